Background: an optimization exercise with open tools, aiming at small area, a short achievable clock period and few clock cycles per item. Do not read the settings as production practice.
Only simulation tests tie the RTL to the original design; equivalence was not proved.
Runs are listed by start time; runs that overlapped did not see each other's results, and the first one shown may already differ from the original design.
Some runs may be left out. An edit can pass the tests and still lose a function that they never use.

## config.mk

```make
export PLATFORM = sky130hd
export DESIGN_NAME = fpu
export DESIGN_NICKNAME = fpu
export VERILOG_FILES = /design/flow/design.v
export SDC_FILE = /design/flow/constraint.sdc
export NUM_CORES = 4
export LEC_CHECK = 0
export ABC_CLOCK_PERIOD_IN_PS = 4000
export CAP_MARGIN = 20
export CORE_MARGIN = 2
export CORE_UTILIZATION = 50
export SLEW_MARGIN = 20
```

## constraint.sdc

```tcl
create_clock -name core_clock -period 17.0 [get_ports {clk}]
set_input_delay 3.4000 -clock core_clock [delete_from_list [all_inputs] [get_ports {clk}]]
set_output_delay 3.4000 -clock core_clock [all_outputs]
set_load 0.01 [all_outputs]
```

## design.v

```verilog
module fp_rnd (
    input  wire              sign,
    input  wire signed [10:0] be,
    input  wire              den,
    input  wire [4:0]        rs,
    input  wire [25:0]       m,
    input  wire              sticky,
    output reg  [31:0]       y
);
    reg [25:0] md;
    reg        st;
    reg [24:0] r;
    reg        rnd;
    reg signed [10:0] bef;
    always @* begin
        md  = m >> rs;
        st  = sticky | |(m & ~(26'h3FFFFFF << rs));
        rnd = md[1] & (md[0] | st | md[2]);
        r   = {1'b0, md[25:2]} + {24'd0, rnd};
        bef = be + {10'd0, r[24]};
        if (den)
            y = {sign, 7'd0, r[23], r[22:0]};
        else if (bef >= 11'sd255)
            y = {sign, 8'hFF, 23'd0};
        else
            y = {sign, bef[7:0], r[22:0]};
    end
endmodule
module fp_add_align (
    input  wire [31:0] a,
    input  wire [31:0] b,
    output wire [23:0] m1,       
    output reg  [26:0] m2al,     
    output wire [7:0]  e1,       
    output wire        sres,
    output wire        effsub
);
    wire [7:0] ea = a[30:23], eb = b[30:23];
    wire [7:0] eaf = (ea == 8'd0) ? 8'd1 : ea;
    wire [7:0] ebf = (eb == 8'd0) ? 8'd1 : eb;
    wire [23:0] ma = {ea != 8'd0, a[22:0]};
    wire [23:0] mb = {eb != 8'd0, b[22:0]};
    wire swap = a[30:0] < b[30:0];
    wire [7:0] dab = eaf - ebf;
    wire [7:0] dba = ebf - eaf;
    wire [7:0] d8 = swap ? dba : dab;
    wire [4:0] d = (d8 > 8'd31) ? 5'd31 : d8[4:0];
    wire [23:0] m2 = swap ? ma : mb;
    assign m1 = swap ? mb : ma;
    assign e1 = swap ? ebf : eaf;
    assign sres = swap ? b[31] : a[31];
    assign effsub = a[31] ^ b[31];
    wire [26:0] m2x = {m2, 3'b000};
    always @* begin
        m2al = (m2x >> d) | {26'd0, |(m2x & ~(27'h7FFFFFF << d))};
    end
endmodule
module fp_add_sum (
    input  wire [23:0] m1,
    input  wire [26:0] m2al,
    input  wire        effsub,
    output wire [27:0] sum
);
    assign sum = effsub ? ({1'b0, m1, 3'b000} - {1'b0, m2al})
                        : ({1'b0, m1, 3'b000} + {1'b0, m2al});
endmodule
module fp_add_norm (
    input  wire [27:0]        sum,
    input  wire [7:0]         e1,
    output wire [25:0]        m,
    output wire               sticky,
    output wire signed [10:0] be,
    output wire               den,
    output wire [4:0]         rs,
    output wire               zero
);
    integer i;
    reg [4:0] lz;
    always @* begin
        lz = 5'd0;
        for (i = 0; i < 28; i = i + 1)
            if (sum[i]) lz = 27 - i;
    end
    wire [27:0] sn = sum << lz;
    assign m = sn[27:2];
    assign sticky = |sn[1:0];
    assign be = $signed({3'd0, e1}) + 11'sd1 - $signed({6'd0, lz});
    assign den = (be <= 11'sd0);
    wire [5:0] rsw = {1'b0, lz} - {1'b0, e1[4:0]};
    assign rs = den ? rsw[4:0] : 5'd0;
    assign zero = (sum == 28'd0);
endmodule
module fp_mul_tree (
    input  wire [23:0] x,
    input  wire [23:0] y,
    output wire [47:0] p0,
    output wire [47:0] p1
);
    wire pp0_0;
    wire pp0_1;
    wire pp0_2;
    wire pp0_3;
    wire pp0_4;
    wire pp0_5;
    wire pp0_6;
    wire pp0_7;
    wire pp0_8;
    wire pp0_9;
    wire pp0_10;
    wire pp0_11;
    wire pp0_12;
    wire pp0_13;
    wire pp0_14;
    wire pp0_15;
    wire pp0_16;
    wire pp0_17;
    wire pp0_18;
    wire pp0_19;
    wire pp0_20;
    wire pp0_21;
    wire pp0_22;
    wire pp0_23;
    wire pp1_0;
    wire pp1_1;
    wire pp1_2;
    wire pp1_3;
    wire pp1_4;
    wire pp1_5;
    wire pp1_6;
    wire pp1_7;
    wire pp1_8;
    wire pp1_9;
    wire pp1_10;
    wire pp1_11;
    wire pp1_12;
    wire pp1_13;
    wire pp1_14;
    wire pp1_15;
    wire pp1_16;
    wire pp1_17;
    wire pp1_18;
    wire pp1_19;
    wire pp1_20;
    wire pp1_21;
    wire pp1_22;
    wire pp1_23;
    wire pp2_0;
    wire pp2_1;
    wire pp2_2;
    wire pp2_3;
    wire pp2_4;
    wire pp2_5;
    wire pp2_6;
    wire pp2_7;
    wire pp2_8;
    wire pp2_9;
    wire pp2_10;
    wire pp2_11;
    wire pp2_12;
    wire pp2_13;
    wire pp2_14;
    wire pp2_15;
    wire pp2_16;
    wire pp2_17;
    wire pp2_18;
    wire pp2_19;
    wire pp2_20;
    wire pp2_21;
    wire pp2_22;
    wire pp2_23;
    wire pp3_0;
    wire pp3_1;
    wire pp3_2;
    wire pp3_3;
    wire pp3_4;
    wire pp3_5;
    wire pp3_6;
    wire pp3_7;
    wire pp3_8;
    wire pp3_9;
    wire pp3_10;
    wire pp3_11;
    wire pp3_12;
    wire pp3_13;
    wire pp3_14;
    wire pp3_15;
    wire pp3_16;
    wire pp3_17;
    wire pp3_18;
    wire pp3_19;
    wire pp3_20;
    wire pp3_21;
    wire pp3_22;
    wire pp3_23;
    wire pp4_0;
    wire pp4_1;
    wire pp4_2;
    wire pp4_3;
    wire pp4_4;
    wire pp4_5;
    wire pp4_6;
    wire pp4_7;
    wire pp4_8;
    wire pp4_9;
    wire pp4_10;
    wire pp4_11;
    wire pp4_12;
    wire pp4_13;
    wire pp4_14;
    wire pp4_15;
    wire pp4_16;
    wire pp4_17;
    wire pp4_18;
    wire pp4_19;
    wire pp4_20;
    wire pp4_21;
    wire pp4_22;
    wire pp4_23;
    wire pp5_0;
    wire pp5_1;
    wire pp5_2;
    wire pp5_3;
    wire pp5_4;
    wire pp5_5;
    wire pp5_6;
    wire pp5_7;
    wire pp5_8;
    wire pp5_9;
    wire pp5_10;
    wire pp5_11;
    wire pp5_12;
    wire pp5_13;
    wire pp5_14;
    wire pp5_15;
    wire pp5_16;
    wire pp5_17;
    wire pp5_18;
    wire pp5_19;
    wire pp5_20;
    wire pp5_21;
    wire pp5_22;
    wire pp5_23;
    wire pp6_0;
    wire pp6_1;
    wire pp6_2;
    wire pp6_3;
    wire pp6_4;
    wire pp6_5;
    wire pp6_6;
    wire pp6_7;
    wire pp6_8;
    wire pp6_9;
    wire pp6_10;
    wire pp6_11;
    wire pp6_12;
    wire pp6_13;
    wire pp6_14;
    wire pp6_15;
    wire pp6_16;
    wire pp6_17;
    wire pp6_18;
    wire pp6_19;
    wire pp6_20;
    wire pp6_21;
    wire pp6_22;
    wire pp6_23;
    wire pp7_0;
    wire pp7_1;
    wire pp7_2;
    wire pp7_3;
    wire pp7_4;
    wire pp7_5;
    wire pp7_6;
    wire pp7_7;
    wire pp7_8;
    wire pp7_9;
    wire pp7_10;
    wire pp7_11;
    wire pp7_12;
    wire pp7_13;
    wire pp7_14;
    wire pp7_15;
    wire pp7_16;
    wire pp7_17;
    wire pp7_18;
    wire pp7_19;
    wire pp7_20;
    wire pp7_21;
    wire pp7_22;
    wire pp7_23;
    wire pp8_0;
    wire pp8_1;
    wire pp8_2;
    wire pp8_3;
    wire pp8_4;
    wire pp8_5;
    wire pp8_6;
    wire pp8_7;
    wire pp8_8;
    wire pp8_9;
    wire pp8_10;
    wire pp8_11;
    wire pp8_12;
    wire pp8_13;
    wire pp8_14;
    wire pp8_15;
    wire pp8_16;
    wire pp8_17;
    wire pp8_18;
    wire pp8_19;
    wire pp8_20;
    wire pp8_21;
    wire pp8_22;
    wire pp8_23;
    wire pp9_0;
    wire pp9_1;
    wire pp9_2;
    wire pp9_3;
    wire pp9_4;
    wire pp9_5;
    wire pp9_6;
    wire pp9_7;
    wire pp9_8;
    wire pp9_9;
    wire pp9_10;
    wire pp9_11;
    wire pp9_12;
    wire pp9_13;
    wire pp9_14;
    wire pp9_15;
    wire pp9_16;
    wire pp9_17;
    wire pp9_18;
    wire pp9_19;
    wire pp9_20;
    wire pp9_21;
    wire pp9_22;
    wire pp9_23;
    wire pp10_0;
    wire pp10_1;
    wire pp10_2;
    wire pp10_3;
    wire pp10_4;
    wire pp10_5;
    wire pp10_6;
    wire pp10_7;
    wire pp10_8;
    wire pp10_9;
    wire pp10_10;
    wire pp10_11;
    wire pp10_12;
    wire pp10_13;
    wire pp10_14;
    wire pp10_15;
    wire pp10_16;
    wire pp10_17;
    wire pp10_18;
    wire pp10_19;
    wire pp10_20;
    wire pp10_21;
    wire pp10_22;
    wire pp10_23;
    wire pp11_0;
    wire pp11_1;
    wire pp11_2;
    wire pp11_3;
    wire pp11_4;
    wire pp11_5;
    wire pp11_6;
    wire pp11_7;
    wire pp11_8;
    wire pp11_9;
    wire pp11_10;
    wire pp11_11;
    wire pp11_12;
    wire pp11_13;
    wire pp11_14;
    wire pp11_15;
    wire pp11_16;
    wire pp11_17;
    wire pp11_18;
    wire pp11_19;
    wire pp11_20;
    wire pp11_21;
    wire pp11_22;
    wire pp11_23;
    wire pp12_0;
    wire pp12_1;
    wire pp12_2;
    wire pp12_3;
    wire pp12_4;
    wire pp12_5;
    wire pp12_6;
    wire pp12_7;
    wire pp12_8;
    wire pp12_9;
    wire pp12_10;
    wire pp12_11;
    wire pp12_12;
    wire pp12_13;
    wire pp12_14;
    wire pp12_15;
    wire pp12_16;
    wire pp12_17;
    wire pp12_18;
    wire pp12_19;
    wire pp12_20;
    wire pp12_21;
    wire pp12_22;
    wire pp12_23;
    wire pp13_0;
    wire pp13_1;
    wire pp13_2;
    wire pp13_3;
    wire pp13_4;
    wire pp13_5;
    wire pp13_6;
    wire pp13_7;
    wire pp13_8;
    wire pp13_9;
    wire pp13_10;
    wire pp13_11;
    wire pp13_12;
    wire pp13_13;
    wire pp13_14;
    wire pp13_15;
    wire pp13_16;
    wire pp13_17;
    wire pp13_18;
    wire pp13_19;
    wire pp13_20;
    wire pp13_21;
    wire pp13_22;
    wire pp13_23;
    wire pp14_0;
    wire pp14_1;
    wire pp14_2;
    wire pp14_3;
    wire pp14_4;
    wire pp14_5;
    wire pp14_6;
    wire pp14_7;
    wire pp14_8;
    wire pp14_9;
    wire pp14_10;
    wire pp14_11;
    wire pp14_12;
    wire pp14_13;
    wire pp14_14;
    wire pp14_15;
    wire pp14_16;
    wire pp14_17;
    wire pp14_18;
    wire pp14_19;
    wire pp14_20;
    wire pp14_21;
    wire pp14_22;
    wire pp14_23;
    wire pp15_0;
    wire pp15_1;
    wire pp15_2;
    wire pp15_3;
    wire pp15_4;
    wire pp15_5;
    wire pp15_6;
    wire pp15_7;
    wire pp15_8;
    wire pp15_9;
    wire pp15_10;
    wire pp15_11;
    wire pp15_12;
    wire pp15_13;
    wire pp15_14;
    wire pp15_15;
    wire pp15_16;
    wire pp15_17;
    wire pp15_18;
    wire pp15_19;
    wire pp15_20;
    wire pp15_21;
    wire pp15_22;
    wire pp15_23;
    wire pp16_0;
    wire pp16_1;
    wire pp16_2;
    wire pp16_3;
    wire pp16_4;
    wire pp16_5;
    wire pp16_6;
    wire pp16_7;
    wire pp16_8;
    wire pp16_9;
    wire pp16_10;
    wire pp16_11;
    wire pp16_12;
    wire pp16_13;
    wire pp16_14;
    wire pp16_15;
    wire pp16_16;
    wire pp16_17;
    wire pp16_18;
    wire pp16_19;
    wire pp16_20;
    wire pp16_21;
    wire pp16_22;
    wire pp16_23;
    wire pp17_0;
    wire pp17_1;
    wire pp17_2;
    wire pp17_3;
    wire pp17_4;
    wire pp17_5;
    wire pp17_6;
    wire pp17_7;
    wire pp17_8;
    wire pp17_9;
    wire pp17_10;
    wire pp17_11;
    wire pp17_12;
    wire pp17_13;
    wire pp17_14;
    wire pp17_15;
    wire pp17_16;
    wire pp17_17;
    wire pp17_18;
    wire pp17_19;
    wire pp17_20;
    wire pp17_21;
    wire pp17_22;
    wire pp17_23;
    wire pp18_0;
    wire pp18_1;
    wire pp18_2;
    wire pp18_3;
    wire pp18_4;
    wire pp18_5;
    wire pp18_6;
    wire pp18_7;
    wire pp18_8;
    wire pp18_9;
    wire pp18_10;
    wire pp18_11;
    wire pp18_12;
    wire pp18_13;
    wire pp18_14;
    wire pp18_15;
    wire pp18_16;
    wire pp18_17;
    wire pp18_18;
    wire pp18_19;
    wire pp18_20;
    wire pp18_21;
    wire pp18_22;
    wire pp18_23;
    wire pp19_0;
    wire pp19_1;
    wire pp19_2;
    wire pp19_3;
    wire pp19_4;
    wire pp19_5;
    wire pp19_6;
    wire pp19_7;
    wire pp19_8;
    wire pp19_9;
    wire pp19_10;
    wire pp19_11;
    wire pp19_12;
    wire pp19_13;
    wire pp19_14;
    wire pp19_15;
    wire pp19_16;
    wire pp19_17;
    wire pp19_18;
    wire pp19_19;
    wire pp19_20;
    wire pp19_21;
    wire pp19_22;
    wire pp19_23;
    wire pp20_0;
    wire pp20_1;
    wire pp20_2;
    wire pp20_3;
    wire pp20_4;
    wire pp20_5;
    wire pp20_6;
    wire pp20_7;
    wire pp20_8;
    wire pp20_9;
    wire pp20_10;
    wire pp20_11;
    wire pp20_12;
    wire pp20_13;
    wire pp20_14;
    wire pp20_15;
    wire pp20_16;
    wire pp20_17;
    wire pp20_18;
    wire pp20_19;
    wire pp20_20;
    wire pp20_21;
    wire pp20_22;
    wire pp20_23;
    wire pp21_0;
    wire pp21_1;
    wire pp21_2;
    wire pp21_3;
    wire pp21_4;
    wire pp21_5;
    wire pp21_6;
    wire pp21_7;
    wire pp21_8;
    wire pp21_9;
    wire pp21_10;
    wire pp21_11;
    wire pp21_12;
    wire pp21_13;
    wire pp21_14;
    wire pp21_15;
    wire pp21_16;
    wire pp21_17;
    wire pp21_18;
    wire pp21_19;
    wire pp21_20;
    wire pp21_21;
    wire pp21_22;
    wire pp21_23;
    wire pp22_0;
    wire pp22_1;
    wire pp22_2;
    wire pp22_3;
    wire pp22_4;
    wire pp22_5;
    wire pp22_6;
    wire pp22_7;
    wire pp22_8;
    wire pp22_9;
    wire pp22_10;
    wire pp22_11;
    wire pp22_12;
    wire pp22_13;
    wire pp22_14;
    wire pp22_15;
    wire pp22_16;
    wire pp22_17;
    wire pp22_18;
    wire pp22_19;
    wire pp22_20;
    wire pp22_21;
    wire pp22_22;
    wire pp22_23;
    wire pp23_0;
    wire pp23_1;
    wire pp23_2;
    wire pp23_3;
    wire pp23_4;
    wire pp23_5;
    wire pp23_6;
    wire pp23_7;
    wire pp23_8;
    wire pp23_9;
    wire pp23_10;
    wire pp23_11;
    wire pp23_12;
    wire pp23_13;
    wire pp23_14;
    wire pp23_15;
    wire pp23_16;
    wire pp23_17;
    wire pp23_18;
    wire pp23_19;
    wire pp23_20;
    wire pp23_21;
    wire pp23_22;
    wire pp23_23;
    wire s0;
    wire c0;
    wire s1;
    wire c1;
    wire s2;
    wire c2;
    wire s3;
    wire c3;
    wire s4;
    wire c4;
    wire s5;
    wire c5;
    wire s6;
    wire c6;
    wire s7;
    wire c7;
    wire s8;
    wire c8;
    wire s9;
    wire c9;
    wire s10;
    wire c10;
    wire s11;
    wire c11;
    wire s12;
    wire c12;
    wire s13;
    wire c13;
    wire s14;
    wire c14;
    wire s15;
    wire c15;
    wire s16;
    wire c16;
    wire s17;
    wire c17;
    wire s18;
    wire c18;
    wire s19;
    wire c19;
    wire s20;
    wire c20;
    wire s21;
    wire c21;
    wire s22;
    wire c22;
    wire s23;
    wire c23;
    wire s24;
    wire c24;
    wire s25;
    wire c25;
    wire s26;
    wire c26;
    wire s27;
    wire c27;
    wire s28;
    wire c28;
    wire s29;
    wire c29;
    wire s30;
    wire c30;
    wire s31;
    wire c31;
    wire s32;
    wire c32;
    wire s33;
    wire c33;
    wire s34;
    wire c34;
    wire s35;
    wire c35;
    wire s36;
    wire c36;
    wire s37;
    wire c37;
    wire s38;
    wire c38;
    wire s39;
    wire c39;
    wire s40;
    wire c40;
    wire s41;
    wire c41;
    wire s42;
    wire c42;
    wire s43;
    wire c43;
    wire s44;
    wire c44;
    wire s45;
    wire c45;
    wire s46;
    wire c46;
    wire s47;
    wire c47;
    wire s48;
    wire c48;
    wire s49;
    wire c49;
    wire s50;
    wire c50;
    wire s51;
    wire c51;
    wire s52;
    wire c52;
    wire s53;
    wire c53;
    wire s54;
    wire c54;
    wire s55;
    wire c55;
    wire s56;
    wire c56;
    wire s57;
    wire c57;
    wire s58;
    wire c58;
    wire s59;
    wire c59;
    wire s60;
    wire c60;
    wire s61;
    wire c61;
    wire s62;
    wire c62;
    wire s63;
    wire c63;
    wire s64;
    wire c64;
    wire s65;
    wire c65;
    wire s66;
    wire c66;
    wire s67;
    wire c67;
    wire s68;
    wire c68;
    wire s69;
    wire c69;
    wire s70;
    wire c70;
    wire s71;
    wire c71;
    wire s72;
    wire c72;
    wire s73;
    wire c73;
    wire s74;
    wire c74;
    wire s75;
    wire c75;
    wire s76;
    wire c76;
    wire s77;
    wire c77;
    wire s78;
    wire c78;
    wire s79;
    wire c79;
    wire s80;
    wire c80;
    wire s81;
    wire c81;
    wire s82;
    wire c82;
    wire s83;
    wire c83;
    wire s84;
    wire c84;
    wire s85;
    wire c85;
    wire s86;
    wire c86;
    wire s87;
    wire c87;
    wire s88;
    wire c88;
    wire s89;
    wire c89;
    wire s90;
    wire c90;
    wire s91;
    wire c91;
    wire s92;
    wire c92;
    wire s93;
    wire c93;
    wire s94;
    wire c94;
    wire s95;
    wire c95;
    wire s96;
    wire c96;
    wire s97;
    wire c97;
    wire s98;
    wire c98;
    wire s99;
    wire c99;
    wire s100;
    wire c100;
    wire s101;
    wire c101;
    wire s102;
    wire c102;
    wire s103;
    wire c103;
    wire s104;
    wire c104;
    wire s105;
    wire c105;
    wire s106;
    wire c106;
    wire s107;
    wire c107;
    wire s108;
    wire c108;
    wire s109;
    wire c109;
    wire s110;
    wire c110;
    wire s111;
    wire c111;
    wire s112;
    wire c112;
    wire s113;
    wire c113;
    wire s114;
    wire c114;
    wire s115;
    wire c115;
    wire s116;
    wire c116;
    wire s117;
    wire c117;
    wire s118;
    wire c118;
    wire s119;
    wire c119;
    wire s120;
    wire c120;
    wire s121;
    wire c121;
    wire s122;
    wire c122;
    wire s123;
    wire c123;
    wire s124;
    wire c124;
    wire s125;
    wire c125;
    wire s126;
    wire c126;
    wire s127;
    wire c127;
    wire s128;
    wire c128;
    wire s129;
    wire c129;
    wire s130;
    wire c130;
    wire s131;
    wire c131;
    wire s132;
    wire c132;
    wire s133;
    wire c133;
    wire s134;
    wire c134;
    wire s135;
    wire c135;
    wire s136;
    wire c136;
    wire s137;
    wire c137;
    wire s138;
    wire c138;
    wire s139;
    wire c139;
    wire s140;
    wire c140;
    wire s141;
    wire c141;
    wire s142;
    wire c142;
    wire s143;
    wire c143;
    wire s144;
    wire c144;
    wire s145;
    wire c145;
    wire s146;
    wire c146;
    wire s147;
    wire c147;
    wire s148;
    wire c148;
    wire s149;
    wire c149;
    wire s150;
    wire c150;
    wire s151;
    wire c151;
    wire s152;
    wire c152;
    wire s153;
    wire c153;
    wire s154;
    wire c154;
    wire s155;
    wire c155;
    wire s156;
    wire c156;
    wire s157;
    wire c157;
    wire s158;
    wire c158;
    wire s159;
    wire c159;
    wire s160;
    wire c160;
    wire s161;
    wire c161;
    wire s162;
    wire c162;
    wire s163;
    wire c163;
    wire s164;
    wire c164;
    wire s165;
    wire c165;
    wire s166;
    wire c166;
    wire s167;
    wire c167;
    wire s168;
    wire c168;
    wire s169;
    wire c169;
    wire s170;
    wire c170;
    wire s171;
    wire c171;
    wire s172;
    wire c172;
    wire s173;
    wire c173;
    wire s174;
    wire c174;
    wire s175;
    wire c175;
    wire s176;
    wire c176;
    wire s177;
    wire c177;
    wire s178;
    wire c178;
    wire s179;
    wire c179;
    wire s180;
    wire c180;
    wire s181;
    wire c181;
    wire s182;
    wire c182;
    wire s183;
    wire c183;
    wire s184;
    wire c184;
    wire s185;
    wire c185;
    wire s186;
    wire c186;
    wire s187;
    wire c187;
    wire s188;
    wire c188;
    wire s189;
    wire c189;
    wire s190;
    wire c190;
    wire s191;
    wire c191;
    wire s192;
    wire c192;
    wire s193;
    wire c193;
    wire s194;
    wire c194;
    wire s195;
    wire c195;
    wire s196;
    wire c196;
    wire s197;
    wire c197;
    wire s198;
    wire c198;
    wire s199;
    wire c199;
    wire s200;
    wire c200;
    wire s201;
    wire c201;
    wire s202;
    wire c202;
    wire s203;
    wire c203;
    wire s204;
    wire c204;
    wire s205;
    wire c205;
    wire s206;
    wire c206;
    wire s207;
    wire c207;
    wire s208;
    wire c208;
    wire s209;
    wire c209;
    wire s210;
    wire c210;
    wire s211;
    wire c211;
    wire s212;
    wire c212;
    wire s213;
    wire c213;
    wire s214;
    wire c214;
    wire s215;
    wire c215;
    wire s216;
    wire c216;
    wire s217;
    wire c217;
    wire s218;
    wire c218;
    wire s219;
    wire c219;
    wire s220;
    wire c220;
    wire s221;
    wire c221;
    wire s222;
    wire c222;
    wire s223;
    wire c223;
    wire s224;
    wire c224;
    wire s225;
    wire c225;
    wire s226;
    wire c226;
    wire s227;
    wire c227;
    wire s228;
    wire c228;
    wire s229;
    wire c229;
    wire s230;
    wire c230;
    wire s231;
    wire c231;
    wire s232;
    wire c232;
    wire s233;
    wire c233;
    wire s234;
    wire c234;
    wire s235;
    wire c235;
    wire s236;
    wire c236;
    wire s237;
    wire c237;
    wire s238;
    wire c238;
    wire s239;
    wire c239;
    wire s240;
    wire c240;
    wire s241;
    wire c241;
    wire s242;
    wire c242;
    wire s243;
    wire c243;
    wire s244;
    wire c244;
    wire s245;
    wire c245;
    wire s246;
    wire c246;
    wire s247;
    wire c247;
    wire s248;
    wire c248;
    wire s249;
    wire c249;
    wire s250;
    wire c250;
    wire s251;
    wire c251;
    wire s252;
    wire c252;
    wire s253;
    wire c253;
    wire s254;
    wire c254;
    wire s255;
    wire c255;
    wire s256;
    wire c256;
    wire s257;
    wire c257;
    wire s258;
    wire c258;
    wire s259;
    wire c259;
    wire s260;
    wire c260;
    wire s261;
    wire c261;
    wire s262;
    wire c262;
    wire s263;
    wire c263;
    wire s264;
    wire c264;
    wire s265;
    wire c265;
    wire s266;
    wire c266;
    wire s267;
    wire c267;
    wire s268;
    wire c268;
    wire s269;
    wire c269;
    wire s270;
    wire c270;
    wire s271;
    wire c271;
    wire s272;
    wire c272;
    wire s273;
    wire c273;
    wire s274;
    wire c274;
    wire s275;
    wire c275;
    wire s276;
    wire c276;
    wire s277;
    wire c277;
    wire s278;
    wire c278;
    wire s279;
    wire c279;
    wire s280;
    wire c280;
    wire s281;
    wire c281;
    wire s282;
    wire c282;
    wire s283;
    wire c283;
    wire s284;
    wire c284;
    wire s285;
    wire c285;
    wire s286;
    wire c286;
    wire s287;
    wire c287;
    wire s288;
    wire c288;
    wire s289;
    wire c289;
    wire s290;
    wire c290;
    wire s291;
    wire c291;
    wire s292;
    wire c292;
    wire s293;
    wire c293;
    wire s294;
    wire c294;
    wire s295;
    wire c295;
    wire s296;
    wire c296;
    wire s297;
    wire c297;
    wire s298;
    wire c298;
    wire s299;
    wire c299;
    wire s300;
    wire c300;
    wire s301;
    wire c301;
    wire s302;
    wire c302;
    wire s303;
    wire c303;
    wire s304;
    wire c304;
    wire s305;
    wire c305;
    wire s306;
    wire c306;
    wire s307;
    wire c307;
    wire s308;
    wire c308;
    wire s309;
    wire c309;
    wire s310;
    wire c310;
    wire s311;
    wire c311;
    wire s312;
    wire c312;
    wire s313;
    wire c313;
    wire s314;
    wire c314;
    wire s315;
    wire c315;
    wire s316;
    wire c316;
    wire s317;
    wire c317;
    wire s318;
    wire c318;
    wire s319;
    wire c319;
    wire s320;
    wire c320;
    wire s321;
    wire c321;
    wire s322;
    wire c322;
    wire s323;
    wire c323;
    wire s324;
    wire c324;
    wire s325;
    wire c325;
    wire s326;
    wire c326;
    wire s327;
    wire c327;
    wire s328;
    wire c328;
    wire s329;
    wire c329;
    wire s330;
    wire c330;
    wire s331;
    wire c331;
    wire s332;
    wire c332;
    wire s333;
    wire c333;
    wire s334;
    wire c334;
    wire s335;
    wire c335;
    wire s336;
    wire c336;
    wire s337;
    wire c337;
    wire s338;
    wire c338;
    wire s339;
    wire c339;
    wire s340;
    wire c340;
    wire s341;
    wire c341;
    wire s342;
    wire c342;
    wire s343;
    wire c343;
    wire s344;
    wire c344;
    wire s345;
    wire c345;
    wire s346;
    wire c346;
    wire s347;
    wire c347;
    wire s348;
    wire c348;
    wire s349;
    wire c349;
    wire s350;
    wire c350;
    wire s351;
    wire c351;
    wire s352;
    wire c352;
    wire s353;
    wire c353;
    wire s354;
    wire c354;
    wire s355;
    wire c355;
    wire s356;
    wire c356;
    wire s357;
    wire c357;
    wire s358;
    wire c358;
    wire s359;
    wire c359;
    wire s360;
    wire c360;
    wire s361;
    wire c361;
    wire s362;
    wire c362;
    wire s363;
    wire c363;
    wire s364;
    wire c364;
    wire s365;
    wire c365;
    wire s366;
    wire c366;
    wire s367;
    wire c367;
    wire s368;
    wire c368;
    wire s369;
    wire c369;
    wire s370;
    wire c370;
    wire s371;
    wire c371;
    wire s372;
    wire c372;
    wire s373;
    wire c373;
    wire s374;
    wire c374;
    wire s375;
    wire c375;
    wire s376;
    wire c376;
    wire s377;
    wire c377;
    wire s378;
    wire c378;
    wire s379;
    wire c379;
    wire s380;
    wire c380;
    wire s381;
    wire c381;
    wire s382;
    wire c382;
    wire s383;
    wire c383;
    wire s384;
    wire c384;
    wire s385;
    wire c385;
    wire s386;
    wire c386;
    wire s387;
    wire c387;
    wire s388;
    wire c388;
    wire s389;
    wire c389;
    wire s390;
    wire c390;
    wire s391;
    wire c391;
    wire s392;
    wire c392;
    wire s393;
    wire c393;
    wire s394;
    wire c394;
    wire s395;
    wire c395;
    wire s396;
    wire c396;
    wire s397;
    wire c397;
    wire s398;
    wire c398;
    wire s399;
    wire c399;
    wire s400;
    wire c400;
    wire s401;
    wire c401;
    wire s402;
    wire c402;
    wire s403;
    wire c403;
    wire s404;
    wire c404;
    wire s405;
    wire c405;
    wire s406;
    wire c406;
    wire s407;
    wire c407;
    wire s408;
    wire c408;
    wire s409;
    wire c409;
    wire s410;
    wire c410;
    wire s411;
    wire c411;
    wire s412;
    wire c412;
    wire s413;
    wire c413;
    wire s414;
    wire c414;
    wire s415;
    wire c415;
    wire s416;
    wire c416;
    wire s417;
    wire c417;
    wire s418;
    wire c418;
    wire s419;
    wire c419;
    wire s420;
    wire c420;
    wire s421;
    wire c421;
    wire s422;
    wire c422;
    wire s423;
    wire c423;
    wire s424;
    wire c424;
    wire s425;
    wire c425;
    wire s426;
    wire c426;
    wire s427;
    wire c427;
    wire s428;
    wire c428;
    wire s429;
    wire c429;
    wire s430;
    wire c430;
    wire s431;
    wire c431;
    wire s432;
    wire c432;
    wire s433;
    wire c433;
    wire s434;
    wire c434;
    wire s435;
    wire c435;
    wire s436;
    wire c436;
    wire s437;
    wire c437;
    wire s438;
    wire c438;
    wire s439;
    wire c439;
    wire s440;
    wire c440;
    wire s441;
    wire c441;
    wire s442;
    wire c442;
    wire s443;
    wire c443;
    wire s444;
    wire c444;
    wire s445;
    wire c445;
    wire s446;
    wire c446;
    wire s447;
    wire c447;
    wire s448;
    wire c448;
    wire s449;
    wire c449;
    wire s450;
    wire c450;
    wire s451;
    wire c451;
    wire s452;
    wire c452;
    wire s453;
    wire c453;
    wire s454;
    wire c454;
    wire s455;
    wire c455;
    wire s456;
    wire c456;
    wire s457;
    wire c457;
    wire s458;
    wire c458;
    wire s459;
    wire c459;
    wire s460;
    wire c460;
    wire s461;
    wire c461;
    wire s462;
    wire c462;
    wire s463;
    wire c463;
    wire s464;
    wire c464;
    wire s465;
    wire c465;
    wire s466;
    wire c466;
    wire s467;
    wire c467;
    wire s468;
    wire c468;
    wire s469;
    wire c469;
    wire s470;
    wire c470;
    wire s471;
    wire c471;
    wire s472;
    wire c472;
    wire s473;
    wire c473;
    wire s474;
    wire c474;
    wire s475;
    wire c475;
    wire s476;
    wire c476;
    wire s477;
    wire c477;
    wire s478;
    wire c478;
    wire s479;
    wire c479;
    wire s480;
    wire c480;
    wire s481;
    wire c481;
    wire s482;
    wire c482;
    wire s483;
    wire c483;
    wire s484;
    wire c484;
    wire s485;
    wire c485;
    wire s486;
    wire c486;
    wire s487;
    wire c487;
    wire s488;
    wire c488;
    wire s489;
    wire c489;
    wire s490;
    wire c490;
    wire s491;
    wire c491;
    wire s492;
    wire c492;
    wire s493;
    wire c493;
    wire s494;
    wire c494;
    wire s495;
    wire c495;
    wire s496;
    wire c496;
    wire s497;
    wire c497;
    wire s498;
    wire c498;
    wire s499;
    wire c499;
    wire s500;
    wire c500;
    wire s501;
    wire c501;
    wire s502;
    wire c502;
    wire s503;
    wire c503;
    wire s504;
    wire c504;
    wire s505;
    wire c505;
    assign pp0_0 = x[0] & y[0];
    assign pp0_1 = x[0] & y[1];
    assign pp0_2 = x[0] & y[2];
    assign pp0_3 = x[0] & y[3];
    assign pp0_4 = x[0] & y[4];
    assign pp0_5 = x[0] & y[5];
    assign pp0_6 = x[0] & y[6];
    assign pp0_7 = x[0] & y[7];
    assign pp0_8 = x[0] & y[8];
    assign pp0_9 = x[0] & y[9];
    assign pp0_10 = x[0] & y[10];
    assign pp0_11 = x[0] & y[11];
    assign pp0_12 = x[0] & y[12];
    assign pp0_13 = x[0] & y[13];
    assign pp0_14 = x[0] & y[14];
    assign pp0_15 = x[0] & y[15];
    assign pp0_16 = x[0] & y[16];
    assign pp0_17 = x[0] & y[17];
    assign pp0_18 = x[0] & y[18];
    assign pp0_19 = x[0] & y[19];
    assign pp0_20 = x[0] & y[20];
    assign pp0_21 = x[0] & y[21];
    assign pp0_22 = x[0] & y[22];
    assign pp0_23 = x[0] & y[23];
    assign pp1_0 = x[1] & y[0];
    assign pp1_1 = x[1] & y[1];
    assign pp1_2 = x[1] & y[2];
    assign pp1_3 = x[1] & y[3];
    assign pp1_4 = x[1] & y[4];
    assign pp1_5 = x[1] & y[5];
    assign pp1_6 = x[1] & y[6];
    assign pp1_7 = x[1] & y[7];
    assign pp1_8 = x[1] & y[8];
    assign pp1_9 = x[1] & y[9];
    assign pp1_10 = x[1] & y[10];
    assign pp1_11 = x[1] & y[11];
    assign pp1_12 = x[1] & y[12];
    assign pp1_13 = x[1] & y[13];
    assign pp1_14 = x[1] & y[14];
    assign pp1_15 = x[1] & y[15];
    assign pp1_16 = x[1] & y[16];
    assign pp1_17 = x[1] & y[17];
    assign pp1_18 = x[1] & y[18];
    assign pp1_19 = x[1] & y[19];
    assign pp1_20 = x[1] & y[20];
    assign pp1_21 = x[1] & y[21];
    assign pp1_22 = x[1] & y[22];
    assign pp1_23 = x[1] & y[23];
    assign pp2_0 = x[2] & y[0];
    assign pp2_1 = x[2] & y[1];
    assign pp2_2 = x[2] & y[2];
    assign pp2_3 = x[2] & y[3];
    assign pp2_4 = x[2] & y[4];
    assign pp2_5 = x[2] & y[5];
    assign pp2_6 = x[2] & y[6];
    assign pp2_7 = x[2] & y[7];
    assign pp2_8 = x[2] & y[8];
    assign pp2_9 = x[2] & y[9];
    assign pp2_10 = x[2] & y[10];
    assign pp2_11 = x[2] & y[11];
    assign pp2_12 = x[2] & y[12];
    assign pp2_13 = x[2] & y[13];
    assign pp2_14 = x[2] & y[14];
    assign pp2_15 = x[2] & y[15];
    assign pp2_16 = x[2] & y[16];
    assign pp2_17 = x[2] & y[17];
    assign pp2_18 = x[2] & y[18];
    assign pp2_19 = x[2] & y[19];
    assign pp2_20 = x[2] & y[20];
    assign pp2_21 = x[2] & y[21];
    assign pp2_22 = x[2] & y[22];
    assign pp2_23 = x[2] & y[23];
    assign pp3_0 = x[3] & y[0];
    assign pp3_1 = x[3] & y[1];
    assign pp3_2 = x[3] & y[2];
    assign pp3_3 = x[3] & y[3];
    assign pp3_4 = x[3] & y[4];
    assign pp3_5 = x[3] & y[5];
    assign pp3_6 = x[3] & y[6];
    assign pp3_7 = x[3] & y[7];
    assign pp3_8 = x[3] & y[8];
    assign pp3_9 = x[3] & y[9];
    assign pp3_10 = x[3] & y[10];
    assign pp3_11 = x[3] & y[11];
    assign pp3_12 = x[3] & y[12];
    assign pp3_13 = x[3] & y[13];
    assign pp3_14 = x[3] & y[14];
    assign pp3_15 = x[3] & y[15];
    assign pp3_16 = x[3] & y[16];
    assign pp3_17 = x[3] & y[17];
    assign pp3_18 = x[3] & y[18];
    assign pp3_19 = x[3] & y[19];
    assign pp3_20 = x[3] & y[20];
    assign pp3_21 = x[3] & y[21];
    assign pp3_22 = x[3] & y[22];
    assign pp3_23 = x[3] & y[23];
    assign pp4_0 = x[4] & y[0];
    assign pp4_1 = x[4] & y[1];
    assign pp4_2 = x[4] & y[2];
    assign pp4_3 = x[4] & y[3];
    assign pp4_4 = x[4] & y[4];
    assign pp4_5 = x[4] & y[5];
    assign pp4_6 = x[4] & y[6];
    assign pp4_7 = x[4] & y[7];
    assign pp4_8 = x[4] & y[8];
    assign pp4_9 = x[4] & y[9];
    assign pp4_10 = x[4] & y[10];
    assign pp4_11 = x[4] & y[11];
    assign pp4_12 = x[4] & y[12];
    assign pp4_13 = x[4] & y[13];
    assign pp4_14 = x[4] & y[14];
    assign pp4_15 = x[4] & y[15];
    assign pp4_16 = x[4] & y[16];
    assign pp4_17 = x[4] & y[17];
    assign pp4_18 = x[4] & y[18];
    assign pp4_19 = x[4] & y[19];
    assign pp4_20 = x[4] & y[20];
    assign pp4_21 = x[4] & y[21];
    assign pp4_22 = x[4] & y[22];
    assign pp4_23 = x[4] & y[23];
    assign pp5_0 = x[5] & y[0];
    assign pp5_1 = x[5] & y[1];
    assign pp5_2 = x[5] & y[2];
    assign pp5_3 = x[5] & y[3];
    assign pp5_4 = x[5] & y[4];
    assign pp5_5 = x[5] & y[5];
    assign pp5_6 = x[5] & y[6];
    assign pp5_7 = x[5] & y[7];
    assign pp5_8 = x[5] & y[8];
    assign pp5_9 = x[5] & y[9];
    assign pp5_10 = x[5] & y[10];
    assign pp5_11 = x[5] & y[11];
    assign pp5_12 = x[5] & y[12];
    assign pp5_13 = x[5] & y[13];
    assign pp5_14 = x[5] & y[14];
    assign pp5_15 = x[5] & y[15];
    assign pp5_16 = x[5] & y[16];
    assign pp5_17 = x[5] & y[17];
    assign pp5_18 = x[5] & y[18];
    assign pp5_19 = x[5] & y[19];
    assign pp5_20 = x[5] & y[20];
    assign pp5_21 = x[5] & y[21];
    assign pp5_22 = x[5] & y[22];
    assign pp5_23 = x[5] & y[23];
    assign pp6_0 = x[6] & y[0];
    assign pp6_1 = x[6] & y[1];
    assign pp6_2 = x[6] & y[2];
    assign pp6_3 = x[6] & y[3];
    assign pp6_4 = x[6] & y[4];
    assign pp6_5 = x[6] & y[5];
    assign pp6_6 = x[6] & y[6];
    assign pp6_7 = x[6] & y[7];
    assign pp6_8 = x[6] & y[8];
    assign pp6_9 = x[6] & y[9];
    assign pp6_10 = x[6] & y[10];
    assign pp6_11 = x[6] & y[11];
    assign pp6_12 = x[6] & y[12];
    assign pp6_13 = x[6] & y[13];
    assign pp6_14 = x[6] & y[14];
    assign pp6_15 = x[6] & y[15];
    assign pp6_16 = x[6] & y[16];
    assign pp6_17 = x[6] & y[17];
    assign pp6_18 = x[6] & y[18];
    assign pp6_19 = x[6] & y[19];
    assign pp6_20 = x[6] & y[20];
    assign pp6_21 = x[6] & y[21];
    assign pp6_22 = x[6] & y[22];
    assign pp6_23 = x[6] & y[23];
    assign pp7_0 = x[7] & y[0];
    assign pp7_1 = x[7] & y[1];
    assign pp7_2 = x[7] & y[2];
    assign pp7_3 = x[7] & y[3];
    assign pp7_4 = x[7] & y[4];
    assign pp7_5 = x[7] & y[5];
    assign pp7_6 = x[7] & y[6];
    assign pp7_7 = x[7] & y[7];
    assign pp7_8 = x[7] & y[8];
    assign pp7_9 = x[7] & y[9];
    assign pp7_10 = x[7] & y[10];
    assign pp7_11 = x[7] & y[11];
    assign pp7_12 = x[7] & y[12];
    assign pp7_13 = x[7] & y[13];
    assign pp7_14 = x[7] & y[14];
    assign pp7_15 = x[7] & y[15];
    assign pp7_16 = x[7] & y[16];
    assign pp7_17 = x[7] & y[17];
    assign pp7_18 = x[7] & y[18];
    assign pp7_19 = x[7] & y[19];
    assign pp7_20 = x[7] & y[20];
    assign pp7_21 = x[7] & y[21];
    assign pp7_22 = x[7] & y[22];
    assign pp7_23 = x[7] & y[23];
    assign pp8_0 = x[8] & y[0];
    assign pp8_1 = x[8] & y[1];
    assign pp8_2 = x[8] & y[2];
    assign pp8_3 = x[8] & y[3];
    assign pp8_4 = x[8] & y[4];
    assign pp8_5 = x[8] & y[5];
    assign pp8_6 = x[8] & y[6];
    assign pp8_7 = x[8] & y[7];
    assign pp8_8 = x[8] & y[8];
    assign pp8_9 = x[8] & y[9];
    assign pp8_10 = x[8] & y[10];
    assign pp8_11 = x[8] & y[11];
    assign pp8_12 = x[8] & y[12];
    assign pp8_13 = x[8] & y[13];
    assign pp8_14 = x[8] & y[14];
    assign pp8_15 = x[8] & y[15];
    assign pp8_16 = x[8] & y[16];
    assign pp8_17 = x[8] & y[17];
    assign pp8_18 = x[8] & y[18];
    assign pp8_19 = x[8] & y[19];
    assign pp8_20 = x[8] & y[20];
    assign pp8_21 = x[8] & y[21];
    assign pp8_22 = x[8] & y[22];
    assign pp8_23 = x[8] & y[23];
    assign pp9_0 = x[9] & y[0];
    assign pp9_1 = x[9] & y[1];
    assign pp9_2 = x[9] & y[2];
    assign pp9_3 = x[9] & y[3];
    assign pp9_4 = x[9] & y[4];
    assign pp9_5 = x[9] & y[5];
    assign pp9_6 = x[9] & y[6];
    assign pp9_7 = x[9] & y[7];
    assign pp9_8 = x[9] & y[8];
    assign pp9_9 = x[9] & y[9];
    assign pp9_10 = x[9] & y[10];
    assign pp9_11 = x[9] & y[11];
    assign pp9_12 = x[9] & y[12];
    assign pp9_13 = x[9] & y[13];
    assign pp9_14 = x[9] & y[14];
    assign pp9_15 = x[9] & y[15];
    assign pp9_16 = x[9] & y[16];
    assign pp9_17 = x[9] & y[17];
    assign pp9_18 = x[9] & y[18];
    assign pp9_19 = x[9] & y[19];
    assign pp9_20 = x[9] & y[20];
    assign pp9_21 = x[9] & y[21];
    assign pp9_22 = x[9] & y[22];
    assign pp9_23 = x[9] & y[23];
    assign pp10_0 = x[10] & y[0];
    assign pp10_1 = x[10] & y[1];
    assign pp10_2 = x[10] & y[2];
    assign pp10_3 = x[10] & y[3];
    assign pp10_4 = x[10] & y[4];
    assign pp10_5 = x[10] & y[5];
    assign pp10_6 = x[10] & y[6];
    assign pp10_7 = x[10] & y[7];
    assign pp10_8 = x[10] & y[8];
    assign pp10_9 = x[10] & y[9];
    assign pp10_10 = x[10] & y[10];
    assign pp10_11 = x[10] & y[11];
    assign pp10_12 = x[10] & y[12];
    assign pp10_13 = x[10] & y[13];
    assign pp10_14 = x[10] & y[14];
    assign pp10_15 = x[10] & y[15];
    assign pp10_16 = x[10] & y[16];
    assign pp10_17 = x[10] & y[17];
    assign pp10_18 = x[10] & y[18];
    assign pp10_19 = x[10] & y[19];
    assign pp10_20 = x[10] & y[20];
    assign pp10_21 = x[10] & y[21];
    assign pp10_22 = x[10] & y[22];
    assign pp10_23 = x[10] & y[23];
    assign pp11_0 = x[11] & y[0];
    assign pp11_1 = x[11] & y[1];
    assign pp11_2 = x[11] & y[2];
    assign pp11_3 = x[11] & y[3];
    assign pp11_4 = x[11] & y[4];
    assign pp11_5 = x[11] & y[5];
    assign pp11_6 = x[11] & y[6];
    assign pp11_7 = x[11] & y[7];
    assign pp11_8 = x[11] & y[8];
    assign pp11_9 = x[11] & y[9];
    assign pp11_10 = x[11] & y[10];
    assign pp11_11 = x[11] & y[11];
    assign pp11_12 = x[11] & y[12];
    assign pp11_13 = x[11] & y[13];
    assign pp11_14 = x[11] & y[14];
    assign pp11_15 = x[11] & y[15];
    assign pp11_16 = x[11] & y[16];
    assign pp11_17 = x[11] & y[17];
    assign pp11_18 = x[11] & y[18];
    assign pp11_19 = x[11] & y[19];
    assign pp11_20 = x[11] & y[20];
    assign pp11_21 = x[11] & y[21];
    assign pp11_22 = x[11] & y[22];
    assign pp11_23 = x[11] & y[23];
    assign pp12_0 = x[12] & y[0];
    assign pp12_1 = x[12] & y[1];
    assign pp12_2 = x[12] & y[2];
    assign pp12_3 = x[12] & y[3];
    assign pp12_4 = x[12] & y[4];
    assign pp12_5 = x[12] & y[5];
    assign pp12_6 = x[12] & y[6];
    assign pp12_7 = x[12] & y[7];
    assign pp12_8 = x[12] & y[8];
    assign pp12_9 = x[12] & y[9];
    assign pp12_10 = x[12] & y[10];
    assign pp12_11 = x[12] & y[11];
    assign pp12_12 = x[12] & y[12];
    assign pp12_13 = x[12] & y[13];
    assign pp12_14 = x[12] & y[14];
    assign pp12_15 = x[12] & y[15];
    assign pp12_16 = x[12] & y[16];
    assign pp12_17 = x[12] & y[17];
    assign pp12_18 = x[12] & y[18];
    assign pp12_19 = x[12] & y[19];
    assign pp12_20 = x[12] & y[20];
    assign pp12_21 = x[12] & y[21];
    assign pp12_22 = x[12] & y[22];
    assign pp12_23 = x[12] & y[23];
    assign pp13_0 = x[13] & y[0];
    assign pp13_1 = x[13] & y[1];
    assign pp13_2 = x[13] & y[2];
    assign pp13_3 = x[13] & y[3];
    assign pp13_4 = x[13] & y[4];
    assign pp13_5 = x[13] & y[5];
    assign pp13_6 = x[13] & y[6];
    assign pp13_7 = x[13] & y[7];
    assign pp13_8 = x[13] & y[8];
    assign pp13_9 = x[13] & y[9];
    assign pp13_10 = x[13] & y[10];
    assign pp13_11 = x[13] & y[11];
    assign pp13_12 = x[13] & y[12];
    assign pp13_13 = x[13] & y[13];
    assign pp13_14 = x[13] & y[14];
    assign pp13_15 = x[13] & y[15];
    assign pp13_16 = x[13] & y[16];
    assign pp13_17 = x[13] & y[17];
    assign pp13_18 = x[13] & y[18];
    assign pp13_19 = x[13] & y[19];
    assign pp13_20 = x[13] & y[20];
    assign pp13_21 = x[13] & y[21];
    assign pp13_22 = x[13] & y[22];
    assign pp13_23 = x[13] & y[23];
    assign pp14_0 = x[14] & y[0];
    assign pp14_1 = x[14] & y[1];
    assign pp14_2 = x[14] & y[2];
    assign pp14_3 = x[14] & y[3];
    assign pp14_4 = x[14] & y[4];
    assign pp14_5 = x[14] & y[5];
    assign pp14_6 = x[14] & y[6];
    assign pp14_7 = x[14] & y[7];
    assign pp14_8 = x[14] & y[8];
    assign pp14_9 = x[14] & y[9];
    assign pp14_10 = x[14] & y[10];
    assign pp14_11 = x[14] & y[11];
    assign pp14_12 = x[14] & y[12];
    assign pp14_13 = x[14] & y[13];
    assign pp14_14 = x[14] & y[14];
    assign pp14_15 = x[14] & y[15];
    assign pp14_16 = x[14] & y[16];
    assign pp14_17 = x[14] & y[17];
    assign pp14_18 = x[14] & y[18];
    assign pp14_19 = x[14] & y[19];
    assign pp14_20 = x[14] & y[20];
    assign pp14_21 = x[14] & y[21];
    assign pp14_22 = x[14] & y[22];
    assign pp14_23 = x[14] & y[23];
    assign pp15_0 = x[15] & y[0];
    assign pp15_1 = x[15] & y[1];
    assign pp15_2 = x[15] & y[2];
    assign pp15_3 = x[15] & y[3];
    assign pp15_4 = x[15] & y[4];
    assign pp15_5 = x[15] & y[5];
    assign pp15_6 = x[15] & y[6];
    assign pp15_7 = x[15] & y[7];
    assign pp15_8 = x[15] & y[8];
    assign pp15_9 = x[15] & y[9];
    assign pp15_10 = x[15] & y[10];
    assign pp15_11 = x[15] & y[11];
    assign pp15_12 = x[15] & y[12];
    assign pp15_13 = x[15] & y[13];
    assign pp15_14 = x[15] & y[14];
    assign pp15_15 = x[15] & y[15];
    assign pp15_16 = x[15] & y[16];
    assign pp15_17 = x[15] & y[17];
    assign pp15_18 = x[15] & y[18];
    assign pp15_19 = x[15] & y[19];
    assign pp15_20 = x[15] & y[20];
    assign pp15_21 = x[15] & y[21];
    assign pp15_22 = x[15] & y[22];
    assign pp15_23 = x[15] & y[23];
    assign pp16_0 = x[16] & y[0];
    assign pp16_1 = x[16] & y[1];
    assign pp16_2 = x[16] & y[2];
    assign pp16_3 = x[16] & y[3];
    assign pp16_4 = x[16] & y[4];
    assign pp16_5 = x[16] & y[5];
    assign pp16_6 = x[16] & y[6];
    assign pp16_7 = x[16] & y[7];
    assign pp16_8 = x[16] & y[8];
    assign pp16_9 = x[16] & y[9];
    assign pp16_10 = x[16] & y[10];
    assign pp16_11 = x[16] & y[11];
    assign pp16_12 = x[16] & y[12];
    assign pp16_13 = x[16] & y[13];
    assign pp16_14 = x[16] & y[14];
    assign pp16_15 = x[16] & y[15];
    assign pp16_16 = x[16] & y[16];
    assign pp16_17 = x[16] & y[17];
    assign pp16_18 = x[16] & y[18];
    assign pp16_19 = x[16] & y[19];
    assign pp16_20 = x[16] & y[20];
    assign pp16_21 = x[16] & y[21];
    assign pp16_22 = x[16] & y[22];
    assign pp16_23 = x[16] & y[23];
    assign pp17_0 = x[17] & y[0];
    assign pp17_1 = x[17] & y[1];
    assign pp17_2 = x[17] & y[2];
    assign pp17_3 = x[17] & y[3];
    assign pp17_4 = x[17] & y[4];
    assign pp17_5 = x[17] & y[5];
    assign pp17_6 = x[17] & y[6];
    assign pp17_7 = x[17] & y[7];
    assign pp17_8 = x[17] & y[8];
    assign pp17_9 = x[17] & y[9];
    assign pp17_10 = x[17] & y[10];
    assign pp17_11 = x[17] & y[11];
    assign pp17_12 = x[17] & y[12];
    assign pp17_13 = x[17] & y[13];
    assign pp17_14 = x[17] & y[14];
    assign pp17_15 = x[17] & y[15];
    assign pp17_16 = x[17] & y[16];
    assign pp17_17 = x[17] & y[17];
    assign pp17_18 = x[17] & y[18];
    assign pp17_19 = x[17] & y[19];
    assign pp17_20 = x[17] & y[20];
    assign pp17_21 = x[17] & y[21];
    assign pp17_22 = x[17] & y[22];
    assign pp17_23 = x[17] & y[23];
    assign pp18_0 = x[18] & y[0];
    assign pp18_1 = x[18] & y[1];
    assign pp18_2 = x[18] & y[2];
    assign pp18_3 = x[18] & y[3];
    assign pp18_4 = x[18] & y[4];
    assign pp18_5 = x[18] & y[5];
    assign pp18_6 = x[18] & y[6];
    assign pp18_7 = x[18] & y[7];
    assign pp18_8 = x[18] & y[8];
    assign pp18_9 = x[18] & y[9];
    assign pp18_10 = x[18] & y[10];
    assign pp18_11 = x[18] & y[11];
    assign pp18_12 = x[18] & y[12];
    assign pp18_13 = x[18] & y[13];
    assign pp18_14 = x[18] & y[14];
    assign pp18_15 = x[18] & y[15];
    assign pp18_16 = x[18] & y[16];
    assign pp18_17 = x[18] & y[17];
    assign pp18_18 = x[18] & y[18];
    assign pp18_19 = x[18] & y[19];
    assign pp18_20 = x[18] & y[20];
    assign pp18_21 = x[18] & y[21];
    assign pp18_22 = x[18] & y[22];
    assign pp18_23 = x[18] & y[23];
    assign pp19_0 = x[19] & y[0];
    assign pp19_1 = x[19] & y[1];
    assign pp19_2 = x[19] & y[2];
    assign pp19_3 = x[19] & y[3];
    assign pp19_4 = x[19] & y[4];
    assign pp19_5 = x[19] & y[5];
    assign pp19_6 = x[19] & y[6];
    assign pp19_7 = x[19] & y[7];
    assign pp19_8 = x[19] & y[8];
    assign pp19_9 = x[19] & y[9];
    assign pp19_10 = x[19] & y[10];
    assign pp19_11 = x[19] & y[11];
    assign pp19_12 = x[19] & y[12];
    assign pp19_13 = x[19] & y[13];
    assign pp19_14 = x[19] & y[14];
    assign pp19_15 = x[19] & y[15];
    assign pp19_16 = x[19] & y[16];
    assign pp19_17 = x[19] & y[17];
    assign pp19_18 = x[19] & y[18];
    assign pp19_19 = x[19] & y[19];
    assign pp19_20 = x[19] & y[20];
    assign pp19_21 = x[19] & y[21];
    assign pp19_22 = x[19] & y[22];
    assign pp19_23 = x[19] & y[23];
    assign pp20_0 = x[20] & y[0];
    assign pp20_1 = x[20] & y[1];
    assign pp20_2 = x[20] & y[2];
    assign pp20_3 = x[20] & y[3];
    assign pp20_4 = x[20] & y[4];
    assign pp20_5 = x[20] & y[5];
    assign pp20_6 = x[20] & y[6];
    assign pp20_7 = x[20] & y[7];
    assign pp20_8 = x[20] & y[8];
    assign pp20_9 = x[20] & y[9];
    assign pp20_10 = x[20] & y[10];
    assign pp20_11 = x[20] & y[11];
    assign pp20_12 = x[20] & y[12];
    assign pp20_13 = x[20] & y[13];
    assign pp20_14 = x[20] & y[14];
    assign pp20_15 = x[20] & y[15];
    assign pp20_16 = x[20] & y[16];
    assign pp20_17 = x[20] & y[17];
    assign pp20_18 = x[20] & y[18];
    assign pp20_19 = x[20] & y[19];
    assign pp20_20 = x[20] & y[20];
    assign pp20_21 = x[20] & y[21];
    assign pp20_22 = x[20] & y[22];
    assign pp20_23 = x[20] & y[23];
    assign pp21_0 = x[21] & y[0];
    assign pp21_1 = x[21] & y[1];
    assign pp21_2 = x[21] & y[2];
    assign pp21_3 = x[21] & y[3];
    assign pp21_4 = x[21] & y[4];
    assign pp21_5 = x[21] & y[5];
    assign pp21_6 = x[21] & y[6];
    assign pp21_7 = x[21] & y[7];
    assign pp21_8 = x[21] & y[8];
    assign pp21_9 = x[21] & y[9];
    assign pp21_10 = x[21] & y[10];
    assign pp21_11 = x[21] & y[11];
    assign pp21_12 = x[21] & y[12];
    assign pp21_13 = x[21] & y[13];
    assign pp21_14 = x[21] & y[14];
    assign pp21_15 = x[21] & y[15];
    assign pp21_16 = x[21] & y[16];
    assign pp21_17 = x[21] & y[17];
    assign pp21_18 = x[21] & y[18];
    assign pp21_19 = x[21] & y[19];
    assign pp21_20 = x[21] & y[20];
    assign pp21_21 = x[21] & y[21];
    assign pp21_22 = x[21] & y[22];
    assign pp21_23 = x[21] & y[23];
    assign pp22_0 = x[22] & y[0];
    assign pp22_1 = x[22] & y[1];
    assign pp22_2 = x[22] & y[2];
    assign pp22_3 = x[22] & y[3];
    assign pp22_4 = x[22] & y[4];
    assign pp22_5 = x[22] & y[5];
    assign pp22_6 = x[22] & y[6];
    assign pp22_7 = x[22] & y[7];
    assign pp22_8 = x[22] & y[8];
    assign pp22_9 = x[22] & y[9];
    assign pp22_10 = x[22] & y[10];
    assign pp22_11 = x[22] & y[11];
    assign pp22_12 = x[22] & y[12];
    assign pp22_13 = x[22] & y[13];
    assign pp22_14 = x[22] & y[14];
    assign pp22_15 = x[22] & y[15];
    assign pp22_16 = x[22] & y[16];
    assign pp22_17 = x[22] & y[17];
    assign pp22_18 = x[22] & y[18];
    assign pp22_19 = x[22] & y[19];
    assign pp22_20 = x[22] & y[20];
    assign pp22_21 = x[22] & y[21];
    assign pp22_22 = x[22] & y[22];
    assign pp22_23 = x[22] & y[23];
    assign pp23_0 = x[23] & y[0];
    assign pp23_1 = x[23] & y[1];
    assign pp23_2 = x[23] & y[2];
    assign pp23_3 = x[23] & y[3];
    assign pp23_4 = x[23] & y[4];
    assign pp23_5 = x[23] & y[5];
    assign pp23_6 = x[23] & y[6];
    assign pp23_7 = x[23] & y[7];
    assign pp23_8 = x[23] & y[8];
    assign pp23_9 = x[23] & y[9];
    assign pp23_10 = x[23] & y[10];
    assign pp23_11 = x[23] & y[11];
    assign pp23_12 = x[23] & y[12];
    assign pp23_13 = x[23] & y[13];
    assign pp23_14 = x[23] & y[14];
    assign pp23_15 = x[23] & y[15];
    assign pp23_16 = x[23] & y[16];
    assign pp23_17 = x[23] & y[17];
    assign pp23_18 = x[23] & y[18];
    assign pp23_19 = x[23] & y[19];
    assign pp23_20 = x[23] & y[20];
    assign pp23_21 = x[23] & y[21];
    assign pp23_22 = x[23] & y[22];
    assign pp23_23 = x[23] & y[23];
    assign s0 = pp0_19 ^ pp1_18;
    assign c0 = pp0_19 & pp1_18;
    assign s1 = pp0_20 ^ pp1_19 ^ pp2_18;
    assign c1 = (pp0_20 & pp1_19) | (pp0_20 & pp2_18) | (pp1_19 & pp2_18);
    assign s2 = pp3_17 ^ pp4_16;
    assign c2 = pp3_17 & pp4_16;
    assign s3 = pp0_21 ^ pp1_20 ^ pp2_19;
    assign c3 = (pp0_21 & pp1_20) | (pp0_21 & pp2_19) | (pp1_20 & pp2_19);
    assign s4 = pp3_18 ^ pp4_17 ^ pp5_16;
    assign c4 = (pp3_18 & pp4_17) | (pp3_18 & pp5_16) | (pp4_17 & pp5_16);
    assign s5 = pp6_15 ^ pp7_14;
    assign c5 = pp6_15 & pp7_14;
    assign s6 = pp0_22 ^ pp1_21 ^ pp2_20;
    assign c6 = (pp0_22 & pp1_21) | (pp0_22 & pp2_20) | (pp1_21 & pp2_20);
    assign s7 = pp3_19 ^ pp4_18 ^ pp5_17;
    assign c7 = (pp3_19 & pp4_18) | (pp3_19 & pp5_17) | (pp4_18 & pp5_17);
    assign s8 = pp6_16 ^ pp7_15 ^ pp8_14;
    assign c8 = (pp6_16 & pp7_15) | (pp6_16 & pp8_14) | (pp7_15 & pp8_14);
    assign s9 = pp9_13 ^ pp10_12;
    assign c9 = pp9_13 & pp10_12;
    assign s10 = pp0_23 ^ pp1_22 ^ pp2_21;
    assign c10 = (pp0_23 & pp1_22) | (pp0_23 & pp2_21) | (pp1_22 & pp2_21);
    assign s11 = pp3_20 ^ pp4_19 ^ pp5_18;
    assign c11 = (pp3_20 & pp4_19) | (pp3_20 & pp5_18) | (pp4_19 & pp5_18);
    assign s12 = pp6_17 ^ pp7_16 ^ pp8_15;
    assign c12 = (pp6_17 & pp7_16) | (pp6_17 & pp8_15) | (pp7_16 & pp8_15);
    assign s13 = pp9_14 ^ pp10_13 ^ pp11_12;
    assign c13 = (pp9_14 & pp10_13) | (pp9_14 & pp11_12) | (pp10_13 & pp11_12);
    assign s14 = pp12_11 ^ pp13_10;
    assign c14 = pp12_11 & pp13_10;
    assign s15 = pp1_23 ^ pp2_22 ^ pp3_21;
    assign c15 = (pp1_23 & pp2_22) | (pp1_23 & pp3_21) | (pp2_22 & pp3_21);
    assign s16 = pp4_20 ^ pp5_19 ^ pp6_18;
    assign c16 = (pp4_20 & pp5_19) | (pp4_20 & pp6_18) | (pp5_19 & pp6_18);
    assign s17 = pp7_17 ^ pp8_16 ^ pp9_15;
    assign c17 = (pp7_17 & pp8_16) | (pp7_17 & pp9_15) | (pp8_16 & pp9_15);
    assign s18 = pp10_14 ^ pp11_13 ^ pp12_12;
    assign c18 = (pp10_14 & pp11_13) | (pp10_14 & pp12_12) | (pp11_13 & pp12_12);
    assign s19 = pp13_11 ^ pp14_10;
    assign c19 = pp13_11 & pp14_10;
    assign s20 = pp2_23 ^ pp3_22 ^ pp4_21;
    assign c20 = (pp2_23 & pp3_22) | (pp2_23 & pp4_21) | (pp3_22 & pp4_21);
    assign s21 = pp5_20 ^ pp6_19 ^ pp7_18;
    assign c21 = (pp5_20 & pp6_19) | (pp5_20 & pp7_18) | (pp6_19 & pp7_18);
    assign s22 = pp8_17 ^ pp9_16 ^ pp10_15;
    assign c22 = (pp8_17 & pp9_16) | (pp8_17 & pp10_15) | (pp9_16 & pp10_15);
    assign s23 = pp11_14 ^ pp12_13 ^ pp13_12;
    assign c23 = (pp11_14 & pp12_13) | (pp11_14 & pp13_12) | (pp12_13 & pp13_12);
    assign s24 = pp3_23 ^ pp4_22 ^ pp5_21;
    assign c24 = (pp3_23 & pp4_22) | (pp3_23 & pp5_21) | (pp4_22 & pp5_21);
    assign s25 = pp6_20 ^ pp7_19 ^ pp8_18;
    assign c25 = (pp6_20 & pp7_19) | (pp6_20 & pp8_18) | (pp7_19 & pp8_18);
    assign s26 = pp9_17 ^ pp10_16 ^ pp11_15;
    assign c26 = (pp9_17 & pp10_16) | (pp9_17 & pp11_15) | (pp10_16 & pp11_15);
    assign s27 = pp4_23 ^ pp5_22 ^ pp6_21;
    assign c27 = (pp4_23 & pp5_22) | (pp4_23 & pp6_21) | (pp5_22 & pp6_21);
    assign s28 = pp7_20 ^ pp8_19 ^ pp9_18;
    assign c28 = (pp7_20 & pp8_19) | (pp7_20 & pp9_18) | (pp8_19 & pp9_18);
    assign s29 = pp5_23 ^ pp6_22 ^ pp7_21;
    assign c29 = (pp5_23 & pp6_22) | (pp5_23 & pp7_21) | (pp6_22 & pp7_21);
    assign s30 = pp0_13 ^ pp1_12;
    assign c30 = pp0_13 & pp1_12;
    assign s31 = pp0_14 ^ pp1_13 ^ pp2_12;
    assign c31 = (pp0_14 & pp1_13) | (pp0_14 & pp2_12) | (pp1_13 & pp2_12);
    assign s32 = pp3_11 ^ pp4_10;
    assign c32 = pp3_11 & pp4_10;
    assign s33 = pp0_15 ^ pp1_14 ^ pp2_13;
    assign c33 = (pp0_15 & pp1_14) | (pp0_15 & pp2_13) | (pp1_14 & pp2_13);
    assign s34 = pp3_12 ^ pp4_11 ^ pp5_10;
    assign c34 = (pp3_12 & pp4_11) | (pp3_12 & pp5_10) | (pp4_11 & pp5_10);
    assign s35 = pp6_9 ^ pp7_8;
    assign c35 = pp6_9 & pp7_8;
    assign s36 = pp0_16 ^ pp1_15 ^ pp2_14;
    assign c36 = (pp0_16 & pp1_15) | (pp0_16 & pp2_14) | (pp1_15 & pp2_14);
    assign s37 = pp3_13 ^ pp4_12 ^ pp5_11;
    assign c37 = (pp3_13 & pp4_12) | (pp3_13 & pp5_11) | (pp4_12 & pp5_11);
    assign s38 = pp6_10 ^ pp7_9 ^ pp8_8;
    assign c38 = (pp6_10 & pp7_9) | (pp6_10 & pp8_8) | (pp7_9 & pp8_8);
    assign s39 = pp9_7 ^ pp10_6;
    assign c39 = pp9_7 & pp10_6;
    assign s40 = pp0_17 ^ pp1_16 ^ pp2_15;
    assign c40 = (pp0_17 & pp1_16) | (pp0_17 & pp2_15) | (pp1_16 & pp2_15);
    assign s41 = pp3_14 ^ pp4_13 ^ pp5_12;
    assign c41 = (pp3_14 & pp4_13) | (pp3_14 & pp5_12) | (pp4_13 & pp5_12);
    assign s42 = pp6_11 ^ pp7_10 ^ pp8_9;
    assign c42 = (pp6_11 & pp7_10) | (pp6_11 & pp8_9) | (pp7_10 & pp8_9);
    assign s43 = pp9_8 ^ pp10_7 ^ pp11_6;
    assign c43 = (pp9_8 & pp10_7) | (pp9_8 & pp11_6) | (pp10_7 & pp11_6);
    assign s44 = pp12_5 ^ pp13_4;
    assign c44 = pp12_5 & pp13_4;
    assign s45 = pp0_18 ^ pp1_17 ^ pp2_16;
    assign c45 = (pp0_18 & pp1_17) | (pp0_18 & pp2_16) | (pp1_17 & pp2_16);
    assign s46 = pp3_15 ^ pp4_14 ^ pp5_13;
    assign c46 = (pp3_15 & pp4_14) | (pp3_15 & pp5_13) | (pp4_14 & pp5_13);
    assign s47 = pp6_12 ^ pp7_11 ^ pp8_10;
    assign c47 = (pp6_12 & pp7_11) | (pp6_12 & pp8_10) | (pp7_11 & pp8_10);
    assign s48 = pp9_9 ^ pp10_8 ^ pp11_7;
    assign c48 = (pp9_9 & pp10_8) | (pp9_9 & pp11_7) | (pp10_8 & pp11_7);
    assign s49 = pp12_6 ^ pp13_5 ^ pp14_4;
    assign c49 = (pp12_6 & pp13_5) | (pp12_6 & pp14_4) | (pp13_5 & pp14_4);
    assign s50 = pp15_3 ^ pp16_2;
    assign c50 = pp15_3 & pp16_2;
    assign s51 = s0 ^ pp2_17 ^ pp3_16;
    assign c51 = (s0 & pp2_17) | (s0 & pp3_16) | (pp2_17 & pp3_16);
    assign s52 = pp4_15 ^ pp5_14 ^ pp6_13;
    assign c52 = (pp4_15 & pp5_14) | (pp4_15 & pp6_13) | (pp5_14 & pp6_13);
    assign s53 = pp7_12 ^ pp8_11 ^ pp9_10;
    assign c53 = (pp7_12 & pp8_11) | (pp7_12 & pp9_10) | (pp8_11 & pp9_10);
    assign s54 = pp10_9 ^ pp11_8 ^ pp12_7;
    assign c54 = (pp10_9 & pp11_8) | (pp10_9 & pp12_7) | (pp11_8 & pp12_7);
    assign s55 = pp13_6 ^ pp14_5 ^ pp15_4;
    assign c55 = (pp13_6 & pp14_5) | (pp13_6 & pp15_4) | (pp14_5 & pp15_4);
    assign s56 = pp16_3 ^ pp17_2 ^ pp18_1;
    assign c56 = (pp16_3 & pp17_2) | (pp16_3 & pp18_1) | (pp17_2 & pp18_1);
    assign s57 = c0 ^ s1 ^ s2;
    assign c57 = (c0 & s1) | (c0 & s2) | (s1 & s2);
    assign s58 = pp5_15 ^ pp6_14 ^ pp7_13;
    assign c58 = (pp5_15 & pp6_14) | (pp5_15 & pp7_13) | (pp6_14 & pp7_13);
    assign s59 = pp8_12 ^ pp9_11 ^ pp10_10;
    assign c59 = (pp8_12 & pp9_11) | (pp8_12 & pp10_10) | (pp9_11 & pp10_10);
    assign s60 = pp11_9 ^ pp12_8 ^ pp13_7;
    assign c60 = (pp11_9 & pp12_8) | (pp11_9 & pp13_7) | (pp12_8 & pp13_7);
    assign s61 = pp14_6 ^ pp15_5 ^ pp16_4;
    assign c61 = (pp14_6 & pp15_5) | (pp14_6 & pp16_4) | (pp15_5 & pp16_4);
    assign s62 = pp17_3 ^ pp18_2 ^ pp19_1;
    assign c62 = (pp17_3 & pp18_2) | (pp17_3 & pp19_1) | (pp18_2 & pp19_1);
    assign s63 = c1 ^ c2 ^ s3;
    assign c63 = (c1 & c2) | (c1 & s3) | (c2 & s3);
    assign s64 = s4 ^ s5 ^ pp8_13;
    assign c64 = (s4 & s5) | (s4 & pp8_13) | (s5 & pp8_13);
    assign s65 = pp9_12 ^ pp10_11 ^ pp11_10;
    assign c65 = (pp9_12 & pp10_11) | (pp9_12 & pp11_10) | (pp10_11 & pp11_10);
    assign s66 = pp12_9 ^ pp13_8 ^ pp14_7;
    assign c66 = (pp12_9 & pp13_8) | (pp12_9 & pp14_7) | (pp13_8 & pp14_7);
    assign s67 = pp15_6 ^ pp16_5 ^ pp17_4;
    assign c67 = (pp15_6 & pp16_5) | (pp15_6 & pp17_4) | (pp16_5 & pp17_4);
    assign s68 = pp18_3 ^ pp19_2 ^ pp20_1;
    assign c68 = (pp18_3 & pp19_2) | (pp18_3 & pp20_1) | (pp19_2 & pp20_1);
    assign s69 = c3 ^ c4 ^ c5;
    assign c69 = (c3 & c4) | (c3 & c5) | (c4 & c5);
    assign s70 = s6 ^ s7 ^ s8;
    assign c70 = (s6 & s7) | (s6 & s8) | (s7 & s8);
    assign s71 = s9 ^ pp11_11 ^ pp12_10;
    assign c71 = (s9 & pp11_11) | (s9 & pp12_10) | (pp11_11 & pp12_10);
    assign s72 = pp13_9 ^ pp14_8 ^ pp15_7;
    assign c72 = (pp13_9 & pp14_8) | (pp13_9 & pp15_7) | (pp14_8 & pp15_7);
    assign s73 = pp16_6 ^ pp17_5 ^ pp18_4;
    assign c73 = (pp16_6 & pp17_5) | (pp16_6 & pp18_4) | (pp17_5 & pp18_4);
    assign s74 = pp19_3 ^ pp20_2 ^ pp21_1;
    assign c74 = (pp19_3 & pp20_2) | (pp19_3 & pp21_1) | (pp20_2 & pp21_1);
    assign s75 = c6 ^ c7 ^ c8;
    assign c75 = (c6 & c7) | (c6 & c8) | (c7 & c8);
    assign s76 = c9 ^ s10 ^ s11;
    assign c76 = (c9 & s10) | (c9 & s11) | (s10 & s11);
    assign s77 = s12 ^ s13 ^ s14;
    assign c77 = (s12 & s13) | (s12 & s14) | (s13 & s14);
    assign s78 = pp14_9 ^ pp15_8 ^ pp16_7;
    assign c78 = (pp14_9 & pp15_8) | (pp14_9 & pp16_7) | (pp15_8 & pp16_7);
    assign s79 = pp17_6 ^ pp18_5 ^ pp19_4;
    assign c79 = (pp17_6 & pp18_5) | (pp17_6 & pp19_4) | (pp18_5 & pp19_4);
    assign s80 = pp20_3 ^ pp21_2 ^ pp22_1;
    assign c80 = (pp20_3 & pp21_2) | (pp20_3 & pp22_1) | (pp21_2 & pp22_1);
    assign s81 = c10 ^ c11 ^ c12;
    assign c81 = (c10 & c11) | (c10 & c12) | (c11 & c12);
    assign s82 = c13 ^ c14 ^ s15;
    assign c82 = (c13 & c14) | (c13 & s15) | (c14 & s15);
    assign s83 = s16 ^ s17 ^ s18;
    assign c83 = (s16 & s17) | (s16 & s18) | (s17 & s18);
    assign s84 = s19 ^ pp15_9 ^ pp16_8;
    assign c84 = (s19 & pp15_9) | (s19 & pp16_8) | (pp15_9 & pp16_8);
    assign s85 = pp17_7 ^ pp18_6 ^ pp19_5;
    assign c85 = (pp17_7 & pp18_6) | (pp17_7 & pp19_5) | (pp18_6 & pp19_5);
    assign s86 = pp20_4 ^ pp21_3 ^ pp22_2;
    assign c86 = (pp20_4 & pp21_3) | (pp20_4 & pp22_2) | (pp21_3 & pp22_2);
    assign s87 = c15 ^ c16 ^ c17;
    assign c87 = (c15 & c16) | (c15 & c17) | (c16 & c17);
    assign s88 = c18 ^ c19 ^ s20;
    assign c88 = (c18 & c19) | (c18 & s20) | (c19 & s20);
    assign s89 = s21 ^ s22 ^ s23;
    assign c89 = (s21 & s22) | (s21 & s23) | (s22 & s23);
    assign s90 = pp14_11 ^ pp15_10 ^ pp16_9;
    assign c90 = (pp14_11 & pp15_10) | (pp14_11 & pp16_9) | (pp15_10 & pp16_9);
    assign s91 = pp17_8 ^ pp18_7 ^ pp19_6;
    assign c91 = (pp17_8 & pp18_7) | (pp17_8 & pp19_6) | (pp18_7 & pp19_6);
    assign s92 = pp20_5 ^ pp21_4 ^ pp22_3;
    assign c92 = (pp20_5 & pp21_4) | (pp20_5 & pp22_3) | (pp21_4 & pp22_3);
    assign s93 = c20 ^ c21 ^ c22;
    assign c93 = (c20 & c21) | (c20 & c22) | (c21 & c22);
    assign s94 = c23 ^ s24 ^ s25;
    assign c94 = (c23 & s24) | (c23 & s25) | (s24 & s25);
    assign s95 = s26 ^ pp12_14 ^ pp13_13;
    assign c95 = (s26 & pp12_14) | (s26 & pp13_13) | (pp12_14 & pp13_13);
    assign s96 = pp14_12 ^ pp15_11 ^ pp16_10;
    assign c96 = (pp14_12 & pp15_11) | (pp14_12 & pp16_10) | (pp15_11 & pp16_10);
    assign s97 = pp17_9 ^ pp18_8 ^ pp19_7;
    assign c97 = (pp17_9 & pp18_8) | (pp17_9 & pp19_7) | (pp18_8 & pp19_7);
    assign s98 = pp20_6 ^ pp21_5 ^ pp22_4;
    assign c98 = (pp20_6 & pp21_5) | (pp20_6 & pp22_4) | (pp21_5 & pp22_4);
    assign s99 = c24 ^ c25 ^ c26;
    assign c99 = (c24 & c25) | (c24 & c26) | (c25 & c26);
    assign s100 = s27 ^ s28 ^ pp10_17;
    assign c100 = (s27 & s28) | (s27 & pp10_17) | (s28 & pp10_17);
    assign s101 = pp11_16 ^ pp12_15 ^ pp13_14;
    assign c101 = (pp11_16 & pp12_15) | (pp11_16 & pp13_14) | (pp12_15 & pp13_14);
    assign s102 = pp14_13 ^ pp15_12 ^ pp16_11;
    assign c102 = (pp14_13 & pp15_12) | (pp14_13 & pp16_11) | (pp15_12 & pp16_11);
    assign s103 = pp17_10 ^ pp18_9 ^ pp19_8;
    assign c103 = (pp17_10 & pp18_9) | (pp17_10 & pp19_8) | (pp18_9 & pp19_8);
    assign s104 = pp20_7 ^ pp21_6 ^ pp22_5;
    assign c104 = (pp20_7 & pp21_6) | (pp20_7 & pp22_5) | (pp21_6 & pp22_5);
    assign s105 = c27 ^ c28 ^ s29;
    assign c105 = (c27 & c28) | (c27 & s29) | (c28 & s29);
    assign s106 = pp8_20 ^ pp9_19 ^ pp10_18;
    assign c106 = (pp8_20 & pp9_19) | (pp8_20 & pp10_18) | (pp9_19 & pp10_18);
    assign s107 = pp11_17 ^ pp12_16 ^ pp13_15;
    assign c107 = (pp11_17 & pp12_16) | (pp11_17 & pp13_15) | (pp12_16 & pp13_15);
    assign s108 = pp14_14 ^ pp15_13 ^ pp16_12;
    assign c108 = (pp14_14 & pp15_13) | (pp14_14 & pp16_12) | (pp15_13 & pp16_12);
    assign s109 = pp17_11 ^ pp18_10 ^ pp19_9;
    assign c109 = (pp17_11 & pp18_10) | (pp17_11 & pp19_9) | (pp18_10 & pp19_9);
    assign s110 = pp20_8 ^ pp21_7 ^ pp22_6;
    assign c110 = (pp20_8 & pp21_7) | (pp20_8 & pp22_6) | (pp21_7 & pp22_6);
    assign s111 = c29 ^ pp6_23 ^ pp7_22;
    assign c111 = (c29 & pp6_23) | (c29 & pp7_22) | (pp6_23 & pp7_22);
    assign s112 = pp8_21 ^ pp9_20 ^ pp10_19;
    assign c112 = (pp8_21 & pp9_20) | (pp8_21 & pp10_19) | (pp9_20 & pp10_19);
    assign s113 = pp11_18 ^ pp12_17 ^ pp13_16;
    assign c113 = (pp11_18 & pp12_17) | (pp11_18 & pp13_16) | (pp12_17 & pp13_16);
    assign s114 = pp14_15 ^ pp15_14 ^ pp16_13;
    assign c114 = (pp14_15 & pp15_14) | (pp14_15 & pp16_13) | (pp15_14 & pp16_13);
    assign s115 = pp17_12 ^ pp18_11 ^ pp19_10;
    assign c115 = (pp17_12 & pp18_11) | (pp17_12 & pp19_10) | (pp18_11 & pp19_10);
    assign s116 = pp20_9 ^ pp21_8 ^ pp22_7;
    assign c116 = (pp20_9 & pp21_8) | (pp20_9 & pp22_7) | (pp21_8 & pp22_7);
    assign s117 = pp7_23 ^ pp8_22 ^ pp9_21;
    assign c117 = (pp7_23 & pp8_22) | (pp7_23 & pp9_21) | (pp8_22 & pp9_21);
    assign s118 = pp10_20 ^ pp11_19 ^ pp12_18;
    assign c118 = (pp10_20 & pp11_19) | (pp10_20 & pp12_18) | (pp11_19 & pp12_18);
    assign s119 = pp13_17 ^ pp14_16 ^ pp15_15;
    assign c119 = (pp13_17 & pp14_16) | (pp13_17 & pp15_15) | (pp14_16 & pp15_15);
    assign s120 = pp16_14 ^ pp17_13 ^ pp18_12;
    assign c120 = (pp16_14 & pp17_13) | (pp16_14 & pp18_12) | (pp17_13 & pp18_12);
    assign s121 = pp19_11 ^ pp20_10 ^ pp21_9;
    assign c121 = (pp19_11 & pp20_10) | (pp19_11 & pp21_9) | (pp20_10 & pp21_9);
    assign s122 = pp8_23 ^ pp9_22 ^ pp10_21;
    assign c122 = (pp8_23 & pp9_22) | (pp8_23 & pp10_21) | (pp9_22 & pp10_21);
    assign s123 = pp11_20 ^ pp12_19 ^ pp13_18;
    assign c123 = (pp11_20 & pp12_19) | (pp11_20 & pp13_18) | (pp12_19 & pp13_18);
    assign s124 = pp14_17 ^ pp15_16 ^ pp16_15;
    assign c124 = (pp14_17 & pp15_16) | (pp14_17 & pp16_15) | (pp15_16 & pp16_15);
    assign s125 = pp17_14 ^ pp18_13 ^ pp19_12;
    assign c125 = (pp17_14 & pp18_13) | (pp17_14 & pp19_12) | (pp18_13 & pp19_12);
    assign s126 = pp9_23 ^ pp10_22 ^ pp11_21;
    assign c126 = (pp9_23 & pp10_22) | (pp9_23 & pp11_21) | (pp10_22 & pp11_21);
    assign s127 = pp12_20 ^ pp13_19 ^ pp14_18;
    assign c127 = (pp12_20 & pp13_19) | (pp12_20 & pp14_18) | (pp13_19 & pp14_18);
    assign s128 = pp15_17 ^ pp16_16 ^ pp17_15;
    assign c128 = (pp15_17 & pp16_16) | (pp15_17 & pp17_15) | (pp16_16 & pp17_15);
    assign s129 = pp10_23 ^ pp11_22 ^ pp12_21;
    assign c129 = (pp10_23 & pp11_22) | (pp10_23 & pp12_21) | (pp11_22 & pp12_21);
    assign s130 = pp13_20 ^ pp14_19 ^ pp15_18;
    assign c130 = (pp13_20 & pp14_19) | (pp13_20 & pp15_18) | (pp14_19 & pp15_18);
    assign s131 = pp11_23 ^ pp12_22 ^ pp13_21;
    assign c131 = (pp11_23 & pp12_22) | (pp11_23 & pp13_21) | (pp12_22 & pp13_21);
    assign s132 = pp0_9 ^ pp1_8;
    assign c132 = pp0_9 & pp1_8;
    assign s133 = pp0_10 ^ pp1_9 ^ pp2_8;
    assign c133 = (pp0_10 & pp1_9) | (pp0_10 & pp2_8) | (pp1_9 & pp2_8);
    assign s134 = pp3_7 ^ pp4_6;
    assign c134 = pp3_7 & pp4_6;
    assign s135 = pp0_11 ^ pp1_10 ^ pp2_9;
    assign c135 = (pp0_11 & pp1_10) | (pp0_11 & pp2_9) | (pp1_10 & pp2_9);
    assign s136 = pp3_8 ^ pp4_7 ^ pp5_6;
    assign c136 = (pp3_8 & pp4_7) | (pp3_8 & pp5_6) | (pp4_7 & pp5_6);
    assign s137 = pp6_5 ^ pp7_4;
    assign c137 = pp6_5 & pp7_4;
    assign s138 = pp0_12 ^ pp1_11 ^ pp2_10;
    assign c138 = (pp0_12 & pp1_11) | (pp0_12 & pp2_10) | (pp1_11 & pp2_10);
    assign s139 = pp3_9 ^ pp4_8 ^ pp5_7;
    assign c139 = (pp3_9 & pp4_8) | (pp3_9 & pp5_7) | (pp4_8 & pp5_7);
    assign s140 = pp6_6 ^ pp7_5 ^ pp8_4;
    assign c140 = (pp6_6 & pp7_5) | (pp6_6 & pp8_4) | (pp7_5 & pp8_4);
    assign s141 = pp9_3 ^ pp10_2;
    assign c141 = pp9_3 & pp10_2;
    assign s142 = s30 ^ pp2_11 ^ pp3_10;
    assign c142 = (s30 & pp2_11) | (s30 & pp3_10) | (pp2_11 & pp3_10);
    assign s143 = pp4_9 ^ pp5_8 ^ pp6_7;
    assign c143 = (pp4_9 & pp5_8) | (pp4_9 & pp6_7) | (pp5_8 & pp6_7);
    assign s144 = pp7_6 ^ pp8_5 ^ pp9_4;
    assign c144 = (pp7_6 & pp8_5) | (pp7_6 & pp9_4) | (pp8_5 & pp9_4);
    assign s145 = pp10_3 ^ pp11_2 ^ pp12_1;
    assign c145 = (pp10_3 & pp11_2) | (pp10_3 & pp12_1) | (pp11_2 & pp12_1);
    assign s146 = c30 ^ s31 ^ s32;
    assign c146 = (c30 & s31) | (c30 & s32) | (s31 & s32);
    assign s147 = pp5_9 ^ pp6_8 ^ pp7_7;
    assign c147 = (pp5_9 & pp6_8) | (pp5_9 & pp7_7) | (pp6_8 & pp7_7);
    assign s148 = pp8_6 ^ pp9_5 ^ pp10_4;
    assign c148 = (pp8_6 & pp9_5) | (pp8_6 & pp10_4) | (pp9_5 & pp10_4);
    assign s149 = pp11_3 ^ pp12_2 ^ pp13_1;
    assign c149 = (pp11_3 & pp12_2) | (pp11_3 & pp13_1) | (pp12_2 & pp13_1);
    assign s150 = c31 ^ c32 ^ s33;
    assign c150 = (c31 & c32) | (c31 & s33) | (c32 & s33);
    assign s151 = s34 ^ s35 ^ pp8_7;
    assign c151 = (s34 & s35) | (s34 & pp8_7) | (s35 & pp8_7);
    assign s152 = pp9_6 ^ pp10_5 ^ pp11_4;
    assign c152 = (pp9_6 & pp10_5) | (pp9_6 & pp11_4) | (pp10_5 & pp11_4);
    assign s153 = pp12_3 ^ pp13_2 ^ pp14_1;
    assign c153 = (pp12_3 & pp13_2) | (pp12_3 & pp14_1) | (pp13_2 & pp14_1);
    assign s154 = c33 ^ c34 ^ c35;
    assign c154 = (c33 & c34) | (c33 & c35) | (c34 & c35);
    assign s155 = s36 ^ s37 ^ s38;
    assign c155 = (s36 & s37) | (s36 & s38) | (s37 & s38);
    assign s156 = s39 ^ pp11_5 ^ pp12_4;
    assign c156 = (s39 & pp11_5) | (s39 & pp12_4) | (pp11_5 & pp12_4);
    assign s157 = pp13_3 ^ pp14_2 ^ pp15_1;
    assign c157 = (pp13_3 & pp14_2) | (pp13_3 & pp15_1) | (pp14_2 & pp15_1);
    assign s158 = c36 ^ c37 ^ c38;
    assign c158 = (c36 & c37) | (c36 & c38) | (c37 & c38);
    assign s159 = c39 ^ s40 ^ s41;
    assign c159 = (c39 & s40) | (c39 & s41) | (s40 & s41);
    assign s160 = s42 ^ s43 ^ s44;
    assign c160 = (s42 & s43) | (s42 & s44) | (s43 & s44);
    assign s161 = pp14_3 ^ pp15_2 ^ pp16_1;
    assign c161 = (pp14_3 & pp15_2) | (pp14_3 & pp16_1) | (pp15_2 & pp16_1);
    assign s162 = c40 ^ c41 ^ c42;
    assign c162 = (c40 & c41) | (c40 & c42) | (c41 & c42);
    assign s163 = c43 ^ c44 ^ s45;
    assign c163 = (c43 & c44) | (c43 & s45) | (c44 & s45);
    assign s164 = s46 ^ s47 ^ s48;
    assign c164 = (s46 & s47) | (s46 & s48) | (s47 & s48);
    assign s165 = s49 ^ s50 ^ pp17_1;
    assign c165 = (s49 & s50) | (s49 & pp17_1) | (s50 & pp17_1);
    assign s166 = c45 ^ c46 ^ c47;
    assign c166 = (c45 & c46) | (c45 & c47) | (c46 & c47);
    assign s167 = c48 ^ c49 ^ c50;
    assign c167 = (c48 & c49) | (c48 & c50) | (c49 & c50);
    assign s168 = s51 ^ s52 ^ s53;
    assign c168 = (s51 & s52) | (s51 & s53) | (s52 & s53);
    assign s169 = s54 ^ s55 ^ s56;
    assign c169 = (s54 & s55) | (s54 & s56) | (s55 & s56);
    assign s170 = c51 ^ c52 ^ c53;
    assign c170 = (c51 & c52) | (c51 & c53) | (c52 & c53);
    assign s171 = c54 ^ c55 ^ c56;
    assign c171 = (c54 & c55) | (c54 & c56) | (c55 & c56);
    assign s172 = s57 ^ s58 ^ s59;
    assign c172 = (s57 & s58) | (s57 & s59) | (s58 & s59);
    assign s173 = s60 ^ s61 ^ s62;
    assign c173 = (s60 & s61) | (s60 & s62) | (s61 & s62);
    assign s174 = c57 ^ c58 ^ c59;
    assign c174 = (c57 & c58) | (c57 & c59) | (c58 & c59);
    assign s175 = c60 ^ c61 ^ c62;
    assign c175 = (c60 & c61) | (c60 & c62) | (c61 & c62);
    assign s176 = s63 ^ s64 ^ s65;
    assign c176 = (s63 & s64) | (s63 & s65) | (s64 & s65);
    assign s177 = s66 ^ s67 ^ s68;
    assign c177 = (s66 & s67) | (s66 & s68) | (s67 & s68);
    assign s178 = c63 ^ c64 ^ c65;
    assign c178 = (c63 & c64) | (c63 & c65) | (c64 & c65);
    assign s179 = c66 ^ c67 ^ c68;
    assign c179 = (c66 & c67) | (c66 & c68) | (c67 & c68);
    assign s180 = s69 ^ s70 ^ s71;
    assign c180 = (s69 & s70) | (s69 & s71) | (s70 & s71);
    assign s181 = s72 ^ s73 ^ s74;
    assign c181 = (s72 & s73) | (s72 & s74) | (s73 & s74);
    assign s182 = c69 ^ c70 ^ c71;
    assign c182 = (c69 & c70) | (c69 & c71) | (c70 & c71);
    assign s183 = c72 ^ c73 ^ c74;
    assign c183 = (c72 & c73) | (c72 & c74) | (c73 & c74);
    assign s184 = s75 ^ s76 ^ s77;
    assign c184 = (s75 & s76) | (s75 & s77) | (s76 & s77);
    assign s185 = s78 ^ s79 ^ s80;
    assign c185 = (s78 & s79) | (s78 & s80) | (s79 & s80);
    assign s186 = c75 ^ c76 ^ c77;
    assign c186 = (c75 & c76) | (c75 & c77) | (c76 & c77);
    assign s187 = c78 ^ c79 ^ c80;
    assign c187 = (c78 & c79) | (c78 & c80) | (c79 & c80);
    assign s188 = s81 ^ s82 ^ s83;
    assign c188 = (s81 & s82) | (s81 & s83) | (s82 & s83);
    assign s189 = s84 ^ s85 ^ s86;
    assign c189 = (s84 & s85) | (s84 & s86) | (s85 & s86);
    assign s190 = c81 ^ c82 ^ c83;
    assign c190 = (c81 & c82) | (c81 & c83) | (c82 & c83);
    assign s191 = c84 ^ c85 ^ c86;
    assign c191 = (c84 & c85) | (c84 & c86) | (c85 & c86);
    assign s192 = s87 ^ s88 ^ s89;
    assign c192 = (s87 & s88) | (s87 & s89) | (s88 & s89);
    assign s193 = s90 ^ s91 ^ s92;
    assign c193 = (s90 & s91) | (s90 & s92) | (s91 & s92);
    assign s194 = c87 ^ c88 ^ c89;
    assign c194 = (c87 & c88) | (c87 & c89) | (c88 & c89);
    assign s195 = c90 ^ c91 ^ c92;
    assign c195 = (c90 & c91) | (c90 & c92) | (c91 & c92);
    assign s196 = s93 ^ s94 ^ s95;
    assign c196 = (s93 & s94) | (s93 & s95) | (s94 & s95);
    assign s197 = s96 ^ s97 ^ s98;
    assign c197 = (s96 & s97) | (s96 & s98) | (s97 & s98);
    assign s198 = c93 ^ c94 ^ c95;
    assign c198 = (c93 & c94) | (c93 & c95) | (c94 & c95);
    assign s199 = c96 ^ c97 ^ c98;
    assign c199 = (c96 & c97) | (c96 & c98) | (c97 & c98);
    assign s200 = s99 ^ s100 ^ s101;
    assign c200 = (s99 & s100) | (s99 & s101) | (s100 & s101);
    assign s201 = s102 ^ s103 ^ s104;
    assign c201 = (s102 & s103) | (s102 & s104) | (s103 & s104);
    assign s202 = c99 ^ c100 ^ c101;
    assign c202 = (c99 & c100) | (c99 & c101) | (c100 & c101);
    assign s203 = c102 ^ c103 ^ c104;
    assign c203 = (c102 & c103) | (c102 & c104) | (c103 & c104);
    assign s204 = s105 ^ s106 ^ s107;
    assign c204 = (s105 & s106) | (s105 & s107) | (s106 & s107);
    assign s205 = s108 ^ s109 ^ s110;
    assign c205 = (s108 & s109) | (s108 & s110) | (s109 & s110);
    assign s206 = c105 ^ c106 ^ c107;
    assign c206 = (c105 & c106) | (c105 & c107) | (c106 & c107);
    assign s207 = c108 ^ c109 ^ c110;
    assign c207 = (c108 & c109) | (c108 & c110) | (c109 & c110);
    assign s208 = s111 ^ s112 ^ s113;
    assign c208 = (s111 & s112) | (s111 & s113) | (s112 & s113);
    assign s209 = s114 ^ s115 ^ s116;
    assign c209 = (s114 & s115) | (s114 & s116) | (s115 & s116);
    assign s210 = c111 ^ c112 ^ c113;
    assign c210 = (c111 & c112) | (c111 & c113) | (c112 & c113);
    assign s211 = c114 ^ c115 ^ c116;
    assign c211 = (c114 & c115) | (c114 & c116) | (c115 & c116);
    assign s212 = s117 ^ s118 ^ s119;
    assign c212 = (s117 & s118) | (s117 & s119) | (s118 & s119);
    assign s213 = s120 ^ s121 ^ pp22_8;
    assign c213 = (s120 & s121) | (s120 & pp22_8) | (s121 & pp22_8);
    assign s214 = c117 ^ c118 ^ c119;
    assign c214 = (c117 & c118) | (c117 & c119) | (c118 & c119);
    assign s215 = c120 ^ c121 ^ s122;
    assign c215 = (c120 & c121) | (c120 & s122) | (c121 & s122);
    assign s216 = s123 ^ s124 ^ s125;
    assign c216 = (s123 & s124) | (s123 & s125) | (s124 & s125);
    assign s217 = pp20_11 ^ pp21_10 ^ pp22_9;
    assign c217 = (pp20_11 & pp21_10) | (pp20_11 & pp22_9) | (pp21_10 & pp22_9);
    assign s218 = c122 ^ c123 ^ c124;
    assign c218 = (c122 & c123) | (c122 & c124) | (c123 & c124);
    assign s219 = c125 ^ s126 ^ s127;
    assign c219 = (c125 & s126) | (c125 & s127) | (s126 & s127);
    assign s220 = s128 ^ pp18_14 ^ pp19_13;
    assign c220 = (s128 & pp18_14) | (s128 & pp19_13) | (pp18_14 & pp19_13);
    assign s221 = pp20_12 ^ pp21_11 ^ pp22_10;
    assign c221 = (pp20_12 & pp21_11) | (pp20_12 & pp22_10) | (pp21_11 & pp22_10);
    assign s222 = c126 ^ c127 ^ c128;
    assign c222 = (c126 & c127) | (c126 & c128) | (c127 & c128);
    assign s223 = s129 ^ s130 ^ pp16_17;
    assign c223 = (s129 & s130) | (s129 & pp16_17) | (s130 & pp16_17);
    assign s224 = pp17_16 ^ pp18_15 ^ pp19_14;
    assign c224 = (pp17_16 & pp18_15) | (pp17_16 & pp19_14) | (pp18_15 & pp19_14);
    assign s225 = pp20_13 ^ pp21_12 ^ pp22_11;
    assign c225 = (pp20_13 & pp21_12) | (pp20_13 & pp22_11) | (pp21_12 & pp22_11);
    assign s226 = c129 ^ c130 ^ s131;
    assign c226 = (c129 & c130) | (c129 & s131) | (c130 & s131);
    assign s227 = pp14_20 ^ pp15_19 ^ pp16_18;
    assign c227 = (pp14_20 & pp15_19) | (pp14_20 & pp16_18) | (pp15_19 & pp16_18);
    assign s228 = pp17_17 ^ pp18_16 ^ pp19_15;
    assign c228 = (pp17_17 & pp18_16) | (pp17_17 & pp19_15) | (pp18_16 & pp19_15);
    assign s229 = pp20_14 ^ pp21_13 ^ pp22_12;
    assign c229 = (pp20_14 & pp21_13) | (pp20_14 & pp22_12) | (pp21_13 & pp22_12);
    assign s230 = c131 ^ pp12_23 ^ pp13_22;
    assign c230 = (c131 & pp12_23) | (c131 & pp13_22) | (pp12_23 & pp13_22);
    assign s231 = pp14_21 ^ pp15_20 ^ pp16_19;
    assign c231 = (pp14_21 & pp15_20) | (pp14_21 & pp16_19) | (pp15_20 & pp16_19);
    assign s232 = pp17_18 ^ pp18_17 ^ pp19_16;
    assign c232 = (pp17_18 & pp18_17) | (pp17_18 & pp19_16) | (pp18_17 & pp19_16);
    assign s233 = pp20_15 ^ pp21_14 ^ pp22_13;
    assign c233 = (pp20_15 & pp21_14) | (pp20_15 & pp22_13) | (pp21_14 & pp22_13);
    assign s234 = pp13_23 ^ pp14_22 ^ pp15_21;
    assign c234 = (pp13_23 & pp14_22) | (pp13_23 & pp15_21) | (pp14_22 & pp15_21);
    assign s235 = pp16_20 ^ pp17_19 ^ pp18_18;
    assign c235 = (pp16_20 & pp17_19) | (pp16_20 & pp18_18) | (pp17_19 & pp18_18);
    assign s236 = pp19_17 ^ pp20_16 ^ pp21_15;
    assign c236 = (pp19_17 & pp20_16) | (pp19_17 & pp21_15) | (pp20_16 & pp21_15);
    assign s237 = pp14_23 ^ pp15_22 ^ pp16_21;
    assign c237 = (pp14_23 & pp15_22) | (pp14_23 & pp16_21) | (pp15_22 & pp16_21);
    assign s238 = pp17_20 ^ pp18_19 ^ pp19_18;
    assign c238 = (pp17_20 & pp18_19) | (pp17_20 & pp19_18) | (pp18_19 & pp19_18);
    assign s239 = pp15_23 ^ pp16_22 ^ pp17_21;
    assign c239 = (pp15_23 & pp16_22) | (pp15_23 & pp17_21) | (pp16_22 & pp17_21);
    assign s240 = pp0_6 ^ pp1_5;
    assign c240 = pp0_6 & pp1_5;
    assign s241 = pp0_7 ^ pp1_6 ^ pp2_5;
    assign c241 = (pp0_7 & pp1_6) | (pp0_7 & pp2_5) | (pp1_6 & pp2_5);
    assign s242 = pp3_4 ^ pp4_3;
    assign c242 = pp3_4 & pp4_3;
    assign s243 = pp0_8 ^ pp1_7 ^ pp2_6;
    assign c243 = (pp0_8 & pp1_7) | (pp0_8 & pp2_6) | (pp1_7 & pp2_6);
    assign s244 = pp3_5 ^ pp4_4 ^ pp5_3;
    assign c244 = (pp3_5 & pp4_4) | (pp3_5 & pp5_3) | (pp4_4 & pp5_3);
    assign s245 = pp6_2 ^ pp7_1;
    assign c245 = pp6_2 & pp7_1;
    assign s246 = s132 ^ pp2_7 ^ pp3_6;
    assign c246 = (s132 & pp2_7) | (s132 & pp3_6) | (pp2_7 & pp3_6);
    assign s247 = pp4_5 ^ pp5_4 ^ pp6_3;
    assign c247 = (pp4_5 & pp5_4) | (pp4_5 & pp6_3) | (pp5_4 & pp6_3);
    assign s248 = pp7_2 ^ pp8_1 ^ pp9_0;
    assign c248 = (pp7_2 & pp8_1) | (pp7_2 & pp9_0) | (pp8_1 & pp9_0);
    assign s249 = c132 ^ s133 ^ s134;
    assign c249 = (c132 & s133) | (c132 & s134) | (s133 & s134);
    assign s250 = pp5_5 ^ pp6_4 ^ pp7_3;
    assign c250 = (pp5_5 & pp6_4) | (pp5_5 & pp7_3) | (pp6_4 & pp7_3);
    assign s251 = pp8_2 ^ pp9_1 ^ pp10_0;
    assign c251 = (pp8_2 & pp9_1) | (pp8_2 & pp10_0) | (pp9_1 & pp10_0);
    assign s252 = c133 ^ c134 ^ s135;
    assign c252 = (c133 & c134) | (c133 & s135) | (c134 & s135);
    assign s253 = s136 ^ s137 ^ pp8_3;
    assign c253 = (s136 & s137) | (s136 & pp8_3) | (s137 & pp8_3);
    assign s254 = pp9_2 ^ pp10_1 ^ pp11_0;
    assign c254 = (pp9_2 & pp10_1) | (pp9_2 & pp11_0) | (pp10_1 & pp11_0);
    assign s255 = c135 ^ c136 ^ c137;
    assign c255 = (c135 & c136) | (c135 & c137) | (c136 & c137);
    assign s256 = s138 ^ s139 ^ s140;
    assign c256 = (s138 & s139) | (s138 & s140) | (s139 & s140);
    assign s257 = s141 ^ pp11_1 ^ pp12_0;
    assign c257 = (s141 & pp11_1) | (s141 & pp12_0) | (pp11_1 & pp12_0);
    assign s258 = c138 ^ c139 ^ c140;
    assign c258 = (c138 & c139) | (c138 & c140) | (c139 & c140);
    assign s259 = c141 ^ s142 ^ s143;
    assign c259 = (c141 & s142) | (c141 & s143) | (s142 & s143);
    assign s260 = s144 ^ s145 ^ pp13_0;
    assign c260 = (s144 & s145) | (s144 & pp13_0) | (s145 & pp13_0);
    assign s261 = c142 ^ c143 ^ c144;
    assign c261 = (c142 & c143) | (c142 & c144) | (c143 & c144);
    assign s262 = c145 ^ s146 ^ s147;
    assign c262 = (c145 & s146) | (c145 & s147) | (s146 & s147);
    assign s263 = s148 ^ s149 ^ pp14_0;
    assign c263 = (s148 & s149) | (s148 & pp14_0) | (s149 & pp14_0);
    assign s264 = c146 ^ c147 ^ c148;
    assign c264 = (c146 & c147) | (c146 & c148) | (c147 & c148);
    assign s265 = c149 ^ s150 ^ s151;
    assign c265 = (c149 & s150) | (c149 & s151) | (s150 & s151);
    assign s266 = s152 ^ s153 ^ pp15_0;
    assign c266 = (s152 & s153) | (s152 & pp15_0) | (s153 & pp15_0);
    assign s267 = c150 ^ c151 ^ c152;
    assign c267 = (c150 & c151) | (c150 & c152) | (c151 & c152);
    assign s268 = c153 ^ s154 ^ s155;
    assign c268 = (c153 & s154) | (c153 & s155) | (s154 & s155);
    assign s269 = s156 ^ s157 ^ pp16_0;
    assign c269 = (s156 & s157) | (s156 & pp16_0) | (s157 & pp16_0);
    assign s270 = c154 ^ c155 ^ c156;
    assign c270 = (c154 & c155) | (c154 & c156) | (c155 & c156);
    assign s271 = c157 ^ s158 ^ s159;
    assign c271 = (c157 & s158) | (c157 & s159) | (s158 & s159);
    assign s272 = s160 ^ s161 ^ pp17_0;
    assign c272 = (s160 & s161) | (s160 & pp17_0) | (s161 & pp17_0);
    assign s273 = c158 ^ c159 ^ c160;
    assign c273 = (c158 & c159) | (c158 & c160) | (c159 & c160);
    assign s274 = c161 ^ s162 ^ s163;
    assign c274 = (c161 & s162) | (c161 & s163) | (s162 & s163);
    assign s275 = s164 ^ s165 ^ pp18_0;
    assign c275 = (s164 & s165) | (s164 & pp18_0) | (s165 & pp18_0);
    assign s276 = c162 ^ c163 ^ c164;
    assign c276 = (c162 & c163) | (c162 & c164) | (c163 & c164);
    assign s277 = c165 ^ s166 ^ s167;
    assign c277 = (c165 & s166) | (c165 & s167) | (s166 & s167);
    assign s278 = s168 ^ s169 ^ pp19_0;
    assign c278 = (s168 & s169) | (s168 & pp19_0) | (s169 & pp19_0);
    assign s279 = c166 ^ c167 ^ c168;
    assign c279 = (c166 & c167) | (c166 & c168) | (c167 & c168);
    assign s280 = c169 ^ s170 ^ s171;
    assign c280 = (c169 & s170) | (c169 & s171) | (s170 & s171);
    assign s281 = s172 ^ s173 ^ pp20_0;
    assign c281 = (s172 & s173) | (s172 & pp20_0) | (s173 & pp20_0);
    assign s282 = c170 ^ c171 ^ c172;
    assign c282 = (c170 & c171) | (c170 & c172) | (c171 & c172);
    assign s283 = c173 ^ s174 ^ s175;
    assign c283 = (c173 & s174) | (c173 & s175) | (s174 & s175);
    assign s284 = s176 ^ s177 ^ pp21_0;
    assign c284 = (s176 & s177) | (s176 & pp21_0) | (s177 & pp21_0);
    assign s285 = c174 ^ c175 ^ c176;
    assign c285 = (c174 & c175) | (c174 & c176) | (c175 & c176);
    assign s286 = c177 ^ s178 ^ s179;
    assign c286 = (c177 & s178) | (c177 & s179) | (s178 & s179);
    assign s287 = s180 ^ s181 ^ pp22_0;
    assign c287 = (s180 & s181) | (s180 & pp22_0) | (s181 & pp22_0);
    assign s288 = c178 ^ c179 ^ c180;
    assign c288 = (c178 & c179) | (c178 & c180) | (c179 & c180);
    assign s289 = c181 ^ s182 ^ s183;
    assign c289 = (c181 & s182) | (c181 & s183) | (s182 & s183);
    assign s290 = s184 ^ s185 ^ pp23_0;
    assign c290 = (s184 & s185) | (s184 & pp23_0) | (s185 & pp23_0);
    assign s291 = c182 ^ c183 ^ c184;
    assign c291 = (c182 & c183) | (c182 & c184) | (c183 & c184);
    assign s292 = c185 ^ s186 ^ s187;
    assign c292 = (c185 & s186) | (c185 & s187) | (s186 & s187);
    assign s293 = s188 ^ s189 ^ pp23_1;
    assign c293 = (s188 & s189) | (s188 & pp23_1) | (s189 & pp23_1);
    assign s294 = c186 ^ c187 ^ c188;
    assign c294 = (c186 & c187) | (c186 & c188) | (c187 & c188);
    assign s295 = c189 ^ s190 ^ s191;
    assign c295 = (c189 & s190) | (c189 & s191) | (s190 & s191);
    assign s296 = s192 ^ s193 ^ pp23_2;
    assign c296 = (s192 & s193) | (s192 & pp23_2) | (s193 & pp23_2);
    assign s297 = c190 ^ c191 ^ c192;
    assign c297 = (c190 & c191) | (c190 & c192) | (c191 & c192);
    assign s298 = c193 ^ s194 ^ s195;
    assign c298 = (c193 & s194) | (c193 & s195) | (s194 & s195);
    assign s299 = s196 ^ s197 ^ pp23_3;
    assign c299 = (s196 & s197) | (s196 & pp23_3) | (s197 & pp23_3);
    assign s300 = c194 ^ c195 ^ c196;
    assign c300 = (c194 & c195) | (c194 & c196) | (c195 & c196);
    assign s301 = c197 ^ s198 ^ s199;
    assign c301 = (c197 & s198) | (c197 & s199) | (s198 & s199);
    assign s302 = s200 ^ s201 ^ pp23_4;
    assign c302 = (s200 & s201) | (s200 & pp23_4) | (s201 & pp23_4);
    assign s303 = c198 ^ c199 ^ c200;
    assign c303 = (c198 & c199) | (c198 & c200) | (c199 & c200);
    assign s304 = c201 ^ s202 ^ s203;
    assign c304 = (c201 & s202) | (c201 & s203) | (s202 & s203);
    assign s305 = s204 ^ s205 ^ pp23_5;
    assign c305 = (s204 & s205) | (s204 & pp23_5) | (s205 & pp23_5);
    assign s306 = c202 ^ c203 ^ c204;
    assign c306 = (c202 & c203) | (c202 & c204) | (c203 & c204);
    assign s307 = c205 ^ s206 ^ s207;
    assign c307 = (c205 & s206) | (c205 & s207) | (s206 & s207);
    assign s308 = s208 ^ s209 ^ pp23_6;
    assign c308 = (s208 & s209) | (s208 & pp23_6) | (s209 & pp23_6);
    assign s309 = c206 ^ c207 ^ c208;
    assign c309 = (c206 & c207) | (c206 & c208) | (c207 & c208);
    assign s310 = c209 ^ s210 ^ s211;
    assign c310 = (c209 & s210) | (c209 & s211) | (s210 & s211);
    assign s311 = s212 ^ s213 ^ pp23_7;
    assign c311 = (s212 & s213) | (s212 & pp23_7) | (s213 & pp23_7);
    assign s312 = c210 ^ c211 ^ c212;
    assign c312 = (c210 & c211) | (c210 & c212) | (c211 & c212);
    assign s313 = c213 ^ s214 ^ s215;
    assign c313 = (c213 & s214) | (c213 & s215) | (s214 & s215);
    assign s314 = s216 ^ s217 ^ pp23_8;
    assign c314 = (s216 & s217) | (s216 & pp23_8) | (s217 & pp23_8);
    assign s315 = c214 ^ c215 ^ c216;
    assign c315 = (c214 & c215) | (c214 & c216) | (c215 & c216);
    assign s316 = c217 ^ s218 ^ s219;
    assign c316 = (c217 & s218) | (c217 & s219) | (s218 & s219);
    assign s317 = s220 ^ s221 ^ pp23_9;
    assign c317 = (s220 & s221) | (s220 & pp23_9) | (s221 & pp23_9);
    assign s318 = c218 ^ c219 ^ c220;
    assign c318 = (c218 & c219) | (c218 & c220) | (c219 & c220);
    assign s319 = c221 ^ s222 ^ s223;
    assign c319 = (c221 & s222) | (c221 & s223) | (s222 & s223);
    assign s320 = s224 ^ s225 ^ pp23_10;
    assign c320 = (s224 & s225) | (s224 & pp23_10) | (s225 & pp23_10);
    assign s321 = c222 ^ c223 ^ c224;
    assign c321 = (c222 & c223) | (c222 & c224) | (c223 & c224);
    assign s322 = c225 ^ s226 ^ s227;
    assign c322 = (c225 & s226) | (c225 & s227) | (s226 & s227);
    assign s323 = s228 ^ s229 ^ pp23_11;
    assign c323 = (s228 & s229) | (s228 & pp23_11) | (s229 & pp23_11);
    assign s324 = c226 ^ c227 ^ c228;
    assign c324 = (c226 & c227) | (c226 & c228) | (c227 & c228);
    assign s325 = c229 ^ s230 ^ s231;
    assign c325 = (c229 & s230) | (c229 & s231) | (s230 & s231);
    assign s326 = s232 ^ s233 ^ pp23_12;
    assign c326 = (s232 & s233) | (s232 & pp23_12) | (s233 & pp23_12);
    assign s327 = c230 ^ c231 ^ c232;
    assign c327 = (c230 & c231) | (c230 & c232) | (c231 & c232);
    assign s328 = c233 ^ s234 ^ s235;
    assign c328 = (c233 & s234) | (c233 & s235) | (s234 & s235);
    assign s329 = s236 ^ pp22_14 ^ pp23_13;
    assign c329 = (s236 & pp22_14) | (s236 & pp23_13) | (pp22_14 & pp23_13);
    assign s330 = c234 ^ c235 ^ c236;
    assign c330 = (c234 & c235) | (c234 & c236) | (c235 & c236);
    assign s331 = s237 ^ s238 ^ pp20_17;
    assign c331 = (s237 & s238) | (s237 & pp20_17) | (s238 & pp20_17);
    assign s332 = pp21_16 ^ pp22_15 ^ pp23_14;
    assign c332 = (pp21_16 & pp22_15) | (pp21_16 & pp23_14) | (pp22_15 & pp23_14);
    assign s333 = c237 ^ c238 ^ s239;
    assign c333 = (c237 & c238) | (c237 & s239) | (c238 & s239);
    assign s334 = pp18_20 ^ pp19_19 ^ pp20_18;
    assign c334 = (pp18_20 & pp19_19) | (pp18_20 & pp20_18) | (pp19_19 & pp20_18);
    assign s335 = pp21_17 ^ pp22_16 ^ pp23_15;
    assign c335 = (pp21_17 & pp22_16) | (pp21_17 & pp23_15) | (pp22_16 & pp23_15);
    assign s336 = c239 ^ pp16_23 ^ pp17_22;
    assign c336 = (c239 & pp16_23) | (c239 & pp17_22) | (pp16_23 & pp17_22);
    assign s337 = pp18_21 ^ pp19_20 ^ pp20_19;
    assign c337 = (pp18_21 & pp19_20) | (pp18_21 & pp20_19) | (pp19_20 & pp20_19);
    assign s338 = pp21_18 ^ pp22_17 ^ pp23_16;
    assign c338 = (pp21_18 & pp22_17) | (pp21_18 & pp23_16) | (pp22_17 & pp23_16);
    assign s339 = pp17_23 ^ pp18_22 ^ pp19_21;
    assign c339 = (pp17_23 & pp18_22) | (pp17_23 & pp19_21) | (pp18_22 & pp19_21);
    assign s340 = pp20_20 ^ pp21_19 ^ pp22_18;
    assign c340 = (pp20_20 & pp21_19) | (pp20_20 & pp22_18) | (pp21_19 & pp22_18);
    assign s341 = pp18_23 ^ pp19_22 ^ pp20_21;
    assign c341 = (pp18_23 & pp19_22) | (pp18_23 & pp20_21) | (pp19_22 & pp20_21);
    assign s342 = pp0_4 ^ pp1_3;
    assign c342 = pp0_4 & pp1_3;
    assign s343 = pp0_5 ^ pp1_4 ^ pp2_3;
    assign c343 = (pp0_5 & pp1_4) | (pp0_5 & pp2_3) | (pp1_4 & pp2_3);
    assign s344 = pp3_2 ^ pp4_1;
    assign c344 = pp3_2 & pp4_1;
    assign s345 = s240 ^ pp2_4 ^ pp3_3;
    assign c345 = (s240 & pp2_4) | (s240 & pp3_3) | (pp2_4 & pp3_3);
    assign s346 = pp4_2 ^ pp5_1 ^ pp6_0;
    assign c346 = (pp4_2 & pp5_1) | (pp4_2 & pp6_0) | (pp5_1 & pp6_0);
    assign s347 = c240 ^ s241 ^ s242;
    assign c347 = (c240 & s241) | (c240 & s242) | (s241 & s242);
    assign s348 = pp5_2 ^ pp6_1 ^ pp7_0;
    assign c348 = (pp5_2 & pp6_1) | (pp5_2 & pp7_0) | (pp6_1 & pp7_0);
    assign s349 = c241 ^ c242 ^ s243;
    assign c349 = (c241 & c242) | (c241 & s243) | (c242 & s243);
    assign s350 = s244 ^ s245 ^ pp8_0;
    assign c350 = (s244 & s245) | (s244 & pp8_0) | (s245 & pp8_0);
    assign s351 = c243 ^ c244 ^ c245;
    assign c351 = (c243 & c244) | (c243 & c245) | (c244 & c245);
    assign s352 = s246 ^ s247 ^ s248;
    assign c352 = (s246 & s247) | (s246 & s248) | (s247 & s248);
    assign s353 = c246 ^ c247 ^ c248;
    assign c353 = (c246 & c247) | (c246 & c248) | (c247 & c248);
    assign s354 = s249 ^ s250 ^ s251;
    assign c354 = (s249 & s250) | (s249 & s251) | (s250 & s251);
    assign s355 = c249 ^ c250 ^ c251;
    assign c355 = (c249 & c250) | (c249 & c251) | (c250 & c251);
    assign s356 = s252 ^ s253 ^ s254;
    assign c356 = (s252 & s253) | (s252 & s254) | (s253 & s254);
    assign s357 = c252 ^ c253 ^ c254;
    assign c357 = (c252 & c253) | (c252 & c254) | (c253 & c254);
    assign s358 = s255 ^ s256 ^ s257;
    assign c358 = (s255 & s256) | (s255 & s257) | (s256 & s257);
    assign s359 = c255 ^ c256 ^ c257;
    assign c359 = (c255 & c256) | (c255 & c257) | (c256 & c257);
    assign s360 = s258 ^ s259 ^ s260;
    assign c360 = (s258 & s259) | (s258 & s260) | (s259 & s260);
    assign s361 = c258 ^ c259 ^ c260;
    assign c361 = (c258 & c259) | (c258 & c260) | (c259 & c260);
    assign s362 = s261 ^ s262 ^ s263;
    assign c362 = (s261 & s262) | (s261 & s263) | (s262 & s263);
    assign s363 = c261 ^ c262 ^ c263;
    assign c363 = (c261 & c262) | (c261 & c263) | (c262 & c263);
    assign s364 = s264 ^ s265 ^ s266;
    assign c364 = (s264 & s265) | (s264 & s266) | (s265 & s266);
    assign s365 = c264 ^ c265 ^ c266;
    assign c365 = (c264 & c265) | (c264 & c266) | (c265 & c266);
    assign s366 = s267 ^ s268 ^ s269;
    assign c366 = (s267 & s268) | (s267 & s269) | (s268 & s269);
    assign s367 = c267 ^ c268 ^ c269;
    assign c367 = (c267 & c268) | (c267 & c269) | (c268 & c269);
    assign s368 = s270 ^ s271 ^ s272;
    assign c368 = (s270 & s271) | (s270 & s272) | (s271 & s272);
    assign s369 = c270 ^ c271 ^ c272;
    assign c369 = (c270 & c271) | (c270 & c272) | (c271 & c272);
    assign s370 = s273 ^ s274 ^ s275;
    assign c370 = (s273 & s274) | (s273 & s275) | (s274 & s275);
    assign s371 = c273 ^ c274 ^ c275;
    assign c371 = (c273 & c274) | (c273 & c275) | (c274 & c275);
    assign s372 = s276 ^ s277 ^ s278;
    assign c372 = (s276 & s277) | (s276 & s278) | (s277 & s278);
    assign s373 = c276 ^ c277 ^ c278;
    assign c373 = (c276 & c277) | (c276 & c278) | (c277 & c278);
    assign s374 = s279 ^ s280 ^ s281;
    assign c374 = (s279 & s280) | (s279 & s281) | (s280 & s281);
    assign s375 = c279 ^ c280 ^ c281;
    assign c375 = (c279 & c280) | (c279 & c281) | (c280 & c281);
    assign s376 = s282 ^ s283 ^ s284;
    assign c376 = (s282 & s283) | (s282 & s284) | (s283 & s284);
    assign s377 = c282 ^ c283 ^ c284;
    assign c377 = (c282 & c283) | (c282 & c284) | (c283 & c284);
    assign s378 = s285 ^ s286 ^ s287;
    assign c378 = (s285 & s286) | (s285 & s287) | (s286 & s287);
    assign s379 = c285 ^ c286 ^ c287;
    assign c379 = (c285 & c286) | (c285 & c287) | (c286 & c287);
    assign s380 = s288 ^ s289 ^ s290;
    assign c380 = (s288 & s289) | (s288 & s290) | (s289 & s290);
    assign s381 = c288 ^ c289 ^ c290;
    assign c381 = (c288 & c289) | (c288 & c290) | (c289 & c290);
    assign s382 = s291 ^ s292 ^ s293;
    assign c382 = (s291 & s292) | (s291 & s293) | (s292 & s293);
    assign s383 = c291 ^ c292 ^ c293;
    assign c383 = (c291 & c292) | (c291 & c293) | (c292 & c293);
    assign s384 = s294 ^ s295 ^ s296;
    assign c384 = (s294 & s295) | (s294 & s296) | (s295 & s296);
    assign s385 = c294 ^ c295 ^ c296;
    assign c385 = (c294 & c295) | (c294 & c296) | (c295 & c296);
    assign s386 = s297 ^ s298 ^ s299;
    assign c386 = (s297 & s298) | (s297 & s299) | (s298 & s299);
    assign s387 = c297 ^ c298 ^ c299;
    assign c387 = (c297 & c298) | (c297 & c299) | (c298 & c299);
    assign s388 = s300 ^ s301 ^ s302;
    assign c388 = (s300 & s301) | (s300 & s302) | (s301 & s302);
    assign s389 = c300 ^ c301 ^ c302;
    assign c389 = (c300 & c301) | (c300 & c302) | (c301 & c302);
    assign s390 = s303 ^ s304 ^ s305;
    assign c390 = (s303 & s304) | (s303 & s305) | (s304 & s305);
    assign s391 = c303 ^ c304 ^ c305;
    assign c391 = (c303 & c304) | (c303 & c305) | (c304 & c305);
    assign s392 = s306 ^ s307 ^ s308;
    assign c392 = (s306 & s307) | (s306 & s308) | (s307 & s308);
    assign s393 = c306 ^ c307 ^ c308;
    assign c393 = (c306 & c307) | (c306 & c308) | (c307 & c308);
    assign s394 = s309 ^ s310 ^ s311;
    assign c394 = (s309 & s310) | (s309 & s311) | (s310 & s311);
    assign s395 = c309 ^ c310 ^ c311;
    assign c395 = (c309 & c310) | (c309 & c311) | (c310 & c311);
    assign s396 = s312 ^ s313 ^ s314;
    assign c396 = (s312 & s313) | (s312 & s314) | (s313 & s314);
    assign s397 = c312 ^ c313 ^ c314;
    assign c397 = (c312 & c313) | (c312 & c314) | (c313 & c314);
    assign s398 = s315 ^ s316 ^ s317;
    assign c398 = (s315 & s316) | (s315 & s317) | (s316 & s317);
    assign s399 = c315 ^ c316 ^ c317;
    assign c399 = (c315 & c316) | (c315 & c317) | (c316 & c317);
    assign s400 = s318 ^ s319 ^ s320;
    assign c400 = (s318 & s319) | (s318 & s320) | (s319 & s320);
    assign s401 = c318 ^ c319 ^ c320;
    assign c401 = (c318 & c319) | (c318 & c320) | (c319 & c320);
    assign s402 = s321 ^ s322 ^ s323;
    assign c402 = (s321 & s322) | (s321 & s323) | (s322 & s323);
    assign s403 = c321 ^ c322 ^ c323;
    assign c403 = (c321 & c322) | (c321 & c323) | (c322 & c323);
    assign s404 = s324 ^ s325 ^ s326;
    assign c404 = (s324 & s325) | (s324 & s326) | (s325 & s326);
    assign s405 = c324 ^ c325 ^ c326;
    assign c405 = (c324 & c325) | (c324 & c326) | (c325 & c326);
    assign s406 = s327 ^ s328 ^ s329;
    assign c406 = (s327 & s328) | (s327 & s329) | (s328 & s329);
    assign s407 = c327 ^ c328 ^ c329;
    assign c407 = (c327 & c328) | (c327 & c329) | (c328 & c329);
    assign s408 = s330 ^ s331 ^ s332;
    assign c408 = (s330 & s331) | (s330 & s332) | (s331 & s332);
    assign s409 = c330 ^ c331 ^ c332;
    assign c409 = (c330 & c331) | (c330 & c332) | (c331 & c332);
    assign s410 = s333 ^ s334 ^ s335;
    assign c410 = (s333 & s334) | (s333 & s335) | (s334 & s335);
    assign s411 = c333 ^ c334 ^ c335;
    assign c411 = (c333 & c334) | (c333 & c335) | (c334 & c335);
    assign s412 = s336 ^ s337 ^ s338;
    assign c412 = (s336 & s337) | (s336 & s338) | (s337 & s338);
    assign s413 = c336 ^ c337 ^ c338;
    assign c413 = (c336 & c337) | (c336 & c338) | (c337 & c338);
    assign s414 = s339 ^ s340 ^ pp23_17;
    assign c414 = (s339 & s340) | (s339 & pp23_17) | (s340 & pp23_17);
    assign s415 = c339 ^ c340 ^ s341;
    assign c415 = (c339 & c340) | (c339 & s341) | (c340 & s341);
    assign s416 = pp21_20 ^ pp22_19 ^ pp23_18;
    assign c416 = (pp21_20 & pp22_19) | (pp21_20 & pp23_18) | (pp22_19 & pp23_18);
    assign s417 = c341 ^ pp19_23 ^ pp20_22;
    assign c417 = (c341 & pp19_23) | (c341 & pp20_22) | (pp19_23 & pp20_22);
    assign s418 = pp21_21 ^ pp22_20 ^ pp23_19;
    assign c418 = (pp21_21 & pp22_20) | (pp21_21 & pp23_19) | (pp22_20 & pp23_19);
    assign s419 = pp20_23 ^ pp21_22 ^ pp22_21;
    assign c419 = (pp20_23 & pp21_22) | (pp20_23 & pp22_21) | (pp21_22 & pp22_21);
    assign s420 = pp0_3 ^ pp1_2;
    assign c420 = pp0_3 & pp1_2;
    assign s421 = s342 ^ pp2_2 ^ pp3_1;
    assign c421 = (s342 & pp2_2) | (s342 & pp3_1) | (pp2_2 & pp3_1);
    assign s422 = c342 ^ s343 ^ s344;
    assign c422 = (c342 & s343) | (c342 & s344) | (s343 & s344);
    assign s423 = c343 ^ c344 ^ s345;
    assign c423 = (c343 & c344) | (c343 & s345) | (c344 & s345);
    assign s424 = c345 ^ c346 ^ s347;
    assign c424 = (c345 & c346) | (c345 & s347) | (c346 & s347);
    assign s425 = c347 ^ c348 ^ s349;
    assign c425 = (c347 & c348) | (c347 & s349) | (c348 & s349);
    assign s426 = c349 ^ c350 ^ s351;
    assign c426 = (c349 & c350) | (c349 & s351) | (c350 & s351);
    assign s427 = c351 ^ c352 ^ s353;
    assign c427 = (c351 & c352) | (c351 & s353) | (c352 & s353);
    assign s428 = c353 ^ c354 ^ s355;
    assign c428 = (c353 & c354) | (c353 & s355) | (c354 & s355);
    assign s429 = c355 ^ c356 ^ s357;
    assign c429 = (c355 & c356) | (c355 & s357) | (c356 & s357);
    assign s430 = c357 ^ c358 ^ s359;
    assign c430 = (c357 & c358) | (c357 & s359) | (c358 & s359);
    assign s431 = c359 ^ c360 ^ s361;
    assign c431 = (c359 & c360) | (c359 & s361) | (c360 & s361);
    assign s432 = c361 ^ c362 ^ s363;
    assign c432 = (c361 & c362) | (c361 & s363) | (c362 & s363);
    assign s433 = c363 ^ c364 ^ s365;
    assign c433 = (c363 & c364) | (c363 & s365) | (c364 & s365);
    assign s434 = c365 ^ c366 ^ s367;
    assign c434 = (c365 & c366) | (c365 & s367) | (c366 & s367);
    assign s435 = c367 ^ c368 ^ s369;
    assign c435 = (c367 & c368) | (c367 & s369) | (c368 & s369);
    assign s436 = c369 ^ c370 ^ s371;
    assign c436 = (c369 & c370) | (c369 & s371) | (c370 & s371);
    assign s437 = c371 ^ c372 ^ s373;
    assign c437 = (c371 & c372) | (c371 & s373) | (c372 & s373);
    assign s438 = c373 ^ c374 ^ s375;
    assign c438 = (c373 & c374) | (c373 & s375) | (c374 & s375);
    assign s439 = c375 ^ c376 ^ s377;
    assign c439 = (c375 & c376) | (c375 & s377) | (c376 & s377);
    assign s440 = c377 ^ c378 ^ s379;
    assign c440 = (c377 & c378) | (c377 & s379) | (c378 & s379);
    assign s441 = c379 ^ c380 ^ s381;
    assign c441 = (c379 & c380) | (c379 & s381) | (c380 & s381);
    assign s442 = c381 ^ c382 ^ s383;
    assign c442 = (c381 & c382) | (c381 & s383) | (c382 & s383);
    assign s443 = c383 ^ c384 ^ s385;
    assign c443 = (c383 & c384) | (c383 & s385) | (c384 & s385);
    assign s444 = c385 ^ c386 ^ s387;
    assign c444 = (c385 & c386) | (c385 & s387) | (c386 & s387);
    assign s445 = c387 ^ c388 ^ s389;
    assign c445 = (c387 & c388) | (c387 & s389) | (c388 & s389);
    assign s446 = c389 ^ c390 ^ s391;
    assign c446 = (c389 & c390) | (c389 & s391) | (c390 & s391);
    assign s447 = c391 ^ c392 ^ s393;
    assign c447 = (c391 & c392) | (c391 & s393) | (c392 & s393);
    assign s448 = c393 ^ c394 ^ s395;
    assign c448 = (c393 & c394) | (c393 & s395) | (c394 & s395);
    assign s449 = c395 ^ c396 ^ s397;
    assign c449 = (c395 & c396) | (c395 & s397) | (c396 & s397);
    assign s450 = c397 ^ c398 ^ s399;
    assign c450 = (c397 & c398) | (c397 & s399) | (c398 & s399);
    assign s451 = c399 ^ c400 ^ s401;
    assign c451 = (c399 & c400) | (c399 & s401) | (c400 & s401);
    assign s452 = c401 ^ c402 ^ s403;
    assign c452 = (c401 & c402) | (c401 & s403) | (c402 & s403);
    assign s453 = c403 ^ c404 ^ s405;
    assign c453 = (c403 & c404) | (c403 & s405) | (c404 & s405);
    assign s454 = c405 ^ c406 ^ s407;
    assign c454 = (c405 & c406) | (c405 & s407) | (c406 & s407);
    assign s455 = c407 ^ c408 ^ s409;
    assign c455 = (c407 & c408) | (c407 & s409) | (c408 & s409);
    assign s456 = c409 ^ c410 ^ s411;
    assign c456 = (c409 & c410) | (c409 & s411) | (c410 & s411);
    assign s457 = c411 ^ c412 ^ s413;
    assign c457 = (c411 & c412) | (c411 & s413) | (c412 & s413);
    assign s458 = c413 ^ c414 ^ s415;
    assign c458 = (c413 & c414) | (c413 & s415) | (c414 & s415);
    assign s459 = c415 ^ c416 ^ s417;
    assign c459 = (c415 & c416) | (c415 & s417) | (c416 & s417);
    assign s460 = c417 ^ c418 ^ s419;
    assign c460 = (c417 & c418) | (c417 & s419) | (c418 & s419);
    assign s461 = c419 ^ pp21_23 ^ pp22_22;
    assign c461 = (c419 & pp21_23) | (c419 & pp22_22) | (pp21_23 & pp22_22);
    assign s462 = pp0_2 ^ pp1_1;
    assign c462 = pp0_2 & pp1_1;
    assign s463 = s420 ^ pp2_1 ^ pp3_0;
    assign c463 = (s420 & pp2_1) | (s420 & pp3_0) | (pp2_1 & pp3_0);
    assign s464 = c420 ^ s421 ^ pp4_0;
    assign c464 = (c420 & s421) | (c420 & pp4_0) | (s421 & pp4_0);
    assign s465 = c421 ^ s422 ^ pp5_0;
    assign c465 = (c421 & s422) | (c421 & pp5_0) | (s422 & pp5_0);
    assign s466 = c422 ^ s423 ^ s346;
    assign c466 = (c422 & s423) | (c422 & s346) | (s423 & s346);
    assign s467 = c423 ^ s424 ^ s348;
    assign c467 = (c423 & s424) | (c423 & s348) | (s424 & s348);
    assign s468 = c424 ^ s425 ^ s350;
    assign c468 = (c424 & s425) | (c424 & s350) | (s425 & s350);
    assign s469 = c425 ^ s426 ^ s352;
    assign c469 = (c425 & s426) | (c425 & s352) | (s426 & s352);
    assign s470 = c426 ^ s427 ^ s354;
    assign c470 = (c426 & s427) | (c426 & s354) | (s427 & s354);
    assign s471 = c427 ^ s428 ^ s356;
    assign c471 = (c427 & s428) | (c427 & s356) | (s428 & s356);
    assign s472 = c428 ^ s429 ^ s358;
    assign c472 = (c428 & s429) | (c428 & s358) | (s429 & s358);
    assign s473 = c429 ^ s430 ^ s360;
    assign c473 = (c429 & s430) | (c429 & s360) | (s430 & s360);
    assign s474 = c430 ^ s431 ^ s362;
    assign c474 = (c430 & s431) | (c430 & s362) | (s431 & s362);
    assign s475 = c431 ^ s432 ^ s364;
    assign c475 = (c431 & s432) | (c431 & s364) | (s432 & s364);
    assign s476 = c432 ^ s433 ^ s366;
    assign c476 = (c432 & s433) | (c432 & s366) | (s433 & s366);
    assign s477 = c433 ^ s434 ^ s368;
    assign c477 = (c433 & s434) | (c433 & s368) | (s434 & s368);
    assign s478 = c434 ^ s435 ^ s370;
    assign c478 = (c434 & s435) | (c434 & s370) | (s435 & s370);
    assign s479 = c435 ^ s436 ^ s372;
    assign c479 = (c435 & s436) | (c435 & s372) | (s436 & s372);
    assign s480 = c436 ^ s437 ^ s374;
    assign c480 = (c436 & s437) | (c436 & s374) | (s437 & s374);
    assign s481 = c437 ^ s438 ^ s376;
    assign c481 = (c437 & s438) | (c437 & s376) | (s438 & s376);
    assign s482 = c438 ^ s439 ^ s378;
    assign c482 = (c438 & s439) | (c438 & s378) | (s439 & s378);
    assign s483 = c439 ^ s440 ^ s380;
    assign c483 = (c439 & s440) | (c439 & s380) | (s440 & s380);
    assign s484 = c440 ^ s441 ^ s382;
    assign c484 = (c440 & s441) | (c440 & s382) | (s441 & s382);
    assign s485 = c441 ^ s442 ^ s384;
    assign c485 = (c441 & s442) | (c441 & s384) | (s442 & s384);
    assign s486 = c442 ^ s443 ^ s386;
    assign c486 = (c442 & s443) | (c442 & s386) | (s443 & s386);
    assign s487 = c443 ^ s444 ^ s388;
    assign c487 = (c443 & s444) | (c443 & s388) | (s444 & s388);
    assign s488 = c444 ^ s445 ^ s390;
    assign c488 = (c444 & s445) | (c444 & s390) | (s445 & s390);
    assign s489 = c445 ^ s446 ^ s392;
    assign c489 = (c445 & s446) | (c445 & s392) | (s446 & s392);
    assign s490 = c446 ^ s447 ^ s394;
    assign c490 = (c446 & s447) | (c446 & s394) | (s447 & s394);
    assign s491 = c447 ^ s448 ^ s396;
    assign c491 = (c447 & s448) | (c447 & s396) | (s448 & s396);
    assign s492 = c448 ^ s449 ^ s398;
    assign c492 = (c448 & s449) | (c448 & s398) | (s449 & s398);
    assign s493 = c449 ^ s450 ^ s400;
    assign c493 = (c449 & s450) | (c449 & s400) | (s450 & s400);
    assign s494 = c450 ^ s451 ^ s402;
    assign c494 = (c450 & s451) | (c450 & s402) | (s451 & s402);
    assign s495 = c451 ^ s452 ^ s404;
    assign c495 = (c451 & s452) | (c451 & s404) | (s452 & s404);
    assign s496 = c452 ^ s453 ^ s406;
    assign c496 = (c452 & s453) | (c452 & s406) | (s453 & s406);
    assign s497 = c453 ^ s454 ^ s408;
    assign c497 = (c453 & s454) | (c453 & s408) | (s454 & s408);
    assign s498 = c454 ^ s455 ^ s410;
    assign c498 = (c454 & s455) | (c454 & s410) | (s455 & s410);
    assign s499 = c455 ^ s456 ^ s412;
    assign c499 = (c455 & s456) | (c455 & s412) | (s456 & s412);
    assign s500 = c456 ^ s457 ^ s414;
    assign c500 = (c456 & s457) | (c456 & s414) | (s457 & s414);
    assign s501 = c457 ^ s458 ^ s416;
    assign c501 = (c457 & s458) | (c457 & s416) | (s458 & s416);
    assign s502 = c458 ^ s459 ^ s418;
    assign c502 = (c458 & s459) | (c458 & s418) | (s459 & s418);
    assign s503 = c459 ^ s460 ^ pp23_20;
    assign c503 = (c459 & s460) | (c459 & pp23_20) | (s460 & pp23_20);
    assign s504 = c460 ^ s461 ^ pp23_21;
    assign c504 = (c460 & s461) | (c460 & pp23_21) | (s461 & pp23_21);
    assign s505 = c461 ^ pp22_23 ^ pp23_22;
    assign c505 = (c461 & pp22_23) | (c461 & pp23_22) | (pp22_23 & pp23_22);
    assign p0[0] = pp0_0;
    assign p1[0] = 1'b0;
    assign p0[1] = pp0_1;
    assign p1[1] = pp1_0;
    assign p0[2] = s462;
    assign p1[2] = pp2_0;
    assign p0[3] = c462;
    assign p1[3] = s463;
    assign p0[4] = c463;
    assign p1[4] = s464;
    assign p0[5] = c464;
    assign p1[5] = s465;
    assign p0[6] = c465;
    assign p1[6] = s466;
    assign p0[7] = c466;
    assign p1[7] = s467;
    assign p0[8] = c467;
    assign p1[8] = s468;
    assign p0[9] = c468;
    assign p1[9] = s469;
    assign p0[10] = c469;
    assign p1[10] = s470;
    assign p0[11] = c470;
    assign p1[11] = s471;
    assign p0[12] = c471;
    assign p1[12] = s472;
    assign p0[13] = c472;
    assign p1[13] = s473;
    assign p0[14] = c473;
    assign p1[14] = s474;
    assign p0[15] = c474;
    assign p1[15] = s475;
    assign p0[16] = c475;
    assign p1[16] = s476;
    assign p0[17] = c476;
    assign p1[17] = s477;
    assign p0[18] = c477;
    assign p1[18] = s478;
    assign p0[19] = c478;
    assign p1[19] = s479;
    assign p0[20] = c479;
    assign p1[20] = s480;
    assign p0[21] = c480;
    assign p1[21] = s481;
    assign p0[22] = c481;
    assign p1[22] = s482;
    assign p0[23] = c482;
    assign p1[23] = s483;
    assign p0[24] = c483;
    assign p1[24] = s484;
    assign p0[25] = c484;
    assign p1[25] = s485;
    assign p0[26] = c485;
    assign p1[26] = s486;
    assign p0[27] = c486;
    assign p1[27] = s487;
    assign p0[28] = c487;
    assign p1[28] = s488;
    assign p0[29] = c488;
    assign p1[29] = s489;
    assign p0[30] = c489;
    assign p1[30] = s490;
    assign p0[31] = c490;
    assign p1[31] = s491;
    assign p0[32] = c491;
    assign p1[32] = s492;
    assign p0[33] = c492;
    assign p1[33] = s493;
    assign p0[34] = c493;
    assign p1[34] = s494;
    assign p0[35] = c494;
    assign p1[35] = s495;
    assign p0[36] = c495;
    assign p1[36] = s496;
    assign p0[37] = c496;
    assign p1[37] = s497;
    assign p0[38] = c497;
    assign p1[38] = s498;
    assign p0[39] = c498;
    assign p1[39] = s499;
    assign p0[40] = c499;
    assign p1[40] = s500;
    assign p0[41] = c500;
    assign p1[41] = s501;
    assign p0[42] = c501;
    assign p1[42] = s502;
    assign p0[43] = c502;
    assign p1[43] = s503;
    assign p0[44] = c503;
    assign p1[44] = s504;
    assign p0[45] = c504;
    assign p1[45] = s505;
    assign p0[46] = c505;
    assign p1[46] = pp23_23;
    assign p0[47] = 1'b0;
    assign p1[47] = 1'b0;
endmodule
module fp_div #(
    parameter R = 4,
    parameter K = 7
) (
    input  wire              clk,
    input  wire              rst,
    input  wire              load,
    input  wire [23:0]       na,
    input  wire [23:0]       nb,
    input  wire signed [9:0] ediff,    
    input  wire              sign,
    output wire              ready,    
    output wire [31:0]       y
);
    localparam N = R * K;
    reg [3:0]          cnt;
    reg [27:0]         ws, wc;
    reg [23:0]         dv;
    reg [N-1:0]        qp, qn;
    reg signed [9:0]   ex;
    reg                sg;
    assign ready = (cnt <= 4'd1);
    wire [27:0] dd = {3'b000, dv, 1'b0};
    integer i;
    reg [27:0] s, c, s2, c2, x;
    reg [3:0]  est;
    reg        pos, neg;
    reg [R-1:0] qpi, qni;
    always @* begin
        s = ws;
        c = wc;
        for (i = 0; i < R; i = i + 1) begin
            s2  = {s[26:0], 1'b0};
            c2  = {c[26:0], 1'b0};
            est = s2[27:24] + c2[27:24];
            pos = !est[3];
            neg = est[3] && (est != 4'hF);
            x   = pos ? ~dd : (neg ? dd : 28'd0);
            s   = s2 ^ c2 ^ x;
            c   = {((s2 & c2) | (s2 & x) | (c2 & x)), pos} ;
            qpi[R-1-i] = pos;
            qni[R-1-i] = neg;
        end
    end
    reg [27:0]        pq;
    reg               prem;
    reg signed [9:0]  pex;
    reg               psg;
    wire [27:0] w    = ws + wc;
    wire        wneg = w[27];
    wire [27:0] wd   = w + dd;
    wire        rnz  = wneg ? (wd != 28'd0) : (w != 28'd0);
    wire [27:0] qv   = qp - qn - {27'd0, wneg};
    always @(posedge clk) begin
        if (rst) begin
            cnt <= 4'd0;
        end else if (load) begin
            cnt <= K + 1;
        end else if (cnt != 4'd0) begin
            cnt <= cnt - 4'd1;
        end
        if (load) begin
            ws <= {4'd0, na};
            wc <= 28'd0;
            dv <= nb;
            ex <= ediff;
            sg <= sign;
        end else if (cnt >= 4'd2) begin
            ws <= s;
            wc <= c;
            qp <= {qp[N-R-1:0], qpi};
            qn <= {qn[N-R-1:0], qni};
        end
        if (cnt == 4'd1) begin
            pq   <= qv;
            prem <= rnz;
            pex  <= ex;
            psg  <= sg;
        end
    end
    wire signed [10:0] be  = $signed({pex[9], pex}) + (pq[27] ? 11'sd127 : 11'sd126);
    wire               den = (be <= 11'sd0);
    wire signed [10:0] rsw = 11'sd1 - be;
    wire [4:0]         rs  = !den ? 5'd0 : (rsw > 11'sd31) ? 5'd31 : rsw[4:0];
    wire [25:0]        m   = pq[27] ? pq[27:2] : pq[26:1];
    wire               st  = prem | (pq[27] ? |pq[1:0] : pq[0]);
    fp_rnd u_rnd (
        .sign(psg), .be(be), .den(den), .rs(rs), .m(m), .sticky(st), .y(y)
    );
endmodule
module fpu (
    input  wire        clk,
    input  wire        rst,
    input  wire        in_valid,
    output wire        in_ready,
    input  wire [3:0]  op,
    input  wire [31:0] a,
    input  wire [31:0] b,
    output reg         out_valid,
    output reg  [31:0] y,
    output reg         fault
);
    localparam [3:0] OP_ADD = 4'd0, OP_SUB = 4'd1, OP_MUL = 4'd2, OP_DIV = 4'd3,
                     OP_XOR = 4'd4, OP_AND = 4'd5, OP_FROMBITS = 4'd6,
                     OP_TOBITS = 4'd7, OP_FLIPSIGN = 4'd12;
    localparam [31:0] QNAN = 32'h7FC00000;
    localparam K = 7;                
    localparam R = 4;                
    localparam NDL = K - 2;          
    reg        v0;
    reg [3:0]  op0;
    reg [31:0] a0, b0;
    reg        div0;
    wire       div_ready;
    wire       go0 = v0 && (!div0 || div_ready);
    assign in_ready = !v0 || go0;
    always @(posedge clk) begin
        if (rst) v0 <= 1'b0;
        else if (in_ready) v0 <= in_valid;
        if (in_ready) begin
            op0  <= op;
            a0   <= a;
            b0   <= b;
            div0 <= (op == OP_DIV);
        end
    end
    wire is_add = (op0 == OP_ADD) || (op0 == OP_SUB);
    wire is_mul = (op0 == OP_MUL);
    wire is_div = div0;
    wire [31:0] bf = (op0 == OP_SUB) ? {~b0[31], b0[30:0]} : b0;
    wire [7:0]  ea = a0[30:23], eb = b0[30:23];
    wire a_nan  = (ea == 8'hFF) && (a0[22:0] != 0);
    wire b_nan  = (eb == 8'hFF) && (b0[22:0] != 0);
    wire a_inf  = (ea == 8'hFF) && (a0[22:0] == 0);
    wire b_inf  = (eb == 8'hFF) && (b0[22:0] == 0);
    wire a_zero = (a0[30:0] == 31'd0);
    wire b_zero = (b0[30:0] == 31'd0);
    wire sx     = a0[31] ^ b0[31];
    reg        ey_use, ey_fault;
    reg [31:0] ey;
    always @* begin
        ey_use   = 1'b1;
        ey_fault = 1'b0;
        ey       = 32'd0;
        case (op0)
            OP_ADD, OP_SUB: begin
                if (a_nan)                 ey = a0;
                else if (b_nan)            ey = bf;
                else if (a_inf && b_inf)   ey = (a0[31] == bf[31]) ? a0 : QNAN;
                else if (a_inf)            ey = a0;
                else if (b_inf)            ey = bf;
                else if (a_zero && b_zero) ey = (a0[31] == bf[31]) ? a0 : 32'd0;
                else if (a_zero)           ey = bf;
                else if (b_zero)           ey = a0;
                else                       ey_use = 1'b0;
            end
            OP_MUL: begin
                if (a_nan)                 ey = a0;
                else if (b_nan)            ey = b0;
                else if (a_inf || b_inf)   ey = (a_zero || b_zero) ? QNAN : {sx, 8'hFF, 23'd0};
                else if (a_zero || b_zero) ey = {sx, 31'd0};
                else                       ey_use = 1'b0;
            end
            OP_DIV: begin
                if (a_nan)                 ey = a0;
                else if (b_nan)            ey = b0;
                else if (a_inf)            ey = b_inf ? QNAN : {sx, 8'hFF, 23'd0};
                else if (b_inf)            ey = {sx, 31'd0};
                else if (b_zero)           ey = a_zero ? QNAN : {sx, 8'hFF, 23'd0};
                else if (a_zero)           ey = {sx, 31'd0};
                else                       ey_use = 1'b0;
            end
            OP_XOR:                 ey = a0 ^ b0;
            OP_AND:                 ey = a0 & b0;
            OP_FROMBITS, OP_TOBITS: ey = a0;
            OP_FLIPSIGN:            ey = {~a0[31], a0[30:0]};
            default:                ey_fault = 1'b1;
        endcase
    end
    wire [23:0] na, nb;
    wire signed [9:0] xa, xb;
    fp_prenorm u_pna (.e(ea), .f(a0[22:0]), .n(na), .x(xa));
    fp_prenorm u_pnb (.e(eb), .f(b0[22:0]), .n(nb), .x(xb));
    wire [23:0] am1;
    wire [26:0] am2;
    wire [7:0]  ae1;
    wire        asres, aeffsub;
    fp_add_align u_aal (
        .a(a0), .b(bf), .m1(am1), .m2al(am2), .e1(ae1), .sres(asres), .effsub(aeffsub)
    );
    wire [31:0] div_y;
    fp_div #(.R(R), .K(K)) u_div (
        .clk(clk), .rst(rst), .load(go0 && div0),
        .na(na), .nb(nb), .ediff(xa - xb), .sign(sx),
        .ready(div_ready), .y(div_y)
    );
    reg        v1, add1, div1, use1, flt1, sg1;
    reg [31:0] ey1;
    reg [23:0] na1, nb1;
    reg signed [9:0] xs1;
    reg [23:0] am1_1;
    reg [26:0] am2_1;
    reg [7:0]  ae1_1;
    reg        aeff1;
    always @(posedge clk) begin
        if (rst) v1 <= 1'b0;
        else     v1 <= go0;
        add1 <= is_add;
        div1 <= is_div;
        use1 <= ey_use;
        flt1 <= ey_fault;
        ey1  <= ey;
        sg1  <= is_add ? asres : sx;
        na1  <= na;
        nb1  <= nb;
        xs1  <= xa + xb;
        am1_1 <= am1;
        am2_1 <= am2;
        ae1_1 <= ae1;
        aeff1 <= aeffsub;
    end
    wire [47:0] p0, p1;
    fp_mul_tree u_mt (.x(na1), .y(nb1), .p0(p0), .p1(p1));
    wire [27:0] asum;
    fp_add_sum u_as (.m1(am1_1), .m2al(am2_1), .effsub(aeff1), .sum(asum));
    reg        v2, add2, div2, use2, flt2, sg2;
    reg [31:0] ey2;
    reg [47:0] p0_2, p1_2;
    reg signed [10:0] mbe2;      
    reg [27:0] asum2;
    reg [7:0]  ae1_2;
    always @(posedge clk) begin
        if (rst) v2 <= 1'b0;
        else     v2 <= v1;
        add2 <= add1;
        div2 <= div1;
        use2 <= use1;
        flt2 <= flt1;
        ey2  <= ey1;
        sg2  <= sg1;
        p0_2 <= p0;
        p1_2 <= p1;
        mbe2 <= $signed({xs1[9], xs1}) + 11'sd127;
        asum2 <= asum;
        ae1_2 <= ae1_1;
    end
    wire [47:0] prod = p0_2 + p1_2;
    wire        ph   = prod[47];
    wire [25:0] mm   = ph ? prod[47:22] : prod[46:21];
    wire        mst  = ph ? |prod[21:0] : |prod[20:0];
    wire signed [10:0] mbe = mbe2 + {10'd0, ph};
    wire        mden = (mbe <= 11'sd0);
    wire signed [10:0] mrsw = 11'sd1 - mbe;
    wire [4:0]  mrs  = !mden ? 5'd0 : (mrsw > 11'sd31) ? 5'd31 : mrsw[4:0];
    wire [25:0] am;
    wire        ast, aden, azero;
    wire signed [10:0] abe;
    wire [4:0]  ars;
    fp_add_norm u_an (
        .sum(asum2), .e1(ae1_2), .m(am), .sticky(ast), .be(abe), .den(aden),
        .rs(ars), .zero(azero)
    );
    reg        v3, div3, use3, flt3, sg3, den3, st3, zero3;
    reg [31:0] ey3;
    reg [25:0] m3;
    reg signed [10:0] be3;
    reg [4:0]  rs3;
    always @(posedge clk) begin
        if (rst) v3 <= 1'b0;
        else     v3 <= v2;
        div3  <= div2;
        use3  <= use2;
        flt3  <= flt2;
        ey3   <= ey2;
        sg3   <= sg2;
        m3    <= add2 ? am : mm;
        st3   <= add2 ? ast : mst;
        be3   <= add2 ? abe : mbe;
        den3  <= add2 ? aden : mden;
        rs3   <= add2 ? ars : mrs;
        zero3 <= add2 && azero;
    end
    wire [31:0] ry;
    fp_rnd u_rnd (
        .sign(sg3), .be(be3), .den(den3), .rs(rs3), .m(m3), .sticky(st3), .y(ry)
    );
    reg [NDL:0] dl_v, dl_d, dl_f;
    reg [31:0]  dl_y [0:NDL];
    integer j;
    always @(posedge clk) begin
        if (rst) dl_v <= 0;
        else     dl_v <= {dl_v[NDL-1:0], v3};
        dl_d <= {dl_d[NDL-1:0], div3 && !use3};
        dl_f <= {dl_f[NDL-1:0], flt3};
        dl_y[0] <= use3 ? ey3 : (zero3 ? 32'd0 : ry);
        for (j = 1; j <= NDL; j = j + 1)
            dl_y[j] <= dl_y[j-1];
    end
    always @(posedge clk) begin
        if (rst) out_valid <= 1'b0;
        else     out_valid <= dl_v[NDL];
        y     <= dl_d[NDL] ? div_y : dl_y[NDL];
        fault <= dl_f[NDL];
    end
endmodule
module fp_prenorm (
    input  wire [7:0]        e,
    input  wire [22:0]       f,
    output wire [23:0]       n,
    output wire signed [9:0] x
);
    integer i;
    reg [4:0] lz;
    always @* begin
        lz = 5'd0;
        if (e == 8'd0) begin
            lz = 5'd24;
            for (i = 0; i < 23; i = i + 1)
                if (f[i]) lz = 23 - i;
        end
    end
    assign n = {e != 8'd0, f} << lz;
    assign x = ((e == 8'd0) ? -10'sd126 : $signed({2'd0, e}) - 10'sd127) - $signed({5'd0, lz});
endmodule
```

## run.sh

```bash
#!/bin/bash
# synth_recipe.tcl (not shown) runs the flow's synth.tcl, then flattens the netlist and writes it again
# the make line also repeats each setting of config.mk as NAME=value (left out here)
make -C /OpenROAD-flow-scripts/flow DESIGN_CONFIG=/design/flow/config.mk WORK_HOME=/design/flow/orfs CLKGATE_MAP_FILE= SYNTH_SCRIPT=/design/flow/synth_recipe.tcl finish
```

==> results_dict.tcl, run 1 <==
set metrics [dict create \
    status "finished clean" \
    routabilityCongestion 0.972 \
    synth_area_mm2 0.0696 \
    path_max_fanout 29 \
    synth_mux_area_frac 0.0464 \
    final_common_cell "inv_1" \
    synth_xor_xnor_area_share 0.0349 \
    synth_comb_area_leader "adder cells" \
    netlist_instances 7757 \
    grt_max_degree 72 \
    coreArea_mm2 0.138 \
    gr-usage-all-layers 0.309 \
    grt_pass1_wl_um 336000 \
    area_growth_pct 9.00 \
    min_period_over_period 0.740 \
    drive_above_1_share 0.0627 \
    rsz0062_at_grt "no" \
    yosys_warnings 7 \
    cts_tree "built" \
    drv_slew 0 \
    synth-compound-area-share 0.145 \
    hold_viol 0 \
    drtPass1Iterations 6 \
    rows 136 \
    period_minus_slack_ns 12.57 \
    dr_total_vias 55600 \
    antenna_found_initial 14 \
    fillers 12600 \
    cp_slowest_cell "xnor2_4" \
    hold_path_class "reg -> reg" \
    die_w_um 377 \
    postCtsHoldBufs 0 \
    path_clk_slew_ns 0.07 \
    synth_edf_count 224 \
    max_freq_ghz 0.0795 \
    die_area_mm2 0.142 \
    ant_nets 0 \
    num_io_pins 106 \
    cts.root.buffer_cell "clkbuf_16" \
    tightest_slew_ns 1.19 \
    synthDistinctLibCells 115 \
    cp-end-kind "flip-flop" \
    routedWlPerCell_um 23.1 \
    drc 0 \
    fin_setup_tns_ns 0 \
    maxSlewHeadroom 0.209 \
    cts_num_sinks 920 \
    postCtsSetupRepairBufs 0 \
    start_util 0.505 \
    grt_pass1_vias 55300 \
    synthSimpleGateAreaFrac 0.163 \
    crit_type "reg -> reg" \
    clock_path_buffers 3 \
    start_kind "flip-flop" \
    io_buffers 105 \
    die_height_um 377 \
    cp.required_ns 17.46 \
    avgViaCountPerCell 5.82 \
    cts_resized 0 \
    synthFlopType "dfxtp_1" \
    cap_viol_max_count 0 \
    nets 8694 \
    h-tree-depth 3 \
    syn_nets 8789 \
    cp_slowest_stage_delay_ns 0.81 \
    ys_seq_area_frac 0.297 \
    ys_ff_latch 920 \
    overflow 0 \
    dp_hpwl_um 164000 \
    clock_skew_ns 0.0381 \
    setup_viol 0 \
    cts_buffers 100 \
    worstSkewPairLatency_ns 0.72 \
    synthAdderAreaFrac 0.237 \
    syn_avg_cell_area_um2 8.97 \
    ys_async_sr_fraction 0 \
    routed_wl_um 220000 \
    drt_iter0_drc 5179 \
    crit_arrival_ns 13.03 \
    final_cell_mix "inv_1, nand2_1, dfxtp_1" \
]
cell usage after synthesis, drive strengths merged (45+ instances only):
| library cell | instances | area share |
|---|---|---|
| nor2 | 506 | 0.027 |
| a21o | 90 | 0.0097 |
| buf | 61 | 0.0046 |
| nor2b | 45 | 0.0040 |
| nand2 | 724 | 0.039 |
| edfxtp | 224 | 0.097 |
| clkbuf | 352 | 0.019 |
| xor2 | 95 | 0.012 |
| or3 | 47 | 0.0042 |
| mux2i | 229 | 0.033 |
| a211oi | 63 | 0.0068 |
| mux2 | 65 | 0.011 |
| a31oi | 47 | 0.0045 |
| fa | 594 | 0.17 |
| nand3 | 134 | 0.0098 |
| inv | 980 | 0.053 |
| and2 | 457 | 0.041 |
| nor4 | 53 | 0.0055 |
| o21ai | 400 | 0.029 |
| a21oi | 460 | 0.033 |
| nand2b | 57 | 0.0051 |
| nor3 | 147 | 0.011 |
| dfxtp | 696 | 0.20 |
| a221oi | 46 | 0.0060 |
| xnor2 | 182 | 0.023 |
| ha | 367 | 0.066 |
final timing paths:
path,startpoint,endpoint,slack [ns],cells past startpoint
worst max-delay path,u_div.wc[24],u_div.ws[11],4.43,45
worst min-delay path,ae1_1[6],ae1_2[6],0.30,0
worst max register to register,u_div.wc[24],u_div.ws[11],4.43,45
worst min register to register,ae1_1[6],ae1_2[6],0.30,0
cell families after synthesis:
logic type               Yosys count
XOR/XNOR                         277
AND/OR/NAND/NOR                 2329
multiplexers                     303
adder cells (fa/ha/maj)          962
buffers and inverters           1394
AO/OA/AOI/OAI                   1572
flip-flops                       920
final cells by class:
cell class,count,area [µm²],share of cell area
diodes,6,15.0,0.000198
clock buffers,133,2810,0.0371
clock inverters,54,708,0.00934
inverters,981,3680,0.0486
multi-input cells,5443,43800,0.578
flip-flops and latches,920,20700,0.273
well taps,1794,2240,0.0296
repair buffers,216,1880,0.0248
worst max-delay path: cells and delay by family, from the launching register on:
kind                     cells  cell delay [ns]
buffers and inverters       10             2.58
AND/OR/NAND/NOR              3             0.29
AO/OA/AOI/OAI               16             3.78
XOR/XNOR                     7             1.80
adder cells (fa/ha/maj)      8             3.09
multiplexers                 1             0.27
flip-flops                   1             0.44
layer usage:
| metal | up-vias | global-route usage | share of wire |
|---|---|---|---|
| li1 | 25700 | - | - |
| met1 | 27300 | 0.427 | 0.43 |
| met2 | 2159 | 0.485 | 0.45 |
| met3 | 420 | 0.0523 | 0.075 |
| met4 | 0 | 0.118 | 0.043 |
| met5 | - | 0 | 0 |
state kept, by name, summed over array words and instances, names as in the netlist, 26 cells and up:
| name | count |
|---|---|
| p1_2 | 46 |
| dl_y | 192 |
| a0 | 32 |
| ey1 | 32 |
| b0 | 32 |
| u_div.qp | 28 |
| ey2 | 32 |
| u_div.ws | 28 |
| y | 32 |
| p0_2 | 47 |
| ey3 | 32 |
| u_div.qn | 28 |
| m3 | 26 |
| asum2 | 28 |
| u_div.pq | 28 |
| u_div.wc | 27 |
| am2_1 | 27 |
through the flow:
stage / utilization / cells / hold WS [ns] / worst slack, ns / instance area (µm²)
after floorplan: - / 7757 / 0.310 / 5.97 / 69600
after global placement: 0.524 / 9353 / 0.310 / 4.58 / 72300
after detailed placement: 0.525 / 9354 / 0.312 / 4.37 / 72300
after CTS: 0.550 / 9541 / 0.295 / 4.31 / 75800
after global routing: 0.550 / 9543 / 0.306 / 3.33 / 75800
final: 0.550 / 9547 / 0.303 / 4.43 / 75800
Testbench counts, summed over its fixed seeds: cycles 12,687, items 9,600.
Power of run 1 is left out: the tool's default activity adds up to more than one toggle a clock period on the data nets, which glitch-free logic cannot reach.
==> inputs of run 2 (changes only) <==
--- a/design.v
+++ b/design.v
@@ -9,21 +9,24 @@
 );
     reg [25:0] md;
     reg        st;
+    reg [23:0] kept;
     reg [24:0] r;
     reg        rnd;
-    reg signed [10:0] bef;
+    wire [10:0] be1 = be + 11'sd1;
+    wire        ov0 = (be >= 11'sd255);
+    wire        ov1 = (be >= 11'sd254);
     always @* begin
-        md  = m >> rs;
-        st  = sticky | |(m & ~(26'h3FFFFFF << rs));
-        rnd = md[1] & (md[0] | st | md[2]);
-        r   = {1'b0, md[25:2]} + {24'd0, rnd};
-        bef = be + {10'd0, r[24]};
+        md   = m >> rs;
+        st   = sticky | |(m & ~(26'h3FFFFFF << rs));
+        kept = md[25:2];
+        rnd  = md[1] & (md[0] | st | md[2]);
+        r    = rnd ? ({1'b0, kept} + 25'd1) : {1'b0, kept};
         if (den)
             y = {sign, 7'd0, r[23], r[22:0]};
-        else if (bef >= 11'sd255)
+        else if (r[24] ? ov1 : ov0)
             y = {sign, 8'hFF, 23'd0};
         else
-            y = {sign, bef[7:0], r[22:0]};
+            y = {sign, r[24] ? be1[7:0] : be[7:0], r[22:0]};
     end
 endmodule
 module fp_add_align (
@@ -41,19 +44,27 @@
     wire [23:0] ma = {ea != 8'd0, a[22:0]};
     wire [23:0] mb = {eb != 8'd0, b[22:0]};
     wire swap = a[30:0] < b[30:0];
-    wire [7:0] dab = eaf - ebf;
-    wire [7:0] dba = ebf - eaf;
-    wire [7:0] d8 = swap ? dba : dab;
-    wire [4:0] d = (d8 > 8'd31) ? 5'd31 : d8[4:0];
-    wire [23:0] m2 = swap ? ma : mb;
+    wire [8:0] dab = {1'b0, eaf} - {1'b0, ebf};
+    wire [8:0] dba = {1'b0, ebf} - {1'b0, eaf};
+    wire [4:0] sab = (dab > 9'd31) ? 5'd31 : dab[4:0];
+    wire [4:0] sba = (dba > 9'd31) ? 5'd31 : dba[4:0];
+    integer i;
+    reg [4:0] tza, tzb;
+    always @* begin
+        tza = 5'd24;
+        tzb = 5'd24;
+        for (i = 23; i >= 0; i = i - 1) begin
+            if (ma[i]) tza = i;
+            if (mb[i]) tzb = i;
+        end
+    end
+    wire [26:0] mbs = ({mb, 3'b000} >> sab) | {26'd0, ({1'b0, sab} > {1'b0, tzb} + 6'd3)};
+    wire [26:0] mas = ({ma, 3'b000} >> sba) | {26'd0, ({1'b0, sba} > {1'b0, tza} + 6'd3)};
     assign m1 = swap ? mb : ma;
     assign e1 = swap ? ebf : eaf;
     assign sres = swap ? b[31] : a[31];
     assign effsub = a[31] ^ b[31];
-    wire [26:0] m2x = {m2, 3'b000};
-    always @* begin
-        m2al = (m2x >> d) | {26'd0, |(m2x & ~(27'h7FFFFFF << d))};
-    end
+    always @* m2al = swap ? mas : mbs;
 endmodule
 module fp_add_sum (
     input  wire [23:0] m1,
@@ -3370,93 +3381,132 @@
     assign p1[47] = 1'b0;
 endmodule
 module fp_div #(
-    parameter R = 4,
-    parameter K = 7
+    parameter R = 5,
+    parameter K = 5
 ) (
     input  wire              clk,
     input  wire              rst,
-    input  wire              load,
-    input  wire [23:0]       na,
-    input  wire [23:0]       nb,
+    input  wire              start,
+    input  wire [23:0]       na,       
+    input  wire [23:0]       nb,       
+    input  wire              alb,      
     input  wire signed [9:0] ediff,    
     input  wire              sign,
-    output wire              ready,    
+    output wire              busy,     
     output wire [31:0]       y
 );
-    localparam N = R * K;
-    reg [3:0]          cnt;
+    localparam N = R * K;              
+    reg [2:0]          cnt;            
     reg [27:0]         ws, wc;
     reg [23:0]         dv;
+    reg                dp, dn;         
     reg [N-1:0]        qp, qn;
     reg signed [9:0]   ex;
     reg                sg;
-    assign ready = (cnt <= 4'd1);
-    wire [27:0] dd = {3'b000, dv, 1'b0};
+    assign busy = (cnt > 3'd1);
+    wire [27:0] s0  = start ? (alb ? {3'd0, na, 1'b0} : {4'd0, na}) : ws;
+    wire [27:0] c0  = start ? 28'd0 : wc;
+    wire [23:0] d0  = start ? nb : dv;
+    wire        p0  = start ? 1'b1 : dp;
+    wire        n0  = start ? 1'b0 : dn;
+    wire [27:0] dd  = {3'b000, d0, 1'b0};
+    function [1:0] sel;                
+        input [3:0] a, b;
+        reg [3:0] e;
+        begin
+            e   = a + b;
+            sel = {~e[3], e[3] & ~(&e)};
+        end
+    endfunction
     integer i;
-    reg [27:0] s, c, s2, c2, x;
-    reg [3:0]  est;
+    reg [27:0] s, c, s2, c2, x, sp, cp, sz, cz, sn, cn, mp, mz, mn, mx;
     reg        pos, neg;
+    reg [1:0]  qa, qz, qm;
     reg [R-1:0] qpi, qni;
     always @* begin
-        s = ws;
-        c = wc;
+        s   = s0;
+        c   = c0;
+        pos = p0;
+        neg = n0;
         for (i = 0; i < R; i = i + 1) begin
-            s2  = {s[26:0], 1'b0};
-            c2  = {c[26:0], 1'b0};
-            est = s2[27:24] + c2[27:24];
-            pos = !est[3];
-            neg = est[3] && (est != 4'hF);
-            x   = pos ? ~dd : (neg ? dd : 28'd0);
-            s   = s2 ^ c2 ^ x;
-            c   = {((s2 & c2) | (s2 & x) | (c2 & x)), pos} ;
             qpi[R-1-i] = pos;
             qni[R-1-i] = neg;
+            s2 = {s[26:0], 1'b0};
+            c2 = {c[26:0], 1'b0};
+            sp = s2 ^ c2 ^ ~dd;
+            mp = (s2 & c2) | ((s2 | c2) & ~dd);
+            cp = {mp[26:0], 1'b1};
+            sz = s2 ^ c2;
+            mz = s2 & c2;
+            cz = {mz[26:0], 1'b0};
+            sn = s2 ^ c2 ^ dd;
+            mn = (s2 & c2) | ((s2 | c2) & dd);
+            cn = {mn[26:0], 1'b0};
+            qa = sel(sp[26:23], cp[26:23]);
+            qz = sel(sz[26:23], cz[26:23]);
+            qm = sel(sn[26:23], cn[26:23]);
+            x  = pos ? ~dd : (neg ? dd : 28'd0);
+            s  = s2 ^ c2 ^ x;
+            mx = (s2 & c2) | ((s2 | c2) & x);
+            c  = {mx[26:0], pos};
+            {pos, neg} = pos ? qa : (neg ? qm : qz);
         end
     end
-    reg [27:0]        pq;
-    reg               prem;
-    reg signed [9:0]  pex;
-    reg               psg;
-    wire [27:0] w    = ws + wc;
-    wire        wneg = w[27];
-    wire [27:0] wd   = w + dd;
-    wire        rnz  = wneg ? (wd != 28'd0) : (w != 28'd0);
-    wire [27:0] qv   = qp - qn - {27'd0, wneg};
+    wire run = start || (cnt != 3'd0);
     always @(posedge clk) begin
         if (rst) begin
-            cnt <= 4'd0;
-        end else if (load) begin
-            cnt <= K + 1;
-        end else if (cnt != 4'd0) begin
-            cnt <= cnt - 4'd1;
+            cnt <= 3'd0;
+        end else if (start) begin
+            cnt <= K - 1;
+        end else if (cnt != 3'd0) begin
+            cnt <= cnt - 3'd1;
         end
-        if (load) begin
-            ws <= {4'd0, na};
-            wc <= 28'd0;
-            dv <= nb;
-            ex <= ediff;
-            sg <= sign;
-        end else if (cnt >= 4'd2) begin
+        if (run) begin
             ws <= s;
             wc <= c;
+            dp <= pos;
+            dn <= neg;
             qp <= {qp[N-R-1:0], qpi};
             qn <= {qn[N-R-1:0], qni};
         end
-        if (cnt == 4'd1) begin
-            pq   <= qv;
-            prem <= rnz;
-            pex  <= ex;
-            psg  <= sg;
+        if (start) begin
+            dv <= nb;
+            ex <= alb ? ediff - 10'sd1 : ediff;
+            sg <= sign;
         end
     end
-    wire signed [10:0] be  = $signed({pex[9], pex}) + (pq[27] ? 11'sd127 : 11'sd126);
-    wire               den = (be <= 11'sd0);
-    wire signed [10:0] rsw = 11'sd1 - be;
-    wire [4:0]         rs  = !den ? 5'd0 : (rsw > 11'sd31) ? 5'd31 : rsw[4:0];
-    wire [25:0]        m   = pq[27] ? pq[27:2] : pq[26:1];
-    wire               st  = prem | (pq[27] ? |pq[1:0] : pq[0]);
+    wire        fin = !start && (cnt == 3'd0);
+    reg [N-1:0] p1q;
+    reg         p1neg, p1nz, p1nzd;
+    reg signed [9:0] p1ex;
+    reg         p1sg;
+    wire [27:0] ddv = {3'b000, dv, 1'b0};
+    wire [27:0] w   = ws + wc;
+    always @(posedge clk) begin
+        p1q   <= qp - qn;
+        p1neg <= w[27];
+        p1nz  <= (w != 28'd0);
+        p1nzd <= ((ws + wc + ddv) != 28'd0);
+        p1ex  <= ex;
+        p1sg  <= sg;
+    end
+    reg [N-1:0]       p2q;
+    reg               p2st, p2den, p2ov0, p2ov1;
+    reg [4:0]         p2rs;
+    reg signed [10:0] p2be;
+    reg               p2sg;
+    wire signed [10:0] be2  = $signed({p1ex[9], p1ex}) + 11'sd127;
+    wire signed [10:0] rsw2 = 11'sd1 - be2;
+    always @(posedge clk) begin
+        p2q   <= p1q - {24'd0, p1neg};
+        p2st  <= p1neg ? p1nzd : p1nz;
+        p2den <= (be2 <= 11'sd0);
+        p2rs  <= (be2 > 11'sd0) ? 5'd0 : (rsw2 > 11'sd31) ? 5'd31 : rsw2[4:0];
+        p2be  <= be2;
+        p2sg  <= p1sg;
+    end
     fp_rnd u_rnd (
-        .sign(psg), .be(be), .den(den), .rs(rs), .m(m), .sticky(st), .y(y)
+        .sign(p2sg), .be(p2be), .den(p2den), .rs(p2rs), .m({p2q, 1'b0}), .sticky(p2st), .y(y)
     );
 endmodule
 module fpu (
@@ -3475,15 +3525,16 @@
                      OP_XOR = 4'd4, OP_AND = 4'd5, OP_FROMBITS = 4'd6,
                      OP_TOBITS = 4'd7, OP_FLIPSIGN = 4'd12;
     localparam [31:0] QNAN = 32'h7FC00000;
-    localparam K = 7;                
-    localparam R = 4;                
-    localparam NDL = K - 2;          
+    localparam K = 5;                
+    localparam R = 5;                
+    localparam NDL = K - 1;          
     reg        v0;
     reg [3:0]  op0;
     reg [31:0] a0, b0;
     reg        div0;
-    wire       div_ready;
-    wire       go0 = v0 && (!div0 || div_ready);
+    wire       div_busy;
+    reg        v1, div1;
+    wire       go0 = v0 && (!div0 || !(div_busy || (v1 && div1)));
     assign in_ready = !v0 || go0;
     always @(posedge clk) begin
         if (rst) v0 <= 1'b0;
@@ -3559,13 +3610,8 @@
     fp_add_align u_aal (
         .a(a0), .b(bf), .m1(am1), .m2al(am2), .e1(ae1), .sres(asres), .effsub(aeffsub)
     );
-    wire [31:0] div_y;
-    fp_div #(.R(R), .K(K)) u_div (
-        .clk(clk), .rst(rst), .load(go0 && div0),
-        .na(na), .nb(nb), .ediff(xa - xb), .sign(sx),
-        .ready(div_ready), .y(div_y)
-    );
-    reg        v1, add1, div1, use1, flt1, sg1;
+    reg        add1, use1, flt1, sg1, alb1;
+    reg signed [9:0] xd1;
     reg [31:0] ey1;
     reg [23:0] na1, nb1;
     reg signed [9:0] xs1;
@@ -3585,11 +3631,23 @@
         na1  <= na;
         nb1  <= nb;
         xs1  <= xa + xb;
+        xd1  <= xa - xb;
+        alb1 <= na < nb;
         am1_1 <= am1;
         am2_1 <= am2;
         ae1_1 <= ae1;
         aeff1 <= aeffsub;
     end
+    wire [31:0] div_y;
+    fp_div #(.R(R), .K(K)) u_div (
+        .clk(clk), .rst(rst), .start(v1 && div1),
+        .na(na1), .nb(nb1), .alb(alb1), .ediff(xd1), .sign(sg1),
+        .busy(div_busy), .y(div_y)
+    );
+    wire signed [10:0] mbl = $signed({xs1[9], xs1}) + 11'sd127;
+    wire signed [10:0] mbh = $signed({xs1[9], xs1}) + 11'sd128;
+    wire signed [10:0] mrl = 11'sd1 - mbl;
+    wire signed [10:0] mrh = 11'sd1 - mbh;
     wire [47:0] p0, p1;
     fp_mul_tree u_mt (.x(na1), .y(nb1), .p0(p0), .p1(p1));
     wire [27:0] asum;
@@ -3597,7 +3655,9 @@
     reg        v2, add2, div2, use2, flt2, sg2;
     reg [31:0] ey2;
     reg [47:0] p0_2, p1_2;
-    reg signed [10:0] mbe2;      
+    reg signed [10:0] mbe2, mbh2;
+    reg        mdl2, mdh2;
+    reg [4:0]  mrl2, mrh2;
     reg [27:0] asum2;
     reg [7:0]  ae1_2;
     always @(posedge clk) begin
@@ -3611,7 +3671,12 @@
         sg2  <= sg1;
         p0_2 <= p0;
         p1_2 <= p1;
-        mbe2 <= $signed({xs1[9], xs1}) + 11'sd127;
+        mbe2 <= mbl;
+        mbh2 <= mbh;
+        mdl2 <= (mbl <= 11'sd0);
+        mdh2 <= (mbh <= 11'sd0);
+        mrl2 <= (mbl > 11'sd0) ? 5'd0 : (mrl > 11'sd31) ? 5'd31 : mrl[4:0];
+        mrh2 <= (mbh > 11'sd0) ? 5'd0 : (mrh > 11'sd31) ? 5'd31 : mrh[4:0];
         asum2 <= asum;
         ae1_2 <= ae1_1;
     end
@@ -3619,10 +3684,9 @@
     wire        ph   = prod[47];
     wire [25:0] mm   = ph ? prod[47:22] : prod[46:21];
     wire        mst  = ph ? |prod[21:0] : |prod[20:0];
-    wire signed [10:0] mbe = mbe2 + {10'd0, ph};
-    wire        mden = (mbe <= 11'sd0);
-    wire signed [10:0] mrsw = 11'sd1 - mbe;
-    wire [4:0]  mrs  = !mden ? 5'd0 : (mrsw > 11'sd31) ? 5'd31 : mrsw[4:0];
+    wire signed [10:0] mbe = ph ? mbh2 : mbe2;
+    wire        mden = ph ? mdh2 : mdl2;
+    wire [4:0]  mrs  = ph ? mrh2 : mrl2;
     wire [25:0] am;
     wire        ast, aden, azero;
     wire signed [10:0] abe;
--- a/config.mk
+++ b/config.mk
@@ -8,5 +8,5 @@
 export ABC_CLOCK_PERIOD_IN_PS = 4000
 export CAP_MARGIN = 20
 export CORE_MARGIN = 2
-export CORE_UTILIZATION = 50
+export CORE_UTILIZATION = 55
 export SLEW_MARGIN = 20
==> run 2 against run 1 <==
  * Final area rose by 8.3%
  * Clock-buffer cell count did not move
  * Die area fell by 1.3%
  * Wire length rose by 16%
  * Critical path type unchanged
  * Highest routed layer is now met5
==> results_dict.tcl, run 2 <==
set metrics [dict create \
    h-tree-depth 3 \
    cp_top_family "adder cells" \
    cp_slowest_stage_delay_ns 0.79 \
    min_from "u_div.ex[9]" \
    crit_type "reg -> reg" \
    io_buffers 105 \
    drt_iter0_drc 5943 \
    cts_tree "built" \
    cp_slowest_cell "dfxtp_1" \
    grt_pass1_wl_um 380000 \
    ff2ff_path_depth 41 \
    rsz0062_at_grt "no" \
    min_period_over_period 0.716 \
    clock_path_buffers 3 \
    dr_total_vias 61600 \
    clock_skew_ns 0.0616 \
    setup_viol 0 \
    crit_top_cell "inv_1" \
    die_w_um 375 \
    cap_viol_max_count 0 \
    coreArea_mm2 0.136 \
    overflow 0 \
    yosysTopAreaCell "dfxtp_1" \
    nets 9425 \
    drc 0 \
    path_clk_slew_ns 0.06 \
    status "finished clean" \
    fin_setup_tns_ns 0 \
    start_kind "flip-flop" \
    gr-usage-all-layers 0.359 \
    ys_seq_area_frac 0.277 \
    maxSlewHeadroom 0.146 \
    path_max_fanout 29 \
    r2r_slack_ns 4.83 \
    die_height_um 375 \
    cts_resized 0 \
    synth_edf_count 184 \
    whs_path_depth 0 \
    grt_pass1_vias 60700 \
    netlist_instances 8320 \
    drtPass1Iterations 6 \
    regMostFlops "dl_y" \
    period_minus_slack_ns 12.17 \
    synth_area_leaders "dfxtp_1, fa_1, ha_1" \
    holdPathEnd "u_div.p1ex[9]" \
    timing.rr.start "div1" \
    antenna_found_initial 27 \
    worstSkewPairLatency_ns 0.76 \
    ys_async_sr_fraction 0 \
    hold_path_class "reg -> reg" \
    max_freq_ghz 0.0822 \
    postCtsSetupRepairBufs 0 \
    yosysMostFrequentCell "inv_1" \
    postCtsHoldBufs 0 \
    syn_nets 9490 \
    hold_viol 0 \
    cts.root.buffer_cell "clkbuf_16" \
    dp_hpwl_um 190000 \
    rows 135 \
    largest_reg_flops 160 \
    cp.required_ns 17.44 \
    synth_top_area_frac 0.204 \
    grt_max_degree 101 \
    cts_buffers 101 \
    die_area_mm2 0.140 \
    routedWlPerCell_um 25.1 \
    synthFlopType "dfxtp_1" \
    start_util 0.556 \
    crit_arrival_ns 12.61 \
    yosys_warnings 7 \
    synth_area_mm2 0.0756 \
    ant_nets 0 \
    tightest_slew_ns 1.28 \
    cts_num_sinks 953 \
    routabilityCongestion 0.988 \
    avgViaCountPerCell 6.08 \
    drv_slew 0 \
    routed_wl_um 255000 \
    drive_above_1_share 0.0631 \
    ys_ff_latch 953 \
    syn_avg_cell_area_um2 9.08 \
    final_common_cell "inv_1" \
    final_cell_mix "inv_1, dfxtp_1, nand2_1" \
    synthDistinctLibCells 100 \
    cp-end-kind "flip-flop" \
    synth_common_cells "inv_1, dfxtp_1, nand2_1" \
    critPathBufInv 10 \
    area_growth_pct 8.71 \
    reg_top3 "dl_y: 160 flops, p0_2: 47 flops, p1_2: 46 flops" \
    reg2reg_to "u_div.dn" \
    whs_ns 0.286 \
    num_io_pins 106 \
]
-- run 2: cell types whose count changed in the layout (fill, tap and decap cells not counted), moves of 79 or more --
cell     change
mux2i_1    +122
inv_1      +106
ha_1        +88
dfxtp_1     +79
-- run 2: cells by family (layout without fill, tap and decap cells) --
group / Yosys count / after routing / synth area share
other: 0 / 8 / 0
AND/OR/NAND/NOR: 2350 / 2350 / 0.154
flip-flops: 953 / 953 / 0.277
multiplexers: 462 / 462 / 0.0718
XOR/XNOR: 334 / 334 / 0.0391
adder cells (fa/ha/maj): 1100 / 1100 / 0.246
AO/OA/AOI/OAI: 1594 / 1594 / 0.135
buffers and inverters: 1527 / 1548 / 0.0771
-- run 2: layout make-up --
cell class                      count  area [µm²]
Inverter                         1094        4110
Antenna cell                        8        20.0
Fill cell                       11800       53800
Clock buffer                      133        2860
Timing Repair Buffer              265        2250
Sequential cell                   953       20900
Multi-Input combinational cell   5840       49000
Tap cell                         1781        2230
Clock inverter                     56         761
-- run 2: how the worst max path moves through the flow --
| stage | startpoint | endpoint | cells after the start |
|---|---|---|---|
| 4_1_cts | div1 | u_div.dn | 41 |
| 3_3_place_gp | div1 | u_div.dn | 41 |
| 6_report | div1 | u_div.dn | 41 |
| 5_1_grt | div1 | u_div.dn | 42 |
| 3_5_place_dp | div1 | u_div.dn | 41 |
| 2_1_floorplan | v1 | u_div.dp | 48 |
-- run 2: metal layers --
layer	track usage	wire [µm]
met5	0	138
met4	0.164	13600
met3	0.0857	25200
met2	0.556	112000
met1	0.476	104000
-- run 2: per-stage QoR --
stage / setup WS, ns / utilization / area (µm²) / instances
finish: 4.83 / 0.604 / 82100 / 10100
detailed placement: 4.92 / 0.577 / 78500 / 9933
global placement: 4.58 / 0.577 / 78500 / 9933
global route: 4.10 / 0.604 / 82100 / 10100
CTS: 4.89 / 0.604 / 82100 / 10100
floorplan: 5.32 / - / 75600 / 8320
-- run 2: worst reg2reg max path: cells and delay by family (launching register included) --
family	cells	cell delay, ns
fa+ha+maj	9	3.88
buf+inv	10	2.43
compound gates	10	2.27
simple gates	6	1.57
flops	1	0.79
mux	3	0.52
xor+xnor	3	0.40
Testbench counts for the RTL of run 2, summed over its fixed seeds: cycles 10,851, items 9,600.
Power of run 2 is left out for the same reason.
==> inputs of run 3 (changes only) <==
--- a/design.v
+++ b/design.v
@@ -46,8 +46,10 @@
     wire swap = a[30:0] < b[30:0];
     wire [8:0] dab = {1'b0, eaf} - {1'b0, ebf};
     wire [8:0] dba = {1'b0, ebf} - {1'b0, eaf};
-    wire [4:0] sab = (dab > 9'd31) ? 5'd31 : dab[4:0];
-    wire [4:0] sba = (dba > 9'd31) ? 5'd31 : dba[4:0];
+    wire [4:0] sab = dab[4:0];
+    wire [4:0] sba = dba[4:0];
+    wire       bab = |dab[7:5];
+    wire       bba = |dba[7:5];
     integer i;
     reg [4:0] tza, tzb;
     always @* begin
@@ -58,8 +60,8 @@
             if (mb[i]) tzb = i;
         end
     end
-    wire [26:0] mbs = ({mb, 3'b000} >> sab) | {26'd0, ({1'b0, sab} > {1'b0, tzb} + 6'd3)};
-    wire [26:0] mas = ({ma, 3'b000} >> sba) | {26'd0, ({1'b0, sba} > {1'b0, tza} + 6'd3)};
+    wire [26:0] mbs = bab ? 27'd1 : (({mb, 3'b000} >> sab) | {26'd0, ({1'b0, sab} > {1'b0, tzb} + 6'd3)});
+    wire [26:0] mas = bba ? 27'd1 : (({ma, 3'b000} >> sba) | {26'd0, ({1'b0, sba} > {1'b0, tza} + 6'd3)});
     assign m1 = swap ? mb : ma;
     assign e1 = swap ? ebf : eaf;
     assign sres = swap ? b[31] : a[31];
@@ -3393,23 +3395,24 @@
     input  wire signed [9:0] ediff,    
     input  wire              sign,
     output wire              busy,     
+    output wire              busy_nx,  
     output wire [31:0]       y
 );
     localparam N = R * K;              
-    reg [2:0]          cnt;            
+    reg [3:0]          cnt;            
     reg [27:0]         ws, wc;
     reg [23:0]         dv;
     reg                dp, dn;         
     reg [N-1:0]        qp, qn;
     reg signed [9:0]   ex;
     reg                sg;
-    assign busy = (cnt > 3'd1);
-    wire [27:0] s0  = start ? (alb ? {3'd0, na, 1'b0} : {4'd0, na}) : ws;
-    wire [27:0] c0  = start ? 28'd0 : wc;
-    wire [23:0] d0  = start ? nb : dv;
-    wire        p0  = start ? 1'b1 : dp;
-    wire        n0  = start ? 1'b0 : dn;
-    wire [27:0] dd  = {3'b000, d0, 1'b0};
+    assign busy = (cnt > 4'd1);
+    assign busy_nx = start ? 1'b1 : (cnt > 4'd2);
+    wire [27:0] s0  = ws;
+    wire [27:0] c0  = wc;
+    wire        p0  = dp;
+    wire        n0  = dn;
+    wire [27:0] dd  = {3'b000, dv, 1'b0};
     function [1:0] sel;                
         input [3:0] a, b;
         reg [3:0] e;
@@ -3452,43 +3455,58 @@
             {pos, neg} = pos ? qa : (neg ? qm : qz);
         end
     end
-    wire run = start || (cnt != 3'd0);
+    reg [27:0]       wsf, wcf;
+    reg [23:0]       dvf;
+    reg signed [9:0] exf;
+    reg              sgf;
+    wire run = (cnt != 4'd0);
     always @(posedge clk) begin
         if (rst) begin
-            cnt <= 3'd0;
+            cnt <= 4'd0;
         end else if (start) begin
-            cnt <= K - 1;
-        end else if (cnt != 3'd0) begin
-            cnt <= cnt - 3'd1;
+            cnt <= K;
+        end else if (cnt != 4'd0) begin
+            cnt <= cnt - 4'd1;
         end
-        if (run) begin
+        if (start) begin
+            ws <= alb ? {3'd0, na, 1'b0} : {4'd0, na};
+            wc <= 28'd0;
+            dp <= 1'b1;
+            dn <= 1'b0;
+            dv <= nb;
+            ex <= alb ? ediff - 10'sd1 : ediff;
+            sg <= sign;
+        end else if (run) begin
             ws <= s;
             wc <= c;
             dp <= pos;
             dn <= neg;
+        end
+        if (run) begin
             qp <= {qp[N-R-1:0], qpi};
             qn <= {qn[N-R-1:0], qni};
         end
-        if (start) begin
-            dv <= nb;
-            ex <= alb ? ediff - 10'sd1 : ediff;
-            sg <= sign;
+        if (cnt == 4'd1) begin
+            wsf <= s;
+            wcf <= c;
+            dvf <= dv;
+            exf <= ex;
+            sgf <= sg;
         end
     end
-    wire        fin = !start && (cnt == 3'd0);
-    reg [N-1:0] p1q;
+        reg [N-1:0] p1q;
     reg         p1neg, p1nz, p1nzd;
     reg signed [9:0] p1ex;
     reg         p1sg;
-    wire [27:0] ddv = {3'b000, dv, 1'b0};
-    wire [27:0] w   = ws + wc;
+    wire [27:0] ddv = {3'b000, dvf, 1'b0};
+    wire [27:0] w   = wsf + wcf;
     always @(posedge clk) begin
         p1q   <= qp - qn;
         p1neg <= w[27];
         p1nz  <= (w != 28'd0);
-        p1nzd <= ((ws + wc + ddv) != 28'd0);
-        p1ex  <= ex;
-        p1sg  <= sg;
+        p1nzd <= ((wsf + wcf + ddv) != 28'd0);
+        p1ex  <= exf;
+        p1sg  <= sgf;
     end
     reg [N-1:0]       p2q;
     reg               p2st, p2den, p2ov0, p2ov1;
@@ -3498,15 +3516,18 @@
     wire signed [10:0] be2  = $signed({p1ex[9], p1ex}) + 11'sd127;
     wire signed [10:0] rsw2 = 11'sd1 - be2;
     always @(posedge clk) begin
-        p2q   <= p1q - {24'd0, p1neg};
+        p2q   <= p1q - {{(N-1){1'b0}}, p1neg};
         p2st  <= p1neg ? p1nzd : p1nz;
         p2den <= (be2 <= 11'sd0);
         p2rs  <= (be2 > 11'sd0) ? 5'd0 : (rsw2 > 11'sd31) ? 5'd31 : rsw2[4:0];
         p2be  <= be2;
         p2sg  <= p1sg;
     end
+    wire [N+1:0] p2x  = {p2q, 2'b00};
+    wire [25:0]  p2m  = p2x[N+1:N-24];
+    wire         p2lo = |p2x[N-25:0];
     fp_rnd u_rnd (
-        .sign(p2sg), .be(p2be), .den(p2den), .rs(p2rs), .m({p2q, 1'b0}), .sticky(p2st), .y(y)
+        .sign(p2sg), .be(p2be), .den(p2den), .rs(p2rs), .m(p2m), .sticky(p2st | p2lo), .y(y)
     );
 endmodule
 module fpu (
@@ -3525,20 +3546,28 @@
                      OP_XOR = 4'd4, OP_AND = 4'd5, OP_FROMBITS = 4'd6,
                      OP_TOBITS = 4'd7, OP_FLIPSIGN = 4'd12;
     localparam [31:0] QNAN = 32'h7FC00000;
-    localparam K = 5;                
-    localparam R = 5;                
+    localparam K = 9;                
+    localparam R = 3;                
     localparam NDL = K - 1;          
     reg        v0;
     reg [3:0]  op0;
     reg [31:0] a0, b0;
     reg        div0;
-    wire       div_busy;
+    wire       div_busy, div_busy_nx;
     reg        v1, div1;
-    wire       go0 = v0 && (!div0 || !(div_busy || (v1 && div1)));
-    assign in_ready = !v0 || go0;
+    wire       go0 = v0 && (!div0 || !div_busy);
+    reg        rdy;
+    assign in_ready = rdy;
+    wire       nv0   = rdy ? in_valid : v0;
+    wire       ndiv0 = rdy ? (op == OP_DIV) : div0;
     always @(posedge clk) begin
-        if (rst) v0 <= 1'b0;
-        else if (in_ready) v0 <= in_valid;
+        if (rst) begin
+            v0  <= 1'b0;
+            rdy <= 1'b1;
+        end else begin
+            if (in_ready) v0 <= in_valid;
+            rdy <= !(nv0 && ndiv0 && div_busy_nx);
+        end
         if (in_ready) begin
             op0  <= op;
             a0   <= a;
@@ -3610,8 +3639,13 @@
     fp_add_align u_aal (
         .a(a0), .b(bf), .m1(am1), .m2al(am2), .e1(ae1), .sres(asres), .effsub(aeffsub)
     );
-    reg        add1, use1, flt1, sg1, alb1;
-    reg signed [9:0] xd1;
+    wire [31:0] div_y;
+    fp_div #(.R(R), .K(K)) u_div (
+        .clk(clk), .rst(rst), .start(go0 && div0),
+        .na(na), .nb(nb), .alb(na < nb), .ediff(xa - xb), .sign(sx),
+        .busy(div_busy), .busy_nx(div_busy_nx), .y(div_y)
+    );
+    reg        add1, use1, flt1, sg1;
     reg [31:0] ey1;
     reg [23:0] na1, nb1;
     reg signed [9:0] xs1;
@@ -3631,19 +3665,11 @@
         na1  <= na;
         nb1  <= nb;
         xs1  <= xa + xb;
-        xd1  <= xa - xb;
-        alb1 <= na < nb;
         am1_1 <= am1;
         am2_1 <= am2;
         ae1_1 <= ae1;
         aeff1 <= aeffsub;
     end
-    wire [31:0] div_y;
-    fp_div #(.R(R), .K(K)) u_div (
-        .clk(clk), .rst(rst), .start(v1 && div1),
-        .na(na1), .nb(nb1), .alb(alb1), .ediff(xd1), .sign(sg1),
-        .busy(div_busy), .y(div_y)
-    );
     wire signed [10:0] mbl = $signed({xs1[9], xs1}) + 11'sd127;
     wire signed [10:0] mbh = $signed({xs1[9], xs1}) + 11'sd128;
     wire signed [10:0] mrl = 11'sd1 - mbl;
==> run 3 against run 2 <==
  * Global-route usage fell by 1.7 points
  * Non-clock buffer count is 33 lower
  * Register-to-register slack better by 4.4 ns
  * Final area rose by 5.6%
  * Sequential cell count up 228
  * Cell count rose by 2.3%
  * Critical path type unchanged
==> results_dict.tcl, run 3 <==
set metrics [dict create \
    yosysTopAreaCell "dfxtp_1" \
    cp_slowest_cell "nor3_1" \
    netlist_instances 8420 \
    routabilityCongestion 0.967 \
    die_w_um 384 \
    drv_slew 0 \
    rsz0062_at_grt "no" \
    routed_wl_um 254000 \
    synth_common_cells "inv_1, dfxtp_1, nand2_1" \
    wl_met3_um 21800 \
    setup_viol 0 \
    cp.required_ns 17.50 \
    syn_nets 9499 \
    synth_area_mm2 0.0795 \
    dp_hpwl_um 191000 \
    worstSkewPairLatency_ns 0.80 \
    routedWlPerCell_um 24.5 \
    postCtsHoldBufs 0 \
    dr_total_vias 63000 \
    drtPass1Iterations 8 \
    yosysMostFrequentCell "inv_1" \
    top_layer_used "met5" \
    overflow 0 \
    grt_pass1_vias 61600 \
    cp_slowest_stage_delay_ns 0.92 \
    cp-end-kind "flip-flop" \
    ys_ff_latch 1181 \
    grt_max_degree 84 \
    ys_seq_area_frac 0.332 \
    drc 0 \
    h-tree-depth 4 \
    synth_area_leaders "dfxtp_1, fa_1, edfxtp_1" \
    rows 139 \
    fin_setup_tns_ns 0 \
    crit_type "reg -> reg" \
    avgViaCountPerCell 6.08 \
    dp_slack_ns 9.56 \
    ant_nets 0 \
    crit_arrival_ns 8.28 \
    period_minus_slack_ns 7.78 \
    largest_reg_flops 288 \
    drt_iter0_drc 6096 \
    max_freq_ghz 0.129 \
    syn_avg_cell_area_um2 9.44 \
    start_kind "flip-flop" \
    drive_above_1_share 0.0713 \
    dr_wl_met2_um 114000 \
    cts_num_sinks 1181 \
    start_util 0.554 \
    area_growth_pct 9.11 \
    cts_buffers 130 \
    maxSlewHeadroom 0.242 \
    clock_skew_ns 0.0459 \
    setup_ws_ns 9.22 \
    antenna_found_initial 18 \
    cap_viol_max_count 0 \
    hold_path_class "reg -> reg" \
    min_period_over_period 0.457 \
    hold_viol 0 \
    synthFlopType "dfxtp_1" \
    cts_resized 0 \
    yosys_warnings 7 \
    final_common_cell "inv_1" \
    io_buffers 105 \
    tightest_slew_ns 1.13 \
    gr-usage-all-layers 0.342 \
    synth_edf_count 272 \
    path_cells "nor4_1, nand3_1, nor3_1, nand2_1, nand2_1, nor2_1, or2_2, ha_1, a21o_1, a21o_1, a21o_1, a21o_1, a21o_1, a221oi_1, o221a_2, nand2_1, a2111oi_0, o21ai_0" \
    grt_pass1_wl_um 382000 \
    die_height_um 384 \
    whs_ns 0.315 \
    postCtsSetupRepairBufs 0 \
    path_max_fanout 22 \
    met1Wirelength_um 106000 \
    die_area_mm2 0.148 \
    final_cell_mix "inv_1, dfxtp_1, nand2_1" \
    status "finished clean" \
    crit_top_cell "a21o_1" \
    r2r_slack_ns 9.22 \
    regMostFlops "dl_y" \
    reg_top3 "dl_y: 288 flops, p0_2: 47 flops, p1_2: 46 flops" \
    cts_tree "built" \
    ys_async_sr_fraction 0 \
    clock_path_buffers 3 \
    num_io_pins 106 \
    nets 9426 \
    coreArea_mm2 0.143 \
    synthDistinctLibCells 110 \
    synth_top_area_frac 0.229 \
    path_clk_slew_ns 0.06 \
    cts.root.buffer_cell "clkbuf_16" \
]
## run 3: path summary, 6_finish.rpt
path,startpoint,to,cells past startpoint
worst max-delay path,a0[25],u_div.ws[23],18
worst min-delay path,dl_y[0][24],dl_y[1][24],0
worst max register to register,a0[25],u_div.ws[23],18
worst min register to register,dl_y[0][24],dl_y[1][24],0
## run 3: logic make-up after synthesis
family | synth area share
AO/OA/AOI/OAI | 0.156
multiplexers | 0.0476
XOR/XNOR | 0.0351
AND/OR/NAND/NOR | 0.147
buffers and inverters | 0.0689
flip-flops | 0.332
adder cells (fa/ha/maj) | 0.214
## run 3: metrics by stage
step	area [µm²]	instances	util
6_report	86700	10400	0.604
5_1_grt	86700	10400	0.604
3_3_place_gp	82200	10100	0.573
4_1_cts	86700	10400	0.604
2_1_floorplan	79500	8420	-
3_5_place_dp	82200	10100	0.573
## run 3: metal layers
layer  GRT usage  vias to the layer above
li1            -                    28600
met1       0.465                    30900
met2       0.529                     2912
met3      0.0663                      537
met4       0.152                       14
met5    0.000975                        -
## run 3: cell type report
class | instances | area, µm²
diodes | 2 | 5.00
clock buffers | 170 | 3690
clock inverters | 70 | 855
fillers | 12400 | 56700
inverters | 979 | 3680
multi-input cells | 5823 | 47700
flip-flops and latches | 1181 | 26400
well taps | 1903 | 2380
repair buffers | 232 | 2000
## run 3: critical path, delay by kind of cell (launching register included)
family	cells	cell delay, ns
compound gates	9	2.29
fa+ha+maj	1	0.33
flops	1	0.56
simple gates	8	4.27
Testbench counts for the RTL of run 3, summed over its fixed seeds: cycles 13,447, items 9,600.
Power of run 3 is not shown: the default activity estimate is doubtful for this run.
--- run 4: outline of the changes from run 3 ---
design.v: 3785 -> 2558 lines; modules unchanged: 6
  fp_mul_tree: edited, 3279 -> 2051 lines, shown in part
  fpu: edited, 234 -> 235 lines
==> module fp_mul_tree as of run 4, first 114 of 2051 lines <==
module fp_mul_tree (
    input  wire [23:0] x,
    input  wire [23:0] y,
    output wire [47:0] p0,
    output wire [47:0] p1
);
    wire one0;
    wire two0;
    wire neg0;
    wire b0_0;
    wire b0_1;
    wire b0_2;
    wire b0_3;
    wire b0_4;
    wire b0_5;
    wire b0_6;
    wire b0_7;
    wire b0_8;
    wire b0_9;
    wire b0_10;
    wire b0_11;
    wire b0_12;
    wire b0_13;
    wire b0_14;
    wire b0_15;
    wire b0_16;
    wire b0_17;
    wire b0_18;
    wire b0_19;
    wire b0_20;
    wire b0_21;
    wire b0_22;
    wire b0_23;
    wire b0_24;
    wire e0;
    wire one1;
    wire two1;
    wire neg1;
    wire b1_0;
    wire b1_1;
    wire b1_2;
    wire b1_3;
    wire b1_4;
    wire b1_5;
    wire b1_6;
    wire b1_7;
    wire b1_8;
    wire b1_9;
    wire b1_10;
    wire b1_11;
    wire b1_12;
    wire b1_13;
    wire b1_14;
    wire b1_15;
    wire b1_16;
    wire b1_17;
    wire b1_18;
    wire b1_19;
    wire b1_20;
    wire b1_21;
    wire b1_22;
    wire b1_23;
    wire b1_24;
    wire e1;
    wire one2;
    wire two2;
    wire neg2;
    wire b2_0;
    wire b2_1;
    wire b2_2;
    wire b2_3;
    wire b2_4;
    wire b2_5;
    wire b2_6;
    wire b2_7;
    wire b2_8;
    wire b2_9;
    wire b2_10;
    wire b2_11;
    wire b2_12;
    wire b2_13;
    wire b2_14;
    wire b2_15;
    wire b2_16;
    wire b2_17;
    wire b2_18;
    wire b2_19;
    wire b2_20;
    wire b2_21;
    wire b2_22;
    wire b2_23;
    wire b2_24;
    wire e2;
    wire one3;
    wire two3;
    wire neg3;
    wire b3_0;
    wire b3_1;
    wire b3_2;
    wire b3_3;
    wire b3_4;
    wire b3_5;
    wire b3_6;
    wire b3_7;
    wire b3_8;
    wire b3_9;
    wire b3_10;
    wire b3_11;
    wire b3_12;
    wire b3_13;
    wire b3_14;
    wire b3_15;
    wire b3_16;
    wire b3_17;
==> module fpu, changes in run 4 <==
@@ -144,11 +144,13 @@
     wire signed [10:0] mrh = 11'sd1 - mbh;
     wire [47:0] p0, p1;
     fp_mul_tree u_mt (.x(na1), .y(nb1), .p0(p0), .p1(p1));
+    wire [47:0] prod = p0 + p1;
     wire [27:0] asum;
     fp_add_sum u_as (.m1(am1_1), .m2al(am2_1), .effsub(aeff1), .sum(asum));
     reg        v2, add2, div2, use2, flt2, sg2;
     reg [31:0] ey2;
-    reg [47:0] p0_2, p1_2;
+    reg [26:0] pr2;             
+    reg        pz2;             
     reg signed [10:0] mbe2, mbh2;
     reg        mdl2, mdh2;
     reg [4:0]  mrl2, mrh2;
@@ -163,8 +165,8 @@
         flt2 <= flt1;
         ey2  <= ey1;
         sg2  <= sg1;
-        p0_2 <= p0;
-        p1_2 <= p1;
+        pr2  <= prod[47:21];
+        pz2  <= ((p0[20:0] ^ p1[20:0]) == {p0[19:0] | p1[19:0], 1'b0});
         mbe2 <= mbl;
         mbh2 <= mbh;
         mdl2 <= (mbl <= 11'sd0);
@@ -174,10 +176,9 @@
         asum2 <= asum;
         ae1_2 <= ae1_1;
     end
-    wire [47:0] prod = p0_2 + p1_2;
-    wire        ph   = prod[47];
-    wire [25:0] mm   = ph ? prod[47:22] : prod[46:21];
-    wire        mst  = ph ? |prod[21:0] : |prod[20:0];
+    wire        ph   = pr2[26];
+    wire [25:0] mm   = ph ? pr2[26:1] : pr2[25:0];
+    wire        mst  = !pz2 | (ph & pr2[0]);
     wire signed [10:0] mbe = ph ? mbh2 : mbe2;
     wire        mden = ph ? mdh2 : mdl2;
     wire [4:0]  mrs  = ph ? mrh2 : mrl2;
==> run 4 against run 3 <==
  * Critical path depth grew 5
  * Clock-buffer cell count decreased by 22
  * Hold slack lost 0.025 ns
  * Die area fell by 7.4%
  * Register-to-register slack gained 0.09 ns
  * Wire length shrank 5.5%
  * Non-clock buffer count rose by 18
  * Critical path type unchanged
  * Cell count decreased by 7.6%
  * Core utilization is 0.22 points lower
  * Global-route usage up 0.26 points
  * Via count shrank 5.4%
  * Sequential share of layout area grew 0.84 points
  * Largest cell class unchanged
==> results_dict.tcl, run 4 <==
set metrics [dict create \
    dp_slack_ns 9.43 \
    nets 8581 \
    synth_edf_count 272 \
    cap_viol_max_count 0 \
    tightest_slew_ns 1.22 \
    ant_nets 0 \
    io_buffers 105 \
    die_height_um 370 \
    postCtsHoldBufs 0 \
    area_growth_pct 9.00 \
    rows 134 \
    fillers 11500 \
    start_kind "flip-flop" \
    drt_iter0_drc 6207 \
    drv_slew 0 \
    synth_area_mm2 0.0736 \
    cp-end-kind "flip-flop" \
    regMostFlops "dl_y" \
    syn_avg_cell_area_um2 9.44 \
    setup_viol 0 \
    max_freq_ghz 0.130 \
    path_max_fanout 35 \
    cts.root.buffer_cell "clkbuf_16" \
    period_minus_slack_ns 7.69 \
    synthDistinctLibCells 98 \
    clock_skew_ns 0.123 \
    ys_ff_latch 1116 \
    antenna_found_initial 27 \
    netlist_instances 7795 \
    cts_num_sinks 1116 \
    num_io_pins 106 \
    drc 0 \
    cts_buffers 112 \
    avgViaCountPerCell 6.23 \
    status "finished clean" \
    routabilityCongestion 0.998 \
    routed_wl_um 240000 \
    gr-usage-all-layers 0.344 \
    fin_setup_tns_ns 0 \
    grt_pass1_vias 57700 \
    maxSlewHeadroom 0.187 \
    postCtsSetupRepairBufs 0 \
    hold_viol 0 \
    final_cell_mix "dfxtp_1, inv_1, nand2_1" \
    rsz0062_at_grt "no" \
    place_inst 9350 \
    synthFlopType "dfxtp_1" \
    dr_total_vias 59600 \
    start_util 0.553 \
    routedWlPerCell_um 25.0 \
    h-tree-depth 3 \
    ys_seq_area_frac 0.341 \
    largest_reg_flops 288 \
    synth_area_leaders "dfxtp_1, edfxtp_1, fa_1" \
    clock_path_buffers 3 \
    min_period_over_period 0.452 \
    worstSkewPairLatency_ns 0.79 \
    overflow 0 \
    dp_hpwl_um 180000 \
    ys_async_sr_fraction 0 \
    drtPass1Iterations 6 \
    cts_tree "built" \
    coreArea_mm2 0.133 \
    die_area_mm2 0.137 \
    path_clk_slew_ns 0.07 \
    yosys_warnings 7 \
    crit_arrival_ns 8.41 \
    setup_ws_ns 9.31 \
    grt_max_degree 76 \
    die_w_um 370 \
    hold_path_class "reg -> reg" \
    syn_nets 8680 \
    fin_cells 9573 \
    synth_top_area_frac 0.230 \
    yosysMostFrequentCell "dfxtp_1" \
    drive_above_1_share 0.0701 \
    synth_common_cells "dfxtp_1, inv_1, nand2_1" \
    cts_resized 0 \
    grt_pass1_wl_um 358000 \
    yosysTopAreaCell "dfxtp_1" \
    crit_type "reg -> reg" \
    final_common_cell "dfxtp_1" \
    cp.required_ns 17.72 \
]
-- run 4: changes by cell type after synthesis, sizes merged, moves of 49 or more --
cell,previous run,this run
mux2i,188,237
inv,969,675
nand2,675,602
dfxtp,909,844
xnor2,201,496
fa,584,342
a22oi,51,287
and2,473,55
-- run 4: stage by stage --
step / hold slack (ns) / instance area, µm² / util
detailed placement: 0.312 / 76200 / 0.573
global placement: 0.310 / 76200 / 0.573
finish: 0.290 / 80200 / 0.602
CTS: 0.290 / 80100 / 0.602
floorplan: 0.310 / 73600 / -
global route: 0.290 / 80100 / 0.602
-- run 4: logic make-up after synthesis --
kind of cell / share of synthesized area
compound gates: 0.177
simple gates: 0.114
mux: 0.0607
flops: 0.341
buf+inv: 0.0594
xor+xnor: 0.0745
fa+ha+maj: 0.174
-- run 4: metal layers --
metal,GRT usage,wire [µm],vias to the layer above
li1,-,-,27300
met1,0.459,99300,28700
met2,0.541,107000,2898
met3,0.0756,22700,658
met4,0.144,10500,20
met5,0.00594,229,-
-- run 4: layout make-up --
type / count / area (µm²) / share of cell area
multi-input cells: 5533 / 44200 / 0.552
flip-flops and latches: 1116 / 25100 / 0.313
clock buffers: 148 / 3170 / 0.0396
inverters: 683 / 2570 / 0.0321
well taps: 1768 / 2210 / 0.0276
repair buffers: 250 / 2140 / 0.0267
clock inverters: 64 / 746 / 0.00930
diodes: 11 / 27.5 / 0.000343
-- run 4: path summary, 6_finish.rpt --
check	from	endpoint	slack, ns	depth (start not counted)
setup / recovery	nb1[1]	pr2[19]	9.31	23
hold / removal	ey1[15]	ey2[15]	0.29	0
setup reg to reg	nb1[1]	pr2[19]	9.31	23
hold reg to reg	ey1[15]	ey2[15]	0.29	0
-- run 4: critical path: stages, from the launching register on --
cell and delay [ns]:
dfxtp_1 0.30, buf_4 0.24, ha_1 1.05, a22oi_1 0.24, xnor2_1 0.21, fa_1 0.55, inv_1 0.05, fa_1 0.44
fa_1 0.55, inv_1 0.05, fa_1 0.44, fa_1 0.54, fa_1 0.42, ha_1 0.38, a21o_1 0.19, a21o_1 0.17
a21o_1 0.18, a21oi_1 0.16, o22ai_1 0.11, o31a_1 0.27, o2111ai_1 0.26, o21ai_0 0.21, o41ai_1 0.42, xnor2_1 0.16
Testbench counts for the RTL of run 4, summed over its fixed seeds: cycles 13,447, items 9,600.
Power of run 4 is left out: the tool's default activity adds up to more than one toggle a clock period on the data nets, which glitch-free logic cannot reach.
==> inputs of run 5 (changes only) <==
--- a/design.v
+++ b/design.v
@@ -2266,40 +2266,33 @@
             sgf <= sg;
         end
     end
-        reg [N-1:0] p1q;
-    reg         p1neg, p1nz, p1nzd;
-    reg signed [9:0] p1ex;
-    reg         p1sg;
+    reg [N-1:0]       p1q0, p1q1;
+    reg               p1neg, p1nz, p1nzd, p1den;
+    reg [4:0]         p1rs;
+    reg signed [10:0] p1be;
+    reg               p1sg;
     wire [27:0] ddv = {3'b000, dvf, 1'b0};
     wire [27:0] w   = wsf + wcf;
+    wire signed [10:0] be1  = $signed({exf[9], exf}) + 11'sd127;
+    wire signed [10:0] rsw1 = 11'sd1 - be1;
     always @(posedge clk) begin
-        p1q   <= qp - qn;
+        p1q0  <= qp - qn;
+        p1q1  <= qp + ~qn;
         p1neg <= w[27];
         p1nz  <= (w != 28'd0);
         p1nzd <= ((wsf + wcf + ddv) != 28'd0);
-        p1ex  <= exf;
+        p1den <= (be1 <= 11'sd0);
+        p1rs  <= (be1 > 11'sd0) ? 5'd0 : (rsw1 > 11'sd31) ? 5'd31 : rsw1[4:0];
+        p1be  <= be1;
         p1sg  <= sgf;
     end
-    reg [N-1:0]       p2q;
-    reg               p2st, p2den, p2ov0, p2ov1;
-    reg [4:0]         p2rs;
-    reg signed [10:0] p2be;
-    reg               p2sg;
-    wire signed [10:0] be2  = $signed({p1ex[9], p1ex}) + 11'sd127;
-    wire signed [10:0] rsw2 = 11'sd1 - be2;
-    always @(posedge clk) begin
-        p2q   <= p1q - {{(N-1){1'b0}}, p1neg};
-        p2st  <= p1neg ? p1nzd : p1nz;
-        p2den <= (be2 <= 11'sd0);
-        p2rs  <= (be2 > 11'sd0) ? 5'd0 : (rsw2 > 11'sd31) ? 5'd31 : rsw2[4:0];
-        p2be  <= be2;
-        p2sg  <= p1sg;
-    end
+    wire [N-1:0] p2q  = p1neg ? p1q1 : p1q0;
+    wire         p2st = p1neg ? p1nzd : p1nz;
     wire [N+1:0] p2x  = {p2q, 2'b00};
     wire [25:0]  p2m  = p2x[N+1:N-24];
     wire         p2lo = |p2x[N-25:0];
     fp_rnd u_rnd (
-        .sign(p2sg), .be(p2be), .den(p2den), .rs(p2rs), .m(p2m), .sticky(p2st | p2lo), .y(y)
+        .sign(p1sg), .be(p1be), .den(p1den), .rs(p1rs), .m(p2m), .sticky(p2st | p2lo), .y(y)
     );
 endmodule
 module fpu (
@@ -2320,7 +2313,7 @@
     localparam [31:0] QNAN = 32'h7FC00000;
     localparam K = 9;                
     localparam R = 3;                
-    localparam NDL = K - 1;          
+    localparam NDL = K - 2;          
     reg        v0;
     reg [3:0]  op0;
     reg [31:0] a0, b0;
@@ -2418,7 +2411,6 @@
         .busy(div_busy), .busy_nx(div_busy_nx), .y(div_y)
     );
     reg        add1, use1, flt1, sg1;
-    reg [31:0] ey1;
     reg [23:0] na1, nb1;
     reg signed [9:0] xs1;
     reg [23:0] am1_1;
@@ -2432,14 +2424,13 @@
         div1 <= is_div;
         use1 <= ey_use;
         flt1 <= ey_fault;
-        ey1  <= ey;
         sg1  <= is_add ? asres : sx;
         na1  <= na;
         nb1  <= nb;
         xs1  <= xa + xb;
-        am1_1 <= am1;
+        am1_1 <= ey_use ? ey[23:0] : am1;      
         am2_1 <= am2;
-        ae1_1 <= ae1;
+        ae1_1 <= ey_use ? ey[31:24] : ae1;     
         aeff1 <= aeffsub;
     end
     wire signed [10:0] mbl = $signed({xs1[9], xs1}) + 11'sd127;
@@ -2448,12 +2439,12 @@
     wire signed [10:0] mrh = 11'sd1 - mbh;
     wire [47:0] p0, p1;
     fp_mul_tree u_mt (.x(na1), .y(nb1), .p0(p0), .p1(p1));
-    wire [47:0] prod = p0 + p1;
+    wire [21:0] plo = {1'b0, p0[20:0]} + {1'b0, p1[20:0]};
     wire [27:0] asum;
     fp_add_sum u_as (.m1(am1_1), .m2al(am2_1), .effsub(aeff1), .sum(asum));
     reg        v2, add2, div2, use2, flt2, sg2;
-    reg [31:0] ey2;
-    reg [26:0] pr2;             
+    reg [26:0] ph0_2, ph1_2;    
+    reg        pc2;             
     reg        pz2;             
     reg signed [10:0] mbe2, mbh2;
     reg        mdl2, mdh2;
@@ -2467,9 +2458,10 @@
         div2 <= div1;
         use2 <= use1;
         flt2 <= flt1;
-        ey2  <= ey1;
         sg2  <= sg1;
-        pr2  <= prod[47:21];
+        ph0_2 <= p0[47:21];
+        ph1_2 <= p1[47:21];
+        pc2  <= plo[21];
         pz2  <= ((p0[20:0] ^ p1[20:0]) == {p0[19:0] | p1[19:0], 1'b0});
         mbe2 <= mbl;
         mbh2 <= mbh;
@@ -2477,9 +2469,10 @@
         mdh2 <= (mbh <= 11'sd0);
         mrl2 <= (mbl > 11'sd0) ? 5'd0 : (mrl > 11'sd31) ? 5'd31 : mrl[4:0];
         mrh2 <= (mbh > 11'sd0) ? 5'd0 : (mrh > 11'sd31) ? 5'd31 : mrh[4:0];
-        asum2 <= asum;
+        asum2 <= use1 ? {4'd0, am1_1} : asum;
         ae1_2 <= ae1_1;
     end
+    wire [26:0] pr2  = ph0_2 + ph1_2 + {26'd0, pc2};
     wire        ph   = pr2[26];
     wire [25:0] mm   = ph ? pr2[26:1] : pr2[25:0];
     wire        mst  = !pz2 | (ph & pr2[0]);
@@ -2495,7 +2488,6 @@
         .rs(ars), .zero(azero)
     );
     reg        v3, div3, use3, flt3, sg3, den3, st3, zero3;
-    reg [31:0] ey3;
     reg [25:0] m3;
     reg signed [10:0] be3;
     reg [4:0]  rs3;
@@ -2505,11 +2497,10 @@
         div3  <= div2;
         use3  <= use2;
         flt3  <= flt2;
-        ey3   <= ey2;
         sg3   <= sg2;
-        m3    <= add2 ? am : mm;
+        m3    <= use2 ? {2'd0, asum2[23:0]} : add2 ? am : mm;
         st3   <= add2 ? ast : mst;
-        be3   <= add2 ? abe : mbe;
+        be3   <= use2 ? {3'd0, ae1_2} : add2 ? abe : mbe;
         den3  <= add2 ? aden : mden;
         rs3   <= add2 ? ars : mrs;
         zero3 <= add2 && azero;
@@ -2526,7 +2517,7 @@
         else     dl_v <= {dl_v[NDL-1:0], v3};
         dl_d <= {dl_d[NDL-1:0], div3 && !use3};
         dl_f <= {dl_f[NDL-1:0], flt3};
-        dl_y[0] <= use3 ? ey3 : (zero3 ? 32'd0 : ry);
+        dl_y[0] <= use3 ? {be3[7:0], m3[23:0]} : (zero3 ? 32'd0 : ry);
         for (j = 1; j <= NDL; j = j + 1)
             dl_y[j] <= dl_y[j-1];
     end
--- a/config.mk
+++ b/config.mk
@@ -8,5 +8,5 @@
 export ABC_CLOCK_PERIOD_IN_PS = 4000
 export CAP_MARGIN = 20
 export CORE_MARGIN = 2
-export CORE_UTILIZATION = 55
+export CORE_UTILIZATION = 62
 export SLEW_MARGIN = 20
==> run 5 against run 4 <==
  * Still clean on timing, DRC and antenna
  * Sequential share of layout area down 2.5 points
  * Synthesized cell count up 3.5%
  * First-iteration DRC count up 19%
  * Die area down 11%
  * Worst setup slack better by 0.39 ns
  * Hold slack better by 0.010 ns
  * Critical path type unchanged
  * Largest cell class unchanged
==> results_dict.tcl, run 5 <==
set metrics [dict create \
    cp_top_family "simple AND/OR/NAND/NOR gates" \
    overflow 0 \
    maxSlewHeadroom 0.122 \
    multi_input_area_mm2 0.0462 \
    cts.root.buffer_cell "clkbuf_16" \
    area_growth_pct 7.63 \
    tightest_slew_ns 1.30 \
    yosysTopAreaCell "dfxtp_1" \
    synth_common_cells "dfxtp_1, inv_1, nand2_1" \
    crit_arrival_ns 7.80 \
    drive_above_1_share 0.0719 \
    synthDistinctLibCells 112 \
    path_cells "nor4_1, nand3_1, nor3_1, o211ai_1, nand2_1, a21oi_1, a31oi_1, o21ai_0, mux2_2, a211oi_1, inv_1, ha_1, and4_1, nand2_1, or3_1, o311a_1, o211ai_1, a21oi_4, buf_4, mux2i_1, nor2_1, a21o_1" \
    min_period_over_period 0.430 \
    fin_setup_tns_ns 0 \
    path_clk_slew_ns 0.07 \
    cp_slowest_cell "nand2_1" \
    hold_viol 0 \
    grt_pass1_wl_um 370000 \
    cts_buffers 99 \
    drc 0 \
    grt_pass1_vias 61800 \
    ys_seq_area_frac 0.309 \
    antenna_found_initial 17 \
    worstSkewPairLatency_ns 0.75 \
    largest_reg_flops 256 \
    synthFlopType "dfxtp_1" \
    status "finished clean" \
    coreArea_mm2 0.118 \
    drt_iter0_drc 7393 \
    wl_met3_um 25300 \
    critPathBufInv 2 \
    rsz0062_at_grt "no" \
    final_common_cell "dfxtp_1" \
    fillers 9179 \
    ant_nets 0 \
    regMostFlops "dl_y" \
    ys_ff_latch 1001 \
    routed_wl_um 245000 \
    cp.required_ns 17.50 \
    yosysMostFrequentCell "dfxtp_1" \
    final_cell_mix "dfxtp_1, inv_1, nand2_1" \
    crit_type "reg -> reg" \
    dr_wl_met2_um 109000 \
    synth_area_leaders "dfxtp_1, edfxtp_1, fa_1" \
    top_layer_used "met5" \
    cts_tree "built" \
    cts_resized 0 \
    setup_viol 0 \
    cp-end-kind "flip-flop" \
    rows 126 \
    drtPass1Iterations 7 \
    routabilityCongestion 1.06 \
    cp_slowest_stage_delay_ns 0.61 \
    whs_ns 0.300 \
    syn_nets 8954 \
    routedWlPerCell_um 25.7 \
    nets 8789 \
    start_util 0.624 \
    die_area_mm2 0.121 \
    synth_area_mm2 0.0736 \
    period_minus_slack_ns 7.30 \
    io_buffers 105 \
    dr_total_vias 62800 \
    avgViaCountPerCell 6.60 \
    die_w_um 349 \
    netlist_instances 8065 \
    postCtsSetupRepairBufs 0 \
    dp_hpwl_um 181000 \
    drv_slew 0 \
    yosys_warnings 7 \
    met1Wirelength_um 93300 \
    path_max_fanout 40 \
    clock_path_buffers 3 \
    ys_async_sr_fraction 0 \
    synth_top_area_frac 0.198 \
    clock_skew_ns 0.0662 \
    max_freq_ghz 0.137 \
    register_area_mm2 0.0228 \
    die_height_um 349 \
    h-tree-depth 3 \
    num_io_pins 106 \
    syn_avg_cell_area_um2 9.13 \
    grt_max_degree 80 \
    cap_viol_max_count 0 \
    cts_num_sinks 1001 \
    hold_path_class "reg -> reg" \
    gr-usage-all-layers 0.397 \
    postCtsHoldBufs 0 \
    start_kind "flip-flop" \
    synth_edf_count 272 \
]
## run 5: cell count changes in the layout (fill, tap and decap cells not counted), moves of 26 or more
cell,previous run,this run
dfxtp_1,835,717
a211oi_1,71,45
inv_1,662,701
o21ai_0,370,400
nand2_1,602,642
xor2_1,127,195
xnor2_1,494,449
nor2_1,451,499
a21oi_1,455,603
## run 5: per-layer routing
metal  vias up  global-route usage
li1      28000                   -
met1     30000               0.502
met2      3835               0.629
met3       927              0.0856
met4        18               0.230
met5         -                   0
## run 5: path summary, 6_finish.rpt
check | endpoint | startpoint | cells after the start | slack (ns)
hold / removal | ae1_2[3] | ae1_1[3] | 0 | 0.30
setup reg to reg | u_div.ws[1] | a0[30] | 22 | 9.70
hold reg to reg | ae1_2[3] | ae1_1[3] | 0 | 0.30
setup / recovery | u_div.ws[1] | a0[30] | 22 | 9.70
## run 5: layout make-up
type / instances / area share
clock buffer: 127 / 0.0340
timing repair buffer: 250 / 0.0273
clock inverter: 55 / 0.0101
inverter: 717 / 0.0340
multi-input combinational: 5831 / 0.583
antenna: 2 / 0.0000632
sequential: 1001 / 0.288
tap: 1536 / 0.0243
## run 5: worst reg2reg max path: stages (launching register included)
cell and delay (ns):
edfxtp_1 0.58, nor4_1 0.60, nand3_1 0.58, nor3_1 0.30, o211ai_1 0.24, nand2_1 0.61
a21oi_1 0.09, a31oi_1 0.37, o21ai_0 0.32, mux2_2 0.35, a211oi_1 0.53, inv_1 0.15
ha_1 0.34, and4_1 0.22, nand2_1 0.07, or3_1 0.42, o311a_1 0.37, o211ai_1 0.15
a21oi_4 0.04, buf_4 0.29, mux2i_1 0.22, nor2_1 0.06, a21o_1 0.18
## run 5: through the flow
stage | worst slack [ns] | instances | instance area, µm² | utilization
finish | 9.70 | 9519 | 79200 | 0.672
global route | 9.15 | 9517 | 79200 | 0.672
CTS | 9.84 | 9515 | 79200 | 0.671
detailed placement | 9.82 | 9333 | 75700 | 0.642
global placement | 9.84 | 9333 | 75700 | 0.642
floorplan | 11.09 | 8065 | 73600 | -
## run 5: kinds of logic (layout without fill, tap and decap cells)
family,Yosys count,after routing,share of synthesized area
buffers and inverters,1233,1149,0.0659
other,0,2,0
flip-flops,1001,1001,0.309
adder cells (fa/ha/maj),822,822,0.175
AO/OA/AOI/OAI,2094,2094,0.185
AND/OR/NAND/NOR,1885,1885,0.120
multiplexers,384,384,0.0686
XOR/XNOR,646,646,0.0769
Testbench counts for the RTL of run 5, summed over its fixed seeds: cycles 13,439, items 9,600.
Power of run 5 is left out for the same reason.
==> inputs of run 6 (changes only) <==
--- a/design.v
+++ b/design.v
@@ -2163,8 +2163,8 @@
     input  wire              start,
     input  wire [23:0]       na,       
     input  wire [23:0]       nb,       
-    input  wire              alb,      
-    input  wire signed [9:0] ediff,    
+    input  wire signed [9:0] ee,       
+    input  wire signed [6:0] el,       
     input  wire              sign,
     output wire              busy,     
     output wire              busy_nx,  
@@ -2176,7 +2176,8 @@
     reg [23:0]         dv;
     reg                dp, dn;         
     reg [N-1:0]        qp, qn;
-    reg signed [9:0]   ex;
+    reg signed [9:0]   exe;
+    reg signed [6:0]   exl;
     reg                sg;
     assign busy = (cnt > 4'd1);
     assign busy_nx = start ? 1'b1 : (cnt > 4'd2);
@@ -2241,12 +2242,13 @@
             cnt <= cnt - 4'd1;
         end
         if (start) begin
-            ws <= alb ? {3'd0, na, 1'b0} : {4'd0, na};
+            ws <= {4'd0, na};
             wc <= 28'd0;
             dp <= 1'b1;
             dn <= 1'b0;
             dv <= nb;
-            ex <= alb ? ediff - 10'sd1 : ediff;
+            exe <= ee;
+            exl <= el;
             sg <= sign;
         end else if (run) begin
             ws <= s;
@@ -2262,37 +2264,44 @@
             wsf <= s;
             wcf <= c;
             dvf <= dv;
-            exf <= ex;
+            exf <= exe - {{3{exl[6]}}, exl};
             sgf <= sg;
         end
     end
     reg [N-1:0]       p1q0, p1q1;
-    reg               p1neg, p1nz, p1nzd, p1den;
-    reg [4:0]         p1rs;
-    reg signed [10:0] p1be;
+    reg               p1neg, p1nz, p1nzd, p1dh, p1dl;
+    reg [4:0]         p1rh, p1rl;
+    reg signed [10:0] p1bh, p1bl;
     reg               p1sg;
     wire [27:0] ddv = {3'b000, dvf, 1'b0};
     wire [27:0] w   = wsf + wcf;
-    wire signed [10:0] be1  = $signed({exf[9], exf}) + 11'sd127;
-    wire signed [10:0] rsw1 = 11'sd1 - be1;
+    wire signed [10:0] bh  = $signed({exf[9], exf}) + 11'sd127;
+    wire signed [10:0] bl  = $signed({exf[9], exf}) + 11'sd126;
+    wire signed [10:0] rh  = 11'sd1 - bh;
+    wire signed [10:0] rl  = 11'sd1 - bl;
     always @(posedge clk) begin
         p1q0  <= qp - qn;
         p1q1  <= qp + ~qn;
         p1neg <= w[27];
         p1nz  <= (w != 28'd0);
         p1nzd <= ((wsf + wcf + ddv) != 28'd0);
-        p1den <= (be1 <= 11'sd0);
-        p1rs  <= (be1 > 11'sd0) ? 5'd0 : (rsw1 > 11'sd31) ? 5'd31 : rsw1[4:0];
-        p1be  <= be1;
+        p1dh  <= (bh <= 11'sd0);
+        p1dl  <= (bl <= 11'sd0);
+        p1rh  <= (bh > 11'sd0) ? 5'd0 : (rh > 11'sd31) ? 5'd31 : rh[4:0];
+        p1rl  <= (bl > 11'sd0) ? 5'd0 : (rl > 11'sd31) ? 5'd31 : rl[4:0];
+        p1bh  <= bh;
+        p1bl  <= bl;
         p1sg  <= sgf;
     end
     wire [N-1:0] p2q  = p1neg ? p1q1 : p1q0;
     wire         p2st = p1neg ? p1nzd : p1nz;
+    wire         hi   = p2q[N-1];
     wire [N+1:0] p2x  = {p2q, 2'b00};
-    wire [25:0]  p2m  = p2x[N+1:N-24];
-    wire         p2lo = |p2x[N-25:0];
+    wire [25:0]  p2m  = hi ? p2x[N+1:N-24] : p2x[N:N-25];
+    wire         p2lo = hi ? |p2x[N-25:0] : |p2x[N-26:0];
     fp_rnd u_rnd (
-        .sign(p1sg), .be(p1be), .den(p1den), .rs(p1rs), .m(p2m), .sticky(p2st | p2lo), .y(y)
+        .sign(p1sg), .be(hi ? p1bh : p1bl), .den(hi ? p1dh : p1dl), .rs(hi ? p1rh : p1rl),
+        .m(p2m), .sticky(p2st | p2lo), .y(y)
     );
 endmodule
 module fpu (
@@ -2394,9 +2403,10 @@
         endcase
     end
     wire [23:0] na, nb;
-    wire signed [9:0] xa, xb;
-    fp_prenorm u_pna (.e(ea), .f(a0[22:0]), .n(na), .x(xa));
-    fp_prenorm u_pnb (.e(eb), .f(b0[22:0]), .n(nb), .x(xb));
+    wire [4:0] lza, lzb;
+    wire [7:0] efa, efb;
+    fp_prenorm u_pna (.e(ea), .f(a0[22:0]), .n(na), .lz(lza), .ef(efa));
+    fp_prenorm u_pnb (.e(eb), .f(b0[22:0]), .n(nb), .lz(lzb), .ef(efb));
     wire [23:0] am1;
     wire [26:0] am2;
     wire [7:0]  ae1;
@@ -2407,12 +2417,15 @@
     wire [31:0] div_y;
     fp_div #(.R(R), .K(K)) u_div (
         .clk(clk), .rst(rst), .start(go0 && div0),
-        .na(na), .nb(nb), .alb(na < nb), .ediff(xa - xb), .sign(sx),
+        .na(na), .nb(nb),
+        .ee($signed({2'd0, efa}) - $signed({2'd0, efb})),
+        .el($signed({2'd0, lza}) - $signed({2'd0, lzb})), .sign(sx),
         .busy(div_busy), .busy_nx(div_busy_nx), .y(div_y)
     );
     reg        add1, use1, flt1, sg1;
     reg [23:0] na1, nb1;
-    reg signed [9:0] xs1;
+    reg [8:0]  es1;              
+    reg [5:0]  lzs1;             
     reg [23:0] am1_1;
     reg [26:0] am2_1;
     reg [7:0]  ae1_1;
@@ -2427,14 +2440,15 @@
         sg1  <= is_add ? asres : sx;
         na1  <= na;
         nb1  <= nb;
-        xs1  <= xa + xb;
+        es1  <= {1'b0, efa} + {1'b0, efb};
+        lzs1 <= {1'b0, lza} + {1'b0, lzb};
         am1_1 <= ey_use ? ey[23:0] : am1;      
         am2_1 <= am2;
         ae1_1 <= ey_use ? ey[31:24] : ae1;     
         aeff1 <= aeffsub;
     end
-    wire signed [10:0] mbl = $signed({xs1[9], xs1}) + 11'sd127;
-    wire signed [10:0] mbh = $signed({xs1[9], xs1}) + 11'sd128;
+    wire signed [10:0] mbl = $signed({2'd0, es1}) - $signed({5'd0, lzs1}) - 11'sd127;
+    wire signed [10:0] mbh = $signed({2'd0, es1}) - $signed({5'd0, lzs1}) - 11'sd126;
     wire signed [10:0] mrl = 11'sd1 - mbl;
     wire signed [10:0] mrh = 11'sd1 - mbh;
     wire [47:0] p0, p1;
@@ -2529,13 +2543,13 @@
     end
 endmodule
 module fp_prenorm (
-    input  wire [7:0]        e,
-    input  wire [22:0]       f,
-    output wire [23:0]       n,
-    output wire signed [9:0] x
+    input  wire [7:0]  e,
+    input  wire [22:0] f,
+    output wire [23:0] n,
+    output reg  [4:0]  lz,
+    output wire [7:0]  ef        
 );
     integer i;
-    reg [4:0] lz;
     always @* begin
         lz = 5'd0;
         if (e == 8'd0) begin
@@ -2544,6 +2558,6 @@
                 if (f[i]) lz = 23 - i;
         end
     end
-    assign n = {e != 8'd0, f} << lz;
-    assign x = ((e == 8'd0) ? -10'sd126 : $signed({2'd0, e}) - 10'sd127) - $signed({5'd0, lz});
+    assign n  = {e != 8'd0, f} << lz;
+    assign ef = (e == 8'd0) ? 8'd1 : e;
 endmodule
==> run 6 against run 5 <==
  * Still clean on timing, DRC and antenna
  * Final area about the same
  * Die area decreased by 0.46%
  * Non-clock buffer count increased by 6
  * Synthesized area decreased by 0.46%
  * Fmax increased by 17%
  * First-iteration DRC count increased by 2.1%
  * Register-to-register slack improved by 1.1 ns
  * Critical path type unchanged
==> results_dict.tcl, run 6 <==
set metrics [dict create \
    ys_ff_latch 1028 \
    max_freq_ghz 0.160 \
    coreArea_mm2 0.118 \
    regMostFlops "dl_y" \
    cts_tree "built" \
    routabilityCongestion 1.01 \
    fin_setup_tns_ns 0 \
    synthSimpleGateAreaFrac 0.120 \
    crit_arrival_ns 6.87 \
    hold_viol 0 \
    avgViaCountPerCell 6.47 \
    drc 0 \
    cp-end-kind "flip-flop" \
    hold_path_class "reg -> reg" \
    start_kind "flip-flop" \
    synth_area_leaders "dfxtp_1, edfxtp_1, fa_1" \
    synth_mux_area_frac 0.0607 \
    met1Wirelength_um 94700 \
    grt_pass1_wl_um 353000 \
    cts_buffers 103 \
    postCtsHoldBufs 0 \
    syn_avg_cell_area_um2 9.11 \
    antenna_found_initial 33 \
    drv_slew 0 \
    ant_nets 0 \
    dr_wl_met2_um 100000 \
    synthFlopType "dfxtp_1" \
    routedWlPerCell_um 24.2 \
    top_layer_used "met5" \
    grt_pass1_vias 59400 \
    synth_common_cells "dfxtp_1, inv_1, nand2_1" \
    nets 8770 \
    cts.root.buffer_cell "clkbuf_16" \
    yosys_warnings 7 \
    final_common_cell "dfxtp_1" \
    gr-usage-all-layers 0.375 \
    cts_num_sinks 1028 \
    dr_total_vias 61700 \
    yosysMostFrequentCell "dfxtp_1" \
    die_w_um 348 \
    area_growth_pct 8.05 \
    cap_viol_max_count 0 \
    die_height_um 348 \
    fin_cells 9528 \
    rsz0062_at_grt "no" \
    maxSlewHeadroom 0.136 \
    num_io_pins 106 \
    tightest_slew_ns 1.28 \
    netlist_instances 8039 \
    cp_top_family "compound AO/OA/AOI/OAI gates" \
    drive_above_1_share 0.0697 \
    rows 126 \
    synth_area_mm2 0.0733 \
    place_inst 9320 \
    drtPass1Iterations 7 \
    ys_seq_area_frac 0.318 \
    cp.required_ns 17.62 \
    whs_ns 0.303 \
    clock_skew_ns 0.0602 \
    path_cells "ha_1, a2111oi_0, nand2_1, o21ai_0, a21oi_1, o41ai_1, o21ai_0, xor2_1, ha_1, o21a_1, nor2_1, xor2_1, nand4_1, nor4_1, nand4_1, a2111oi_0, and4_1, o2111ai_1, a221o_1, a2111o_1" \
    die_area_mm2 0.121 \
    start_util 0.623 \
    syn_nets 8919 \
    synth_xor_xnor_area_share 0.0769 \
    worstSkewPairLatency_ns 0.74 \
    largest_reg_flops 256 \
    final_cell_mix "dfxtp_1, inv_1, nand2_1" \
    routed_wl_um 231000 \
    synth_comb_area_leader "compound AO/OA/AOI/OAI gates" \
    cts_resized 0 \
    synthDistinctLibCells 102 \
    cp_slowest_stage_delay_ns 0.78 \
    crit_type "reg -> reg" \
    clock_path_buffers 3 \
    fin_util 0.673 \
    synth-compound-area-share 0.183 \
    synth_edf_count 275 \
    status "finished clean" \
    overflow 0 \
    drt_iter0_drc 7547 \
    setup_viol 0 \
    synthAdderAreaFrac 0.175 \
    cp_slowest_cell "a2111oi_0" \
    path_clk_slew_ns 0.06 \
    grt_max_degree 76 \
    io_buffers 105 \
    ys_async_sr_fraction 0 \
    dp_hpwl_um 173000 \
    wl_met3_um 24000 \
    path_max_fanout 7 \
    yosysTopAreaCell "dfxtp_1" \
    postCtsSetupRepairBufs 0 \
    period_minus_slack_ns 6.24 \
    critPathBufInv 0 \
    synth_top_area_frac 0.206 \
    fillers 9369 \
    h-tree-depth 3 \
    min_period_over_period 0.367 \
]
-- run 6: final timing paths --
check	from	to	slack [ns]	depth (start not counted)
worst min register to register	dl_y[4][31]	dl_y[5][31]	0.30	0
worst min-delay path	dl_y[4][31]	dl_y[5][31]	0.30	0
worst max-delay path	u_div.wcf[8]	u_div.p1nzd	10.76	20
worst max register to register	u_div.wcf[8]	u_div.p1nzd	10.76	20
-- run 6: routing by layer --
metal / vias up / GRT usage
li1: 27900 / -
met1: 29500 / 0.512
met2: 3550 / 0.570
met3: 702 / 0.0808
met4: 14 / 0.170
met5: - / 0
-- run 6: kinds of logic after synthesis --
logic type | Yosys count
AOI/OAI and AO/OA | 2065
xor gates and xnor gates | 638
adders and majority gates | 815
buffers and inverters | 1253
DFF | 1028
muxes | 365
and+or+nand+nor | 1875
-- run 6: metrics by stage --
step | cell area [µm²] | setup slack, ns
after floorplan | 73300 | 11.03
after global placement | 75600 | 10.88
after detailed placement | 75600 | 10.67
after CTS | 79100 | 10.60
after global routing | 79100 | 10.21
final | 79200 | 10.76
-- run 6: cell type report --
class                      count  area [µm²]  share of cell area
multi-input combinational   5758       45300               0.573
inverter                     743        2790              0.0353
sequential                  1028       23300               0.295
antenna                       13        32.5            0.000411
clock inverter                59         673             0.00850
tap                         1536        1920              0.0243
clock buffer                 135        2870              0.0363
timing repair buffer         256        2180              0.0276
Testbench counts for the RTL of run 6, summed over its fixed seeds: cycles 13,439, items 9,600.
Power of run 6 is left out for the same reason.
==> inputs of run 7 (changes only) <==
--- a/design.v
+++ b/design.v
@@ -2171,16 +2171,112 @@
     output wire [31:0]       y
 );
     localparam N = R * K;              
+    wire             ba, bb, bna, bnb, la, lb;
+    wire [27:0]      sa, ca, sb, cb;
+    wire [23:0]      dva, dvb;
+    wire signed [9:0] exa, exb;
+    wire             sga, sgb;
+    wire [N-1:0]     qpa, qna, qpb, qnb;
+    wire             sta = start && !ba;
+    wire             stb = start && ba;
+    assign busy    = ba && bb;
+    assign busy_nx = bna && bnb;
+    fp_div_it #(.R(R), .K(K)) u_a (
+        .clk(clk), .rst(rst), .start(sta), .na(na), .nb(nb), .ee(ee), .el(el), .sign(sign),
+        .busy(ba), .busy_nx(bna), .last(la), .s(sa), .c(ca), .dv(dva), .ex(exa), .sg(sga),
+        .qp(qpa), .qn(qna)
+    );
+    fp_div_it #(.R(R), .K(K)) u_b (
+        .clk(clk), .rst(rst), .start(stb), .na(na), .nb(nb), .ee(ee), .el(el), .sign(sign),
+        .busy(bb), .busy_nx(bnb), .last(lb), .s(sb), .c(cb), .dv(dvb), .ex(exb), .sg(sgb),
+        .qp(qpb), .qn(qnb)
+    );
+    reg [27:0]       wsf, wcf;
+    reg [23:0]       dvf;
+    reg signed [9:0] exf;
+    reg              sgf;
+    reg              selb;             
+    always @(posedge clk) begin
+        if (la || lb) begin
+            wsf <= la ? sa : sb;
+            wcf <= la ? ca : cb;
+            dvf <= la ? dva : dvb;
+            exf <= la ? exa : exb;
+            sgf <= la ? sga : sgb;
+        end
+        selb <= lb;
+    end
+    wire [N-1:0] qp = selb ? qpb : qpa;
+    wire [N-1:0] qn = selb ? qnb : qna;
+    reg [N-1:0]       p1q0, p1q1;
+    reg               p1neg, p1nz, p1nzd, p1dh, p1dl;
+    reg [4:0]         p1rh, p1rl;
+    reg signed [10:0] p1bh, p1bl;
+    reg               p1sg;
+    wire [27:0] ddv = {3'b000, dvf, 1'b0};
+    wire [27:0] w   = wsf + wcf;
+    wire signed [10:0] bh  = $signed({exf[9], exf}) + 11'sd127;
+    wire signed [10:0] bl  = $signed({exf[9], exf}) + 11'sd126;
+    wire signed [10:0] rh  = 11'sd1 - bh;
+    wire signed [10:0] rl  = 11'sd1 - bl;
+    always @(posedge clk) begin
+        p1q0  <= qp - qn;
+        p1q1  <= qp + ~qn;
+        p1neg <= w[27];
+        p1nz  <= (w != 28'd0);
+        p1nzd <= ((wsf + wcf + ddv) != 28'd0);
+        p1dh  <= (bh <= 11'sd0);
+        p1dl  <= (bl <= 11'sd0);
+        p1rh  <= (bh > 11'sd0) ? 5'd0 : (rh > 11'sd31) ? 5'd31 : rh[4:0];
+        p1rl  <= (bl > 11'sd0) ? 5'd0 : (rl > 11'sd31) ? 5'd31 : rl[4:0];
+        p1bh  <= bh;
+        p1bl  <= bl;
+        p1sg  <= sgf;
+    end
+    wire [N-1:0] p2q  = p1neg ? p1q1 : p1q0;
+    wire         p2st = p1neg ? p1nzd : p1nz;
+    wire         hi   = p2q[N-1];
+    wire [N+1:0] p2x  = {p2q, 2'b00};
+    wire [25:0]  p2m  = hi ? p2x[N+1:N-24] : p2x[N:N-25];
+    wire         p2lo = hi ? |p2x[N-25:0] : |p2x[N-26:0];
+    fp_rnd u_rnd (
+        .sign(p1sg), .be(hi ? p1bh : p1bl), .den(hi ? p1dh : p1dl), .rs(hi ? p1rh : p1rl),
+        .m(p2m), .sticky(p2st | p2lo), .y(y)
+    );
+endmodule
+module fp_div_it #(
+    parameter R = 5,
+    parameter K = 5
+) (
+    input  wire              clk,
+    input  wire              rst,
+    input  wire              start,
+    input  wire [23:0]       na,
+    input  wire [23:0]       nb,
+    input  wire signed [9:0] ee,
+    input  wire signed [6:0] el,
+    input  wire              sign,
+    output wire              busy,     
+    output wire              busy_nx,  
+    output wire              last,     
+    output reg  [27:0]       s,        
+    output reg  [27:0]       c,
+    output reg  [23:0]       dv,
+    output wire signed [9:0] ex,
+    output reg               sg,
+    output reg  [R*K-1:0]    qp,
+    output reg  [R*K-1:0]    qn
+);
+    localparam N = R * K;
     reg [3:0]          cnt;            
     reg [27:0]         ws, wc;
-    reg [23:0]         dv;
     reg                dp, dn;         
-    reg [N-1:0]        qp, qn;
     reg signed [9:0]   exe;
     reg signed [6:0]   exl;
-    reg                sg;
-    assign busy = (cnt > 4'd1);
+    assign busy    = (cnt > 4'd1);
     assign busy_nx = start ? 1'b1 : (cnt > 4'd2);
+    assign last    = (cnt == 4'd1);
+    assign ex      = exe - {{3{exl[6]}}, exl};
     wire [27:0] s0  = ws;
     wire [27:0] c0  = wc;
     wire        p0  = dp;
@@ -2195,7 +2291,7 @@
         end
     endfunction
     integer i;
-    reg [27:0] s, c, s2, c2, x, sp, cp, sz, cz, sn, cn, mp, mz, mn, mx;
+    reg [27:0] s2, c2, x, sp, cp, sz, cz, sn, cn, mp, mz, mn, mx;
     reg        pos, neg;
     reg [1:0]  qa, qz, qm;
     reg [R-1:0] qpi, qni;
@@ -2228,10 +2324,6 @@
             {pos, neg} = pos ? qa : (neg ? qm : qz);
         end
     end
-    reg [27:0]       wsf, wcf;
-    reg [23:0]       dvf;
-    reg signed [9:0] exf;
-    reg              sgf;
     wire run = (cnt != 4'd0);
     always @(posedge clk) begin
         if (rst) begin
@@ -2242,14 +2334,14 @@
             cnt <= cnt - 4'd1;
         end
         if (start) begin
-            ws <= {4'd0, na};
-            wc <= 28'd0;
-            dp <= 1'b1;
-            dn <= 1'b0;
-            dv <= nb;
+            ws  <= {4'd0, na};
+            wc  <= 28'd0;
+            dp  <= 1'b1;
+            dn  <= 1'b0;
+            dv  <= nb;
             exe <= ee;
             exl <= el;
-            sg <= sign;
+            sg  <= sign;
         end else if (run) begin
             ws <= s;
             wc <= c;
@@ -2260,49 +2352,7 @@
             qp <= {qp[N-R-1:0], qpi};
             qn <= {qn[N-R-1:0], qni};
         end
-        if (cnt == 4'd1) begin
-            wsf <= s;
-            wcf <= c;
-            dvf <= dv;
-            exf <= exe - {{3{exl[6]}}, exl};
-            sgf <= sg;
-        end
     end
-    reg [N-1:0]       p1q0, p1q1;
-    reg               p1neg, p1nz, p1nzd, p1dh, p1dl;
-    reg [4:0]         p1rh, p1rl;
-    reg signed [10:0] p1bh, p1bl;
-    reg               p1sg;
-    wire [27:0] ddv = {3'b000, dvf, 1'b0};
-    wire [27:0] w   = wsf + wcf;
-    wire signed [10:0] bh  = $signed({exf[9], exf}) + 11'sd127;
-    wire signed [10:0] bl  = $signed({exf[9], exf}) + 11'sd126;
-    wire signed [10:0] rh  = 11'sd1 - bh;
-    wire signed [10:0] rl  = 11'sd1 - bl;
-    always @(posedge clk) begin
-        p1q0  <= qp - qn;
-        p1q1  <= qp + ~qn;
-        p1neg <= w[27];
-        p1nz  <= (w != 28'd0);
-        p1nzd <= ((wsf + wcf + ddv) != 28'd0);
-        p1dh  <= (bh <= 11'sd0);
-        p1dl  <= (bl <= 11'sd0);
-        p1rh  <= (bh > 11'sd0) ? 5'd0 : (rh > 11'sd31) ? 5'd31 : rh[4:0];
-        p1rl  <= (bl > 11'sd0) ? 5'd0 : (rl > 11'sd31) ? 5'd31 : rl[4:0];
-        p1bh  <= bh;
-        p1bl  <= bl;
-        p1sg  <= sgf;
-    end
-    wire [N-1:0] p2q  = p1neg ? p1q1 : p1q0;
-    wire         p2st = p1neg ? p1nzd : p1nz;
-    wire         hi   = p2q[N-1];
-    wire [N+1:0] p2x  = {p2q, 2'b00};
-    wire [25:0]  p2m  = hi ? p2x[N+1:N-24] : p2x[N:N-25];
-    wire         p2lo = hi ? |p2x[N-25:0] : |p2x[N-26:0];
-    fp_rnd u_rnd (
-        .sign(p1sg), .be(hi ? p1bh : p1bl), .den(hi ? p1dh : p1dl), .rs(hi ? p1rh : p1rl),
-        .m(p2m), .sticky(p2st | p2lo), .y(y)
-    );
 endmodule
 module fpu (
     input  wire        clk,
==> run 7 against run 6 <==
  * Still clean
  * First-iteration DRC count is 22% higher
  * Non-clock buffer count is 37 higher
  * Register-to-register slack worse by 0.39 ns
  * Fmax is 5.9% lower
  * Critical path type unchanged
==> results_dict.tcl, run 7 <==
set metrics [dict create \
    routed_wl_um 284000 \
    overflow 0 \
    avgViaCountPerCell 6.61 \
    start_util 0.625 \
    min_period_over_period 0.390 \
    cap_viol_max_count 0 \
    yosys_warnings 8 \
    routedWlPerCell_um 26.1 \
    cp.required_ns 17.55 \
    synthFlopType "dfxtp_1" \
    syn_avg_cell_area_um2 9.30 \
    cts_buffers 130 \
    synthAdderAreaFrac 0.182 \
    drive_above_1_share 0.0808 \
    whs_ns 0.291 \
    ys_ff_latch 1180 \
    nets 10000 \
    rsz0062_at_grt "no" \
    grt_max_degree 84 \
    placed_cell_area_mm2 0.0874 \
    path_max_fanout 27 \
    num_io_pins 106 \
    crit_arrival_ns 7.18 \
    yosysTopAreaCell "dfxtp_1" \
    syn_nets 10200 \
    synth_area_mm2 0.0848 \
    dp_hpwl_um 208000 \
    synth_area_leaders "dfxtp_1, edfxtp_1, fa_1" \
    drv_slew 0 \
    synthSimpleGateAreaFrac 0.118 \
    die_area_mm2 0.140 \
    die_height_um 374 \
    routabilityCongestion 1.01 \
    synth_xor_xnor_area_share 0.0668 \
    path_clk_slew_ns 0.06 \
    rows 135 \
    dr_total_vias 72000 \
    synth_edf_count 393 \
    final_common_cell "nand2_1" \
    area_growth_pct 8.63 \
    ff2ff_path_depth 18 \
    synthDistinctLibCells 99 \
    ys_async_sr_fraction 0 \
    ant_nets 0 \
    fin_cells 10900 \
    final_cell_mix "nand2_1, dfxtp_1, inv_1" \
    drc 0 \
    postCtsSetupRepairBufs 0 \
    coreArea_mm2 0.136 \
    maxSlewHeadroom 0.207 \
    synth_comb_area_leader "adder cells" \
    yosysMostFrequentCell "nand2_1" \
    period_minus_slack_ns 6.63 \
    grt_pass1_vias 71100 \
    fin_setup_tns_ns 0 \
    start_kind "flip-flop" \
    max_freq_ghz 0.151 \
    tightest_slew_ns 1.19 \
    synth_top_area_frac 0.186 \
    largest_reg_flops 256 \
    die_w_um 374 \
    io_buffers 105 \
    hold_path_class "reg -> reg" \
    drtPass1Iterations 9 \
    status "finished clean" \
    ys_seq_area_frac 0.325 \
    cts.root.buffer_cell "clkbuf_16" \
    clock_skew_ns 0.0643 \
    cts_num_sinks 1180 \
    grt_pass1_wl_um 431000 \
    crit_type "reg -> reg" \
    drt_iter0_drc 9232 \
    worstSkewPairLatency_ns 0.82 \
    whs_path_depth 0 \
    synth_common_cells "nand2_1, dfxtp_1, inv_1" \
    cts_tree "built" \
    regMostFlops "dl_y" \
    postCtsHoldBufs 0 \
    synth_mux_area_frac 0.0689 \
    cts_resized 0 \
    cp-end-kind "flip-flop" \
    h-tree-depth 4 \
    synth-compound-area-share 0.179 \
    finalInstanceArea_mm2 0.0921 \
    antenna_found_initial 14 \
    netlist_instances 9123 \
    setup_viol 0 \
    clock_path_buffers 3 \
    gr-usage-all-layers 0.401 \
    hold_viol 0 \
    place_inst 10600 \
]
==> run 7: cell families after synthesis <==
family,after synthesis
buffers and inverters,1354
and+or+nand+nor,2163
adders and majority gates,970
AOI/OAI and AO/OA,2327
xor gates and xnor gates,647
muxes,482
DFF,1180
==> run 7: worst paths after layout <==
kind / startpoint / endpoint / slack (ns)
hold reg to reg: dl_y[2][27] / dl_y[3][27] / 0.29
setup reg to reg: u_div.u_b.dp / u_div.u_b.ws[13] / 10.37
setup / recovery: u_div.u_b.dp / u_div.u_b.ws[13] / 10.37
hold / removal: dl_y[2][27] / dl_y[3][27] / 0.29
==> run 7: per-layer routing <==
| metal | vias to the layer above | track usage | wire (µm) |
|---|---|---|---|
| met5 | - | 0 | 50 |
| met4 | 6 | 0.241 | 20600 |
| met3 | 1142 | 0.119 | 33100 |
| li1 | 31900 | - | - |
| met1 | 34400 | 0.501 | 106000 |
| met2 | 4535 | 0.616 | 124000 |
==> run 7: through the flow <==
step           utilization  worst slack, ns
3_3_place_gp         0.645            10.48
3_5_place_dp         0.645            10.46
6_report             0.679            10.37
4_1_cts              0.679            10.45
5_1_grt              0.679            10.01
2_1_floorplan            -            11.01
==> run 7: final cells by class <==
| class | instances | area, µm² |
|---|---|---|
| multi-input cells | 6589 | 52300 |
| fillers | 10600 | 43500 |
| flip-flops and latches | 1180 | 27600 |
| clock buffers | 165 | 3580 |
| inverters | 781 | 2940 |
| repair buffers | 293 | 2470 |
| well taps | 1781 | 2230 |
| clock inverters | 76 | 1030 |
| diodes | 14 | 35.0 |
==> run 7: critical path, stage by stage (launching register included) <==
cell      delay [ns]
dfxtp_1         0.49
clkinv_1        0.79
o21ai_0         0.48
fa_1            0.51
inv_1           0.16
fa_1            0.50
inv_1           0.13
ha_1            0.24
a21o_1          0.17
a21oi_1         0.21
mux2i_1         0.12
xor2_1          0.15
o21a_1          0.36
clkinv_1        0.54
buf_4           0.42
nor2_1          0.12
a21oi_1         0.07
fa_1            0.61
mux2_2          0.30
Testbench counts for the RTL of run 7, summed over its fixed seeds: cycles 10,382, items 9,600.
Power of run 7 is left out for the same reason.
==> inputs of run 8 (changes only) <==
--- a/design.v
+++ b/design.v
@@ -2370,8 +2370,8 @@
                      OP_XOR = 4'd4, OP_AND = 4'd5, OP_FROMBITS = 4'd6,
                      OP_TOBITS = 4'd7, OP_FLIPSIGN = 4'd12;
     localparam [31:0] QNAN = 32'h7FC00000;
-    localparam K = 9;                
-    localparam R = 3;                
+    localparam K = 13;               
+    localparam R = 2;                
     localparam NDL = K - 2;          
     reg        v0;
     reg [3:0]  op0;
==> run 8 against run 7 <==
  * Largest cell class unchanged
  * Fmax rose by 4.4%
  * Clock skew fell by 0.010 ns
  * Sequential cell count increased by 134
  * Global-route usage fell by 3.3 points
  * Via count down 5.1%
==> results_dict.tcl, run 8 <==
set metrics [dict create \
    crit_arrival_ns 6.99 \
    synth_area_mm2 0.0847 \
    holdPathEnd "dl_y[7][7]" \
    dp_slack_ns 10.71 \
    postCtsSetupRepairBufs 0 \
    cts_tree "built" \
    synthFlopType "dfxtp_1" \
    largest_reg_flops 384 \
    max_freq_ghz 0.157 \
    critPathBufInv 0 \
    setup_viol 0 \
    antenna_found_initial 9 \
    drt_iter0_drc 7467 \
    drive_above_1_share 0.0845 \
    postCtsHoldBufs 0 \
    cts.root.buffer_cell "clkbuf_16" \
    gr-usage-all-layers 0.369 \
    startpoint "u_div.p1neg" \
    final_cell_mix "dfxtp_1, inv_1, nand2_1" \
    avgViaCountPerCell 6.44 \
    regMostFlops "dl_y" \
    clock_path_buffers 3 \
    path_clk_slew_ns 0.06 \
    drc 0 \
    worstSkewPairLatency_ns 0.82 \
    ys_seq_area_frac 0.356 \
    syn_avg_cell_area_um2 9.54 \
    die_area_mm2 0.140 \
    nets 9643 \
    tightest_slew_ns 1.16 \
    cp_slowest_stage_delay_ns 0.96 \
    maxSlewHeadroom 0.230 \
    clock_skew_ns 0.0540 \
    yosys_warnings 8 \
    die_height_um 374 \
    period_minus_slack_ns 6.35 \
    ys_async_sr_fraction 0 \
    yosysTopAreaCell "dfxtp_1" \
    status "finished clean" \
    start_util 0.625 \
    routabilityCongestion 0.971 \
    path_cells "mux2_4, mux2_2, nand2_1, nor3_1, a221oi_1, or4_1, a21oi_2, nand3_1, or4_1, mux2_4, o21ai_4, o22ai_1" \
    yosysMostFrequentCell "dfxtp_1" \
    hold_path_class "reg -> reg" \
    synth_edf_count 389 \
    timing.rr.start "u_div.p1neg" \
    whs_path_depth 0 \
    crit_type "reg -> reg" \
    start_kind "flip-flop" \
    coreArea_mm2 0.135 \
    netlist_instances 8881 \
    drv_slew 0 \
    fin_setup_tns_ns 0 \
    cp_slowest_cell "dfxtp_4" \
    area_growth_pct 8.37 \
    cap_viol_max_count 0 \
    io_buffers 105 \
    final_common_cell "dfxtp_1" \
    grt_pass1_vias 68400 \
    num_io_pins 106 \
    hold_viol 0 \
    synth_top_area_frac 0.219 \
    r2r_slack_ns 10.65 \
    path_max_fanout 72 \
    ant_nets 0 \
    dp_hpwl_um 192000 \
    cp.required_ns 17.64 \
    routedWlPerCell_um 24.6 \
    cp-end-kind "flip-flop" \
    cts_num_sinks 1314 \
    routed_wl_um 261000 \
    cp_top_family "simple AND/OR/NAND/NOR gates" \
    rsz0062_at_grt "no" \
    min_from "dl_y[6][7]" \
    synth_area_leaders "dfxtp_1, edfxtp_1, fa_1" \
    reg2reg_to "y[21]" \
    setup_ws_ns 10.65 \
    synth_common_cells "dfxtp_1, inv_1, nand2_1" \
    h-tree-depth 4 \
    rows 135 \
    ys_ff_latch 1314 \
    overflow 0 \
    grt_max_degree 84 \
    fillers 10400 \
    min_period_over_period 0.374 \
    grt_pass1_wl_um 402000 \
    ff2ff_path_depth 12 \
    synthDistinctLibCells 93 \
    dr_total_vias 68300 \
    cts_buffers 134 \
    syn_nets 9821 \
    die_w_um 374 \
    drtPass1Iterations 7 \
    cts_resized 0 \
]
-- run 8: cell types whose count changed after synthesis, sizes merged, moves of 29 or more --
cell / before / now
dfxtp: 787 / 925
a21oi: 631 / 531
mux2i: 254 / 339
nand2: 800 / 718
fa: 440 / 382
o21ai: 479 / 426
mux2: 167 / 216
ha: 522 / 487
inv: 769 / 740
-- run 8: cells by family (layout without fill, tap and decap cells) --
group	count (synthesis)	in the layout	synth area share
xor+xnor	615	615	0.0639
buf+inv	1317	1248	0.0593
fa+ha+maj	874	874	0.163
mux	612	612	0.0842
other cells	0	3	0
compound gates	2094	2094	0.161
simple gates	2055	2055	0.113
flops	1314	1314	0.356
-- run 8: per-stage QoR --
stage,utilization,area [µm²],std cells,hold WS [ns]
final,0.678,91800,10600,0.302
after global routing,0.678,91800,10600,0.305
after CTS,0.677,91800,10600,0.301
after detailed placement,0.643,87100,10300,0.312
after global placement,0.643,87100,10300,0.310
after floorplan,-,84700,8881,0.310
-- run 8: cell type report --
| cell class | count | area [µm²] | share of cell area |
|---|---|---|---|
| Inverter | 750 | 2820 | 0.0307 |
| Antenna cell | 3 | 7.51 | 0.0000818 |
| Sequential cell | 1314 | 30200 | 0.329 |
| Clock inverter | 70 | 986 | 0.0107 |
| Tap cell | 1781 | 2230 | 0.0243 |
| Clock buffer | 175 | 3720 | 0.0405 |
| Timing Repair Buffer | 253 | 2170 | 0.0237 |
| Multi-Input combinational cell | 6250 | 49700 | 0.541 |
-- run 8: worst max path at each step --
stage	endpoint	slack (ns)	depth (start not counted)
CTS	pz2	10.67	18
global route	y[12]	10.22	12
detailed placement	pz2	10.71	18
finish	y[21]	10.65	12
floorplan	in_ready	11.72	0
global placement	pz2	10.70	18
-- run 8: per-layer routing --
layer	vias up	track usage	wire length, µm
met5	-	0	54
met4	8	0.199	15800
met3	854	0.0712	23400
met2	3721	0.593	120000
met1	32900	0.471	102000
li1	30800	-	-
Testbench counts for the RTL of run 8, summed over its fixed seeds: cycles 11,397, items 9,600.
Power of run 8 is not shown: the default activity estimate is doubtful for this run.
==> inputs of run 9 (changes only) <==
--- a/design.v
+++ b/design.v
@@ -2208,23 +2208,24 @@
     end
     wire [N-1:0] qp = selb ? qpb : qpa;
     wire [N-1:0] qn = selb ? qnb : qna;
-    reg [N-1:0]       p1q0, p1q1;
-    reg               p1neg, p1nz, p1nzd, p1dh, p1dl;
+    reg [N-1:0]       p1q;
+    reg               p1st, p1dh, p1dl;
     reg [4:0]         p1rh, p1rl;
     reg signed [10:0] p1bh, p1bl;
     reg               p1sg;
     wire [27:0] ddv = {3'b000, dvf, 1'b0};
     wire [27:0] w   = wsf + wcf;
+    wire [27:0] t3s = wsf ^ wcf ^ ddv;
+    wire [27:0] t3m = (wsf & wcf) | ((wsf | wcf) & ddv);
+    wire [27:0] t3c = {t3m[26:0], 1'b0};
     wire signed [10:0] bh  = $signed({exf[9], exf}) + 11'sd127;
     wire signed [10:0] bl  = $signed({exf[9], exf}) + 11'sd126;
     wire signed [10:0] rh  = 11'sd1 - bh;
     wire signed [10:0] rl  = 11'sd1 - bl;
     always @(posedge clk) begin
-        p1q0  <= qp - qn;
-        p1q1  <= qp + ~qn;
-        p1neg <= w[27];
-        p1nz  <= (w != 28'd0);
-        p1nzd <= ((wsf + wcf + ddv) != 28'd0);
+        p1q   <= w[27] ? qp + ~qn : qp - qn;
+        p1st  <= w[27] ? ((t3s ^ t3c) != {t3s[26:0] | t3c[26:0], 1'b0})
+                       : ((wsf ^ wcf) != {wsf[26:0] | wcf[26:0], 1'b0});
         p1dh  <= (bh <= 11'sd0);
         p1dl  <= (bl <= 11'sd0);
         p1rh  <= (bh > 11'sd0) ? 5'd0 : (rh > 11'sd31) ? 5'd31 : rh[4:0];
@@ -2233,8 +2234,8 @@
         p1bl  <= bl;
         p1sg  <= sgf;
     end
-    wire [N-1:0] p2q  = p1neg ? p1q1 : p1q0;
-    wire         p2st = p1neg ? p1nzd : p1nz;
+    wire [N-1:0] p2q  = p1q;
+    wire         p2st = p1st;
     wire         hi   = p2q[N-1];
     wire [N+1:0] p2x  = {p2q, 2'b00};
     wire [25:0]  p2m  = hi ? p2x[N+1:N-24] : p2x[N:N-25];
@@ -2370,8 +2371,8 @@
                      OP_XOR = 4'd4, OP_AND = 4'd5, OP_FROMBITS = 4'd6,
                      OP_TOBITS = 4'd7, OP_FLIPSIGN = 4'd12;
     localparam [31:0] QNAN = 32'h7FC00000;
-    localparam K = 13;               
-    localparam R = 2;                
+    localparam K = 9;                
+    localparam R = 3;                
     localparam NDL = K - 2;          
     reg        v0;
     reg [3:0]  op0;
==> run 9 against run 8 <==
  * Still clean
  * Wire length rose by 0.86%
  * Synthesized area fell by 0.53%
  * First-iteration DRC count rose by 9.1%
  * Hold slack got worse by 0.034 ns
  * Clock-buffer cell count fell by 31
  * Fmax fell by 14%
  * Critical path depth rose by 14
  * Global-route usage rose by 0.66 points
  * Critical path type unchanged
  * Largest cell class unchanged
  * Highest routed layer unchanged
==> results_dict.tcl, run 9 <==
set metrics [dict create \
    status "finished clean" \
    largest_reg_flops 256 \
    grt_pass1_vias 67500 \
    setup_viol 0 \
    final_cell_mix "nand2_1, inv_1, dfxtp_1" \
    synth_top_area_frac 0.180 \
    postCtsHoldBufs 0 \
    max_freq_ghz 0.135 \
    drv_slew 0 \
    syn_nets 10100 \
    synth_common_cells "nand2_1, inv_1, dfxtp_1" \
    r2r_slack_ns 9.57 \
    cts_tree "built" \
    die_height_um 373 \
    yosys_warnings 8 \
    drtPass1Iterations 8 \
    startpoint "u_div.wcf[2]" \
    cp.required_ns 17.74 \
    area_growth_pct 8.00 \
    drive_above_1_share 0.0749 \
    coreArea_mm2 0.135 \
    path_clk_slew_ns 0.06 \
    die_area_mm2 0.139 \
    synth_area_mm2 0.0843 \
    ant_nets 0 \
    worstSkewPairLatency_ns 0.80 \
    tightest_slew_ns 1.23 \
    syn_avg_cell_area_um2 9.33 \
    postCtsSetupRepairBufs 0 \
    h-tree-depth 3 \
    fillers 10800 \
    synthFlopType "dfxtp_1" \
    drc 0 \
    ys_ff_latch 1151 \
    cts_resized 0 \
    rsz0062_at_grt "no" \
    synthDistinctLibCells 113 \
    crit_type "reg -> reg" \
    clock_path_buffers 3 \
    start_util 0.624 \
    synth_area_leaders "dfxtp_1, edfxtp_1, fa_1" \
    final_common_cell "nand2_1" \
    maxSlewHeadroom 0.177 \
    start_kind "flip-flop" \
    rows 135 \
    routedWlPerCell_um 24.6 \
    ys_seq_area_frac 0.320 \
    yosysMostFrequentCell "nand2_1" \
    cap_viol_max_count 0 \
    whs_path_depth 0 \
    grt_pass1_wl_um 406000 \
    avgViaCountPerCell 6.39 \
    overflow 0 \
    num_io_pins 106 \
    gr-usage-all-layers 0.375 \
    cts_num_sinks 1151 \
    clock_skew_ns 0.0791 \
    yosysTopAreaCell "dfxtp_1" \
    ff2ff_path_depth 26 \
    reg2reg_to "u_div.p1q[25]" \
    min_period_over_period 0.437 \
    fin_setup_tns_ns 0 \
    grt_max_degree 83 \
    synth_edf_count 393 \
    regMostFlops "dl_y" \
    die_w_um 373 \
    io_buffers 105 \
    antenna_found_initial 23 \
    cts_buffers 117 \
    dp_hpwl_um 193000 \
    nets 9914 \
    routabilityCongestion 0.974 \
    period_minus_slack_ns 7.43 \
    hold_path_class "reg -> reg" \
    ys_async_sr_fraction 0 \
    path_max_fanout 14 \
    timing.rr.start "u_div.wcf[2]" \
    dr_total_vias 68500 \
    crit_arrival_ns 8.17 \
    routed_wl_um 263000 \
    netlist_instances 9028 \
    hold_viol 0 \
    drt_iter0_drc 8146 \
    cts.root.buffer_cell "clkbuf_16" \
    holdPathEnd "dl_y[4][26]" \
    min_from "dl_y[3][26]" \
    cp-end-kind "flip-flop" \
]
## run 9: cell count changes after synthesis, moves of 20 or more
| cell | previous run | this run |
|---|---|---|
| nand2_1 | 718 | 870 |
| fa_1 | 382 | 462 |
| a21oi_1 | 530 | 484 |
| o21ai_0 | 411 | 464 |
| nor2_1 | 531 | 507 |
| dfxtp_1 | 925 | 758 |
| mux2_2 | 214 | 103 |
| xor2_1 | 184 | 235 |
| nand3_1 | 129 | 104 |
| o2bb2ai_1 | 6 | 26 |
| ha_1 | 487 | 549 |
| inv_1 | 734 | 841 |
## run 9: metrics by stage
stage	worst slack (ns)	hold WS, ns	std cells	utilization	area [µm²]
global placement	9.64	0.310	10500	0.641	86600
CTS	9.64	0.253	10700	0.673	90900
floorplan	10.76	0.310	9028	-	84300
detailed placement	9.60	0.312	10500	0.641	86600
finish	9.57	0.268	10700	0.673	91000
global route	9.12	0.271	10700	0.673	91000
## run 9: worst max path at each step
stage	cells after the start	slack, ns	end
detailed placement	26	9.60	u_div.p1q[25]
CTS	26	9.64	u_div.p1q[25]
floorplan	26	10.76	u_div.p1q[25]
global placement	26	9.64	u_div.p1q[25]
finish	26	9.57	u_div.p1q[25]
global route	26	9.12	u_div.p1q[25]
## run 9: cell families after synthesis
group,after synthesis,share of synthesized area
xor gates and xnor gates,676,0.0706
buffers and inverters,1450,0.0670
AOI/OAI and AO/OA,2118,0.164
and+or+nand+nor,2125,0.116
muxes,494,0.0706
DFF,1151,0.320
adders and majority gates,1014,0.192
## run 9: worst max-delay path, cell delays in order (launching register included)
cell,delay (ns)
edfxtp_1,0.42
inv_1,0.06
ha_1,0.30
ha_1,0.19
a21o_1,0.18
a21o_1,0.18
a21o_1,0.17
a211o_1,0.31
a221oi_1,0.32
o21ai_0,0.35
a22oi_1,0.22
or4b_1,0.71
or3_1,0.40
nand3_1,0.08
o21ai_0,0.12
ha_1,0.41
o21a_1,0.21
o21a_1,0.17
o21ai_0,0.27
o31ai_1,0.17
a21oi_1,0.23
a21oi_1,0.13
a41o_1,0.30
o41ai_1,0.53
o31ai_1,0.20
or4b_2,0.66
nand3_1,0.10
## run 9: layout make-up
class                      instances  area (µm²)  share of cell area
clock inverter                    80        1180              0.0129
tap                             1781        2230              0.0245
timing repair buffer             270        2310              0.0254
clock buffer                     144        3170              0.0348
multi-input combinational       6427       51900               0.570
antenna                            8        20.0            0.000220
sequential                      1151       27000               0.297
inverter                         865        3250              0.0357
## run 9: layer usage
metal | up-vias | part of all wire | global-route usage
li1 | 30900 | - | -
met3 | 847 | 0.10 | 0.0865
met2 | 3828 | 0.44 | 0.583
met5 | - | 0.00062 | 0
met1 | 32900 | 0.39 | 0.490
met4 | 18 | 0.061 | 0.196
Testbench counts for the RTL of run 9, summed over its fixed seeds: cycles 10,382, items 9,600.
Power of run 9 is left out: the tool's default activity adds up to more than one toggle a clock period on the data nets, which glitch-free logic cannot reach.
==> inputs of run 10 (changes only) <==
--- a/config.mk
+++ b/config.mk
@@ -8,5 +8,5 @@
 export ABC_CLOCK_PERIOD_IN_PS = 4000
 export CAP_MARGIN = 20
 export CORE_MARGIN = 2
-export CORE_UTILIZATION = 62
+export CORE_UTILIZATION = 70
 export SLEW_MARGIN = 20
==> run 10 against run 9 <==
  * Clock-buffer cell count rose by 4
  * Synthesized area unchanged
  * Final area decreased by 0.67%
  * Largest cell class unchanged
==> results_dict.tcl, run 10 <==
set metrics [dict create \
    status "finished clean" \
    dr_total_vias 71200 \
    fin_setup_tns_ns 0 \
    synthFlopType "dfxtp_1" \
    ys_async_sr_fraction 0 \
    yosysMostFrequentCell "nand2_1" \
    die_area_mm2 0.123 \
    synth_area_leaders "dfxtp_1, edfxtp_1, fa_1" \
    drt_iter0_drc 10800 \
    crit_type "reg -> reg" \
    min_period_over_period 0.455 \
    placed_cell_area_mm2 0.0862 \
    setup_viol 0 \
    synth_edf_count 393 \
    ant_nets 0 \
    rsz0062_at_grt "no" \
    regMostFlops "dl_y" \
    antenna_found_initial 10 \
    start_kind "flip-flop" \
    path_max_fanout 14 \
    io_buffers 105 \
    grt_pass1_vias 70500 \
    cp_slowest_stage_delay_ns 0.74 \
    final_common_cell "nand2_1" \
    cts_resized 0 \
    cap_viol_max_count 0 \
    finalInstanceArea_mm2 0.0904 \
    synth_top_area_frac 0.180 \
    syn_avg_cell_area_um2 9.33 \
    postCtsHoldBufs 0 \
    grt_pass1_wl_um 415000 \
    cts_buffers 115 \
    largest_reg_flops 256 \
    cts_num_sinks 1151 \
    num_io_pins 106 \
    fillers 8263 \
    h-tree-depth 3 \
    overflow 0 \
    clock_path_buffers 3 \
    drive_above_1_share 0.0728 \
    routedWlPerCell_um 25.7 \
    max_freq_ghz 0.129 \
    hold_viol 0 \
    gr-usage-all-layers 0.438 \
    rows 127 \
    syn_nets 10100 \
    cts.root.buffer_cell "clkbuf_16" \
    hold_path_class "reg -> reg" \
    coreArea_mm2 0.120 \
    start_util 0.704 \
    ys_seq_area_frac 0.320 \
    crit_arrival_ns 8.46 \
    grt_max_degree 90 \
    maxSlewHeadroom 0.117 \
    critPathBufInv 1 \
    cp.required_ns 17.72 \
    drc 0 \
    clock_skew_ns 0.0793 \
    netlist_instances 9028 \
    die_height_um 351 \
    yosysTopAreaCell "dfxtp_1" \
    cp_slowest_cell "or4b_1" \
    drv_slew 0 \
    routabilityCongestion 0.986 \
    setup_ws_ns 9.26 \
    dp_hpwl_um 190000 \
    final_cell_mix "nand2_1, inv_1, dfxtp_1" \
    routed_wl_um 271000 \
    yosys_warnings 8 \
    synth_common_cells "nand2_1, inv_1, dfxtp_1" \
    dp_slack_ns 9.47 \
    cts_tree "built" \
    multi_input_area_mm2 0.0519 \
    path_clk_slew_ns 0.07 \
    nets 9892 \
    cp-end-kind "flip-flop" \
    ys_ff_latch 1151 \
    synthDistinctLibCells 113 \
    postCtsSetupRepairBufs 0 \
    worstSkewPairLatency_ns 0.81 \
    synth_area_mm2 0.0843 \
    period_minus_slack_ns 7.74 \
    die_w_um 351 \
    avgViaCountPerCell 6.76 \
    cp_top_family "compound AO/OA/AOI/OAI gates" \
    register_area_mm2 0.0270 \
    tightest_slew_ns 1.32 \
    drtPass1Iterations 11 \
    area_growth_pct 7.28 \
]
==> run 10: cell type report <==
cell class              instances  area share
repair buffers                250      0.0239
diodes                          7    0.000194
well taps                    1612      0.0223
clock inverters                71     0.00961
multi-input cells            6427       0.574
clock buffers                 148      0.0358
flip-flops and latches       1151       0.299
inverters                     865      0.0360
==> run 10: cells by family (layout without fill, tap and decap cells) <==
kind of cell	count (synthesis)	after routing	share of synthesized area
xor+xnor	676	676	0.0706
simple gates	2125	2125	0.116
compound gates	2118	2118	0.164
mux	494	494	0.0706
buf+inv	1450	1334	0.0670
other cells	0	7	0
fa+ha+maj	1014	1014	0.192
flops	1151	1151	0.320
==> run 10: per-layer routing <==
layer / share of wire / global-route usage / vias up
li1: - / - / 30900
met1: 0.36 / 0.548 / 33900
met2: 0.44 / 0.670 / 5095
met3: 0.12 / 0.124 / 1347
met4: 0.075 / 0.276 / 12
met5: 0.00038 / 0.00471 / -
==> run 10: worst paths after layout <==
path / end / start / slack [ns] / depth (start not counted)
max: u_div.p1q[25] / u_div.wcf[2] / 9.26 / 26
min: dl_y[3][2] / dl_y[2][2] / 0.28 / 0
max reg2reg: u_div.p1q[25] / u_div.wcf[2] / 9.26 / 26
min reg2reg: dl_y[3][2] / dl_y[2][2] / 0.28 / 0
==> run 10: through the flow <==
stage | std cells | hold slack, ns | util
detailed placement | 10300 | 0.312 | 0.720
global placement | 10300 | 0.311 | 0.720
floorplan | 9028 | 0.310 | -
global route | 10500 | 0.280 | 0.755
CTS | 10500 | 0.288 | 0.755
finish | 10500 | 0.282 | 0.755
Power of run 10 is left out for the same reason.
==> inputs of run 11 (changes only) <==
--- a/design.v
+++ b/design.v
@@ -2208,8 +2208,8 @@
     end
     wire [N-1:0] qp = selb ? qpb : qpa;
     wire [N-1:0] qn = selb ? qnb : qna;
-    reg [N-1:0]       p1q;
-    reg               p1st, p1dh, p1dl;
+    reg [N-1:0]       p1q0, p1q1;
+    reg               p1neg, p1nz, p1nzd, p1dh, p1dl;
     reg [4:0]         p1rh, p1rl;
     reg signed [10:0] p1bh, p1bl;
     reg               p1sg;
@@ -2223,9 +2223,11 @@
     wire signed [10:0] rh  = 11'sd1 - bh;
     wire signed [10:0] rl  = 11'sd1 - bl;
     always @(posedge clk) begin
-        p1q   <= w[27] ? qp + ~qn : qp - qn;
-        p1st  <= w[27] ? ((t3s ^ t3c) != {t3s[26:0] | t3c[26:0], 1'b0})
-                       : ((wsf ^ wcf) != {wsf[26:0] | wcf[26:0], 1'b0});
+        p1q0  <= qp - qn;
+        p1q1  <= qp + ~qn;
+        p1neg <= w[27];
+        p1nz  <= ((wsf ^ wcf) != {wsf[26:0] | wcf[26:0], 1'b0});
+        p1nzd <= ((t3s ^ t3c) != {t3s[26:0] | t3c[26:0], 1'b0});
         p1dh  <= (bh <= 11'sd0);
         p1dl  <= (bl <= 11'sd0);
         p1rh  <= (bh > 11'sd0) ? 5'd0 : (rh > 11'sd31) ? 5'd31 : rh[4:0];
@@ -2234,15 +2236,23 @@
         p1bl  <= bl;
         p1sg  <= sgf;
     end
-    wire [N-1:0] p2q  = p1q;
-    wire         p2st = p1st;
-    wire         hi   = p2q[N-1];
-    wire [N+1:0] p2x  = {p2q, 2'b00};
-    wire [25:0]  p2m  = hi ? p2x[N+1:N-24] : p2x[N:N-25];
-    wire         p2lo = hi ? |p2x[N-25:0] : |p2x[N-26:0];
+    wire [N-1:0] p1q  = p1neg ? p1q1 : p1q0;
+    wire         hi   = p1q[N-1];
+    wire [N+1:0] p1x  = {p1q, 2'b00};
+    reg  [25:0]       p2m;
+    reg               p2st, p2den, p2sg;
+    reg  [4:0]        p2rs;
+    reg signed [10:0] p2be;
+    always @(posedge clk) begin
+        p2m   <= hi ? p1x[N+1:N-24] : p1x[N:N-25];
+        p2st  <= (p1neg ? p1nzd : p1nz) | (hi ? |p1x[N-25:0] : |p1x[N-26:0]);
+        p2be  <= hi ? p1bh : p1bl;
+        p2den <= hi ? p1dh : p1dl;
+        p2rs  <= hi ? p1rh : p1rl;
+        p2sg  <= p1sg;
+    end
     fp_rnd u_rnd (
-        .sign(p1sg), .be(hi ? p1bh : p1bl), .den(hi ? p1dh : p1dl), .rs(hi ? p1rh : p1rl),
-        .m(p2m), .sticky(p2st | p2lo), .y(y)
+        .sign(p2sg), .be(p2be), .den(p2den), .rs(p2rs), .m(p2m), .sticky(p2st), .y(y)
     );
 endmodule
 module fp_div_it #(
@@ -2371,9 +2381,9 @@
                      OP_XOR = 4'd4, OP_AND = 4'd5, OP_FROMBITS = 4'd6,
                      OP_TOBITS = 4'd7, OP_FLIPSIGN = 4'd12;
     localparam [31:0] QNAN = 32'h7FC00000;
-    localparam K = 9;                
-    localparam R = 3;                
-    localparam NDL = K - 2;          
+    localparam K = 13;               
+    localparam R = 2;                
+    localparam NDL = K - 1;          
     reg        v0;
     reg [3:0]  op0;
     reg [31:0] a0, b0;
@@ -2504,13 +2514,10 @@
     wire signed [10:0] mrh = 11'sd1 - mbh;
     wire [47:0] p0, p1;
     fp_mul_tree u_mt (.x(na1), .y(nb1), .p0(p0), .p1(p1));
-    wire [21:0] plo = {1'b0, p0[20:0]} + {1'b0, p1[20:0]};
     wire [27:0] asum;
     fp_add_sum u_as (.m1(am1_1), .m2al(am2_1), .effsub(aeff1), .sum(asum));
     reg        v2, add2, div2, use2, flt2, sg2;
-    reg [26:0] ph0_2, ph1_2;    
-    reg        pc2;             
-    reg        pz2;             
+    reg [47:0] p0_2, p1_2;      
     reg signed [10:0] mbe2, mbh2;
     reg        mdl2, mdh2;
     reg [4:0]  mrl2, mrh2;
@@ -2524,10 +2531,8 @@
         use2 <= use1;
         flt2 <= flt1;
         sg2  <= sg1;
-        ph0_2 <= p0[47:21];
-        ph1_2 <= p1[47:21];
-        pc2  <= plo[21];
-        pz2  <= ((p0[20:0] ^ p1[20:0]) == {p0[19:0] | p1[19:0], 1'b0});
+        p0_2 <= p0;
+        p1_2 <= p1;
         mbe2 <= mbl;
         mbh2 <= mbh;
         mdl2 <= (mbl <= 11'sd0);
@@ -2537,10 +2542,10 @@
         asum2 <= use1 ? {4'd0, am1_1} : asum;
         ae1_2 <= ae1_1;
     end
-    wire [26:0] pr2  = ph0_2 + ph1_2 + {26'd0, pc2};
-    wire        ph   = pr2[26];
-    wire [25:0] mm   = ph ? pr2[26:1] : pr2[25:0];
-    wire        mst  = !pz2 | (ph & pr2[0]);
+    wire [47:0] prod = p0_2 + p1_2;
+    wire        ph   = prod[47];
+    wire [25:0] mm   = ph ? prod[47:22] : prod[46:21];
+    wire        mst  = ph ? |prod[21:0] : |prod[20:0];
     wire signed [10:0] mbe = ph ? mbh2 : mbe2;
     wire        mden = ph ? mdh2 : mdl2;
     wire [4:0]  mrs  = ph ? mrh2 : mrl2;
--- a/config.mk
+++ b/config.mk
@@ -8,5 +8,5 @@
 export ABC_CLOCK_PERIOD_IN_PS = 4000
 export CAP_MARGIN = 20
 export CORE_MARGIN = 2
-export CORE_UTILIZATION = 70
+export CORE_UTILIZATION = 62
 export SLEW_MARGIN = 20
==> run 11 against run 10 <==
  * Wire length shrank 0.86%
  * Clock skew shrank 0.0035 ns
  * Critical path depth shrank 7
  * Final area grew 5.4%
  * Largest cell class unchanged
  * Non-clock buffer count grew 3
  * Highest routed layer unchanged
  * Synthesized area grew 4.0%
  * Die area grew 17%
==> results_dict.tcl, run 11 <==
set metrics [dict create \
    routedWlPerCell_um 24.7 \
    path_cells "nor4_2, and2_1, nor2_1, inv_1, ha_1, inv_1, fa_1, xnor2_2, buf_4, inv_1, ha_1, o21a_1, o21ai_0, nand2b_1, a21oi_1, a31oi_1, a31oi_1, o21ai_0, o32a_1" \
    r2r_slack_ns 11.54 \
    grt_max_degree 72 \
    period_minus_slack_ns 5.46 \
    postCtsHoldBufs 0 \
    drv_slew 0 \
    yosysMostFrequentCell "dfxtp_1" \
    fillers 10800 \
    yosysTopAreaCell "dfxtp_1" \
    io_buffers 105 \
    area_growth_pct 8.65 \
    synthDistinctLibCells 104 \
    largest_reg_flops 416 \
    drtPass1Iterations 7 \
    whs_path_depth 0 \
    fin_cells 10900 \
    ys_async_sr_fraction 0 \
    routabilityCongestion 1.04 \
    crit_type "reg -> reg" \
    critPathBufInv 4 \
    dr_total_vias 68700 \
    netlist_instances 9036 \
    cp_slowest_stage_delay_ns 0.82 \
    crit_top_cell "inv_1" \
    antenna_found_initial 18 \
    synth_edf_count 389 \
    setup_viol 0 \
    coreArea_mm2 0.140 \
    fin_setup_tns_ns 0 \
    cts_tree "built" \
    reg_top3 "dl_y: 416 flops, p0_2: 48 flops, p1_2: 47 flops" \
    num_io_pins 106 \
    avgViaCountPerCell 6.32 \
    die_area_mm2 0.144 \
    min_from "dl_d[2]" \
    rows 137 \
    whs_ns 0.277 \
    clock_path_buffers 3 \
    cts.root.buffer_cell "clkbuf_16" \
    cp-end-kind "flip-flop" \
    crit_arrival_ns 6.14 \
    dp_hpwl_um 195000 \
    reg2reg_to "am2_1[0]" \
    tightest_slew_ns 1.31 \
    grt_pass1_wl_um 409000 \
    overflow 0 \
    cp_top_family "simple AND/OR/NAND/NOR gates" \
    yosys_warnings 8 \
    cts_buffers 146 \
    cp.required_ns 17.68 \
    multi_input_area_mm2 0.0500 \
    path_max_fanout 27 \
    placed_cell_area_mm2 0.0901 \
    ant_nets 0 \
    path_clk_slew_ns 0.06 \
    synth_area_leaders "dfxtp_1, edfxtp_1, fa_1" \
    final_cell_mix "dfxtp_1, inv_1, nand2_1" \
    status "finished clean" \
    max_freq_ghz 0.183 \
    syn_avg_cell_area_um2 9.70 \
    hold_path_class "reg -> reg" \
    cap_viol_max_count 0 \
    maxSlewHeadroom 0.123 \
    finalInstanceArea_mm2 0.0952 \
    regMostFlops "dl_y" \
    nets 9838 \
    gr-usage-all-layers 0.365 \
    synth_common_cells "dfxtp_1, inv_1, nand2_1" \
    clock_skew_ns 0.0758 \
    synth_area_mm2 0.0877 \
    postCtsSetupRepairBufs 0 \
    syn_nets 10000 \
    routed_wl_um 268000 \
    place_inst 10600 \
    min_period_over_period 0.321 \
    ff2ff_path_depth 19 \
    timing.rr.start "a0[24]" \
    start_kind "flip-flop" \
    cts_num_sinks 1433 \
    grt_pass1_vias 67900 \
    rsz0062_at_grt "no" \
    start_util 0.627 \
    h-tree-depth 4 \
    die_height_um 380 \
    drive_above_1_share 0.0867 \
    final_common_cell "dfxtp_1" \
    holdPathEnd "dl_d[3]" \
    drc 0 \
    worstSkewPairLatency_ns 0.82 \
    hold_viol 0 \
    drt_iter0_drc 7851 \
    ys_ff_latch 1433 \
    register_area_mm2 0.0326 \
    synth_top_area_frac 0.238 \
    ys_seq_area_frac 0.372 \
    synthFlopType "dfxtp_1" \
    die_w_um 380 \
    cts_resized 0 \
    cp_slowest_cell "nor4_2" \
]
## run 11: changes by cell type after synthesis, moves of 44 or more
| cell | before | now |
|---|---|---|
| inv_1 | 841 | 782 |
| a22oi_1 | 323 | 271 |
| ha_1 | 549 | 498 |
| fa_1 | 462 | 403 |
| dfxtp_1 | 758 | 1044 |
| mux2_2 | 103 | 232 |
| nand2_1 | 870 | 688 |
| nor2b_1 | 63 | 107 |
| nor2_1 | 507 | 578 |
| a21oi_1 | 484 | 553 |
| o21ai_0 | 464 | 382 |
## run 11: stage by stage
stage	utilization	worst slack, ns
final	0.681	11.54
after global routing	0.681	11.35
after detailed placement	0.644	11.42
after CTS	0.681	11.44
after floorplan	-	11.72
after global placement	0.644	11.32
## run 11: per-layer routing
layer	GRT usage	up-vias	wire (µm)
met2	0.560	3844	118000
met3	0.0873	739	28400
met5	0	-	107
li1	-	31000	-
met1	0.490	33100	108000
met4	0.170	16	13800
## run 11: cell families (layout without fill, tap and decap cells)
logic type      after synthesis  in the layout  share of synthesized area
mux                         586            586                     0.0783
other cells                   0              3                          0
compound gates             2061           2061                      0.154
fa+ha+maj                   903            903                      0.163
xor+xnor                    663            663                     0.0662
simple gates               2018           2018                      0.106
buf+inv                    1372           1322                     0.0606
flops                      1433           1433                      0.372
## run 11: how the worst max path moves through the flow
stage / startpoint / to / cells after the start
finish: a0[24] / am2_1[0] / 19
global route: a0[24] / am2_1[0] / 19
CTS: a0[24] / am2_1[0] / 19
detailed placement: a0[24] / am2_1[0] / 19
global placement: a0[24] / am2_1[0] / 19
floorplan: rdy / in_ready / 0
## run 11: final cells by class
cell class / instances / share of cell area
clock inverters: 79 / 0.0118
well taps: 1876 / 0.0246
inverters: 801 / 0.0316
flip-flops and latches: 1433 / 0.342
repair buffers: 253 / 0.0227
clock buffers: 189 / 0.0421
diodes: 3 / 0.0000788
multi-input cells: 6231 / 0.525
## run 11: worst reg2reg max path: cells and delay by family (launching register included)
family | cells | cell delay, ns
flops | 1 | 0.56
buf+inv | 4 | 0.98
compound gates | 7 | 0.99
simple gates | 4 | 1.68
xor+xnor | 1 | 0.15
fa+ha+maj | 3 | 1.00
Testbench counts for the RTL of run 11, summed over its fixed seeds: cycles 11,405, items 9,600.
Power of run 11 is not shown: the default activity estimate is doubtful for this run.
==> inputs of run 12 (changes only) <==
--- a/design.v
+++ b/design.v
@@ -2391,19 +2391,23 @@
     wire       div_busy, div_busy_nx;
     reg        v1, div1;
     wire       go0 = v0 && (!div0 || !div_busy);
-    reg        rdy;
-    assign in_ready = rdy;
+    reg        rdy, rdy_port;    
+    assign in_ready = rdy_port;
     wire       nv0   = rdy ? in_valid : v0;
     wire       ndiv0 = rdy ? (op == OP_DIV) : div0;
+    wire       nv0p   = rdy_port ? in_valid : v0;
+    wire       ndiv0p = rdy_port ? (op == OP_DIV) : div0;
     always @(posedge clk) begin
         if (rst) begin
             v0  <= 1'b0;
             rdy <= 1'b1;
+            rdy_port <= 1'b1;
         end else begin
-            if (in_ready) v0 <= in_valid;
+            if (rdy) v0 <= in_valid;
             rdy <= !(nv0 && ndiv0 && div_busy_nx);
+            rdy_port <= !(nv0p && ndiv0p && div_busy_nx);
         end
-        if (in_ready) begin
+        if (rdy) begin
             op0  <= op;
             a0   <= a;
             b0   <= b;
==> run 12 against run 11 <==
  * Critical path depth shrank 4
  * Cell count down 0.50%
  * Die area up 0.41%
  * Via count barely moved
  * Final area rose by 0.78%
  * Clock skew is 0.014 ns higher
  * Clock-buffer cell count up 7
  * Hold slack better by 0.016 ns
  * Core utilization is 0.13 points lower
  * Largest cell class unchanged
  * Fmax fell by 2.7%
  * Sequential share of layout area decreased by 0.24 points
  * Register-to-register slack got worse by 0.15 ns
==> results_dict.tcl, run 12 <==
set metrics [dict create \
    ys_seq_area_frac 0.370 \
    cts_tree "built" \
    ys_async_sr_fraction 0 \
    synth_top_area_frac 0.238 \
    r2r_slack_ns 11.39 \
    yosys_warnings 8 \
    status "finished clean" \
    cts_resized 0 \
    period_minus_slack_ns 5.61 \
    yosysTopAreaCell "dfxtp_1" \
    synthFlopType "dfxtp_1" \
    setup_viol 0 \
    num_io_pins 106 \
    maxSlewHeadroom 0.125 \
    tightest_slew_ns 1.31 \
    rsz0062_at_grt "no" \
    drtPass1Iterations 9 \
    hold_viol 0 \
    critPathCapture "am2_1[25]" \
    path_max_fanout 16 \
    dr_total_vias 68700 \
    hold_path_class "reg -> reg" \
    wl_met3_um 29100 \
    synthDistinctLibCells 110 \
    routed_wl_um 274000 \
    min_period_over_period 0.330 \
    timing.rr.start "a0[28]" \
    met1Wirelength_um 111000 \
    drive_above_1_share 0.0934 \
    dp_slack_ns 11.47 \
    die_w_um 381 \
    cts_num_sinks 1434 \
    top_layer_used "met5" \
    grt_pass1_wl_um 415000 \
    synth_common_cells "dfxtp_1, inv_1, nand2_1" \
    dr_wl_met2_um 119000 \
    final_cell_mix "dfxtp_1, inv_1, nand2_1" \
    cts_buffers 149 \
    synth_area_mm2 0.0880 \
    routedWlPerCell_um 25.4 \
    grt_max_degree 71 \
    startpoint "a0[28]" \
    gr-usage-all-layers 0.374 \
    crit_arrival_ns 6.25 \
    ys_ff_latch 1434 \
    start_util 0.623 \
    worstSkewPairLatency_ns 0.84 \
    fillers 10900 \
    overflow 0 \
    die_height_um 381 \
    rows 138 \
    yosysMostFrequentCell "dfxtp_1" \
    avgViaCountPerCell 6.36 \
    drt_iter0_drc 7882 \
    postCtsSetupRepairBufs 0 \
    cp-end-kind "flip-flop" \
    netlist_instances 8959 \
    syn_nets 9931 \
    io_buffers 105 \
    largest_reg_flops 416 \
    ff2ff_path_depth 15 \
    nets 9761 \
    die_area_mm2 0.145 \
    grt_pass1_vias 67500 \
    synth_area_leaders "dfxtp_1, edfxtp_1, fa_1" \
    area_growth_pct 9.05 \
    reg_top3 "dl_y: 416 flops, p0_2: 48 flops, p1_2: 47 flops" \
    antenna_found_initial 16 \
    syn_avg_cell_area_um2 9.82 \
    crit_type "reg -> reg" \
    path_clk_slew_ns 0.07 \
    clock_skew_ns 0.0900 \
    fin_setup_tns_ns 0 \
    cts.root.buffer_cell "clkbuf_16" \
    cp.required_ns 17.65 \
    synth_edf_count 389 \
    start_kind "flip-flop" \
    drc 0 \
    h-tree-depth 4 \
    postCtsHoldBufs 0 \
    max_freq_ghz 0.178 \
    final_common_cell "dfxtp_1" \
    clock_path_buffers 3 \
    dp_hpwl_um 199000 \
    drv_slew 0 \
    coreArea_mm2 0.141 \
    ant_nets 0 \
    reg2reg_to "am2_1[25]" \
    setup_ws_ns 11.39 \
    cap_viol_max_count 0 \
    routabilityCongestion 1.01 \
    regMostFlops "dl_y" \
]
==> run 12: changes by cell type after synthesis, moves of 22 or more <==
cell      previous run  this run
o21ai_0            382       344
mux4_2              50        73
nor2_1             578       506
a21oi_1            553       525
mux2i_1            299       324
a22oi_1            271       300
o211ai_1            65        42
o22ai_1             78        56
o221ai_1             5        55
nor3_1             140       107
==> run 12: logic make-up (layout without fill, tap and decap cells) <==
| group | Yosys count | count (layout) | synth area share |
|---|---|---|---|
| AOI/OAI and AO/OA | 2025 | 2025 | 0.152 |
| xor gates and xnor gates | 660 | 660 | 0.0660 |
| adders and majority gates | 908 | 908 | 0.163 |
| buffers and inverters | 1380 | 1336 | 0.0615 |
| DFF | 1434 | 1434 | 0.370 |
| muxes | 621 | 621 | 0.0848 |
| other | 0 | 6 | 0 |
| and+or+nand+nor | 1931 | 1931 | 0.102 |
==> run 12: metrics by stage <==
stage	cell area (µm²)	hold slack, ns	std cells	utilization
6_report	96000	0.292	10800	0.680
5_1_grt	96000	0.296	10800	0.679
4_1_cts	95900	0.289	10800	0.679
3_5_place_dp	90400	0.312	10500	0.640
3_3_place_gp	90400	0.310	10500	0.640
2_1_floorplan	88000	0.310	8959	-
==> run 12: area by class of cell <==
type	instances	area [µm²]	share of cell area
antenna	6	15.0	0.000156
clock buffer	196	4100	0.0427
clock inverter	81	1410	0.0147
inverter	799	3000	0.0313
multi-input combinational	6145	50300	0.524
sequential	1434	32600	0.340
tap	1890	2360	0.0246
timing repair buffer	260	2210	0.0230
==> run 12: worst min path at each step <==
stage	start	to	slack (ns)	depth (start not counted)
global route	dl_y[0][26]	dl_y[1][26]	0.30	0
global placement	dl_y[5][14]	dl_y[6][14]	0.31	0
finish	dl_y[0][26]	dl_y[1][26]	0.29	0
floorplan	add1	add2	0.31	0
CTS	dl_y[0][26]	dl_y[1][26]	0.29	0
detailed placement	dl_y[1][2]	dl_y[2][2]	0.31	0
==> run 12: worst max-delay path, cell delays in order, from the launching register on <==
cell and delay [ns]:
edfxtp_1 0.57, nor4_2 0.90, and2_1 0.25, nor2_1 0.08, inv_1 0.12, ha_1 0.15, inv_1 0.06, fa_1 0.49
a21o_1 0.20, a21oi_1 0.21, o21bai_1 0.11, a21oi_1 0.20, xnor2_1 0.10, nor3_2 0.78, nand3_1 0.70, o32ai_1 0.49
==> run 12: layer usage <==
metal / vias to the layer above / global-route usage
met2: 3736 / 0.566
li1: 30900 / -
met3: 731 / 0.0906
met1: 33400 / 0.504
met5: - / 0
met4: 10 / 0.177
Testbench counts for the RTL of run 12, summed over its fixed seeds: cycles 11,405, items 9,600.
Power of run 12 is not shown: the default activity estimate is doubtful for this run.
==> inputs of run 13 (changes only) <==
--- a/design.v
+++ b/design.v
@@ -2381,8 +2381,8 @@
                      OP_XOR = 4'd4, OP_AND = 4'd5, OP_FROMBITS = 4'd6,
                      OP_TOBITS = 4'd7, OP_FLIPSIGN = 4'd12;
     localparam [31:0] QNAN = 32'h7FC00000;
-    localparam K = 13;               
-    localparam R = 2;                
+    localparam K = 9;                
+    localparam R = 3;                
     localparam NDL = K - 1;          
     reg        v0;
     reg [3:0]  op0;
==> run 13 against run 12 <==
  * Core utilization is 0.13 points lower
  * Sequential cell count is 134 lower
  * Clock skew is 0.017 ns lower
  * Critical path depth is 6 higher
  * Global-route usage is 0.22 points lower
  * Fmax is 6.1% lower
  * Critical path type unchanged
  * Critical endpoint is now u_div.u_b.dp
==> results_dict.tcl, run 13 <==
set metrics [dict create \
    worstSkewPairLatency_ns 0.81 \
    crit_type "reg -> reg" \
    yosysMostFrequentCell "dfxtp_1" \
    drt_iter0_drc 7667 \
    min_period_over_period 0.351 \
    synth_area_mm2 0.0870 \
    regMostFlops "dl_y" \
    max_freq_ghz 0.168 \
    cts_num_sinks 1300 \
    num_io_pins 106 \
    grt_pass1_vias 67900 \
    reg_top3 "dl_y: 288 flops, p0_2: 48 flops, p1_2: 47 flops" \
    setup_viol 0 \
    hold_viol 0 \
    die_area_mm2 0.143 \
    synth_top_area_frac 0.209 \
    io_buffers 105 \
    synth_common_cells "dfxtp_1, inv_1, nand2_1" \
    die_w_um 379 \
    drive_above_1_share 0.0811 \
    coreArea_mm2 0.139 \
    ys_async_sr_fraction 0 \
    rsz0062_at_grt "no" \
    tightest_slew_ns 1.27 \
    yosys_warnings 8 \
    synthDistinctLibCells 113 \
    placed_cell_area_mm2 0.0895 \
    area_growth_pct 8.64 \
    ys_seq_area_frac 0.344 \
    cts.root.buffer_cell "clkbuf_16" \
    final_cell_mix "dfxtp_1, inv_1, nand2_1" \
    routed_wl_um 267000 \
    hold_path_class "reg -> reg" \
    die_height_um 379 \
    ant_nets 0 \
    overflow 0 \
    synth_area_leaders "dfxtp_1, edfxtp_1, fa_1" \
    yosysTopAreaCell "dfxtp_1" \
    postCtsSetupRepairBufs 0 \
    fin_setup_tns_ns 0 \
    synth_edf_count 393 \
    grt_pass1_wl_um 406000 \
    antenna_found_initial 20 \
    syn_nets 10100 \
    maxSlewHeadroom 0.151 \
    drv_slew 0 \
    gr-usage-all-layers 0.371 \
    avgViaCountPerCell 6.33 \
    h-tree-depth 4 \
    cts_resized 0 \
    path_clk_slew_ns 0.06 \
    start_util 0.624 \
    routabilityCongestion 1.01 \
    rows 137 \
    cts_buffers 136 \
    syn_avg_cell_area_um2 9.60 \
    postCtsHoldBufs 0 \
    cp-end-kind "flip-flop" \
    cp.required_ns 17.63 \
    clock_path_buffers 3 \
    period_minus_slack_ns 5.97 \
    drc 0 \
    ys_ff_latch 1300 \
    path_max_fanout 27 \
    synthFlopType "dfxtp_1" \
    cts_tree "built" \
    largest_reg_flops 288 \
    nets 9964 \
    routedWlPerCell_um 24.5 \
    crit_arrival_ns 6.59 \
    drtPass1Iterations 10 \
    finalInstanceArea_mm2 0.0945 \
    clock_skew_ns 0.0735 \
    start_kind "flip-flop" \
    dp_hpwl_um 196000 \
    status "finished clean" \
    grt_max_degree 68 \
    dp_slack_ns 11.02 \
    final_common_cell "dfxtp_1" \
    setup_ws_ns 11.03 \
    netlist_instances 9062 \
    dr_total_vias 69000 \
    cap_viol_max_count 0 \
]
-- run 13: logic make-up after synthesis --
family,after synthesis,share of synthesized area
adders and majority gates,1000,0.183
DFF,1300,0.344
xor gates and xnor gates,684,0.0693
muxes,523,0.0734
AOI/OAI and AO/OA,2163,0.161
buffers and inverters,1403,0.0626
and+or+nand+nor,1989,0.106
-- run 13: final timing paths --
path | start | end | slack, ns | cells after the start
max | u_div.u_b.dv[22] | u_div.u_b.dp | 11.03 | 21
min | ae1_1[4] | ae1_2[4] | 0.30 | 0
max reg2reg | u_div.u_b.dv[22] | u_div.u_b.dp | 11.03 | 21
min reg2reg | ae1_1[4] | ae1_2[4] | 0.30 | 0
-- run 13: metal layers --
metal | vias up | share of wire | GRT usage
li1 | 31200 | - | -
met1 | 33000 | 0.39 | 0.474
met2 | 3905 | 0.45 | 0.581
met3 | 820 | 0.11 | 0.0984
met4 | 20 | 0.057 | 0.190
met5 | - | 0.00087 | 0
-- run 13: layout make-up --
cell class	count	area, µm²
Multi-Input combinational cell	6359	51800
Fill cell	10900	44800
Inverter	857	3220
Tap cell	1876	2350
Clock buffer	173	3700
Clock inverter	75	1290
Timing Repair Buffer	246	2110
Sequential cell	1300	30000
Antenna cell	17	42.5
-- run 13: worst max-delay path: stages (launching register included) --
cell	delay, ns
edfxtp_1	0.57
inv_1	0.24
fa_1	0.56
inv_1	0.06
ha_1	0.21
fa_1	0.44
xor2_1	0.15
a311oi_1	0.47
o31ai_4	0.07
buf_4	0.26
nand2_1	0.11
o21ai_0	0.13
fa_1	0.58
fa_1	0.59
inv_1	0.09
ha_1	0.27
a21o_1	0.17
a21oi_1	0.22
mux2i_1	0.13
xor2_1	0.19
a211oi_1	0.23
o21ai_0	0.09
-- run 13: through the flow --
step / util / instances / hold WS (ns)
finish: 0.678 / 10900 / 0.301
global route: 0.678 / 10900 / 0.309
CTS: 0.678 / 10900 / 0.302
detailed placement: 0.642 / 10600 / 0.312
global placement: 0.642 / 10600 / 0.310
floorplan: - / 9062 / 0.310
Testbench counts for the RTL of run 13, summed over its fixed seeds: cycles 10,390, items 9,600.
Power of run 13 is not shown: default switching activity piles up to over one toggle a cycle in this logic, so the estimate is an artifact.
==> inputs of run 14 (changes only) <==
--- a/design.v
+++ b/design.v
@@ -32,6 +32,8 @@
 module fp_add_align (
     input  wire [31:0] a,
     input  wire [31:0] b,
+    input  wire        aez,      
+    input  wire        bez,
     output wire [23:0] m1,       
     output reg  [26:0] m2al,     
     output wire [7:0]  e1,       
@@ -39,10 +41,10 @@
     output wire        effsub
 );
     wire [7:0] ea = a[30:23], eb = b[30:23];
-    wire [7:0] eaf = (ea == 8'd0) ? 8'd1 : ea;
-    wire [7:0] ebf = (eb == 8'd0) ? 8'd1 : eb;
-    wire [23:0] ma = {ea != 8'd0, a[22:0]};
-    wire [23:0] mb = {eb != 8'd0, b[22:0]};
+    wire [7:0] eaf = {ea[7:1], ea[0] | aez};
+    wire [7:0] ebf = {eb[7:1], eb[0] | bez};
+    wire [23:0] ma = {!aez, a[22:0]};
+    wire [23:0] mb = {!bez, b[22:0]};
     wire swap = a[30:0] < b[30:0];
     wire [8:0] dab = {1'b0, eaf} - {1'b0, ebf};
     wire [8:0] dba = {1'b0, ebf} - {1'b0, eaf};
@@ -2381,13 +2383,14 @@
                      OP_XOR = 4'd4, OP_AND = 4'd5, OP_FROMBITS = 4'd6,
                      OP_TOBITS = 4'd7, OP_FLIPSIGN = 4'd12;
     localparam [31:0] QNAN = 32'h7FC00000;
-    localparam K = 9;                
-    localparam R = 3;                
+    localparam K = 13;               
+    localparam R = 2;                
     localparam NDL = K - 1;          
     reg        v0;
     reg [3:0]  op0;
     reg [31:0] a0, b0;
     reg        div0;
+    reg        aez0, bez0;       
     wire       div_busy, div_busy_nx;
     reg        v1, div1;
     wire       go0 = v0 && (!div0 || !div_busy);
@@ -2412,6 +2415,8 @@
             a0   <= a;
             b0   <= b;
             div0 <= (op == OP_DIV);
+            aez0 <= (a[30:23] == 8'd0);
+            bez0 <= (b[30:23] == 8'd0);
         end
     end
     wire is_add = (op0 == OP_ADD) || (op0 == OP_SUB);
@@ -2470,14 +2475,14 @@
     wire [23:0] na, nb;
     wire [4:0] lza, lzb;
     wire [7:0] efa, efb;
-    fp_prenorm u_pna (.e(ea), .f(a0[22:0]), .n(na), .lz(lza), .ef(efa));
-    fp_prenorm u_pnb (.e(eb), .f(b0[22:0]), .n(nb), .lz(lzb), .ef(efb));
+    fp_prenorm u_pna (.e(ea), .ez(aez0), .f(a0[22:0]), .n(na), .lz(lza), .ef(efa));
+    fp_prenorm u_pnb (.e(eb), .ez(bez0), .f(b0[22:0]), .n(nb), .lz(lzb), .ef(efb));
     wire [23:0] am1;
     wire [26:0] am2;
     wire [7:0]  ae1;
     wire        asres, aeffsub;
     fp_add_align u_aal (
-        .a(a0), .b(bf), .m1(am1), .m2al(am2), .e1(ae1), .sres(asres), .effsub(aeffsub)
+        .a(a0), .b(bf), .aez(aez0), .bez(bez0), .m1(am1), .m2al(am2), .e1(ae1), .sres(asres), .effsub(aeffsub)
     );
     wire [31:0] div_y;
     fp_div #(.R(R), .K(K)) u_div (
@@ -2604,6 +2609,7 @@
 endmodule
 module fp_prenorm (
     input  wire [7:0]  e,
+    input  wire        ez,       
     input  wire [22:0] f,
     output wire [23:0] n,
     output reg  [4:0]  lz,
@@ -2612,12 +2618,12 @@
     integer i;
     always @* begin
         lz = 5'd0;
-        if (e == 8'd0) begin
+        if (ez) begin
             lz = 5'd24;
             for (i = 0; i < 23; i = i + 1)
                 if (f[i]) lz = 23 - i;
         end
     end
-    assign n  = {e != 8'd0, f} << lz;
-    assign ef = (e == 8'd0) ? 8'd1 : e;
+    assign n  = {!ez, f} << lz;
+    assign ef = {e[7:1], e[0] | ez};
 endmodule
==> run 14 against run 13 <==
  * Worst setup slack better by 0.71 ns
  * Sequential share of layout area up 2.9 points
  * Critical endpoint is now y[5]
  * First-iteration DRC count down 5.6%
  * Register-to-register slack better by 0.81 ns
  * Wire length up 1.0%
==> results_dict.tcl, run 14 <==
set metrics [dict create \
    cp.required_ns 13.60 \
    grt_pass1_wl_um 410000 \
    gr-usage-all-layers 0.376 \
    start_kind "flip-flop" \
    postCtsHoldBufs 0 \
    cts_num_sinks 1436 \
    status "finished clean" \
    synth_top_area_frac 0.241 \
    num_io_pins 106 \
    coreArea_mm2 0.139 \
    cts_resized 0 \
    path_clk_slew_ns 0.07 \
    nets 9768 \
    die_w_um 378 \
    fin_setup_tns_ns 0 \
    hold_viol 0 \
    critPathBufInv 1 \
    final_cell_mix "dfxtp_1, nand2_1, inv_1" \
    timing.rr.start "nb1[1]" \
    period_minus_slack_ns 5.25 \
    crit_arrival_ns 1.85 \
    h-tree-depth 4 \
    synth_common_cells "dfxtp_1, nand2_1, inv_1" \
    worstSkewPairLatency_ns 0.83 \
    clock_skew_ns 0.0783 \
    rows 137 \
    drc 0 \
    cp_slowest_cell "clkdlybuf4s50_1" \
    antennaDiodeCount 0 \
    avgViaCountPerCell 6.33 \
    clock_path_buffers 3 \
    synthFlopType "dfxtp_1" \
    synth_edf_count 391 \
    cts_buffers 149 \
    drtPass1Iterations 9 \
    overflow 0 \
    synthDistinctLibCells 99 \
    die_area_mm2 0.143 \
    grt_max_degree 73 \
    crit_cells 1 \
    postCtsSetupRepairBufs 0 \
    setup_viol 0 \
    cts_tree "built" \
    crit_type "reg -> out" \
    io_buffers 105 \
    antenna_found_initial 11 \
    yosysTopAreaCell "dfxtp_1" \
    drive_above_1_share 0.0780 \
    yosys_warnings 8 \
    fillers 10700 \
    grt_pass1_vias 69300 \
    dp_hpwl_um 192000 \
    ant_nets 0 \
    startpoint "y[5]" \
    drv_slew 0 \
    min_from "dl_y[3][14]" \
    ys_async_sr_fraction 0 \
    synth_area_leaders "dfxtp_1, edfxtp_1, fa_1" \
    syn_avg_cell_area_um2 9.68 \
    start_util 0.623 \
    max_freq_ghz 0.190 \
    dr_total_vias 68500 \
    reg_top3 "dl_y: 416 flops, p0_2: 48 flops, p1_2: 47 flops" \
    synth_area_mm2 0.0867 \
    cap_viol_max_count 0 \
    routed_wl_um 270000 \
    drt_iter0_drc 7236 \
    ys_seq_area_frac 0.377 \
    ff2ff_path_depth 14 \
    syn_nets 9906 \
    final_common_cell "dfxtp_1" \
    maxSlewHeadroom 0.160 \
    ys_ff_latch 1436 \
    hold_path_class "reg -> reg" \
    netlist_instances 8949 \
    regMostFlops "dl_y" \
    routabilityCongestion 1.01 \
    tightest_slew_ns 1.22 \
    min_period_over_period 0.309 \
    routedWlPerCell_um 25.0 \
    whs_path_depth 0 \
    cts.root.buffer_cell "clkbuf_16" \
    path_cells "clkdlybuf4s50_1" \
    path_max_fanout 1 \
    yosysMostFrequentCell "dfxtp_1" \
    cp-end-kind "output port" \
    area_growth_pct 9.06 \
    largest_reg_flops 416 \
    die_height_um 378 \
    rsz0062_at_grt "no" \
    cp_top_family "buffers and inverters" \
    cp_slowest_stage_delay_ns 0.67 \
]
==> run 14: cell count changes after synthesis, moves of 24 or more <==
cell / previous run / this run
a211oi_1: 122 / 79
a21o_1: 113 / 86
a21oi_1: 570 / 512
dfxtp_1: 907 / 1045
fa_1: 461 / 403
ha_1: 532 / 483
inv_1: 836 / 770
mux2i_1: 289 / 324
nand2_1: 762 / 909
nor3_1: 150 / 108
o211ai_1: 31 / 55
o21ai_0: 478 / 378
o31ai_1: 52 / 80
==> run 14: path summary, 6_finish.rpt <==
kind | endpoint | slack [ns]
worst max-delay path | y[5] | 11.75
worst max register to register | p1_2[26] | 11.84
worst min register to register | dl_y[4][14] | 0.28
worst min-delay path | dl_y[4][14] | 0.28
==> run 14: cells by family after synthesis <==
kind of cell,synth area share
and+or+nand+nor,0.114
buffers and inverters,0.0588
AOI/OAI and AO/OA,0.147
adders and majority gates,0.163
DFF,0.377
muxes,0.0725
xor gates and xnor gates,0.0669
==> run 14: per-stage QoR <==
step	util	instances	hold WS (ns)	setup slack, ns	cell area [µm²]
after global routing	0.679	10800	0.292	11.64	94500
after detailed placement	0.641	10500	0.312	11.60	89200
final	0.679	10800	0.283	11.75	94500
after global placement	0.641	10500	0.310	11.94	89200
after floorplan	-	8949	0.310	12.38	86700
after CTS	0.679	10800	0.278	11.61	94500
==> run 14: routing by layer <==
metal | vias up | track usage | wire [µm]
met1 | 33000 | 0.443 | 99300
met2 | 3692 | 0.620 | 126000
li1 | 30700 | - | -
met3 | 1008 | 0.0916 | 25900
met4 | 4 | 0.229 | 18600
met5 | - | 0 | 29
==> run 14: layout make-up <==
class | instances | area, µm² | share of cell area
Clock buffer | 197 | 4120 | 0.0436
Clock inverter | 81 | 1150 | 0.0122
Inverter | 786 | 2950 | 0.0312
Multi-Input combinational cell | 6184 | 49100 | 0.520
Sequential cell | 1436 | 32700 | 0.346
Tap cell | 1876 | 2350 | 0.0248
Timing Repair Buffer | 254 | 2170 | 0.0230
Testbench counts for the RTL of run 14, summed over its fixed seeds: cycles 11,405, items 9,600.
Power of run 14 is not shown: the default activity estimate is doubtful for this run.
==> inputs of run 15 (changes only) <==
--- a/design.v
+++ b/design.v
@@ -2383,8 +2383,8 @@
                      OP_XOR = 4'd4, OP_AND = 4'd5, OP_FROMBITS = 4'd6,
                      OP_TOBITS = 4'd7, OP_FLIPSIGN = 4'd12;
     localparam [31:0] QNAN = 32'h7FC00000;
-    localparam K = 13;               
-    localparam R = 2;                
+    localparam K = 9;                
+    localparam R = 3;                
     localparam NDL = K - 1;          
     reg        v0;
     reg [3:0]  op0;
==> run 15 against run 14 <==
  * Still clean on timing, DRC and antenna
  * Sequential cell count down 134
  * Hold slack better by 0.0070 ns
  * First-iteration DRC count increased by 7.3%
  * Worst setup slack lost 0.75 ns
  * Non-clock buffer count is 17 lower
  * Register-to-register slack worse by 0.84 ns
  * Clock-buffer cell count fell by 20
  * Critical path depth up 20
  * Via count grew 1.4%
  * Synthesized area shrank 0.42%
  * Critical path type is now reg -> reg
==> results_dict.tcl, run 15 <==
set metrics [dict create \
    status "finished clean" \
    hold_path_class "reg -> reg" \
    grt_pass1_vias 69900 \
    netlist_instances 9001 \
    ys_seq_area_frac 0.348 \
    synth_top_area_frac 0.210 \
    clock_skew_ns 0.0616 \
    tightest_slew_ns 1.27 \
    io_buffers 105 \
    ff2ff_path_depth 21 \
    yosysMostFrequentCell "dfxtp_1" \
    r2r_slack_ns 11.00 \
    cts_resized 0 \
    placed_cell_area_mm2 0.0887 \
    dp_hpwl_um 198000 \
    timing.rr.start "u_div.u_b.dv[22]" \
    reg2reg_to "u_div.u_b.dp" \
    num_io_pins 106 \
    ys_async_sr_fraction 0 \
    worstSkewPairLatency_ns 0.80 \
    yosysTopAreaCell "dfxtp_1" \
    cap_viol_max_count 0 \
    die_w_um 377 \
    drive_above_1_share 0.0749 \
    dr_total_vias 69400 \
    cts_tree "built" \
    area_growth_pct 8.51 \
    overflow 0 \
    cts_num_sinks 1302 \
    routabilityCongestion 1.01 \
    cp-end-kind "flip-flop" \
    period_minus_slack_ns 6.00 \
    grt_max_degree 78 \
    postCtsSetupRepairBufs 0 \
    nets 9888 \
    antenna_found_initial 11 \
    drc 0 \
    die_area_mm2 0.142 \
    cp_top_family "adder cells" \
    synthFlopType "dfxtp_1" \
    max_freq_ghz 0.167 \
    synth_area_mm2 0.0863 \
    place_inst 10500 \
    cp.required_ns 17.63 \
    finalInstanceArea_mm2 0.0937 \
    reg_top3 "dl_y: 288 flops, p0_2: 48 flops, p1_2: 47 flops" \
    clock_path_buffers 3 \
    die_height_um 377 \
    avgViaCountPerCell 6.46 \
    coreArea_mm2 0.138 \
    syn_avg_cell_area_um2 9.59 \
    final_common_cell "dfxtp_1" \
    crit_cells 21 \
    start_kind "flip-flop" \
    synth_area_leaders "dfxtp_1, edfxtp_1, fa_1" \
    critPathBufInv 4 \
    min_from "dl_y[1][25]" \
    ant_nets 0 \
    synthDistinctLibCells 101 \
    hold_viol 0 \
    path_clk_slew_ns 0.06 \
    start_util 0.626 \
    cp_slowest_cell "edfxtp_1" \
    drv_slew 0 \
    crit_arrival_ns 6.63 \
    path_max_fanout 27 \
    crit_top_cell "fa_1" \
    min_period_over_period 0.353 \
    rows 136 \
    cp_slowest_stage_delay_ns 0.60 \
    synth_edf_count 395 \
    path_cells "inv_1, fa_1, inv_1, ha_1, fa_1, xor2_1, a311oi_1, o31ai_4, buf_4, nand2_1, o21ai_0, fa_1, fa_1, inv_1, ha_1, a21o_1, a21oi_1, mux2i_1, xor2_1, a211oi_1, o21ai_0" \
    gr-usage-all-layers 0.381 \
    largest_reg_flops 288 \
    rsz0062_at_grt "no" \
    maxSlewHeadroom 0.152 \
    h-tree-depth 4 \
    fin_cells 10700 \
    routed_wl_um 272000 \
    synth_common_cells "dfxtp_1, inv_1, nand2_1" \
    postCtsHoldBufs 0 \
    whs_path_depth 0 \
    setup_viol 0 \
    syn_nets 10000 \
    routedWlPerCell_um 25.3 \
    holdPathEnd "dl_y[2][25]" \
    fin_setup_tns_ns 0 \
    regMostFlops "dl_y" \
    crit_type "reg -> reg" \
    cts.root.buffer_cell "clkbuf_16" \
    cts_buffers 138 \
    grt_pass1_wl_um 415000 \
    drtPass1Iterations 9 \
    yosys_warnings 8 \
    drt_iter0_drc 7761 \
    ys_ff_latch 1302 \
    final_cell_mix "dfxtp_1, inv_1, nand2_1" \
]
-- run 15: cell count changes after synthesis, sizes merged, moves of 17 or more --
| cell | change |
|---|---|
| a31oi | +17 |
| o31ai | -36 |
| a21o | +20 |
| o21ai | +133 |
| xor2 | -20 |
| fa | +58 |
| nand2 | -155 |
| a21oi | +45 |
| ha | +33 |
| dfxtp | -138 |
| inv | +68 |
-- run 15: how the worst max path moves through the flow --
stage                     start           end  slack, ns
2_1_floorplan  u_div.u_b.dv[22]  u_div.u_b.dn      11.12
3_3_place_gp   u_div.u_b.dv[22]  u_div.u_b.dp      11.06
3_5_place_dp   u_div.u_b.dv[22]  u_div.u_b.dp      11.04
4_1_cts        u_div.u_b.dv[22]  u_div.u_b.dp      11.03
5_1_grt        u_div.u_b.dv[22]  u_div.u_b.dp      10.64
6_report       u_div.u_b.dv[22]  u_div.u_b.dp      11.00
-- run 15: layout make-up --
cell class | instances | area (µm²)
Antenna cell | 4 | 10.0
Clock buffer | 177 | 3800
Clock inverter | 72 | 1120
Fill cell | 10800 | 44200
Inverter | 857 | 3220
Multi-Input combinational cell | 6304 | 51200
Sequential cell | 1302 | 30000
Tap cell | 1794 | 2240
Timing Repair Buffer | 237 | 2040
-- run 15: kinds of logic (layout without fill, tap and decap cells) --
kind of cell             count (synthesis)  after routing  share of synthesized area
AO/OA/AOI/OAI                         2174           2174                      0.162
flip-flops                            1302           1302                      0.348
multiplexers                           548            548                     0.0753
buffers and inverters                 1395           1343                     0.0615
XOR/XNOR                               651            651                     0.0664
AND/OR/NAND/NOR                       1950           1950                      0.105
other                                    0              4                          0
adder cells (fa/ha/maj)                981            981                      0.182
-- run 15: metrics by stage --
| step | setup slack (ns) | utilization | hold slack (ns) |
|---|---|---|---|
| final | 11.00 | 0.679 | 0.290 |
| after detailed placement | 11.04 | 0.644 | 0.312 |
| after CTS | 11.03 | 0.679 | 0.291 |
| after global placement | 11.06 | 0.644 | 0.310 |
| after floorplan | 11.12 | - | 0.310 |
| after global routing | 10.64 | 0.679 | 0.303 |
-- run 15: layer usage --
layer / up-vias / routed length (µm) / track usage
met5: - / 92 / 0
met4: 14 / 18600 / 0.219
met1: 33400 / 103000 / 0.471
li1: 31000 / - / -
met3: 1059 / 27400 / 0.0950
met2: 3918 / 123000 / 0.608
Testbench counts for the RTL of run 15, summed over its fixed seeds: cycles 10,390, items 9,600.
Power of run 15 is not shown: default switching activity piles up to over one toggle a cycle in this logic, so the estimate is an artifact.
==> inputs of run 16 (changes only) <==
--- a/design.v
+++ b/design.v
@@ -5,10 +5,31 @@
     input  wire [4:0]        rs,
     input  wire [25:0]       m,
     input  wire              sticky,
+    output wire [31:0]       y
+);
+    wire [25:0] md;
+    wire        st;
+    fp_rnd_sh u_sh (.rs(rs), .m(m), .sticky(sticky), .md(md), .st(st));
+    fp_rnd_pk u_pk (.sign(sign), .be(be), .den(den), .md(md), .st(st), .y(y));
+endmodule
+module fp_rnd_sh (
+    input  wire [4:0]  rs,
+    input  wire [25:0] m,
+    input  wire        sticky,
+    output wire [25:0] md,
+    output wire        st
+);
+    assign md = m >> rs;
+    assign st = sticky | |(m & ~(26'h3FFFFFF << rs));
+endmodule
+module fp_rnd_pk (
+    input  wire              sign,
+    input  wire signed [10:0] be,
+    input  wire              den,
+    input  wire [25:0]       md,
+    input  wire              st,
     output reg  [31:0]       y
 );
-    reg [25:0] md;
-    reg        st;
     reg [23:0] kept;
     reg [24:0] r;
     reg        rnd;
@@ -16,8 +37,6 @@
     wire        ov0 = (be >= 11'sd255);
     wire        ov1 = (be >= 11'sd254);
     always @* begin
-        md   = m >> rs;
-        st   = sticky | |(m & ~(26'h3FFFFFF << rs));
         kept = md[25:2];
         rnd  = md[1] & (md[0] | st | md[2]);
         r    = rnd ? ({1'b0, kept} + 25'd1) : {1'b0, kept};
@@ -2383,9 +2402,9 @@
                      OP_XOR = 4'd4, OP_AND = 4'd5, OP_FROMBITS = 4'd6,
                      OP_TOBITS = 4'd7, OP_FLIPSIGN = 4'd12;
     localparam [31:0] QNAN = 32'h7FC00000;
-    localparam K = 9;                
-    localparam R = 3;                
-    localparam NDL = K - 1;          
+    localparam K = 13;               
+    localparam R = 2;                
+    localparam NDL = K - 2;          
     reg        v0;
     reg [3:0]  op0;
     reg [31:0] a0, b0;
@@ -2584,19 +2603,38 @@
         rs3   <= add2 ? ars : mrs;
         zero3 <= add2 && azero;
     end
+    wire [25:0] md3;
+    wire        std3;
+    fp_rnd_sh u_rsh (.rs(rs3), .m(m3), .sticky(st3), .md(md3), .st(std3));
+    reg        v4, div4, use4, flt4, sg4, den4, st4, zero4;
+    reg [25:0] m4;
+    reg signed [10:0] be4;
+    always @(posedge clk) begin
+        if (rst) v4 <= 1'b0;
+        else     v4 <= v3;
+        div4  <= div3;
+        use4  <= use3;
+        flt4  <= flt3;
+        sg4   <= sg3;
+        den4  <= den3;
+        st4   <= std3;
+        zero4 <= zero3;
+        m4    <= use3 ? m3 : md3;
+        be4   <= be3;
+    end
     wire [31:0] ry;
-    fp_rnd u_rnd (
-        .sign(sg3), .be(be3), .den(den3), .rs(rs3), .m(m3), .sticky(st3), .y(ry)
+    fp_rnd_pk u_rpk (
+        .sign(sg4), .be(be4), .den(den4), .md(m4), .st(st4), .y(ry)
     );
     reg [NDL:0] dl_v, dl_d, dl_f;
     reg [31:0]  dl_y [0:NDL];
     integer j;
     always @(posedge clk) begin
         if (rst) dl_v <= 0;
-        else     dl_v <= {dl_v[NDL-1:0], v3};
-        dl_d <= {dl_d[NDL-1:0], div3 && !use3};
-        dl_f <= {dl_f[NDL-1:0], flt3};
-        dl_y[0] <= use3 ? {be3[7:0], m3[23:0]} : (zero3 ? 32'd0 : ry);
+        else     dl_v <= {dl_v[NDL-1:0], v4};
+        dl_d <= {dl_d[NDL-1:0], div4 && !use4};
+        dl_f <= {dl_f[NDL-1:0], flt4};
+        dl_y[0] <= use4 ? {be4[7:0], m4[23:0]} : (zero4 ? 32'd0 : ry);
         for (j = 1; j <= NDL; j = j + 1)
             dl_y[j] <= dl_y[j-1];
     end
==> run 16 against run 15 <==
  * Worst setup slack improved by 0.73 ns
  * Hold slack improved by 0.015 ns
  * Synthesized area barely moved
  * Final area rose by 0.56%
  * Synthesized cell count rose by 0.13%
==> results_dict.tcl, run 16 <==
set metrics [dict create \
    status "finished clean" \
    syn_nets 9973 \
    die_area_mm2 0.142 \
    cp_top_family "compound AO/OA/AOI/OAI gates" \
    routabilityCongestion 0.997 \
    netlist_instances 9013 \
    reg_top3 "dl_y: 384 flops, p0_2: 48 flops, p1_2: 47 flops" \
    area_growth_pct 9.01 \
    path_cells "ha_1, and4_1, a21boi_0, nand4_1, a211oi_2, o21ai_0, nand3_1, o211ai_1, xnor2_2, buf_4, inv_1, a2111oi_0, o32ai_1" \
    synth_common_cells "dfxtp_1, nand2_1, inv_1" \
    postCtsHoldBufs 0 \
    cts_tree "built" \
    cts_resized 0 \
    crit_arrival_ns 5.88 \
    grt_max_degree 73 \
    drt_iter0_drc 7509 \
    holdPathEnd "dl_y[6][22]" \
    max_freq_ghz 0.190 \
    ys_seq_area_frac 0.380 \
    dr_total_vias 68400 \
    antenna_found_initial 11 \
    hold_path_class "reg -> reg" \
    routedWlPerCell_um 24.7 \
    start_kind "flip-flop" \
    final_cell_mix "dfxtp_1, nand2_1, inv_1" \
    start_util 0.627 \
    yosysTopAreaCell "dfxtp_1" \
    min_period_over_period 0.310 \
    worstSkewPairLatency_ns 0.82 \
    rows 136 \
    ys_ff_latch 1446 \
    cts_buffers 149 \
    nets 9819 \
    largest_reg_flops 384 \
    min_from "dl_y[5][22]" \
    cp.required_ns 17.61 \
    grt_pass1_vias 68700 \
    met1Wirelength_um 101000 \
    synthFlopType "dfxtp_1" \
    postCtsSetupRepairBufs 0 \
    die_height_um 377 \
    synth_edf_count 391 \
    final_common_cell "dfxtp_1" \
    synth_area_mm2 0.0864 \
    cp-end-kind "flip-flop" \
    io_buffers 105 \
    ff2ff_path_depth 13 \
    grt_pass1_wl_um 405000 \
    drive_above_1_share 0.0751 \
    syn_avg_cell_area_um2 9.59 \
    whs_path_depth 0 \
    cp_slowest_stage_delay_ns 0.73 \
    top_layer_used "met5" \
    dr_wl_met2_um 122000 \
    r2r_slack_ns 11.73 \
    gr-usage-all-layers 0.372 \
    h-tree-depth 4 \
    reg2reg_to "st3" \
    synthDistinctLibCells 93 \
    drtPass1Iterations 8 \
    synth_area_leaders "dfxtp_1, edfxtp_1, fa_1" \
    cts_num_sinks 1446 \
    ys_async_sr_fraction 0 \
    drc 0 \
    maxSlewHeadroom 0.182 \
    hold_viol 0 \
    wl_met3_um 24600 \
    drv_slew 0 \
    overflow 0 \
    crit_type "reg -> reg" \
    tightest_slew_ns 1.23 \
    path_max_fanout 52 \
    cp_slowest_cell "a2111oi_0" \
    cts.root.buffer_cell "clkbuf_16" \
    setup_viol 0 \
    clock_path_buffers 3 \
    synth_top_area_frac 0.244 \
    regMostFlops "dl_y" \
    clock_skew_ns 0.0654 \
    num_io_pins 106 \
    rsz0062_at_grt "no" \
    die_w_um 377 \
    routed_wl_um 266000 \
    yosysMostFrequentCell "dfxtp_1" \
    fin_setup_tns_ns 0 \
    avgViaCountPerCell 6.34 \
    timing.rr.start "p1_2[18]" \
    path_clk_slew_ns 0.07 \
    dp_hpwl_um 193000 \
    coreArea_mm2 0.138 \
    yosys_warnings 8 \
    critPathBufInv 2 \
    ant_nets 0 \
    crit_cells 13 \
    period_minus_slack_ns 5.27 \
    cap_viol_max_count 0 \
]
-- run 16: worst max path at each step --
stage          startpoint          endpoint  slack (ns)
3_5_place_dp     p1_2[18]               st3       11.75
2_1_floorplan      nb1[2]          p1_2[26]       12.40
4_1_cts          p1_2[18]               st3       11.58
6_report         p1_2[18]               st3       11.73
3_3_place_gp        a0[1]  u_div.u_b.ws[20]       12.00
5_1_grt          p1_2[18]               st3       11.43
-- run 16: stage by stage --
stage | setup slack [ns] | utilization | instances | instance area [µm²] | hold WS [ns]
6_report | 11.73 | 0.683 | 10800 | 94200 | 0.305
5_1_grt | 11.43 | 0.683 | 10800 | 94200 | 0.297
4_1_cts | 11.58 | 0.683 | 10800 | 94100 | 0.294
3_5_place_dp | 11.75 | 0.644 | 10500 | 88800 | 0.312
3_3_place_gp | 12.00 | 0.644 | 10500 | 88800 | 0.310
2_1_floorplan | 12.40 | - | 9013 | 86400 | 0.310
-- run 16: cells by family (layout without fill, tap and decap cells) --
| family | Yosys count | in the layout | synth area share |
|---|---|---|---|
| buffers and inverters | 1332 | 1306 | 0.0584 |
| and+or+nand+nor | 2137 | 2137 | 0.112 |
| AOI/OAI and AO/OA | 2068 | 2068 | 0.154 |
| muxes | 472 | 472 | 0.0631 |
| xor gates and xnor gates | 665 | 665 | 0.0674 |
| adders and majority gates | 893 | 893 | 0.164 |
| other | 0 | 14 | 0 |
| DFF | 1446 | 1446 | 0.380 |
-- run 16: layout make-up --
cell class / instances / area (µm²)
multi-input combinational: 6235 / 48700
fill: 10400 / 43700
sequential: 1446 / 32900
clock buffer: 189 / 4100
inverter: 790 / 2970
tap: 1794 / 2240
timing repair buffer: 237 / 2060
clock inverter: 90 / 1230
antenna: 14 / 35.0
-- run 16: worst register-to-register path, stage by stage, from the launching register on --
cell	delay, ns
dfxtp_1	0.31
ha_1	0.51
and4_1	0.32
a21boi_0	0.37
nand4_1	0.16
a211oi_2	0.64
o21ai_0	0.28
nand3_1	0.15
o211ai_1	0.14
xnor2_2	0.15
buf_4	0.54
inv_1	0.56
a2111oi_0	0.74
o32ai_1	0.21
-- run 16: routing by layer --
| layer | track usage | vias up |
|---|---|---|
| met5 | 0 | - |
| met4 | 0.227 | 6 |
| met3 | 0.0768 | 893 |
| met2 | 0.600 | 3598 |
| met1 | 0.460 | 33100 |
| li1 | - | 30900 |
Testbench counts for the RTL of run 16, summed over its fixed seeds: cycles 11,405, items 9,600.
Power of run 16 is not shown: the default activity estimate is doubtful for this run.

-- static timing again, ports no longer ideal --
How much do the figures lean on ideal ports? The routed layouts below were timed once more, with nothing changed but the port constraints.
Step 1: set_driving_cell puts a clkbuf_16 on clk and a buf_2 on each other input, an assumption about the parent block.
Step 2 adds t to the input delays and takes it off the output delays; t is the mean of the earliest and latest rising clock arrival at the registers after step 1. Input paths then give back, and output paths get back, about the clock's delay inside the block.
Slacks: ideal ports / drivers / drivers and shift; pairs: ideal ports / drivers.
run	t, ns	slack for setup (ns)	worst data-port slew with drivers (ns)	cell pins on the clock port's net
run 1	0.792	4.425 / 4.425 / 4.425	0.06	1
run 2	0.818	4.832 / 4.832 / 4.832	0.07	1
run 3	0.854	9.224 / 9.224 / 9.224	0.08	1
run 4	0.814	9.312 / 9.312 / 9.312	0.09	1
run 5	0.790	9.697 / 9.697 / 9.697	0.05	1
run 6	0.785	10.756 / 10.756 / 10.756	0.05	1
run 7	0.875	10.366 / 10.366 / 10.366	0.06	1
run 8	0.863	10.646 / 10.646 / 10.646	0.05	1
run 9	0.849	9.571 / 9.571 / 9.571	0.06	1
run 10	0.844	9.264 / 9.264 / 9.264	0.05	1
run 11	0.863	11.544 / 11.544 / 11.544	0.05	1
run 12	0.886	11.395 / 11.395 / 11.395	0.08	1
run 13	0.851	11.034 / 11.034 / 11.034	0.05	1
run 14	0.889	11.747 / 11.664 / 11.837	0.10	1
run 15	0.859	10.998 / 10.998 / 10.998	0.13	1
run 16	0.875	11.732 / 11.732 / 11.732	0.11	1
After both steps every run listed still meets setup and hold.
